This is an optimization exercise on Yosys and OpenROAD, whose aim is small area, a short achievable clock period and few clock cycles, not a production implementation.
Where RTL was checked, it was by simulation tests only, not by an equivalence proof against the original.
Runs are listed by start time; runs that overlapped did not see each other's results, and the first one shown may already differ from the original design.
Some runs may be left out. An edit can pass the tests and still lose a function that they never use.
No functional check of the RTL was part of runs 3 to 6, 15, 25, 35 to 38 and 41.
The clock cells of runs 9 to 33, 35 to 48 and 50 to 53 come from the design's own scripts or RTL, not from TritonCTS.
The clock input has no modelled driver; a real chip could not lean on it and would need a root buffer or a full tree.
Power is estimated from default activity; no workload was simulated.

## flow/config.mk

```make
export PLATFORM = sky130hd
export DESIGN_NAME = zre_rot
export DESIGN_NICKNAME = zre_rot
export VERILOG_FILES = /design/flow/design.v
export SDC_FILE = /design/flow/constraint.sdc
export NUM_CORES = 4
export LEC_CHECK = 0
export CAP_MARGIN = 20
export CORE_MARGIN = 2
export CORE_UTILIZATION = 40
export PLACE_DENSITY = 0.6
export SLEW_MARGIN = 20
export SYNTH_MEMORY_MAX_BITS = 4096
```

## flow/constraint.sdc

```tcl
create_clock -name core_clock -period 10.0 [get_ports {clk}]
set_input_delay 2.0000 -clock core_clock [delete_from_list [all_inputs] [get_ports {clk}]]
set_output_delay 2.0000 -clock core_clock [all_outputs]
set_load 0.01 [all_outputs]
```

## flow/design.v

```verilog
module zre_rot (
    input  wire       clk,
    input  wire       rst,
    input  wire       start,
    input  wire [1:0] mode,
    input  wire [4:0] width,      
    input  wire [4:0] height,     
    input  wire       pix_valid,
    input  wire       pix,
    output reg        out_valid,
    output reg  [7:0] out_byte,
    output reg        out_last
);
    localparam [1:0] M_NONE = 2'd0, M_CW = 2'd1, M_CCW = 2'd2, M_180 = 2'd3;
    localparam [1:0] S_IDLE = 2'd0, S_LOAD = 2'd1, S_EMIT = 2'd2;
    reg [1:0]  state;
    reg [1:0]  cfg_mode;
    reg [5:0]  cfg_w, cfg_h;
    reg [15:0] tile [0:15];
    reg [3:0]  ld_x, ld_y;
    reg [5:0]  out_r;
    reg [2:0]  out_k;
    wire [5:0] ow   = (cfg_mode == M_CW || cfg_mode == M_CCW) ? cfg_h : cfg_w;
    wire [5:0] oh   = (cfg_mode == M_CW || cfg_mode == M_CCW) ? cfg_w : cfg_h;
    wire [2:0] last_k = 3'((ow - 6'd1) >> 3);
    function automatic pix_at(input [5:0] c, input [5:0] r);
        reg [5:0] sx, sy;
        begin
            case (cfg_mode)
                M_NONE: begin sx = c;                 sy = r;                 end
                M_CW:   begin sx = r;                 sy = cfg_h - 6'd1 - c;  end
                M_CCW:  begin sx = cfg_w - 6'd1 - r;  sy = c;                 end
                default:begin sx = cfg_w - 6'd1 - c;  sy = cfg_h - 6'd1 - r;  end
            endcase
            pix_at = tile[sy[3:0]][sx[3:0]];
        end
    endfunction
    reg [7:0] byte_now;
    integer b;
    always @(*) begin
        for (b = 0; b < 8; b = b + 1) begin
            if ({out_k, 3'(b)} < ow)
                byte_now[7 - b] = pix_at({out_k, 3'(b)}, out_r);
            else
                byte_now[7 - b] = 1'b0;
        end
    end
    always @(posedge clk) begin
        if (rst) begin
            state     <= S_IDLE;
            out_valid <= 1'b0;
            out_last  <= 1'b0;
            out_byte  <= 8'd0;
        end else begin
            out_valid <= 1'b0;
            out_last  <= 1'b0;
            case (state)
                S_IDLE: begin
                    if (start) begin
                        cfg_mode <= mode;
                        cfg_w    <= {1'b0, width};
                        cfg_h    <= {1'b0, height};
                        ld_x     <= 4'd0;
                        ld_y     <= 4'd0;
                        state    <= S_LOAD;
                    end
                end
                S_LOAD: begin
                    if (pix_valid) begin
                        tile[ld_y][ld_x] <= pix;
                        if (ld_x == 4'(cfg_w - 6'd1)) begin
                            ld_x <= 4'd0;
                            ld_y <= ld_y + 4'd1;
                            if (ld_y == 4'(cfg_h - 6'd1)) begin
                                out_r <= 6'd0;
                                out_k <= 3'd0;
                                state <= S_EMIT;
                            end
                        end else begin
                            ld_x <= ld_x + 4'd1;
                        end
                    end
                end
                S_EMIT: begin
                    out_valid <= 1'b1;
                    out_byte  <= byte_now;
                    if (out_k == last_k) begin
                        out_k <= 3'd0;
                        out_r <= out_r + 6'd1;
                        if (out_r == oh - 6'd1) begin
                            out_last <= 1'b1;
                            state    <= S_IDLE;
                        end
                    end else begin
                        out_k <= out_k + 3'd1;
                    end
                end
                default: state <= S_IDLE;
            endcase
        end
    end
endmodule
```

## flow/run.sh

```bash
#!/bin/bash
# synth_recipe.tcl (not shown) runs the flow's synth.tcl, then flattens the netlist and writes it again
# the make line also repeats each setting of config.mk as NAME=value (left out here)
make -C /OpenROAD-flow-scripts/flow DESIGN_CONFIG=/design/flow/config.mk WORK_HOME=/design/flow/orfs CLKGATE_MAP_FILE= SYNTH_SCRIPT=/design/flow/synth_recipe.tcl finish
```

==> results of run 1 <==
[path summary, 6_finish.rpt]
check	endpoint	start	slack, ps
setup reg to reg	out_byte[0]	cfg_h[0]	3750
setup / recovery	out_byte[0]	cfg_h[0]	3750
hold / removal	state[0]	state[0]	560
hold reg to reg	state[0]	state[0]	560
[per-layer routing]
metal  track usage (%)  share of wire, %
met5                 0             0.042
met4              17.0               6.1
met3              7.95                12
met2              50.6                43
met1              45.4                39
[power by group through the flow]
| stage | sequential [mW] | combinational [mW] | clock (mW) |
|---|---|---|---|
| 2_1_floorplan | 1.45 | 2.19 | 0 |
| 3_3_place_gp | 1.48 | 3.19 | 0 |
| 3_5_place_dp | 1.48 | 3.21 | 0 |
| 4_1_cts | 1.46 | 3.23 | 1.33 |
| 5_1_grt | 1.46 | 3.47 | 1.37 |
| 6_report | 1.46 | 3.34 | 1.32 |
[worst reg2reg max path: stages (launching register included)]
cell	delay, ps
edfxtp_1	730
inv_1	160
ha_1	610
fa_1	550
nand2_2	480
and2_4	900
buf_4	590
mux2i_1	350
mux2i_1	110
mux4_2	500
nand4_1	110
nand4_1	100
nor4_1	800
a2111oi_2	90
[sequential cells by signal, indices dropped and copies added (netlist names), 3 cells and up]
signal	count
tile	256
out_byte	8
out_r	6
cfg_h	5
cfg_w	5
ld_x	4
ld_y	4
out_k	3
[metrics by stage]
| stage | area, µm² | utilization (%) |
|---|---|---|
| 2_1_floorplan | 26400 | - |
| 3_3_place_gp | 27300 | 41.7 |
| 3_5_place_dp | 27300 | 41.7 |
| 4_1_cts | 28400 | 43.4 |
| 5_1_grt | 28400 | 43.4 |
| 6_report | 28400 | 43.4 |
[synth_stat cells (12+ instances only)]
| cell | n |
|---|---|
| inv_1 | 34 |
| edfxtp_1 | 285 |
| nand2b_1 | 13 |
| xnor2_1 | 34 |
| nand3_1 | 155 |
| and2_1 | 24 |
| ha_1 | 40 |
| o21ai_0 | 66 |
| nor3_1 | 32 |
| dfxtp_1 | 12 |
| a211oi_1 | 100 |
| mux4_2 | 183 |
| nor2b_1 | 29 |
| nor2_1 | 334 |
| buf_2 | 69 |
| mux2i_1 | 177 |
| a22oi_1 | 25 |
| buf_1 | 27 |
| xor2_1 | 12 |
| a31oi_1 | 52 |
| a311o_1 | 21 |
| mux2_2 | 35 |
| and3_1 | 58 |
| nand2_1 | 458 |
| o211ai_1 | 28 |
| nand4_1 | 18 |
| a21oi_1 | 104 |
| a311oi_1 | 33 |
| clkbuf_1 | 146 |
[final cells by class]
cell class | count | share of cell area (%)
clock buffer | 47 | 3.42
antenna | 3 | 0.0264
tap | 864 | 3.80
timing repair buffer | 86 | 2.50
clock inverter | 13 | 0.537
sequential | 297 | 30.9
multi-input combinational | 2202 | 58.3
inverter | 34 | 0.449
[cells by family (layout without fill, tap and decap cells)]
family,Yosys count,in the layout,synth area share (%)
DFF,297,297,33.4
xor gates and xnor gates,51,51,1.92
and+or+nand+nor,1163,1163,19.4
adders and majority gates,42,42,2.05
buffers and inverters,287,180,4.63
other,0,3,0
AOI/OAI and AO/OA,550,550,14.7
muxes,396,396,23.9
==> metrics.md, run 1 <==
| Metric | Value |
|---|---|
| Outcome | `finished clean` |
| Sequential Power Share | `23.9%` |
| Synthesized area per cell | `9.46 µm²` |
| YS warnings | `1` |
| Maximum vdd drop | `0.000128 V` |
| TritonCTS clock tree | `built` |
| Logic pwr share | `54.6%` |
| Syn Inst Count | `2,786` |
| Ranking of synthesized cells by area | `edfxtp_1 (32%), mux4_2 (16%), mux2i_1 (6.7%)` |
| Critical Path Fanout Max | `64` |
| Ports | `27` |
| Finished Layout Cells | `3,546` |
| Via count | `25,200` |
| Final Hold Vio Count | `0` |
| GRT Overall Usage | `33.7%` |
| Initial antenna violation count | `10` |
| Port Buf Inserts | `26` |
| Register bit total from synthesis | `297` |
| Drt pass-1 iters | `6` |
| Register area share after synthesis | `33.4%` |
| Die width | `261 µm` |
| Slowest stage delay, CP | `890 ps` |
| Pin count of the biggest net entering global routing | `73` |
| Die ar. | `0.0680 mm²` |
| Clock power frac | `21.5%` |
| Critical path's slowest cell | `and2_4` |
| Resized Gates After CTS | `0` |
| Detailed Route Iter0 Violations | `4,236` |
| Placed Cells | `3,483` |
| Achievable frequency | `160 MHz` |
| Pre-CTS setup slack | `4020 ps` |
| Max Root-Sink Buffers | `3` |
| Syn nets | `2,845` |
| Die Ht | `261 µm` |
| Area Growth Syn to Fin | `7.88%` |
| WP data required | `10,400 ps` |
| Crit path buf inv count | `2` |
| Postcts setup bufs | `0` |
| First-pass GRT wire length | `166,000 µm` |
| Fin. max-slew vios | `0` |
| Setup violations, final | `0` |
| Final period utilization | `62.5%` |
| RSZ-0062 raised after global routing | `false` |
| Post-CTS Hold Fix Bufs | `0` |
| CP cell instances | `inv_1 -> ha_1 -> fa_1 -> nand2_2 -> and2_4 -> buf_4 -> mux2i_1 -> mux2i_1 -> mux4_2 -> nand4_1 -> nand4_1 -> nor4_1 -> a2111oi_2` |
| Setup_tns | `0 ps` |
| Final WL | `116,000 µm` |
| Clock Sinks | `297` |
| H-Tree Depth | `2` |
| CP arrival | `6640 ps` |
| Synth async-reset ratio | `0%` |
| Seq. cell area | `0.00880 mm²` |
| Fin Clk Skew | `25.5 ps` |
| Total CTS buffers | `36` |
| Vias in the first global route | `23,300` |
| Pwr Density | `215 mW/mm²` |
| Area of the multi-input gates | `0.0166 mm²` |
| Syn Std Cell Area | `0.0264 mm²` |
| Post-synthesis cell type count | `86` |
| Crit. End Element | `flip-flop` |
| DR WL/cell | `32.8 µm` |
| Kind of critical path | `reg -> reg` |
| Post-route minimum period | `6250 ps` |
| Synth area leader | `edfxtp_1` |
| Vias/cell | `7.10` |
| Placer Congestion | `1.02` |
| LEAKAGE | `9.76 nW` |
| Slew margin rel. | `21.1%` |
| CP startpoint kind | `flip-flop` |
| Ys flop type | `edfxtp_1` |
| Layout net count | `2,716` |
| Commonest non-fill, non-tap cell in the layout | `nand2_1` |
| Net Sw Frac | `46.0%` |
| Row count | `94` |
| Commonest cells after routing, fill and taps aside | `nand2_1 (443), nor2_1 (327), edfxtp_1 (285), mux4_2 (183), mux2i_1 (177)` |
| Hold depth | `2` |
| Worst hold slack | `556 ps` |
| NetSw | `2.81 mW` |
| Worst Max-Slew Pin Slew | `1180 ps` |
| Reg2Reg Depth | `13` |
| GRT overflow | `0` |
| Pwr Total | `6.12 mW` |
| Worst-path clk slew | `60 ps` |
| Synth top area share | `32.5%` |
| Post-DP HPWL | `78,300 µm` |
| Max-cap violations | `0` |
| Levels on crit path | `13` |
| Initial core utilization | `40.2%` |
| Pint | `3.31 mW` |
| Worst Hold Class | `reg -> reg` |
| Core region area | `0.0655 mm²` |
| Layout fillers | `6,162` |
| Share of post-route cells with drive strength above 1 | `14.8%` |
| Clock tree root buffer cell | `clkbuf_16` |
| Routed Antenna Nets | `0` |
| Number of flops mapped to enable cells by yosys | `285` |
| Top delay family on crit path | `simple AND/OR/NAND/NOR gates` |
| Setup ws final | `3750 ps` |
| DRC viols | `0` |
| Clk Latency, worst-skew pair | `570 ps` |
Testbench counts, summed over its fixed seeds: cycles 96,451.
==> run 2: changes to the inputs <==
==> flow/design.v (replaced) <==
module zre_rot (
    input  wire       clk,
    input  wire       rst,
    input  wire       start,
    input  wire [1:0] mode,
    input  wire [4:0] width,      
    input  wire [4:0] height,     
    input  wire       pix_valid,
    input  wire       pix,
    output reg        out_valid,
    output reg  [7:0] out_byte,
    output reg        out_last
);
    reg [1:0]  cfg_mode;
    reg [3:0]  wm1, hm1;           
    reg        busy;               
    reg        in_act;             
    reg [3:0]  x, y;               
    reg        m0_pend;            
    reg        k;                  
    reg [3:0]  p;                  
    reg [4:0]  q;                  
    reg [15:0] col [0:15];
    wire m_none = (cfg_mode == 2'd0);
    wire m_cw   = (cfg_mode == 2'd1);
    wire m_ccw  = (cfg_mode == 2'd2);
    wire transp = cfg_mode[0] ^ cfg_mode[1];
    wire in_done = busy & ~in_act;
    wire [3:0] owm1 = transp ? hm1 : wm1;         
    wire [3:0] ohm1 = transp ? wm1 : hm1;         
    wire       s2   = owm1[3];                    
    wire we      = pix_valid & in_act;
    wire row_end = (x == wm1);
    wire last_px = row_end & (y == hm1);
    reg [3:0] wc;                                  
    always @(*) begin
        case (cfg_mode)
            2'd0: wc = x;
            2'd1: wc = hm1 - y;
            2'd2: wc = y;
            default: wc = wm1 - x;
        endcase
    end
    integer i;
    always @(posedge clk) begin
        for (i = 0; i < 16; i = i + 1)
            if (we && wc == i[3:0])
                col[i] <= {col[i][14:0], pix};
    end
    wire ready = m_none ? m0_pend : (m_cw ? ~q[4] : in_done);
    wire emit  = busy & ready;
    wire row_last = m_cw ? (p == 4'd0) : (p == ohm1);
    wire row_adv  = emit & ~m_none & (k == s2);
    wire last_b   = m_none ? in_done : (row_adv & row_last);
    reg [7:0] rd;
    integer b;
    always @(*) begin
        for (b = 0; b < 8; b = b + 1) begin
            if (k)
                rd[7 - b] = col[8 + b][p];
            else if (b == 0)
                rd[7 - b] = col[0][q[3:0]];
            else
                rd[7 - b] = col[b][p];
            if (!((~k & owm1[3]) | (b[2:0] <= owm1[2:0])))
                rd[7 - b] = 1'b0;
        end
    end
    always @(posedge clk) begin
        if (rst) begin
            busy      <= 1'b0;
            in_act    <= 1'b0;
            m0_pend   <= 1'b0;
            out_valid <= 1'b0;
        end else begin
            out_valid <= emit;
            m0_pend   <= 1'b0;
            if (start && !busy) begin
                busy   <= 1'b1;
                in_act <= 1'b1;
            end else begin
                if (we && last_px) in_act <= 1'b0;
                if (emit && last_b) busy <= 1'b0;
            end
            if (we && m_none && (x[2:0] == 3'd7 || row_end))
                m0_pend <= 1'b1;
        end
    end
    always @(posedge clk) begin
        out_byte <= rd;
        out_last <= last_b;
        if (start && !busy) begin
            cfg_mode <= mode;
            wm1      <= 4'(width - 5'd1);
            hm1      <= 4'(height - 5'd1);
            x        <= 4'd0;
            y        <= 4'd0;
            k        <= 1'b0;
            p        <= (mode == 2'd1) ? 4'(width - 5'd1) : 4'd0;
            q        <= (mode == 2'd1) ? 5'h1f : 5'd0;
        end else begin
            if (we) begin
                if (row_end) begin
                    x <= 4'd0;
                    y <= y + 4'd1;
                end else begin
                    x <= x + 4'd1;
                end
                if (m_none) k <= x[3];
            end
            if (emit && !m_none) begin
                k <= ~k & s2;
                if (row_adv)
                    p <= m_cw ? p - 4'd1 : p + 4'd1;
            end
            q <= q + {4'd0, we & m_cw & (wc == 4'd0)}
                   - {4'd0, row_adv & m_cw}
                   + {4'd0, row_adv & ~m_cw};
        end
    end
endmodule
==> metrics.md, run 2 <==
| Metric | Value |
|---|---|
| Post-route minimum period | `4840 ps (was 6250 ps)` |
| Largest family of logic cells by synthesized area | `multiplexers (unchanged)` |
| Worst Max-Slew Pin Slew | `1070 ps (was 1180 ps)` |
| Core region area | `0.0305 mm² (was 0.0655 mm²)` |
| Ranking of synthesized cells by area | `edfxtp_1 (66%), mux4_2 (12%), dfxtp_1 (4.4%) (was edfxtp_1 (32%), mux4_2 (16%), mux2i_1 (6.7%))` |
| Crit path buf inv count | `4 (was 2)` |
| Crit. End Element | `flip-flop (unchanged)` |
| Synthesized area per cell | `17.6 µm² (was 9.46 µm²)` |
| Synth area leader | `edfxtp_1 (unchanged)` |
| Setup ws final | `5160 ps (was 3750 ps)` |
| Achievable frequency | `207 MHz (was 160 MHz)` |
| Postcts setup bufs | `0 (unchanged)` |
| Final instance area | `0.0141 mm² (was 0.0284 mm²)` |
| Number of flops mapped to enable cells by yosys | `270 (was 285)` |
| Register area share after synthesis | `70.0% (was 33.4%)` |
| Post-synthesis cell type count | `59 (was 86)` |
| Commonest non-fill, non-tap cell in the layout | `edfxtp_1 (was nand2_1)` |
| RSZ-0062 raised after global routing | `false (unchanged)` |
| Detailed Route Iter0 Violations | `503 (was 4,236)` |
| YS warnings | `2 (was 1)` |
| NetSw | `0.703 mW (was 2.81 mW)` |
| Biggest regs | `col x256, out_byte x8, q x5 (was tile x256, out_byte x8, out_r x6)` |
| Resized Gates After CTS | `0 (unchanged)` |
| Placed Cells | `1,106 (was 3,483)` |
| Worst hold slack | `441 ps (was 556 ps)` |
| Die ar. | `0.0323 mm² (was 0.0680 mm²)` |
| Max-cap violations | `0 (unchanged)` |
| Worst-path clk slew | `60 ps (about the same)` |
| Hold path startpoint | `col[14][1] (was state[0])` |
| Most Crowded Layer GR | `met2 (unchanged)` |
| Max reg flops | `256 (unchanged)` |
| Final WL | `24,500 µm (was 116,000 µm)` |
| CP startpoint kind | `input port (was flip-flop)` |
| Total CTS buffers | `30 (was 36)` |
| CP cell instances | `clkdlybuf4s50_1 -> and2_1 -> o21ai_1 -> or4_4 -> ha_1 -> inv_1 -> fa_1 -> inv_1 -> fa_1 -> inv_1 -> a21o_1 -> a21oi_1 -> xnor2_1 -> o21ai_0 (was inv_1 -> ha_1 -> fa_1 -> nand2_2 -> and2_4 -> buf_4 -> mux2i_1 -> mux2i_1 -> mux4_2 -> nand4_1 -> nand4_1 -> nor4_1 -> a2111oi_2)` |
| DRC viols | `0 (unchanged)` |
| Initial antenna violation count | `0 (was 10)` |
| DP Area | `0.0131 mm² (was 0.0273 mm²)` |
| Logic pwr share | `13.8% (was 54.6%)` |
| Net Sw Frac | `23.9% (was 46.0%)` |
| Simple-gate portion of the synthesized area | `5.78% (was 19.4%)` |
| GRT Overall Usage | `15.2% (was 33.7%)` |
| Pint | `2.24 mW (was 3.31 mW)` |
| Ports | `27 (unchanged)` |
| Most common cell in the synthesized netlist | `edfxtp_1 (was nand2_1)` |
| Commonest cells post-synth | `edfxtp_1 (270), mux4_2 (64), nand2_1 (35), inv_1 (30), dfxtp_1 (27) (was nand2_1 (458), nor2_1 (334), edfxtp_1 (285), mux4_2 (183), mux2i_1 (177))` |
| Commonest cells after routing, fill and taps aside | `edfxtp_1 (270), mux4_2 (64), nand2_1 (35), inv_1 (30), clkbuf_16 (30) (was nand2_1 (443), nor2_1 (327), edfxtp_1 (285), mux4_2 (183), mux2i_1 (177))` |
| Met2 Track Usage GR | `24.1% (was 50.6%)` |
| LEAKAGE | `4.58 nW (was 9.76 nW)` |
| Fin Clk Skew | `7.34 ps (was 25.5 ps)` |
| RR Startpoint | `hm1[0] (was cfg_h[0])` |
| Compound-Gate Fraction of Synth Area | `3.66% (was 14.7%)` |
| Pwr Total | `2.95 mW (was 6.12 mW)` |
| Post-DP HPWL | `15,400 µm (was 78,300 µm)` |
| Final Hold Vio Count | `0 (unchanged)` |
| Worst Hold Class | `reg -> reg (unchanged)` |
| Max Root-Sink Buffers | `3 (unchanged)` |
| Setup violations, final | `0 (unchanged)` |
| Ys flop type | `edfxtp_1 (unchanged)` |
| ANT cells | `0 (was 3)` |
| Routing usage on met3 | `2.11% (was 7.95%)` |
| Kind of critical path | `in -> reg (was reg -> reg)` |
| Largest Register | `col (was tile)` |
| Outcome | `finished clean (unchanged)` |
| Vias in the first global route | `6,830 (was 23,300)` |
| CP arrival | `5250 ps (was 6640 ps)` |
| Layout net count | `786 (was 2,716)` |
| Setup_tns | `0 ps (unchanged)` |
| Clk Latency, worst-skew pair | `550 ps (was 570 ps)` |
| Final period utilization | `48.4% (was 62.5%)` |
| Placer Congestion | `0.805 (was 1.02)` |
[run 2: cell count changes in the layout (fill, tap and decap cells not counted), moves of 46 or more]
cell / previous run / this run
nor2_1: 327 / 24
mux2i_1: 177 / 17
a21oi_1: 97 / 18
a211oi_1: 100 / 1
and3_1: 58 / 5
o21ai_0: 65 / 19
nand2_1: 443 / 35
a31oi_1: 51 / 1
mux4_2: 183 / 64
nand3_1: 151 / 16
[run 2: routing by layer]
layer | wire length, µm | share of wire [%] | vias up
met5 | 0 | 0 | -
met4 | 624 | 2.5 | 0
met3 | 1100 | 4.5 | 45
met2 | 11500 | 47 | 176
met1 | 11200 | 46 | 3337
li1 | - | - | 2873
[run 2: power groups by stage]
| stage | sequential, mW | clock, mW | combinational, mW |
|---|---|---|---|
| after floorplan | 1.43 | 0 | 0.288 |
| after global placement | 1.44 | 0 | 0.401 |
| after detailed placement | 1.44 | 0 | 0.409 |
| after CTS | 1.42 | 1.15 | 0.412 |
| after global routing | 1.42 | 1.20 | 0.447 |
| final | 1.42 | 1.12 | 0.407 |
[run 2: cell families after synthesis]
logic type	Yosys count
flip-flops	297
AND/OR/NAND/NOR	139
multiplexers	85
AO/OA/AOI/OAI	69
buffers and inverters	62
adder cells (fa/ha/maj)	27
XOR/XNOR	22
[run 2: worst paths after layout]
kind / end / slack, ps / depth (start not counted)
min: col[14][2] / 440 / 0
max reg2reg: q[4] / 5420 / 18
min reg2reg: col[14][2] / 440 / 0
max: q[4] / 5160 / 14
[run 2: area by class of cell]
type | instances | area [µm²] | share of cell area, %
clock buffers | 45 | 857 | 6.08
clock inverters | 11 | 144 | 1.02
inverters | 31 | 116 | 0.825
multi-input cells | 342 | 3480 | 24.7
flip-flops and latches | 297 | 8650 | 61.3
well taps | 396 | 495 | 3.51
repair buffers | 40 | 360 | 2.55
Testbench counts for the RTL of run 2, summed over its fixed seeds: cycles 92,194.
==> run 3: changes to the inputs <==
--- a/flow/design.v
+++ b/flow/design.v
@@ -24,5 +24,4 @@
     wire m_none = (cfg_mode == 2'd0);
     wire m_cw   = (cfg_mode == 2'd1);
-    wire m_ccw  = (cfg_mode == 2'd2);
     wire transp = cfg_mode[0] ^ cfg_mode[1];
     wire in_done = busy & ~in_act;
@@ -32,5 +31,5 @@
     wire we      = pix_valid & in_act;
     wire row_end = (x == wm1);
-    wire last_px = row_end & (y == hm1);
+    wire last_y  = (y == hm1);
     reg [3:0] wc;                                  
     always @(*) begin
@@ -45,12 +44,13 @@
     always @(posedge clk) begin
         for (i = 0; i < 16; i = i + 1)
-            if (we && wc == i[3:0])
+            if (pix_valid && in_act && wc == i[3:0])
                 col[i] <= {col[i][14:0], pix};
     end
-    wire ready = m_none ? m0_pend : (m_cw ? ~q[4] : in_done);
-    wire emit  = busy & ready;
+    wire ready    = m_none ? m0_pend : (m_cw ? ~q[4] : in_done);
+    wire emit     = busy & ready;
     wire row_last = m_cw ? (p == 4'd0) : (p == ohm1);
-    wire row_adv  = emit & ~m_none & (k == s2);
-    wire last_b   = m_none ? in_done : (row_adv & row_last);
+    wire k_end    = (k == s2);
+    wire row_adv  = emit & ~m_none & k_end;
+    wire last_b   = m_none ? in_done : (k_end & row_last);
     reg [7:0] rd;
     integer b;
@@ -67,4 +67,7 @@
         end
     end
+    wire inc  = m_cw & last_y;                     
+    wire q_up = m_cw ? (we & inc & ~row_adv) : row_adv;
+    wire q_dn = m_cw & row_adv & ~(we & inc);
     always @(posedge clk) begin
         if (rst) begin
@@ -75,14 +78,12 @@
         end else begin
             out_valid <= emit;
-            m0_pend   <= 1'b0;
-            if (start && !busy) begin
-                busy   <= 1'b1;
-                in_act <= 1'b1;
+            m0_pend   <= we & m_none & ((x[2:0] == 3'd7) | row_end);
+            if (!busy) begin
+                busy   <= start;
+                in_act <= start;
             end else begin
-                if (we && last_px) in_act <= 1'b0;
+                if (we && row_end && last_y) in_act <= 1'b0;
                 if (emit && last_b) busy <= 1'b0;
             end
-            if (we && m_none && (x[2:0] == 3'd7 || row_end))
-                m0_pend <= 1'b1;
         end
     end
@@ -90,5 +91,5 @@
         out_byte <= rd;
         out_last <= last_b;
-        if (start && !busy) begin
+        if (!busy) begin
             cfg_mode <= mode;
             wm1      <= 4'(width - 5'd1);
@@ -101,20 +102,17 @@
         end else begin
             if (we) begin
-                if (row_end) begin
-                    x <= 4'd0;
-                    y <= y + 4'd1;
-                end else begin
-                    x <= x + 4'd1;
-                end
+                x <= row_end ? 4'd0 : x + 4'd1;
+                if (row_end) y <= y + 4'd1;
                 if (m_none) k <= x[3];
             end
             if (emit && !m_none) begin
                 k <= ~k & s2;
-                if (row_adv)
+                if (k_end)
                     p <= m_cw ? p - 4'd1 : p + 4'd1;
             end
-            q <= q + {4'd0, we & m_cw & (wc == 4'd0)}
-                   - {4'd0, row_adv & m_cw}
-                   + {4'd0, row_adv & ~m_cw};
+            if (q_up)
+                q <= q + 5'd1;
+            else if (q_dn)
+                q <= q - 5'd1;
         end
     end
--- a/flow/config.mk
+++ b/flow/config.mk
@@ -8,6 +8,8 @@
 export CAP_MARGIN = 20
 export CORE_MARGIN = 2
-export CORE_UTILIZATION = 40
-export PLACE_DENSITY = 0.6
+export CORE_UTILIZATION = 65
+export CTS_BUF_LIST = sky130_fd_sc_hd__clkbuf_8
+export CTS_CLUSTER_SIZE = 25
+export PLACE_DENSITY = 0.75
 export SLEW_MARGIN = 20
 export SYNTH_MEMORY_MAX_BITS = 4096
==> metrics.md, run 3 <==
| Metric | Value |
|---|---|
| Number of flops mapped to enable cells by yosys | `275 (was 270)` |
| Syn nets | `708 (was 745)` |
| Max Root-Sink Buffers | `3 (unchanged)` |
| Slew margin rel. | `29.7% (was 28.4%)` |
| Post-route minimum period | `4450 ps (was 4840 ps)` |
| Ranking of synthesized cells by area | `edfxtp_1 (67%), mux4_2 (15%), dfxtp_1 (3.5%) (was edfxtp_1 (66%), mux4_2 (12%), dfxtp_1 (4.4%))` |
| Die Ht | `142 µm (was 180 µm)` |
| DRC viols | `0 (unchanged)` |
| Layout fillers | `1,060 (was 2,527)` |
| Initial core utilization | `66.4% (was 40.5%)` |
| Pin count of the biggest net entering global routing | `66 (was 65)` |
| Pwr Total | `2.80 mW (was 2.95 mW)` |
| Biggest regs | `col x256, out_byte x8, q x5 (unchanged)` |
| Largest Register | `col (unchanged)` |
| Clock Sinks | `297 (unchanged)` |
| Setup_tns | `0 ps (unchanged)` |
| TritonCTS clock tree | `built (unchanged)` |
| Most common cell in the synthesized netlist | `edfxtp_1 (unchanged)` |
| Area Growth Syn to Fin | `12.6% (was 14.2%)` |
| LEAKAGE | `4.55 nW (was 4.58 nW)` |
| Pwr Density | `200 mW/mm² (was 209 mW/mm²)` |
| RSZ-0062 raised after global routing | `false (unchanged)` |
| Fin Clk Skew | `19.2 ps (was 7.34 ps)` |
| YS warnings | `2 (unchanged)` |
| Finished Layout Cells | `1,000 (was 1,162)` |
| Maximum vdd drop | `0.000171 V (was 0.000141 V)` |
| Outcome | `finished clean (unchanged)` |
| Crit. End Element | `flip-flop (unchanged)` |
| Worst Max-Slew Pin Slew | `1030 ps (was 1070 ps)` |
| Register bit total from synthesis | `297 (unchanged)` |
| Layout net count | `769 (was 786)` |
| Postcts setup bufs | `0 (unchanged)` |
| Fin. max-slew vios | `0 (unchanged)` |
| WP data required | `10,300 ps (was 10,420 ps)` |
| CP Launch Point | `cfg_mode[0] (was pix_valid)` |
| Syn Inst Count | `669 (was 701)` |
| Die width | `142 µm (was 180 µm)` |
| Via count | `6,516 (was 6,431)` |
| Synth async-reset ratio | `0% (unchanged)` |
| Synth top area share | `66.5% (was 65.6%)` |
| GRT overflow | `0 (unchanged)` |
| Placed Cells | `916 (was 1,106)` |
| Share of post-route cells with drive strength above 1 | `24.3% (was 19.3%)` |
| Syn Std Cell Area | `0.0124 mm² (about the same)` |
| Worst Hold Class | `reg -> reg (unchanged)` |
| Vias/cell | `6.52 (was 5.53)` |
| Hold depth | `0 (unchanged)` |
| Max-cap violations | `0 (unchanged)` |
| Commonest cells post-synth | `edfxtp_1 (275), mux4_2 (80), inv_1 (26), nand2_1 (24), dfxtp_1 (22) (was edfxtp_1 (270), mux4_2 (64), nand2_1 (35), inv_1 (30), dfxtp_1 (27))` |
| Ys flop type | `edfxtp_1 (unchanged)` |
| Initial antenna violation count | `0 (unchanged)` |
| Final WL | `23,100 µm (was 24,500 µm)` |
| Achievable frequency | `225 MHz (was 207 MHz)` |
| Post-DP HPWL | `14,200 µm (was 15,400 µm)` |
| Fin util | `74.7% (was 46.2%)` |
| Routing usage on met3 | `4.24% (was 2.11%)` |
| CP startpoint kind | `flip-flop (was input port)` |
| First-pass GRT wire length | `36,800 µm (was 39,300 µm)` |
| Drt pass-1 iters | `5 (unchanged)` |
| Resized Gates After CTS | `0 (unchanged)` |
| Synth area leader | `edfxtp_1 (unchanged)` |
| Total CTS buffers | `46 (was 30)` |
| Synthesized area per cell | `18.6 µm² (was 17.6 µm²)` |
| Clk Latency, worst-skew pair | `570 ps (was 550 ps)` |
| Worst-path clk slew | `60 ps (about the same)` |
| Worst hold slack | `441 ps (about the same)` |
| Max reg flops | `256 (unchanged)` |
| Grt met1 use | `36.0% (was 22.2%)` |
| Register area share after synthesis | `70.1% (was 70.0%)` |
| Setup violations, final | `0 (unchanged)` |
| RR Startpoint | `cfg_mode[0] (was hm1[0])` |
run 3: cell count changes in the layout (fill, tap and decap cells not counted), sizes merged, moves of 7 or more:
cell / before / now
nand2: 35 / 24
o21ai: 20 / 10
mux4: 64 / 80
a211oi: 1 / 11
clkinv: 8 / 15
inv: 31 / 40
nor3: 20 / 12
run 3: power by group:
part	total, mW	internal (mW)	switching [mW]
registers	1.43	1.38	0.0461
logic	0.367	0.193	0.174
clock network	1.01	0.549	0.460
total	2.80	2.12	0.680
run 3: cells by family (layout without fill, tap and decap cells):
family,Yosys count,after routing,synth area share (%)
AO/OA/AOI/OAI,74,74,4.26
XOR/XNOR,19,19,1.34
adder cells (fa/ha/maj),22,22,2.40
buffers and inverters,58,155,1.93
flip-flops,297,297,70.1
multiplexers,95,95,15.8
AND/OR/NAND/NOR,104,104,4.25
run 3: worst min-delay path by stage:
stage	start	end
CTS	col[9][12]	col[9][13]
global placement	col[12][9]	col[12][10]
detailed placement	col[1][7]	col[1][8]
finish	col[5][5]	col[5][6]
global route	col[9][7]	col[9][8]
floorplan	col[0][10]	col[0][11]
run 3: through the flow:
step	setup WS [ps]	cell area, µm²
after floorplan	5420	12400
after global placement	5180	13000
after detailed placement	5090	13000
after CTS	5620	14000
after global routing	5360	14000
final	5550	14000
run 3: area by class of cell:
| cell class | instances | area, µm² | share of cell area (%) |
|---|---|---|---|
| clock buffers | 51 | 702 | 5.02 |
| flip-flops and latches | 297 | 8700 | 62.3 |
| well taps | 234 | 293 | 2.09 |
| inverters | 27 | 101 | 0.725 |
| clock inverters | 33 | 226 | 1.62 |
| repair buffers | 44 | 390 | 2.79 |
| multi-input cells | 314 | 3560 | 25.5 |
run 3: per-layer routing:
metal / vias up / routed length (µm)
met5: - / 0
met4: 0 / 510
met3: 46 / 1410
met2: 234 / 10800
met1: 3376 / 10300
li1: 2860 / -
run 3: worst max-delay path: stages, from the launching register on:
cell and delay (ps):
edfxtp_1 390, inv_1 80, ha_1 610, mux2_2 400, ha_1 300, nand3b_1 240, nor3_1 670, a21oi_1 110
xor2_1 180, ha_1 250, or4_1 420, o41a_1 120, o311ai_0 130, or4_1 190, nand3_1 70
==> run 4: changes to the inputs <==
--- a/flow/config.mk
+++ b/flow/config.mk
@@ -8,8 +8,6 @@
 export CAP_MARGIN = 20
 export CORE_MARGIN = 2
-export CORE_UTILIZATION = 65
-export CTS_BUF_LIST = sky130_fd_sc_hd__clkbuf_8
-export CTS_CLUSTER_SIZE = 25
-export PLACE_DENSITY = 0.75
+export CORE_UTILIZATION = 40
+export PLACE_DENSITY = 0.6
 export SLEW_MARGIN = 20
 export SYNTH_MEMORY_MAX_BITS = 4096
==> metrics.md, run 4 <==
| Metric | Value |
|---|---|
| DP Area | `0.0132 mm² (was 0.0130 mm²)` |
| Outcome | `finished clean (unchanged)` |
| Most common cell in the synthesized netlist | `edfxtp_1 (unchanged)` |
| Largest Register | `col (unchanged)` |
| Worst Max-Slew Pin Slew | `1010 ps (was 1030 ps)` |
| Layout fillers | `2,594 (was 1,060)` |
| Drt pass-1 iters | `5 (unchanged)` |
| Syn Inst Count | `669 (unchanged)` |
| Fin. max-slew vios | `0 (unchanged)` |
| WP data required | `10,230 ps (was 10,300 ps)` |
| Commonest non-fill, non-tap cell in the layout | `edfxtp_1 (unchanged)` |
| LEAKAGE | `4.53 nW (was 4.55 nW)` |
| Maximum vdd drop | `0.000108 V (was 0.000171 V)` |
| GRT overflow | `0 (unchanged)` |
| Kind of critical path | `in -> reg (was reg -> reg)` |
| Die width | `180 µm (was 142 µm)` |
| Commonest cells after routing, fill and taps aside | `edfxtp_1 (275), mux4_2 (80), clkbuf_16 (35), inv_1 (26) (was edfxtp_1 (275), mux4_2 (80), clkbuf_8 (51), inv_1 (39))` |
| TritonCTS clock tree | `built (unchanged)` |
| H-Tree Depth | `2 (unchanged)` |
| Synthesized area per cell | `18.6 µm² (unchanged)` |
| Register bit total from synthesis | `297 (unchanged)` |
| Syn nets | `708 (unchanged)` |
| CP cell instances | `clkdlybuf4s50_1 -> and2_1 -> and4_1 -> a21oi_1 -> xor2_1 -> ha_1 -> or4_1 -> o41a_1 -> o311ai_0 -> or4_1 -> nand3_1 (was inv_1 -> ha_1 -> mux2_2 -> ha_1 -> nand3b_1 -> nor3_1 -> a21oi_1 -> xor2_1 -> ha_1 -> or4_1 -> o41a_1 -> o311ai_0 -> or4_1 -> nand3_1)` |
| RR Startpoint | `cfg_mode[1] (was cfg_mode[0])` |
| Post-synthesis cell type count | `57 (unchanged)` |
| Final instance area | `0.0143 mm² (was 0.0140 mm²)` |
| Critical path's most frequent cell | `or4_1 (was ha_1)` |
| RR Endpoint | `q[4] (unchanged)` |
| Syn Std Cell Area | `0.0124 mm² (unchanged)` |
| Via count | `6,417 (was 6,516)` |
| Placer Congestion | `0.857 (was 0.920)` |
| Ports | `27 (unchanged)` |
| Post-DP HPWL | `15,100 µm (was 14,200 µm)` |
| R2R setup slack | `5600 ps (was 5550 ps)` |
| Clock Sinks | `297 (unchanged)` |
| Final Hold Vio Count | `0 (unchanged)` |
| Commonest cells post-synth | `edfxtp_1 (275), mux4_2 (80), inv_1 (26), nand2_1 (24), dfxtp_1 (22) (unchanged)` |
| Core region area | `0.0306 mm² (was 0.0187 mm²)` |
| Critical Path Fanout Max | `10 (was 15)` |
| Pwr Density | `207 mW/mm² (was 200 mW/mm²)` |
| Critical path's slowest cell | `clkdlybuf4s50_1 (was nor3_1)` |
| Crit. End Element | `flip-flop (unchanged)` |
| Vias in the first global route | `6,716 (was 6,728)` |
| Setup_tns | `0 ps (unchanged)` |
| Resized Gates After CTS | `0 (unchanged)` |
| Synth async-reset ratio | `0% (unchanged)` |
| Area Growth Syn to Fin | `15.1% (was 12.6%)` |
| Routed Antenna Nets | `0 (unchanged)` |
| Synth top area share | `66.5% (unchanged)` |
| Pin count of the biggest net entering global routing | `66 (unchanged)` |
| Max Root-Sink Buffers | `3 (unchanged)` |
| Clock tree root buffer cell | `clkbuf_16 (was clkbuf_8)` |
| Slew margin rel. | `32.5% (was 29.7%)` |
| Max reg flops | `256 (unchanged)` |
| Slowest stage delay, CP | `480 ps (was 670 ps)` |
| Setup violations, final | `0 (unchanged)` |
| Die ar. | `0.0325 mm² (was 0.0202 mm²)` |
| Register area share after synthesis | `70.1% (unchanged)` |
| Layout net count | `755 (was 769)` |
| Ys flop type | `edfxtp_1 (unchanged)` |
| Reg2Reg Depth | `14 (unchanged)` |
| Achievable frequency | `224 MHz (was 225 MHz)` |
| Total CTS buffers | `34 (was 46)` |
| Initial antenna violation count | `0 (unchanged)` |
| Fin Clk Skew | `19.7 ps (was 19.2 ps)` |
| Post-CTS Hold Fix Bufs | `0 (unchanged)` |
| CP startpoint kind | `input port (was flip-flop)` |
| Vias/cell | `5.65 (was 6.52)` |
| Max-cap violations | `0 (unchanged)` |
| GRT Overall Usage | `14.9% (was 23.9%)` |
| Worst Hold Class | `reg -> reg (unchanged)` |
## run 4: cell counts after synthesis
No cell type changed its count.
## run 4: metal layers
metal	wire (µm)	up-vias	global-route usage, %
met3	1130	37	2.43
li1	-	2826	-
met1	10900	3355	21.3
met5	0	-	0
met2	11600	199	23.8
met4	445	0	4.10
## run 4: power breakdown
group	internal [mW]	total, mW	switching, mW	leakage [nW]
registers	1.38	1.43	0.0468	2.68
clock network	0.685	1.16	0.474	0.509
logic	0.193	0.370	0.177	1.34
## run 4: cell type report
cell class / count / area [µm²] / area share [%]
multi-input cells: 314 / 3580 / 25.0
inverters: 27 / 101 / 0.709
well taps: 396 / 495 / 3.47
repair buffers: 42 / 375 / 2.63
clock buffers: 47 / 941 / 6.59
clock inverters: 13 / 96.3 / 0.674
flip-flops and latches: 297 / 8700 / 60.9
## run 4: how the worst min path moves through the flow
stage | startpoint | to | slack [ps] | depth (start not counted)
5_1_grt | col[13][11] | col[13][12] | 450 | 0
4_1_cts | col[5][2] | col[5][3] | 440 | 0
2_1_floorplan | col[0][10] | col[0][11] | 420 | 0
3_5_place_dp | col[1][10] | col[1][11] | 430 | 0
3_3_place_gp | col[9][6] | col[9][7] | 430 | 0
6_report | col[4][14] | col[4][15] | 440 | 0
## run 4: cell families (layout without fill, tap and decap cells)
kind of cell	count (synthesis)	after routing	share of synthesized area [%]
flip-flops	297	297	70.1
AND/OR/NAND/NOR	104	104	4.25
multiplexers	95	95	15.8
AO/OA/AOI/OAI	74	74	4.26
buffers and inverters	58	129	1.93
adder cells (fa/ha/maj)	22	22	2.40
XOR/XNOR	19	19	1.34
## run 4: stage by stage
step,worst slack (ps),hold slack (ps),utilization (%)
floorplan,5420,421,-
global placement,5160,427,43.3
detailed placement,5060,429,43.3
CTS,5570,437,46.7
global route,5310,453,46.7
finish,5530,436,46.7
## run 4: worst max-delay path, delay by kind of cell
family / cells / cell delay [ps]
adder cells (fa/ha/maj): 1 / 260
buffers and inverters: 1 / 480
AO/OA/AOI/OAI: 3 / 380
AND/OR/NAND/NOR: 5 / 1400
XOR/XNOR: 1 / 180
==> run 5: changes to the inputs <==
--- a/flow/design.v
+++ b/flow/design.v
@@ -22,4 +22,9 @@
     reg [4:0]  q;                  
     reg [15:0] col [0:15];
+    reg        pv, px;
+    always @(posedge clk) begin
+        pv <= pix_valid;
+        px <= pix;
+    end
     wire m_none = (cfg_mode == 2'd0);
     wire m_cw   = (cfg_mode == 2'd1);
@@ -29,5 +34,5 @@
     wire [3:0] ohm1 = transp ? wm1 : hm1;         
     wire       s2   = owm1[3];                    
-    wire we      = pix_valid & in_act;
+    wire we      = pv & in_act;
     wire row_end = (x == wm1);
     wire last_y  = (y == hm1);
@@ -44,6 +49,6 @@
     always @(posedge clk) begin
         for (i = 0; i < 16; i = i + 1)
-            if (pix_valid && in_act && wc == i[3:0])
-                col[i] <= {col[i][14:0], pix};
+            if (we && wc == i[3:0])
+                col[i] <= {col[i][14:0], px};
     end
     wire ready    = m_none ? m0_pend : (m_cw ? ~q[4] : in_done);
==> flow/flow/run.sh (new file) <==
#!/bin/bash
# Standard ORFS layout (standard.sh), with the port buffers made of
# plain sky130 buffers instead of the delay cells buffer_ports picks by itself.
set -euo pipefail
cat >> config.mk <<'EOC'
export BUFFER_PORTS_ARGS = -buffer_cell sky130_fd_sc_hd__buf_2
EOC
bash standard.sh > standard.log 2>&1
==> flow/standard.sh (new file) <==
#!/bin/bash
# synth_recipe.tcl (not shown) runs the flow's synth.tcl, then flattens the netlist and writes it again
# the make line also repeats each setting of config.mk as NAME=value (left out here)
make -C /OpenROAD-flow-scripts/flow DESIGN_CONFIG=/design/flow/config.mk WORK_HOME=/design/flow/orfs CLKGATE_MAP_FILE= SYNTH_SCRIPT=/design/flow/synth_recipe.tcl "${@:-finish}"
--- a/flow/config.mk
+++ b/flow/config.mk
@@ -12,2 +12,3 @@
 export SLEW_MARGIN = 20
 export SYNTH_MEMORY_MAX_BITS = 4096
+export BUFFER_PORTS_ARGS = -buffer_cell sky130_fd_sc_hd__buf_2
removed: flow/run.sh
==> metrics.md, run 5 <==
| Metric | Value |
|---|---|
| Most common cell in the synthesized netlist | `edfxtp_1 (unchanged)` |
| Placed Cells | `1,085 (was 1,076)` |
| Die ar. | `0.0327 mm² (was 0.0325 mm²)` |
| Max reg flops | `256 (unchanged)` |
| Drt pass-1 iters | `6 (was 5)` |
| Crit. End Element | `flip-flop (unchanged)` |
| Commonest cells post-synth | `edfxtp_1 (275), mux4_2 (80), dfxtp_1 (24), nand2_1 (24), nor2_1 (24) (was edfxtp_1 (275), mux4_2 (80), inv_1 (26), nand2_1 (24), dfxtp_1 (22))` |
| Synth top area share | `66.1% (was 66.5%)` |
| Fin Clk Skew | `16.0 ps (was 19.7 ps)` |
| ANT cells | `0 (unchanged)` |
| CP arrival | `4360 ps (was 4690 ps)` |
| Commonest cells after routing, fill and taps aside | `edfxtp_1 (275), mux4_2 (80), clkbuf_16 (34) (was edfxtp_1 (275), mux4_2 (80), clkbuf_16 (35), inv_1 (26))` |
| Via count | `6,523 (was 6,417)` |
| Synthesized area per cell | `18.5 µm² (was 18.6 µm²)` |
| Simple-gate portion of the synthesized area | `4.79% (was 4.25%)` |
| WP data required | `10,280 ps (was 10,230 ps)` |
| Worst-path clk slew | `60 ps (about the same)` |
| Worst Hold Class | `reg -> reg (unchanged)` |
| Critical Path Fanout Max | `15 (was 10)` |
| Compound-Gate Fraction of Synth Area | `3.76% (was 4.26%)` |
| Post-synthesis xor/xnor area fraction | `1.33% (was 1.34%)` |
| Largest family of logic cells by synthesized area | `multiplexers (unchanged)` |
| Pwr Density | `205 mW/mm² (was 207 mW/mm²)` |
| Syn Std Cell Area | `0.0125 mm² (was 0.0124 mm²)` |
| Post-DP HPWL | `15,300 µm (was 15,100 µm)` |
| Initial core utilization | `40.8% (was 40.6%)` |
| Routed Antenna Nets | `0 (unchanged)` |
| Synth async-reset ratio | `0% (unchanged)` |
| LEAKAGE | `4.57 nW (was 4.53 nW)` |
| Syn nets | `715 (was 708)` |
| Area Growth Syn to Fin | `13.8% (was 15.1%)` |
| Register bit total from synthesis | `299 (was 297)` |
| Post-route minimum period | `4090 ps (was 4470 ps)` |
| Post-CTS Hold Fix Bufs | `0 (unchanged)` |
| Outcome | `finished clean (unchanged)` |
| Postcts setup bufs | `0 (unchanged)` |
| RSZ-0062 raised after global routing | `false (unchanged)` |
| Setup_tns | `0 ps (unchanged)` |
| Pwr Total | `2.92 mW (was 2.96 mW)` |
| Max-cap violations | `0 (unchanged)` |
| First-pass GRT wire length | `39,300 µm (was 38,600 µm)` |
| Ranking of synthesized cells by area | `edfxtp_1 (66%), mux4_2 (14%), dfxtp_1 (3.8%) (was edfxtp_1 (67%), mux4_2 (15%), dfxtp_1 (3.5%))` |
| Core region area | `0.0307 mm² (was 0.0306 mm²)` |
| Syn Inst Count | `676 (was 669)` |
| TritonCTS clock tree | `built (unchanged)` |
| Final period utilization | `40.9% (was 44.7%)` |
| Worst hold slack | `442 ps (was 436 ps)` |
| Register area share after synthesis | `69.9% (was 70.1%)` |
| Share of post-route cells with drive strength above 1 | `25.7% (was 22.6%)` |
| Initial antenna violation count | `0 (unchanged)` |
| DRC viols | `0 (unchanged)` |
| DR WL/cell | `21.5 µm (was 21.2 µm)` |
| Commonest non-fill, non-tap cell in the layout | `edfxtp_1 (unchanged)` |
| Port Buf Inserts | `24 (unchanged)` |
| Largest Register | `col (unchanged)` |
| Slew margin rel. | `31.3% (was 32.5%)` |
| Clock Sinks | `299 (was 297)` |
| Fin. max-slew vios | `0 (unchanged)` |
| Finished Layout Cells | `1,142 (was 1,136)` |
| Vias in the first global route | `6,783 (was 6,716)` |
| Synth area leader | `edfxtp_1 (unchanged)` |
| Detailed Route Iter0 Violations | `577 (was 730)` |
| Layout fillers | `2,581 (was 2,594)` |
| Number of flops mapped to enable cells by yosys | `275 (unchanged)` |
| H-Tree Depth | `1 (was 2)` |
| Vias/cell | `5.71 (was 5.65)` |
| Setup violations, final | `0 (unchanged)` |
| Placer Congestion | `0.827 (was 0.857)` |
| Final Hold Vio Count | `0 (unchanged)` |
| GRT overflow | `0 (unchanged)` |
| Kind of critical path | `reg -> reg (was in -> reg)` |
| Proportion of synthesized area in mux cells | `15.8% (about the same)` |
| CP startpoint kind | `flip-flop (was input port)` |
| Ports | `27 (unchanged)` |
| Achievable frequency | `245 MHz (was 224 MHz)` |
| Post-synthesis cell type count | `63 (was 57)` |
| Final WL | `24,600 µm (was 24,100 µm)` |
| Maximum vdd drop | `0.000130 V (was 0.000108 V)` |
| Total CTS buffers | `31 (was 34)` |
| Die Ht | `181 µm (was 180 µm)` |
| Biggest regs | `col x256, out_byte x8, q x5 (unchanged)` |
| Pin count of the biggest net entering global routing | `66 (unchanged)` |
| Layout net count | `761 (was 755)` |
| Row count | `64 (unchanged)` |
| Ys flop type | `edfxtp_1 (unchanged)` |
| Max Root-Sink Buffers | `3 (unchanged)` |
| Worst Max-Slew Pin Slew | `1030 ps (was 1010 ps)` |
| Post-synthesis adder-cell area fraction | `2.38% (was 2.40%)` |
| Clock tree root buffer cell | `clkbuf_16 (unchanged)` |
| Die width | `181 µm (was 180 µm)` |
| Resized Gates After CTS | `0 (unchanged)` |
| YS warnings | `2 (unchanged)` |
| Clk Latency, worst-skew pair | `550 ps (was 510 ps)` |
| GRT Overall Usage | `15.0% (was 14.9%)` |
-- run 5: cell type report --
type | count | area [µm²] | share of cell area (%)
timing repair buffer | 44 | 270 | 1.90
multi-input combinational | 320 | 3590 | 25.3
clock inverter | 8 | 55.1 | 0.387
tap | 396 | 495 | 3.48
inverter | 26 | 97.6 | 0.686
sequential | 299 | 8740 | 61.5
clock buffer | 49 | 967 | 6.80
-- run 5: per-stage QoR --
step / area (µm²) / setup WS (ps) / util [%]
2_1_floorplan: 12500 / 6100 / -
3_3_place_gp: 13200 / 6160 / 43.0
3_5_place_dp: 13200 / 6010 / 43.0
4_1_cts: 14200 / 5990 / 46.4
5_1_grt: 14200 / 5730 / 46.4
6_report: 14200 / 5910 / 46.4
-- run 5: worst paths after layout --
path                    start         end  slack [ps]  cells past startpoint
setup / recovery  cfg_mode[0]        q[4]        5910                     14
hold / removal     col[4][11]  col[4][12]         440                      0
setup reg to reg  cfg_mode[0]        q[4]        5910                     14
hold reg to reg    col[4][11]  col[4][12]         440                      0
-- run 5: worst max-delay path, cell delays in order (launching register included) --
cell and delay [ps]:
edfxtp_1 380, inv_1 80, ha_1 630, mux2_2 410, ha_1 320, and3b_1 210, nand3_1 140, a21boi_1 330
xor2_1 130, ha_1 260, or4_1 420, o41a_1 140, o41ai_1 100, a311o_1 190, o211ai_1 90
-- run 5: routing by layer --
metal | routed length, µm | vias to the layer above | GRT usage (%)
met1 | 10900 | 3414 | 21.2
met3 | 1480 | 49 | 2.56
li1 | - | 2841 | -
met5 | 0 | - | 0
met4 | 626 | 0 | 4.84
met2 | 11600 | 219 | 23.9
-- run 5: kinds of logic after synthesis --
| family | after synthesis |
|---|---|
| mux | 97 |
| flops | 299 |
| simple gates | 116 |
| compound gates | 66 |
| fa+ha+maj | 22 |
| xor+xnor | 19 |
| buf+inv | 57 |
-- run 5: power by group --
group | total, mW | switching, mW | internal [mW]
clock network | 1.13 | 0.463 | 0.663
logic | 0.360 | 0.184 | 0.176
registers | 1.43 | 0.0447 | 1.39
==> run 6: changes to the inputs <==
--- a/flow/design.v
+++ b/flow/design.v
@@ -33,17 +33,9 @@
     wire [3:0] owm1 = transp ? hm1 : wm1;         
     wire [3:0] ohm1 = transp ? wm1 : hm1;         
-    wire       s2   = owm1[3];                    
+    reg        s2;                                 
     wire we      = pv & in_act;
     wire row_end = (x == wm1);
     wire last_y  = (y == hm1);
-    reg [3:0] wc;                                  
-    always @(*) begin
-        case (cfg_mode)
-            2'd0: wc = x;
-            2'd1: wc = hm1 - y;
-            2'd2: wc = y;
-            default: wc = wm1 - x;
-        endcase
-    end
+    reg [3:0] wc;
     integer i;
     always @(posedge clk) begin
@@ -65,5 +57,5 @@
                 rd[7 - b] = col[8 + b][p];
             else if (b == 0)
-                rd[7 - b] = col[0][q[3:0]];
+                rd[7 - b] = col[0][m_cw ? q[3:0] : p];
             else
                 rd[7 - b] = col[b][p];
@@ -72,7 +64,6 @@
         end
     end
-    wire inc  = m_cw & last_y;                     
-    wire q_up = m_cw ? (we & inc & ~row_adv) : row_adv;
-    wire q_dn = m_cw & row_adv & ~(we & inc);
+    wire q_up = we & last_y;                       
+    wire q_dn = row_adv;
     always @(posedge clk) begin
         if (rst) begin
@@ -102,11 +93,23 @@
             x        <= 4'd0;
             y        <= 4'd0;
+            case (mode)
+                2'd0, 2'd2: wc <= 4'd0;
+                2'd1:       wc <= 4'(height - 5'd1);
+                default:    wc <= 4'(width - 5'd1);
+            endcase
             k        <= 1'b0;
             p        <= (mode == 2'd1) ? 4'(width - 5'd1) : 4'd0;
-            q        <= (mode == 2'd1) ? 5'h1f : 5'd0;
+            q        <= 5'h1f;
+            s2       <= (mode[0] ^ mode[1]) ? (height > 5'd8) : (width > 5'd8);
         end else begin
             if (we) begin
                 x <= row_end ? 4'd0 : x + 4'd1;
                 if (row_end) y <= y + 4'd1;
+                case (cfg_mode)
+                    2'd0: wc <= row_end ? 4'd0 : wc + 4'd1;
+                    2'd1: if (row_end) wc <= wc - 4'd1;
+                    2'd2: if (row_end) wc <= wc + 4'd1;
+                    default: wc <= row_end ? wm1 : wc - 4'd1;
+                endcase
                 if (m_none) k <= x[3];
             end
@@ -116,7 +119,7 @@
                     p <= m_cw ? p - 4'd1 : p + 4'd1;
             end
-            if (q_up)
+            if (q_up && !q_dn)
                 q <= q + 5'd1;
-            else if (q_dn)
+            else if (q_dn && !q_up)
                 q <= q - 5'd1;
         end
==> flow/flow/run.sh (replaced) <==
#!/bin/bash
# The standard ORFS layout (standard.sh: standard synthesis, floorplan,
# placement, CTS, routing) with a few settings of its steps changed:
#  - port buffers are plain buffers (buf_2) instead of the delay cells that
#    buffer_ports picks by itself,
#  - the clock tree uses fewer, larger leaf clusters and no dummy loads,
#  - repair_timing aims at 7.2 ns of setup slack on the design's 10 ns clock
#    (the SDC is the standard flow's, unchanged).
# make's full output goes to standard.log; ORFS keeps each step's log under
# orfs/logs/.
set -euo pipefail
cat >> config.mk <<'EOC'
export BUFFER_PORTS_ARGS = -buffer_cell sky130_fd_sc_hd__buf_2
export CTS_ARGS = -sink_clustering_enable -repair_clock_nets -sink_clustering_size 20 -sink_clustering_max_diameter 60 -buf_list sky130_fd_sc_hd__clkbuf_8 -dont_use_dummy_load
export SETUP_SLACK_MARGIN = 7.2
EOC
bash standard.sh > standard.log 2>&1
--- a/flow/config.mk
+++ b/flow/config.mk
@@ -8,7 +8,9 @@
 export CAP_MARGIN = 20
 export CORE_MARGIN = 2
-export CORE_UTILIZATION = 40
-export PLACE_DENSITY = 0.6
+export CORE_UTILIZATION = 65
+export PLACE_DENSITY = 0.75
 export SLEW_MARGIN = 20
 export SYNTH_MEMORY_MAX_BITS = 4096
 export BUFFER_PORTS_ARGS = -buffer_cell sky130_fd_sc_hd__buf_2
+export CTS_ARGS = -sink_clustering_enable -repair_clock_nets -sink_clustering_size 20 -sink_clustering_max_diameter 60 -buf_list sky130_fd_sc_hd__clkbuf_8 -dont_use_dummy_load
+export SETUP_SLACK_MARGIN = 7.2
==> metrics.md, run 6 <==
| Metric | Value |
|---|---|
| Outcome | `finished clean (unchanged)` |
| Row count | `51 (was 64)` |
| YS warnings | `2 (unchanged)` |
| Fin. max-slew vios | `0 (unchanged)` |
| Port Buf Inserts | `26 (was 24)` |
| Ranking of synthesized cells by area | `edfxtp_1 (65%), mux4_2 (13%), dfxtp_1 (4.6%) (was edfxtp_1 (66%), mux4_2 (14%), dfxtp_1 (3.8%))` |
| Synthesized area per cell | `18.0 µm² (was 18.5 µm²)` |
| DRC viols | `0 (unchanged)` |
| Synth top area share | `65.3% (was 66.1%)` |
| Crit. End Element | `output pin (was flip-flop)` |
| H-Tree Depth | `1 (unchanged)` |
| Detailed Route Iter0 Violations | `553 (was 577)` |
| Layout net count | `782 (was 761)` |
| Syn nets | `748 (was 715)` |
| Slew margin rel. | `32.4% (was 31.3%)` |
| Routed Antenna Nets | `0 (unchanged)` |
| Critical Path Fanout Max | `1 (was 15)` |
| Max Root-Sink Buffers | `3 (unchanged)` |
| Die ar. | `0.0206 mm² (was 0.0327 mm²)` |
| Worst Max-Slew Pin Slew | `1010 ps (was 1030 ps)` |
| Worst Hold Class | `reg -> reg (unchanged)` |
| Final Hold Vio Count | `0 (unchanged)` |
| Setup violations, final | `0 (unchanged)` |
| Die width | `144 µm (was 181 µm)` |
| GRT overflow | `0 (unchanged)` |
| LEAKAGE | `4.43 nW (was 4.57 nW)` |
| Syn Std Cell Area | `0.0126 mm² (was 0.0125 mm²)` |
| Maximum vdd drop | `0.000141 V (was 0.000130 V)` |
| Initial antenna violation count | `0 (unchanged)` |
| Crit path buf inv count | `1 (unchanged)` |
| Fin Clk Skew | `50.3 ps (was 16.0 ps)` |
| Placer Congestion | `0.889 (was 0.827)` |
| Post-route minimum period | `3010 ps (was 4090 ps)` |
| Max-cap violations | `0 (unchanged)` |
| Pwr Density | `173 mW/mm² (was 205 mW/mm²)` |
| CP startpoint kind | `flip-flop (unchanged)` |
| Vias in the first global route | `6,555 (was 6,783)` |
| RSZ-0062 raised after global routing | `true (was false)` |
| Setup_tns | `0 ps (unchanged)` |
| Max reg flops | `256 (unchanged)` |
| Ys flop type | `edfxtp_1 (unchanged)` |
| Clk Latency, worst-skew pair | `560 ps (was 550 ps)` |
| Largest Register | `col (unchanged)` |
| Final WL | `24,000 µm (was 24,600 µm)` |
| Worst-path clk slew | `120 ps (was 60 ps)` |
| Biggest regs | `col x256, out_byte x8, q x5 (unchanged)` |
| Final period utilization | `30.1% (was 40.9%)` |
| Post-CTS Hold Fix Bufs | `0 (unchanged)` |
| Post-synthesis cell type count | `48 (was 63)` |
| Drt pass-1 iters | `5 (was 6)` |
| Clock Sinks | `304 (was 299)` |
| WP data required | `8000 ps (was 10,280 ps)` |
| Fin util | `70.8% (was 46.4%)` |
| Clock tree root buffer cell | `clkbuf_8 (was clkbuf_16)` |
| Syn Inst Count | `704 (was 676)` |
| Post-DP HPWL | `15,100 µm (was 15,300 µm)` |
| Die Ht | `144 µm (was 181 µm)` |
| TritonCTS clock tree | `built (unchanged)` |
| GRT Overall Usage | `23.9% (was 15.0%)` |
| Area Growth Syn to Fin | `7.83% (was 13.8%)` |
| ANT cells | `0 (unchanged)` |
| Register area share after synthesis | `69.9% (about the same)` |
| Core region area | `0.0193 mm² (was 0.0307 mm²)` |
| Most common cell in the synthesized netlist | `edfxtp_1 (unchanged)` |
| Top delay family on crit path | `flip-flops (was adder cells)` |
| Vias/cell | `6.52 (was 5.71)` |
| Register bit total from synthesis | `304 (was 299)` |
| Pin count of the biggest net entering global routing | `66 (unchanged)` |
| Commonest non-fill, non-tap cell in the layout | `edfxtp_1 (unchanged)` |
| Ports | `27 (unchanged)` |
| CP cell instances | `buf_6 (was inv_1 -> ha_1 -> mux2_2 -> ha_1 -> and3b_1 -> nand3_1 -> a21boi_1 -> xor2_1 -> ha_1 -> or4_1 -> o41a_1 -> o41ai_1 -> a311o_1 -> o211ai_1)` |
## run 6: cell types whose count changed in the layout (fill, tap and decap cells not counted), sizes merged, moves of 6 or more
cell and change:
a21oi +6, nand2 +19, ha +6, xor2 +7, mux2i +7, nand3 -9, clkbuf -27, clkinv -6
and2 +15, a211oi -6, inv -8
## run 6: power breakdown
group / switching (mW) / internal, mW / leakage [nW]
registers: 0.0359 / 1.41 / 2.74
clock network: 0.352 / 0.198 / 0.158
logic: 0.191 / 0.171 / 1.53
total: 0.579 / 1.78 / 4.43
## run 6: path summary, 6_finish.rpt
path	from	end	cells past startpoint	slack (ps)
setup / recovery	out_byte[0]	out_byte[0]	1	6990
setup reg to reg	cfg_mode[1]	q[4]	12	7250
hold / removal	col[15][6]	col[15][7]	0	410
hold reg to reg	col[15][6]	col[15][7]	0	410
## run 6: cells by family after synthesis
logic type,share of synthesized area [%]
muxes,15.3
AOI/OAI and AO/OA,3.64
buffers and inverters,1.82
DFF,69.9
adders and majority gates,2.79
xor gates and xnor gates,2.08
and+or+nand+nor,4.51
## run 6: final cells by class
| type | count | area [µm²] |
|---|---|---|
| multi-input combinational | 349 | 3750 |
| tap | 265 | 332 |
| timing repair inverter | 1 | 5.00 |
| sequential | 304 | 8850 |
| inverter | 20 | 114 |
| timing repair buffer | 40 | 287 |
| fill | 1246 | 5630 |
| clock buffer | 22 | 303 |
## run 6: per-layer routing
| metal | track usage [%] | vias to the layer above | share of wire, % |
|---|---|---|---|
| met5 | 0 | - | 0 |
| met4 | 5.16 | 0 | 1.8 |
| met3 | 3.77 | 37 | 5.5 |
| met2 | 37.2 | 207 | 49 |
| met1 | 36.8 | 3455 | 44 |
| li1 | - | 2828 | - |
## run 6: per-stage QoR
stage | area (µm²) | cells | worst slack, ps | hold WS, ps
floorplan | 12800 | 704 | 7130 | 421
global placement | 13100 | 968 | 6660 | 426
detailed placement | 13100 | 968 | 6530 | 431
CTS | 13600 | 998 | 6950 | 414
global route | 13600 | 1001 | 6940 | 414
finish | 13600 | 1001 | 6990 | 414
## run 6: what timing repair did
item,CTS,global route
endpoints found under the setup margin,17,16
gates resized for setup,9,12
pin swaps,0,4
setup buffers,7,3
cloned,1,0
## run 6: worst register-to-register path, stage by stage, from the launching register on
cell	delay [ps]
edfxtp_1	430
inv_2	100
ha_4	150
mux2_4	310
or3_4	420
ha_4	180
inv_4	80
ha_4	210
a21o_1	170
a21oi_2	130
xnor2_1	100
or3_1	320
nand3_1	90
==> run 7: changes to the inputs <==
--- a/flow/design.v
+++ b/flow/design.v
@@ -16,5 +16,6 @@
     reg        busy;               
     reg        in_act;             
-    reg [3:0]  x, y;               
+    reg [3:0]  ic;                 
+    reg [3:0]  oc;                 
     reg        m0_pend;            
     reg        k;                  
@@ -29,4 +30,5 @@
     wire m_none = (cfg_mode == 2'd0);
     wire m_cw   = (cfg_mode == 2'd1);
+    wire m_180  = (cfg_mode == 2'd3);
     wire transp = cfg_mode[0] ^ cfg_mode[1];
     wire in_done = busy & ~in_act;
@@ -35,7 +37,7 @@
     reg        s2;                                 
     wire we      = pv & in_act;
-    wire row_end = (x == wm1);
-    wire last_y  = (y == hm1);
-    reg [3:0] wc;
+    wire row_end = m_180 ? (ic == 4'd0) : (ic == wm1);
+    wire last_y  = m_cw ? (oc == 4'd0) : (oc == hm1);
+    wire [3:0] wc = transp ? oc : ic;
     integer i;
     always @(posedge clk) begin
@@ -74,5 +76,5 @@
         end else begin
             out_valid <= emit;
-            m0_pend   <= we & m_none & ((x[2:0] == 3'd7) | row_end);
+            m0_pend   <= we & m_none & ((ic[2:0] == 3'd7) | row_end);
             if (!busy) begin
                 busy   <= start;
@@ -91,11 +93,6 @@
             wm1      <= 4'(width - 5'd1);
             hm1      <= 4'(height - 5'd1);
-            x        <= 4'd0;
-            y        <= 4'd0;
-            case (mode)
-                2'd0, 2'd2: wc <= 4'd0;
-                2'd1:       wc <= 4'(height - 5'd1);
-                default:    wc <= 4'(width - 5'd1);
-            endcase
+            ic       <= (mode == 2'd3) ? 4'(width - 5'd1) : 4'd0;
+            oc       <= (mode == 2'd1) ? 4'(height - 5'd1) : 4'd0;
             k        <= 1'b0;
             p        <= (mode == 2'd1) ? 4'(width - 5'd1) : 4'd0;
@@ -104,13 +101,11 @@
         end else begin
             if (we) begin
-                x <= row_end ? 4'd0 : x + 4'd1;
-                if (row_end) y <= y + 4'd1;
-                case (cfg_mode)
-                    2'd0: wc <= row_end ? 4'd0 : wc + 4'd1;
-                    2'd1: if (row_end) wc <= wc - 4'd1;
-                    2'd2: if (row_end) wc <= wc + 4'd1;
-                    default: wc <= row_end ? wm1 : wc - 4'd1;
-                endcase
-                if (m_none) k <= x[3];
+                if (row_end)
+                    ic <= m_180 ? wm1 : 4'd0;
+                else
+                    ic <= m_180 ? ic - 4'd1 : ic + 4'd1;
+                if (row_end)
+                    oc <= m_cw ? oc - 4'd1 : oc + 4'd1;
+                if (m_none) k <= ic[3];
             end
             if (emit && !m_none) begin
--- a/flow/flow/run.sh
+++ b/flow/flow/run.sh
@@ -12,5 +12,5 @@
 cat >> config.mk <<'EOC'
 export BUFFER_PORTS_ARGS = -buffer_cell sky130_fd_sc_hd__buf_2
-export CTS_ARGS = -sink_clustering_enable -repair_clock_nets -sink_clustering_size 20 -sink_clustering_max_diameter 60 -buf_list sky130_fd_sc_hd__clkbuf_8 -dont_use_dummy_load
+export CTS_ARGS = -sink_clustering_enable -repair_clock_nets -sink_clustering_size 24 -sink_clustering_max_diameter 80 -buf_list sky130_fd_sc_hd__clkbuf_16 -dont_use_dummy_load
 export SETUP_SLACK_MARGIN = 7.2
 EOC
--- a/flow/config.mk
+++ b/flow/config.mk
@@ -13,4 +13,4 @@
 export SYNTH_MEMORY_MAX_BITS = 4096
 export BUFFER_PORTS_ARGS = -buffer_cell sky130_fd_sc_hd__buf_2
-export CTS_ARGS = -sink_clustering_enable -repair_clock_nets -sink_clustering_size 20 -sink_clustering_max_diameter 60 -buf_list sky130_fd_sc_hd__clkbuf_8 -dont_use_dummy_load
+export CTS_ARGS = -sink_clustering_enable -repair_clock_nets -sink_clustering_size 24 -sink_clustering_max_diameter 80 -buf_list sky130_fd_sc_hd__clkbuf_16 -dont_use_dummy_load
 export SETUP_SLACK_MARGIN = 7.2
==> metrics.md, run 7 <==
| Metric | Value |
|---|---|
| Outcome | `finished clean (unchanged)` |
| ANT cells | `0 (unchanged)` |
| Hold depth | `0 (unchanged)` |
| Row count | `50 (was 51)` |
| Port Buf Inserts | `26 (unchanged)` |
| Share of post-route cells with drive strength above 1 | `23.6% (was 24.6%)` |
| Pwr Total | `2.50 mW (was 2.36 mW)` |
| Commonest cells after routing, fill and taps aside | `edfxtp_1 (279), mux4_2 (68), mux2i_1 (30), nor2_1 (28), buf_4 (28) (was edfxtp_1 (275), mux4_2 (75), nand2_1 (43), nor2_1 (27))` |
| Synth top area share | `66.8% (was 65.3%)` |
| Ports | `27 (unchanged)` |
| Max Root-Sink Buffers | `3 (unchanged)` |
| Setup violations, final | `0 (unchanged)` |
| RR Endpoint | `q[4] (unchanged)` |
| H-Tree Depth | `1 (unchanged)` |
| Biggest regs | `col x256, out_byte x8, q x5 (unchanged)` |
| GRT overflow | `0 (unchanged)` |
| Detailed Route Iter0 Violations | `563 (was 553)` |
| Fin Clk Skew | `27.4 ps (was 50.3 ps)` |
| Placer Congestion | `0.902 (was 0.889)` |
| Initial core utilization | `66.6% (was 65.6%)` |
| Final WL | `23,400 µm (was 24,000 µm)` |
| Pwr Density | `183 mW/mm² (was 173 mW/mm²)` |
| Fin util | `72.5% (was 70.8%)` |
| Pin count of the biggest net entering global routing | `67 (was 66)` |
| Most Crowded Layer GR | `met1 (was met2)` |
| Layout net count | `786 (was 782)` |
| Synth area leader | `edfxtp_1 (unchanged)` |
| Maximum vdd drop | `0.000172 V (was 0.000141 V)` |
| Synthesized area per cell | `17.9 µm² (was 18.0 µm²)` |
| Worst Max-Slew Pin Slew | `1050 ps (was 1010 ps)` |
| Die width | `143 µm (was 144 µm)` |
| LEAKAGE | `4.52 nW (was 4.43 nW)` |
| Levels on crit path | `1 (unchanged)` |
| Setup_tns | `0 ps (unchanged)` |
| DRC viols | `0 (unchanged)` |
| DR WL/cell | `23.3 µm (was 24.0 µm)` |
| Clk Latency, worst-skew pair | `500 ps (was 560 ps)` |
| Achievable frequency | `339 MHz (was 332 MHz)` |
| Final period utilization | `29.5% (was 30.1%)` |
| WHS Endpoint | `col[10][14] (was col[15][7])` |
| Commonest non-fill, non-tap cell in the layout | `edfxtp_1 (unchanged)` |
| WP data required | `8000 ps (about the same)` |
| Ranking of synthesized cells by area | `edfxtp_1 (67%), mux4_2 (12%), dfxtp_1 (3.4%) (was edfxtp_1 (65%), mux4_2 (13%), dfxtp_1 (4.6%))` |
| Final Hold Vio Count | `0 (unchanged)` |
| Grt met1 use | `36.5% (was 36.8%)` |
| Max reg flops | `256 (unchanged)` |
| First-pass GRT wire length | `36,500 µm (was 37,400 µm)` |
| CP arrival | `950 ps (was 1010 ps)` |
| Routed Antenna Nets | `0 (unchanged)` |
| Drt pass-1 iters | `5 (unchanged)` |
| Critical path's slowest cell | `dfxtp_2 (unchanged)` |
| Finished Layout Cells | `1,002 (was 1,001)` |
| Vias in the first global route | `6,409 (was 6,555)` |
| RSZ-0062 raised after global routing | `true (unchanged)` |
| Max-cap violations | `0 (unchanged)` |
| YS warnings | `2 (unchanged)` |
| Worst Hold Class | `reg -> reg (unchanged)` |
| Via count | `6,458 (was 6,527)` |
| Slowest stage delay, CP | `340 ps (about the same)` |
| Fin. max-slew vios | `0 (unchanged)` |
| Post-DP HPWL | `14,600 µm (was 15,100 µm)` |
| Crit. End Element | `output pin (unchanged)` |
| Initial antenna violation count | `0 (unchanged)` |
| Register area share after synthesis | `70.2% (was 69.9%)` |
| Placed Cells | `975 (was 968)` |
| Top delay family on crit path | `flip-flops (unchanged)` |
| Syn Inst Count | `702 (was 704)` |
| Slew margin rel. | `29.7% (was 32.4%)` |
| Critical Path Fanout Max | `1 (unchanged)` |
| Die Ht | `143 µm (was 144 µm)` |
| R2R setup slack | `7080 ps (was 7250 ps)` |
[run 7: cell types whose count changed after synthesis, sizes merged, moves of 8 or more]
cell	delta
mux2i	+11
dfxtp	-8
a31oi	+8
and2	-15
nand2	-17
nand2b	+8
inv	+9
o22ai	+13
[run 7: per-stage QoR]
stage / area, µm² / setup WS, ps
floorplan: 12600 / 7150
detailed placement: 13000 / 6880
global placement: 13000 / 6910
CTS: 13500 / 7000
global route: 13700 / 6950
finish: 13700 / 7050
[run 7: power breakdown]
group	leakage [nW]	internal, mW	total, mW	switching (mW)
Sequential	2.72	1.40	1.47	0.0611
Combinational	1.61	0.195	0.392	0.198
Clock	0.197	0.287	0.640	0.353
[run 7: worst max path at each step]
stage | end | slack (ps)
after CTS | q[4] | 7000
after global routing | q[4] | 6950
after floorplan | q[4] | 7150
after global placement | q[4] | 6910
after detailed placement | q[4] | 6880
final | out_byte[3] | 7050
[run 7: layout make-up]
type	instances	area, µm²
Timing Repair Buffer	56	422
Multi-Input combinational cell	342	3580
Tap cell	260	325
Sequential cell	300	8810
Inverter	28	113
Fill cell	1160	5170
Clock buffer	16	400
[run 7: cell families after synthesis]
group	share of synthesized area, %
compound gates	3.99
xor+xnor	1.75
fa+ha+maj	2.74
buf+inv	2.21
flops	70.2
mux	15.0
simple gates	4.12
[run 7: routing by layer]
metal	wire, µm	vias to the layer above	share of wire [%]
met4	412	0	1.8
met2	11200	205	48
met1	10400	3378	44
met5	0	-	0
met3	1360	32	5.8
li1	-	2843	-
[run 7: worst register-to-register path: stages (launching register included)]
cell	delay (ps)
edfxtp_1	460
ha_4	250
nor2b_1	160
o22ai_2	110
nor4_4	340
ha_4	230
inv_4	50
ha_4	210
nor2b_1	130
o21a_1	200
or3_1	330
a21oi_2	160
xnor2_1	120
nand2_1	60
[run 7: what timing repair did]
action | CTS | global route
hold buffers | 0 | 0
endpoints found under the setup margin | 13 | 14
pin swaps | 0 | 9
setup buffers | 2 | 9
gates resized for setup | 10 | 20
Testbench counts for the RTL of run 7, summed over its fixed seeds: cycles 92,706.
==> run 8: changes to the inputs <==
--- a/flow/config.mk
+++ b/flow/config.mk
@@ -8,6 +8,6 @@
 export CAP_MARGIN = 20
 export CORE_MARGIN = 2
-export CORE_UTILIZATION = 65
-export PLACE_DENSITY = 0.75
+export CORE_UTILIZATION = 75
+export PLACE_DENSITY = 0.85
 export SLEW_MARGIN = 20
 export SYNTH_MEMORY_MAX_BITS = 4096
==> metrics.md, run 8 <==
| Metric | Value |
|---|---|
| Outcome | `finished clean (unchanged)` |
| Max reg flops | `256 (unchanged)` |
| First-pass GRT wire length | `39,100 µm (was 36,500 µm)` |
| Die Ht | `133 µm (was 143 µm)` |
| Placer Congestion | `0.876 (was 0.902)` |
| Commonest non-fill, non-tap cell in the layout | `edfxtp_1 (unchanged)` |
| Share of post-route cells with drive strength above 1 | `23.6% (about the same)` |
| Fin Clk Skew | `26.7 ps (was 27.4 ps)` |
| Layout net count | `787 (was 786)` |
| Fin util | `82.5% (was 72.5%)` |
| Largest Register | `col (unchanged)` |
| Vias in the first global route | `6,926 (was 6,409)` |
| Final Hold Vio Count | `0 (unchanged)` |
| Initial antenna violation count | `0 (unchanged)` |
| GRT Overall Usage | `29.3% (was 23.7%)` |
| Commonest cells post-synth | `edfxtp_1 (279), mux4_2 (68), mux2i_1 (30), nor2_1 (28), inv_1 (27) (unchanged)` |
| Initial core utilization | `76.1% (was 66.6%)` |
| Top delay family on crit path | `simple AND/OR/NAND/NOR gates (was flip-flops)` |
| Final instance area | `0.0136 mm² (was 0.0137 mm²)` |
| Die ar. | `0.0178 mm² (was 0.0204 mm²)` |
| Pwr Total | `2.50 mW (about the same)` |
| Crit. End Element | `flip-flop (was output pin)` |
| WP data required | `10,340 ps (was 8000 ps)` |
| Fin. max-slew vios | `0 (unchanged)` |
| DP Area | `0.0130 mm² (about the same)` |
| Critical Path Fanout Max | `6 (was 1)` |
| Setup_tns | `0 ps (unchanged)` |
| CP startpoint kind | `flip-flop (unchanged)` |
| LEAKAGE | `4.53 nW (was 4.52 nW)` |
| Kind of critical path | `reg -> reg (was reg -> out)` |
| Pwr Density | `184 mW/mm² (was 183 mW/mm²)` |
| TritonCTS clock tree | `built (unchanged)` |
| Hold depth | `0 (unchanged)` |
| Register area share after synthesis | `70.2% (unchanged)` |
| Worst Max-Slew Pin Slew | `1030 ps (was 1050 ps)` |
| Levels on crit path | `15 (was 1)` |
| Slew margin rel. | `31.4% (was 29.7%)` |
| Biggest regs | `col x256, out_byte x8, q x5 (unchanged)` |
| Syn Inst Count | `702 (unchanged)` |
| Slowest stage delay, CP | `430 ps (was 340 ps)` |
| Reg2Reg Depth | `15 (was 13)` |
| Number of flops mapped to enable cells by yosys | `279 (unchanged)` |
| Worst Hold Class | `reg -> reg (unchanged)` |
| Critical path's slowest cell | `edfxtp_1 (was dfxtp_2)` |
| Row count | `47 (was 50)` |
| Maximum vdd drop | `0.000163 V (was 0.000172 V)` |
| Final period utilization | `30.0% (was 29.5%)` |
| Syn Std Cell Area | `0.0125 mm² (unchanged)` |
| Register bit total from synthesis | `300 (unchanged)` |
| RSZ-0062 raised after global routing | `true (unchanged)` |
| Synth area leader | `edfxtp_1 (unchanged)` |
| Via count | `6,744 (was 6,458)` |
| Post-route minimum period | `3000 ps (was 2950 ps)` |
| Syn nets | `744 (unchanged)` |
| Ranking of synthesized cells by area | `edfxtp_1 (67%), mux4_2 (12%), dfxtp_1 (3.4%) (unchanged)` |
| DRC viols | `0 (unchanged)` |
| Synthesized area per cell | `17.9 µm² (unchanged)` |
| Critical path's most frequent cell | `ha_4` |
| Commonest cells after routing, fill and taps aside | `edfxtp_1 (279), mux4_2 (68), mux2i_1 (30), buf_4 (29), nor2_1 (27) (was edfxtp_1 (279), mux4_2 (68), mux2i_1 (30), nor2_1 (28), buf_4 (28))` |
| Final WL | `25,200 µm (was 23,400 µm)` |
| Achievable frequency | `333 MHz (was 339 MHz)` |
| Clk Latency, worst-skew pair | `490 ps (was 500 ps)` |
| Ports | `27 (unchanged)` |
| Setup violations, final | `0 (unchanged)` |
| Total CTS buffers | `16 (unchanged)` |
| YS warnings | `2 (unchanged)` |
| Port Buf Inserts | `26 (unchanged)` |
| Worst-path clk slew | `90 ps (about the same)` |
| Clock Sinks | `300 (unchanged)` |
| DR WL/cell | `26.1 µm (was 23.3 µm)` |
| Post-DP HPWL | `15,900 µm (was 14,600 µm)` |
==> run 8: cell counts after synthesis <==
No cell type changed its count.
==> run 8: cell families after synthesis <==
| group | share of synthesized area [%] |
|---|---|
| AND/OR/NAND/NOR | 4.12 |
| buffers and inverters | 2.21 |
| multiplexers | 15.0 |
| AO/OA/AOI/OAI | 3.99 |
| adder cells (fa/ha/maj) | 2.74 |
| flip-flops | 70.2 |
| XOR/XNOR | 1.75 |
==> run 8: metrics by stage <==
step | cells | worst slack [ps] | hold WS [ps]
finish | 963 | 7000 | 442
global route | 963 | 6870 | 453
CTS | 958 | 7060 | 447
detailed placement | 935 | 6840 | 428
global placement | 935 | 6910 | 426
floorplan | 702 | 7150 | 421
==> run 8: where the power goes <==
group,total (mW),leakage (nW),switching [mW],internal [mW]
combinational,0.405,1.61,0.209,0.195
clock,0.634,0.197,0.346,0.287
sequential,1.46,2.72,0.0558,1.40
total,2.50,4.53,0.611,1.89
==> run 8: path summary, 6_finish.rpt <==
check                    from          to  slack, ps
hold reg to reg     col[1][9]  col[1][10]        440
hold / removal      col[1][9]  col[1][10]        440
setup / recovery  cfg_mode[1]        q[4]       7000
setup reg to reg  cfg_mode[1]        q[4]       7000
==> run 8: cell type report <==
cell class | instances | area [µm²]
repair buffers | 57 | 437
multi-input cells | 342 | 3550
clock buffers | 16 | 400
flip-flops and latches | 300 | 8810
well taps | 220 | 275
fillers | 765 | 2880
inverters | 28 | 110
==> run 8: what timing repair did <==
item,CTS,global route
setup endpoints to repair,30,14
endpoints found under the hold margin,0,0
pin swaps,3,3
cloned,0,0
gates resized for setup,4,22
setup buffers,7,5
==> run 8: metal layers <==
layer | vias up | wire [µm] | share of wire [%] | global-route usage [%]
li1 | 2848 | - | - | -
met1 | 3437 | 9560 | 38 | 41.1
met2 | 392 | 12800 | 51 | 48.7
met3 | 67 | 2020 | 8.0 | 4.34
met4 | 0 | 818 | 3.3 | 9.81
met5 | - | 0 | 0 | 0
==> run 8: worst reg2reg max path, stage by stage, from the launching register on <==
cell	delay, ps
edfxtp_1	430
inv_2	110
ha_4	190
buf_6	130
a41oi_1	50
nor4_2	310
buf_4	190
ha_4	170
inv_4	60
ha_4	210
nor2b_1	120
o21a_1	170
or3_4	360
a21oi_2	150
xnor2_1	130
nand2_1	70
==> run 9: changes to the inputs <==
==> flow/flow/run.sh (replaced) <==
#!/bin/bash
# The standard ORFS layout (standard.sh: standard synthesis, floorplan,
# placement, CTS, routing) with a few settings of its steps changed:
#  - port buffers are plain buffers (buf_2) instead of the delay cells that
#    buffer_ports picks by itself,
#  - the clock tree is a balanced two-level tree of clkbuf_16 built by
#    flow/manual_cts.tcl (PRE_CTS_TCL) instead of TritonCTS,
#  - repair_timing aims at 7.3 ns of setup slack on the design's 10 ns clock
#    (the SDC is the standard flow's, unchanged).
# make's full output goes to standard.log; ORFS keeps each step's log under
# orfs/logs/.
set -euo pipefail
cat >> config.mk <<EOC
export BUFFER_PORTS_ARGS = -buffer_cell sky130_fd_sc_hd__buf_2
export PRE_CTS_TCL = $PWD/flow/manual_cts.tcl
export SETUP_SLACK_MARGIN = 7.3
EOC
bash standard.sh > standard.log 2>&1
==> flow/flow/manual_cts.tcl (new file) <==
proc kmeans {pts nb iters} {
  # pts: list of {x y}; returns list of assignments and centres
  set n [llength $pts]
  set sorted [lsort -real -index 0 $pts]
  set cx {}; set cy {}
  for {set k 0} {$k < $nb} {incr k} {
    set s [lindex $sorted [expr {int(($k + 0.5) * $n / $nb)}]]
    lappend cx [lindex $s 0]; lappend cy [lindex $s 1]
  }
  for {set iter 0} {$iter < $iters} {incr iter} {
    set assign {}
    foreach s $pts {
      set best 0; set bd 1e30
      for {set k 0} {$k < $nb} {incr k} {
        set d [expr {hypot([lindex $s 0]-[lindex $cx $k], [lindex $s 1]-[lindex $cy $k])}]
        if {$d < $bd} {set bd $d; set best $k}
      }
      lappend assign $best
    }
    set sx [lrepeat $nb 0.0]; set sy [lrepeat $nb 0.0]; set cnt [lrepeat $nb 0]
    foreach s $pts a $assign {
      lset sx $a [expr {[lindex $sx $a] + [lindex $s 0]}]
      lset sy $a [expr {[lindex $sy $a] + [lindex $s 1]}]
      lset cnt $a [expr {[lindex $cnt $a] + 1}]
    }
    for {set k 0} {$k < $nb} {incr k} {
      if {[lindex $cnt $k] > 0} {
        lset cx $k [expr {[lindex $sx $k] / [lindex $cnt $k]}]
        lset cy $k [expr {[lindex $sy $k] / [lindex $cnt $k]}]
      }
    }
  }
  return [list $assign $cx $cy $cnt]
}


proc balance {pts nb la lcx lcy lcnt extra} {
  # rebalance: greedy capacity-limited assignment to the k-means centres,
  # then recentre, a few rounds
  set n [llength $pts]
  set cap [expr {($n + $nb - 1) / $nb + $extra}]
  for {set round 0} {$round < 6} {incr round} {
    set triples {}
    set i 0
    foreach s $pts {
      for {set k 0} {$k < $nb} {incr k} {
        lappend triples [list [expr {hypot([lindex $s 0]-[lindex $lcx $k], [lindex $s 1]-[lindex $lcy $k])}] $i $k]
      }
      incr i
    }
    set la [lrepeat $n -1]
    set lcnt [lrepeat $nb 0]
    foreach t [lsort -real -index 0 $triples] {
      lassign $t d i k
      if {[lindex $la $i] >= 0 || [lindex $lcnt $k] >= $cap} continue
      lset la $i $k
      lset lcnt $k [expr {[lindex $lcnt $k] + 1}]
    }
    set sx [lrepeat $nb 0.0]; set sy [lrepeat $nb 0.0]
    foreach s $pts a $la {
      lset sx $a [expr {[lindex $sx $a] + [lindex $s 0]}]
      lset sy $a [expr {[lindex $sy $a] + [lindex $s 1]}]
    }
    for {set k 0} {$k < $nb} {incr k} {
      if {[lindex $lcnt $k] > 0} {
        lset lcx $k [expr {[lindex $sx $k] / [lindex $lcnt $k]}]
        lset lcy $k [expr {[lindex $sy $k] / [lindex $lcnt $k]}]
      }
    }
  }
  return [list $la $lcx $lcy $lcnt]
}

proc add_buf {block master name in_net cx cy} {
  set inst [odb::dbInst_create $block $master $name]
  set net [odb::dbNet_create $block "${name}_net"]
  $net setSigType CLOCK
  [$inst findITerm A] connect $in_net
  [$inst findITerm X] connect $net
  $inst setLocation [expr {int($cx)}] [expr {int($cy)}]
  $inst setPlacementStatus PLACED
  return $net
}

proc manual_cts2 {nb1 nb2 midbuf leafbuf} {
  set db [ord::get_db]
  set block [ord::get_db_block]
  set clk_net [$block findNet clk]
  $clk_net setSigType CLOCK
  set sinks {}; set pts {}
  foreach it [$clk_net getITerms] {
    set bb [[$it getInst] getBBox]
    lappend sinks $it
    lappend pts [list [expr {([$bb xMin]+[$bb xMax])/2.0}] [expr {([$bb yMin]+[$bb yMax])/2.0}]]
  }
  lassign [kmeans $pts $nb2 60] la lcx lcy lcnt
  lassign [balance $pts $nb2 $la $lcx $lcy $lcnt 1] la lcx lcy lcnt
  puts "manual_cts2: leaf cluster sizes $lcnt"
  set lpts {}
  for {set k 0} {$k < $nb2} {incr k} { lappend lpts [list [lindex $lcx $k] [lindex $lcy $k]] }
  lassign [kmeans $lpts $nb1 60] ma mcx mcy mcnt
  lassign [balance $lpts $nb1 $ma $mcx $mcy $mcnt 0] ma mcx mcy mcnt
  puts "manual_cts2: mid cluster sizes $mcnt"
  set mm [$db findMaster $midbuf]
  set lm [$db findMaster $leafbuf]
  for {set m 0} {$m < $nb1} {incr m} {
    set mnet($m) [add_buf $block $mm "clkbuf_mid_$m" $clk_net [lindex $mcx $m] [lindex $mcy $m]]
  }
  for {set k 0} {$k < $nb2} {incr k} {
    set lnet($k) [add_buf $block $lm "clkbuf_leaf_$k" $mnet([lindex $ma $k]) [lindex $lcx $k] [lindex $lcy $k]]
  }
  foreach it $sinks a $la {
    $it disconnect
    $it connect $lnet($a)
  }
}

set ::mcts_nb1 4
set ::mcts_nb2 12
rename clock_tree_synthesis __tritoncts_clock_tree_synthesis
proc clock_tree_synthesis {args} {
  manual_cts2 $::mcts_nb1 $::mcts_nb2 sky130_fd_sc_hd__clkbuf_16 sky130_fd_sc_hd__clkbuf_16
}
==> flow/config.mk (replaced) <==
export PLATFORM = sky130hd
export DESIGN_NAME = zre_rot
export DESIGN_NICKNAME = zre_rot
export VERILOG_FILES = /design/flow/design.v
export SDC_FILE = /design/flow/constraint.sdc
export NUM_CORES = 4
export LEC_CHECK = 0
export CAP_MARGIN = 20
export CORE_MARGIN = 2
export CORE_UTILIZATION = 65
export PLACE_DENSITY = 0.75
export SLEW_MARGIN = 20
export SYNTH_MEMORY_MAX_BITS = 4096
export BUFFER_PORTS_ARGS = -buffer_cell sky130_fd_sc_hd__buf_2
export PRE_CTS_TCL = /design/flow/flow/manual_cts.tcl
export SETUP_SLACK_MARGIN = 7.3
==> metrics.md, run 9 <==
| Metric | Value |
|---|---|
| Detailed Route Iter0 Violations | `632 (was 786)` |
| Routing usage on met3 | `1.95% (was 4.34%)` |
| Post-synthesis cell type count | `44 (unchanged)` |
| Vias in the first global route | `6,550 (was 6,926)` |
| Outcome | `finished clean (unchanged)` |
| Ys flop type | `edfxtp_1 (unchanged)` |
| Final period utilization | `28.8% (was 30.0%)` |
| Kind of critical path | `reg -> reg (unchanged)` |
| Synth async-reset ratio | `0% (unchanged)` |
| Syn Inst Count | `702 (unchanged)` |
| Biggest regs | `col x256, out_byte x8, q x5 (unchanged)` |
| Worst hold slack | `439 ps (was 442 ps)` |
| Layout fillers | `1,074 (was 765)` |
| Die width | `143 µm (was 133 µm)` |
| Crit. End Element | `flip-flop (unchanged)` |
| Syn Std Cell Area | `0.0125 mm² (unchanged)` |
| Row count | `50 (was 47)` |
| YS warnings | `2 (unchanged)` |
| Ranking of synthesized cells by area | `edfxtp_1 (67%), mux4_2 (12%), dfxtp_1 (3.4%) (unchanged)` |
| Die Ht | `143 µm (was 133 µm)` |
| Post-DP HPWL | `15,300 µm (was 15,900 µm)` |
| Area Growth Syn to Fin | `12.0% (was 8.43%)` |
| Syn nets | `744 (unchanged)` |
| Core region area | `0.0188 mm² (was 0.0165 mm²)` |
| Final instance area | `0.0140 mm² (was 0.0136 mm²)` |
| LEAKAGE | `4.64 nW (was 4.53 nW)` |
| DR WL/cell | `23.9 µm (was 26.1 µm)` |
| Commonest non-fill, non-tap cell in the layout | `edfxtp_1 (unchanged)` |
| Placer Congestion | `0.901 (was 0.876)` |
| Maximum vdd drop | `0.000154 V (was 0.000163 V)` |
| Commonest cells after routing, fill and taps aside | `edfxtp_1 (279), mux4_2 (68), buf_4 (41), mux2i_1 (30), nor2_1 (27) (was edfxtp_1 (279), mux4_2 (68), mux2i_1 (30), buf_4 (29), nor2_1 (27))` |
| Pin count of the biggest net entering global routing | `67 (unchanged)` |
| Setup_tns | `0 ps (unchanged)` |
| CP startpoint kind | `flip-flop (unchanged)` |
| Register area share after synthesis | `70.2% (unchanged)` |
| GRT Overall Usage | `24.2% (was 29.3%)` |
| Commonest cells post-synth | `edfxtp_1 (279), mux4_2 (68), mux2i_1 (30), nor2_1 (28), inv_1 (27) (unchanged)` |
| Synthesized area per cell | `17.9 µm² (unchanged)` |
| Final WL | `24,300 µm (was 25,200 µm)` |
| Grt met1 use | `37.3% (was 41.1%)` |
| Worst Max-Slew Pin Slew | `1100 ps (was 1030 ps)` |
| WP data required | `10,210 ps (was 10,340 ps)` |
| First-pass GRT wire length | `37,800 µm (was 39,100 µm)` |
| Max-cap violations | `0 (unchanged)` |
| Fin Clk Skew | `41.8 ps (was 26.7 ps)` |
| Clk Latency, worst-skew pair | `330 ps (was 490 ps)` |
| Ports | `27 (unchanged)` |
| Synth top area share | `66.8% (unchanged)` |
| Vias/cell | `6.41 (was 7.00)` |
| Area of the multi-input gates | `0.00376 mm² (was 0.00355 mm²)` |
| Port Buf Inserts | `26 (unchanged)` |
| DRC viols | `0 (unchanged)` |
| Largest Register | `col (unchanged)` |
| Initial antenna violation count | `0 (unchanged)` |
| Max reg flops | `256 (unchanged)` |
| Most common cell in the synthesized netlist | `edfxtp_1 (unchanged)` |
| Synth area leader | `edfxtp_1 (unchanged)` |
| GRT overflow | `0 (unchanged)` |
| Fin util | `74.5% (was 82.5%)` |
| RSZ-0062 raised after global routing | `true (unchanged)` |
| Share of post-route cells with drive strength above 1 | `28.1% (was 23.6%)` |
| Final Hold Vio Count | `0 (unchanged)` |
| Most Crowded Layer GR | `met2 (unchanged)` |
| Via count | `6,522 (was 6,744)` |
| Initial core utilization | `66.6% (was 76.1%)` |
| CP arrival | `3090 ps (was 3340 ps)` |
| Achievable frequency | `347 MHz (was 333 MHz)` |
| ANT cells | `0 (unchanged)` |
| Met2 Track Usage GR | `39.5% (was 48.7%)` |
| Layout net count | `801 (was 787)` |
| Number of flops mapped to enable cells by yosys | `279 (unchanged)` |
| Drt pass-1 iters | `4 (was 6)` |
| Worst-path clk slew | `100 ps (was 90 ps)` |
| Worst Hold Class | `reg -> reg (unchanged)` |
| Register bit total from synthesis | `300 (unchanged)` |
| Pwr Total | `2.50 mW (about the same)` |
| Pwr Density | `178 mW/mm² (was 184 mW/mm²)` |
| Die ar. | `0.0204 mm² (was 0.0178 mm²)` |
| DP Area | `0.0131 mm² (was 0.0130 mm²)` |
| Routed Antenna Nets | `0 (unchanged)` |
| Critical Path Fanout Max | `6 (unchanged)` |
| Slew margin rel. | `26.9% (was 31.4%)` |
| Setup violations, final | `0 (unchanged)` |
| Post-route minimum period | `2880 ps (was 3000 ps)` |
| Seq. cell area | `0.00881 mm² (about the same)` |
| Fin. max-slew vios | `0 (unchanged)` |
-- run 9: cell counts after synthesis --
Identical to the previous run, type by type.
-- run 9: through the flow --
step	setup slack, ps	instances
final	7120	1017
after global routing	7010	1017
after CTS	7080	1013
after detailed placement	6840	975
after global placement	6970	975
after floorplan	7150	702
-- run 9: worst paths after layout --
path,start,endpoint,slack [ps],cells after the start
hold / removal,col[14][4],col[14][5],440,0
setup / recovery,cfg_mode[0],q[4],7120,13
hold reg to reg,col[14][4],col[14][5],440,0
setup reg to reg,cfg_mode[0],q[4],7120,13
-- run 9: timing repair --
action / in CTS / in global routing
setup endpoints to repair: 38 / 36
hold endpoints to repair: 0 / 0
setup buffers: 22 / 4
hold buffers: 0 / 0
resized for setup: 44 / 26
pin swaps: 22 / 16
-- run 9: logic make-up (layout without fill, tap and decap cells) --
kind of cell               Yosys count  in the layout  synth area share (%)
DFF                                300            300                  70.2
and+or+nand+nor                    108            108                  4.12
muxes                              102            102                  15.0
AOI/OAI and AO/OA                   82             82                  3.99
buffers and inverters               60            115                  2.21
adders and majority gates           25             25                  2.74
xor gates and xnor gates            25             25                  1.75
-- run 9: worst max-delay path, cell delays in order (launching register included) --
cell	delay, ps
edfxtp_1	460
ha_4	230
nor2b_2	140
o21ai_2	70
nor4_4	370
ha_4	220
inv_4	50
ha_4	210
nor2b_4	120
o21a_1	190
or3_1	380
a21oi_2	140
xnor2_1	120
nand2_1	60
-- run 9: metal layers --
metal	vias to the layer above	share of wire, %
li1	2875	-
met1	3381	44
met2	231	48
met3	35	5.0
met4	0	2.1
met5	-	0
-- run 9: power breakdown --
part	internal (mW)	leakage [nW]	switching [mW]
Sequential	1.40	2.72	0.0517
Clock	0.289	0.197	0.334
Combinational	0.204	1.73	0.222
Total	1.90	4.64	0.607
-- run 9: cell type report --
class	count	share of cell area, %
repair buffers	71	4.15
multi-input cells	342	26.8
plain buffers	16	2.85
flip-flops and latches	300	62.8
well taps	260	2.32
inverters	28	1.09
==> run 10: changes to the inputs <==
--- a/flow/design.v
+++ b/flow/design.v
@@ -66,6 +66,6 @@
         end
     end
-    wire q_up = we & last_y;                       
-    wire q_dn = row_adv;
+    wire q_up = we & (oc == 4'd0);                 
+    wire q_dn = busy & ~q[4] & k_end;              
     always @(posedge clk) begin
         if (rst) begin
--- a/flow/flow/run.sh
+++ b/flow/flow/run.sh
@@ -6,5 +6,5 @@
 #  - the clock tree is a balanced two-level tree of clkbuf_16 built by
 #    flow/manual_cts.tcl (PRE_CTS_TCL) instead of TritonCTS,
-#  - repair_timing aims at 7.3 ns of setup slack on the design's 10 ns clock
+#  - repair_timing aims at 7.15 ns of setup slack on the design's 10 ns clock
 #    (the SDC is the standard flow's, unchanged).
 # make's full output goes to standard.log; ORFS keeps each step's log under
@@ -14,5 +14,5 @@
 export BUFFER_PORTS_ARGS = -buffer_cell sky130_fd_sc_hd__buf_2
 export PRE_CTS_TCL = $PWD/flow/manual_cts.tcl
-export SETUP_SLACK_MARGIN = 7.3
+export SETUP_SLACK_MARGIN = 7.15
 EOC
 bash standard.sh > standard.log 2>&1
--- a/flow/config.mk
+++ b/flow/config.mk
@@ -14,3 +14,3 @@
 export BUFFER_PORTS_ARGS = -buffer_cell sky130_fd_sc_hd__buf_2
 export PRE_CTS_TCL = /design/flow/flow/manual_cts.tcl
-export SETUP_SLACK_MARGIN = 7.3
+export SETUP_SLACK_MARGIN = 7.15
==> metrics.md, run 10 <==
| Metric | Value |
|---|---|
| Die ar. | `0.0205 mm² (was 0.0204 mm²)` |
| Register bit total from synthesis | `300 (unchanged)` |
| Syn nets | `745 (was 744)` |
| Setup_tns | `0 ps (unchanged)` |
| Wire length on met3 | `1290 µm (was 1220 µm)` |
| Worst Max-Slew Pin Slew | `1020 ps (was 1100 ps)` |
| Achievable frequency | `347 MHz (about the same)` |
| Register area share after synthesis | `69.9% (was 70.2%)` |
| Core region area | `0.0188 mm² (unchanged)` |
| Syn Std Cell Area | `0.0126 mm² (was 0.0125 mm²)` |
| Slew margin rel. | `31.8% (was 26.9%)` |
| Pwr Density | `182 mW/mm² (was 178 mW/mm²)` |
| Largest Register | `col (unchanged)` |
| Most common cell in the synthesized netlist | `edfxtp_1 (unchanged)` |
| Maximum vdd drop | `0.000143 V (was 0.000154 V)` |
| Share of post-route cells with drive strength above 1 | `21.8% (was 28.1%)` |
| Biggest regs | `col x256, out_byte x8, q x5 (unchanged)` |
| Detailed Route Iter0 Violations | `565 (was 632)` |
| Outcome | `finished clean (unchanged)` |
| Commonest cells post-synth | `edfxtp_1 (279), mux4_2 (60), nor2_1 (40), nand2_1 (31), inv_1 (28) (was edfxtp_1 (279), mux4_2 (68), mux2i_1 (30), nor2_1 (28), inv_1 (27))` |
| Placed Cells | `974 (was 975)` |
| Ports | `27 (unchanged)` |
| Area Growth Syn to Fin | `9.05% (was 12.0%)` |
| Worst Hold Class | `reg -> reg (unchanged)` |
| Final period utilization | `28.9% (was 28.8%)` |
| Via count | `6,547 (was 6,522)` |
| Final WL | `24,300 µm (about the same)` |
| WP data required | `10,170 ps (was 10,210 ps)` |
| Die width | `143 µm (about the same)` |
| Finished Layout Cells | `1,003 (was 1,017)` |
| Synth async-reset ratio | `0% (unchanged)` |
| Worst-path clk slew | `110 ps (was 100 ps)` |
| Fin Clk Skew | `39.4 ps (was 41.8 ps)` |
| Crit. End Element | `flip-flop (unchanged)` |
| M1 WL | `10,500 µm (was 10,800 µm)` |
| Clk Latency, worst-skew pair | `330 ps (about the same)` |
| Critical path's slowest cell | `edfxtp_1 (unchanged)` |
| Post-route minimum period | `2890 ps (was 2880 ps)` |
| Initial antenna violation count | `0 (unchanged)` |
| Synth area leader | `edfxtp_1 (unchanged)` |
| Kind of critical path | `reg -> reg (unchanged)` |
| Post-synthesis cell type count | `46 (was 44)` |
| Ranking of synthesized cells by area | `edfxtp_1 (67%), mux4_2 (11%), dfxtp_1 (3.3%) (was edfxtp_1 (67%), mux4_2 (12%), dfxtp_1 (3.4%))` |
| GRT overflow | `0 (unchanged)` |
| Post-DP HPWL | `15,100 µm (was 15,300 µm)` |
| ANT cells | `0 (unchanged)` |
| Worst hold slack | `429 ps (was 439 ps)` |
| Placer Congestion | `0.872 (was 0.901)` |
| Port Buf Inserts | `26 (unchanged)` |
| Row count | `50 (unchanged)` |
| GRT Overall Usage | `24.4% (was 24.2%)` |
| CP cell instances | `inv_1 -> nand4_1 -> nor2_1 -> ha_1 -> inv_1 -> ha_1 -> nor2b_1 -> o21a_1 -> or3_1 -> a21oi_1 -> xnor2_1 -> nand2_1 (was ha_4 -> nor2b_2 -> o21ai_2 -> nor4_4 -> ha_4 -> inv_4 -> ha_4 -> nor2b_4 -> o21a_1 -> or3_1 -> a21oi_2 -> xnor2_1 -> nand2_1)` |
| Layout fillers | `1,112 (was 1,074)` |
| Setup violations, final | `0 (unchanged)` |
| LEAKAGE | `4.52 nW (was 4.64 nW)` |
| Reg2Reg Depth | `12 (was 13)` |
| Highest metal used | `met4 (unchanged)` |
| Routed Antenna Nets | `0 (unchanged)` |
| Max reg flops | `256 (unchanged)` |
| Top delay family on crit path | `simple AND/OR/NAND/NOR gates (unchanged)` |
| Hold depth | `0 (unchanged)` |
| Commonest cells after routing, fill and taps aside | `edfxtp_1 (279), mux4_2 (60), nor2_1 (38), buf_4 (32), nand2_1 (30) (was edfxtp_1 (279), mux4_2 (68), buf_4 (41), mux2i_1 (30), nor2_1 (27))` |
| Met2 WL | `11,800 µm (about the same)` |
| Critical Path Fanout Max | `5 (was 6)` |
| Drt pass-1 iters | `5 (was 4)` |
| Synthesized area per cell | `17.9 µm² (about the same)` |
| RSZ-0062 raised after global routing | `true (unchanged)` |
| Number of flops mapped to enable cells by yosys | `279 (unchanged)` |
| YS warnings | `2 (unchanged)` |
| Vias in the first global route | `6,494 (was 6,550)` |
| Die Ht | `143 µm (about the same)` |
| Max-cap violations | `0 (unchanged)` |
| Commonest non-fill, non-tap cell in the layout | `edfxtp_1 (unchanged)` |
| CP arrival | `3050 ps (was 3090 ps)` |
| Ys flop type | `edfxtp_1 (unchanged)` |
| CP startpoint kind | `flip-flop (unchanged)` |
| Initial core utilization | `66.9% (was 66.6%)` |
| DR WL/cell | `24.3 µm (was 23.9 µm)` |
| Vias/cell | `6.53 (was 6.41)` |
| DRC viols | `0 (unchanged)` |
| Synth top area share | `66.5% (was 66.8%)` |
| Final Hold Vio Count | `0 (unchanged)` |
| Pin count of the biggest net entering global routing | `68 (was 67)` |
| First-pass GRT wire length | `38,000 µm (was 37,800 µm)` |
| Levels on crit path | `12 (was 13)` |
| Layout net count | `787 (was 801)` |
| Crit path buf inv count | `2 (was 1)` |
| Slowest stage delay, CP | `510 ps (was 460 ps)` |
| Syn Inst Count | `703 (was 702)` |
| Fin. max-slew vios | `0 (unchanged)` |
==> run 10: layer usage <==
layer,GRT usage [%],up-vias
met1,36.6,3393
met4,6.41,0
li1,-,2854
met2,39.5,241
met3,2.25,59
met5,0,-
==> run 10: cells by family after synthesis <==
group	share of synthesized area (%)
and+or+nand+nor	4.33
AOI/OAI and AO/OA	3.64
muxes	15.1
DFF	69.9
buffers and inverters	2.29
adders and majority gates	2.72
xor gates and xnor gates	2.02
==> run 10: cell type report <==
cell class / count / area (µm²) / share of cell area, %
Tap cell: 260 / 325 / 2.37
Timing Repair Buffer: 57 / 438 / 3.19
Buffer: 16 / 400 / 2.92
Multi-Input combinational cell: 342 / 3640 / 26.5
Sequential cell: 300 / 8800 / 64.1
Inverter: 28 / 124 / 0.902
==> run 10: what timing repair did <==
action                                  CTS  global route
pin swaps                                15             0
endpoints found under the setup margin   49             2
hold endpoints to repair                  0             0
hold buffers                              0             0
resized for setup                        53             1
setup buffers                             6             7
==> run 10: final timing paths <==
kind | startpoint | endpoint | slack [ps]
max | oc[3] | q[4] | 7110
min | col[3][12] | col[3][13] | 430
max reg2reg | oc[3] | q[4] | 7110
min reg2reg | col[3][12] | col[3][13] | 430
==> run 10: power breakdown <==
| group | internal, mW | switching [mW] | total [mW] | leakage, nW |
|---|---|---|---|---|
| registers | 1.40 | 0.0457 | 1.45 | 2.72 |
| logic | 0.194 | 0.224 | 0.418 | 1.61 |
| clock network | 0.289 | 0.339 | 0.628 | 0.197 |
| total | 1.88 | 0.609 | 2.49 | 4.52 |
==> run 10: through the flow <==
| step | power (mW) | area [µm²] | setup WS [ps] | util, % |
|---|---|---|---|---|
| finish | 2.49 | 13700 | 7110 | 72.9 |
| global route | 2.58 | 13700 | 6990 | 72.9 |
| CTS | 2.38 | 13700 | 7060 | 72.6 |
| detailed placement | 1.86 | 13000 | 6790 | 69.1 |
| global placement | 1.85 | 13000 | 6940 | 69.1 |
| floorplan | 1.75 | 12600 | 7110 | - |
Testbench counts for the RTL of run 10, summed over its fixed seeds: cycles 92,706.
==> run 11: changes to the inputs <==
--- a/flow/flow/run.sh
+++ b/flow/flow/run.sh
@@ -6,5 +6,5 @@
 #  - the clock tree is a balanced two-level tree of clkbuf_16 built by
 #    flow/manual_cts.tcl (PRE_CTS_TCL) instead of TritonCTS,
-#  - repair_timing aims at 7.15 ns of setup slack on the design's 10 ns clock
+#  - repair_timing aims at 7.25 ns of setup slack on the design's 10 ns clock
 #    (the SDC is the standard flow's, unchanged).
 # make's full output goes to standard.log; ORFS keeps each step's log under
@@ -14,5 +14,5 @@
 export BUFFER_PORTS_ARGS = -buffer_cell sky130_fd_sc_hd__buf_2
 export PRE_CTS_TCL = $PWD/flow/manual_cts.tcl
-export SETUP_SLACK_MARGIN = 7.15
+export SETUP_SLACK_MARGIN = 7.25
 EOC
 bash standard.sh > standard.log 2>&1
--- a/flow/config.mk
+++ b/flow/config.mk
@@ -14,3 +14,3 @@
 export BUFFER_PORTS_ARGS = -buffer_cell sky130_fd_sc_hd__buf_2
 export PRE_CTS_TCL = /design/flow/flow/manual_cts.tcl
-export SETUP_SLACK_MARGIN = 7.15
+export SETUP_SLACK_MARGIN = 7.25
==> metrics.md, run 11 <==
| Metric | Value |
|---|---|
| CP arrival | `760 ps (was 3050 ps)` |
| Final period utilization | `27.6% (was 28.9%)` |
| Commonest cells after routing, fill and taps aside | `edfxtp_1 (279), mux4_2 (60), nor2_1 (34), nand2_1 (29), buf_4 (26) (was edfxtp_1 (279), mux4_2 (60), nor2_1 (38), buf_4 (32), nand2_1 (30))` |
| Kind of critical path | `reg -> out (was reg -> reg)` |
| R2R setup slack | `7290 ps (was 7110 ps)` |
| Die Ht | `143 µm (unchanged)` |
| Register bit total from synthesis | `300 (unchanged)` |
| Share of post-route cells with drive strength above 1 | `23.6% (was 21.8%)` |
| Commonest non-fill, non-tap cell in the layout | `edfxtp_1 (unchanged)` |
| RR Endpoint | `q[4] (unchanged)` |
| Setup_tns | `0 ps (unchanged)` |
| DRC viols | `0 (unchanged)` |
| Syn Inst Count | `703 (unchanged)` |
| CP cell instances | `buf_6 (was inv_1 -> nand4_1 -> nor2_1 -> ha_1 -> inv_1 -> ha_1 -> nor2b_1 -> o21a_1 -> or3_1 -> a21oi_1 -> xnor2_1 -> nand2_1)` |
| Final WL | `23,300 µm (was 24,300 µm)` |
| First-pass GRT wire length | `37,200 µm (was 38,000 µm)` |
| Hold path startpoint | `col[11][1] (was col[3][12])` |
| Core region area | `0.0188 mm² (unchanged)` |
| Maximum vdd drop | `0.000160 V (was 0.000143 V)` |
| Synthesized area per cell | `17.9 µm² (unchanged)` |
| Slew margin rel. | `31.6% (was 31.8%)` |
| Crit path buf inv count | `1 (was 2)` |
| Drt pass-1 iters | `5 (unchanged)` |
| CP Launch Point | `out_byte[3] (was oc[3])` |
| Outcome | `finished clean (unchanged)` |
| Fin Clk Skew | `35.7 ps (was 39.4 ps)` |
| Fin. max-slew vios | `0 (unchanged)` |
| Worst-path clk slew | `90 ps (was 110 ps)` |
| Worst Hold Class | `reg -> reg (unchanged)` |
| GRT Overall Usage | `23.6% (was 24.4%)` |
| Syn nets | `745 (unchanged)` |
| Pin count of the biggest net entering global routing | `68 (unchanged)` |
| Initial antenna violation count | `0 (unchanged)` |
| Critical path's slowest cell | `dfxtp_2 (was edfxtp_1)` |
| ANT cells | `0 (unchanged)` |
| Most common cell in the synthesized netlist | `edfxtp_1 (unchanged)` |
| Via count | `6,477 (was 6,547)` |
| Row count | `50 (unchanged)` |
| Slowest stage delay, CP | `340 ps (was 510 ps)` |
| Final Hold Vio Count | `0 (unchanged)` |
| Biggest regs | `col x256, out_byte x8, q x5 (unchanged)` |
| Synth top area share | `66.5% (unchanged)` |
| Ranking of synthesized cells by area | `edfxtp_1 (67%), mux4_2 (11%), dfxtp_1 (3.3%) (unchanged)` |
| RR Startpoint | `oc[1] (was oc[3])` |
| Vias/cell | `6.48 (was 6.53)` |
| Clk Latency, worst-skew pair | `310 ps (was 330 ps)` |
| Worst setup endpoint | `out_byte[3] (was q[4])` |
| Initial core utilization | `66.9% (unchanged)` |
| Layout net count | `784 (was 787)` |
| Die ar. | `0.0205 mm² (unchanged)` |
| LEAKAGE | `4.53 nW (was 4.52 nW)` |
| Pwr Density | `181 mW/mm² (was 182 mW/mm²)` |
| Synth async-reset ratio | `0% (unchanged)` |
| Levels on crit path | `1 (was 12)` |
| Placer Congestion | `0.850 (was 0.872)` |
| Synth area leader | `edfxtp_1 (unchanged)` |
| Ys flop type | `edfxtp_1 (unchanged)` |
| Port Buf Inserts | `26 (unchanged)` |
| Number of flops mapped to enable cells by yosys | `279 (unchanged)` |
| Area of the multi-input gates | `0.00371 mm² (was 0.00364 mm²)` |
| Final instance area | `0.0138 mm² (was 0.0137 mm²)` |
| Setup violations, final | `0 (unchanged)` |
| RSZ-0062 raised after global routing | `true (unchanged)` |
| GRT overflow | `0 (unchanged)` |
| CP startpoint kind | `flip-flop (unchanged)` |
| Vias in the first global route | `6,560 (was 6,494)` |
| Crit. End Element | `output pin (was flip-flop)` |
| Max-cap violations | `0 (unchanged)` |
| Layout fillers | `1,131 (was 1,112)` |
| Die width | `143 µm (unchanged)` |
| Routed Antenna Nets | `0 (unchanged)` |
| DR WL/cell | `23.3 µm (was 24.3 µm)` |
| Reg2Reg Depth | `12 (unchanged)` |
| Worst Max-Slew Pin Slew | `1020 ps (about the same)` |
| Top delay family on crit path | `flip-flops (was simple AND/OR/NAND/NOR gates)` |
| Commonest cells post-synth | `edfxtp_1 (279), mux4_2 (60), nor2_1 (40), nand2_1 (31), inv_1 (28) (unchanged)` |
| DP Area | `0.0130 mm² (about the same)` |
| Critical Path Fanout Max | `1 (was 5)` |
| WP data required | `8000 ps (was 10,170 ps)` |
| Register area share after synthesis | `69.9% (unchanged)` |
| Max reg flops | `256 (unchanged)` |
| YS warnings | `2 (unchanged)` |
| Largest Register | `col (unchanged)` |
| Post-CTS Hold Fix Bufs | `0 (unchanged)` |
| Post-route minimum period | `2760 ps (was 2890 ps)` |
| Achievable frequency | `363 MHz (was 347 MHz)` |
| Area Growth Syn to Fin | `9.96% (was 9.05%)` |
| Post-DP HPWL | `14,900 µm (was 15,100 µm)` |
| Syn Std Cell Area | `0.0126 mm² (unchanged)` |
| Detailed Route Iter0 Violations | `615 (was 565)` |
| Post-synthesis cell type count | `46 (unchanged)` |
| Seq. cell area | `0.00881 mm² (was 0.00880 mm²)` |
| Ports | `27 (unchanged)` |
[run 11: cell counts after synthesis]
Identical to the previous run, type by type.
[run 11: cell type report]
type	count	area share, %
repair buffers	54	3.44
inverters	28	0.931
flip-flops and latches	300	63.6
multi-input cells	342	26.8
well taps	260	2.35
plain buffers	16	2.89
[run 11: where the power goes]
| part | internal [mW] | leakage (nW) | switching, mW |
|---|---|---|---|
| registers | 1.41 | 2.72 | 0.0459 |
| logic | 0.211 | 1.61 | 0.223 |
| clock network | 0.289 | 0.197 | 0.329 |
| total | 1.91 | 4.53 | 0.598 |
[run 11: how the worst min path moves through the flow]
stage                       end  slack [ps]  cells after the start
detailed placement  col[12][14]         430                      0
finish               col[11][2]         430                      0
global route          col[1][5]         450                      0
CTS                 col[12][14]         430                      0
floorplan            col[10][3]         420                      0
global placement     col[12][1]         420                      0
[run 11: kinds of logic after synthesis]
family | after synthesis | share of synthesized area [%]
AO/OA/AOI/OAI | 75 | 3.64
AND/OR/NAND/NOR | 119 | 4.33
XOR/XNOR | 29 | 2.02
flip-flops | 300 | 69.9
multiplexers | 94 | 15.1
adder cells (fa/ha/maj) | 25 | 2.72
buffers and inverters | 61 | 2.29
[run 11: metal layers]
metal	global-route usage [%]	part of all wire, %	vias to the layer above
li1	-	-	2851
met5	0	0	-
met3	1.74	6.1	32
met2	38.3	49	247
met1	36.8	43	3347
met4	3.86	1.7	0
[run 11: timing repair]
| item | in CTS | in global routing |
|---|---|---|
| endpoints found under the hold margin | 0 | 0 |
| pin swaps | 14 | 1 |
| setup endpoints to repair | 106 | 79 |
| setup buffers | 9 | 4 |
| resized for setup | 52 | 24 |
[run 11: per-stage QoR]
step           util (%)  hold WS, ps  setup WS [ps]  power (mW)  std cells
3_3_place_gp       69.2          422           6960        1.85        971
3_5_place_dp       69.2          426           6760        1.86        971
4_1_cts            72.9          426           7070        2.38        996
5_1_grt            73.5          451           7090        2.60       1000
6_report           73.5          433           7240        2.50       1000
2_1_floorplan         -          417           7110        1.75        703
==> run 12: changes to the inputs <==
--- a/flow/config.mk
+++ b/flow/config.mk
@@ -8,6 +8,6 @@
 export CAP_MARGIN = 20
 export CORE_MARGIN = 2
-export CORE_UTILIZATION = 65
-export PLACE_DENSITY = 0.75
+export CORE_UTILIZATION = 75
+export PLACE_DENSITY = 0.85
 export SLEW_MARGIN = 20
 export SYNTH_MEMORY_MAX_BITS = 4096
==> metrics.md, run 12 <==
| Metric | Value |
|---|---|
| Outcome | `finished clean (unchanged)` |
| Commonest cells after routing, fill and taps aside | `edfxtp_1 (279), mux4_2 (60), nor2_1 (35), nand2_1 (30), buf_4 (24) (was edfxtp_1 (279), mux4_2 (60), nor2_1 (34), nand2_1 (29), buf_4 (26))` |
| Hold path startpoint | `col[1][12] (was col[11][1])` |
| Worst Max-Slew Pin Slew | `1050 ps (was 1020 ps)` |
| Final instance area | `0.0138 mm² (about the same)` |
| Worst Hold Class | `reg -> reg (unchanged)` |
| Ports | `27 (unchanged)` |
| Vias/cell | `7.15 (was 6.48)` |
| Final period utilization | `28.5% (was 27.6%)` |
| Pin count of the biggest net entering global routing | `68 (unchanged)` |
| Synth top area share | `66.5% (unchanged)` |
| GRT Overall Usage | `30.1% (was 23.6%)` |
| Die ar. | `0.0178 mm² (was 0.0205 mm²)` |
| Synthesized area per cell | `17.9 µm² (unchanged)` |
| Area Growth Syn to Fin | `9.27% (was 9.96%)` |
| Pre-CTS setup slack | `6760 ps (about the same)` |
| Initial core utilization | `76.2% (was 66.9%)` |
| Synth async-reset ratio | `0% (unchanged)` |
| Post-synthesis xor/xnor area fraction | `2.02% (unchanged)` |
| Slew margin rel. | `29.7% (was 31.6%)` |
| Detailed Route Iter0 Violations | `749 (was 615)` |
| Setup_tns | `0 ps (unchanged)` |
| Syn Inst Count | `703 (unchanged)` |
| WHS Endpoint | `col[1][13] (was col[11][2])` |
| Max reg flops | `256 (unchanged)` |
| Reg2Reg Depth | `12 (unchanged)` |
| Number of flops mapped to enable cells by yosys | `279 (unchanged)` |
| Vias in the first global route | `7,138 (was 6,560)` |
| Ranking of synthesized cells by area | `edfxtp_1 (67%), mux4_2 (11%), dfxtp_1 (3.3%) (unchanged)` |
| Largest family of logic cells by synthesized area | `multiplexers (unchanged)` |
| Pwr Total | `2.52 mW (was 2.50 mW)` |
| Synth area leader | `edfxtp_1 (unchanged)` |
| Hold depth | `0 (unchanged)` |
| Die Ht | `134 µm (was 143 µm)` |
| Post-synthesis cell type count | `46 (unchanged)` |
| Setup ws final | `7150 ps (was 7240 ps)` |
| Clk Latency, worst-skew pair | `320 ps (was 310 ps)` |
| Syn Std Cell Area | `0.0126 mm² (unchanged)` |
| Biggest regs | `col x256, out_byte x8, q x5 (unchanged)` |
| Commonest non-fill, non-tap cell in the layout | `edfxtp_1 (unchanged)` |
| Layout net count | `781 (was 784)` |
| Compound-Gate Fraction of Synth Area | `3.64% (unchanged)` |
| Crit path buf inv count | `2 (was 1)` |
| GRT overflow | `0 (unchanged)` |
| DRC viols | `0 (unchanged)` |
| Slowest stage delay, CP | `430 ps (was 340 ps)` |
| Fin. max-slew vios | `0 (unchanged)` |
| Register area share after synthesis | `69.9% (unchanged)` |
| Core region area | `0.0165 mm² (was 0.0188 mm²)` |
| Critical path's most frequent cell | `inv_1` |
| Critical Path Fanout Max | `4 (was 1)` |
| Top delay family on crit path | `simple AND/OR/NAND/NOR gates (was flip-flops)` |
| Achievable frequency | `351 MHz (was 363 MHz)` |
| Setup violations, final | `0 (unchanged)` |
| Final WL | `26,600 µm (was 23,300 µm)` |
| WP data required | `10,180 ps (was 8000 ps)` |
| Fin Clk Skew | `29.1 ps (was 35.7 ps)` |
| Largest Register | `col (unchanged)` |
| Share of post-route cells with drive strength above 1 | `23.1% (was 23.6%)` |
| Post-CTS Hold Fix Bufs | `0 (unchanged)` |
| RR Startpoint | `oc[0] (was oc[1])` |
| Worst-path clk slew | `100 ps (was 90 ps)` |
| Post-synthesis adder-cell area fraction | `2.72% (unchanged)` |
| Maximum vdd drop | `0.000189 V (was 0.000160 V)` |
| CP cell instances | `inv_1 -> nand4_1 -> nor2_2 -> ha_2 -> inv_1 -> ha_1 -> nor2b_1 -> o21a_1 -> or3_1 -> a21oi_1 -> xnor2_1 -> nand2_1 (was buf_6)` |
| Worst hold slack | `445 ps (was 433 ps)` |
| Post-DP HPWL | `16,200 µm (was 14,900 µm)` |
| Ys flop type | `edfxtp_1 (unchanged)` |
| Simple-gate portion of the synthesized area | `4.33% (unchanged)` |
| CP arrival | `3030 ps (was 760 ps)` |
| Proportion of synthesized area in mux cells | `15.1% (unchanged)` |
[run 12: cell counts after synthesis]
No cell type changed its count.
[run 12: logic make-up (layout without fill, tap and decap cells)]
| group | count (synthesis) | in the layout |
|---|---|---|
| AOI/OAI and AO/OA | 75 | 75 |
| buffers and inverters | 61 | 95 |
| and+or+nand+nor | 119 | 119 |
| muxes | 94 | 94 |
| xor gates and xnor gates | 29 | 29 |
| adders and majority gates | 25 | 25 |
| DFF | 300 | 300 |
[run 12: how the worst max path moves through the flow]
| stage | slack [ps] | to | from |
|---|---|---|---|
| floorplan | 7110 | col[11][0] | cfg_mode[0] |
| global placement | 6980 | s2 | width[0] |
| detailed placement | 6760 | col[8][0] | cfg_mode[0] |
| CTS | 7080 | oc[2] | height[0] |
| global route | 7060 | q[4] | oc[0] |
| finish | 7150 | q[4] | oc[0] |
[run 12: routing by layer]
metal | routed length (µm) | part of all wire, % | vias up | track usage (%)
li1 | - | - | 2835 | -
met1 | 9770 | 37 | 3444 | 42.1
met2 | 13400 | 50 | 458 | 49.9
met3 | 2410 | 9.1 | 107 | 4.68
met4 | 1020 | 3.8 | 0 | 10.9
met5 | 0 | 0 | - | 0
[run 12: through the flow]
step	cells	util, %
final	957	83.3
after global routing	957	83.3
after CTS	956	82.6
after detailed placement	932	78.6
after global placement	932	78.6
after floorplan	703	-
[run 12: worst register-to-register path, cell delays in order, from the launching register on]
cell and delay, ps:
edfxtp_1 430, inv_1 160, nand4_1 200, nor2_2 190, ha_2 240, inv_1 100
ha_1 300, nor2b_1 140, o21a_1 170, or3_1 310, a21oi_1 200, xnor2_1 170
nand2_1 90
[run 12: what timing repair did]
action | CTS | global route
endpoints found under the setup margin | 89 | 80
pin swaps | 13 | 1
gates resized for setup | 53 | 23
setup buffers | 8 | 1
[run 12: cell type report]
type | instances | area [µm²]
sequential | 300 | 8810
multi-input combinational | 342 | 3710
fill | 702 | 2760
timing repair buffer | 51 | 437
buffer | 16 | 400
tap | 220 | 275
inverter | 28 | 128
[run 12: report_power, final]
part / total (mW) / switching, mW / internal (mW)
Sequential: 1.46 / 0.0525 / 1.41
Combinational: 0.444 / 0.236 / 0.208
Clock: 0.620 / 0.332 / 0.289
Total: 2.52 / 0.620 / 1.90
==> run 13: changes to the inputs <==
--- a/flow/flow/run.sh
+++ b/flow/flow/run.sh
@@ -6,5 +6,5 @@
 #  - the clock tree is a balanced two-level tree of clkbuf_16 built by
 #    flow/manual_cts.tcl (PRE_CTS_TCL) instead of TritonCTS,
-#  - repair_timing aims at 7.25 ns of setup slack on the design's 10 ns clock
+#  - repair_timing aims at 7.2 ns of setup slack on the design's 10 ns clock
 #    (the SDC is the standard flow's, unchanged).
 # make's full output goes to standard.log; ORFS keeps each step's log under
@@ -14,5 +14,5 @@
 export BUFFER_PORTS_ARGS = -buffer_cell sky130_fd_sc_hd__buf_2
 export PRE_CTS_TCL = $PWD/flow/manual_cts.tcl
-export SETUP_SLACK_MARGIN = 7.25
+export SETUP_SLACK_MARGIN = 7.2
 EOC
 bash standard.sh > standard.log 2>&1
--- a/flow/config.mk
+++ b/flow/config.mk
@@ -8,9 +8,9 @@
 export CAP_MARGIN = 20
 export CORE_MARGIN = 2
-export CORE_UTILIZATION = 75
-export PLACE_DENSITY = 0.85
+export CORE_UTILIZATION = 65
+export PLACE_DENSITY = 0.75
 export SLEW_MARGIN = 20
 export SYNTH_MEMORY_MAX_BITS = 4096
 export BUFFER_PORTS_ARGS = -buffer_cell sky130_fd_sc_hd__buf_2
 export PRE_CTS_TCL = /design/flow/flow/manual_cts.tcl
-export SETUP_SLACK_MARGIN = 7.25
+export SETUP_SLACK_MARGIN = 7.2
==> metrics.md, run 13 <==
| Metric | Value |
|---|---|
| Biggest regs | `col x256, out_byte x8, q x5 (unchanged)` |
| Routing usage on met3 | `2.28% (was 4.68%)` |
| Final period utilization | `27.8% (was 28.5%)` |
| WHS Endpoint | `col[3][14] (was col[1][13])` |
| RR Startpoint | `oc[3] (was oc[0])` |
| DP Area | `0.0130 mm² (about the same)` |
| First-pass GRT wire length | `37,400 µm (was 40,500 µm)` |
| Pwr Total | `2.49 mW (was 2.52 mW)` |
| CP Launch Point | `out_byte[3] (was oc[0])` |
| Top delay family on crit path | `flip-flops (was simple AND/OR/NAND/NOR gates)` |
| Critical Path Fanout Max | `1 (was 4)` |
| Met2 Track Usage GR | `39.3% (was 49.9%)` |
| Register area share after synthesis | `69.9% (unchanged)` |
| GRT Overall Usage | `23.9% (was 30.1%)` |
| R2R setup slack | `7230 ps (was 7150 ps)` |
| Fin Clk Skew | `13.8 ps (was 29.1 ps)` |
| Synth top area share | `66.5% (unchanged)` |
| Initial core utilization | `66.9% (was 76.2%)` |
| Syn nets | `745 (unchanged)` |
| Max-cap violations | `0 (unchanged)` |
| Row count | `50 (was 47)` |
| Setup_tns | `0 ps (unchanged)` |
| Kind of critical path | `reg -> out (was reg -> reg)` |
| Hold depth | `0 (unchanged)` |
| Detailed Route Iter0 Violations | `605 (was 749)` |
| Final instance area | `0.0138 mm² (about the same)` |
| Largest Register | `col (unchanged)` |
| Worst Hold Class | `reg -> reg (unchanged)` |
| Worst Max-Slew Pin Slew | `996 ps (was 1050 ps)` |
| Share of post-route cells with drive strength above 1 | `22.9% (was 23.1%)` |
| Final WL | `24,200 µm (was 26,600 µm)` |
| DR WL/cell | `24.0 µm (was 27.8 µm)` |
| Pwr Density | `180 mW/mm² (was 183 mW/mm²)` |
| Crit. End Element | `output pin (was flip-flop)` |
| Number of flops mapped to enable cells by yosys | `279 (unchanged)` |
| Crit path buf inv count | `1 (was 2)` |
| Achievable frequency | `360 MHz (was 351 MHz)` |
| Placer Congestion | `0.806 (was 0.895)` |
| Clk Latency, worst-skew pair | `310 ps (was 320 ps)` |
| Synth area leader | `edfxtp_1 (unchanged)` |
| Synthesized area per cell | `17.9 µm² (unchanged)` |
| Max reg flops | `256 (unchanged)` |
| Die width | `143 µm (was 134 µm)` |
| Vias in the first global route | `6,486 (was 7,138)` |
| Die ar. | `0.0205 mm² (was 0.0178 mm²)` |
| Fin util | `73.2% (was 83.3%)` |
| Syn Inst Count | `703 (unchanged)` |
| CP startpoint kind | `flip-flop (unchanged)` |
| Levels on crit path | `1 (was 12)` |
| Syn Std Cell Area | `0.0126 mm² (unchanged)` |
| Initial antenna violation count | `0 (unchanged)` |
| Post-DP HPWL | `15,100 µm (was 16,200 µm)` |
| Die Ht | `143 µm (was 134 µm)` |
| Outcome | `finished clean (unchanged)` |
| Ys flop type | `edfxtp_1 (unchanged)` |
| RSZ-0062 raised after global routing | `true (unchanged)` |
| Slew margin rel. | `33.5% (was 29.7%)` |
| Worst-path clk slew | `100 ps (about the same)` |
| Ports | `27 (unchanged)` |
| Placed Cells | `975 (was 932)` |
| Area Growth Syn to Fin | `9.47% (was 9.27%)` |
| Ranking of synthesized cells by area | `edfxtp_1 (67%), mux4_2 (11%), dfxtp_1 (3.3%) (unchanged)` |
| Most common cell in the synthesized netlist | `edfxtp_1 (unchanged)` |
| CP cell instances | `buf_2 (was inv_1 -> nand4_1 -> nor2_2 -> ha_2 -> inv_1 -> ha_1 -> nor2b_1 -> o21a_1 -> or3_1 -> a21oi_1 -> xnor2_1 -> nand2_1)` |
| DRC viols | `0 (unchanged)` |
| Commonest cells after routing, fill and taps aside | `edfxtp_1 (279), mux4_2 (60), nor2_1 (37), buf_4 (34), nand2_1 (31) (was edfxtp_1 (279), mux4_2 (60), nor2_1 (35), nand2_1 (30), buf_4 (24))` |
| Register bit total from synthesis | `300 (unchanged)` |
| WP data required | `8000 ps (was 10,180 ps)` |
| Hold path startpoint | `col[3][13] (was col[1][12])` |
| Port Buf Inserts | `26 (unchanged)` |
| Reg2Reg Depth | `12 (unchanged)` |
==> run 13: cell counts after synthesis <==
Identical to the previous run, type by type.
==> run 13: repair_timing <==
action / CTS / global route
resized for setup: 46 / 9
endpoints found under the setup margin: 56 / 36
setup buffers: 7 / 9
pin swaps: 10 / 3
==> run 13: report_power, final <==
part / leakage [nW] / internal [mW] / switching (mW) / total, mW
logic: 1.63 / 0.198 / 0.227 / 0.426
clock network: 0.197 / 0.289 / 0.332 / 0.621
registers: 2.72 / 1.40 / 0.0391 / 1.44
==> run 13: how the worst max path moves through the flow <==
stage	to	slack [ps]
floorplan	col[11][0]	7110
detailed placement	col[8][5]	6810
global route	q[4]	7140
CTS	oc[2]	7090
finish	out_byte[3]	7220
global placement	q[4]	6970
==> run 13: cell type report <==
cell class / count / area (µm²)
sequential: 300 / 8800
fill: 1129 / 5040
multi-input combinational: 342 / 3660
timing repair buffer: 61 / 469
buffer: 16 / 400
tap: 260 / 325
inverter: 28 / 125
antenna: 1 / 2.50
==> run 13: logic make-up after synthesis <==
| family | share of synthesized area [%] |
|---|---|
| DFF | 69.9 |
| and+or+nand+nor | 4.33 |
| muxes | 15.1 |
| adders and majority gates | 2.72 |
| buffers and inverters | 2.29 |
| AOI/OAI and AO/OA | 3.64 |
| xor gates and xnor gates | 2.02 |
==> run 13: metrics by stage <==
stage	hold WS, ps	setup WS, ps
6_report	438	7220
3_5_place_dp	423	6810
2_1_floorplan	417	7110
4_1_cts	423	7090
5_1_grt	453	7140
3_3_place_gp	421	6970
==> run 13: per-layer routing <==
| metal | part of all wire, % | up-vias | routed length [µm] |
|---|---|---|---|
| met5 | 0 | - | 0 |
| met1 | 43 | 3358 | 10400 |
| met3 | 5.1 | 46 | 1240 |
| met4 | 2.2 | 0 | 531 |
| li1 | - | 2866 | - |
| met2 | 50 | 244 | 12000 |
==> run 14: changes to the inputs <==
--- a/flow/flow/run.sh
+++ b/flow/flow/run.sh
@@ -6,5 +6,5 @@
 #  - the clock tree is a balanced two-level tree of clkbuf_16 built by
 #    flow/manual_cts.tcl (PRE_CTS_TCL) instead of TritonCTS,
-#  - repair_timing aims at 7.2 ns of setup slack on the design's 10 ns clock
+#  - repair_timing aims at 7.3 ns of setup slack on the design's 10 ns clock
 #    (the SDC is the standard flow's, unchanged).
 # make's full output goes to standard.log; ORFS keeps each step's log under
@@ -14,5 +14,5 @@
 export BUFFER_PORTS_ARGS = -buffer_cell sky130_fd_sc_hd__buf_2
 export PRE_CTS_TCL = $PWD/flow/manual_cts.tcl
-export SETUP_SLACK_MARGIN = 7.2
+export SETUP_SLACK_MARGIN = 7.3
 EOC
 bash standard.sh > standard.log 2>&1
--- a/flow/config.mk
+++ b/flow/config.mk
@@ -14,3 +14,3 @@
 export BUFFER_PORTS_ARGS = -buffer_cell sky130_fd_sc_hd__buf_2
 export PRE_CTS_TCL = /design/flow/flow/manual_cts.tcl
-export SETUP_SLACK_MARGIN = 7.2
+export SETUP_SLACK_MARGIN = 7.3
==> metrics.md, run 14 <==
| Metric | Value |
|---|---|
| Hold depth | `0 (unchanged)` |
| DR WL/cell | `23.8 µm (was 24.0 µm)` |
| Area Growth Syn to Fin | `10.0% (was 9.47%)` |
| YS warnings | `2 (unchanged)` |
| Commonest cells post-synth | `edfxtp_1 (279), mux4_2 (60), nor2_1 (40), nand2_1 (31), inv_1 (28) (unchanged)` |
| Critical path's slowest cell | `dfxtp_2 (unchanged)` |
| Syn Std Cell Area | `0.0126 mm² (unchanged)` |
| Initial core utilization | `66.9% (unchanged)` |
| Final instance area | `0.0139 mm² (was 0.0138 mm²)` |
| Achievable frequency | `363 MHz (was 360 MHz)` |
| Crit. End Element | `output pin (unchanged)` |
| Compound-Gate Fraction of Synth Area | `3.64% (unchanged)` |
| Largest Register | `col (unchanged)` |
| Setup ws final | `7240 ps (was 7220 ps)` |
| Die ar. | `0.0205 mm² (unchanged)` |
| Worst Hold Class | `reg -> reg (unchanged)` |
| Core region area | `0.0188 mm² (unchanged)` |
| Ys flop type | `edfxtp_1 (unchanged)` |
| Row count | `50 (unchanged)` |
| Worst Max-Slew Pin Slew | `1000 ps (was 996 ps)` |
| GRT overflow | `0 (unchanged)` |
| Post-synthesis cell type count | `46 (unchanged)` |
| WP data required | `8000 ps (about the same)` |
| RR Startpoint | `cfg_mode[1] (was oc[3])` |
| CP cell instances | `buf_6 (was buf_2)` |
| Syn nets | `745 (unchanged)` |
| Synth area leader | `edfxtp_1 (unchanged)` |
| Outcome | `finished clean (unchanged)` |
| DRC viols | `0 (unchanged)` |
| Clk Latency, worst-skew pair | `310 ps (about the same)` |
| Worst-path clk slew | `90 ps (was 100 ps)` |
| WHS Endpoint | `col[9][10] (was col[3][14])` |
| Ports | `27 (unchanged)` |
| Pin count of the biggest net entering global routing | `68 (unchanged)` |
| Post-CTS Hold Fix Bufs | `0 (unchanged)` |
| Placer Congestion | `0.904 (was 0.806)` |
| DP Area | `0.0131 mm² (was 0.0130 mm²)` |
| Routed Antenna Nets | `0 (unchanged)` |
| Final WL | `23,800 µm (was 24,200 µm)` |
| Maximum vdd drop | `0.000106 V (was 0.000134 V)` |
| Simple-gate portion of the synthesized area | `4.33% (unchanged)` |
| Post-DP HPWL | `15,000 µm (was 15,100 µm)` |
| Post-synthesis xor/xnor area fraction | `2.02% (unchanged)` |
| Reg2Reg Depth | `6 (was 12)` |
| Synthesized area per cell | `17.9 µm² (unchanged)` |
| Number of flops mapped to enable cells by yosys | `279 (unchanged)` |
| Hold path startpoint | `col[9][9] (was col[3][13])` |
| Vias in the first global route | `6,595 (was 6,486)` |
| R2R setup slack | `7380 ps (was 7230 ps)` |
| Fin. max-slew vios | `0 (unchanged)` |
| RSZ-0062 raised after global routing | `true (unchanged)` |
| Die width | `143 µm (unchanged)` |
| Critical Path Fanout Max | `1 (unchanged)` |
| Layout net count | `787 (was 791)` |
| Kind of critical path | `reg -> out (unchanged)` |
| Pre-CTS setup slack | `6760 ps (was 6810 ps)` |
| LEAKAGE | `4.55 nW (about the same)` |
| Proportion of synthesized area in mux cells | `15.1% (unchanged)` |
| Synth async-reset ratio | `0% (unchanged)` |
| Slowest stage delay, CP | `340 ps (was 350 ps)` |
| Ranking of synthesized cells by area | `edfxtp_1 (67%), mux4_2 (11%), dfxtp_1 (3.3%) (unchanged)` |
| Post-synthesis adder-cell area fraction | `2.72% (unchanged)` |
| Port Buf Inserts | `26 (unchanged)` |
| Final period utilization | `27.6% (was 27.8%)` |
| CP arrival | `760 ps (was 780 ps)` |
| Setup violations, final | `0 (unchanged)` |
| Syn Inst Count | `703 (unchanged)` |
| Detailed Route Iter0 Violations | `543 (was 605)` |
| Initial antenna violation count | `0 (unchanged)` |
| Setup_tns | `0 ps (unchanged)` |
| Register area share after synthesis | `69.9% (unchanged)` |
| GRT Overall Usage | `23.8% (was 23.9%)` |
| Top delay family on crit path | `flip-flops (unchanged)` |
| Post-route minimum period | `2760 ps (was 2780 ps)` |
| Layout fillers | `1,108 (was 1,129)` |
| First-pass GRT wire length | `37,400 µm (about the same)` |
| Largest family of logic cells by synthesized area | `multiplexers (unchanged)` |
| Commonest non-fill, non-tap cell in the layout | `edfxtp_1 (unchanged)` |
| Fin Clk Skew | `22.0 ps (was 13.8 ps)` |
| Via count | `6,513 (was 6,514)` |
| CP startpoint kind | `flip-flop (unchanged)` |
| Crit path buf inv count | `1 (unchanged)` |
| Share of post-route cells with drive strength above 1 | `24.1% (was 22.9%)` |
| Vias/cell | `6.49 (was 6.46)` |
| Die Ht | `143 µm (unchanged)` |
| Most common cell in the synthesized netlist | `edfxtp_1 (unchanged)` |
| Synth top area share | `66.5% (unchanged)` |
| RR Endpoint | `p[2] (was q[4])` |
| Register bit total from synthesis | `300 (unchanged)` |
| Drt pass-1 iters | `5 (was 7)` |
| Max-cap violations | `0 (unchanged)` |
| Biggest regs | `col x256, out_byte x8, q x5 (unchanged)` |
| ANT cells | `0 (was 1)` |
| Slew margin rel. | `33.1% (was 33.5%)` |
| Max reg flops | `256 (unchanged)` |
| Pwr Density | `181 mW/mm² (was 180 mW/mm²)` |
| Final Hold Vio Count | `0 (unchanged)` |
| Commonest cells after routing, fill and taps aside | `edfxtp_1 (279), mux4_2 (60), nor2_1 (36), nand2_1 (30), buf_4 (29) (was edfxtp_1 (279), mux4_2 (60), nor2_1 (37), buf_4 (34), nand2_1 (31))` |
## run 14: kinds of logic (layout without fill, tap and decap cells)
logic type               count (synthesis)  after routing
AND/OR/NAND/NOR                        119            119
flip-flops                             300            300
adder cells (fa/ha/maj)                 25             25
buffers and inverters                   61            101
AO/OA/AOI/OAI                           75             75
multiplexers                            94             94
XOR/XNOR                                29             29
## run 14: cell type report
type	count	area [µm²]	area share, %
flip-flops and latches	300	8810	63.6
multi-input cells	342	3700	26.7
repair buffers	57	475	3.43
plain buffers	16	400	2.89
well taps	260	325	2.35
inverters	28	148	1.07
## run 14: worst max-delay path by stage
stage,start,end,slack [ps],depth (start not counted)
finish,out_byte[3],out_byte[3],7240,1
global route,out_byte[3],out_byte[3],7230,1
CTS,height[1],oc[3],7090,5
detailed placement,cfg_mode[0],col[8][3],6760,5
global placement,cfg_mode[0],col[8][0],6960,5
floorplan,cfg_mode[0],col[11][0],7110,9
## run 14: per-layer routing
layer  routed length [µm]  global-route usage [%]  vias to the layer above
met5                    0                       0                        -
met4                  577                    4.69                        0
met3                 1450                    2.52                       44
met2                11600                    38.2                      240
met1                10200                    36.6                     3368
li1                     -                       -                     2861
## run 14: where the power goes
part	internal, mW	switching (mW)
Combinational	0.207	0.228
Sequential	1.40	0.0460
Clock	0.289	0.330
Total	1.90	0.604
## run 14: metrics by stage
step | hold slack [ps] | total power, mW | util [%] | instances
2_1_floorplan | 417 | 1.75 | - | 703
3_3_place_gp | 421 | 1.86 | 69.7 | 972
3_5_place_dp | 428 | 1.87 | 69.7 | 972
4_1_cts | 424 | 2.39 | 72.9 | 999
5_1_grt | 457 | 2.60 | 73.6 | 1003
6_report | 446 | 2.50 | 73.6 | 1003
## run 14: repair_timing
item                                    CTS  global route
endpoints found under the setup margin   92            62
pin swaps                                 9             6
gates resized for setup                  33            24
setup buffers                            11             4
==> run 15: changes to the inputs <==
--- a/flow/design.v
+++ b/flow/design.v
@@ -36,4 +36,14 @@
     wire [3:0] ohm1 = transp ? wm1 : hm1;         
     reg        s2;                                 
+    wire [3:0] icz = ic ^ {4{m_180}};
+    wire [3:0] ic_step = ic ^ {&icz[2:0], &icz[1:0], icz[0], 1'b1};
+    wire [3:0] ocz = oc ^ {4{m_cw}};
+    wire [3:0] oc_step = oc ^ {&ocz[2:0], &ocz[1:0], ocz[0], 1'b1};
+    wire [3:0] pz = p ^ {4{m_cw}};
+    wire [3:0] p_step = p ^ {&pz[2:0], &pz[1:0], pz[0], 1'b1};
+    wire [4:0] q_inc = q ^ {&q[3:0], &q[2:0], &q[1:0], q[0], 1'b1};
+    wire [4:0] q_dec = q ^ {~|q[3:0], ~|q[2:0], ~|q[1:0], ~q[0], 1'b1};
+    wire [3:0] w_m1 = width[3:0] ^ {~|width[2:0], ~|width[1:0], ~width[0], 1'b1};
+    wire [3:0] h_m1 = height[3:0] ^ {~|height[2:0], ~|height[1:0], ~height[0], 1'b1};
     wire we      = pv & in_act;
     wire row_end = m_180 ? (ic == 4'd0) : (ic == wm1);
@@ -91,20 +101,17 @@
         if (!busy) begin
             cfg_mode <= mode;
-            wm1      <= 4'(width - 5'd1);
-            hm1      <= 4'(height - 5'd1);
-            ic       <= (mode == 2'd3) ? 4'(width - 5'd1) : 4'd0;
-            oc       <= (mode == 2'd1) ? 4'(height - 5'd1) : 4'd0;
+            wm1      <= w_m1;
+            hm1      <= h_m1;
+            ic       <= (mode == 2'd3) ? w_m1 : 4'd0;
+            oc       <= (mode == 2'd1) ? h_m1 : 4'd0;
             k        <= 1'b0;
-            p        <= (mode == 2'd1) ? 4'(width - 5'd1) : 4'd0;
+            p        <= (mode == 2'd1) ? w_m1 : 4'd0;
             q        <= 5'h1f;
-            s2       <= (mode[0] ^ mode[1]) ? (height > 5'd8) : (width > 5'd8);
+            s2       <= (mode[0] ^ mode[1]) ? h_m1[3] : w_m1[3];
         end else begin
             if (we) begin
+                ic <= row_end ? (m_180 ? wm1 : 4'd0) : ic_step;
                 if (row_end)
-                    ic <= m_180 ? wm1 : 4'd0;
-                else
-                    ic <= m_180 ? ic - 4'd1 : ic + 4'd1;
-                if (row_end)
-                    oc <= m_cw ? oc - 4'd1 : oc + 4'd1;
+                    oc <= oc_step;
                 if (m_none) k <= ic[3];
             end
@@ -112,10 +119,10 @@
                 k <= ~k & s2;
                 if (k_end)
-                    p <= m_cw ? p - 4'd1 : p + 4'd1;
+                    p <= p_step;
             end
             if (q_up && !q_dn)
-                q <= q + 5'd1;
+                q <= q_inc;
             else if (q_dn && !q_up)
-                q <= q - 5'd1;
+                q <= q_dec;
         end
     end
--- a/flow/flow/run.sh
+++ b/flow/flow/run.sh
@@ -6,5 +6,5 @@
 #  - the clock tree is a balanced two-level tree of clkbuf_16 built by
 #    flow/manual_cts.tcl (PRE_CTS_TCL) instead of TritonCTS,
-#  - repair_timing aims at 7.3 ns of setup slack on the design's 10 ns clock
+#  - repair_timing aims at 7.25 ns of setup slack on the design's 10 ns clock
 #    (the SDC is the standard flow's, unchanged).
 # make's full output goes to standard.log; ORFS keeps each step's log under
@@ -14,5 +14,5 @@
 export BUFFER_PORTS_ARGS = -buffer_cell sky130_fd_sc_hd__buf_2
 export PRE_CTS_TCL = $PWD/flow/manual_cts.tcl
-export SETUP_SLACK_MARGIN = 7.3
+export SETUP_SLACK_MARGIN = 7.25
 EOC
 bash standard.sh > standard.log 2>&1
--- a/flow/config.mk
+++ b/flow/config.mk
@@ -14,3 +14,3 @@
 export BUFFER_PORTS_ARGS = -buffer_cell sky130_fd_sc_hd__buf_2
 export PRE_CTS_TCL = /design/flow/flow/manual_cts.tcl
-export SETUP_SLACK_MARGIN = 7.3
+export SETUP_SLACK_MARGIN = 7.25
==> metrics.md, run 15 <==
| Metric | Value |
|---|---|
| Fin Clk Skew | `34.0 ps (was 22.0 ps)` |
| Vias in the first global route | `6,364 (was 6,595)` |
| Core region area | `0.0188 mm² (unchanged)` |
| YS warnings | `2 (unchanged)` |
| Setup ws final | `7240 ps (about the same)` |
| Levels on crit path | `1 (unchanged)` |
| Outcome | `finished clean (unchanged)` |
| Worst Max-Slew Pin Slew | `946 ps (was 1000 ps)` |
| Commonest cells after routing, fill and taps aside | `edfxtp_1 (279), mux4_2 (75), nor2_1 (28), nand2_1 (27), mux2i_1 (22) (was edfxtp_1 (279), mux4_2 (60), nor2_1 (36), nand2_1 (30), buf_4 (29))` |
| CP cell instances | `buf_6 (unchanged)` |
| RSZ-0062 raised after global routing | `true (unchanged)` |
| Synth async-reset ratio | `0% (unchanged)` |
| Critical Path Fanout Max | `1 (unchanged)` |
| CP arrival | `760 ps (about the same)` |
| Ys flop type | `edfxtp_1 (unchanged)` |
| Pre-CTS setup slack | `6840 ps (was 6760 ps)` |
| RR Endpoint | `col[4][6] (was p[2])` |
| Crit path buf inv count | `1 (unchanged)` |
| LEAKAGE | `4.35 nW (was 4.55 nW)` |
| DR WL/cell | `23.1 µm (was 23.8 µm)` |
| ANT cells | `0 (unchanged)` |
| Register bit total from synthesis | `300 (unchanged)` |
| Initial antenna violation count | `0 (unchanged)` |
| Post-synthesis cell type count | `55 (was 46)` |
| Post-route minimum period | `2760 ps (about the same)` |
| Clk Latency, worst-skew pair | `320 ps (was 310 ps)` |
| RR Startpoint | `cfg_mode[1] (unchanged)` |
| Final period utilization | `27.6% (about the same)` |
| Maximum vdd drop | `0.000141 V (was 0.000106 V)` |
| Worst-path clk slew | `90 ps (about the same)` |
| GRT Overall Usage | `22.7% (was 23.8%)` |
| Synthesized area per cell | `17.8 µm² (was 17.9 µm²)` |
| Syn nets | `732 (was 745)` |
| Pwr Density | `179 mW/mm² (was 181 mW/mm²)` |
| Ranking of synthesized cells by area | `edfxtp_1 (67%), mux4_2 (13%), dfxtp_1 (3.4%) (was edfxtp_1 (67%), mux4_2 (11%), dfxtp_1 (3.3%))` |
| Drt pass-1 iters | `5 (unchanged)` |
| Slowest stage delay, CP | `360 ps (was 340 ps)` |
| Row count | `50 (unchanged)` |
| Die ar. | `0.0204 mm² (was 0.0205 mm²)` |
| Final Hold Vio Count | `0 (unchanged)` |
| Most common cell in the synthesized netlist | `edfxtp_1 (unchanged)` |
| Critical path's slowest cell | `dfxtp_2 (unchanged)` |
| Largest Register | `col (unchanged)` |
| Syn Inst Count | `704 (was 703)` |
| Kind of critical path | `reg -> out (unchanged)` |
| Post-CTS Hold Fix Bufs | `0 (unchanged)` |
| Layout net count | `752 (was 787)` |
| Fin. max-slew vios | `0 (unchanged)` |
| Top delay family on crit path | `flip-flops (unchanged)` |
| Ports | `27 (unchanged)` |
| Via count | `6,338 (was 6,513)` |
| WP data required | `8000 ps (about the same)` |
| Biggest regs | `col x256, out_byte x8, q x5 (unchanged)` |
| Max-cap violations | `0 (unchanged)` |
| Share of post-route cells with drive strength above 1 | `24.4% (was 24.1%)` |
| Worst setup endpoint | `out_byte[4] (was out_byte[3])` |
| Synth top area share | `66.9% (was 66.5%)` |
| Die width | `143 µm (about the same)` |
| GRT overflow | `0 (unchanged)` |
| R2R setup slack | `7340 ps (was 7380 ps)` |
| CP Launch Point | `out_byte[4] (was out_byte[3])` |
| Final WL | `22,700 µm (was 23,800 µm)` |
| Routed Antenna Nets | `0 (unchanged)` |
| Achievable frequency | `362 MHz (was 363 MHz)` |
| Reg2Reg Depth | `6 (unchanged)` |
| DRC viols | `0 (unchanged)` |
| Placer Congestion | `0.854 (was 0.904)` |
| First-pass GRT wire length | `35,900 µm (was 37,400 µm)` |
| Commonest cells post-synth | `edfxtp_1 (279), mux4_2 (75), nor2_1 (36), nand2_1 (27), inv_1 (25) (was edfxtp_1 (279), mux4_2 (60), nor2_1 (40), nand2_1 (31), inv_1 (28))` |
| Crit. End Element | `output pin (unchanged)` |
| Die Ht | `143 µm (about the same)` |
| Number of flops mapped to enable cells by yosys | `279 (unchanged)` |
| Worst Hold Class | `reg -> reg (unchanged)` |
| Setup_tns | `0 ps (unchanged)` |
| Worst hold slack | `439 ps (was 446 ps)` |
| Post-DP HPWL | `14,000 µm (was 15,000 µm)` |
| Register area share after synthesis | `70.3% (was 69.9%)` |
| Synth area leader | `edfxtp_1 (unchanged)` |
| Slew margin rel. | `36.9% (was 33.1%)` |
| Max reg flops | `256 (unchanged)` |
| Initial core utilization | `66.5% (was 66.9%)` |
| Commonest non-fill, non-tap cell in the layout | `edfxtp_1 (unchanged)` |
| Syn Std Cell Area | `0.0125 mm² (was 0.0126 mm²)` |
| Detailed Route Iter0 Violations | `576 (was 543)` |
| Setup violations, final | `0 (unchanged)` |
| CP startpoint kind | `flip-flop (unchanged)` |
| Port Buf Inserts | `24 (was 26)` |
| Vias/cell | `6.45 (was 6.49)` |
| Area Growth Syn to Fin | `9.34% (was 10.0%)` |
| Pin count of the biggest net entering global routing | `73 (was 68)` |
[run 15: cell count changes after synthesis, moves of 8 or more]
cell	previous run	this run
ha_1	21	11
mux4_1	13	0
mux4_2	60	75
nor2b_1	3	12
o21ai_1	0	8
[run 15: layer usage]
| metal | global-route usage [%] | vias up | wire length (µm) |
|---|---|---|---|
| met3 | 2.15 | 36 | 1130 |
| li1 | - | 2794 | - |
| met5 | 0 | - | 0 |
| met2 | 36.6 | 193 | 11000 |
| met4 | 3.91 | 0 | 432 |
| met1 | 35.3 | 3315 | 10100 |
[run 15: worst min path at each step]
stage | from | to | cells after the start
detailed placement | col[14][12] | col[14][13] | 0
CTS | col[10][5] | col[10][6] | 0
global placement | col[14][14] | col[14][15] | 0
floorplan | col[0][5] | col[0][6] | 0
finish | col[7][14] | col[7][15] | 0
global route | col[12][4] | col[12][5] | 0
[run 15: final cells by class]
cell class                      instances  area (µm²)
Sequential cell                       300        8810
Fill cell                            1130        5140
Tap cell                              260         325
Buffer                                 16         400
Multi-Input combinational cell        336        3580
Inverter                               25         141
Timing Repair Buffer                   45         430
[run 15: logic make-up after synthesis]
logic type,Yosys count,share of synthesized area [%]
compound gates,68,3.33
xor+xnor,29,2.03
fa+ha+maj,11,1.10
buf+inv,68,2.53
flops,300,70.3
mux,102,15.7
simple gates,126,5.02
[run 15: power by group]
part | internal (mW) | switching, mW
logic | 0.189 | 0.189
registers | 1.40 | 0.0491
clock network | 0.289 | 0.331
[run 15: through the flow]
stage                     util, %  power, mW  cell area (µm²)  cells
after floorplan                 -       1.73            12700    704
after global placement       69.0       1.81            13000    959
after detailed placement     69.0       1.82            13000    959
after CTS                    72.0       2.33            13600    979
after global routing         72.7       2.53            13700    982
final                        72.7       2.45            13700    982
[run 15: timing repair]
action | 4_1_cts | 5_1_grt
pin swaps | 9 | 6
endpoints found under the hold margin | 0 | 0
resized for setup | 33 | 16
endpoints found under the setup margin | 136 | 110
setup buffers | 4 | 3
cloned | 0 | 0
==> run 16: changes to the inputs <==
--- a/flow/design.v
+++ b/flow/design.v
@@ -24,7 +24,9 @@
     reg [15:0] col [0:15];
     reg        pv, px;
+    reg        fresh;
     always @(posedge clk) begin
-        pv <= pix_valid;
-        px <= pix;
+        pv    <= pix_valid;
+        px    <= pix;
+        fresh <= start & ~busy;
     end
     wire m_none = (cfg_mode == 2'd0);
@@ -36,14 +38,4 @@
     wire [3:0] ohm1 = transp ? wm1 : hm1;         
     reg        s2;                                 
-    wire [3:0] icz = ic ^ {4{m_180}};
-    wire [3:0] ic_step = ic ^ {&icz[2:0], &icz[1:0], icz[0], 1'b1};
-    wire [3:0] ocz = oc ^ {4{m_cw}};
-    wire [3:0] oc_step = oc ^ {&ocz[2:0], &ocz[1:0], ocz[0], 1'b1};
-    wire [3:0] pz = p ^ {4{m_cw}};
-    wire [3:0] p_step = p ^ {&pz[2:0], &pz[1:0], pz[0], 1'b1};
-    wire [4:0] q_inc = q ^ {&q[3:0], &q[2:0], &q[1:0], q[0], 1'b1};
-    wire [4:0] q_dec = q ^ {~|q[3:0], ~|q[2:0], ~|q[1:0], ~q[0], 1'b1};
-    wire [3:0] w_m1 = width[3:0] ^ {~|width[2:0], ~|width[1:0], ~width[0], 1'b1};
-    wire [3:0] h_m1 = height[3:0] ^ {~|height[2:0], ~|height[1:0], ~height[0], 1'b1};
     wire we      = pv & in_act;
     wire row_end = m_180 ? (ic == 4'd0) : (ic == wm1);
@@ -101,17 +93,21 @@
         if (!busy) begin
             cfg_mode <= mode;
-            wm1      <= w_m1;
-            hm1      <= h_m1;
-            ic       <= (mode == 2'd3) ? w_m1 : 4'd0;
-            oc       <= (mode == 2'd1) ? h_m1 : 4'd0;
+            wm1      <= 4'(width - 5'd1);
+            hm1      <= 4'(height - 5'd1);
             k        <= 1'b0;
-            p        <= (mode == 2'd1) ? w_m1 : 4'd0;
             q        <= 5'h1f;
-            s2       <= (mode[0] ^ mode[1]) ? h_m1[3] : w_m1[3];
+        end else if (fresh) begin
+            ic       <= m_180 ? wm1 : 4'd0;
+            oc       <= m_cw ? hm1 : 4'd0;
+            p        <= m_cw ? wm1 : 4'd0;
+            s2       <= transp ? hm1[3] : wm1[3];
         end else begin
             if (we) begin
-                ic <= row_end ? (m_180 ? wm1 : 4'd0) : ic_step;
                 if (row_end)
-                    oc <= oc_step;
+                    ic <= m_180 ? wm1 : 4'd0;
+                else
+                    ic <= m_180 ? ic - 4'd1 : ic + 4'd1;
+                if (row_end)
+                    oc <= m_cw ? oc - 4'd1 : oc + 4'd1;
                 if (m_none) k <= ic[3];
             end
@@ -119,10 +115,10 @@
                 k <= ~k & s2;
                 if (k_end)
-                    p <= p_step;
+                    p <= m_cw ? p - 4'd1 : p + 4'd1;
             end
             if (q_up && !q_dn)
-                q <= q_inc;
+                q <= q + 5'd1;
             else if (q_dn && !q_up)
-                q <= q_dec;
+                q <= q - 5'd1;
         end
     end
==> metrics.md, run 16 <==
| Metric | Value |
|---|---|
| Ports | `27 (unchanged)` |
| Vias/cell | `6.38 (was 6.45)` |
| RSZ-0062 raised after global routing | `true (unchanged)` |
| Final Hold Vio Count | `0 (unchanged)` |
| Slowest stage delay, CP | `340 ps (was 360 ps)` |
| Syn Std Cell Area | `0.0125 mm² (about the same)` |
| Setup violations, final | `0 (unchanged)` |
| Worst Hold Class | `reg -> reg (unchanged)` |
| Post-synthesis cell type count | `46 (was 55)` |
| LEAKAGE | `4.53 nW (was 4.35 nW)` |
| Initial antenna violation count | `0 (unchanged)` |
| Area Growth Syn to Fin | `8.13% (was 9.34%)` |
| Commonest non-fill, non-tap cell in the layout | `edfxtp_1 (unchanged)` |
| Synth top area share | `66.9% (about the same)` |
| Ys flop type | `edfxtp_1 (unchanged)` |
| Most common cell in the synthesized netlist | `edfxtp_1 (unchanged)` |
| Worst Max-Slew Pin Slew | `989 ps (was 946 ps)` |
| Number of flops mapped to enable cells by yosys | `279 (unchanged)` |
| Die ar. | `0.0204 mm² (about the same)` |
| Die Ht | `143 µm (about the same)` |
| DRC viols | `0 (unchanged)` |
| GRT overflow | `0 (unchanged)` |
| Initial core utilization | `66.5% (about the same)` |
| Ranking of synthesized cells by area | `edfxtp_1 (67%), mux4_2 (11%), dfxtp_1 (3.5%) (was edfxtp_1 (67%), mux4_2 (13%), dfxtp_1 (3.4%))` |
| Biggest regs | `col x256, out_byte x8, q x5 (unchanged)` |
| Clk Latency, worst-skew pair | `310 ps (was 320 ps)` |
| Pwr Total | `2.23 mW (was 2.45 mW)` |
| Synthesized area per cell | `17.6 µm² (was 17.8 µm²)` |
| Routed Antenna Nets | `0 (unchanged)` |
| Syn nets | `747 (was 732)` |
| Post-route minimum period | `2760 ps (about the same)` |
| Largest Register | `col (unchanged)` |
| Max reg flops | `256 (unchanged)` |
| Fin. max-slew vios | `0 (unchanged)` |
| Fin util | `71.9% (was 72.7%)` |
| Register area share after synthesis | `70.4% (was 70.3%)` |
| Worst-path clk slew | `90 ps (about the same)` |
| Setup_tns | `0 ps (unchanged)` |
| GRT Overall Usage | `22.9% (was 22.7%)` |
| Die width | `143 µm (about the same)` |
| Top delay family on crit path | `flip-flops (unchanged)` |
| Via count | `6,419 (was 6,338)` |
| Outcome | `finished clean (unchanged)` |
| Syn Inst Count | `710 (was 704)` |
| Crit. End Element | `output pin (unchanged)` |
| Layout net count | `785 (was 752)` |
| Maximum vdd drop | `0.000131 V (was 0.000141 V)` |
| Fin Clk Skew | `23.0 ps (was 34.0 ps)` |
| Crit path buf inv count | `1 (unchanged)` |
| Synth area leader | `edfxtp_1 (unchanged)` |
| Critical Path Fanout Max | `1 (unchanged)` |
| Share of post-route cells with drive strength above 1 | `20.6% (was 24.4%)` |
| Max-cap violations | `0 (unchanged)` |
| Achievable frequency | `363 MHz (was 362 MHz)` |
| Critical path's slowest cell | `dfxtp_2 (unchanged)` |
| WP data required | `8000 ps (about the same)` |
| First-pass GRT wire length | `36,200 µm (was 35,900 µm)` |
| YS warnings | `2 (unchanged)` |
| Kind of critical path | `reg -> out (unchanged)` |
| Detailed Route Iter0 Violations | `643 (was 576)` |
| Row count | `50 (unchanged)` |
| Post-DP HPWL | `14,700 µm (was 14,000 µm)` |
| Commonest cells after routing, fill and taps aside | `edfxtp_1 (279), mux4_2 (60), mux2i_1 (38), nor2_1 (29), buf_4 (29) (was edfxtp_1 (279), mux4_2 (75), nor2_1 (28), nand2_1 (27), mux2i_1 (22))` |
| CP arrival | `760 ps (about the same)` |
| Placer Congestion | `0.844 (was 0.854)` |
| Synth async-reset ratio | `0% (unchanged)` |
| Core region area | `0.0188 mm² (unchanged)` |
| ANT cells | `0 (unchanged)` |
| Register bit total from synthesis | `301 (was 300)` |
| CP cell instances | `buf_6 (unchanged)` |
| Final WL | `22,900 µm (was 22,700 µm)` |
| Drt pass-1 iters | `5 (unchanged)` |
| Port Buf Inserts | `24 (unchanged)` |
| Finished Layout Cells | `1,006 (was 982)` |
| DR WL/cell | `22.8 µm (was 23.1 µm)` |
| Post-CTS Hold Fix Bufs | `0 (unchanged)` |
| Pin count of the biggest net entering global routing | `47 (was 73)` |
| Slew margin rel. | `33.8% (was 36.9%)` |
| Commonest cells post-synth | `edfxtp_1 (279), mux4_2 (60), mux2i_1 (38), nor2_1 (33) (was edfxtp_1 (279), mux4_2 (75), nor2_1 (36), nand2_1 (27), inv_1 (25))` |
| Pwr Density | `164 mW/mm² (was 179 mW/mm²)` |
| Vias in the first global route | `6,426 (was 6,364)` |
| Final period utilization | `27.6% (about the same)` |
| Placed Cells | `975 (was 959)` |
| CP startpoint kind | `flip-flop (unchanged)` |
[run 16: changes by cell type after synthesis, moves of 7 or more]
cell,change
mux2i_1,+16
o21ai_1,-8
o22ai_1,-7
nor2b_1,-11
xnor2_1,-7
mux4_2,-15
a21o_1,+7
[run 16: final cells by class]
cell class / instances / area (µm²)
Sequential cell: 301 / 8830
Multi-Input combinational cell: 344 / 3460
Fill cell: 1163 / 5290
Timing Repair Buffer: 57 / 427
Tap cell: 260 / 325
Buffer: 16 / 400
Inverter: 28 / 105
[run 16: kinds of logic (layout without fill, tap and decap cells)]
kind of cell	Yosys count	count (layout)	synth area share, %
buffers and inverters	65	101	2.30
XOR/XNOR	26	26	1.82
flip-flops	301	301	70.4
AO/OA/AOI/OAI	79	79	4.12
adder cells (fa/ha/maj)	20	20	2.24
AND/OR/NAND/NOR	113	113	4.25
multiplexers	106	106	14.9
[run 16: timing repair]
item | 4_1_cts | 5_1_grt
endpoints found under the setup margin | 76 | 59
setup buffers | 4 | 11
cloned | 0 | 0
resized for setup | 5 | 14
hold endpoints to repair | 0 | 0
[run 16: report_power, final]
part           internal [mW]  total, mW  switching, mW
combinational         0.0914      0.200          0.108
sequential              1.38       1.41         0.0225
clock                  0.289      0.620          0.332
total                   1.76       2.23          0.463
[run 16: worst paths after layout]
check                   start     endpoint  slack [ps]  cells past startpoint
setup reg to reg         p[0]  out_byte[7]        7410                      5
hold reg to reg     col[8][5]    col[8][6]         450                      0
hold / removal      col[8][5]    col[8][6]         450                      0
setup / recovery  out_byte[0]  out_byte[0]        7240                      1
[run 16: stage by stage]
stage               setup slack (ps)  hold slack [ps]  area (µm²)
floorplan                       7120              417       12500
global placement                6680              425       12900
detailed placement              6650              429       12900
CTS                             7050              429       13400
global route                    7210              456       13500
finish                          7240              448       13500
[run 16: metal layers]
layer	vias to the layer above	track usage (%)	part of all wire, %	routed length [µm]
met4	0	3.96	1.8	416
met2	246	36.8	48	11100
met3	24	2.11	6.6	1520
li1	2853	-	-	-
met5	-	0	0	0
met1	3296	35.6	43	9890
Testbench counts for the RTL of run 16, summed over its fixed seeds: cycles 92,706.
==> run 17: changes to the inputs <==
--- a/flow/design.v
+++ b/flow/design.v
@@ -38,4 +38,14 @@
     wire [3:0] ohm1 = transp ? wm1 : hm1;         
     reg        s2;                                 
+    wire [3:0] icz = ic ^ {4{m_180}};
+    wire [3:0] ic_step = ic ^ {&icz[2:0], &icz[1:0], icz[0], 1'b1};
+    wire [3:0] ocz = oc ^ {4{m_cw}};
+    wire [3:0] oc_step = oc ^ {&ocz[2:0], &ocz[1:0], ocz[0], 1'b1};
+    wire [3:0] pz = p ^ {4{m_cw}};
+    wire [3:0] p_step = p ^ {&pz[2:0], &pz[1:0], pz[0], 1'b1};
+    wire [4:0] q_inc = q ^ {&q[3:0], &q[2:0], &q[1:0], q[0], 1'b1};
+    wire [4:0] q_dec = q ^ {~|q[3:0], ~|q[2:0], ~|q[1:0], ~q[0], 1'b1};
+    wire [3:0] w_m1 = width[3:0] ^ {~|width[2:0], ~|width[1:0], ~width[0], 1'b1};
+    wire [3:0] h_m1 = height[3:0] ^ {~|height[2:0], ~|height[1:0], ~height[0], 1'b1};
     wire we      = pv & in_act;
     wire row_end = m_180 ? (ic == 4'd0) : (ic == wm1);
@@ -93,6 +103,6 @@
         if (!busy) begin
             cfg_mode <= mode;
-            wm1      <= 4'(width - 5'd1);
-            hm1      <= 4'(height - 5'd1);
+            wm1      <= w_m1;
+            hm1      <= h_m1;
             k        <= 1'b0;
             q        <= 5'h1f;
@@ -104,10 +114,7 @@
         end else begin
             if (we) begin
+                ic <= row_end ? (m_180 ? wm1 : 4'd0) : ic_step;
                 if (row_end)
-                    ic <= m_180 ? wm1 : 4'd0;
-                else
-                    ic <= m_180 ? ic - 4'd1 : ic + 4'd1;
-                if (row_end)
-                    oc <= m_cw ? oc - 4'd1 : oc + 4'd1;
+                    oc <= oc_step;
                 if (m_none) k <= ic[3];
             end
@@ -115,10 +122,10 @@
                 k <= ~k & s2;
                 if (k_end)
-                    p <= m_cw ? p - 4'd1 : p + 4'd1;
+                    p <= p_step;
             end
             if (q_up && !q_dn)
-                q <= q + 5'd1;
+                q <= q_inc;
             else if (q_dn && !q_up)
-                q <= q - 5'd1;
+                q <= q_dec;
         end
     end
==> metrics.md, run 17 <==
| Metric | Value |
|---|---|
| Finished Layout Cells | `966 (was 1,006)` |
| Final Hold Vio Count | `0 (unchanged)` |
| Register area share after synthesis | `70.6% (was 70.4%)` |
| Grt met1 use | `35.6% (about the same)` |
| Syn Inst Count | `710 (unchanged)` |
| Reg2Reg Depth | `5 (unchanged)` |
| Achievable frequency | `362 MHz (was 363 MHz)` |
| Placed Cells | `947 (was 975)` |
| RSZ-0062 raised after global routing | `true (unchanged)` |
| Max-cap violations | `0 (unchanged)` |
| Most common cell in the synthesized netlist | `edfxtp_1 (unchanged)` |
| Worst Hold Class | `reg -> reg (unchanged)` |
| Port Buf Inserts | `24 (unchanged)` |
| M1 WL | `9860 µm (was 9890 µm)` |
| Max reg flops | `256 (unchanged)` |
| Drt pass-1 iters | `5 (unchanged)` |
| Setup violations, final | `0 (unchanged)` |
| Maximum vdd drop | `0.000125 V (was 0.000131 V)` |
| Commonest cells post-synth | `edfxtp_1 (279), mux4_2 (67), nor2_1 (42), nand2_1 (27), inv_1 (23) (was edfxtp_1 (279), mux4_2 (60), mux2i_1 (38), nor2_1 (33))` |
| Syn nets | `736 (was 747)` |
| Core region area | `0.0188 mm² (about the same)` |
| WHS Endpoint | `col[11][3] (was col[8][6])` |
| LEAKAGE | `4.29 nW (was 4.53 nW)` |
| Vias/cell | `6.65 (was 6.38)` |
| Slew margin rel. | `29.7% (was 33.8%)` |
| Fin. max-slew vios | `0 (unchanged)` |
| ANT cells | `0 (unchanged)` |
| Placer Congestion | `0.805 (was 0.844)` |
| Commonest cells after routing, fill and taps aside | `edfxtp_1 (279), mux4_2 (67), nor2_1 (39), nand2_1 (27), buf_4 (21) (was edfxtp_1 (279), mux4_2 (60), mux2i_1 (38), nor2_1 (29), buf_4 (29))` |
| Clk Latency, worst-skew pair | `310 ps (about the same)` |
| Layout fillers | `1,154 (was 1,163)` |
| Post-DP HPWL | `14,200 µm (was 14,700 µm)` |
| Ranking of synthesized cells by area | `edfxtp_1 (67%), mux4_2 (12%), dfxtp_1 (3.5%) (was edfxtp_1 (67%), mux4_2 (11%), dfxtp_1 (3.5%))` |
| DRC viols | `0 (unchanged)` |
| Hold path startpoint | `col[11][2] (was col[8][5])` |
| Hold depth | `0 (unchanged)` |
| Proportion of synthesized area in mux cells | `14.9% (about the same)` |
| GRT overflow | `0 (unchanged)` |
| Register bit total from synthesis | `301 (unchanged)` |
| Outcome | `finished clean (unchanged)` |
| Synth async-reset ratio | `0% (unchanged)` |
| Critical path's slowest cell | `dfxtp_2 (unchanged)` |
| Compound-Gate Fraction of Synth Area | `4.06% (was 4.12%)` |
| Via count | `6,420 (was 6,419)` |
| YS warnings | `2 (unchanged)` |
| Routed Antenna Nets | `0 (unchanged)` |
| Post-synthesis xor/xnor area fraction | `1.82% (about the same)` |
| CP Launch Point | `out_byte[1] (was out_byte[0])` |
| Wire length on met3 | `1410 µm (was 1520 µm)` |
| Post-synthesis cell type count | `51 (was 46)` |
| Area Growth Syn to Fin | `7.26% (was 8.13%)` |
| Worst Max-Slew Pin Slew | `1040 ps (was 989 ps)` |
| WP data required | `8000 ps (about the same)` |
| Pin count of the biggest net entering global routing | `52 (was 47)` |
| RR Startpoint | `k (was p[0])` |
| Share of post-route cells with drive strength above 1 | `22.4% (was 20.6%)` |
| Ports | `27 (unchanged)` |
| Largest Register | `col (unchanged)` |
| Largest family of logic cells by synthesized area | `multiplexers (unchanged)` |
| Highest metal used | `met4 (unchanged)` |
| Simple-gate portion of the synthesized area | `5.10% (was 4.25%)` |
| Post-route minimum period | `2770 ps (was 2760 ps)` |
| Synthesized area per cell | `17.6 µm² (about the same)` |
| Slowest stage delay, CP | `340 ps (about the same)` |
| Kind of critical path | `reg -> out (unchanged)` |
| Die ar. | `0.0204 mm² (about the same)` |
| Met2 Track Usage GR | `36.1% (was 36.8%)` |
| Ys flop type | `edfxtp_1 (unchanged)` |
| Synth area leader | `edfxtp_1 (unchanged)` |
| Syn Std Cell Area | `0.0125 mm² (about the same)` |
| Post-synthesis adder-cell area fraction | `0.901% (was 2.24%)` |
==> run 17: cell count changes in the layout (fill, tap and decap cells not counted), moves of 9 or more <==
| cell | previous run | this run |
|---|---|---|
| inv_1 | 28 | 17 |
| o22ai_1 | 0 | 9 |
| xnor2_1 | 8 | 17 |
| mux2i_1 | 38 | 18 |
| o21ai_1 | 0 | 10 |
| nor2b_1 | 1 | 11 |
| ha_1 | 15 | 4 |
| nand2b_1 | 0 | 9 |
| xor2_1 | 18 | 9 |
| nor2_1 | 29 | 39 |
==> run 17: where the power goes <==
| part | total [mW] | switching (mW) | internal [mW] |
|---|---|---|---|
| sequential | 1.41 | 0.0242 | 1.38 |
| clock | 0.622 | 0.333 | 0.289 |
| combinational | 0.193 | 0.101 | 0.0917 |
| total | 2.22 | 0.458 | 1.76 |
==> run 17: how the worst max path moves through the flow <==
stage | slack, ps | cells after the start | to
after floorplan | 7170 | 9 | col[11][0]
after global placement | 6780 | 5 | col[1][15]
after detailed placement | 6790 | 6 | out_byte[4]
after CTS | 7210 | 5 | wm1[3]
after global routing | 7210 | 1 | out_byte[1]
final | 7230 | 1 | out_byte[1]
==> run 17: kinds of logic (layout without fill, tap and decap cells) <==
kind of cell             Yosys count  after routing
AO/OA/AOI/OAI                     81             81
AND/OR/NAND/NOR                  129            129
multiplexers                     100            100
buffers and inverters             64             86
adder cells (fa/ha/maj)            9              9
XOR/XNOR                          26             26
flip-flops                       301            301
==> run 17: final cells by class <==
class	count	area (µm²)	area share, %
buffer	16	400	2.99
inverter	23	91.3	0.681
multi-input combinational	345	3430	25.6
sequential	301	8830	65.9
tap	234	293	2.18
timing repair buffer	47	364	2.72
==> run 17: timing repair <==
item / in CTS / in global routing
resized for setup: 22 / 14
hold buffers: 0 / 0
setup endpoints to repair: 43 / 42
pin swaps: 4 / 0
setup buffers: 1 / 2
==> run 17: worst register-to-register path: stages (launching register included) <==
cell      delay, ps
dfxtp_4         550
buf_8           500
mux4_2          640
mux4_2          480
nor2_1          140
a211oi_1         80
==> run 17: stage by stage <==
stage	power [mW]	hold slack, ps	worst slack (ps)	util (%)
final	2.22	445	7230	71.4
after floorplan	1.56	418	7170	-
after global routing	2.29	463	7210	71.4
after CTS	2.11	430	7210	71.0
after detailed placement	1.61	429	6790	68.4
after global placement	1.61	426	6780	68.4
Testbench counts for the RTL of run 17, summed over its fixed seeds: cycles 92,706.
==> run 18: changes to the inputs <==
--- a/flow/config.mk
+++ b/flow/config.mk
@@ -9,4 +9,5 @@
 export CORE_MARGIN = 2
 export CORE_UTILIZATION = 65
+export GPL_TIMING_DRIVEN = 1
 export PLACE_DENSITY = 0.75
 export SLEW_MARGIN = 20
==> metrics.md, run 18 <==
| Metric | Value |
|---|---|
| First-pass GRT wire length | `36,100 µm (unchanged)` |
| Ys flop type | `edfxtp_1 (unchanged)` |
| Syn Std Cell Area | `0.0125 mm² (unchanged)` |
| Commonest non-fill, non-tap cell in the layout | `edfxtp_1 (unchanged)` |
| Row count | `50 (unchanged)` |
| Drt pass-1 iters | `5 (unchanged)` |
| RR Startpoint | `k (unchanged)` |
| Setup_tns | `0 ps (unchanged)` |
| Achievable frequency | `362 MHz (unchanged)` |
| Number of flops mapped to enable cells by yosys | `279 (unchanged)` |
| Pwr Density | `166 mW/mm² (unchanged)` |
| Top delay family on crit path | `flip-flops (unchanged)` |
| Post-route minimum period | `2770 ps (unchanged)` |
| Post-synthesis adder-cell area fraction | `0.901% (unchanged)` |
| Post-DP HPWL | `14,200 µm (unchanged)` |
| Detailed Route Iter0 Violations | `667 (unchanged)` |
| Register area share after synthesis | `70.6% (unchanged)` |
| Compound-Gate Fraction of Synth Area | `4.06% (unchanged)` |
| Pin count of the biggest net entering global routing | `52 (unchanged)` |
| Max-cap violations | `0 (unchanged)` |
| Fin. max-slew vios | `0 (unchanged)` |
| Post-CTS Hold Fix Bufs | `0 (unchanged)` |
| Maximum vdd drop | `0.000125 V (unchanged)` |
| Largest Register | `col (unchanged)` |
| Vias in the first global route | `6,317 (unchanged)` |
| CP startpoint kind | `flip-flop (unchanged)` |
| Register bit total from synthesis | `301 (unchanged)` |
| Logic pwr share | `8.7% (about the same)` |
| Die width | `143 µm (unchanged)` |
| DRC viols | `0 (unchanged)` |
| R2R setup slack | `7460 ps (about the same)` |
| WHS Endpoint | `col[11][3] (unchanged)` |
| Largest family of logic cells by synthesized area | `multiplexers (unchanged)` |
| Simple-gate portion of the synthesized area | `5.10% (unchanged)` |
| WP data required | `8000 ps (about the same)` |
| Setup violations, final | `0 (unchanged)` |
| Reg2Reg Depth | `5 (unchanged)` |
| Synth async-reset ratio | `0% (unchanged)` |
| DP Area | `0.0128 mm² (unchanged)` |
| Final WL | `22,500 µm (unchanged)` |
| GRT Overall Usage | `22.6% (unchanged)` |
| Routed Antenna Nets | `0 (unchanged)` |
| Biggest regs | `col x256, out_byte x8, q x5 (unchanged)` |
| Vias/cell | `6.65 (unchanged)` |
| LEAKAGE | `4.29 nW (unchanged)` |
| Area Growth Syn to Fin | `7.26% (unchanged)` |
| Syn Inst Count | `710 (unchanged)` |
| Via count | `6,420 (unchanged)` |
| Ports | `27 (unchanged)` |
| RSZ-0062 raised after global routing | `true (unchanged)` |
| Die ar. | `0.0204 mm² (unchanged)` |
| Net Sw Frac | `20.6% (unchanged)` |
| Final period utilization | `27.7% (unchanged)` |
| Critical path's slowest cell | `dfxtp_2 (unchanged)` |
| Hold path startpoint | `col[11][2] (unchanged)` |
| Layout fillers | `1,154 (unchanged)` |
| Fin Clk Skew | `21.2 ps (unchanged)` |
| CP cell instances | `buf_6 (unchanged)` |
| Critical Path Fanout Max | `1 (unchanged)` |
| Post-synthesis xor/xnor area fraction | `1.82% (unchanged)` |
| GRT overflow | `0 (unchanged)` |
| Synth top area share | `67.0% (unchanged)` |
| Commonest cells after routing, fill and taps aside | `edfxtp_1 (279), mux4_2 (67), nor2_1 (39), nand2_1 (27), buf_4 (21) (unchanged)` |
| Pint | `1.76 mW (unchanged)` |
| Share of post-route cells with drive strength above 1 | `22.4% (unchanged)` |
| Port Buf Inserts | `24 (unchanged)` |
| Proportion of synthesized area in mux cells | `14.9% (unchanged)` |
| Crit path buf inv count | `1 (unchanged)` |
| Outcome | `finished clean (unchanged)` |
| Initial core utilization | `66.6% (unchanged)` |
| Synth area leader | `edfxtp_1 (unchanged)` |
| NetSw | `0.458 mW (unchanged)` |
| Layout net count | `760 (unchanged)` |
| Ranking of synthesized cells by area | `edfxtp_1 (67%), mux4_2 (12%), dfxtp_1 (3.5%) (unchanged)` |
| Final Hold Vio Count | `0 (unchanged)` |
| Post-synthesis cell type count | `51 (unchanged)` |
| Sequential Power Share | `63.3% (about the same)` |
| Die Ht | `143 µm (unchanged)` |
| Slew margin rel. | `29.7% (unchanged)` |
| Final instance area | `0.0134 mm² (unchanged)` |
| Worst Max-Slew Pin Slew | `1040 ps (unchanged)` |
| DR WL/cell | `23.3 µm (unchanged)` |
| Placer Congestion | `0.805 (unchanged)` |
| Worst Hold Class | `reg -> reg (unchanged)` |
| YS warnings | `2 (unchanged)` |
| Worst-path clk slew | `100 ps (about the same)` |
| Clk Latency, worst-skew pair | `310 ps (about the same)` |
| Crit. End Element | `output pin (unchanged)` |
| Core region area | `0.0188 mm² (unchanged)` |
| Most common cell in the synthesized netlist | `edfxtp_1 (unchanged)` |
| Syn nets | `736 (unchanged)` |
| Kind of critical path | `reg -> out (unchanged)` |
| Slowest stage delay, CP | `340 ps (about the same)` |
| Commonest cells post-synth | `edfxtp_1 (279), mux4_2 (67), nor2_1 (42), nand2_1 (27), inv_1 (23) (unchanged)` |
| CP arrival | `770 ps (about the same)` |
| Hold depth | `0 (unchanged)` |
| Initial antenna violation count | `0 (unchanged)` |
| RR Endpoint | `out_byte[6] (unchanged)` |
| Synthesized area per cell | `17.6 µm² (unchanged)` |
| ANT cells | `0 (unchanged)` |
| Max reg flops | `256 (unchanged)` |
| Clock power frac | `28.0% (about the same)` |
==> run 18: final cells by class <==
class,count,area [µm²],share of cell area (%)
inverters,23,91.3,0.681
multi-input cells,345,3430,25.6
repair buffers,47,364,2.72
plain buffers,16,400,2.99
well taps,234,293,2.18
flip-flops and latches,301,8830,65.9
==> run 18: kinds of logic after synthesis <==
family / count (synthesis)
compound gates: 81
xor+xnor: 26
fa+ha+maj: 9
buf+inv: 64
flops: 301
mux: 100
simple gates: 129
==> run 18: worst max path at each step <==
| stage | from | to | slack, ps | cells past startpoint |
|---|---|---|---|---|
| detailed placement | p[0] | out_byte[4] | 6790 | 6 |
| finish | out_byte[1] | out_byte[1] | 7230 | 1 |
| CTS | width[0] | wm1[3] | 7210 | 5 |
| global route | out_byte[1] | out_byte[1] | 7210 | 1 |
| floorplan | cfg_mode[0] | col[11][0] | 7170 | 9 |
| global placement | cfg_mode[0] | col[1][15] | 6780 | 5 |
==> run 18: per-stage QoR <==
step / instances / util, % / power, mW / hold WS, ps / setup slack [ps]
floorplan: 710 / - / 1.56 / 418 / 7170
global route: 966 / 71.4 / 2.29 / 463 / 7210
global placement: 947 / 68.4 / 1.61 / 426 / 6780
finish: 966 / 71.4 / 2.22 / 445 / 7230
detailed placement: 947 / 68.4 / 1.61 / 429 / 6790
CTS: 964 / 71.0 / 2.11 / 430 / 7210
==> run 18: routing by layer <==
metal | vias to the layer above | GRT usage [%] | wire [µm]
met3 | 37 | 1.91 | 1410
met4 | 0 | 3.91 | 424
met5 | - | 0 | 0
li1 | 2820 | - | -
met2 | 237 | 36.1 | 10800
met1 | 3326 | 35.6 | 9860
==> run 18: repair_timing <==
item                       4_1_cts  5_1_grt
pin swaps                        4        0
setup buffers                    1        2
setup endpoints to repair       43       42
hold endpoints to repair         0        0
gates resized for setup         22       14
==> run 18: power by group through the flow <==
stage	Clock, mW	Sequential, mW	Combinational, mW
floorplan	0	1.42	0.136
global placement	0	1.43	0.173
detailed placement	0	1.43	0.177
CTS	0.496	1.43	0.184
global route	0.669	1.41	0.210
finish	0.622	1.41	0.193
==> run 19: changes to the inputs <==
--- a/flow/flow/run.sh
+++ b/flow/flow/run.sh
@@ -6,5 +6,5 @@
 #  - the clock tree is a balanced two-level tree of clkbuf_16 built by
 #    flow/manual_cts.tcl (PRE_CTS_TCL) instead of TritonCTS,
-#  - repair_timing aims at 7.25 ns of setup slack on the design's 10 ns clock
+#  - repair_timing aims at 7.0 ns of setup slack on the design's 10 ns clock
 #    (the SDC is the standard flow's, unchanged).
 # make's full output goes to standard.log; ORFS keeps each step's log under
@@ -14,5 +14,5 @@
 export BUFFER_PORTS_ARGS = -buffer_cell sky130_fd_sc_hd__buf_2
 export PRE_CTS_TCL = $PWD/flow/manual_cts.tcl
-export SETUP_SLACK_MARGIN = 7.25
+export SETUP_SLACK_MARGIN = 7.0
 EOC
 bash standard.sh > standard.log 2>&1
==> flow/config.mk (replaced) <==
export PLATFORM = sky130hd
export DESIGN_NAME = zre_rot
export DESIGN_NICKNAME = zre_rot
export VERILOG_FILES = /design/flow/design.v
export SDC_FILE = /design/flow/constraint.sdc
export NUM_CORES = 4
export LEC_CHECK = 0
export CAP_MARGIN = 5
export CORE_MARGIN = 2
export CORE_UTILIZATION = 65
export PLACE_DENSITY = 0.75
export SLEW_MARGIN = 5
export SYNTH_MEMORY_MAX_BITS = 4096
export BUFFER_PORTS_ARGS = -buffer_cell sky130_fd_sc_hd__buf_2
export PRE_CTS_TCL = /design/flow/flow/manual_cts.tcl
export SETUP_SLACK_MARGIN = 7.0
==> metrics.md, run 19 <==
| Metric | Value |
|---|---|
| Outcome | `finished clean (unchanged)` |
| Post-synthesis cell type count | `51 (unchanged)` |
| Critical Path Fanout Max | `1 (unchanged)` |
| Worst hold slack | `444 ps (was 445 ps)` |
| GRT overflow | `0 (unchanged)` |
| CP startpoint kind | `flip-flop (unchanged)` |
| Fin Clk Skew | `26.5 ps (was 21.2 ps)` |
| Placer Congestion | `0.792 (was 0.805)` |
| Logic pwr share | `8.0% (was 8.7%)` |
| Sequential Power Share | `63.9% (was 63.3%)` |
| CP arrival | `780 ps (was 770 ps)` |
| RSZ-0062 raised after global routing | `false (was true)` |
| Achievable frequency | `360 MHz (was 362 MHz)` |
| Slowest stage delay, CP | `340 ps (about the same)` |
| Crit. End Element | `output pin (unchanged)` |
| Final period utilization | `27.8% (was 27.7%)` |
| Row count | `50 (unchanged)` |
| Register bit total from synthesis | `301 (unchanged)` |
| Worst Hold Class | `reg -> reg (unchanged)` |
| Fin util | `70.6% (was 71.4%)` |
| Commonest non-fill, non-tap cell in the layout | `edfxtp_1 (unchanged)` |
| Core region area | `0.0188 mm² (unchanged)` |
| Hold path startpoint | `col[12][7] (was col[11][2])` |
| LEAKAGE | `4.28 nW (was 4.29 nW)` |
| GRT Overall Usage | `22.2% (was 22.6%)` |
| Clock power frac | `28.1% (was 28.0%)` |
| Syn Inst Count | `710 (unchanged)` |
| Commonest cells after routing, fill and taps aside | `edfxtp_1 (279), mux4_2 (67), nor2_1 (42), nand2_1 (27), buf_2 (24) (was edfxtp_1 (279), mux4_2 (67), nor2_1 (39), nand2_1 (27), buf_4 (21))` |
| Synthesized area per cell | `17.6 µm² (unchanged)` |
| Share of post-route cells with drive strength above 1 | `19.9% (was 22.4%)` |
| Die width | `143 µm (unchanged)` |
| Max reg flops | `256 (unchanged)` |
| DR WL/cell | `22.9 µm (was 23.3 µm)` |
| Postcts setup bufs | `0 (was 1)` |
| CP cell instances | `buf_2 (was buf_6)` |
| Layout net count | `760 (unchanged)` |
| Commonest cells post-synth | `edfxtp_1 (279), mux4_2 (67), nor2_1 (42), nand2_1 (27), inv_1 (23) (unchanged)` |
| Seq. cell area | `0.00882 mm² (was 0.00883 mm²)` |
| Layout fillers | `1,193 (was 1,154)` |
| CP Launch Point | `out_byte[2] (was out_byte[1])` |
| Routed Antenna Nets | `0 (unchanged)` |
| Via count | `6,391 (was 6,420)` |
| Synth async-reset ratio | `0% (unchanged)` |
| Post-DP HPWL | `14,300 µm (was 14,200 µm)` |
| Syn Std Cell Area | `0.0125 mm² (unchanged)` |
| Syn nets | `736 (unchanged)` |
| Die Ht | `143 µm (unchanged)` |
| Final WL | `22,200 µm (was 22,500 µm)` |
| Post-CTS Hold Fix Bufs | `0 (unchanged)` |
| Pwr Density | `166 mW/mm² (about the same)` |
| Ranking of synthesized cells by area | `edfxtp_1 (67%), mux4_2 (12%), dfxtp_1 (3.5%) (unchanged)` |
| Most common cell in the synthesized netlist | `edfxtp_1 (unchanged)` |
| Top delay family on crit path | `flip-flops (unchanged)` |
| ANT cells | `0 (unchanged)` |
| Critical path's slowest cell | `dfxtp_1 (was dfxtp_2)` |
| WP data required | `8000 ps (about the same)` |
| Setup violations, final | `0 (unchanged)` |
| Setup_tns | `0 ps (unchanged)` |
| Port Buf Inserts | `24 (unchanged)` |
| Net Sw Frac | `20.5% (was 20.6%)` |
| Biggest regs | `col x256, out_byte x8, q x5 (unchanged)` |
| Kind of critical path | `reg -> out (unchanged)` |
| DRC viols | `0 (unchanged)` |
| Initial antenna violation count | `0 (unchanged)` |
| Detailed Route Iter0 Violations | `822 (was 667)` |
| Area Growth Syn to Fin | `5.98% (was 7.26%)` |
| Worst-path clk slew | `100 ps (about the same)` |
| YS warnings | `2 (unchanged)` |
| Vias/cell | `6.62 (was 6.65)` |
| Pin count of the biggest net entering global routing | `50 (was 52)` |
| Fin. max-slew vios | `0 (unchanged)` |
| Synth area leader | `edfxtp_1 (unchanged)` |
| Ys flop type | `edfxtp_1 (unchanged)` |
| Register area share after synthesis | `70.6% (unchanged)` |
| Area of the multi-input gates | `0.00335 mm² (was 0.00343 mm²)` |
| Crit path buf inv count | `1 (unchanged)` |
| Ports | `27 (unchanged)` |
| Drt pass-1 iters | `5 (unchanged)` |
| Largest Register | `col (unchanged)` |
| Initial core utilization | `66.6% (unchanged)` |
| RR Startpoint | `k (unchanged)` |
| Post-route minimum period | `2780 ps (was 2770 ps)` |
| Clk Latency, worst-skew pair | `310 ps (about the same)` |
| Maximum vdd drop | `0.000137 V (was 0.000125 V)` |
| Synth top area share | `67.0% (unchanged)` |
| Final Hold Vio Count | `0 (unchanged)` |
| First-pass GRT wire length | `35,300 µm (was 36,100 µm)` |
| Vias in the first global route | `6,340 (was 6,317)` |
| Pint | `1.75 mW (was 1.76 mW)` |
| Number of flops mapped to enable cells by yosys | `279 (unchanged)` |
| Slew margin rel. | `42.3% (was 29.7%)` |
| NetSw | `0.451 mW (was 0.458 mW)` |
| Worst Max-Slew Pin Slew | `865 ps (was 1040 ps)` |
| Die ar. | `0.0204 mm² (unchanged)` |
| Max-cap violations | `0 (unchanged)` |
[run 19: cell counts after synthesis]
Identical to the previous run, type by type.
[run 19: metrics by stage]
step,cells,cell area (µm²),total power [mW],worst slack (ps)
finish,966,13200,2.20,7220
global route,966,13200,2.27,7120
CTS,966,13200,2.11,7000
detailed placement,950,12800,1.61,6970
global placement,950,12800,1.61,7080
floorplan,710,12500,1.56,7170
[run 19: worst paths after layout]
check | endpoint | slack (ps) | cells after the start
worst min register to register | col[12][8] | 440 | 0
worst max register to register | out_byte[4] | 7240 | 6
worst min-delay path | col[12][8] | 440 | 0
worst max-delay path | out_byte[2] | 7220 | 1
[run 19: cells by family after synthesis]
kind of cell / count (synthesis) / synth area share, %
adders and majority gates: 9 / 0.901
DFF: 301 / 70.6
AOI/OAI and AO/OA: 81 / 4.06
and+or+nand+nor: 129 / 5.10
muxes: 100 / 14.9
xor gates and xnor gates: 26 / 1.82
buffers and inverters: 64 / 2.68
[run 19: area by class of cell]
| cell class | instances | share of cell area (%) |
|---|---|---|
| tap | 234 | 2.21 |
| sequential | 301 | 66.6 |
| timing repair buffer | 47 | 2.24 |
| inverter | 23 | 0.652 |
| multi-input combinational | 345 | 25.3 |
| buffer | 16 | 3.02 |
[run 19: power by group through the flow]
stage	registers [mW]	logic [mW]	clock network [mW]
after CTS	1.44	0.176	0.496
after detailed placement	1.44	0.175	0
final	1.41	0.175	0.619
after global placement	1.43	0.171	0
after global routing	1.41	0.190	0.672
after floorplan	1.42	0.136	0
[run 19: what timing repair did]
item / 4_1_cts / 5_1_grt
endpoints found under the setup margin: 0 / 3
gates resized for setup: 0 / 2
endpoints found under the hold margin: 0 / 0
[run 19: worst reg2reg max path, stage by stage (launching register included)]
cell and delay, ps:
dfxtp_4 520, buf_6 600, mux4_2 360, mux2i_1 80
a22oi_1 220, o21ai_1 100, a2111oi_1 710
[run 19: layer usage]
metal / vias to the layer above / wire length (µm) / GRT usage [%]
met5: - / 0 / 0
met2: 215 / 10900 / 35.6
li1: 2832 / - / -
met1: 3324 / 9760 / 35.0
met4: 0 / 286 / 2.81
met3: 20 / 1230 / 2.31
==> run 20: changes to the inputs <==
--- a/flow/flow/run.sh
+++ b/flow/flow/run.sh
@@ -6,5 +6,5 @@
 #  - the clock tree is a balanced two-level tree of clkbuf_16 built by
 #    flow/manual_cts.tcl (PRE_CTS_TCL) instead of TritonCTS,
-#  - repair_timing aims at 7.0 ns of setup slack on the design's 10 ns clock
+#  - repair_timing aims at 7.1 ns of setup slack on the design's 10 ns clock
 #    (the SDC is the standard flow's, unchanged).
 # make's full output goes to standard.log; ORFS keeps each step's log under
@@ -14,5 +14,5 @@
 export BUFFER_PORTS_ARGS = -buffer_cell sky130_fd_sc_hd__buf_2
 export PRE_CTS_TCL = $PWD/flow/manual_cts.tcl
-export SETUP_SLACK_MARGIN = 7.0
+export SETUP_SLACK_MARGIN = 7.1
 EOC
 bash standard.sh > standard.log 2>&1
--- a/flow/config.mk
+++ b/flow/config.mk
@@ -14,3 +14,3 @@
 export BUFFER_PORTS_ARGS = -buffer_cell sky130_fd_sc_hd__buf_2
 export PRE_CTS_TCL = /design/flow/flow/manual_cts.tcl
-export SETUP_SLACK_MARGIN = 7.0
+export SETUP_SLACK_MARGIN = 7.1
==> metrics.md, run 20 <==
| Metric | Value |
|---|---|
| Outcome | `finished clean (unchanged)` |
| Setup_tns | `0 ps (unchanged)` |
| Highest metal used | `met4 (unchanged)` |
| Sequential Power Share | `63.9% (about the same)` |
| NetSw | `0.450 mW (was 0.451 mW)` |
| Pin count of the biggest net entering global routing | `50 (unchanged)` |
| Final WL | `22,100 µm (was 22,200 µm)` |
| Most common cell in the synthesized netlist | `edfxtp_1 (unchanged)` |
| DR WL/cell | `22.9 µm (about the same)` |
| ANT cells | `0 (unchanged)` |
| Logic pwr share | `8.0% (about the same)` |
| Area Growth Syn to Fin | `6.04% (was 5.98%)` |
| Worst hold slack | `443 ps (was 444 ps)` |
| Crit path buf inv count | `1 (unchanged)` |
| Kind of critical path | `reg -> out (unchanged)` |
| Initial core utilization | `66.6% (unchanged)` |
| Worst-path clk slew | `90 ps (was 100 ps)` |
| Synth top area share | `67.0% (unchanged)` |
| Pwr Density | `166 mW/mm² (about the same)` |
| RSZ-0062 raised after global routing | `false (unchanged)` |
| Post-DP HPWL | `14,300 µm (unchanged)` |
| Syn Inst Count | `710 (unchanged)` |
| Top delay family on crit path | `flip-flops (unchanged)` |
| M1 WL | `9690 µm (was 9760 µm)` |
| Setup violations, final | `0 (unchanged)` |
| Ranking of synthesized cells by area | `edfxtp_1 (67%), mux4_2 (12%), dfxtp_1 (3.5%) (unchanged)` |
| Commonest cells post-synth | `edfxtp_1 (279), mux4_2 (67), nor2_1 (42), nand2_1 (27), inv_1 (23) (unchanged)` |
| Net Sw Frac | `20.5% (about the same)` |
| Commonest cells after routing, fill and taps aside | `edfxtp_1 (279), mux4_2 (67), nor2_1 (42), nand2_1 (27), buf_2 (24) (unchanged)` |
| Wire length on met3 | `1220 µm (was 1230 µm)` |
| Final Hold Vio Count | `0 (unchanged)` |
| Final instance area | `0.0133 mm² (was 0.0132 mm²)` |
| WP data required | `8000 ps (about the same)` |
| Max-cap violations | `0 (unchanged)` |
| Max reg flops | `256 (unchanged)` |
| Clock power frac | `28.1% (about the same)` |
| Synth async-reset ratio | `0% (unchanged)` |
| Fin. max-slew vios | `0 (unchanged)` |
| Share of post-route cells with drive strength above 1 | `20.4% (was 19.9%)` |
| Core region area | `0.0188 mm² (unchanged)` |
| Post-route minimum period | `2780 ps (about the same)` |
| Achievable frequency | `360 MHz (about the same)` |
| DP Area | `0.0128 mm² (unchanged)` |
| GRT overflow | `0 (unchanged)` |
| Register bit total from synthesis | `301 (unchanged)` |
| Die ar. | `0.0204 mm² (unchanged)` |
| Synthesized area per cell | `17.6 µm² (unchanged)` |
| DRC viols | `0 (unchanged)` |
| Final period utilization | `27.8% (about the same)` |
| Slew margin rel. | `42.9% (was 42.3%)` |
| Critical path's slowest cell | `dfxtp_1 (unchanged)` |
| Drt pass-1 iters | `5 (unchanged)` |
| GRT Overall Usage | `22.2% (about the same)` |
| Vias/cell | `6.58 (was 6.62)` |
| Ports | `27 (unchanged)` |
| Number of flops mapped to enable cells by yosys | `279 (unchanged)` |
| Clk Latency, worst-skew pair | `310 ps (about the same)` |
| Routed Antenna Nets | `0 (unchanged)` |
| Commonest non-fill, non-tap cell in the layout | `edfxtp_1 (unchanged)` |
| Worst Hold Class | `reg -> reg (unchanged)` |
| Layout net count | `760 (unchanged)` |
| Die width | `143 µm (unchanged)` |
| Vias in the first global route | `6,325 (was 6,340)` |
| Ys flop type | `edfxtp_1 (unchanged)` |
| Post-synthesis cell type count | `51 (unchanged)` |
| Register area share after synthesis | `70.6% (unchanged)` |
| Maximum vdd drop | `0.000137 V (about the same)` |
| Port Buf Inserts | `24 (unchanged)` |
| Syn Std Cell Area | `0.0125 mm² (unchanged)` |
| YS warnings | `2 (unchanged)` |
| Largest Register | `col (unchanged)` |
| Synth area leader | `edfxtp_1 (unchanged)` |
| Biggest regs | `col x256, out_byte x8, q x5 (unchanged)` |
| Via count | `6,356 (was 6,391)` |
| Pint | `1.75 mW (about the same)` |
| Placer Congestion | `0.792 (unchanged)` |
| Row count | `50 (unchanged)` |
| Detailed Route Iter0 Violations | `791 (was 822)` |
| LEAKAGE | `4.27 nW (was 4.28 nW)` |
| CP startpoint kind | `flip-flop (unchanged)` |
| Syn nets | `736 (unchanged)` |
| Slowest stage delay, CP | `340 ps (about the same)` |
| CP cell instances | `buf_2 (unchanged)` |
| Die Ht | `143 µm (unchanged)` |
| Layout fillers | `1,193 (unchanged)` |
| Fin Clk Skew | `24.6 ps (was 26.5 ps)` |
| Pwr Total | `2.20 mW (about the same)` |
| Critical Path Fanout Max | `1 (unchanged)` |
| Met2 WL | `10,900 µm (about the same)` |
| Worst Max-Slew Pin Slew | `855 ps (was 865 ps)` |
| First-pass GRT wire length | `35,300 µm (about the same)` |
| CP arrival | `780 ps (about the same)` |
| Crit. End Element | `output pin (unchanged)` |
| Initial antenna violation count | `0 (unchanged)` |
==> run 20: cell types whose count changed in the layout (fill, tap and decap cells not counted) <==
cell,delta
ha_1,-3
ha_2,+3
==> run 20: area by class of cell <==
cell class	instances	area (µm²)	share of cell area, %
buffer	16	400	3.02
inverter	23	86.3	0.651
multi-input combinational	345	3360	25.3
sequential	301	8820	66.6
tap	234	293	2.21
timing repair buffer	47	297	2.24
==> run 20: worst paths after layout <==
path          startpoint  depth (start not counted)           to  slack (ps)
min           col[12][7]                          0   col[12][8]         440
max          out_byte[2]                          1  out_byte[2]        7220
max reg2reg            k                          6  out_byte[4]        7240
min reg2reg   col[12][7]                          0   col[12][8]         440
==> run 20: what timing repair did <==
item                       CTS  global route
hold buffers                 0             0
setup buffers                0             0
setup endpoints to repair    3             5
gates resized for setup      4             1
==> run 20: cells by family after synthesis <==
group / after synthesis / share of synthesized area (%)
AOI/OAI and AO/OA: 81 / 4.06
and+or+nand+nor: 129 / 5.10
adders and majority gates: 9 / 0.901
xor gates and xnor gates: 26 / 1.82
buffers and inverters: 64 / 2.68
muxes: 100 / 14.9
DFF: 301 / 70.6
==> run 20: power by group through the flow <==
stage	Sequential [mW]	Clock, mW	Combinational (mW)
CTS	1.44	0.496	0.176
detailed placement	1.44	0	0.175
global route	1.41	0.672	0.191
floorplan	1.42	0	0.136
global placement	1.43	0	0.171
finish	1.41	0.619	0.175
==> run 20: through the flow <==
step / instances / worst slack (ps) / util, %
global placement: 950 / 7080 / 68.4
finish: 966 / 7220 / 70.6
floorplan: 710 / 7170 / -
CTS: 966 / 7080 / 70.6
detailed placement: 950 / 6970 / 68.4
global route: 966 / 7110 / 70.6
==> run 20: routing by layer <==
layer / track usage (%) / vias to the layer above
li1: - / 2831
met4: 2.81 / 0
met3: 2.31 / 21
met1: 35.3 / 3294
met2: 35.5 / 210
met5: 0 / -
==> run 21: changes to the inputs <==
--- a/flow/flow/run.sh
+++ b/flow/flow/run.sh
@@ -6,5 +6,5 @@
 #  - the clock tree is a balanced two-level tree of clkbuf_16 built by
 #    flow/manual_cts.tcl (PRE_CTS_TCL) instead of TritonCTS,
-#  - repair_timing aims at 7.1 ns of setup slack on the design's 10 ns clock
+#  - repair_timing aims at 6.5 ns of setup slack on the design's 10 ns clock
 #    (the SDC is the standard flow's, unchanged).
 # make's full output goes to standard.log; ORFS keeps each step's log under
@@ -14,5 +14,5 @@
 export BUFFER_PORTS_ARGS = -buffer_cell sky130_fd_sc_hd__buf_2
 export PRE_CTS_TCL = $PWD/flow/manual_cts.tcl
-export SETUP_SLACK_MARGIN = 7.1
+export SETUP_SLACK_MARGIN = 6.5
 EOC
 bash standard.sh > standard.log 2>&1
--- a/flow/config.mk
+++ b/flow/config.mk
@@ -14,3 +14,3 @@
 export BUFFER_PORTS_ARGS = -buffer_cell sky130_fd_sc_hd__buf_2
 export PRE_CTS_TCL = /design/flow/flow/manual_cts.tcl
-export SETUP_SLACK_MARGIN = 7.1
+export SETUP_SLACK_MARGIN = 6.5
==> metrics.md, run 21 <==
| Metric | Value |
|---|---|
| Outcome | `finished clean (unchanged)` |
| Maximum vdd drop | `0.000137 V (about the same)` |
| Hold path startpoint | `col[12][7] (unchanged)` |
| Achievable frequency | `333 MHz (was 360 MHz)` |
| ANT cells | `0 (unchanged)` |
| Die width | `143 µm (unchanged)` |
| Max reg flops | `256 (unchanged)` |
| Kind of critical path | `reg -> reg (was reg -> out)` |
| Routed Antenna Nets | `0 (unchanged)` |
| Final WL | `22,100 µm (about the same)` |
| Reg2Reg Depth | `7 (was 6)` |
| CP arrival | `3140 ps (was 780 ps)` |
| Worst hold slack | `444 ps (was 443 ps)` |
| Post-DP HPWL | `14,300 µm (unchanged)` |
| Max-cap violations | `0 (unchanged)` |
| Slew margin rel. | `37.5% (was 42.9%)` |
| Synthesized area per cell | `17.6 µm² (unchanged)` |
| Most common cell in the synthesized netlist | `edfxtp_1 (unchanged)` |
| Initial core utilization | `66.6% (unchanged)` |
| Post-route minimum period | `3010 ps (was 2780 ps)` |
| WP data required | `10,130 ps (was 8000 ps)` |
| Vias in the first global route | `6,340 (was 6,325)` |
| Worst Max-Slew Pin Slew | `938 ps (was 855 ps)` |
| Setup violations, final | `0 (unchanged)` |
| Resized Gates After CTS | `0 (was 4)` |
| WHS Endpoint | `col[12][8] (unchanged)` |
| Commonest non-fill, non-tap cell in the layout | `edfxtp_1 (unchanged)` |
| Die ar. | `0.0204 mm² (unchanged)` |
| Via count | `6,382 (was 6,356)` |
| R2R setup slack | `6990 ps (was 7240 ps)` |
| GRT overflow | `0 (unchanged)` |
| CP Launch Point | `cfg_mode[0] (was out_byte[2])` |
| Ranking of synthesized cells by area | `edfxtp_1 (67%), mux4_2 (12%), dfxtp_1 (3.5%) (unchanged)` |
| Commonest cells after routing, fill and taps aside | `edfxtp_1 (279), mux4_2 (67), nor2_1 (42), nand2_1 (27), buf_2 (24) (unchanged)` |
| Ys flop type | `edfxtp_1 (unchanged)` |
| Register area share after synthesis | `70.6% (unchanged)` |
| Register bit total from synthesis | `301 (unchanged)` |
| Placer Congestion | `0.792 (unchanged)` |
| GRT Overall Usage | `22.2% (about the same)` |
| RR Endpoint | `out_byte[4] (unchanged)` |
| Worst-path clk slew | `100 ps (was 90 ps)` |
| Worst Hold Class | `reg -> reg (unchanged)` |
| Final Hold Vio Count | `0 (unchanged)` |
| Commonest cells post-synth | `edfxtp_1 (279), mux4_2 (67), nor2_1 (42), nand2_1 (27), inv_1 (23) (unchanged)` |
| Ports | `27 (unchanged)` |
| Initial antenna violation count | `0 (unchanged)` |
| Critical path's slowest cell | `ha_1 (was dfxtp_1)` |
| Pwr Density | `166 mW/mm² (about the same)` |
| Synth async-reset ratio | `0% (unchanged)` |
| Port Buf Inserts | `24 (unchanged)` |
| Postcts setup bufs | `0 (unchanged)` |
| Setup_tns | `0 ps (unchanged)` |
| DRC viols | `0 (unchanged)` |
| RSZ-0062 raised after global routing | `false (unchanged)` |
| Biggest regs | `col x256, out_byte x8, q x5 (unchanged)` |
| First-pass GRT wire length | `35,300 µm (about the same)` |
| Layout fillers | `1,194 (was 1,193)` |
| Drt pass-1 iters | `5 (unchanged)` |
| LEAKAGE | `4.28 nW (was 4.27 nW)` |
| Core region area | `0.0188 mm² (unchanged)` |
| Detailed Route Iter0 Violations | `821 (was 791)` |
| Row count | `50 (unchanged)` |
| DR WL/cell | `22.9 µm (about the same)` |
| Crit path buf inv count | `2 (was 1)` |
| Slowest stage delay, CP | `860 ps (was 340 ps)` |
| Final period utilization | `30.1% (was 27.8%)` |
| Layout net count | `760 (unchanged)` |
| Share of post-route cells with drive strength above 1 | `19.8% (was 20.4%)` |
| Synth top area share | `67.0% (unchanged)` |
| Post-CTS Hold Fix Bufs | `0 (unchanged)` |
| Fin Clk Skew | `25.1 ps (was 24.6 ps)` |
| Syn Std Cell Area | `0.0125 mm² (unchanged)` |
| CP cell instances | `inv_1 -> ha_1 -> mux2i_1 -> nor2_1 -> a2111oi_0 -> buf_4 -> a2111oi_1 (was buf_2)` |
| Largest Register | `col (unchanged)` |
| Critical Path Fanout Max | `26 (was 1)` |
| Number of flops mapped to enable cells by yosys | `279 (unchanged)` |
| Syn nets | `736 (unchanged)` |
| Vias/cell | `6.61 (was 6.58)` |
| Die Ht | `143 µm (unchanged)` |
| Clk Latency, worst-skew pair | `310 ps (about the same)` |
| Fin. max-slew vios | `0 (unchanged)` |
| Syn Inst Count | `710 (unchanged)` |
| CP startpoint kind | `flip-flop (unchanged)` |
| Post-synthesis cell type count | `51 (unchanged)` |
| Synth area leader | `edfxtp_1 (unchanged)` |
| Pin count of the biggest net entering global routing | `50 (unchanged)` |
| Top delay family on crit path | `adder cells (was flip-flops)` |
| Crit. End Element | `flip-flop (was output pin)` |
| Pwr Total | `2.20 mW (about the same)` |
| YS warnings | `2 (unchanged)` |
| Hold depth | `0 (unchanged)` |
| RR Startpoint | `cfg_mode[0] (was k)` |
| Area Growth Syn to Fin | `5.93% (was 6.04%)` |
## run 21: how the worst max path moves through the flow
| stage | endpoint | depth (start not counted) |
|---|---|---|
| 2_1_floorplan | col[11][0] | 9 |
| 3_3_place_gp | out_byte[4] | 6 |
| 3_5_place_dp | out_byte[4] | 6 |
| 4_1_cts | out_byte[4] | 6 |
| 5_1_grt | out_byte[4] | 6 |
| 6_report | out_byte[4] | 7 |
## run 21: area by class of cell
| type | instances | area, µm² | area share (%) |
|---|---|---|---|
| buffer | 16 | 400 | 3.02 |
| multi-input combinational | 345 | 3350 | 25.3 |
| timing repair buffer | 47 | 293 | 2.21 |
| tap | 234 | 293 | 2.21 |
| sequential | 301 | 8820 | 66.6 |
| inverter | 23 | 86.3 | 0.652 |
## run 21: power by group
part / internal [mW] / switching, mW
Sequential: 1.38 / 0.0261
Clock: 0.289 / 0.330
Combinational: 0.0807 / 0.0941
Total: 1.75 / 0.450
## run 21: metal layers
layer  global-route usage (%)  share of wire [%]
met1                     35.0                 44
met2                     35.6                 49
met3                     2.31                5.6
met4                     2.81                1.4
met5                        0                  0
## run 21: kinds of logic (layout without fill, tap and decap cells)
| logic type | after synthesis | count (layout) | synth area share, % |
|---|---|---|---|
| flops | 301 | 301 | 70.6 |
| simple gates | 129 | 129 | 5.10 |
| mux | 100 | 100 | 14.9 |
| compound gates | 81 | 81 | 4.06 |
| buf+inv | 64 | 86 | 2.68 |
| xor+xnor | 26 | 26 | 1.82 |
| fa+ha+maj | 9 | 9 | 0.901 |
## run 21: stage by stage
| step | setup slack, ps | std cells | utilization [%] | cell area [µm²] |
|---|---|---|---|---|
| after floorplan | 7170 | 710 | - | 12500 |
| after global placement | 7080 | 950 | 68.4 | 12800 |
| after detailed placement | 6970 | 950 | 68.4 | 12800 |
| after CTS | 7000 | 966 | 70.5 | 13200 |
| after global routing | 6840 | 966 | 70.5 | 13200 |
| final | 6990 | 966 | 70.5 | 13200 |
==> run 22: changes to the inputs <==
--- a/flow/flow/run.sh
+++ b/flow/flow/run.sh
@@ -6,5 +6,5 @@
 #  - the clock tree is a balanced two-level tree of clkbuf_16 built by
 #    flow/manual_cts.tcl (PRE_CTS_TCL) instead of TritonCTS,
-#  - repair_timing aims at 6.5 ns of setup slack on the design's 10 ns clock
+#  - repair_timing aims at 6.8 ns of setup slack on the design's 10 ns clock
 #    (the SDC is the standard flow's, unchanged).
 # make's full output goes to standard.log; ORFS keeps each step's log under
@@ -14,5 +14,5 @@
 export BUFFER_PORTS_ARGS = -buffer_cell sky130_fd_sc_hd__buf_2
 export PRE_CTS_TCL = $PWD/flow/manual_cts.tcl
-export SETUP_SLACK_MARGIN = 6.5
+export SETUP_SLACK_MARGIN = 6.8
 EOC
 bash standard.sh > standard.log 2>&1
--- a/flow/config.mk
+++ b/flow/config.mk
@@ -14,3 +14,3 @@
 export BUFFER_PORTS_ARGS = -buffer_cell sky130_fd_sc_hd__buf_2
 export PRE_CTS_TCL = /design/flow/flow/manual_cts.tcl
-export SETUP_SLACK_MARGIN = 6.5
+export SETUP_SLACK_MARGIN = 6.8
==> metrics.md, run 22 <==
| Metric | Value |
|---|---|
| CP Launch Point | `cfg_mode[0] (unchanged)` |
| Syn Inst Count | `710 (unchanged)` |
| Fin Clk Skew | `25.1 ps (unchanged)` |
| Routing usage on met3 | `2.31% (unchanged)` |
| Register area share after synthesis | `70.6% (unchanged)` |
| GRT Overall Usage | `22.2% (unchanged)` |
| Initial antenna violation count | `0 (unchanged)` |
| Biggest regs | `col x256, out_byte x8, q x5 (unchanged)` |
| Die width | `143 µm (unchanged)` |
| Row count | `50 (unchanged)` |
| Setup violations, final | `0 (unchanged)` |
| Via count | `6,382 (unchanged)` |
| First-pass GRT wire length | `35,300 µm (unchanged)` |
| Commonest non-fill, non-tap cell in the layout | `edfxtp_1 (unchanged)` |
| Achievable frequency | `333 MHz (unchanged)` |
| Ports | `27 (unchanged)` |
| Worst setup endpoint | `out_byte[4] (unchanged)` |
| RSZ-0062 raised after global routing | `false (unchanged)` |
| Area of the multi-input gates | `0.00335 mm² (unchanged)` |
| Fin. max-slew vios | `0 (unchanged)` |
| Worst Hold Class | `reg -> reg (unchanged)` |
| Met2 Track Usage GR | `35.6% (unchanged)` |
| Register bit total from synthesis | `301 (unchanged)` |
| Crit. End Element | `flip-flop (unchanged)` |
| Slew margin rel. | `37.5% (unchanged)` |
| Ranking of synthesized cells by area | `edfxtp_1 (67%), mux4_2 (12%), dfxtp_1 (3.5%) (unchanged)` |
| Postcts setup bufs | `0 (unchanged)` |
| Worst-path clk slew | `100 ps (about the same)` |
| CP startpoint kind | `flip-flop (unchanged)` |
| Ys flop type | `edfxtp_1 (unchanged)` |
| ANT cells | `0 (unchanged)` |
| Die Ht | `143 µm (unchanged)` |
| Synthesized area per cell | `17.6 µm² (unchanged)` |
| WP data required | `10,130 ps (about the same)` |
| RR Startpoint | `cfg_mode[0] (unchanged)` |
| Most Crowded Layer GR | `met2 (unchanged)` |
| Final period utilization | `30.1% (unchanged)` |
| Post-CTS Hold Fix Bufs | `0 (unchanged)` |
| Layout fillers | `1,194 (unchanged)` |
| Max-cap violations | `0 (unchanged)` |
| Final Hold Vio Count | `0 (unchanged)` |
| Kind of critical path | `reg -> reg (unchanged)` |
| Critical Path Fanout Max | `26 (unchanged)` |
| DRC viols | `0 (unchanged)` |
| Final WL | `22,100 µm (unchanged)` |
| Layout net count | `760 (unchanged)` |
| Initial core utilization | `66.6% (unchanged)` |
| Post-synthesis cell type count | `51 (unchanged)` |
| Reg2Reg Depth | `7 (unchanged)` |
| Setup ws final | `6990 ps (unchanged)` |
| Clk Latency, worst-skew pair | `310 ps (about the same)` |
| Synth async-reset ratio | `0% (unchanged)` |
| Commonest cells post-synth | `edfxtp_1 (279), mux4_2 (67), nor2_1 (42), nand2_1 (27), inv_1 (23) (unchanged)` |
| CP arrival | `3140 ps (about the same)` |
| Most common cell in the synthesized netlist | `edfxtp_1 (unchanged)` |
| Post-route minimum period | `3010 ps (unchanged)` |
| Routed Antenna Nets | `0 (unchanged)` |
| Area Growth Syn to Fin | `5.93% (unchanged)` |
| Placer Congestion | `0.792 (unchanged)` |
| Resized Gates After CTS | `0 (unchanged)` |
| Syn nets | `736 (unchanged)` |
| Core region area | `0.0188 mm² (unchanged)` |
| Worst hold slack | `444 ps (unchanged)` |
| Number of flops mapped to enable cells by yosys | `279 (unchanged)` |
| Port Buf Inserts | `24 (unchanged)` |
| Worst Max-Slew Pin Slew | `938 ps (unchanged)` |
| Commonest cells after routing, fill and taps aside | `edfxtp_1 (279), mux4_2 (67), nor2_1 (42), nand2_1 (27), buf_2 (24) (unchanged)` |
| Share of post-route cells with drive strength above 1 | `19.8% (unchanged)` |
| R2R setup slack | `6990 ps (about the same)` |
| Vias in the first global route | `6,340 (unchanged)` |
| Max reg flops | `256 (unchanged)` |
| Vias/cell | `6.61 (unchanged)` |
| DR WL/cell | `22.9 µm (unchanged)` |
| Pre-CTS setup slack | `6970 ps (unchanged)` |
| LEAKAGE | `4.28 nW (unchanged)` |
| Maximum vdd drop | `0.000137 V (unchanged)` |
| Outcome | `finished clean (unchanged)` |
| Grt met1 use | `35.0% (unchanged)` |
| GRT overflow | `0 (unchanged)` |
| Die ar. | `0.0204 mm² (unchanged)` |
| RR Endpoint | `out_byte[4] (unchanged)` |
| Syn Std Cell Area | `0.0125 mm² (unchanged)` |
| Detailed Route Iter0 Violations | `821 (unchanged)` |
| Pwr Density | `166 mW/mm² (unchanged)` |
| Post-DP HPWL | `14,300 µm (unchanged)` |
| Largest Register | `col (unchanged)` |
| Setup_tns | `0 ps (unchanged)` |
| Seq. cell area | `0.00882 mm² (unchanged)` |
| Synth top area share | `67.0% (unchanged)` |
| YS warnings | `2 (unchanged)` |
| Pin count of the biggest net entering global routing | `50 (unchanged)` |
| Synth area leader | `edfxtp_1 (unchanged)` |
| Drt pass-1 iters | `5 (unchanged)` |
## run 22: per-layer routing
layer	vias up	wire length, µm	share of wire, %
li1	2832	-	-
met1	3321	9740	44
met2	208	10900	49
met3	21	1230	5.6
met4	0	300	1.4
met5	-	0	0
## run 22: logic make-up (layout without fill, tap and decap cells)
logic type / count (synthesis) / in the layout / share of synthesized area [%]
AOI/OAI and AO/OA: 81 / 81 / 4.06
xor gates and xnor gates: 26 / 26 / 1.82
adders and majority gates: 9 / 9 / 0.901
muxes: 100 / 100 / 14.9
DFF: 301 / 301 / 70.6
buffers and inverters: 64 / 86 / 2.68
and+or+nand+nor: 129 / 129 / 5.10
## run 22: final cells by class
type                            count  area share (%)
Sequential cell                   301            66.6
Inverter                           23           0.652
Buffer                             16            3.02
Multi-Input combinational cell    345            25.3
Tap cell                          234            2.21
Timing Repair Buffer               47            2.21
## run 22: stage by stage
stage,cells,total power [mW],instance area [µm²],util [%]
finish,966,2.20,13200,70.5
global route,966,2.27,13200,70.5
CTS,966,2.11,13200,70.5
detailed placement,950,1.61,12800,68.4
global placement,950,1.61,12800,68.4
floorplan,710,1.56,12500,-
## run 22: how the worst min path moves through the flow
stage,cells after the start,slack (ps),endpoint,from
after global routing,0,460,col[0][2],col[0][1]
after CTS,0,430,col[7][4],col[7][3]
after global placement,0,420,col[7][11],col[7][10]
final,0,440,col[12][8],col[12][7]
after floorplan,0,420,col[0][6],col[0][5]
after detailed placement,0,430,col[5][6],col[5][5]
## run 22: power breakdown
part	leakage, nW	internal (mW)	switching (mW)	total [mW]
Clock	0.197	0.289	0.330	0.619
Combinational	1.38	0.0807	0.0941	0.175
Sequential	2.71	1.38	0.0261	1.41
Total	4.28	1.75	0.450	2.20
## run 22: critical path, cell delays in order (launching register included)
cell	delay [ps]
edfxtp_1	390
inv_1	60
ha_1	860
mux2i_1	300
nor2_1	220
a2111oi_0	110
buf_4	230
a2111oi_1	650
==> run 23: changes to the inputs <==
--- a/flow/flow/run.sh
+++ b/flow/flow/run.sh
@@ -6,5 +6,5 @@
 #  - the clock tree is a balanced two-level tree of clkbuf_16 built by
 #    flow/manual_cts.tcl (PRE_CTS_TCL) instead of TritonCTS,
-#  - repair_timing aims at 6.8 ns of setup slack on the design's 10 ns clock
+#  - repair_timing aims at 7.25 ns of setup slack on the design's 10 ns clock
 #    (the SDC is the standard flow's, unchanged).
 # make's full output goes to standard.log; ORFS keeps each step's log under
@@ -14,5 +14,5 @@
 export BUFFER_PORTS_ARGS = -buffer_cell sky130_fd_sc_hd__buf_2
 export PRE_CTS_TCL = $PWD/flow/manual_cts.tcl
-export SETUP_SLACK_MARGIN = 6.8
+export SETUP_SLACK_MARGIN = 7.25
 EOC
 bash standard.sh > standard.log 2>&1
--- a/flow/config.mk
+++ b/flow/config.mk
@@ -14,3 +14,3 @@
 export BUFFER_PORTS_ARGS = -buffer_cell sky130_fd_sc_hd__buf_2
 export PRE_CTS_TCL = /design/flow/flow/manual_cts.tcl
-export SETUP_SLACK_MARGIN = 6.8
+export SETUP_SLACK_MARGIN = 7.25
==> metrics.md, run 23 <==
| Metric | Value |
|---|---|
| DR WL/cell | `23.2 µm (was 22.9 µm)` |
| DRC viols | `0 (unchanged)` |
| Vias/cell | `6.65 (was 6.61)` |
| RR Startpoint | `k (was cfg_mode[0])` |
| Slew margin rel. | `45.7% (was 37.5%)` |
| Detailed Route Iter0 Violations | `589 (was 821)` |
| Post-synthesis cell type count | `51 (unchanged)` |
| Setup_tns | `0 ps (unchanged)` |
| Fin. max-slew vios | `0 (unchanged)` |
| Core region area | `0.0188 mm² (unchanged)` |
| Vias in the first global route | `6,329 (was 6,340)` |
| Layout fillers | `1,157 (was 1,194)` |
| YS warnings | `2 (unchanged)` |
| Initial antenna violation count | `0 (unchanged)` |
| Initial core utilization | `66.6% (unchanged)` |
| Clk Latency, worst-skew pair | `310 ps (about the same)` |
| Ports | `27 (unchanged)` |
| Final period utilization | `27.5% (was 30.1%)` |
| Crit path buf inv count | `1 (was 2)` |
| Synth async-reset ratio | `0% (unchanged)` |
| Post-route minimum period | `2750 ps (was 3010 ps)` |
| Synth top area share | `67.0% (unchanged)` |
| Post-CTS Hold Fix Bufs | `0 (unchanged)` |
| Top delay family on crit path | `flip-flops (was adder cells)` |
| Die width | `143 µm (unchanged)` |
| Routed Antenna Nets | `0 (unchanged)` |
| RR Endpoint | `out_byte[5] (was out_byte[4])` |
| Row count | `50 (unchanged)` |
| Area Growth Syn to Fin | `7.16% (was 5.93%)` |
| CP startpoint kind | `flip-flop (unchanged)` |
| Worst-path clk slew | `90 ps (was 100 ps)` |
| Pwr Density | `165 mW/mm² (was 166 mW/mm²)` |
| Largest Register | `col (unchanged)` |
| Critical Path Fanout Max | `1 (was 26)` |
| GRT overflow | `0 (unchanged)` |
| CP arrival | `750 ps (was 3140 ps)` |
| Layout net count | `759 (was 760)` |
| Ys flop type | `edfxtp_1 (unchanged)` |
| Crit. End Element | `output pin (was flip-flop)` |
| Fin Clk Skew | `16.7 ps (was 25.1 ps)` |
| Reg2Reg Depth | `5 (was 7)` |
| CP cell instances | `buf_6 (was inv_1 -> ha_1 -> mux2i_1 -> nor2_1 -> a2111oi_0 -> buf_4 -> a2111oi_1)` |
| First-pass GRT wire length | `35,800 µm (was 35,300 µm)` |
| Setup ws final | `7250 ps (was 6990 ps)` |
| Synth area leader | `edfxtp_1 (unchanged)` |
| Kind of critical path | `reg -> out (was reg -> reg)` |
| Final WL | `22,400 µm (was 22,100 µm)` |
| Port Buf Inserts | `24 (unchanged)` |
| Synthesized area per cell | `17.6 µm² (unchanged)` |
| GRT Overall Usage | `22.4% (was 22.2%)` |
| Number of flops mapped to enable cells by yosys | `279 (unchanged)` |
| LEAKAGE | `4.29 nW (was 4.28 nW)` |
| Commonest non-fill, non-tap cell in the layout | `edfxtp_1 (unchanged)` |
| ANT cells | `0 (unchanged)` |
| Die ar. | `0.0204 mm² (unchanged)` |
| Placer Congestion | `0.805 (was 0.792)` |
| Drt pass-1 iters | `5 (unchanged)` |
| Ranking of synthesized cells by area | `edfxtp_1 (67%), mux4_2 (12%), dfxtp_1 (3.5%) (unchanged)` |
| Slowest stage delay, CP | `340 ps (was 860 ps)` |
| Placed Cells | `947 (was 950)` |
| WP data required | `8000 ps (was 10,130 ps)` |
| Biggest regs | `col x256, out_byte x8, q x5 (unchanged)` |
| R2R setup slack | `7420 ps (was 6990 ps)` |
| Most common cell in the synthesized netlist | `edfxtp_1 (unchanged)` |
| Setup violations, final | `0 (unchanged)` |
| Achievable frequency | `363 MHz (was 333 MHz)` |
| RSZ-0062 raised after global routing | `true (was false)` |
| Finished Layout Cells | `965 (was 966)` |
| Commonest cells post-synth | `edfxtp_1 (279), mux4_2 (67), nor2_1 (42), nand2_1 (27), inv_1 (23) (unchanged)` |
| Die Ht | `143 µm (unchanged)` |
| Register area share after synthesis | `70.6% (unchanged)` |
| Syn nets | `736 (unchanged)` |
| Pin count of the biggest net entering global routing | `52 (was 50)` |
| Commonest cells after routing, fill and taps aside | `edfxtp_1 (279), mux4_2 (67), nor2_1 (39), nand2_1 (27), buf_4 (20) (was edfxtp_1 (279), mux4_2 (67), nor2_1 (42), nand2_1 (27), buf_2 (24))` |
| Share of post-route cells with drive strength above 1 | `22.3% (was 19.8%)` |
| Critical path's slowest cell | `dfxtp_2 (was ha_1)` |
| Final Hold Vio Count | `0 (unchanged)` |
| Worst Max-Slew Pin Slew | `814 ps (was 938 ps)` |
| Register bit total from synthesis | `301 (unchanged)` |
| Hold path startpoint | `col[8][5] (was col[12][7])` |
| Maximum vdd drop | `0.000133 V (was 0.000137 V)` |
| Hold depth | `0 (unchanged)` |
| Max reg flops | `256 (unchanged)` |
| Syn Std Cell Area | `0.0125 mm² (unchanged)` |
| Post-DP HPWL | `14,200 µm (was 14,300 µm)` |
| Pre-CTS setup slack | `6580 ps (was 6970 ps)` |
| WHS Endpoint | `col[8][6] (was col[12][8])` |
| Outcome | `finished clean (unchanged)` |
| Worst Hold Class | `reg -> reg (unchanged)` |
| Via count | `6,420 (was 6,382)` |
| Max-cap violations | `0 (unchanged)` |
| Syn Inst Count | `710 (unchanged)` |
run 23: logic make-up (layout without fill, tap and decap cells):
| kind of cell | count (synthesis) | count (layout) | share of synthesized area (%) |
|---|---|---|---|
| adders and majority gates | 9 | 9 | 0.901 |
| muxes | 100 | 100 | 14.9 |
| buffers and inverters | 64 | 85 | 2.68 |
| DFF | 301 | 301 | 70.6 |
| AOI/OAI and AO/OA | 81 | 81 | 4.06 |
| and+or+nand+nor | 129 | 129 | 5.10 |
| xor gates and xnor gates | 26 | 26 | 1.82 |
run 23: report_power, final:
group	internal (mW)	switching, mW
logic	0.0913	0.101
clock network	0.289	0.328
registers	1.38	0.0237
run 23: metrics by stage:
stage	total power [mW]	hold WS (ps)	util (%)	area (µm²)
2_1_floorplan	1.56	418	-	12500
3_3_place_gp	1.61	426	68.4	12800
3_5_place_dp	1.61	429	68.4	12800
4_1_cts	2.11	430	71.0	13300
5_1_grt	2.29	443	71.4	13400
6_report	2.21	442	71.4	13400
run 23: timing repair:
| action | 4_1_cts | 5_1_grt |
|---|---|---|
| gates resized for setup | 22 | 14 |
| pin swaps | 4 | 0 |
| setup endpoints to repair | 43 | 47 |
| setup buffers | 1 | 1 |
run 23: routing by layer:
metal,track usage [%],routed length [µm],vias up
met5,0,0,-
met4,3.65,404,0
met3,1.74,1310,31
met2,35.0,10600,220
met1,36.2,10100,3345
li1,-,-,2824
run 23: worst max path at each step:
stage | startpoint | end | slack (ps) | cells after the start
global route | out_byte[1] | out_byte[1] | 7220 | 1
CTS | width[0] | wm1[3] | 7210 | 5
finish | out_byte[1] | out_byte[1] | 7250 | 1
floorplan | cfg_mode[0] | col[11][0] | 7170 | 9
global placement | cfg_mode[0] | col[1][15] | 6780 | 5
detailed placement | cfg_mode[0] | col[1][13] | 6580 | 5
run 23: final cells by class:
class / count / area [µm²] / share of cell area (%)
buffer: 16 / 400 / 2.99
tap: 234 / 293 / 2.19
sequential: 301 / 8830 / 65.9
timing repair buffer: 46 / 352 / 2.62
inverter: 23 / 91.3 / 0.682
multi-input combinational: 345 / 3430 / 25.6
==> run 24: changes to the inputs <==
--- a/flow/config.mk
+++ b/flow/config.mk
@@ -8,6 +8,6 @@
 export CAP_MARGIN = 5
 export CORE_MARGIN = 2
-export CORE_UTILIZATION = 65
-export PLACE_DENSITY = 0.75
+export CORE_UTILIZATION = 70
+export PLACE_DENSITY = 0.8
 export SLEW_MARGIN = 5
 export SYNTH_MEMORY_MAX_BITS = 4096
==> metrics.md, run 24 <==
| Metric | Value |
|---|---|
| DRC viols | `0 (unchanged)` |
| Final instance area | `0.0134 mm² (about the same)` |
| Syn Std Cell Area | `0.0125 mm² (unchanged)` |
| Number of flops mapped to enable cells by yosys | `279 (unchanged)` |
| Register bit total from synthesis | `301 (unchanged)` |
| Post-route minimum period | `2780 ps (was 2750 ps)` |
| Final Hold Vio Count | `0 (unchanged)` |
| Register area share after synthesis | `70.6% (unchanged)` |
| Slowest stage delay, CP | `370 ps (was 340 ps)` |
| Post-CTS Hold Fix Bufs | `0 (unchanged)` |
| Die Ht | `138 µm (was 143 µm)` |
| Routed Antenna Nets | `0 (unchanged)` |
| Vias in the first global route | `6,409 (was 6,329)` |
| Setup violations, final | `0 (unchanged)` |
| Via count | `6,428 (was 6,420)` |
| Area Growth Syn to Fin | `7.10% (was 7.16%)` |
| Layout fillers | `958 (was 1,157)` |
| Most common cell in the synthesized netlist | `edfxtp_1 (unchanged)` |
| DR WL/cell | `24.2 µm (was 23.2 µm)` |
| Share of post-route cells with drive strength above 1 | `22.5% (was 22.3%)` |
| Fin. max-slew vios | `0 (unchanged)` |
| Die width | `138 µm (was 143 µm)` |
| Core region area | `0.0174 mm² (was 0.0188 mm²)` |
| Worst hold slack | `425 ps (was 442 ps)` |
| GRT overflow | `0 (unchanged)` |
| Clk Latency, worst-skew pair | `310 ps (about the same)` |
| Outcome | `finished clean (unchanged)` |
| Worst-path clk slew | `100 ps (was 90 ps)` |
| Maximum vdd drop | `0.000173 V (was 0.000133 V)` |
| Row count | `48 (was 50)` |
| Final WL | `23,000 µm (was 22,400 µm)` |
| Detailed Route Iter0 Violations | `600 (was 589)` |
| Max reg flops | `256 (unchanged)` |
| Critical Path Fanout Max | `1 (unchanged)` |
| CP cell instances | `buf_6 (unchanged)` |
| ANT cells | `0 (unchanged)` |
| Commonest cells after routing, fill and taps aside | `edfxtp_1 (279), mux4_2 (67), nor2_1 (38), nand2_1 (27) (was edfxtp_1 (279), mux4_2 (67), nor2_1 (39), nand2_1 (27), buf_4 (20))` |
| DP Area | `0.0128 mm² (about the same)` |
| Area of the multi-input gates | `0.00343 mm² (about the same)` |
| Largest Register | `col (unchanged)` |
| Worst Max-Slew Pin Slew | `889 ps (was 814 ps)` |
| LEAKAGE | `4.28 nW (was 4.29 nW)` |
| Drt pass-1 iters | `5 (unchanged)` |
| Initial antenna violation count | `0 (unchanged)` |
| Crit path buf inv count | `1 (unchanged)` |
| Layout net count | `757 (was 759)` |
| Critical path's slowest cell | `dfxtp_2 (unchanged)` |
| GRT Overall Usage | `24.5% (was 22.4%)` |
| Top delay family on crit path | `flip-flops (unchanged)` |
| Placed Cells | `936 (was 947)` |
| Setup ws final | `7220 ps (was 7250 ps)` |
| RSZ-0062 raised after global routing | `true (unchanged)` |
| Synthesized area per cell | `17.6 µm² (unchanged)` |
| Crit. End Element | `output pin (unchanged)` |
| Pwr Total | `2.22 mW (was 2.21 mW)` |
| CP startpoint kind | `flip-flop (unchanged)` |
| Syn nets | `736 (unchanged)` |
| Synth top area share | `67.0% (unchanged)` |
| YS warnings | `2 (unchanged)` |
| Ys flop type | `edfxtp_1 (unchanged)` |
| WP data required | `8000 ps (about the same)` |
| Final period utilization | `27.8% (was 27.5%)` |
| Initial core utilization | `72.0% (was 66.6%)` |
| Finished Layout Cells | `954 (was 965)` |
| Seq. cell area | `0.00883 mm² (about the same)` |
| Worst Hold Class | `reg -> reg (unchanged)` |
| Biggest regs | `col x256, out_byte x8, q x5 (unchanged)` |
| Port Buf Inserts | `24 (unchanged)` |
| Commonest non-fill, non-tap cell in the layout | `edfxtp_1 (unchanged)` |
| Syn Inst Count | `710 (unchanged)` |
| Kind of critical path | `reg -> out (unchanged)` |
| Die ar. | `0.0189 mm² (was 0.0204 mm²)` |
| Fin util | `77.1% (was 71.4%)` |
| Commonest cells post-synth | `edfxtp_1 (279), mux4_2 (67), nor2_1 (42), nand2_1 (27), inv_1 (23) (unchanged)` |
| Post-synthesis cell type count | `51 (unchanged)` |
| Max-cap violations | `0 (unchanged)` |
| Pin count of the biggest net entering global routing | `57 (was 52)` |
| Vias/cell | `6.74 (was 6.65)` |
| Ports | `27 (unchanged)` |
| First-pass GRT wire length | `35,700 µm (was 35,800 µm)` |
| Slew margin rel. | `40.5% (was 45.7%)` |
| Pwr Density | `166 mW/mm² (was 165 mW/mm²)` |
| Achievable frequency | `359 MHz (was 363 MHz)` |
| CP arrival | `780 ps (was 750 ps)` |
| Setup_tns | `0 ps (unchanged)` |
| Synth async-reset ratio | `0% (unchanged)` |
| Ranking of synthesized cells by area | `edfxtp_1 (67%), mux4_2 (12%), dfxtp_1 (3.5%) (unchanged)` |
| Pre-CTS setup slack | `6780 ps (was 6580 ps)` |
| Post-DP HPWL | `14,800 µm (was 14,200 µm)` |
| Synth area leader | `edfxtp_1 (unchanged)` |
| Placer Congestion | `0.831 (was 0.805)` |
| Fin Clk Skew | `23.4 ps (was 16.7 ps)` |
## run 24: final timing paths
check	startpoint	endpoint	slack (ps)	cells past startpoint
worst max-delay path	out_byte[1]	out_byte[1]	7220	1
worst min-delay path	col[0][5]	col[0][6]	420	0
worst min register to register	col[0][5]	col[0][6]	420	0
worst max register to register	cfg_mode[0]	out_byte[0]	7330	8
## run 24: layer usage
layer	share of wire, %	up-vias	global-route usage, %	routed length (µm)
li1	-	2828	-	-
met1	43	3311	38.1	9910
met2	49	257	39.4	11300
met3	5.8	32	1.80	1330
met4	2.1	0	4.87	486
met5	0	-	0	0
## run 24: cells by family (layout without fill, tap and decap cells)
logic type | after synthesis | count (layout) | share of synthesized area [%]
compound gates | 81 | 81 | 4.06
xor+xnor | 26 | 26 | 1.82
fa+ha+maj | 9 | 9 | 0.901
buf+inv | 64 | 83 | 2.68
flops | 301 | 301 | 70.6
mux | 100 | 100 | 14.9
simple gates | 129 | 129 | 5.10
## run 24: repair_timing
item | 4_1_cts | 5_1_grt
resized for setup | 23 | 19
hold endpoints to repair | 0 | 0
endpoints found under the setup margin | 76 | 24
pin swaps | 4 | 0
setup buffers | 2 | 0
## run 24: where the power goes
part           internal [mW]  switching [mW]  total, mW
clock network          0.289           0.334      0.622
registers               1.38          0.0264       1.41
logic                 0.0919           0.100      0.192
## run 24: final cells by class
| class | count | area share, % |
|---|---|---|
| multi-input combinational | 345 | 25.6 |
| timing repair buffer | 44 | 2.62 |
| inverter | 23 | 0.682 |
| sequential | 301 | 66.0 |
| buffer | 16 | 2.99 |
| tap | 225 | 2.10 |
==> run 25: changes to the inputs <==
--- a/flow/design.v
+++ b/flow/design.v
@@ -16,6 +16,5 @@
     reg        busy;               
     reg        in_act;             
-    reg [3:0]  ic;                 
-    reg [3:0]  oc;                 
+    reg [3:0]  wc, xb;
     reg        m0_pend;            
     reg        k;                  
@@ -38,8 +37,7 @@
     wire [3:0] ohm1 = transp ? wm1 : hm1;         
     reg        s2;                                 
-    wire [3:0] icz = ic ^ {4{m_180}};
-    wire [3:0] ic_step = ic ^ {&icz[2:0], &icz[1:0], icz[0], 1'b1};
-    wire [3:0] ocz = oc ^ {4{m_cw}};
-    wire [3:0] oc_step = oc ^ {&ocz[2:0], &ocz[1:0], ocz[0], 1'b1};
+    wire [3:0] wcz = wc ^ {4{cfg_mode[0]}};
+    wire [3:0] wc_step = wc ^ {&wcz[2:0], &wcz[1:0], wcz[0], 1'b1};
+    wire [3:0] xb_inc = xb ^ {&xb[2:0], &xb[1:0], xb[0], 1'b1};
     wire [3:0] pz = p ^ {4{m_cw}};
     wire [3:0] p_step = p ^ {&pz[2:0], &pz[1:0], pz[0], 1'b1};
@@ -49,7 +47,7 @@
     wire [3:0] h_m1 = height[3:0] ^ {~|height[2:0], ~|height[1:0], ~height[0], 1'b1};
     wire we      = pv & in_act;
-    wire row_end = m_180 ? (ic == 4'd0) : (ic == wm1);
-    wire last_y  = m_cw ? (oc == 4'd0) : (oc == hm1);
-    wire [3:0] wc = transp ? oc : ic;
+    wire wc_zero = (wc == 4'd0);
+    wire row_end = transp ? (xb == wm1) : (m_180 ? wc_zero : (wc == wm1));
+    wire last_y  = transp ? (m_cw ? wc_zero : (wc == hm1)) : (xb == hm1);
     integer i;
     always @(posedge clk) begin
@@ -78,5 +76,5 @@
         end
     end
-    wire q_up = we & (oc == 4'd0);                 
+    wire q_up = we & wc_zero;                      
     wire q_dn = busy & ~q[4] & k_end;              
     always @(posedge clk) begin
@@ -88,5 +86,5 @@
         end else begin
             out_valid <= emit;
-            m0_pend   <= we & m_none & ((ic[2:0] == 3'd7) | row_end);
+            m0_pend   <= we & m_none & ((wc[2:0] == 3'd7) | row_end);
             if (!busy) begin
                 busy   <= start;
@@ -108,14 +106,15 @@
             q        <= 5'h1f;
         end else if (fresh) begin
-            ic       <= m_180 ? wm1 : 4'd0;
-            oc       <= m_cw ? hm1 : 4'd0;
+            wc       <= m_180 ? wm1 : (m_cw ? hm1 : 4'd0);
+            xb       <= 4'd0;
             p        <= m_cw ? wm1 : 4'd0;
             s2       <= transp ? hm1[3] : wm1[3];
         end else begin
             if (we) begin
-                ic <= row_end ? (m_180 ? wm1 : 4'd0) : ic_step;
-                if (row_end)
-                    oc <= oc_step;
-                if (m_none) k <= ic[3];
+                if (transp ? row_end : 1'b1)
+                    wc <= (!transp && row_end) ? (m_180 ? wm1 : 4'd0) : wc_step;
+                if (transp ? 1'b1 : row_end)
+                    xb <= (transp && row_end) ? 4'd0 : xb_inc;
+                if (m_none) k <= wc[3];
             end
             if (emit && !m_none) begin
--- a/flow/config.mk
+++ b/flow/config.mk
@@ -8,6 +8,6 @@
 export CAP_MARGIN = 5
 export CORE_MARGIN = 2
-export CORE_UTILIZATION = 70
-export PLACE_DENSITY = 0.8
+export CORE_UTILIZATION = 65
+export PLACE_DENSITY = 0.75
 export SLEW_MARGIN = 5
 export SYNTH_MEMORY_MAX_BITS = 4096
==> metrics.md, run 25 <==
| Metric | Value |
|---|---|
| Post-CTS Hold Fix Bufs | `0 (unchanged)` |
| Ports | `27 (unchanged)` |
| Drt pass-1 iters | `5 (unchanged)` |
| Setup violations, final | `0 (unchanged)` |
| Ys flop type | `edfxtp_1 (unchanged)` |
| Initial antenna violation count | `0 (unchanged)` |
| Worst Max-Slew Pin Slew | `1200 ps (was 889 ps)` |
| Synth async-reset ratio | `0% (unchanged)` |
| Number of flops mapped to enable cells by yosys | `279 (unchanged)` |
| Final WL | `22,700 µm (was 23,000 µm)` |
| Ranking of synthesized cells by area | `edfxtp_1 (68%), mux4_2 (13%), dfxtp_1 (3.5%) (was edfxtp_1 (67%), mux4_2 (12%), dfxtp_1 (3.5%))` |
| Max-cap violations | `0 (unchanged)` |
| GRT Overall Usage | `22.6% (was 24.5%)` |
| Syn Inst Count | `692 (was 710)` |
| Vias in the first global route | `6,224 (was 6,409)` |
| DR WL/cell | `23.9 µm (was 24.2 µm)` |
| YS warnings | `2 (unchanged)` |
| Hold path startpoint | `col[15][13] (was col[0][5])` |
| Achievable frequency | `363 MHz (was 359 MHz)` |
| ANT cells | `0 (unchanged)` |
| LEAKAGE | `4.35 nW (was 4.28 nW)` |
| Reg2Reg Depth | `5 (was 8)` |
| Placer Congestion | `0.825 (was 0.831)` |
| Outcome | `finished clean (unchanged)` |
| Area Growth Syn to Fin | `7.96% (was 7.10%)` |
| CP Launch Point | `out_byte[6] (was out_byte[1])` |
| Syn nets | `720 (was 736)` |
| First-pass GRT wire length | `35,800 µm (was 35,700 µm)` |
| RR Endpoint | `out_byte[7] (was out_byte[0])` |
| Core region area | `0.0187 mm² (was 0.0174 mm²)` |
| Syn Std Cell Area | `0.0124 mm² (was 0.0125 mm²)` |
| Pin count of the biggest net entering global routing | `57 (unchanged)` |
| Setup_tns | `0 ps (unchanged)` |
| Register bit total from synthesis | `301 (unchanged)` |
| Crit. End Element | `output pin (unchanged)` |
| Fin util | `71.6% (was 77.1%)` |
| Final period utilization | `27.6% (was 27.8%)` |
| CP arrival | `760 ps (was 780 ps)` |
| Layout fillers | `1,135 (was 958)` |
| WHS Endpoint | `col[15][14] (was col[0][6])` |
| Synth top area share | `67.5% (was 67.0%)` |
| Levels on crit path | `1 (unchanged)` |
| Register area share after synthesis | `71.1% (was 70.6%)` |
| R2R setup slack | `7390 ps (was 7330 ps)` |
| Crit path buf inv count | `1 (unchanged)` |
| Layout net count | `748 (was 757)` |
| Commonest cells after routing, fill and taps aside | `edfxtp_1 (279), mux4_2 (70), nor2_1 (31), nand2_1 (28), mux2i_1 (27) (was edfxtp_1 (279), mux4_2 (67), nor2_1 (38), nand2_1 (27))` |
| Share of post-route cells with drive strength above 1 | `23.1% (was 22.5%)` |
| Slowest stage delay, CP | `330 ps (was 370 ps)` |
| CP startpoint kind | `flip-flop (unchanged)` |
| Synthesized area per cell | `17.9 µm² (was 17.6 µm²)` |
| Via count | `6,306 (was 6,428)` |
| DRC viols | `0 (unchanged)` |
| Critical Path Fanout Max | `1 (unchanged)` |
| Biggest regs | `col x256, out_byte x8, q x5 (unchanged)` |
| Row count | `50 (was 48)` |
| Commonest non-fill, non-tap cell in the layout | `edfxtp_1 (unchanged)` |
| RR Startpoint | `cfg_mode[0] (unchanged)` |
| Largest Register | `col (unchanged)` |
| GRT overflow | `0 (unchanged)` |
| Pwr Total | `2.24 mW (was 2.22 mW)` |
| Hold depth | `0 (unchanged)` |
| Post-synthesis cell type count | `52 (was 51)` |
| Worst Hold Class | `reg -> reg (unchanged)` |
| CP cell instances | `buf_2 (was buf_6)` |
| Vias/cell | `6.62 (was 6.74)` |
| Worst-path clk slew | `110 ps (was 100 ps)` |
| WP data required | `8000 ps (about the same)` |
| Die ar. | `0.0202 mm² (was 0.0189 mm²)` |
| Commonest cells post-synth | `edfxtp_1 (279), mux4_2 (70), nor2_1 (32), nand2_1 (28), mux2i_1 (27) (was edfxtp_1 (279), mux4_2 (67), nor2_1 (42), nand2_1 (27), inv_1 (23))` |
| Die width | `142 µm (was 138 µm)` |
## run 25: changes by cell type after synthesis, moves of 7 or more
cell,delta
mux2_2,-11
a211oi_1,-9
nor2b_1,-9
nor2_1,-10
o21ai_1,-7
mux2i_1,+9
xor2_1,+9
nand2b_1,-7
nor3_1,+9
## run 25: power by group
group          leakage (nW)  switching [mW]  internal (mW)
logic                  1.45           0.102         0.0960
registers              2.71          0.0269           1.38
clock network         0.197           0.343          0.289
## run 25: metal layers
layer	wire length (µm)	track usage [%]
met1	10100	36.1
met2	10800	34.9
met3	1260	1.92
met4	505	5.16
met5	0	0
## run 25: repair_timing
action | in CTS | in global routing
setup buffers | 2 | 7
endpoints found under the setup margin | 14 | 21
pin swaps | 4 | 0
resized for setup | 20 | 9
## run 25: worst max-delay path by stage
stage | endpoint | slack (ps)
after floorplan | hm1[2] | 7250
after global placement | out_byte[7] | 7000
after detailed placement | out_byte[7] | 6940
after CTS | out_byte[7] | 7150
after global routing | out_byte[4] | 7220
final | out_byte[6] | 7240
## run 25: area by class of cell
class / count / area, µm² / area share (%)
tap: 234 / 293 / 2.19
multi-input combinational: 327 / 3390 / 25.3
sequential: 301 / 8830 / 65.9
buffer: 16 / 400 / 2.99
timing repair buffer: 51 / 400 / 2.99
inverter: 23 / 92.6 / 0.691
## run 25: cell families (layout without fill, tap and decap cells)
group	after synthesis	in the layout	synth area share (%)
multiplexers	100	100	15.2
AND/OR/NAND/NOR	116	116	4.50
XOR/XNOR	33	33	2.33
flip-flops	301	301	71.1
buffers and inverters	64	90	2.31
AO/OA/AOI/OAI	67	67	3.52
adder cells (fa/ha/maj)	11	11	1.11
## run 25: stage by stage
step | instance area [µm²] | setup WS (ps) | hold slack, ps | cells
after floorplan | 12400 | 7250 | 421 | 692
after global placement | 12800 | 7000 | 425 | 926
after detailed placement | 12800 | 6940 | 429 | 926
after CTS | 13300 | 7150 | 429 | 944
after global routing | 13400 | 7220 | 460 | 952
final | 13400 | 7240 | 442 | 952
## run 25: worst register-to-register path, delay by kind of cell, from the launching register on
| kind | cells | cell delay (ps) |
|---|---|---|
| multiplexers | 2 | 1020 |
| flip-flops | 1 | 500 |
| adder cells (fa/ha/maj) | 1 | 480 |
| AO/OA/AOI/OAI | 2 | 510 |
==> run 26: changes to the inputs <==
==> flow/design.v: back to that of run 17 <==
--- a/flow/flow/manual_cts.tcl
+++ b/flow/flow/manual_cts.tcl
@@ -117,5 +117,5 @@
 
 set ::mcts_nb1 4
-set ::mcts_nb2 12
+set ::mcts_nb2 10
 rename clock_tree_synthesis __tritoncts_clock_tree_synthesis
 proc clock_tree_synthesis {args} {
==> metrics.md, run 26 <==
| Metric | Value |
|---|---|
| Met2 WL | `10,600 µm (was 10,800 µm)` |
| Initial antenna violation count | `0 (unchanged)` |
| Layout fillers | `1,163 (was 1,135)` |
| DRC viols | `0 (unchanged)` |
| Syn Std Cell Area | `0.0125 mm² (was 0.0124 mm²)` |
| Top delay family on crit path | `flip-flops (unchanged)` |
| CP cell instances | `buf_2 (unchanged)` |
| ANT cells | `0 (unchanged)` |
| Fin Clk Skew | `30.4 ps (was 25.1 ps)` |
| DP Area | `0.0128 mm² (about the same)` |
| WP data required | `8000 ps (about the same)` |
| Pwr Density | `163 mW/mm² (was 167 mW/mm²)` |
| YS warnings | `2 (unchanged)` |
| Die Ht | `143 µm (was 142 µm)` |
| Critical path's slowest cell | `dfxtp_1 (unchanged)` |
| Core region area | `0.0188 mm² (was 0.0187 mm²)` |
| Row count | `50 (unchanged)` |
| Worst Max-Slew Pin Slew | `815 ps (was 1200 ps)` |
| Pin count of the biggest net entering global routing | `52 (was 57)` |
| Initial core utilization | `66.6% (was 66.3%)` |
| Drt pass-1 iters | `5 (unchanged)` |
| Simple-gate portion of the synthesized area | `5.10% (was 4.50%)` |
| Post-synthesis cell type count | `51 (was 52)` |
| Crit. End Element | `output pin (unchanged)` |
| Setup violations, final | `0 (unchanged)` |
| Final instance area | `0.0133 mm² (was 0.0134 mm²)` |
| Port Buf Inserts | `24 (unchanged)` |
| Area of the multi-input gates | `0.00343 mm² (was 0.00339 mm²)` |
| Syn Inst Count | `710 (was 692)` |
| Post-synthesis adder-cell area fraction | `0.901% (was 1.11%)` |
| Detailed Route Iter0 Violations | `595 (was 523)` |
| Register area share after synthesis | `70.6% (was 71.1%)` |
| M1 WL | `9990 µm (was 10,100 µm)` |
| Synth top area share | `67.0% (was 67.5%)` |
| Synth async-reset ratio | `0% (unchanged)` |
| Post-synthesis xor/xnor area fraction | `1.82% (was 2.33%)` |
| Biggest regs | `col x256, out_byte x8, q x5 (unchanged)` |
| Setup_tns | `0 ps (unchanged)` |
| Final period utilization | `27.7% (was 27.6%)` |
| Crit path buf inv count | `1 (unchanged)` |
| Most common cell in the synthesized netlist | `edfxtp_1 (unchanged)` |
| Kind of critical path | `reg -> out (unchanged)` |
| Ports | `27 (unchanged)` |
| Vias/cell | `6.62 (about the same)` |
| Slowest stage delay, CP | `330 ps (about the same)` |
| Register bit total from synthesis | `301 (unchanged)` |
| CP arrival | `770 ps (was 760 ps)` |
| Commonest cells post-synth | `edfxtp_1 (279), mux4_2 (67), nor2_1 (42), nand2_1 (27), inv_1 (23) (was edfxtp_1 (279), mux4_2 (70), nor2_1 (32), nand2_1 (28), mux2i_1 (27))` |
| Highest metal used | `met4 (unchanged)` |
| Clk Latency, worst-skew pair | `320 ps (about the same)` |
| Ys flop type | `edfxtp_1 (unchanged)` |
| Worst-path clk slew | `110 ps (about the same)` |
| Seq. cell area | `0.00883 mm² (about the same)` |
| Synth area leader | `edfxtp_1 (unchanged)` |
| DR WL/cell | `23.2 µm (was 23.9 µm)` |
| Ranking of synthesized cells by area | `edfxtp_1 (67%), mux4_2 (12%), dfxtp_1 (3.5%) (was edfxtp_1 (68%), mux4_2 (13%), dfxtp_1 (3.5%))` |
| Die width | `143 µm (was 142 µm)` |
| Wire length on met3 | `1270 µm (was 1260 µm)` |
| Max-cap violations | `0 (unchanged)` |
| Final WL | `22,300 µm (was 22,700 µm)` |
| GRT overflow | `0 (unchanged)` |
| CP startpoint kind | `flip-flop (unchanged)` |
| Share of post-route cells with drive strength above 1 | `21.9% (was 23.1%)` |
| Worst Hold Class | `reg -> reg (unchanged)` |
| R2R setup slack | `7510 ps (was 7390 ps)` |
| Fin. max-slew vios | `0 (unchanged)` |
| LEAKAGE | `4.26 nW (was 4.35 nW)` |
| Via count | `6,374 (was 6,306)` |
| Largest family of logic cells by synthesized area | `multiplexers (unchanged)` |
| Commonest cells after routing, fill and taps aside | `edfxtp_1 (279), mux4_2 (67), nor2_1 (39), nand2_1 (27), buf_4 (20) (was edfxtp_1 (279), mux4_2 (70), nor2_1 (31), nand2_1 (28), mux2i_1 (27))` |
| Layout net count | `757 (was 748)` |
| Critical Path Fanout Max | `1 (unchanged)` |
| Die ar. | `0.0204 mm² (was 0.0202 mm²)` |
| Final Hold Vio Count | `0 (unchanged)` |
| Area Growth Syn to Fin | `6.71% (was 7.96%)` |
| Post-DP HPWL | `14,200 µm (was 13,700 µm)` |
| Post-CTS Hold Fix Bufs | `0 (unchanged)` |
| Outcome | `finished clean (unchanged)` |
| Commonest non-fill, non-tap cell in the layout | `edfxtp_1 (unchanged)` |
| Syn nets | `736 (was 720)` |
| Number of flops mapped to enable cells by yosys | `279 (unchanged)` |
| Achievable frequency | `362 MHz (was 363 MHz)` |
| Pwr Total | `2.18 mW (was 2.24 mW)` |
| Largest Register | `col (unchanged)` |
| Proportion of synthesized area in mux cells | `14.9% (was 15.2%)` |
| Worst hold slack | `449 ps (was 442 ps)` |
| First-pass GRT wire length | `35,600 µm (was 35,800 µm)` |
| RSZ-0062 raised after global routing | `true (unchanged)` |
| Slew margin rel. | `45.6% (was 19.5%)` |
| Vias in the first global route | `6,302 (was 6,224)` |
| Maximum vdd drop | `0.000135 V (was 0.000194 V)` |
| Routed Antenna Nets | `0 (unchanged)` |
| GRT Overall Usage | `22.3% (was 22.6%)` |
| Post-route minimum period | `2770 ps (was 2760 ps)` |
| Placer Congestion | `0.805 (was 0.825)` |
| Max reg flops | `256 (unchanged)` |
| Compound-Gate Fraction of Synth Area | `4.06% (was 3.52%)` |
| Synthesized area per cell | `17.6 µm² (was 17.9 µm²)` |
[run 26: cell count changes after synthesis, sizes merged, moves of 8 or more]
cell	previous run	this run
a211oi	3	12
mux2	2	14
mux2i	28	19
nor2	32	42
nor2b	2	11
nor3	14	5
o21ai	17	25
xor2	18	9
[run 26: power by group]
part           switching [mW]  total, mW  internal (mW)
Sequential             0.0235       1.41           1.38
Clock                   0.327      0.581          0.254
Combinational           0.101      0.191         0.0901
[run 26: what timing repair did]
item                       in CTS  in global routing
setup endpoints to repair      43                 55
setup buffers                   1                  1
gates resized for setup        22                 13
pin swaps                       4                  0
[run 26: layout make-up]
type	count	area share [%]
Buffer	14	2.63
Inverter	23	0.685
Multi-Input combinational cell	345	25.7
Sequential cell	301	66.2
Tap cell	234	2.20
Timing Repair Buffer	46	2.60
[run 26: per-layer routing]
metal  vias up  track usage (%)
met2       213             35.3
met5         -                0
met1      3310             35.2
met3        32             2.52
li1       2819                -
met4         0             3.39
[run 26: final timing paths]
path	depth (start not counted)	from	endpoint
min	0	col[10][12]	col[10][13]
max	1	out_byte[4]	out_byte[4]
max reg2reg	8	cfg_mode[1]	out_byte[7]
min reg2reg	0	col[10][12]	col[10][13]
[run 26: kinds of logic (layout without fill, tap and decap cells)]
group,after synthesis,after routing
DFF,301,301
and+or+nand+nor,129,129
muxes,100,100
AOI/OAI and AO/OA,81,81
buffers and inverters,64,83
xor gates and xnor gates,26,26
adders and majority gates,9,9
[run 26: per-stage QoR]
step           std cells  setup WS, ps  util, %
2_1_floorplan        710          7170        -
3_3_place_gp         947          6780     68.4
3_5_place_dp         947          6580     68.4
4_1_cts              962          7210     70.7
5_1_grt              963          7200     71.1
6_report             963          7230     71.1
Testbench counts for the RTL of run 26, summed over its fixed seeds: cycles 92,706.
==> run 27: changes to the inputs <==
--- a/flow/flow/manual_cts.tcl
+++ b/flow/flow/manual_cts.tcl
@@ -117,5 +117,5 @@
 
 set ::mcts_nb1 4
-set ::mcts_nb2 10
+set ::mcts_nb2 12
 rename clock_tree_synthesis __tritoncts_clock_tree_synthesis
 proc clock_tree_synthesis {args} {
--- a/flow/config.mk
+++ b/flow/config.mk
@@ -9,5 +9,5 @@
 export CORE_MARGIN = 2
 export CORE_UTILIZATION = 65
-export PLACE_DENSITY = 0.75
+export PLACE_DENSITY = 0.65
 export SLEW_MARGIN = 5
 export SYNTH_MEMORY_MAX_BITS = 4096
==> metrics.md, run 27 <==
| Metric | Value |
|---|---|
| Final instance area | `0.0134 mm² (was 0.0133 mm²)` |
| Worst Max-Slew Pin Slew | `1090 ps (was 815 ps)` |
| Port Buf Inserts | `24 (unchanged)` |
| First-pass GRT wire length | `36,000 µm (was 35,600 µm)` |
| R2R setup slack | `7380 ps (was 7510 ps)` |
| Routed Antenna Nets | `0 (unchanged)` |
| Via count | `6,238 (was 6,374)` |
| Slew margin rel. | `26.3% (was 45.6%)` |
| Top delay family on crit path | `flip-flops (unchanged)` |
| Synthesized area per cell | `17.6 µm² (unchanged)` |
| DRC viols | `0 (unchanged)` |
| Synth async-reset ratio | `0% (unchanged)` |
| Layout net count | `755 (was 757)` |
| Syn nets | `736 (unchanged)` |
| Ys flop type | `edfxtp_1 (unchanged)` |
| Final period utilization | `27.6% (was 27.7%)` |
| Ranking of synthesized cells by area | `edfxtp_1 (67%), mux4_2 (12%), dfxtp_1 (3.5%) (unchanged)` |
| Postcts setup bufs | `0 (was 1)` |
| Achievable frequency | `363 MHz (was 362 MHz)` |
| Number of flops mapped to enable cells by yosys | `279 (unchanged)` |
| Setup_tns | `0 ps (unchanged)` |
| Initial antenna violation count | `0 (unchanged)` |
| Max reg flops | `256 (unchanged)` |
| Row count | `50 (unchanged)` |
| Post-CTS Hold Fix Bufs | `0 (unchanged)` |
| CP arrival | `760 ps (was 770 ps)` |
| CP startpoint kind | `flip-flop (unchanged)` |
| GRT overflow | `0 (unchanged)` |
| Seq. cell area | `0.00883 mm² (about the same)` |
| Register area share after synthesis | `70.6% (unchanged)` |
| Area Growth Syn to Fin | `7.18% (was 6.71%)` |
| Max-cap violations | `0 (unchanged)` |
| Layout fillers | `1,195 (was 1,163)` |
| Commonest non-fill, non-tap cell in the layout | `edfxtp_1 (unchanged)` |
| Post-route minimum period | `2760 ps (was 2770 ps)` |
| Share of post-route cells with drive strength above 1 | `22.4% (was 21.9%)` |
| Hold path startpoint | `col[14][14] (was col[10][12])` |
| Syn Std Cell Area | `0.0125 mm² (unchanged)` |
| GRT Overall Usage | `22.5% (was 22.3%)` |
| Pin count of the biggest net entering global routing | `60 (was 52)` |
| Die Ht | `143 µm (unchanged)` |
| Reg2Reg Depth | `8 (unchanged)` |
| Critical path's slowest cell | `dfxtp_2 (was dfxtp_1)` |
| Pwr Density | `166 mW/mm² (was 163 mW/mm²)` |
| Detailed Route Iter0 Violations | `508 (was 595)` |
| DR WL/cell | `23.1 µm (was 23.2 µm)` |
| Outcome | `finished clean (unchanged)` |
| RR Startpoint | `cfg_mode[1] (unchanged)` |
| Placed Cells | `945 (was 947)` |
| CP cell instances | `buf_6 (was buf_2)` |
| Maximum vdd drop | `0.000148 V (was 0.000135 V)` |
| Die width | `143 µm (unchanged)` |
| Hold depth | `0 (unchanged)` |
| Final Hold Vio Count | `0 (unchanged)` |
| WHS Endpoint | `col[14][15] (was col[10][13])` |
| Commonest cells after routing, fill and taps aside | `edfxtp_1 (279), mux4_2 (67), nor2_1 (38), nand2_1 (27), mux2i_1 (18) (was edfxtp_1 (279), mux4_2 (67), nor2_1 (39), nand2_1 (27), buf_4 (20))` |
| ANT cells | `0 (unchanged)` |
| Biggest regs | `col x256, out_byte x8, q x5 (unchanged)` |
| Post-DP HPWL | `14,400 µm (was 14,200 µm)` |
| Finished Layout Cells | `961 (was 963)` |
| Fin Clk Skew | `21.5 ps (was 30.4 ps)` |
| Slowest stage delay, CP | `340 ps (was 330 ps)` |
| DP Area | `0.0128 mm² (about the same)` |
| Critical Path Fanout Max | `1 (unchanged)` |
| Commonest cells post-synth | `edfxtp_1 (279), mux4_2 (67), nor2_1 (42), nand2_1 (27), inv_1 (23) (unchanged)` |
| Synth area leader | `edfxtp_1 (unchanged)` |
| Pwr Total | `2.22 mW (was 2.18 mW)` |
| Drt pass-1 iters | `5 (unchanged)` |
| Fin. max-slew vios | `0 (unchanged)` |
| Vias/cell | `6.49 (was 6.62)` |
| Setup violations, final | `0 (unchanged)` |
run 27: power breakdown:
part           total, mW  leakage, nW  switching, mW  internal [mW]
Combinational      0.188         1.37         0.0954         0.0926
Clock              0.621        0.197          0.333          0.289
Sequential          1.41         2.71         0.0282           1.38
Total               2.22         4.27          0.456           1.76
run 27: per-stage QoR:
stage          hold WS [ps]  util [%]
6_report                446      71.4
2_1_floorplan           418         -
4_1_cts                 433      71.0
3_5_place_dp            432      68.3
3_3_place_gp            425      68.3
5_1_grt                 459      71.4
run 27: cell type report:
| class | instances | share of cell area (%) |
|---|---|---|
| inverters | 23 | 0.700 |
| well taps | 234 | 2.19 |
| flip-flops and latches | 301 | 65.9 |
| plain buffers | 16 | 2.99 |
| multi-input cells | 345 | 25.6 |
| repair buffers | 42 | 2.61 |
run 27: how the worst max path moves through the flow:
stage | start | to | slack [ps] | depth (start not counted)
2_1_floorplan | cfg_mode[0] | col[11][0] | 7170 | 9
3_3_place_gp | cfg_mode[0] | col[10][15] | 6800 | 5
3_5_place_dp | cfg_mode[0] | col[2][15] | 6670 | 5
4_1_cts | height[0] | hm1[3] | 7210 | 5
5_1_grt | cfg_mode[1] | out_byte[7] | 7220 | 8
6_report | out_byte[4] | out_byte[4] | 7240 | 1
run 27: worst register-to-register path, cell delays in order, from the launching register on:
cell and delay [ps]:
edfxtp_1 400, inv_1 130, ha_1 160, buf_4 320, mux2i_2 510, mux4_2 560, nand2_1 80, nor4bb_1 260
a211oi_1 90
run 27: repair_timing:
item	4_1_cts	5_1_grt
pin swaps	4	0
endpoints found under the setup margin	75	112
resized for setup	26	21
cloned	0	0
run 27: cell families after synthesis:
| group | count (synthesis) | share of synthesized area, % |
|---|---|---|
| AOI/OAI and AO/OA | 81 | 4.06 |
| buffers and inverters | 64 | 2.68 |
| xor gates and xnor gates | 26 | 1.82 |
| muxes | 100 | 14.9 |
| and+or+nand+nor | 129 | 5.10 |
| DFF | 301 | 70.6 |
| adders and majority gates | 9 | 0.901 |
run 27: per-layer routing:
metal,vias to the layer above,routed length [µm],share of wire (%),track usage [%]
li1,2813,-,-,-
met1,3248,10400,47,36.4
met2,157,10600,48,35.6
met3,20,842,3.8,1.84
met4,0,351,1.6,2.97
met5,-,0,0,0
==> run 28: changes to the inputs <==
--- a/flow/config.mk
+++ b/flow/config.mk
@@ -8,6 +8,6 @@
 export CAP_MARGIN = 5
 export CORE_MARGIN = 2
-export CORE_UTILIZATION = 65
-export PLACE_DENSITY = 0.65
+export CORE_UTILIZATION = 60
+export PLACE_DENSITY = 0.7
 export SLEW_MARGIN = 5
 export SYNTH_MEMORY_MAX_BITS = 4096
==> metrics.md, run 28 <==
| Metric | Value |
|---|---|
| Hold depth | `0 (unchanged)` |
| Max-cap violations | `0 (unchanged)` |
| Clk Latency, worst-skew pair | `320 ps (was 310 ps)` |
| Setup_tns | `0 ps (unchanged)` |
| Syn Std Cell Area | `0.0125 mm² (unchanged)` |
| Synth async-reset ratio | `0% (unchanged)` |
| Routing usage on met3 | `2.12% (was 1.84%)` |
| CP startpoint kind | `flip-flop (unchanged)` |
| Layout fillers | `1,353 (was 1,195)` |
| YS warnings | `2 (unchanged)` |
| Ranking of synthesized cells by area | `edfxtp_1 (67%), mux4_2 (12%), dfxtp_1 (3.5%) (unchanged)` |
| First-pass GRT wire length | `35,700 µm (was 36,000 µm)` |
| Worst Hold Class | `reg -> reg (unchanged)` |
| Most common cell in the synthesized netlist | `edfxtp_1 (unchanged)` |
| Logic pwr share | `8.4% (was 8.5%)` |
| Syn nets | `736 (unchanged)` |
| DR WL/cell | `22.7 µm (was 23.1 µm)` |
| Final WL | `22,700 µm (was 22,200 µm)` |
| Biggest regs | `col x256, out_byte x8, q x5 (unchanged)` |
| Detailed Route Iter0 Violations | `554 (was 508)` |
| Number of flops mapped to enable cells by yosys | `279 (unchanged)` |
| GRT overflow | `0 (unchanged)` |
| Post-CTS Hold Fix Bufs | `0 (unchanged)` |
| Worst Max-Slew Pin Slew | `866 ps (was 1090 ps)` |
| Sequential Power Share | `63.3% (was 63.5%)` |
| Vias/cell | `6.26 (was 6.49)` |
| CP arrival | `760 ps (about the same)` |
| Pin count of the biggest net entering global routing | `44 (was 60)` |
| Largest Register | `col (unchanged)` |
| Post-route minimum period | `2760 ps (about the same)` |
| Post-DP HPWL | `14,100 µm (was 14,400 µm)` |
| WP data required | `8000 ps (about the same)` |
| Outcome | `finished clean (unchanged)` |
| Ports | `27 (unchanged)` |
| Slew margin rel. | `42.3% (was 26.3%)` |
| Worst-path clk slew | `110 ps (was 90 ps)` |
| Die ar. | `0.0220 mm² (was 0.0204 mm²)` |
| RSZ-0062 raised after global routing | `true (unchanged)` |
| Maximum vdd drop | `0.000113 V (was 0.000148 V)` |
| Drt pass-1 iters | `4 (was 5)` |
| Setup violations, final | `0 (unchanged)` |
| Fin util | `66.0% (was 71.4%)` |
| Share of post-route cells with drive strength above 1 | `22.0% (was 22.4%)` |
| Layout net count | `759 (was 755)` |
| DRC viols | `0 (unchanged)` |
| Max reg flops | `256 (unchanged)` |
| Fin. max-slew vios | `0 (unchanged)` |
| Row count | `52 (was 50)` |
| Register area share after synthesis | `70.6% (unchanged)` |
| CP cell instances | `buf_6 (unchanged)` |
| Commonest cells after routing, fill and taps aside | `edfxtp_1 (279), mux4_2 (67), nor2_1 (41), nand2_1 (27), buf_4 (20) (was edfxtp_1 (279), mux4_2 (67), nor2_1 (38), nand2_1 (27), mux2i_1 (18))` |
| Synth top area share | `67.0% (unchanged)` |
| Crit. End Element | `output pin (unchanged)` |
| Achievable frequency | `362 MHz (was 363 MHz)` |
| Die width | `148 µm (was 143 µm)` |
| Placer Congestion | `0.799 (was 0.854)` |
| Met2 Track Usage GR | `32.9% (was 35.6%)` |
| Critical Path Fanout Max | `1 (unchanged)` |
| Synthesized area per cell | `17.6 µm² (unchanged)` |
| Register bit total from synthesis | `301 (unchanged)` |
| Area Growth Syn to Fin | `7.52% (was 7.18%)` |
| Crit path buf inv count | `1 (unchanged)` |
| ANT cells | `0 (unchanged)` |
| Slowest stage delay, CP | `340 ps (about the same)` |
| Kind of critical path | `reg -> out (unchanged)` |
| Port Buf Inserts | `24 (unchanged)` |
| Net Sw Frac | `20.9% (was 20.5%)` |
| Reg2Reg Depth | `8 (unchanged)` |
| Pint | `1.76 mW (about the same)` |
| Initial antenna violation count | `0 (unchanged)` |
| Final Hold Vio Count | `0 (unchanged)` |
| Top delay family on crit path | `flip-flops (unchanged)` |
| Syn Inst Count | `710 (unchanged)` |
| Commonest cells post-synth | `edfxtp_1 (279), mux4_2 (67), nor2_1 (42), nand2_1 (27), inv_1 (23) (unchanged)` |
| Via count | `6,268 (was 6,238)` |
| NetSw | `0.464 mW (was 0.456 mW)` |
| Critical path's slowest cell | `dfxtp_2 (unchanged)` |
| Post-synthesis cell type count | `51 (unchanged)` |
| Vias in the first global route | `6,238 (was 6,270)` |
| Routed Antenna Nets | `0 (unchanged)` |
| GRT Overall Usage | `20.6% (was 22.5%)` |
| Initial core utilization | `61.4% (was 66.6%)` |
| Pwr Density | `166 mW/mm² (about the same)` |
| Die Ht | `148 µm (was 143 µm)` |
| Core region area | `0.0204 mm² (was 0.0188 mm²)` |
| Commonest non-fill, non-tap cell in the layout | `edfxtp_1 (unchanged)` |
| Clock power frac | `28.3% (was 28.0%)` |
| Synth area leader | `edfxtp_1 (unchanged)` |
| Grt met1 use | `32.6% (was 36.4%)` |
| Most Crowded Layer GR | `met2 (was met1)` |
| LEAKAGE | `4.29 nW (was 4.27 nW)` |
| Levels on crit path | `1 (unchanged)` |
| Final period utilization | `27.6% (about the same)` |
| Ys flop type | `edfxtp_1 (unchanged)` |
| Fin Clk Skew | `43.0 ps (was 21.5 ps)` |
-- run 28: layout make-up --
class / instances / area, µm² / share of cell area (%)
flip-flops and latches: 301 / 8830 / 65.7
multi-input cells: 345 / 3420 / 25.4
repair buffers: 46 / 362 / 2.69
well taps: 270 / 338 / 2.51
plain buffers: 16 / 400 / 2.98
inverters: 23 / 91.3 / 0.680
-- run 28: kinds of logic after synthesis --
logic type | synth area share, %
xor+xnor | 1.82
flops | 70.6
fa+ha+maj | 0.901
compound gates | 4.06
buf+inv | 2.68
mux | 14.9
simple gates | 5.10
-- run 28: path summary, 6_finish.rpt --
kind          startpoint     endpoint  slack (ps)
max          out_byte[6]  out_byte[6]        7240
min           col[5][12]   col[5][13]         430
max reg2reg  cfg_mode[1]  out_byte[7]        7470
min reg2reg   col[5][12]   col[5][13]         430
-- run 28: per-layer routing --
| layer | part of all wire, % | up-vias | wire, µm |
|---|---|---|---|
| li1 | - | 2828 | - |
| met1 | 47 | 3262 | 10600 |
| met2 | 48 | 153 | 10900 |
| met3 | 4.3 | 25 | 969 |
| met4 | 1.3 | 0 | 294 |
| met5 | 0 | - | 0 |
-- run 28: through the flow --
step	hold slack, ps	cell area (µm²)	worst slack (ps)	instances	total power, mW
after global routing	436	13400	7200	1001	2.30
final	425	13400	7240	1001	2.23
after floorplan	418	12500	7170	710	1.56
after detailed placement	429	12900	7080	984	1.61
after global placement	427	12900	7040	984	1.61
after CTS	429	13400	7200	1000	2.11
-- run 28: what timing repair did --
item,4_1_cts,5_1_grt
endpoints found under the setup margin,24,15
setup buffers,0,1
resized for setup,18,14
pin swaps,4,0
-- run 28: power groups by stage --
stage | Sequential, mW | Combinational (mW) | Clock, mW
after global placement | 1.43 | 0.172 | 0
after global routing | 1.41 | 0.205 | 0.685
after floorplan | 1.42 | 0.136 | 0
final | 1.41 | 0.188 | 0.629
after detailed placement | 1.44 | 0.175 | 0
after CTS | 1.44 | 0.181 | 0.496
==> run 29: changes to the inputs <==
--- a/flow/flow/manual_cts.tcl
+++ b/flow/flow/manual_cts.tcl
@@ -117,5 +117,5 @@
 
 set ::mcts_nb1 4
-set ::mcts_nb2 12
+set ::mcts_nb2 14
 rename clock_tree_synthesis __tritoncts_clock_tree_synthesis
 proc clock_tree_synthesis {args} {
--- a/flow/config.mk
+++ b/flow/config.mk
@@ -8,6 +8,6 @@
 export CAP_MARGIN = 5
 export CORE_MARGIN = 2
-export CORE_UTILIZATION = 60
-export PLACE_DENSITY = 0.7
+export CORE_UTILIZATION = 65
+export PLACE_DENSITY = 0.75
 export SLEW_MARGIN = 5
 export SYNTH_MEMORY_MAX_BITS = 4096
==> metrics.md, run 29 <==
| Metric | Value |
|---|---|
| Outcome | `finished clean (unchanged)` |
| Ports | `27 (unchanged)` |
| Finished Layout Cells | `967 (was 1,001)` |
| Vias/cell | `6.58 (was 6.26)` |
| Drt pass-1 iters | `5 (was 4)` |
| Fin util | `71.6% (was 66.0%)` |
| Syn Std Cell Area | `0.0125 mm² (unchanged)` |
| Commonest non-fill, non-tap cell in the layout | `edfxtp_1 (unchanged)` |
| Pin count of the biggest net entering global routing | `52 (was 44)` |
| Syn nets | `736 (unchanged)` |
| Core region area | `0.0188 mm² (was 0.0204 mm²)` |
| CP cell instances | `buf_6 (unchanged)` |
| Seq. cell area | `0.00883 mm² (unchanged)` |
| Placer Congestion | `0.805 (was 0.799)` |
| Max-cap violations | `0 (unchanged)` |
| Initial core utilization | `66.6% (was 61.4%)` |
| Synth top area share | `67.0% (unchanged)` |
| DR WL/cell | `23.3 µm (was 22.7 µm)` |
| Layout net count | `761 (was 759)` |
| RSZ-0062 raised after global routing | `true (unchanged)` |
| Top delay family on crit path | `flip-flops (unchanged)` |
| Layout fillers | `1,145 (was 1,353)` |
| Maximum vdd drop | `0.000141 V (was 0.000113 V)` |
| Crit. End Element | `output pin (unchanged)` |
| Setup violations, final | `0 (unchanged)` |
| Worst Max-Slew Pin Slew | `829 ps (was 866 ps)` |
| Kind of critical path | `reg -> out (unchanged)` |
| Post-DP HPWL | `14,200 µm (was 14,100 µm)` |
| Post-synthesis cell type count | `51 (unchanged)` |
| Placed Cells | `947 (was 984)` |
| Worst Hold Class | `reg -> reg (unchanged)` |
| Critical path's slowest cell | `dfxtp_2 (unchanged)` |
| Clock power frac | `29.4% (was 28.3%)` |
| Register bit total from synthesis | `301 (unchanged)` |
| ANT cells | `0 (unchanged)` |
| Slowest stage delay, CP | `340 ps (about the same)` |
| YS warnings | `2 (unchanged)` |
| Die width | `143 µm (was 148 µm)` |
| Setup ws final | `7240 ps (about the same)` |
| Synth area leader | `edfxtp_1 (unchanged)` |
| CP arrival | `760 ps (about the same)` |
| Final period utilization | `27.6% (about the same)` |
| Pre-CTS setup slack | `6580 ps (was 7080 ps)` |
| Vias in the first global route | `6,434 (was 6,238)` |
| Number of flops mapped to enable cells by yosys | `279 (unchanged)` |
| Met2 WL | `10,800 µm (was 10,900 µm)` |
| Fin. max-slew vios | `0 (unchanged)` |
| Wire length on met3 | `1130 µm (was 969 µm)` |
| WP data required | `8000 ps (about the same)` |
| Post-route minimum period | `2760 ps (about the same)` |
| Setup_tns | `0 ps (unchanged)` |
| Achievable frequency | `362 MHz (about the same)` |
| Pwr Total | `2.26 mW (was 2.23 mW)` |
| Die Ht | `143 µm (was 148 µm)` |
| Most common cell in the synthesized netlist | `edfxtp_1 (unchanged)` |
| Logic pwr share | `8.5% (was 8.4%)` |
| M1 WL | `10,100 µm (was 10,600 µm)` |
| Worst hold slack | `443 ps (was 425 ps)` |
| Worst-path clk slew | `80 ps (was 110 ps)` |
| LEAKAGE | `4.31 nW (was 4.29 nW)` |
| Area Growth Syn to Fin | `7.57% (was 7.52%)` |
| Initial antenna violation count | `0 (unchanged)` |
| Detailed Route Iter0 Violations | `540 (was 554)` |
| Biggest regs | `col x256, out_byte x8, q x5 (unchanged)` |
| Final instance area | `0.0134 mm² (about the same)` |
| Commonest cells post-synth | `edfxtp_1 (279), mux4_2 (67), nor2_1 (42), nand2_1 (27), inv_1 (23) (unchanged)` |
| Pint | `1.80 mW (was 1.76 mW)` |
| Port Buf Inserts | `24 (unchanged)` |
| Slew margin rel. | `44.6% (was 42.3%)` |
| Clk Latency, worst-skew pair | `310 ps (was 320 ps)` |
| DRC viols | `0 (unchanged)` |
| Commonest cells after routing, fill and taps aside | `edfxtp_1 (279), mux4_2 (67), nor2_1 (39), nand2_1 (27), buf_4 (20) (was edfxtp_1 (279), mux4_2 (67), nor2_1 (41), nand2_1 (27), buf_4 (20))` |
| Row count | `50 (was 52)` |
| Final Hold Vio Count | `0 (unchanged)` |
| NetSw | `0.467 mW (was 0.464 mW)` |
| Via count | `6,359 (was 6,268)` |
| Crit path buf inv count | `1 (unchanged)` |
| Sequential Power Share | `62.1% (was 63.3%)` |
| Fin Clk Skew | `20.6 ps (was 43.0 ps)` |
| Register area share after synthesis | `70.6% (unchanged)` |
| Syn Inst Count | `710 (unchanged)` |
| Synthesized area per cell | `17.6 µm² (unchanged)` |
| Critical Path Fanout Max | `1 (unchanged)` |
| Largest Register | `col (unchanged)` |
| CP startpoint kind | `flip-flop (unchanged)` |
| Ys flop type | `edfxtp_1 (unchanged)` |
| Final WL | `22,600 µm (was 22,700 µm)` |
| Pwr Density | `168 mW/mm² (was 166 mW/mm²)` |
| Net Sw Frac | `20.6% (was 20.9%)` |
| Area of the multi-input gates | `0.00343 mm² (was 0.00342 mm²)` |
| GRT overflow | `0 (unchanged)` |
| Die ar. | `0.0204 mm² (was 0.0220 mm²)` |
| GRT Overall Usage | `22.6% (was 20.6%)` |
| DP Area | `0.0128 mm² (was 0.0129 mm²)` |
| Synth async-reset ratio | `0% (unchanged)` |
| Max reg flops | `256 (unchanged)` |
| Highest metal used | `met4 (unchanged)` |
| First-pass GRT wire length | `36,000 µm (was 35,700 µm)` |
| Share of post-route cells with drive strength above 1 | `22.5% (was 22.0%)` |
| Routed Antenna Nets | `0 (unchanged)` |
| Ranking of synthesized cells by area | `edfxtp_1 (67%), mux4_2 (12%), dfxtp_1 (3.5%) (unchanged)` |
-- run 29: cell counts after synthesis --
Identical to the previous run, type by type.
-- run 29: cells by family after synthesis --
| family | share of synthesized area (%) |
|---|---|
| adders and majority gates | 0.901 |
| DFF | 70.6 |
| AOI/OAI and AO/OA | 4.06 |
| xor gates and xnor gates | 1.82 |
| muxes | 14.9 |
| buffers and inverters | 2.68 |
| and+or+nand+nor | 5.10 |
-- run 29: layout make-up --
| cell class | instances | share of cell area [%] |
|---|---|---|
| multi-input cells | 345 | 25.5 |
| inverters | 23 | 0.679 |
| plain buffers | 18 | 3.35 |
| well taps | 234 | 2.18 |
| repair buffers | 46 | 2.62 |
| flip-flops and latches | 301 | 65.7 |
-- run 29: final timing paths --
path | start | endpoint | slack (ps) | cells past startpoint
max | out_byte[1] | out_byte[1] | 7240 | 1
min | col[5][0] | col[5][1] | 440 | 0
max reg2reg | k | out_byte[5] | 7470 | 5
min reg2reg | col[5][0] | col[5][1] | 440 | 0
-- run 29: per-layer routing --
metal | vias up | global-route usage [%]
met1 | 3307 | 35.0
met2 | 198 | 36.1
li1 | 2821 | -
met5 | - | 0
met3 | 33 | 2.38
met4 | 0 | 4.69
-- run 29: power groups by stage --
stage               combinational [mW]  sequential, mW  clock, mW
finish                           0.192            1.41      0.665
detailed placement               0.178            1.43          0
CTS                              0.184            1.43      0.536
global route                     0.209            1.41      0.712
global placement                 0.173            1.43          0
floorplan                        0.136            1.42          0
-- run 29: timing repair --
action	CTS	global route
setup buffers	1	1
gates resized for setup	22	15
endpoints found under the setup margin	43	62
hold buffers	0	0
pin swaps	4	0
==> run 30: changes to the inputs <==
--- a/flow/flow/run.sh
+++ b/flow/flow/run.sh
@@ -6,5 +6,5 @@
 #  - the clock tree is a balanced two-level tree of clkbuf_16 built by
 #    flow/manual_cts.tcl (PRE_CTS_TCL) instead of TritonCTS,
-#  - repair_timing aims at 7.25 ns of setup slack on the design's 10 ns clock
+#  - repair_timing aims at 7.5 ns of setup slack on the design's 10 ns clock
 #    (the SDC is the standard flow's, unchanged).
 # make's full output goes to standard.log; ORFS keeps each step's log under
@@ -14,5 +14,5 @@
 export BUFFER_PORTS_ARGS = -buffer_cell sky130_fd_sc_hd__buf_2
 export PRE_CTS_TCL = $PWD/flow/manual_cts.tcl
-export SETUP_SLACK_MARGIN = 7.25
+export SETUP_SLACK_MARGIN = 7.5
 EOC
 bash standard.sh > standard.log 2>&1
--- a/flow/flow/manual_cts.tcl
+++ b/flow/flow/manual_cts.tcl
@@ -117,5 +117,5 @@
 
 set ::mcts_nb1 4
-set ::mcts_nb2 14
+set ::mcts_nb2 12
 rename clock_tree_synthesis __tritoncts_clock_tree_synthesis
 proc clock_tree_synthesis {args} {
--- a/flow/config.mk
+++ b/flow/config.mk
@@ -14,3 +14,3 @@
 export BUFFER_PORTS_ARGS = -buffer_cell sky130_fd_sc_hd__buf_2
 export PRE_CTS_TCL = /design/flow/flow/manual_cts.tcl
-export SETUP_SLACK_MARGIN = 7.25
+export SETUP_SLACK_MARGIN = 7.5
==> metrics.md, run 30 <==
| Metric | Value |
|---|---|
| Outcome | `finished clean (unchanged)` |
| Share of post-route cells with drive strength above 1 | `26.1% (was 22.5%)` |
| Commonest non-fill, non-tap cell in the layout | `edfxtp_1 (unchanged)` |
| WHS Endpoint | `col[2][2] (was col[5][1])` |
| Reg2Reg Depth | `6 (was 5)` |
| Post-synthesis cell type count | `51 (unchanged)` |
| Number of flops mapped to enable cells by yosys | `279 (unchanged)` |
| Pin count of the biggest net entering global routing | `61 (was 52)` |
| Worst Hold Class | `reg -> reg (unchanged)` |
| DR WL/cell | `24.1 µm (was 23.3 µm)` |
| Achievable frequency | `360 MHz (was 362 MHz)` |
| Placed Cells | `931 (was 947)` |
| Ranking of synthesized cells by area | `edfxtp_1 (67%), mux4_2 (12%), dfxtp_1 (3.5%) (unchanged)` |
| Seq. cell area | `0.00883 mm² (about the same)` |
| Placer Congestion | `0.822 (was 0.805)` |
| Row count | `50 (unchanged)` |
| ANT cells | `0 (unchanged)` |
| Routed Antenna Nets | `0 (unchanged)` |
| Fin. max-slew vios | `0 (unchanged)` |
| Synth area leader | `edfxtp_1 (unchanged)` |
| Crit. End Element | `output pin (unchanged)` |
| Post-DP HPWL | `14,400 µm (was 14,200 µm)` |
| DP Area | `0.0129 mm² (was 0.0128 mm²)` |
| Syn Std Cell Area | `0.0125 mm² (unchanged)` |
| Detailed Route Iter0 Violations | `565 (was 540)` |
| Register bit total from synthesis | `301 (unchanged)` |
| First-pass GRT wire length | `36,500 µm (was 36,000 µm)` |
| Core region area | `0.0188 mm² (unchanged)` |
| Crit path buf inv count | `1 (unchanged)` |
| Drt pass-1 iters | `5 (unchanged)` |
| Final Hold Vio Count | `0 (unchanged)` |
| Layout fillers | `1,129 (was 1,145)` |
| Vias/cell | `6.71 (was 6.58)` |
| Slew margin rel. | `34.3% (was 44.6%)` |
| Most common cell in the synthesized netlist | `edfxtp_1 (unchanged)` |
| RR Startpoint | `cfg_mode[1] (was k)` |
| Ys flop type | `edfxtp_1 (unchanged)` |
| Biggest regs | `col x256, out_byte x8, q x5 (unchanged)` |
| Synth async-reset ratio | `0% (unchanged)` |
| Hold depth | `0 (unchanged)` |
| Die Ht | `143 µm (unchanged)` |
| Critical path's slowest cell | `dfxtp_2 (unchanged)` |
| Maximum vdd drop | `0.000199 V (was 0.000141 V)` |
| Final WL | `23,300 µm (was 22,600 µm)` |
| Via count | `6,489 (was 6,359)` |
| Clk Latency, worst-skew pair | `320 ps (was 310 ps)` |
| Post-CTS Hold Fix Bufs | `0 (unchanged)` |
| Final period utilization | `27.7% (was 27.6%)` |
| Syn Inst Count | `710 (unchanged)` |
| DRC viols | `0 (unchanged)` |
| WP data required | `8000 ps (about the same)` |
| Worst Max-Slew Pin Slew | `979 ps (was 829 ps)` |
| Finished Layout Cells | `967 (unchanged)` |
| Kind of critical path | `reg -> out (unchanged)` |
| Final instance area | `0.0138 mm² (was 0.0134 mm²)` |
| Post-route minimum period | `2770 ps (was 2760 ps)` |
| Synth top area share | `67.0% (unchanged)` |
| Slowest stage delay, CP | `340 ps (about the same)` |
| GRT overflow | `0 (unchanged)` |
| Pwr Density | `163 mW/mm² (was 168 mW/mm²)` |
| Register area share after synthesis | `70.6% (unchanged)` |
| Layout net count | `761 (unchanged)` |
| Max-cap violations | `0 (unchanged)` |
| Area Growth Syn to Fin | `10.6% (was 7.57%)` |
| Initial core utilization | `66.6% (unchanged)` |
| RSZ-0062 raised after global routing | `true (unchanged)` |
| Critical Path Fanout Max | `1 (unchanged)` |
| Top delay family on crit path | `flip-flops (unchanged)` |
| Initial antenna violation count | `0 (unchanged)` |
| Setup violations, final | `0 (unchanged)` |
| Synthesized area per cell | `17.6 µm² (unchanged)` |
| CP arrival | `770 ps (was 760 ps)` |
| Hold path startpoint | `col[2][1] (was col[5][0])` |
| Fin Clk Skew | `30.4 ps (was 20.6 ps)` |
| Commonest cells after routing, fill and taps aside | `edfxtp_1 (279), mux4_2 (67), nand2_1 (27), nor2_1 (25), mux2i_1 (18) (was edfxtp_1 (279), mux4_2 (67), nor2_1 (39), nand2_1 (27), buf_4 (20))` |
| Area of the multi-input gates | `0.00360 mm² (was 0.00343 mm²)` |
| Worst-path clk slew | `100 ps (was 80 ps)` |
| Port Buf Inserts | `24 (unchanged)` |
| Die ar. | `0.0204 mm² (unchanged)` |
| R2R setup slack | `7620 ps (was 7470 ps)` |
| Commonest cells post-synth | `edfxtp_1 (279), mux4_2 (67), nor2_1 (42), nand2_1 (27), inv_1 (23) (unchanged)` |
| YS warnings | `2 (unchanged)` |
| Die width | `143 µm (unchanged)` |
| Largest Register | `col (unchanged)` |
| CP cell instances | `buf_6 (unchanged)` |
| Setup_tns | `0 ps (unchanged)` |
| CP startpoint kind | `flip-flop (unchanged)` |
| GRT Overall Usage | `23.1% (was 22.6%)` |
| Vias in the first global route | `6,364 (was 6,434)` |
| LEAKAGE | `4.37 nW (was 4.31 nW)` |
| RR Endpoint | `col[12][6] (was out_byte[5])` |
| Ports | `27 (unchanged)` |
| Syn nets | `736 (unchanged)` |
| Max reg flops | `256 (unchanged)` |
## run 30: power by group
| group | switching (mW) | internal [mW] |
|---|---|---|
| Sequential | 0.0280 | 1.38 |
| Combinational | 0.107 | 0.102 |
| Clock | 0.339 | 0.289 |
## run 30: final cells by class
type                            instances  area share [%]
Tap cell                              234            2.12
Buffer                                 16            2.90
Sequential cell                       301            63.9
Inverter                               23           0.914
Timing Repair Buffer                   48            4.15
Multi-Input combinational cell        345            26.0
## run 30: per-stage QoR
step                      hold slack, ps  power [mW]  setup WS (ps)  utilization [%]
after floorplan                      418        1.56           7320                -
after global placement               426        1.61           6880             68.6
after detailed placement             427        1.62           6800             68.6
after CTS                            428        2.13           7200             72.7
after global routing                 463        2.31           7210             73.6
final                                451        2.25           7230             73.6
## run 30: logic make-up (layout without fill, tap and decap cells)
group	Yosys count	after routing	synth area share, %
flip-flops	301	301	70.6
buffers and inverters	64	87	2.68
XOR/XNOR	26	26	1.82
adder cells (fa/ha/maj)	9	9	0.901
AO/OA/AOI/OAI	81	81	4.06
AND/OR/NAND/NOR	129	129	5.10
multiplexers	100	100	14.9
## run 30: per-layer routing
layer | part of all wire [%] | routed length (µm) | track usage [%]
met3 | 5.5 | 1290 | 2.01
met5 | 0 | 0 | 0
met2 | 49 | 11300 | 36.6
met4 | 2.4 | 561 | 5.00
met1 | 44 | 10100 | 36.4
## run 30: how the worst max path moves through the flow
stage,start,to,cells past startpoint
floorplan,height[1],hm1[3],4
global route,out_byte[3],out_byte[3],1
finish,out_byte[3],out_byte[3],1
global placement,cfg_mode[0],out_byte[5],6
CTS,height[1],hm1[3],5
detailed placement,cfg_mode[0],out_byte[5],6
## run 30: repair_timing
item | CTS | global route
gates resized for setup | 45 | 18
endpoints found under the setup margin | 275 | 68
pin swaps | 13 | 4
setup buffers | 10 | 10
==> run 31: changes to the inputs <==
--- a/flow/flow/run.sh
+++ b/flow/flow/run.sh
@@ -6,5 +6,5 @@
 #  - the clock tree is a balanced two-level tree of clkbuf_16 built by
 #    flow/manual_cts.tcl (PRE_CTS_TCL) instead of TritonCTS,
-#  - repair_timing aims at 7.5 ns of setup slack on the design's 10 ns clock
+#  - repair_timing aims at 7.4 ns of setup slack on the design's 10 ns clock
 #    (the SDC is the standard flow's, unchanged).
 # make's full output goes to standard.log; ORFS keeps each step's log under
@@ -14,5 +14,5 @@
 export BUFFER_PORTS_ARGS = -buffer_cell sky130_fd_sc_hd__buf_2
 export PRE_CTS_TCL = $PWD/flow/manual_cts.tcl
-export SETUP_SLACK_MARGIN = 7.5
+export SETUP_SLACK_MARGIN = 7.4
 EOC
 bash standard.sh > standard.log 2>&1
--- a/flow/config.mk
+++ b/flow/config.mk
@@ -14,3 +14,3 @@
 export BUFFER_PORTS_ARGS = -buffer_cell sky130_fd_sc_hd__buf_2
 export PRE_CTS_TCL = /design/flow/flow/manual_cts.tcl
-export SETUP_SLACK_MARGIN = 7.5
+export SETUP_SLACK_MARGIN = 7.4
==> metrics.md, run 31 <==
| Metric | Value |
|---|---|
| Port Buf Inserts | `24 (unchanged)` |
| Synthesized area per cell | `17.6 µm² (unchanged)` |
| CP cell instances | `buf_6 (unchanged)` |
| Syn nets | `736 (unchanged)` |
| Slowest stage delay, CP | `340 ps (about the same)` |
| Setup violations, final | `0 (unchanged)` |
| Die Ht | `143 µm (unchanged)` |
| Worst-path clk slew | `100 ps (about the same)` |
| Commonest cells post-synth | `edfxtp_1 (279), mux4_2 (67), nor2_1 (42), nand2_1 (27), inv_1 (23) (unchanged)` |
| Area Growth Syn to Fin | `7.63% (was 10.6%)` |
| RSZ-0062 raised after global routing | `true (unchanged)` |
| Core region area | `0.0188 mm² (unchanged)` |
| Critical Path Fanout Max | `1 (unchanged)` |
| Worst Max-Slew Pin Slew | `1080 ps (was 979 ps)` |
| Synth top area share | `67.0% (unchanged)` |
| Setup ws final | `7230 ps (about the same)` |
| Syn Inst Count | `710 (unchanged)` |
| Layout net count | `756 (was 761)` |
| Ranking of synthesized cells by area | `edfxtp_1 (67%), mux4_2 (12%), dfxtp_1 (3.5%) (unchanged)` |
| Synth area leader | `edfxtp_1 (unchanged)` |
| Detailed Route Iter0 Violations | `865 (was 565)` |
| Max-cap violations | `0 (unchanged)` |
| Commonest cells after routing, fill and taps aside | `edfxtp_1 (279), mux4_2 (67), nor2_1 (37), nand2_1 (27), mux2i_1 (18) (was edfxtp_1 (279), mux4_2 (67), nand2_1 (27), nor2_1 (25), mux2i_1 (18))` |
| Placer Congestion | `0.806 (was 0.822)` |
| Clk Latency, worst-skew pair | `310 ps (was 320 ps)` |
| Max reg flops | `256 (unchanged)` |
| Top delay family on crit path | `flip-flops (unchanged)` |
| Final WL | `22,100 µm (was 23,300 µm)` |
| Final Hold Vio Count | `0 (unchanged)` |
| Fin Clk Skew | `24.5 ps (was 30.4 ps)` |
| YS warnings | `2 (unchanged)` |
| Outcome | `finished clean (unchanged)` |
| Post-synthesis cell type count | `51 (unchanged)` |
| Synth async-reset ratio | `0% (unchanged)` |
| Crit. End Element | `output pin (unchanged)` |
| WP data required | `8000 ps (about the same)` |
| Achievable frequency | `362 MHz (was 360 MHz)` |
| Commonest non-fill, non-tap cell in the layout | `edfxtp_1 (unchanged)` |
| Die ar. | `0.0204 mm² (unchanged)` |
| Layout fillers | `1,163 (was 1,129)` |
| DRC viols | `0 (unchanged)` |
| DR WL/cell | `22.9 µm (was 24.1 µm)` |
| Initial core utilization | `66.6% (unchanged)` |
| ANT cells | `0 (unchanged)` |
| Syn Std Cell Area | `0.0125 mm² (unchanged)` |
| Post-DP HPWL | `14,100 µm (was 14,400 µm)` |
| First-pass GRT wire length | `35,100 µm (was 36,500 µm)` |
| Most common cell in the synthesized netlist | `edfxtp_1 (unchanged)` |
| Largest Register | `col (unchanged)` |
| Hold path startpoint | `col[11][8] (was col[2][1])` |
| Vias/cell | `6.61 (was 6.71)` |
| CP startpoint kind | `flip-flop (unchanged)` |
| RR Startpoint | `cfg_mode[1] (unchanged)` |
| Biggest regs | `col x256, out_byte x8, q x5 (unchanged)` |
| Vias in the first global route | `6,174 (was 6,364)` |
| Ys flop type | `edfxtp_1 (unchanged)` |
| Ports | `27 (unchanged)` |
| Fin. max-slew vios | `0 (unchanged)` |
| Via count | `6,356 (was 6,489)` |
| Initial antenna violation count | `0 (unchanged)` |
| Final period utilization | `27.7% (about the same)` |
| CP arrival | `770 ps (about the same)` |
| Register bit total from synthesis | `301 (unchanged)` |
| Routed Antenna Nets | `0 (unchanged)` |
| Post-route minimum period | `2770 ps (about the same)` |
| Crit path buf inv count | `1 (unchanged)` |
| GRT overflow | `0 (unchanged)` |
| Critical path's slowest cell | `dfxtp_2 (unchanged)` |
| Share of post-route cells with drive strength above 1 | `22.5% (was 26.1%)` |
| Pwr Total | `2.23 mW (was 2.25 mW)` |
| GRT Overall Usage | `22.1% (was 23.1%)` |
| Row count | `50 (unchanged)` |
| Die width | `143 µm (unchanged)` |
| Maximum vdd drop | `0.000120 V (was 0.000199 V)` |
| Pwr Density | `166 mW/mm² (was 163 mW/mm²)` |
| Pre-CTS setup slack | `6650 ps (was 6800 ps)` |
| CP Launch Point | `out_byte[3] (unchanged)` |
| Kind of critical path | `reg -> out (unchanged)` |
| LEAKAGE | `4.28 nW (was 4.37 nW)` |
| Drt pass-1 iters | `5 (unchanged)` |
| Slew margin rel. | `27.3% (was 34.3%)` |
| Setup_tns | `0 ps (unchanged)` |
| Register area share after synthesis | `70.6% (unchanged)` |
| Number of flops mapped to enable cells by yosys | `279 (unchanged)` |
| Pin count of the biggest net entering global routing | `60 (was 61)` |
| Worst Hold Class | `reg -> reg (unchanged)` |
==> run 31: cell counts after synthesis <==
No cell type changed its count.
==> run 31: kinds of logic after synthesis <==
logic type / Yosys count / share of synthesized area [%]
and+or+nand+nor: 129 / 5.10
AOI/OAI and AO/OA: 81 / 4.06
adders and majority gates: 9 / 0.901
DFF: 301 / 70.6
xor gates and xnor gates: 26 / 1.82
buffers and inverters: 64 / 2.68
muxes: 100 / 14.9
==> run 31: cell type report <==
type	instances	area [µm²]	share of cell area, %
buffer	16	400	2.98
tap	234	293	2.18
sequential	301	8830	65.6
inverter	23	126	0.939
multi-input combinational	345	3450	25.7
timing repair buffer	43	350	2.60
==> run 31: worst reg2reg max path: stages (launching register included) <==
cell	delay [ps]
edfxtp_1	410
inv_1	140
ha_4	300
and3b_1	200
o21ai_0	840
nor2_1	150
buf_4	260
==> run 31: timing repair <==
action | 4_1_cts | 5_1_grt
endpoints found under the setup margin | 173 | 161
gates resized for setup | 26 | 15
pin swaps | 4 | 0
setup buffers | 1 | 2
hold buffers | 0 | 0
==> run 31: layer usage <==
| layer | share of wire, % | track usage [%] |
|---|---|---|
| met1 | 45 | 36.3 |
| met2 | 47 | 33.4 |
| met3 | 5.6 | 1.95 |
| met4 | 2.5 | 4.95 |
| met5 | 0 | 0 |
==> run 31: path summary, 6_finish.rpt <==
kind / to / slack, ps / cells past startpoint
hold / removal: col[11][9] / 450 / 0
setup / recovery: out_byte[3] / 7230 / 1
hold reg to reg: col[11][9] / 450 / 0
setup reg to reg: col[10][13] / 7460 / 6
==> run 31: through the flow <==
stage	cells	hold WS [ps]	utilization, %	instance area, µm²
2_1_floorplan	710	418	-	12600
3_3_place_gp	943	425	68.7	12900
3_5_place_dp	943	428	68.7	12900
4_1_cts	960	429	71.2	13400
5_1_grt	962	464	71.7	13500
6_report	962	451	71.7	13500
==> run 31: power by group <==
group	internal, mW	switching, mW	total, mW
sequential	1.38	0.0283	1.41
combinational	0.0930	0.0972	0.190
clock	0.289	0.340	0.629
==> run 32: changes to the inputs <==
--- a/flow/flow/run.sh
+++ b/flow/flow/run.sh
@@ -6,5 +6,5 @@
 #  - the clock tree is a balanced two-level tree of clkbuf_16 built by
 #    flow/manual_cts.tcl (PRE_CTS_TCL) instead of TritonCTS,
-#  - repair_timing aims at 7.4 ns of setup slack on the design's 10 ns clock
+#  - repair_timing aims at 7.35 ns of setup slack on the design's 10 ns clock
 #    (the SDC is the standard flow's, unchanged).
 # make's full output goes to standard.log; ORFS keeps each step's log under
@@ -14,5 +14,6 @@
 export BUFFER_PORTS_ARGS = -buffer_cell sky130_fd_sc_hd__buf_2
 export PRE_CTS_TCL = $PWD/flow/manual_cts.tcl
-export SETUP_SLACK_MARGIN = 7.4
+export SETUP_SLACK_MARGIN = 7.35
+export MATCH_CELL_FOOTPRINT = 0
 EOC
 bash standard.sh > standard.log 2>&1
--- a/flow/config.mk
+++ b/flow/config.mk
@@ -14,3 +14,4 @@
 export BUFFER_PORTS_ARGS = -buffer_cell sky130_fd_sc_hd__buf_2
 export PRE_CTS_TCL = /design/flow/flow/manual_cts.tcl
-export SETUP_SLACK_MARGIN = 7.4
+export SETUP_SLACK_MARGIN = 7.35
+export MATCH_CELL_FOOTPRINT = 0
==> metrics.md, run 32 <==
| Metric | Value |
|---|---|
| Crit. End Element | `output pin (unchanged)` |
| Register area share after synthesis | `70.6% (unchanged)` |
| Vias in the first global route | `6,168 (was 6,174)` |
| Hold path startpoint | `col[11][8] (unchanged)` |
| CP Launch Point | `out_byte[3] (unchanged)` |
| Outcome | `finished clean (unchanged)` |
| Routed Antenna Nets | `0 (unchanged)` |
| Die Ht | `143 µm (unchanged)` |
| Most common cell in the synthesized netlist | `edfxtp_1 (unchanged)` |
| Synth area leader | `edfxtp_1 (unchanged)` |
| Share of post-route cells with drive strength above 1 | `22.5% (unchanged)` |
| Syn Std Cell Area | `0.0125 mm² (unchanged)` |
| GRT Overall Usage | `22.1% (about the same)` |
| Synth async-reset ratio | `0% (unchanged)` |
| Layout fillers | `1,166 (was 1,163)` |
| R2R setup slack | `7510 ps (was 7460 ps)` |
| Final period utilization | `27.6% (was 27.7%)` |
| Kind of critical path | `reg -> out (unchanged)` |
| Row count | `50 (unchanged)` |
| Final WL | `22,100 µm (about the same)` |
| Maximum vdd drop | `0.000119 V (was 0.000120 V)` |
| Setup violations, final | `0 (unchanged)` |
| Fin Clk Skew | `27.0 ps (was 24.5 ps)` |
| Commonest non-fill, non-tap cell in the layout | `edfxtp_1 (unchanged)` |
| Post-DP HPWL | `14,100 µm (unchanged)` |
| Final Hold Vio Count | `0 (unchanged)` |
| Ranking of synthesized cells by area | `edfxtp_1 (67%), mux4_2 (12%), dfxtp_1 (3.5%) (unchanged)` |
| RR Endpoint | `out_byte[7] (was col[10][13])` |
| Top delay family on crit path | `flip-flops (unchanged)` |
| Post-CTS Hold Fix Bufs | `0 (unchanged)` |
| Worst hold slack | `448 ps (was 451 ps)` |
| Slowest stage delay, CP | `340 ps (about the same)` |
| Area Growth Syn to Fin | `7.67% (was 7.63%)` |
| WP data required | `8000 ps (about the same)` |
| Detailed Route Iter0 Violations | `808 (was 865)` |
| RR Startpoint | `cfg_mode[1] (unchanged)` |
| YS warnings | `2 (unchanged)` |
| Number of flops mapped to enable cells by yosys | `279 (unchanged)` |
| Biggest regs | `col x256, out_byte x8, q x5 (unchanged)` |
| Register bit total from synthesis | `301 (unchanged)` |
| Drt pass-1 iters | `5 (unchanged)` |
| Post-synthesis cell type count | `51 (unchanged)` |
| Synth top area share | `67.0% (unchanged)` |
| Core region area | `0.0188 mm² (unchanged)` |
| Commonest cells after routing, fill and taps aside | `edfxtp_1 (279), mux4_2 (67), nor2_1 (37), nand2_1 (27), mux2i_1 (18) (unchanged)` |
| DRC viols | `0 (unchanged)` |
| Area of the multi-input gates | `0.00346 mm² (was 0.00345 mm²)` |
| Worst setup endpoint | `out_byte[3] (unchanged)` |
| Finished Layout Cells | `962 (unchanged)` |
| Die width | `143 µm (unchanged)` |
| Worst Max-Slew Pin Slew | `984 ps (was 1080 ps)` |
| CP cell instances | `buf_6 (unchanged)` |
| Max-cap violations | `0 (unchanged)` |
| CP arrival | `760 ps (was 770 ps)` |
| ANT cells | `0 (unchanged)` |
| DR WL/cell | `23.0 µm (was 22.9 µm)` |
| RSZ-0062 raised after global routing | `true (unchanged)` |
| CP startpoint kind | `flip-flop (unchanged)` |
| Setup ws final | `7240 ps (was 7230 ps)` |
| Ports | `27 (unchanged)` |
| LEAKAGE | `4.28 nW (about the same)` |
| Worst-path clk slew | `100 ps (about the same)` |
| Layout net count | `756 (unchanged)` |
| Reg2Reg Depth | `8 (was 6)` |
| Post-route minimum period | `2760 ps (was 2770 ps)` |
| Placed Cells | `943 (unchanged)` |
| Syn Inst Count | `710 (unchanged)` |
| Clk Latency, worst-skew pair | `310 ps (about the same)` |
| Achievable frequency | `362 MHz (about the same)` |
| Largest Register | `col (unchanged)` |
| Pwr Total | `2.23 mW (about the same)` |
| Die ar. | `0.0204 mm² (unchanged)` |
| Syn nets | `736 (unchanged)` |
| Pwr Density | `166 mW/mm² (about the same)` |
| Ys flop type | `edfxtp_1 (unchanged)` |
| First-pass GRT wire length | `35,000 µm (was 35,100 µm)` |
| Worst Hold Class | `reg -> reg (unchanged)` |
| Fin. max-slew vios | `0 (unchanged)` |
| Vias/cell | `6.58 (was 6.61)` |
| Placer Congestion | `0.806 (unchanged)` |
| Initial antenna violation count | `0 (unchanged)` |
| Setup_tns | `0 ps (unchanged)` |
| Critical path's slowest cell | `dfxtp_2 (unchanged)` |
| Synthesized area per cell | `17.6 µm² (unchanged)` |
| Initial core utilization | `66.6% (unchanged)` |
| Commonest cells post-synth | `edfxtp_1 (279), mux4_2 (67), nor2_1 (42), nand2_1 (27), inv_1 (23) (unchanged)` |
| Max reg flops | `256 (unchanged)` |
| Levels on crit path | `1 (unchanged)` |
| Slew margin rel. | `34.4% (was 27.3%)` |
| Pin count of the biggest net entering global routing | `60 (unchanged)` |
| Pre-CTS setup slack | `6650 ps (unchanged)` |
| GRT overflow | `0 (unchanged)` |
| Port Buf Inserts | `24 (unchanged)` |
| Seq. cell area | `0.00883 mm² (about the same)` |
| Critical Path Fanout Max | `1 (unchanged)` |
| Via count | `6,333 (was 6,356)` |
| Crit path buf inv count | `1 (unchanged)` |
run 32: power by group:
part           switching [mW]  internal, mW  leakage [nW]
combinational          0.0969        0.0929          1.38
clock                   0.343         0.289         0.197
sequential             0.0285          1.38          2.71
total                   0.468          1.76          4.28
run 32: worst min-delay path by stage:
stage                             end  depth (start not counted)  slack, ps
after floorplan             col[0][6]                          0        420
after global placement      col[0][8]                          0        420
after detailed placement  col[13][12]                          0        430
after CTS                  col[10][4]                          0        430
after global routing       col[11][9]                          0        460
final                      col[11][9]                          0        450
run 32: per-stage QoR:
| step | cell area [µm²] | utilization, % |
|---|---|---|
| final | 13500 | 71.7 |
| after global routing | 13500 | 71.7 |
| after detailed placement | 12900 | 68.7 |
| after global placement | 12900 | 68.7 |
| after CTS | 13400 | 71.2 |
| after floorplan | 12600 | - |
run 32: worst register-to-register path, stage by stage (launching register included):
cell and delay, ps:
edfxtp_1 410, inv_1 140, ha_1 180, buf_6 250, mux2i_4 400, mux4_2 540
nand2_1 70, nor4bb_1 290, a211oi_1 80
run 32: final cells by class:
cell class | count | share of cell area [%]
Sequential cell | 301 | 65.6
Multi-Input combinational cell | 345 | 25.7
Timing Repair Buffer | 43 | 2.60
Buffer | 16 | 2.98
Inverter | 23 | 0.939
Tap cell | 234 | 2.18
run 32: cell families after synthesis:
family / after synthesis / share of synthesized area, %
flip-flops: 301 / 70.6
AND/OR/NAND/NOR: 129 / 5.10
AO/OA/AOI/OAI: 81 / 4.06
XOR/XNOR: 26 / 1.82
buffers and inverters: 64 / 2.68
multiplexers: 100 / 14.9
adder cells (fa/ha/maj): 9 / 0.901
run 32: repair_timing:
action | 4_1_cts | 5_1_grt
resized for setup | 28 | 14
setup buffers | 0 | 3
hold endpoints to repair | 0 | 0
setup endpoints to repair | 173 | 129
pin swaps | 4 | 0
run 32: routing by layer:
metal | track usage (%) | routed length [µm]
met5 | 0 | 0
met4 | 4.95 | 541
met3 | 1.95 | 1500
met2 | 33.3 | 10200
met1 | 36.1 | 9850
==> run 33: changes to the inputs <==
--- a/flow/flow/run.sh
+++ b/flow/flow/run.sh
@@ -6,5 +6,5 @@
 #  - the clock tree is a balanced two-level tree of clkbuf_16 built by
 #    flow/manual_cts.tcl (PRE_CTS_TCL) instead of TritonCTS,
-#  - repair_timing aims at 7.35 ns of setup slack on the design's 10 ns clock
+#  - repair_timing aims at 7.25 ns of setup slack on the design's 10 ns clock
 #    (the SDC is the standard flow's, unchanged).
 # make's full output goes to standard.log; ORFS keeps each step's log under
@@ -14,5 +14,5 @@
 export BUFFER_PORTS_ARGS = -buffer_cell sky130_fd_sc_hd__buf_2
 export PRE_CTS_TCL = $PWD/flow/manual_cts.tcl
-export SETUP_SLACK_MARGIN = 7.35
+export SETUP_SLACK_MARGIN = 7.25
 export MATCH_CELL_FOOTPRINT = 0
 EOC
--- a/flow/config.mk
+++ b/flow/config.mk
@@ -14,4 +14,4 @@
 export BUFFER_PORTS_ARGS = -buffer_cell sky130_fd_sc_hd__buf_2
 export PRE_CTS_TCL = /design/flow/flow/manual_cts.tcl
-export SETUP_SLACK_MARGIN = 7.35
+export SETUP_SLACK_MARGIN = 7.25
 export MATCH_CELL_FOOTPRINT = 0
==> metrics.md, run 33 <==
| Metric | Value |
|---|---|
| Outcome | `finished clean (unchanged)` |
| Commonest cells post-synth | `edfxtp_1 (279), mux4_2 (67), nor2_1 (42), nand2_1 (27), inv_1 (23) (unchanged)` |
| Largest Register | `col (unchanged)` |
| Kind of critical path | `reg -> out (unchanged)` |
| Setup_tns | `0 ps (unchanged)` |
| Die width | `143 µm (unchanged)` |
| Vias in the first global route | `6,329 (was 6,168)` |
| Logic pwr share | `8.7% (was 8.5%)` |
| Setup violations, final | `0 (unchanged)` |
| Register bit total from synthesis | `301 (unchanged)` |
| GRT overflow | `0 (unchanged)` |
| Slew margin rel. | `45.7% (was 34.4%)` |
| Vias/cell | `6.65 (was 6.58)` |
| NetSw | `0.452 mW (was 0.468 mW)` |
| LEAKAGE | `4.29 nW (was 4.28 nW)` |
| Ranking of synthesized cells by area | `edfxtp_1 (67%), mux4_2 (12%), dfxtp_1 (3.5%) (unchanged)` |
| Clk Latency, worst-skew pair | `310 ps (about the same)` |
| Post-synthesis cell type count | `51 (unchanged)` |
| Layout net count | `759 (was 756)` |
| Top delay family on crit path | `flip-flops (unchanged)` |
| Synthesized area per cell | `17.6 µm² (unchanged)` |
| Fin. max-slew vios | `0 (unchanged)` |
| Core region area | `0.0188 mm² (unchanged)` |
| Drt pass-1 iters | `5 (unchanged)` |
| Via count | `6,420 (was 6,333)` |
| Worst Max-Slew Pin Slew | `814 ps (was 984 ps)` |
| CP cell instances | `buf_6 (unchanged)` |
| Fin Clk Skew | `16.7 ps (was 27.0 ps)` |
| Worst Hold Class | `reg -> reg (unchanged)` |
| Final Hold Vio Count | `0 (unchanged)` |
| Post-synthesis adder-cell area fraction | `0.901% (unchanged)` |
| Initial antenna violation count | `0 (unchanged)` |
| Most common cell in the synthesized netlist | `edfxtp_1 (unchanged)` |
| Share of post-route cells with drive strength above 1 | `22.3% (was 22.5%)` |
| Ports | `27 (unchanged)` |
| DP Area | `0.0128 mm² (was 0.0129 mm²)` |
| Syn nets | `736 (unchanged)` |
| Crit. End Element | `output pin (unchanged)` |
| Synth top area share | `67.0% (unchanged)` |
| CP arrival | `750 ps (was 760 ps)` |
| Syn Inst Count | `710 (unchanged)` |
| Post-route minimum period | `2750 ps (was 2760 ps)` |
| Net Sw Frac | `20.4% (was 21.0%)` |
| Max reg flops | `256 (unchanged)` |
| Achievable frequency | `363 MHz (was 362 MHz)` |
| Register area share after synthesis | `70.6% (unchanged)` |
| DRC viols | `0 (unchanged)` |
| Critical path's slowest cell | `dfxtp_2 (unchanged)` |
| Post-CTS Hold Fix Bufs | `0 (unchanged)` |
| Row count | `50 (unchanged)` |
| Area Growth Syn to Fin | `7.16% (was 7.67%)` |
| Port Buf Inserts | `24 (unchanged)` |
| Die ar. | `0.0204 mm² (unchanged)` |
| Number of flops mapped to enable cells by yosys | `279 (unchanged)` |
| RSZ-0062 raised after global routing | `true (unchanged)` |
| Placer Congestion | `0.805 (was 0.806)` |
| Pwr Density | `165 mW/mm² (was 166 mW/mm²)` |
| Critical Path Fanout Max | `1 (unchanged)` |
| Post-synthesis xor/xnor area fraction | `1.82% (unchanged)` |
| Pin count of the biggest net entering global routing | `52 (was 60)` |
| First-pass GRT wire length | `35,800 µm (was 35,000 µm)` |
| WP data required | `8000 ps (about the same)` |
| Worst-path clk slew | `90 ps (was 100 ps)` |
| Largest family of logic cells by synthesized area | `multiplexers (unchanged)` |
| Ys flop type | `edfxtp_1 (unchanged)` |
| Post-DP HPWL | `14,200 µm (was 14,100 µm)` |
| Pint | `1.76 mW (about the same)` |
| Biggest regs | `col x256, out_byte x8, q x5 (unchanged)` |
| Max-cap violations | `0 (unchanged)` |
| Maximum vdd drop | `0.000133 V (was 0.000119 V)` |
| Compound-Gate Fraction of Synth Area | `4.06% (unchanged)` |
| CP startpoint kind | `flip-flop (unchanged)` |
| GRT Overall Usage | `22.4% (was 22.1%)` |
| ANT cells | `0 (unchanged)` |
| Clock power frac | `27.8% (was 28.3%)` |
| Sequential Power Share | `63.5% (was 63.2%)` |
| YS warnings | `2 (unchanged)` |
| Final period utilization | `27.5% (was 27.6%)` |
| Final WL | `22,400 µm (was 22,100 µm)` |
| Syn Std Cell Area | `0.0125 mm² (unchanged)` |
| Commonest non-fill, non-tap cell in the layout | `edfxtp_1 (unchanged)` |
| Slowest stage delay, CP | `340 ps (about the same)` |
| Commonest cells after routing, fill and taps aside | `edfxtp_1 (279), mux4_2 (67), nor2_1 (39), nand2_1 (27), buf_4 (20) (was edfxtp_1 (279), mux4_2 (67), nor2_1 (37), nand2_1 (27), mux2i_1 (18))` |
| Initial core utilization | `66.6% (unchanged)` |
| Detailed Route Iter0 Violations | `589 (was 808)` |
| Die Ht | `143 µm (unchanged)` |
| DR WL/cell | `23.2 µm (was 23.0 µm)` |
| Routed Antenna Nets | `0 (unchanged)` |
| Crit path buf inv count | `1 (unchanged)` |
| Pwr Total | `2.21 mW (was 2.23 mW)` |
| Synth area leader | `edfxtp_1 (unchanged)` |
| Synth async-reset ratio | `0% (unchanged)` |
| Proportion of synthesized area in mux cells | `14.9% (unchanged)` |
| Final instance area | `0.0134 mm² (was 0.0135 mm²)` |
| Simple-gate portion of the synthesized area | `5.10% (unchanged)` |
-- run 33: cell type report --
| type | count | area [µm²] |
|---|---|---|
| Inverter | 23 | 91.3 |
| Sequential cell | 301 | 8830 |
| Fill cell | 1157 | 5370 |
| Tap cell | 234 | 293 |
| Timing Repair Buffer | 46 | 352 |
| Multi-Input combinational cell | 345 | 3430 |
| Buffer | 16 | 400 |
-- run 33: logic make-up after synthesis --
family	after synthesis
adders and majority gates	9
muxes	100
AOI/OAI and AO/OA	81
buffers and inverters	64
xor gates and xnor gates	26
DFF	301
and+or+nand+nor	129
-- run 33: path summary, 6_finish.rpt --
kind,start,endpoint,slack (ps),cells past startpoint
worst max register to register,k,out_byte[5],7420,5
worst max-delay path,out_byte[1],out_byte[1],7250,1
worst min register to register,col[8][5],col[8][6],440,0
worst min-delay path,col[8][5],col[8][6],440,0
-- run 33: timing repair --
item                       in CTS  in global routing
pin swaps                       4                  0
setup buffers                   1                  1
setup endpoints to repair      43                 47
resized for setup              22                 14
-- run 33: power by group through the flow --
stage                     Combinational (mW)  Sequential [mW]  Clock (mW)
after floorplan                        0.136             1.42           0
after global placement                 0.173             1.43           0
after detailed placement               0.178             1.43           0
after CTS                              0.184             1.43       0.496
after global routing                   0.209             1.41       0.669
final                                  0.192             1.41       0.616
-- run 33: stage by stage --
| stage | cells | utilization (%) | setup WS, ps | hold slack, ps |
|---|---|---|---|---|
| after CTS | 964 | 71.0 | 7210 | 430 |
| after floorplan | 710 | - | 7170 | 418 |
| after global routing | 965 | 71.4 | 7220 | 443 |
| after global placement | 947 | 68.4 | 6780 | 426 |
| final | 965 | 71.4 | 7250 | 442 |
| after detailed placement | 947 | 68.4 | 6580 | 429 |
-- run 33: layer usage --
metal / global-route usage (%) / vias up / wire [µm]
li1: - / 2824 / -
met1: 36.2 / 3345 / 10100
met2: 35.0 / 220 / 10600
met3: 1.74 / 31 / 1310
met4: 3.65 / 0 / 404
met5: 0 / - / 0
==> run 34: changes to the inputs <==
==> flow/run.sh (new file) <==
#!/bin/bash
# synth_recipe.tcl (not shown) runs the flow's synth.tcl, then flattens the netlist and writes it again
# the make line also repeats each setting of config.mk as NAME=value (left out here)
make -C /OpenROAD-flow-scripts/flow DESIGN_CONFIG=/design/flow/config.mk WORK_HOME=/design/flow/orfs CLKGATE_MAP_FILE= SYNTH_SCRIPT=/design/flow/synth_recipe.tcl finish
==> flow/config.mk (replaced) <==
export PLATFORM = sky130hd
export DESIGN_NAME = zre_rot
export DESIGN_NICKNAME = zre_rot
export VERILOG_FILES = /design/flow/design.v
export SDC_FILE = /design/flow/constraint.sdc
export NUM_CORES = 4
export LEC_CHECK = 0
export CAP_MARGIN = 5
export CORE_MARGIN = 2
export CORE_UTILIZATION = 65
export CTS_BUF_LIST = sky130_fd_sc_hd__clkbuf_16
export CTS_CLUSTER_DIAMETER = 80
export CTS_CLUSTER_SIZE = 24
export PLACE_DENSITY = 0.75
export SETUP_SLACK_MARGIN = 5
export SLEW_MARGIN = 5
export SYNTH_MEMORY_MAX_BITS = 4096
removed: flow/flow/run.sh
removed: flow/flow/manual_cts.tcl
removed: flow/standard.sh
==> metrics.md, run 34 <==
| Metric | Value |
|---|---|
| Outcome | `finished clean (unchanged)` |
| Synth async-reset ratio | `0% (unchanged)` |
| Postcts setup bufs | `0 (was 1)` |
| Die width | `143 µm (unchanged)` |
| Biggest regs | `col x256, out_byte x8, q x5 (unchanged)` |
| Pwr Density | `169 mW/mm² (was 165 mW/mm²)` |
| Post-route minimum period | `3420 ps (was 2750 ps)` |
| Final WL | `22,500 µm (was 22,400 µm)` |
| Most common cell in the synthesized netlist | `edfxtp_1 (unchanged)` |
| Worst Hold Class | `reg -> reg (unchanged)` |
| Ports | `27 (unchanged)` |
| Fin Clk Skew | `13.7 ps (was 16.7 ps)` |
| CP cell instances | `clkdlybuf4s50_1 (was buf_6)` |
| Achievable frequency | `292 MHz (was 363 MHz)` |
| Final Hold Vio Count | `0 (unchanged)` |
| Setup violations, final | `0 (unchanged)` |
| Die Ht | `143 µm (unchanged)` |
| Routed Antenna Nets | `0 (unchanged)` |
| YS warnings | `2 (unchanged)` |
| Synth area leader | `edfxtp_1 (unchanged)` |
| Max reg flops | `256 (unchanged)` |
| Area Growth Syn to Fin | `7.17% (was 7.16%)` |
| Initial core utilization | `66.6% (unchanged)` |
| Slowest stage delay, CP | `550 ps (was 340 ps)` |
| Port Buf Inserts | `24 (unchanged)` |
| Fin. max-slew vios | `0 (unchanged)` |
| Top delay family on crit path | `buffers and inverters (was flip-flops)` |
| Via count | `6,409 (was 6,420)` |
| Number of flops mapped to enable cells by yosys | `279 (unchanged)` |
| Core region area | `0.0188 mm² (unchanged)` |
| Clock Sinks | `301` |
| CP startpoint kind | `flip-flop (unchanged)` |
| Setup_tns | `0 ps (unchanged)` |
| Die ar. | `0.0204 mm² (unchanged)` |
| Commonest non-fill, non-tap cell in the layout | `edfxtp_1 (unchanged)` |
| DP Area | `0.0129 mm² (was 0.0128 mm²)` |
| Max Root-Sink Buffers | `3` |
| TritonCTS clock tree | `built` |
| Ys flop type | `edfxtp_1 (unchanged)` |
| Clk Latency, worst-skew pair | `500 ps (was 310 ps)` |
| Post-CTS Hold Fix Bufs | `0 (unchanged)` |
| Layout net count | `755 (was 759)` |
| RSZ-0062 raised after global routing | `false (was true)` |
| LEAKAGE | `4.29 nW (about the same)` |
| CP arrival | `1420 ps (was 750 ps)` |
| H-Tree Depth | `1` |
| WP data required | `8000 ps (about the same)` |
| Pwr Total | `2.27 mW (was 2.21 mW)` |
| Commonest cells post-synth | `edfxtp_1 (279), mux4_2 (67), nor2_1 (42), nand2_1 (27), inv_1 (23) (unchanged)` |
| ANT cells | `0 (unchanged)` |
| DRC viols | `0 (unchanged)` |
| Largest Register | `col (unchanged)` |
| Initial antenna violation count | `0 (unchanged)` |
| Slew margin rel. | `30.5% (was 45.7%)` |
| Commonest cells after routing, fill and taps aside | `edfxtp_1 (279), mux4_2 (67), nor2_1 (40), inv_1 (29), nand2_1 (27) (was edfxtp_1 (279), mux4_2 (67), nor2_1 (39), nand2_1 (27), buf_4 (20))` |
| Synth top area share | `67.0% (unchanged)` |
| Fin util | `71.4% (about the same)` |
| Crit. End Element | `output pin (unchanged)` |
| Critical path's slowest cell | `clkdlybuf4s50_1 (was dfxtp_2)` |
| GRT Overall Usage | `23.1% (was 22.4%)` |
| Levels on crit path | `1 (unchanged)` |
| Critical Path Fanout Max | `1 (unchanged)` |
| Worst-path clk slew | `100 ps (was 90 ps)` |
| Hold depth | `0 (unchanged)` |
| Post-synthesis cell type count | `51 (unchanged)` |
| Register bit total from synthesis | `301 (unchanged)` |
| Register area share after synthesis | `70.6% (unchanged)` |
| Syn Std Cell Area | `0.0125 mm² (unchanged)` |
| Vias in the first global route | `6,436 (was 6,329)` |
| Layout fillers | `1,170 (was 1,157)` |
| Ranking of synthesized cells by area | `edfxtp_1 (67%), mux4_2 (12%), dfxtp_1 (3.5%) (unchanged)` |
| DR WL/cell | `23.1 µm (was 23.2 µm)` |
| Syn Inst Count | `710 (unchanged)` |
| GRT overflow | `0 (unchanged)` |
| Worst Max-Slew Pin Slew | `1040 ps (was 814 ps)` |
| Total CTS buffers | `16` |
| Maximum vdd drop | `0.000151 V (was 0.000133 V)` |
| Clock tree root buffer cell | `clkbuf_16` |
| Reg2Reg Depth | `6 (was 5)` |
| Share of post-route cells with drive strength above 1 | `16.3% (was 22.3%)` |
| Pin count of the biggest net entering global routing | `69 (was 52)` |
| Resized Gates After CTS | `0 (was 22)` |
| Final period utilization | `34.2% (was 27.5%)` |
| Detailed Route Iter0 Violations | `549 (was 589)` |
| Row count | `50 (unchanged)` |
| Post-DP HPWL | `14,100 µm (was 14,200 µm)` |
| Syn nets | `736 (unchanged)` |
| Synthesized area per cell | `17.6 µm² (unchanged)` |
| Crit path buf inv count | `1 (unchanged)` |
| Final instance area | `0.0134 mm² (about the same)` |
| First-pass GRT wire length | `36,100 µm (was 35,800 µm)` |
| Placer Congestion | `0.849 (was 0.805)` |
| Vias/cell | `6.59 (was 6.65)` |
| Drt pass-1 iters | `5 (unchanged)` |
| Max-cap violations | `0 (unchanged)` |
| Kind of critical path | `reg -> out (unchanged)` |
run 34: cell counts after synthesis:
Identical to the previous run, type by type.
run 34: area by class of cell:
cell class / count / area [µm²] / area share (%)
multi-input combinational: 345 / 3350 / 25.0
inverter: 23 / 86.3 / 0.645
sequential: 301 / 8820 / 65.9
clock inverter: 10 / 41.3 / 0.308
clock buffer: 17 / 425 / 3.18
timing repair buffer: 42 / 375 / 2.80
tap: 234 / 293 / 2.19
run 34: logic make-up (layout without fill, tap and decap cells):
family | after synthesis | count (layout) | synth area share (%)
adder cells (fa/ha/maj) | 9 | 9 | 0.901
XOR/XNOR | 26 | 26 | 1.82
multiplexers | 100 | 100 | 14.9
buffers and inverters | 64 | 92 | 2.68
flip-flops | 301 | 301 | 70.6
AO/OA/AOI/OAI | 81 | 81 | 4.06
AND/OR/NAND/NOR | 129 | 129 | 5.10
run 34: through the flow:
stage | hold slack, ps | instances | setup WS (ps)
floorplan | 418 | 710 | 7170
global placement | 426 | 944 | 6720
detailed placement | 428 | 944 | 6580
CTS | 450 | 971 | 6550
global route | 462 | 972 | 6540
finish | 441 | 972 | 6580
run 34: report_power, final:
group	switching (mW)	leakage, nW	internal [mW]
sequential	0.0254	2.71	1.38
clock	0.366	0.246	0.310
combinational	0.0952	1.34	0.0905
run 34: final timing paths:
| kind | startpoint | end | slack [ps] |
|---|---|---|---|
| max | out_byte[4] | out_byte[4] | 6580 |
| min | col[6][2] | col[6][3] | 440 |
| max reg2reg | cfg_mode[0] | out_byte[5] | 6900 |
| min reg2reg | col[6][2] | col[6][3] | 440 |
run 34: metal layers:
metal	wire length [µm]	track usage, %	vias up
met4	274	3.86	0
li1	-	-	2826
met1	9850	35.8	3338
met5	0	0	-
met2	10900	36.5	224
met3	1420	3.59	21
==> run 35: changes to the inputs <==
--- a/flow/design.v
+++ b/flow/design.v
@@ -58,5 +58,5 @@
                 col[i] <= {col[i][14:0], px};
     end
-    wire ready    = m_none ? m0_pend : (m_cw ? ~q[4] : in_done);
+    wire ready    = m_none ? m0_pend : in_done;
     wire emit     = busy & ready;
     wire row_last = m_cw ? (p == 4'd0) : (p == ohm1);
@@ -71,5 +71,5 @@
                 rd[7 - b] = col[8 + b][p];
             else if (b == 0)
-                rd[7 - b] = col[0][m_cw ? q[3:0] : p];
+                rd[7 - b] = col[0][p];
             else
                 rd[7 - b] = col[b][p];
==> flow/flow/run.sh (new file) <==
#!/bin/bash
# The standard ORFS layout (standard.sh: standard synthesis, floorplan,
# placement, CTS, routing) with a few settings of its steps changed:
#  - port buffers are plain buffers (buf_2) instead of the delay cells that
#    buffer_ports picks by itself,
#  - the clock tree is a balanced two-level tree of clkbuf_16 built by
#    flow/manual_cts.tcl (PRE_CTS_TCL) instead of TritonCTS,
#  - repair_timing aims at 7.25 ns of setup slack on the design's 10 ns clock
#    (the SDC is the standard flow's, unchanged).
# make's full output goes to standard.log; ORFS keeps each step's log under
# orfs/logs/.
set -euo pipefail
cat >> config.mk <<EOC
export BUFFER_PORTS_ARGS = -buffer_cell sky130_fd_sc_hd__buf_2
export PRE_CTS_TCL = $PWD/flow/manual_cts.tcl
export SETUP_SLACK_MARGIN = 7.25
EOC
bash standard.sh > standard.log 2>&1
==> flow/flow/manual_cts.tcl: back to that of run 9 <==
==> flow/standard.sh (new file) <==
#!/bin/bash
# synth_recipe.tcl (not shown) runs the flow's synth.tcl, then flattens the netlist and writes it again
# the make line also repeats each setting of config.mk as NAME=value (left out here)
make -C /OpenROAD-flow-scripts/flow DESIGN_CONFIG=/design/flow/config.mk WORK_HOME=/design/flow/orfs CLKGATE_MAP_FILE= SYNTH_SCRIPT=/design/flow/synth_recipe.tcl "${@:-finish}"
--- a/flow/config.mk
+++ b/flow/config.mk
@@ -9,9 +9,8 @@
 export CORE_MARGIN = 2
 export CORE_UTILIZATION = 65
-export CTS_BUF_LIST = sky130_fd_sc_hd__clkbuf_16
-export CTS_CLUSTER_DIAMETER = 80
-export CTS_CLUSTER_SIZE = 24
 export PLACE_DENSITY = 0.75
-export SETUP_SLACK_MARGIN = 5
 export SLEW_MARGIN = 5
 export SYNTH_MEMORY_MAX_BITS = 4096
+export BUFFER_PORTS_ARGS = -buffer_cell sky130_fd_sc_hd__buf_2
+export PRE_CTS_TCL = /design/flow/flow/manual_cts.tcl
+export SETUP_SLACK_MARGIN = 7.25
removed: flow/run.sh
==> metrics.md, run 35 <==
| Metric | Value |
|---|---|
| Outcome | `finished clean (unchanged)` |
| Post-synthesis adder-cell area fraction | `0.830% (was 0.901%)` |
| DP Area | `0.0125 mm² (was 0.0129 mm²)` |
| Die width | `140 µm (was 143 µm)` |
| Setup ws final | `7240 ps (was 6580 ps)` |
| Post-DP HPWL | `14,200 µm (was 14,100 µm)` |
| Setup violations, final | `0 (unchanged)` |
| Achievable frequency | `362 MHz (was 292 MHz)` |
| Compound-Gate Fraction of Synth Area | `5.36% (was 4.06%)` |
| Largest family of logic cells by synthesized area | `multiplexers (unchanged)` |
| Ports | `27 (unchanged)` |
| Kind of critical path | `reg -> out (unchanged)` |
| Crit path buf inv count | `1 (unchanged)` |
| GRT Overall Usage | `23.3% (was 23.1%)` |
| Area Growth Syn to Fin | `8.00% (was 7.17%)` |
| GRT overflow | `0 (unchanged)` |
| Post-synthesis xor/xnor area fraction | `1.31% (was 1.82%)` |
| First-pass GRT wire length | `36,100 µm (about the same)` |
| ANT cells | `0 (unchanged)` |
| Worst-path clk slew | `90 ps (was 100 ps)` |
| Slew margin rel. | `33.0% (was 30.5%)` |
| Setup_tns | `0 ps (unchanged)` |
| Register area share after synthesis | `72.3% (was 70.6%)` |
| Fin. max-slew vios | `0 (unchanged)` |
| Placer Congestion | `0.835 (was 0.849)` |
| Pre-CTS setup slack | `7030 ps (was 6580 ps)` |
| Syn Inst Count | `675 (was 710)` |
| Syn nets | `700 (was 736)` |
| Max-cap violations | `0 (unchanged)` |
| Top delay family on crit path | `flip-flops (was buffers and inverters)` |
| Synth top area share | `69.5% (was 67.0%)` |
| LEAKAGE | `4.17 nW (was 4.29 nW)` |
| Layout net count | `726 (was 755)` |
| Seq. cell area | `0.00873 mm² (was 0.00882 mm²)` |
| Clk Latency, worst-skew pair | `310 ps (was 500 ps)` |
| DRC viols | `0 (unchanged)` |
| Layout fillers | `1,091 (was 1,170)` |
| YS warnings | `2 (unchanged)` |
| Routed Antenna Nets | `0 (unchanged)` |
| Die ar. | `0.0196 mm² (was 0.0204 mm²)` |
| Critical Path Fanout Max | `1 (unchanged)` |
| Synth area leader | `edfxtp_1 (unchanged)` |
| Initial core utilization | `66.6% (about the same)` |
| RSZ-0062 raised after global routing | `true (was false)` |
| Register bit total from synthesis | `296 (was 301)` |
| Largest Register | `col (unchanged)` |
| Commonest cells post-synth | `edfxtp_1 (279), mux4_2 (57), nor2_1 (35), nand2_1 (24) (was edfxtp_1 (279), mux4_2 (67), nor2_1 (42), nand2_1 (27), inv_1 (23))` |
| Worst Hold Class | `reg -> reg (unchanged)` |
| WP data required | `8000 ps (about the same)` |
| Syn Std Cell Area | `0.0121 mm² (was 0.0125 mm²)` |
| Most common cell in the synthesized netlist | `edfxtp_1 (unchanged)` |
| Pwr Density | `167 mW/mm² (was 169 mW/mm²)` |
| Slowest stage delay, CP | `320 ps (was 550 ps)` |
| Biggest regs | `col x256, out_byte x8 (was col x256, out_byte x8, q x5)` |
| Worst Max-Slew Pin Slew | `1000 ps (was 1040 ps)` |
| Commonest non-fill, non-tap cell in the layout | `edfxtp_1 (unchanged)` |
| Row count | `49 (was 50)` |
| Maximum vdd drop | `0.000141 V (was 0.000151 V)` |
| Critical path's slowest cell | `dfxtp_1 (was clkdlybuf4s50_1)` |
| CP arrival | `760 ps (was 1420 ps)` |
| Hold depth | `0 (unchanged)` |
| CP cell instances | `buf_2 (was clkdlybuf4s50_1)` |
| Post-synthesis cell type count | `57 (was 51)` |
| Detailed Route Iter0 Violations | `668 (was 549)` |
| Die Ht | `140 µm (was 143 µm)` |
| Post-route minimum period | `2760 ps (was 3420 ps)` |
| Final period utilization | `27.6% (was 34.2%)` |
| Reg2Reg Depth | `5 (was 6)` |
| Proportion of synthesized area in mux cells | `13.7% (was 14.9%)` |
| Core region area | `0.0181 mm² (was 0.0188 mm²)` |
| Initial antenna violation count | `0 (unchanged)` |
| Ranking of synthesized cells by area | `edfxtp_1 (70%), mux4_2 (11%), dfxtp_1 (2.8%) (was edfxtp_1 (67%), mux4_2 (12%), dfxtp_1 (3.5%))` |
| Vias in the first global route | `6,266 (was 6,436)` |
| Number of flops mapped to enable cells by yosys | `279 (unchanged)` |
| Ys flop type | `edfxtp_1 (unchanged)` |
| Pin count of the biggest net entering global routing | `42 (was 69)` |
| Drt pass-1 iters | `5 (unchanged)` |
| Levels on crit path | `1 (unchanged)` |
| Port Buf Inserts | `24 (unchanged)` |
| Final WL | `22,600 µm (was 22,500 µm)` |
| Area of the multi-input gates | `0.00316 mm² (was 0.00335 mm²)` |
| Synth async-reset ratio | `0% (unchanged)` |
| Commonest cells after routing, fill and taps aside | `edfxtp_1 (279), mux4_2 (57), nor2_1 (31), nand2_1 (24) (was edfxtp_1 (279), mux4_2 (67), nor2_1 (40), inv_1 (29), nand2_1 (27))` |
| Crit. End Element | `output pin (unchanged)` |
| Simple-gate portion of the synthesized area | `4.29% (was 5.10%)` |
| Via count | `6,220 (was 6,409)` |
| Final Hold Vio Count | `0 (unchanged)` |
| Final instance area | `0.0130 mm² (was 0.0134 mm²)` |
| Fin util | `72.0% (was 71.4%)` |
| Max reg flops | `256 (unchanged)` |
| Fin Clk Skew | `21.3 ps (was 13.7 ps)` |
| CP startpoint kind | `flip-flop (unchanged)` |
| Vias/cell | `6.70 (was 6.59)` |
| Synthesized area per cell | `17.9 µm² (was 17.6 µm²)` |
| DR WL/cell | `24.3 µm (was 23.1 µm)` |
| Share of post-route cells with drive strength above 1 | `22.7% (was 16.3%)` |
## run 35: through the flow
| stage | hold slack (ps) | power, mW | std cells |
|---|---|---|---|
| final | 449 | 2.18 | 928 |
| after CTS | 431 | 2.07 | 928 |
| after global routing | 464 | 2.24 | 928 |
| after detailed placement | 429 | 1.57 | 911 |
| after floorplan | 420 | 1.52 | 675 |
| after global placement | 423 | 1.57 | 911 |
## run 35: timing repair
action,in CTS,in global routing
hold buffers,0,0
pin swaps,4,0
endpoints found under the setup margin,41,181
setup buffers,1,0
resized for setup,19,15
## run 35: worst paths after layout
check | start | to | slack (ps)
hold reg to reg | col[6][5] | col[6][6] | 450
setup reg to reg | p[0] | out_byte[7] | 7450
setup / recovery | out_byte[4] | out_byte[4] | 7240
hold / removal | col[6][5] | col[6][6] | 450
## run 35: final cells by class
cell class | count | share of cell area, %
multi-input cells | 318 | 24.3
repair buffers | 45 | 2.69
well taps | 229 | 2.20
inverters | 24 | 0.730
plain buffers | 16 | 3.08
flip-flops and latches | 296 | 67.1
## run 35: power by group
part / switching (mW) / total [mW] / internal, mW / leakage, nW
clock network: 0.331 / 0.620 / 0.289 / 0.197
registers: 0.0224 / 1.38 / 1.36 / 2.67
logic: 0.0938 / 0.173 / 0.0795 / 1.30
total: 0.447 / 2.18 / 1.73 / 4.17
## run 35: layer usage
layer / vias to the layer above / track usage, % / wire length [µm]
met4: 0 / 3.08 / 351
met1: 3189 / 35.3 / 9470
met2: 256 / 39.1 / 11300
li1: 2738 / - / -
met5: - / 0 / 0
met3: 37 / 2.46 / 1490
## run 35: cells by family after synthesis
logic type | Yosys count
AND/OR/NAND/NOR | 108
AO/OA/AOI/OAI | 92
multiplexers | 92
XOR/XNOR | 18
flip-flops | 296
adder cells (fa/ha/maj) | 8
buffers and inverters | 61
==> run 36: changes to the inputs <==
--- a/flow/design.v
+++ b/flow/design.v
@@ -21,5 +21,5 @@
     reg        k;                  
     reg [3:0]  p;                  
-    reg [4:0]  q;                  
+    reg        s2;                 
     reg [15:0] col [0:15];
     reg        pv, px;
@@ -37,5 +37,4 @@
     wire [3:0] owm1 = transp ? hm1 : wm1;         
     wire [3:0] ohm1 = transp ? wm1 : hm1;         
-    reg        s2;                                 
     wire [3:0] icz = ic ^ {4{m_180}};
     wire [3:0] ic_step = ic ^ {&icz[2:0], &icz[1:0], icz[0], 1'b1};
@@ -44,6 +43,4 @@
     wire [3:0] pz = p ^ {4{m_cw}};
     wire [3:0] p_step = p ^ {&pz[2:0], &pz[1:0], pz[0], 1'b1};
-    wire [4:0] q_inc = q ^ {&q[3:0], &q[2:0], &q[1:0], q[0], 1'b1};
-    wire [4:0] q_dec = q ^ {~|q[3:0], ~|q[2:0], ~|q[1:0], ~q[0], 1'b1};
     wire [3:0] w_m1 = width[3:0] ^ {~|width[2:0], ~|width[1:0], ~width[0], 1'b1};
     wire [3:0] h_m1 = height[3:0] ^ {~|height[2:0], ~|height[1:0], ~height[0], 1'b1};
@@ -62,5 +59,4 @@
     wire row_last = m_cw ? (p == 4'd0) : (p == ohm1);
     wire k_end    = (k == s2);
-    wire row_adv  = emit & ~m_none & k_end;
     wire last_b   = m_none ? in_done : (k_end & row_last);
     reg [7:0] rd;
@@ -68,16 +64,9 @@
     always @(*) begin
         for (b = 0; b < 8; b = b + 1) begin
-            if (k)
-                rd[7 - b] = col[8 + b][p];
-            else if (b == 0)
-                rd[7 - b] = col[0][p];
-            else
-                rd[7 - b] = col[b][p];
+            rd[7 - b] = k ? col[8 + b][p] : col[b][p];
             if (!((~k & owm1[3]) | (b[2:0] <= owm1[2:0])))
                 rd[7 - b] = 1'b0;
         end
     end
-    wire q_up = we & (oc == 4'd0);                 
-    wire q_dn = busy & ~q[4] & k_end;              
     always @(posedge clk) begin
         if (rst) begin
@@ -106,5 +95,4 @@
             hm1      <= h_m1;
             k        <= 1'b0;
-            q        <= 5'h1f;
         end else if (fresh) begin
             ic       <= m_180 ? wm1 : 4'd0;
@@ -124,8 +112,4 @@
                     p <= p_step;
             end
-            if (q_up && !q_dn)
-                q <= q_inc;
-            else if (q_dn && !q_up)
-                q <= q_dec;
         end
     end
==> metrics.md, run 36 <==
| Metric | Value |
|---|---|
| Outcome | `finished clean (unchanged)` |
| Register bit total from synthesis | `296 (unchanged)` |
| Largest Register | `col (unchanged)` |
| Post-DP HPWL | `14,100 µm (was 14,200 µm)` |
| Worst Max-Slew Pin Slew | `872 ps (was 1000 ps)` |
| Critical Path Fanout Max | `1 (unchanged)` |
| Pin count of the biggest net entering global routing | `65 (was 42)` |
| Worst-path clk slew | `100 ps (was 90 ps)` |
| Synth top area share | `69.0% (was 69.5%)` |
| Max reg flops | `256 (unchanged)` |
| Clock power frac | `28.6% (was 28.5%)` |
| Row count | `49 (unchanged)` |
| Port Buf Inserts | `24 (unchanged)` |
| GRT Overall Usage | `23.1% (was 23.3%)` |
| DR WL/cell | `23.9 µm (was 24.3 µm)` |
| Initial core utilization | `66.9% (was 66.6%)` |
| Maximum vdd drop | `0.000209 V (was 0.000141 V)` |
| Post-CTS Hold Fix Bufs | `0 (unchanged)` |
| Achievable frequency | `362 MHz (about the same)` |
| Worst Hold Class | `reg -> reg (unchanged)` |
| Placer Congestion | `0.876 (was 0.835)` |
| Share of post-route cells with drive strength above 1 | `20.0% (was 22.7%)` |
| Most common cell in the synthesized netlist | `edfxtp_1 (unchanged)` |
| Fin. max-slew vios | `0 (unchanged)` |
| Final Hold Vio Count | `0 (unchanged)` |
| Sequential Power Share | `63.2% (was 63.5%)` |
| Register area share after synthesis | `71.8% (was 72.3%)` |
| First-pass GRT wire length | `35,900 µm (was 36,100 µm)` |
| Setup violations, final | `0 (unchanged)` |
| Seq. cell area | `0.00873 mm² (about the same)` |
| Drt pass-1 iters | `5 (unchanged)` |
| WP data required | `8000 ps (about the same)` |
| CP cell instances | `buf_2 (unchanged)` |
| Synth area leader | `edfxtp_1 (unchanged)` |
| GRT overflow | `0 (unchanged)` |
| Setup_tns | `0 ps (unchanged)` |
| Commonest cells after routing, fill and taps aside | `edfxtp_1 (279), mux4_2 (53), nor2_1 (42), nand2_1 (34), mux2i_1 (25) (was edfxtp_1 (279), mux4_2 (57), nor2_1 (31), nand2_1 (24))` |
| Routed Antenna Nets | `0 (unchanged)` |
| Kind of critical path | `reg -> out (unchanged)` |
| Commonest non-fill, non-tap cell in the layout | `edfxtp_1 (unchanged)` |
| Syn Inst Count | `695 (was 675)` |
| Fin util | `72.2% (was 72.0%)` |
| DRC viols | `0 (unchanged)` |
| Layout net count | `748 (was 726)` |
| Syn Std Cell Area | `0.0121 mm² (about the same)` |
| Slew margin rel. | `41.7% (was 33.0%)` |
| Area Growth Syn to Fin | `7.86% (was 8.00%)` |
| Die width | `141 µm (was 140 µm)` |
| DP Area | `0.0125 mm² (about the same)` |
| Crit path buf inv count | `1 (unchanged)` |
| Post-route minimum period | `2770 ps (was 2760 ps)` |
| Ranking of synthesized cells by area | `edfxtp_1 (69%), mux4_2 (9.8%), dfxtp_1 (2.8%) (was edfxtp_1 (70%), mux4_2 (11%), dfxtp_1 (2.8%))` |
| Commonest cells post-synth | `edfxtp_1 (279), mux4_2 (53), nor2_1 (45), nand2_1 (35), mux2i_1 (25) (was edfxtp_1 (279), mux4_2 (57), nor2_1 (35), nand2_1 (24))` |
| Max-cap violations | `0 (unchanged)` |
| Critical path's slowest cell | `dfxtp_1 (unchanged)` |
| YS warnings | `2 (unchanged)` |
| RSZ-0062 raised after global routing | `true (unchanged)` |
| Synthesized area per cell | `17.5 µm² (was 17.9 µm²)` |
| Synth async-reset ratio | `0% (unchanged)` |
| Top delay family on crit path | `flip-flops (unchanged)` |
| Final period utilization | `27.7% (was 27.6%)` |
| Final instance area | `0.0131 mm² (was 0.0130 mm²)` |
| Initial antenna violation count | `0 (unchanged)` |
| Pint | `1.73 mW (about the same)` |
| Die ar. | `0.0198 mm² (was 0.0196 mm²)` |
| Die Ht | `141 µm (was 140 µm)` |
| CP startpoint kind | `flip-flop (unchanged)` |
| ANT cells | `0 (unchanged)` |
| Ports | `27 (unchanged)` |
| Pwr Density | `167 mW/mm² (about the same)` |
| Post-synthesis cell type count | `50 (was 57)` |
| Final WL | `22,700 µm (was 22,600 µm)` |
| Crit. End Element | `output pin (unchanged)` |
| Fin Clk Skew | `24.4 ps (was 21.3 ps)` |
| NetSw | `0.455 mW (was 0.447 mW)` |
| Detailed Route Iter0 Violations | `729 (was 668)` |
| Ys flop type | `edfxtp_1 (unchanged)` |
| Syn nets | `720 (was 700)` |
| Core region area | `0.0181 mm² (about the same)` |
| LEAKAGE | `4.22 nW (was 4.17 nW)` |
| Number of flops mapped to enable cells by yosys | `279 (unchanged)` |
| Biggest regs | `col x256, out_byte x8 (unchanged)` |
| Vias in the first global route | `6,369 (was 6,266)` |
| Layout fillers | `1,091 (unchanged)` |
| Vias/cell | `6.66 (was 6.70)` |
| Via count | `6,323 (was 6,220)` |
| Logic pwr share | `8.2% (was 8.0%)` |
| Slowest stage delay, CP | `330 ps (was 320 ps)` |
| Area of the multi-input gates | `0.00318 mm² (was 0.00316 mm²)` |
| CP arrival | `770 ps (was 760 ps)` |
| Net Sw Frac | `20.8% (was 20.6%)` |
| Clk Latency, worst-skew pair | `310 ps (about the same)` |
[run 36: final timing paths]
| kind | start | to | slack, ps | depth (start not counted) |
|---|---|---|---|---|
| setup / recovery | out_valid | out_valid | 7230 | 1 |
| hold / removal | col[6][7] | col[6][8] | 440 | 0 |
| setup reg to reg | cfg_mode[0] | col[6][7] | 7420 | 6 |
| hold reg to reg | col[6][7] | col[6][8] | 440 | 0 |
[run 36: stage by stage]
stage | power, mW | cells | hold slack, ps | worst slack (ps)
final | 2.18 | 950 | 441 | 7230
after global placement | 1.57 | 927 | 421 | 6780
after CTS | 2.07 | 945 | 432 | 7180
after global routing | 2.25 | 950 | 458 | 7210
after floorplan | 1.52 | 695 | 417 | 7210
after detailed placement | 1.57 | 927 | 428 | 6840
[run 36: cell families (layout without fill, tap and decap cells)]
kind of cell,after synthesis,count (layout),synth area share [%]
buffers and inverters,65,91,2.64
multiplexers,88,88,13.6
flip-flops,296,296,71.8
AO/OA/AOI/OAI,92,92,5.09
AND/OR/NAND/NOR,127,127,4.77
adder cells (fa/ha/maj),8,8,0.824
XOR/XNOR,19,19,1.37
[run 36: what timing repair did]
item,in CTS,in global routing
endpoints found under the setup margin,43,28
setup buffers,2,5
pin swaps,6,0
gates resized for setup,24,11
[run 36: routing by layer]
| layer | vias to the layer above | track usage, % | routed length, µm |
|---|---|---|---|
| li1 | 2781 | - | - |
| met1 | 3278 | 35.8 | 9890 |
| met3 | 31 | 2.00 | 1220 |
| met4 | 0 | 4.16 | 480 |
| met5 | - | 0 | 0 |
| met2 | 233 | 37.6 | 11100 |
[run 36: final cells by class]
class,count,share of cell area (%)
sequential,296,66.6
multi-input combinational,334,24.3
timing repair buffer,49,3.10
inverter,26,0.783
tap,229,2.19
buffer,16,3.06
[run 36: power by group through the flow]
stage / clock, mW / combinational (mW) / sequential (mW)
floorplan: 0 / 0.124 / 1.40
global placement: 0 / 0.158 / 1.41
detailed placement: 0 / 0.161 / 1.41
CTS: 0.493 / 0.170 / 1.41
global route: 0.674 / 0.196 / 1.38
finish: 0.626 / 0.179 / 1.38
==> run 37: changes to the inputs <==
--- a/flow/flow/run.sh
+++ b/flow/flow/run.sh
@@ -6,5 +6,5 @@
 #  - the clock tree is a balanced two-level tree of clkbuf_16 built by
 #    flow/manual_cts.tcl (PRE_CTS_TCL) instead of TritonCTS,
-#  - repair_timing aims at 7.25 ns of setup slack on the design's 10 ns clock
+#  - repair_timing aims at 7.0 ns of setup slack on the design's 10 ns clock
 #    (the SDC is the standard flow's, unchanged).
 # make's full output goes to standard.log; ORFS keeps each step's log under
@@ -14,5 +14,5 @@
 export BUFFER_PORTS_ARGS = -buffer_cell sky130_fd_sc_hd__buf_2
 export PRE_CTS_TCL = $PWD/flow/manual_cts.tcl
-export SETUP_SLACK_MARGIN = 7.25
+export SETUP_SLACK_MARGIN = 7.0
 EOC
 bash standard.sh > standard.log 2>&1
--- a/flow/config.mk
+++ b/flow/config.mk
@@ -14,3 +14,3 @@
 export BUFFER_PORTS_ARGS = -buffer_cell sky130_fd_sc_hd__buf_2
 export PRE_CTS_TCL = /design/flow/flow/manual_cts.tcl
-export SETUP_SLACK_MARGIN = 7.25
+export SETUP_SLACK_MARGIN = 7.0
==> metrics.md, run 37 <==
| Metric | Value |
|---|---|
| Area of the multi-input gates | `0.00311 mm² (was 0.00318 mm²)` |
| Setup_tns | `0 ps (unchanged)` |
| Fin. max-slew vios | `0 (unchanged)` |
| Hold depth | `0 (unchanged)` |
| First-pass GRT wire length | `36,600 µm (was 35,900 µm)` |
| Synth async-reset ratio | `0% (unchanged)` |
| Seq. cell area | `0.00872 mm² (was 0.00873 mm²)` |
| Die Ht | `141 µm (unchanged)` |
| WHS Endpoint | `col[12][13] (was col[6][8])` |
| Core region area | `0.0181 mm² (unchanged)` |
| Finished Layout Cells | `946 (was 950)` |
| Layout net count | `744 (was 748)` |
| Post-route minimum period | `2790 ps (was 2770 ps)` |
| Largest Register | `col (unchanged)` |
| Pwr Density | `167 mW/mm² (about the same)` |
| Syn Std Cell Area | `0.0121 mm² (unchanged)` |
| Layout fillers | `1,139 (was 1,091)` |
| Final Hold Vio Count | `0 (unchanged)` |
| ANT cells | `0 (unchanged)` |
| Fin Clk Skew | `17.6 ps (was 24.4 ps)` |
| Post-synthesis cell type count | `50 (unchanged)` |
| Clk Latency, worst-skew pair | `310 ps (about the same)` |
| Reg2Reg Depth | `6 (unchanged)` |
| Pin count of the biggest net entering global routing | `62 (was 65)` |
| Crit. End Element | `flip-flop (was output pin)` |
| Fin util | `71.2% (was 72.2%)` |
| Register area share after synthesis | `71.8% (unchanged)` |
| Port Buf Inserts | `24 (unchanged)` |
| Vias in the first global route | `6,481 (was 6,369)` |
| Post-CTS Hold Fix Bufs | `0 (unchanged)` |
| GRT Overall Usage | `23.6% (was 23.1%)` |
| Max reg flops | `256 (unchanged)` |
| Ranking of synthesized cells by area | `edfxtp_1 (69%), mux4_2 (9.8%), dfxtp_1 (2.8%) (unchanged)` |
| Detailed Route Iter0 Violations | `621 (was 729)` |
| Largest family of logic cells by synthesized area | `multiplexers (unchanged)` |
| Placer Congestion | `0.930 (was 0.876)` |
| Row count | `49 (unchanged)` |
| R2R setup slack | `7210 ps (was 7420 ps)` |
| Commonest non-fill, non-tap cell in the layout | `edfxtp_1 (unchanged)` |
| CP cell instances | `buf_8 -> mux4_2 -> mux2i_1 -> nor2_1 -> a2111oi_0 -> a2111oi_0 (was buf_2)` |
| Synthesized area per cell | `17.5 µm² (unchanged)` |
| Post-DP HPWL | `14,400 µm (was 14,100 µm)` |
| Syn nets | `720 (unchanged)` |
| Ys flop type | `edfxtp_1 (unchanged)` |
| Compound-Gate Fraction of Synth Area | `5.09% (unchanged)` |
| Kind of critical path | `reg -> reg (was reg -> out)` |
| Worst-path clk slew | `90 ps (was 100 ps)` |
| Most common cell in the synthesized netlist | `edfxtp_1 (unchanged)` |
| Pwr Total | `2.16 mW (was 2.18 mW)` |
| Worst hold slack | `446 ps (was 441 ps)` |
| YS warnings | `2 (unchanged)` |
| Simple-gate portion of the synthesized area | `4.77% (unchanged)` |
| Syn Inst Count | `695 (unchanged)` |
| Slew margin rel. | `45.0% (was 41.7%)` |
| CP startpoint kind | `flip-flop (unchanged)` |
| Synth top area share | `69.0% (unchanged)` |
| Hold path startpoint | `col[12][12] (was col[6][7])` |
| Worst Hold Class | `reg -> reg (unchanged)` |
| Routed Antenna Nets | `0 (unchanged)` |
| Ports | `27 (unchanged)` |
| CP arrival | `2930 ps (was 770 ps)` |
| Maximum vdd drop | `0.000155 V (was 0.000209 V)` |
| Outcome | `finished clean (unchanged)` |
| Drt pass-1 iters | `5 (unchanged)` |
| RR Endpoint | `out_byte[1] (was col[6][7])` |
| Initial antenna violation count | `0 (unchanged)` |
| Post-synthesis xor/xnor area fraction | `1.37% (unchanged)` |
| DR WL/cell | `24.2 µm (was 23.9 µm)` |
| Biggest regs | `col x256, out_byte x8 (unchanged)` |
| WP data required | `10,140 ps (was 8000 ps)` |
| Max-cap violations | `0 (unchanged)` |
| Final WL | `22,900 µm (was 22,700 µm)` |
| DRC viols | `0 (unchanged)` |
| Placed Cells | `930 (was 927)` |
| Die width | `141 µm (unchanged)` |
| Vias/cell | `6.67 (was 6.66)` |
| Number of flops mapped to enable cells by yosys | `279 (unchanged)` |
| Die ar. | `0.0198 mm² (unchanged)` |
| Final period utilization | `27.9% (was 27.7%)` |
| Slowest stage delay, CP | `820 ps (was 330 ps)` |
| RSZ-0062 raised after global routing | `false (was true)` |
| Setup violations, final | `0 (unchanged)` |
| Proportion of synthesized area in mux cells | `13.6% (unchanged)` |
| Initial core utilization | `66.9% (unchanged)` |
| Critical Path Fanout Max | `61 (was 1)` |
| Via count | `6,314 (was 6,323)` |
| Critical path's most frequent cell | `a2111oi_0` |
| RR Startpoint | `p[0] (was cfg_mode[0])` |
| Register bit total from synthesis | `296 (unchanged)` |
| Commonest cells after routing, fill and taps aside | `edfxtp_1 (279), mux4_2 (53), nor2_1 (45), nand2_1 (35), mux2i_1 (25) (was edfxtp_1 (279), mux4_2 (53), nor2_1 (42), nand2_1 (34), mux2i_1 (25))` |
| Critical path's slowest cell | `edfxtp_1 (was dfxtp_1)` |
| Achievable frequency | `359 MHz (was 362 MHz)` |
| Commonest cells post-synth | `edfxtp_1 (279), mux4_2 (53), nor2_1 (45), nand2_1 (35), mux2i_1 (25) (unchanged)` |
| Crit path buf inv count | `1 (unchanged)` |
| LEAKAGE | `4.18 nW (was 4.22 nW)` |
| Worst Max-Slew Pin Slew | `823 ps (was 872 ps)` |
| GRT overflow | `0 (unchanged)` |
| Postcts setup bufs | `0 (was 2)` |
| Share of post-route cells with drive strength above 1 | `16.9% (was 20.0%)` |
| Synth area leader | `edfxtp_1 (unchanged)` |
| Top delay family on crit path | `flip-flops (unchanged)` |
| Post-synthesis adder-cell area fraction | `0.824% (unchanged)` |
-- run 37: layout make-up --
cell class / instances / area share [%]
tap: 229 / 2.22
multi-input combinational: 334 / 24.1
buffer: 16 / 3.10
sequential: 296 / 67.5
inverter: 26 / 0.756
timing repair buffer: 45 / 2.27
-- run 37: worst max-delay path by stage --
| stage | startpoint | to | slack, ps | depth (start not counted) |
|---|---|---|---|---|
| global placement | p[0] | out_byte[1] | 6850 | 6 |
| detailed placement | p[0] | out_byte[1] | 6910 | 6 |
| global route | p[0] | out_byte[1] | 7060 | 6 |
| floorplan | cfg_mode[0] | col[13][0] | 7210 | 9 |
| CTS | width[0] | wm1[3] | 7070 | 5 |
| finish | p[0] | out_byte[1] | 7210 | 6 |
-- run 37: repair_timing --
item | 4_1_cts | 5_1_grt
pin swaps | 0 | 0
gates resized for setup | 2 | 5
setup endpoints to repair | 1 | 33
-- run 37: kinds of logic after synthesis --
logic type,count (synthesis)
AOI/OAI and AO/OA,92
muxes,88
DFF,296
xor gates and xnor gates,19
adders and majority gates,8
buffers and inverters,65
and+or+nand+nor,127
-- run 37: routing by layer --
metal  GRT usage, %  wire length [µm]
met4           6.05               728
met5              0                 0
met3           2.96              1540
met2           37.0             10800
met1           36.3              9840
-- run 37: power breakdown --
part / switching [mW] / internal (mW)
clock network: 0.323 / 0.288
logic: 0.0940 / 0.0709
registers: 0.0226 / 1.36
total: 0.440 / 1.72
-- run 37: per-stage QoR --
step	cell area, µm²	setup slack (ps)
6_report	12900	7210
5_1_grt	12900	7060
4_1_cts	12900	7070
3_5_place_dp	12500	6910
3_3_place_gp	12500	6850
2_1_floorplan	12100	7210
==> run 38: changes to the inputs <==
--- a/flow/flow/run.sh
+++ b/flow/flow/run.sh
@@ -6,5 +6,5 @@
 #  - the clock tree is a balanced two-level tree of clkbuf_16 built by
 #    flow/manual_cts.tcl (PRE_CTS_TCL) instead of TritonCTS,
-#  - repair_timing aims at 7.0 ns of setup slack on the design's 10 ns clock
+#  - repair_timing aims at 7.15 ns of setup slack on the design's 10 ns clock
 #    (the SDC is the standard flow's, unchanged).
 # make's full output goes to standard.log; ORFS keeps each step's log under
@@ -14,5 +14,5 @@
 export BUFFER_PORTS_ARGS = -buffer_cell sky130_fd_sc_hd__buf_2
 export PRE_CTS_TCL = $PWD/flow/manual_cts.tcl
-export SETUP_SLACK_MARGIN = 7.0
+export SETUP_SLACK_MARGIN = 7.15
 EOC
 bash standard.sh > standard.log 2>&1
--- a/flow/config.mk
+++ b/flow/config.mk
@@ -14,3 +14,3 @@
 export BUFFER_PORTS_ARGS = -buffer_cell sky130_fd_sc_hd__buf_2
 export PRE_CTS_TCL = /design/flow/flow/manual_cts.tcl
-export SETUP_SLACK_MARGIN = 7.0
+export SETUP_SLACK_MARGIN = 7.15
==> metrics.md, run 38 <==
| Metric | Value |
|---|---|
| Outcome | `finished clean (unchanged)` |
| Worst-path clk slew | `90 ps (about the same)` |
| Core region area | `0.0181 mm² (unchanged)` |
| Net Sw Frac | `20.4% (about the same)` |
| Fin. max-slew vios | `0 (unchanged)` |
| Synthesized area per cell | `17.5 µm² (unchanged)` |
| Commonest cells after routing, fill and taps aside | `edfxtp_1 (279), mux4_2 (53), nor2_1 (45), nand2_1 (35), mux2i_1 (25) (unchanged)` |
| Clk Latency, worst-skew pair | `310 ps (about the same)` |
| Maximum vdd drop | `0.000155 V (about the same)` |
| Pint | `1.72 mW (about the same)` |
| Final instance area | `0.0130 mm² (was 0.0129 mm²)` |
| First-pass GRT wire length | `36,800 µm (was 36,600 µm)` |
| Final period utilization | `27.7% (was 27.9%)` |
| Kind of critical path | `reg -> out (was reg -> reg)` |
| Synth async-reset ratio | `0% (unchanged)` |
| GRT Overall Usage | `23.7% (was 23.6%)` |
| Worst hold slack | `445 ps (was 446 ps)` |
| Logic pwr share | `7.9% (was 7.6%)` |
| Critical Path Fanout Max | `1 (was 61)` |
| Placed Cells | `930 (unchanged)` |
| Most common cell in the synthesized netlist | `edfxtp_1 (unchanged)` |
| Fin Clk Skew | `19.3 ps (was 17.6 ps)` |
| Slowest stage delay, CP | `320 ps (was 820 ps)` |
| Commonest cells post-synth | `edfxtp_1 (279), mux4_2 (53), nor2_1 (45), nand2_1 (35), mux2i_1 (25) (unchanged)` |
| Pwr Total | `2.16 mW (about the same)` |
| Vias in the first global route | `6,506 (was 6,481)` |
| Detailed Route Iter0 Violations | `739 (was 621)` |
| Initial antenna violation count | `0 (unchanged)` |
| Ports | `27 (unchanged)` |
| Drt pass-1 iters | `5 (unchanged)` |
| Row count | `49 (unchanged)` |
| Ranking of synthesized cells by area | `edfxtp_1 (69%), mux4_2 (9.8%), dfxtp_1 (2.8%) (unchanged)` |
| Vias/cell | `6.67 (about the same)` |
| WP data required | `8000 ps (was 10,140 ps)` |
| Die Ht | `141 µm (unchanged)` |
| CP cell instances | `buf_2 (was buf_8 -> mux4_2 -> mux2i_1 -> nor2_1 -> a2111oi_0 -> a2111oi_0)` |
| Number of flops mapped to enable cells by yosys | `279 (unchanged)` |
| Pwr Density | `166 mW/mm² (was 167 mW/mm²)` |
| Share of post-route cells with drive strength above 1 | `18.7% (was 16.9%)` |
| Ys flop type | `edfxtp_1 (unchanged)` |
| Final WL | `22,900 µm (about the same)` |
| Clock power frac | `28.3% (about the same)` |
| ANT cells | `0 (unchanged)` |
| Worst Max-Slew Pin Slew | `815 ps (was 823 ps)` |
| Critical path's slowest cell | `dfxtp_1 (was edfxtp_1)` |
| Finished Layout Cells | `951 (was 946)` |
| Register bit total from synthesis | `296 (unchanged)` |
| Via count | `6,342 (was 6,314)` |
| RSZ-0062 raised after global routing | `false (unchanged)` |
| Register area share after synthesis | `71.8% (unchanged)` |
| NetSw | `0.442 mW (was 0.440 mW)` |
| Routed Antenna Nets | `0 (unchanged)` |
| Syn nets | `720 (unchanged)` |
| YS warnings | `2 (unchanged)` |
| GRT overflow | `0 (unchanged)` |
| Crit path buf inv count | `1 (unchanged)` |
| Synth area leader | `edfxtp_1 (unchanged)` |
| Sequential Power Share | `63.8% (was 64.0%)` |
| LEAKAGE | `4.20 nW (was 4.18 nW)` |
| DP Area | `0.0125 mm² (unchanged)` |
| Port Buf Inserts | `24 (unchanged)` |
| Crit. End Element | `output pin (was flip-flop)` |
| Syn Inst Count | `695 (unchanged)` |
| Post-route minimum period | `2770 ps (was 2790 ps)` |
| Initial core utilization | `66.9% (unchanged)` |
| DR WL/cell | `24.1 µm (was 24.2 µm)` |
| Biggest regs | `col x256, out_byte x8 (unchanged)` |
| Slew margin rel. | `45.6% (was 45.0%)` |
| DRC viols | `0 (unchanged)` |
| Setup_tns | `0 ps (unchanged)` |
| Synth top area share | `69.0% (unchanged)` |
| CP arrival | `770 ps (was 2930 ps)` |
| Pin count of the biggest net entering global routing | `62 (unchanged)` |
| Top delay family on crit path | `flip-flops (unchanged)` |
| Largest Register | `col (unchanged)` |
| Syn Std Cell Area | `0.0121 mm² (unchanged)` |
| Placer Congestion | `0.930 (unchanged)` |
| Post-synthesis cell type count | `50 (unchanged)` |
| Setup violations, final | `0 (unchanged)` |
| Achievable frequency | `361 MHz (was 359 MHz)` |
| Post-DP HPWL | `14,400 µm (unchanged)` |
| Max-cap violations | `0 (unchanged)` |
| Max reg flops | `256 (unchanged)` |
| CP startpoint kind | `flip-flop (unchanged)` |
| Worst Hold Class | `reg -> reg (unchanged)` |
| Final Hold Vio Count | `0 (unchanged)` |
| Die ar. | `0.0198 mm² (unchanged)` |
| Commonest non-fill, non-tap cell in the layout | `edfxtp_1 (unchanged)` |
| Layout net count | `749 (was 744)` |
| Area Growth Syn to Fin | `7.05% (was 6.28%)` |
| Die width | `141 µm (unchanged)` |
-- run 38: cell counts after synthesis --
No cell type changed its count.
-- run 38: per-layer routing --
| layer | vias up | track usage, % | wire, µm |
|---|---|---|---|
| met4 | 0 | 6.05 | 679 |
| li1 | 2791 | - | - |
| met2 | 270 | 37.3 | 10800 |
| met1 | 3235 | 36.3 | 9710 |
| met5 | - | 0 | 0 |
| met3 | 46 | 2.96 | 1670 |
-- run 38: kinds of logic after synthesis --
logic type,Yosys count,share of synthesized area (%)
muxes,88,13.6
and+or+nand+nor,127,4.77
xor gates and xnor gates,19,1.37
adders and majority gates,8,0.824
buffers and inverters,65,2.64
AOI/OAI and AO/OA,92,5.09
DFF,296,71.8
-- run 38: what timing repair did --
action                     CTS  global route
setup buffers                0             5
setup endpoints to repair   11           132
hold buffers                 0             0
gates resized for setup     14             7
pin swaps                    2             0
-- run 38: worst paths after layout --
| kind | from | to | slack, ps | depth (start not counted) |
|---|---|---|---|---|
| setup reg to reg | cfg_mode[0] | out_byte[5] | 7460 | 6 |
| setup / recovery | out_byte[7] | out_byte[7] | 7230 | 1 |
| hold reg to reg | col[13][6] | col[13][7] | 440 | 0 |
| hold / removal | col[13][6] | col[13][7] | 440 | 0 |
-- run 38: final cells by class --
cell class                 count  area (µm²)
tap                          229         287
timing repair buffer          50         335
inverter                      26        97.6
buffer                        16         400
fill                        1122        5140
sequential                   296        8720
multi-input combinational    334        3160
-- run 38: per-stage QoR --
stage | worst slack, ps | utilization, %
after detailed placement | 6910 | 68.9
after global placement | 6850 | 68.9
final | 7230 | 71.7
after global routing | 7210 | 71.7
after CTS | 7150 | 71.4
after floorplan | 7210 | -
-- run 38: power by group through the flow --
stage	registers, mW	logic (mW)	clock network [mW]
2_1_floorplan	1.40	0.124	0
3_3_place_gp	1.41	0.160	0
3_5_place_dp	1.41	0.163	0
4_1_cts	1.41	0.166	0.493
5_1_grt	1.38	0.186	0.667
6_report	1.38	0.170	0.612
==> run 39: changes to the inputs <==
--- a/flow/design.v
+++ b/flow/design.v
@@ -20,5 +20,4 @@
     reg        m0_pend;            
     reg        k;                  
-    reg [3:0]  p;                  
     reg        s2;                 
     reg [15:0] col [0:15];
@@ -41,6 +40,4 @@
     wire [3:0] ocz = oc ^ {4{m_cw}};
     wire [3:0] oc_step = oc ^ {&ocz[2:0], &ocz[1:0], ocz[0], 1'b1};
-    wire [3:0] pz = p ^ {4{m_cw}};
-    wire [3:0] p_step = p ^ {&pz[2:0], &pz[1:0], pz[0], 1'b1};
     wire [3:0] w_m1 = width[3:0] ^ {~|width[2:0], ~|width[1:0], ~width[0], 1'b1};
     wire [3:0] h_m1 = height[3:0] ^ {~|height[2:0], ~|height[1:0], ~height[0], 1'b1};
@@ -57,5 +54,6 @@
     wire ready    = m_none ? m0_pend : in_done;
     wire emit     = busy & ready;
-    wire row_last = m_cw ? (p == 4'd0) : (p == ohm1);
+    wire [3:0] p  = oc & {4{~m_none}};            
+    wire row_last = m_cw ? (oc == 4'd0) : (oc == ohm1);
     wire k_end    = (k == s2);
     wire last_b   = m_none ? in_done : (k_end & row_last);
@@ -98,5 +96,4 @@
             ic       <= m_180 ? wm1 : 4'd0;
             oc       <= m_cw ? hm1 : 4'd0;
-            p        <= m_cw ? wm1 : 4'd0;
             s2       <= transp ? hm1[3] : wm1[3];
         end else begin
@@ -104,5 +101,5 @@
                 ic <= row_end ? (m_180 ? wm1 : 4'd0) : ic_step;
                 if (row_end)
-                    oc <= oc_step;
+                    oc <= last_y ? (m_cw ? wm1 : 4'd0) : oc_step;
                 if (m_none) k <= ic[3];
             end
@@ -110,5 +107,5 @@
                 k <= ~k & s2;
                 if (k_end)
-                    p <= p_step;
+                    oc <= oc_step;
             end
         end
--- a/flow/flow/run.sh
+++ b/flow/flow/run.sh
@@ -6,5 +6,5 @@
 #  - the clock tree is a balanced two-level tree of clkbuf_16 built by
 #    flow/manual_cts.tcl (PRE_CTS_TCL) instead of TritonCTS,
-#  - repair_timing aims at 7.15 ns of setup slack on the design's 10 ns clock
+#  - repair_timing aims at 7.25 ns of setup slack on the design's 10 ns clock
 #    (the SDC is the standard flow's, unchanged).
 # make's full output goes to standard.log; ORFS keeps each step's log under
@@ -14,5 +14,5 @@
 export BUFFER_PORTS_ARGS = -buffer_cell sky130_fd_sc_hd__buf_2
 export PRE_CTS_TCL = $PWD/flow/manual_cts.tcl
-export SETUP_SLACK_MARGIN = 7.15
+export SETUP_SLACK_MARGIN = 7.25
 EOC
 bash standard.sh > standard.log 2>&1
--- a/flow/config.mk
+++ b/flow/config.mk
@@ -14,3 +14,3 @@
 export BUFFER_PORTS_ARGS = -buffer_cell sky130_fd_sc_hd__buf_2
 export PRE_CTS_TCL = /design/flow/flow/manual_cts.tcl
-export SETUP_SLACK_MARGIN = 7.15
+export SETUP_SLACK_MARGIN = 7.25
==> metrics.md, run 39 <==
| Metric | Value |
|---|---|
| Outcome | `finished clean (unchanged)` |
| Placed Cells | `906 (was 930)` |
| CP arrival | `740 ps (was 770 ps)` |
| Ports | `27 (unchanged)` |
| Area of the multi-input gates | `0.00336 mm² (was 0.00316 mm²)` |
| Crit path buf inv count | `1 (unchanged)` |
| Slowest stage delay, CP | `330 ps (was 320 ps)` |
| CP cell instances | `buf_6 (was buf_2)` |
| Via count | `6,178 (was 6,342)` |
| Largest Register | `col (unchanged)` |
| Ranking of synthesized cells by area | `edfxtp_1 (68%), mux4_2 (9.6%), dfxtp_1 (2.8%) (was edfxtp_1 (69%), mux4_2 (9.8%), dfxtp_1 (2.8%))` |
| Final Hold Vio Count | `0 (unchanged)` |
| Max reg flops | `256 (unchanged)` |
| LEAKAGE | `4.19 nW (was 4.20 nW)` |
| Syn Std Cell Area | `0.0121 mm² (about the same)` |
| Synth top area share | `68.0% (was 69.0%)` |
| YS warnings | `2 (unchanged)` |
| Post-synthesis xor/xnor area fraction | `1.37% (about the same)` |
| Layout fillers | `1,148 (was 1,122)` |
| Proportion of synthesized area in mux cells | `14.2% (was 13.6%)` |
| DR WL/cell | `23.4 µm (was 24.1 µm)` |
| Hold path startpoint | `col[14][10] (was col[13][6])` |
| Pin count of the biggest net entering global routing | `47 (was 62)` |
| Largest family of logic cells by synthesized area | `multiplexers (unchanged)` |
| Synth async-reset ratio | `0% (unchanged)` |
| Clk Latency, worst-skew pair | `300 ps (was 310 ps)` |
| Vias/cell | `6.68 (was 6.67)` |
| Crit. End Element | `output pin (unchanged)` |
| Top delay family on crit path | `flip-flops (unchanged)` |
| WHS Endpoint | `col[14][11] (was col[13][7])` |
| Maximum vdd drop | `0.000130 V (was 0.000155 V)` |
| GRT Overall Usage | `22.5% (was 23.7%)` |
| Commonest cells post-synth | `edfxtp_1 (275), mux4_2 (52), nor2_1 (36), nand2_1 (31), inv_1 (20) (was edfxtp_1 (279), mux4_2 (53), nor2_1 (45), nand2_1 (35), mux2i_1 (25))` |
| Post-CTS Hold Fix Bufs | `0 (unchanged)` |
| Vias in the first global route | `6,175 (was 6,506)` |
| Routed Antenna Nets | `0 (unchanged)` |
| WP data required | `8000 ps (about the same)` |
| Pwr Density | `171 mW/mm² (was 166 mW/mm²)` |
| Detailed Route Iter0 Violations | `527 (was 739)` |
| Worst-path clk slew | `90 ps (about the same)` |
| Seq. cell area | `0.00861 mm² (was 0.00872 mm²)` |
| GRT overflow | `0 (unchanged)` |
| Compound-Gate Fraction of Synth Area | `4.33% (was 5.09%)` |
| Die ar. | `0.0198 mm² (about the same)` |
| RR Startpoint | `cfg_mode[0] (unchanged)` |
| Setup violations, final | `0 (unchanged)` |
| Ys flop type | `edfxtp_1 (unchanged)` |
| Register bit total from synthesis | `292 (was 296)` |
| Critical Path Fanout Max | `1 (unchanged)` |
| Worst Hold Class | `reg -> reg (unchanged)` |
| Port Buf Inserts | `24 (unchanged)` |
| Kind of critical path | `reg -> out (unchanged)` |
| Number of flops mapped to enable cells by yosys | `275 (was 279)` |
| Area Growth Syn to Fin | `7.44% (was 7.05%)` |
| Die width | `141 µm (about the same)` |
| Row count | `49 (unchanged)` |
| Drt pass-1 iters | `5 (unchanged)` |
| Hold depth | `0 (unchanged)` |
| Syn Inst Count | `679 (was 695)` |
| Placer Congestion | `0.843 (was 0.930)` |
| RR Endpoint | `col[14][15] (was out_byte[5])` |
| ANT cells | `0 (unchanged)` |
| Layout net count | `723 (was 749)` |
| Setup_tns | `0 ps (unchanged)` |
| Die Ht | `141 µm (about the same)` |
| Slew margin rel. | `39.3% (was 45.6%)` |
| Post-synthesis adder-cell area fraction | `0.825% (was 0.824%)` |
| Most common cell in the synthesized netlist | `edfxtp_1 (unchanged)` |
| CP startpoint kind | `flip-flop (unchanged)` |
| Commonest cells after routing, fill and taps aside | `edfxtp_1 (275), mux4_2 (52), nand2_1 (31), nor2_1 (27), clkbuf_16 (16) (was edfxtp_1 (279), mux4_2 (53), nor2_1 (45), nand2_1 (35), mux2i_1 (25))` |
| Initial core utilization | `66.9% (about the same)` |
-- run 39: changes by cell type in the layout (fill, tap and decap cells not counted), moves of 8 or more --
cell,delta
nor2_1,-18
buf_6,+10
mux2i_1,-12
nor2b_1,-10
nand3_1,+8
buf_4,-12
o211ai_1,+8
buf_2,-9
a22oi_1,-8
-- run 39: timing repair --
action                     4_1_cts  5_1_grt
setup endpoints to repair      156       91
resized for setup               32       16
pin swaps                        6        0
gates cloned                     1        0
setup buffers                    2        0
-- run 39: through the flow --
stage               util [%]  hold WS, ps  power, mW  setup slack (ps)  cell area [µm²]
floorplan                  -          417       1.57              7250            12200
global placement        68.6          422       1.63              6320            12400
detailed placement      68.6          427       1.63              6310            12400
CTS                     71.5          430       2.13              7200            13000
global route            71.9          453       2.31              7100            13000
finish                  71.9          450       2.23              7260            13000
-- run 39: how the worst max path moves through the flow --
stage,from,to
2_1_floorplan,height[0],hm1[3]
3_3_place_gp,cfg_mode[0],out_byte[6]
3_5_place_dp,cfg_mode[0],out_byte[6]
4_1_cts,width[0],wm1[3]
5_1_grt,cfg_mode[1],col[14][15]
6_report,out_byte[7],out_byte[7]
-- run 39: cell families (layout without fill, tap and decap cells) --
logic type	Yosys count	after routing
AOI/OAI and AO/OA	76	76
xor gates and xnor gates	19	19
adders and majority gates	8	8
buffers and inverters	59	75
DFF	292	292
muxes	86	86
and+or+nand+nor	139	140
-- run 39: layout make-up --
class | count | share of cell area, %
Sequential cell | 292 | 66.0
Multi-Input combinational cell | 329 | 25.8
Timing Repair Buffer | 38 | 2.28
Tap cell | 229 | 2.20
Inverter | 21 | 0.662
Buffer | 16 | 3.07
-- run 39: power breakdown --
| part | switching [mW] | leakage [nW] | internal [mW] |
|---|---|---|---|
| combinational | 0.131 | 1.36 | 0.116 |
| clock | 0.324 | 0.197 | 0.288 |
| sequential | 0.0278 | 2.63 | 1.35 |
| total | 0.483 | 4.19 | 1.75 |
-- run 39: routing by layer --
| metal | up-vias | GRT usage (%) | part of all wire, % | wire, µm |
|---|---|---|---|---|
| met5 | - | 0 | 0 | 0 |
| met4 | 0 | 5.26 | 2.5 | 546 |
| met3 | 37 | 2.51 | 5.8 | 1250 |
| met2 | 239 | 35.2 | 47 | 10200 |
| met1 | 3160 | 35.3 | 44 | 9630 |
| li1 | 2742 | - | - | - |
Testbench counts for the RTL of run 39, summed over its fixed seeds: cycles 94,156.
==> run 40: changes to the inputs <==
--- a/flow/flow/run.sh
+++ b/flow/flow/run.sh
@@ -6,5 +6,5 @@
 #  - the clock tree is a balanced two-level tree of clkbuf_16 built by
 #    flow/manual_cts.tcl (PRE_CTS_TCL) instead of TritonCTS,
-#  - repair_timing aims at 7.25 ns of setup slack on the design's 10 ns clock
+#  - repair_timing aims at 7.15 ns of setup slack on the design's 10 ns clock
 #    (the SDC is the standard flow's, unchanged).
 # make's full output goes to standard.log; ORFS keeps each step's log under
@@ -14,5 +14,5 @@
 export BUFFER_PORTS_ARGS = -buffer_cell sky130_fd_sc_hd__buf_2
 export PRE_CTS_TCL = $PWD/flow/manual_cts.tcl
-export SETUP_SLACK_MARGIN = 7.25
+export SETUP_SLACK_MARGIN = 7.15
 EOC
 bash standard.sh > standard.log 2>&1
--- a/flow/config.mk
+++ b/flow/config.mk
@@ -14,3 +14,3 @@
 export BUFFER_PORTS_ARGS = -buffer_cell sky130_fd_sc_hd__buf_2
 export PRE_CTS_TCL = /design/flow/flow/manual_cts.tcl
-export SETUP_SLACK_MARGIN = 7.25
+export SETUP_SLACK_MARGIN = 7.15
==> metrics.md, run 40 <==
| Metric | Value |
|---|---|
| Post-synthesis adder-cell area fraction | `0.825% (unchanged)` |
| Worst Hold Class | `reg -> reg (unchanged)` |
| Number of flops mapped to enable cells by yosys | `275 (unchanged)` |
| Detailed Route Iter0 Violations | `511 (was 527)` |
| Post-synthesis cell type count | `64 (unchanged)` |
| WP data required | `8000 ps (about the same)` |
| Post-synthesis xor/xnor area fraction | `1.37% (unchanged)` |
| Hold path startpoint | `col[5][6] (was col[14][10])` |
| Hold depth | `0 (unchanged)` |
| Final WL | `22,000 µm (was 21,700 µm)` |
| CP startpoint kind | `flip-flop (unchanged)` |
| GRT overflow | `0 (unchanged)` |
| Commonest non-fill, non-tap cell in the layout | `edfxtp_1 (unchanged)` |
| Crit path buf inv count | `1 (unchanged)` |
| Crit. End Element | `output pin (unchanged)` |
| CP cell instances | `buf_2 (was buf_6)` |
| Syn nets | `704 (unchanged)` |
| Pwr Total | `2.23 mW (about the same)` |
| Worst hold slack | `446 ps (was 450 ps)` |
| WHS Endpoint | `col[5][7] (was col[14][11])` |
| Via count | `6,187 (was 6,178)` |
| ANT cells | `0 (unchanged)` |
| R2R setup slack | `7280 ps (was 7260 ps)` |
| Synthesized area per cell | `17.9 µm² (unchanged)` |
| Placer Congestion | `0.841 (was 0.843)` |
| Routed Antenna Nets | `0 (unchanged)` |
| Layout net count | `723 (unchanged)` |
| LEAKAGE | `4.18 nW (was 4.19 nW)` |
| Syn Std Cell Area | `0.0121 mm² (unchanged)` |
| Kind of critical path | `reg -> out (unchanged)` |
| Die Ht | `141 µm (unchanged)` |
| Final Hold Vio Count | `0 (unchanged)` |
| Synth area leader | `edfxtp_1 (unchanged)` |
| Clk Latency, worst-skew pair | `310 ps (was 300 ps)` |
| Max reg flops | `256 (unchanged)` |
| Initial antenna violation count | `0 (unchanged)` |
| Achievable frequency | `362 MHz (was 364 MHz)` |
| Outcome | `finished clean (unchanged)` |
| Vias/cell | `6.69 (was 6.68)` |
| Pwr Density | `172 mW/mm² (was 171 mW/mm²)` |
| Ports | `27 (unchanged)` |
| Commonest cells after routing, fill and taps aside | `edfxtp_1 (275), mux4_2 (52), nand2_1 (31), nor2_1 (29), buf_2 (24) (was edfxtp_1 (275), mux4_2 (52), nand2_1 (31), nor2_1 (27), clkbuf_16 (16))` |
| Die width | `141 µm (unchanged)` |
| Commonest cells post-synth | `edfxtp_1 (275), mux4_2 (52), nor2_1 (36), nand2_1 (31), inv_1 (20) (unchanged)` |
| Slew margin rel. | `32.3% (was 39.3%)` |
| Register area share after synthesis | `70.8% (unchanged)` |
| Final period utilization | `27.6% (was 27.4%)` |
| Critical path's slowest cell | `dfxtp_1 (was dfxtp_2)` |
| Fin. max-slew vios | `0 (unchanged)` |
| Top delay family on crit path | `flip-flops (unchanged)` |
| Post-CTS Hold Fix Bufs | `0 (unchanged)` |
| First-pass GRT wire length | `35,000 µm (was 35,200 µm)` |
| Post-route minimum period | `2760 ps (was 2740 ps)` |
| Compound-Gate Fraction of Synth Area | `4.33% (unchanged)` |
| Pin count of the biggest net entering global routing | `47 (unchanged)` |
| Most common cell in the synthesized netlist | `edfxtp_1 (unchanged)` |
| YS warnings | `2 (unchanged)` |
| GRT Overall Usage | `22.5% (about the same)` |
| Critical Path Fanout Max | `1 (unchanged)` |
| Max-cap violations | `0 (unchanged)` |
| Layout fillers | `1,099 (was 1,148)` |
| Synth async-reset ratio | `0% (unchanged)` |
| CP arrival | `760 ps (was 740 ps)` |
| Worst Max-Slew Pin Slew | `1010 ps (was 900 ps)` |
| Share of post-route cells with drive strength above 1 | `20.5% (was 22.0%)` |
| Biggest regs | `col x256, out_byte x8 (unchanged)` |
| Register bit total from synthesis | `292 (unchanged)` |
| Setup_tns | `0 ps (unchanged)` |
| Drt pass-1 iters | `5 (unchanged)` |
| Vias in the first global route | `6,268 (was 6,175)` |
| Proportion of synthesized area in mux cells | `14.2% (unchanged)` |
run 40: cell counts after synthesis:
No cell type changed its count.
run 40: cells by family (layout without fill, tap and decap cells):
family                   count (synthesis)  count (layout)
buffers and inverters                   59              76
flip-flops                             292             292
adder cells (fa/ha/maj)                  8               8
XOR/XNOR                                19              19
AND/OR/NAND/NOR                        139             139
AO/OA/AOI/OAI                           76              76
multiplexers                            86              86
run 40: per-layer routing:
metal	vias to the layer above	share of wire, %	GRT usage [%]
met5	-	0	0
met4	0	2.8	5.42
met3	46	5.4	2.14
met2	211	49	37.0
met1	3186	43	33.6
li1	2744	-	-
run 40: power breakdown:
group / switching [mW] / total [mW] / internal [mW]
registers: 0.0273 / 1.37 / 1.35
clock network: 0.324 / 0.612 / 0.288
logic: 0.132 / 0.242 / 0.111
run 40: cell type report:
class / instances / area, µm² / share of cell area (%)
sequential: 292 / 8600 / 66.4
multi-input combinational: 328 / 3310 / 25.5
buffer: 16 / 400 / 3.09
tap: 229 / 287 / 2.21
timing repair buffer: 39 / 283 / 2.18
inverter: 21 / 82.6 / 0.637
run 40: stage by stage:
| stage | util [%] | cell area [µm²] | cells | worst slack (ps) |
|---|---|---|---|---|
| global route | 71.4 | 13000 | 925 | 7070 |
| CTS | 71.1 | 12900 | 923 | 7060 |
| floorplan | - | 12100 | 679 | 7210 |
| global placement | 68.4 | 12400 | 907 | 6510 |
| detailed placement | 68.4 | 12400 | 907 | 6490 |
| finish | 71.4 | 13000 | 925 | 7240 |
run 40: worst max path at each step:
| stage | start | to | slack (ps) | depth (start not counted) |
|---|---|---|---|---|
| 2_1_floorplan | height[0] | hm1[3] | 7210 | 4 |
| 3_3_place_gp | cfg_mode[0] | out_byte[1] | 6510 | 9 |
| 3_5_place_dp | cfg_mode[0] | out_byte[4] | 6490 | 9 |
| 4_1_cts | cfg_mode[0] | col[1][4] | 7060 | 5 |
| 5_1_grt | cfg_mode[0] | col[6][14] | 7070 | 5 |
| 6_report | out_byte[5] | out_byte[5] | 7240 | 1 |
run 40: what timing repair did:
item | CTS | global route
setup buffers | 0 | 0
setup endpoints to repair | 137 | 82
gates resized for setup | 22 | 5
gates cloned | 0 | 1
pin swaps | 5 | 0
endpoints found under the hold margin | 0 | 0
==> run 41: changes to the inputs <==
--- a/flow/design.v
+++ b/flow/design.v
@@ -20,5 +20,4 @@
     reg        m0_pend;            
     reg        k;                  
-    reg        s2;                 
     reg [15:0] col [0:15];
     reg        pv, px;
@@ -36,4 +35,5 @@
     wire [3:0] owm1 = transp ? hm1 : wm1;         
     wire [3:0] ohm1 = transp ? wm1 : hm1;         
+    wire       s2   = owm1[3];                    
     wire [3:0] icz = ic ^ {4{m_180}};
     wire [3:0] ic_step = ic ^ {&icz[2:0], &icz[1:0], icz[0], 1'b1};
@@ -96,5 +96,4 @@
             ic       <= m_180 ? wm1 : 4'd0;
             oc       <= m_cw ? hm1 : 4'd0;
-            s2       <= transp ? hm1[3] : wm1[3];
         end else begin
             if (we) begin
==> metrics.md, run 41 <==
| Metric | Value |
|---|---|
| Outcome | `finished clean (unchanged)` |
| Setup violations, final | `0 (unchanged)` |
| Row count | `49 (unchanged)` |
| Worst-path clk slew | `90 ps (was 100 ps)` |
| Synth async-reset ratio | `0% (unchanged)` |
| Pin count of the biggest net entering global routing | `45 (was 47)` |
| Pwr Total | `2.22 mW (was 2.23 mW)` |
| WP data required | `8000 ps (about the same)` |
| Crit. End Element | `output pin (unchanged)` |
| Drt pass-1 iters | `19 (was 5)` |
| Ranking of synthesized cells by area | `edfxtp_1 (68%), mux4_2 (11%), dfxtp_1 (2.8%) (was edfxtp_1 (68%), mux4_2 (9.6%), dfxtp_1 (2.8%))` |
| LEAKAGE | `4.21 nW (was 4.18 nW)` |
| Via count | `6,246 (was 6,187)` |
| Biggest regs | `col x256, out_byte x8 (unchanged)` |
| Final instance area | `0.0129 mm² (was 0.0130 mm²)` |
| Vias in the first global route | `6,100 (was 6,268)` |
| Achievable frequency | `359 MHz (was 362 MHz)` |
| R2R setup slack | `7230 ps (was 7280 ps)` |
| Final period utilization | `27.8% (was 27.6%)` |
| Syn Inst Count | `673 (was 679)` |
| CP cell instances | `buf_2 (unchanged)` |
| Share of post-route cells with drive strength above 1 | `22.4% (was 20.5%)` |
| GRT overflow | `0 (unchanged)` |
| Top delay family on crit path | `flip-flops (unchanged)` |
| Slew margin rel. | `46.6% (was 32.3%)` |
| Worst Max-Slew Pin Slew | `799 ps (was 1010 ps)` |
| Layout net count | `728 (was 723)` |
| Most common cell in the synthesized netlist | `edfxtp_1 (unchanged)` |
| Die width | `140 µm (was 141 µm)` |
| Routed Antenna Nets | `0 (unchanged)` |
| Post-CTS Hold Fix Bufs | `0 (unchanged)` |
| Pwr Density | `172 mW/mm² (about the same)` |
| Die Ht | `140 µm (was 141 µm)` |
| YS warnings | `2 (unchanged)` |
| Max reg flops | `256 (unchanged)` |
| Core region area | `0.0181 mm² (about the same)` |
| Commonest cells after routing, fill and taps aside | `edfxtp_1 (274), mux4_2 (60), nand2_1 (43), nor2_1 (34), buf_4 (25) (was edfxtp_1 (275), mux4_2 (52), nand2_1 (31), nor2_1 (29), buf_2 (24))` |
| GRT Overall Usage | `22.6% (was 22.5%)` |
| Kind of critical path | `reg -> out (unchanged)` |
| Post-route minimum period | `2780 ps (was 2760 ps)` |
| Initial core utilization | `66.6% (was 66.9%)` |
| Post-DP HPWL | `14,200 µm (about the same)` |
| Maximum vdd drop | `0.000130 V (was 0.000129 V)` |
| Slowest stage delay, CP | `350 ps (was 320 ps)` |
| Critical path's slowest cell | `dfxtp_1 (unchanged)` |
| Placer Congestion | `0.854 (was 0.841)` |
| Syn nets | `698 (was 704)` |
| Setup_tns | `0 ps (unchanged)` |
| Crit path buf inv count | `1 (unchanged)` |
| Die ar. | `0.0196 mm² (was 0.0198 mm²)` |
| Register bit total from synthesis | `291 (was 292)` |
| DR WL/cell | `24.1 µm (was 23.8 µm)` |
| Critical Path Fanout Max | `1 (unchanged)` |
| Area Growth Syn to Fin | `7.28% (was 6.78%)` |
| Port Buf Inserts | `24 (unchanged)` |
| Vias/cell | `6.72 (was 6.69)` |
| Synthesized area per cell | `17.9 µm² (about the same)` |
| Ys flop type | `edfxtp_1 (unchanged)` |
| First-pass GRT wire length | `34,700 µm (was 35,000 µm)` |
| Detailed Route Iter0 Violations | `575 (was 511)` |
| Reg2Reg Depth | `6 (was 9)` |
| CP startpoint kind | `flip-flop (unchanged)` |
| Commonest non-fill, non-tap cell in the layout | `edfxtp_1 (unchanged)` |
| Ports | `27 (unchanged)` |
| Finished Layout Cells | `930 (was 925)` |
| Post-synthesis cell type count | `57 (was 64)` |
| CP arrival | `780 ps (was 760 ps)` |
| Commonest cells post-synth | `edfxtp_1 (274), mux4_2 (60), nand2_1 (43), nor2_1 (40) (was edfxtp_1 (275), mux4_2 (52), nor2_1 (36), nand2_1 (31), inv_1 (20))` |
| Fin. max-slew vios | `0 (unchanged)` |
| DP Area | `0.0123 mm² (was 0.0124 mm²)` |
| Synth area leader | `edfxtp_1 (unchanged)` |
| Largest Register | `col (unchanged)` |
| Initial antenna violation count | `0 (unchanged)` |
| Final WL | `22,400 µm (was 22,000 µm)` |
| Number of flops mapped to enable cells by yosys | `274 (was 275)` |
| Worst Hold Class | `reg -> reg (unchanged)` |
| Levels on crit path | `1 (unchanged)` |
| ANT cells | `0 (unchanged)` |
| Register area share after synthesis | `71.2% (was 70.8%)` |
| Fin Clk Skew | `31.8 ps (was 21.0 ps)` |
| Synth top area share | `68.4% (was 68.0%)` |
| Final Hold Vio Count | `0 (unchanged)` |
| Clk Latency, worst-skew pair | `310 ps (about the same)` |
| Placed Cells | `898 (was 907)` |
| Hold depth | `0 (unchanged)` |
| Max-cap violations | `0 (unchanged)` |
| DRC viols | `0 (unchanged)` |
| RSZ-0062 raised after global routing | `true (unchanged)` |
| Syn Std Cell Area | `0.0120 mm² (was 0.0121 mm²)` |
==> run 41: cell count changes after synthesis, moves of 4 or more <==
cell      previous run  this run
mux2_2               9         3
buf_2               14         8
a31oi_1              4         8
nor3b_1              9         3
nor3_1              13         9
o211ai_1             9         1
clkbuf_1            12        16
o22ai_1              9         0
nor2_1              36        40
mux4_2              52        60
a21oi_1             12        16
nand2_1             31        43
nand3b_1             5         1
a221oi_1             1         6
==> run 41: logic make-up (layout without fill, tap and decap cells) <==
family                     after synthesis  after routing  share of synthesized area [%]
DFF                                    291            291                           71.2
adders and majority gates                8              8                          0.832
buffers and inverters                   61             87                           2.84
xor gates and xnor gates                20             20                           1.46
AOI/OAI and AO/OA                       71             71                           3.91
muxes                                   83             83                           14.4
and+or+nand+nor                        139            141                           5.40
==> run 41: layout make-up <==
| class | instances | area [µm²] |
|---|---|---|
| buffer | 16 | 400 |
| fill | 1112 | 5170 |
| inverter | 20 | 75.1 |
| multi-input combinational | 323 | 3250 |
| sequential | 291 | 8570 |
| tap | 229 | 287 |
| timing repair buffer | 51 | 330 |
==> run 41: report_power, final <==
part | internal [mW] | switching, mW
logic | 0.111 | 0.130
registers | 1.34 | 0.0276
clock network | 0.288 | 0.319
total | 1.74 | 0.477
==> run 41: what timing repair did <==
| action | in CTS | in global routing |
|---|---|---|
| setup endpoints to repair | 122 | 19 |
| gates resized for setup | 17 | 5 |
| hold endpoints to repair | 0 | 0 |
| pin swaps | 5 | 1 |
| setup buffers | 3 | 11 |
| gates cloned | 2 | 0 |
==> run 41: path summary, 6_finish.rpt <==
check | end | startpoint
hold / removal | col[7][6] | col[7][5]
setup reg to reg | out_byte[0] | oc[2]
hold reg to reg | col[7][6] | col[7][5]
setup / recovery | out_byte[2] | out_byte[2]
==> run 41: per-layer routing <==
| metal | wire (µm) | GRT usage, % |
|---|---|---|
| met3 | 1590 | 2.70 |
| met1 | 9370 | 34.2 |
| met2 | 11000 | 36.9 |
| met5 | 0 | 0 |
| met4 | 404 | 4.47 |
==> run 41: through the flow <==
step / hold slack [ps] / util, % / setup WS (ps)
final: 442 / 71.4 / 7220
after global routing: 437 / 71.4 / 7130
after CTS: 431 / 70.8 / 7160
after global placement: 420 / 67.9 / 6470
after floorplan: 417 / - / 7180
after detailed placement: 431 / 67.9 / 6430
==> run 42: changes to the inputs <==
--- a/flow/design.v
+++ b/flow/design.v
@@ -20,4 +20,5 @@
     reg        m0_pend;            
     reg        k;                  
+    reg        s2;                 
     reg [15:0] col [0:15];
     reg        pv, px;
@@ -35,5 +36,4 @@
     wire [3:0] owm1 = transp ? hm1 : wm1;         
     wire [3:0] ohm1 = transp ? wm1 : hm1;         
-    wire       s2   = owm1[3];                    
     wire [3:0] icz = ic ^ {4{m_180}};
     wire [3:0] ic_step = ic ^ {&icz[2:0], &icz[1:0], icz[0], 1'b1};
@@ -96,4 +96,5 @@
             ic       <= m_180 ? wm1 : 4'd0;
             oc       <= m_cw ? hm1 : 4'd0;
+            s2       <= transp ? hm1[3] : wm1[3];
         end else begin
             if (we) begin
--- a/flow/config.mk
+++ b/flow/config.mk
@@ -6,4 +6,5 @@
 export NUM_CORES = 4
 export LEC_CHECK = 0
+export ABC_AREA = 1
 export CAP_MARGIN = 5
 export CORE_MARGIN = 2
==> metrics.md, run 42 <==
| Metric | Value |
|---|---|
| Outcome | `finished clean (unchanged)` |
| Postcts setup bufs | `0 (was 3)` |
| Slew margin rel. | `31.9% (was 46.6%)` |
| GRT Overall Usage | `23.9% (was 22.6%)` |
| Core region area | `0.0188 mm² (was 0.0181 mm²)` |
| Layout fillers | `1,343 (was 1,112)` |
| Placer Congestion | `0.942 (was 0.854)` |
| Area Growth Syn to Fin | `5.20% (was 7.28%)` |
| Ports | `27 (unchanged)` |
| Critical path's slowest cell | `dfxtp_1 (unchanged)` |
| Drt pass-1 iters | `6 (was 19)` |
| Vias in the first global route | `7,509 (was 6,100)` |
| RR Endpoint | `out_byte[4] (was out_byte[0])` |
| Row count | `50 (was 49)` |
| Setup violations, final | `0 (unchanged)` |
| RSZ-0062 raised after global routing | `false (was true)` |
| Ys flop type | `edfxtp_1 (unchanged)` |
| Post-route minimum period | `2760 ps (was 2780 ps)` |
| Worst hold slack | `439 ps (was 442 ps)` |
| Initial antenna violation count | `0 (unchanged)` |
| Detailed Route Iter0 Violations | `805 (was 575)` |
| Final period utilization | `27.6% (was 27.8%)` |
| Max-cap violations | `0 (unchanged)` |
| Worst-path clk slew | `90 ps (about the same)` |
| Reg2Reg Depth | `8 (was 6)` |
| Syn Std Cell Area | `0.0126 mm² (was 0.0120 mm²)` |
| Pwr Density | `169 mW/mm² (was 172 mW/mm²)` |
| Top delay family on crit path | `flip-flops (unchanged)` |
| Ranking of synthesized cells by area | `edfxtp_1 (66%), o211ai_1 (5.0%), nand2_1 (4.9%) (was edfxtp_1 (68%), mux4_2 (11%), dfxtp_1 (2.8%))` |
| Syn nets | `1,061 (was 698)` |
| Die Ht | `143 µm (was 140 µm)` |
| Area of the multi-input gates | `0.00346 mm² (was 0.00325 mm²)` |
| Worst Max-Slew Pin Slew | `1020 ps (was 799 ps)` |
| Synth top area share | `65.6% (was 68.4%)` |
| GRT overflow | `0 (unchanged)` |
| Clk Latency, worst-skew pair | `310 ps (about the same)` |
| Die ar. | `0.0205 mm² (was 0.0196 mm²)` |
| Crit path buf inv count | `1 (unchanged)` |
| WHS Endpoint | `col[5][3] (was col[7][6])` |
| Maximum vdd drop | `0.000140 V (was 0.000130 V)` |
| YS warnings | `2 (unchanged)` |
| RR Startpoint | `k (was oc[2])` |
| Synth area leader | `edfxtp_1 (unchanged)` |
| Initial core utilization | `66.8% (was 66.6%)` |
| Largest Register | `col (unchanged)` |
| Port Buf Inserts | `24 (unchanged)` |
| Pin count of the biggest net entering global routing | `73 (was 45)` |
| Worst Hold Class | `reg -> reg (unchanged)` |
| Post-CTS Hold Fix Bufs | `0 (unchanged)` |
| Most common cell in the synthesized netlist | `edfxtp_1 (unchanged)` |
| LEAKAGE | `4.66 nW (was 4.21 nW)` |
| Post-DP HPWL | `14,800 µm (was 14,200 µm)` |
| Max reg flops | `256 (unchanged)` |
| Number of flops mapped to enable cells by yosys | `275 (was 274)` |
| Hold path startpoint | `col[5][2] (was col[7][5])` |
| First-pass GRT wire length | `39,100 µm (was 34,700 µm)` |
| Final WL | `24,600 µm (was 22,400 µm)` |
| Kind of critical path | `reg -> out (unchanged)` |
| CP startpoint kind | `flip-flop (unchanged)` |
| Crit. End Element | `output pin (unchanged)` |
| Fin. max-slew vios | `0 (unchanged)` |
| Biggest regs | `col x256, out_byte x8 (unchanged)` |
| Setup_tns | `0 ps (unchanged)` |
| Synth async-reset ratio | `0% (unchanged)` |
| Pwr Total | `2.24 mW (was 2.22 mW)` |
| Slowest stage delay, CP | `340 ps (was 350 ps)` |
| Die width | `143 µm (was 140 µm)` |
| Seq. cell area | `0.00860 mm² (was 0.00857 mm²)` |
| Setup ws final | `7240 ps (was 7220 ps)` |
| Syn Inst Count | `1,036 (was 673)` |
| WP data required | `8000 ps (about the same)` |
-- run 42: changes by cell type in the layout (fill, tap and decap cells not counted), moves of 11 or more --
cell | before | now
o21ai_1 | 0 | 21
inv_1 | 14 | 38
nand3_1 | 18 | 74
mux2i_1 | 11 | 0
or2_2 | 0 | 49
o21ai_0 | 16 | 69
nor2_1 | 34 | 90
mux4_2 | 60 | 0
o211ai_1 | 1 | 84
xnor2_1 | 12 | 1
nand2_1 | 43 | 164
-- run 42: worst max-delay path by stage --
stage / from / to / cells after the start
3_5_place_dp: cfg_mode[0] / col[6][0] / 6
5_1_grt: k / out_byte[4] / 8
6_report: out_byte[3] / out_byte[3] / 1
4_1_cts: width[1] / wm1[3] / 5
3_3_place_gp: cfg_mode[0] / col[6][0] / 6
2_1_floorplan: height[0] / hm1[3] / 4
-- run 42: layout make-up --
cell class	instances	area share, %
buffer	16	3.02
multi-input combinational	637	26.1
sequential	292	65.0
inverter	51	1.52
timing repair buffer	41	1.93
tap	260	2.46
-- run 42: worst reg2reg max path: cells and delay by family (launching register included) --
family / cells / cell delay (ps)
DFF: 1 / 540
and+or+nand+nor: 4 / 450
AOI/OAI and AO/OA: 2 / 440
buffers and inverters: 2 / 1120
-- run 42: kinds of logic (layout without fill, tap and decap cells) --
kind of cell	count (synthesis)	in the layout	share of synthesized area [%]
simple gates	395	396	14.0
flops	292	292	68.3
compound gates	224	224	11.5
buf+inv	108	108	4.77
xor+xnor	9	9	0.626
fa+ha+maj	8	8	0.795
-- run 42: metrics by stage --
step                      utilization [%]  instance area (µm²)  cells
after CTS                            70.2                13200   1296
after global placement               67.8                12800   1280
after global routing                 70.3                13200   1297
after floorplan                         -                12600   1036
final                                70.3                13200   1297
after detailed placement             67.8                12800   1280
-- run 42: routing by layer --
layer	vias to the layer above	wire length, µm	track usage [%]
li1	3731	-	-
met1	3809	11000	36.0
met2	251	11600	39.2
met3	38	1390	1.44
met4	0	585	5.26
met5	-	0	0
-- run 42: power by group --
part / switching, mW / total, mW / internal (mW)
combinational: 0.170 / 0.251 / 0.0809
clock: 0.331 / 0.619 / 0.289
sequential: 0.0224 / 1.37 / 1.35
-- run 42: timing repair --
action                     CTS  global route
setup endpoints to repair   73            72
resized for setup           15             4
pin swaps                    3             1
cloned                       0             1
hold endpoints to repair     0             0
Testbench counts for the RTL of run 42, summed over its fixed seeds: cycles 94,156.
==> run 43: changes to the inputs <==
--- a/flow/flow/run.sh
+++ b/flow/flow/run.sh
@@ -6,5 +6,5 @@
 #  - the clock tree is a balanced two-level tree of clkbuf_16 built by
 #    flow/manual_cts.tcl (PRE_CTS_TCL) instead of TritonCTS,
-#  - repair_timing aims at 7.15 ns of setup slack on the design's 10 ns clock
+#  - repair_timing aims at 7.1 ns of setup slack on the design's 10 ns clock
 #    (the SDC is the standard flow's, unchanged).
 # make's full output goes to standard.log; ORFS keeps each step's log under
@@ -14,5 +14,5 @@
 export BUFFER_PORTS_ARGS = -buffer_cell sky130_fd_sc_hd__buf_2
 export PRE_CTS_TCL = $PWD/flow/manual_cts.tcl
-export SETUP_SLACK_MARGIN = 7.15
+export SETUP_SLACK_MARGIN = 7.1
 EOC
 bash standard.sh > standard.log 2>&1
--- a/flow/config.mk
+++ b/flow/config.mk
@@ -6,5 +6,4 @@
 export NUM_CORES = 4
 export LEC_CHECK = 0
-export ABC_AREA = 1
 export CAP_MARGIN = 5
 export CORE_MARGIN = 2
@@ -15,3 +14,3 @@
 export BUFFER_PORTS_ARGS = -buffer_cell sky130_fd_sc_hd__buf_2
 export PRE_CTS_TCL = /design/flow/flow/manual_cts.tcl
-export SETUP_SLACK_MARGIN = 7.15
+export SETUP_SLACK_MARGIN = 7.1
==> metrics.md, run 43 <==
| Metric | Value |
|---|---|
| Die Ht | `141 µm (was 143 µm)` |
| CP cell instances | `buf_2 (unchanged)` |
| Port Buf Inserts | `24 (unchanged)` |
| Pint | `1.74 mW (was 1.72 mW)` |
| Max reg flops | `256 (unchanged)` |
| Simple-gate portion of the synthesized area | `5.89% (was 14.0%)` |
| Die width | `141 µm (was 143 µm)` |
| Logic pwr share | `10.8% (was 11.2%)` |
| DR WL/cell | `23.7 µm (was 18.9 µm)` |
| Placer Congestion | `0.841 (was 0.942)` |
| Most common cell in the synthesized netlist | `edfxtp_1 (unchanged)` |
| Synthesized area per cell | `17.9 µm² (was 12.1 µm²)` |
| Synth async-reset ratio | `0% (unchanged)` |
| Net Sw Frac | `21.7% (was 23.3%)` |
| Worst Max-Slew Pin Slew | `1070 ps (was 1020 ps)` |
| CP startpoint kind | `flip-flop (unchanged)` |
| Row count | `49 (was 50)` |
| Via count | `6,230 (was 7,829)` |
| RSZ-0062 raised after global routing | `true (was false)` |
| Pin count of the biggest net entering global routing | `47 (was 73)` |
| Fin. max-slew vios | `0 (unchanged)` |
| Clock power frac | `27.5% (was 27.6%)` |
| Final instance area | `0.0129 mm² (was 0.0132 mm²)` |
| Worst-path clk slew | `90 ps (about the same)` |
| Fin util | `71.2% (was 70.3%)` |
| Post-synthesis xor/xnor area fraction | `1.37% (was 0.626%)` |
| Finished Layout Cells | `925 (was 1,297)` |
| Fin Clk Skew | `23.0 ps (was 24.5 ps)` |
| Largest family of logic cells by synthesized area | `multiplexers (was simple AND/OR/NAND/NOR gates)` |
| Post-synthesis adder-cell area fraction | `0.825% (was 0.795%)` |
| Crit. End Element | `output pin (unchanged)` |
| Initial antenna violation count | `0 (unchanged)` |
| Reg2Reg Depth | `5 (was 8)` |
| Register bit total from synthesis | `292 (unchanged)` |
| Top delay family on crit path | `flip-flops (unchanged)` |
| Share of post-route cells with drive strength above 1 | `20.0% (was 14.5%)` |
| GRT overflow | `0 (unchanged)` |
| LEAKAGE | `4.18 nW (was 4.66 nW)` |
| ANT cells | `0 (unchanged)` |
| Drt pass-1 iters | `5 (was 6)` |
| Syn Std Cell Area | `0.0121 mm² (was 0.0126 mm²)` |
| Levels on crit path | `1 (unchanged)` |
| Commonest cells after routing, fill and taps aside | `edfxtp_1 (275), mux4_2 (52), nand2_1 (31), nor2_1 (29), buf_2 (24) (was edfxtp_1 (275), nand2_1 (164), nor2_1 (90), o211ai_1 (84), nand3_1 (74))` |
| Slew margin rel. | `28.2% (was 31.9%)` |
| Die ar. | `0.0198 mm² (was 0.0205 mm²)` |
| Clk Latency, worst-skew pair | `310 ps (about the same)` |
| Number of flops mapped to enable cells by yosys | `275 (unchanged)` |
| Hold depth | `0 (unchanged)` |
| Initial core utilization | `66.9% (was 66.8%)` |
| Post-route minimum period | `2760 ps (about the same)` |
| Commonest cells post-synth | `edfxtp_1 (275), mux4_2 (52), nor2_1 (36), nand2_1 (31), inv_1 (20) (was edfxtp_1 (275), nand2_1 (164), nor2_1 (94), o211ai_1 (84), nand3_1 (74))` |
| Proportion of synthesized area in mux cells | `14.2% (was 0%)` |
| GRT Overall Usage | `22.5% (was 23.9%)` |
| Critical Path Fanout Max | `1 (unchanged)` |
| Syn Inst Count | `679 (was 1,036)` |
| Vias in the first global route | `6,277 (was 7,509)` |
| Critical path's slowest cell | `dfxtp_1 (unchanged)` |
| Final Hold Vio Count | `0 (unchanged)` |
| Max-cap violations | `0 (unchanged)` |
| CP arrival | `760 ps (about the same)` |
| Detailed Route Iter0 Violations | `540 (was 805)` |
| Post-synthesis cell type count | `64 (was 42)` |
| Maximum vdd drop | `0.000129 V (was 0.000140 V)` |
| Outcome | `finished clean (unchanged)` |
| Postcts setup bufs | `0 (unchanged)` |
| Slowest stage delay, CP | `320 ps (was 340 ps)` |
| Post-CTS Hold Fix Bufs | `0 (unchanged)` |
| WP data required | `8000 ps (about the same)` |
| Crit path buf inv count | `1 (unchanged)` |
| Commonest non-fill, non-tap cell in the layout | `edfxtp_1 (unchanged)` |
| Pwr Total | `2.23 mW (was 2.24 mW)` |
[run 43: changes by cell type after synthesis, moves of 21 or more]
| cell | before | now |
|---|---|---|
| or2_2 | 49 | 2 |
| nand3_1 | 74 | 15 |
| o21ai_0 | 69 | 14 |
| o211ai_1 | 84 | 9 |
| o21ai_1 | 21 | 0 |
| nor2_1 | 94 | 36 |
| nand2_1 | 164 | 31 |
| mux4_2 | 0 | 52 |
| inv_1 | 41 | 20 |
[run 43: stage by stage]
step	hold slack, ps	worst slack (ps)
after floorplan	417	7210
after global placement	425	6510
after detailed placement	426	6490
after CTS	426	7060
after global routing	455	7090
final	442	7240
[run 43: metal layers]
| metal | vias to the layer above | track usage [%] | part of all wire, % |
|---|---|---|---|
| met2 | 218 | 37.3 | 49 |
| met4 | 0 | 5.42 | 2.8 |
| met3 | 46 | 2.14 | 5.5 |
| met1 | 3220 | 33.4 | 42 |
| li1 | 2746 | - | - |
| met5 | - | 0 | 0 |
[run 43: timing repair]
action	4_1_cts	5_1_grt
gates resized for setup	14	4
setup endpoints to repair	135	15
gates cloned	0	1
hold endpoints to repair	0	0
pin swaps	0	0
[run 43: layout make-up]
cell class,instances,area (µm²)
flip-flops and latches,292,8600
fillers,1102,5230
plain buffers,16,400
repair buffers,39,283
inverters,21,82.6
multi-input cells,328,3270
well taps,229,287
[run 43: path summary, 6_finish.rpt]
| kind | slack [ps] | start | endpoint |
|---|---|---|---|
| worst max-delay path | 7240 | out_byte[5] | out_byte[5] |
| worst min-delay path | 440 | col[15][11] | col[15][12] |
| worst max register to register | 7250 | oc[2] | out_byte[2] |
| worst min register to register | 440 | col[15][11] | col[15][12] |
[run 43: cells by family after synthesis]
group | after synthesis
compound gates | 76
xor+xnor | 19
fa+ha+maj | 8
buf+inv | 59
flops | 292
mux | 86
simple gates | 139
[run 43: power groups by stage]
stage / logic, mW / clock network [mW] / registers, mW
global placement: 0.229 / 0 / 1.40
global route: 0.260 / 0.663 / 1.38
finish: 0.240 / 0.613 / 1.37
CTS: 0.237 / 0.490 / 1.40
floorplan: 0.180 / 0 / 1.39
detailed placement: 0.233 / 0 / 1.40
==> run 44: changes to the inputs <==
--- a/flow/flow/run.sh
+++ b/flow/flow/run.sh
@@ -6,5 +6,5 @@
 #  - the clock tree is a balanced two-level tree of clkbuf_16 built by
 #    flow/manual_cts.tcl (PRE_CTS_TCL) instead of TritonCTS,
-#  - repair_timing aims at 7.1 ns of setup slack on the design's 10 ns clock
+#  - repair_timing aims at 7.05 ns of setup slack on the design's 10 ns clock
 #    (the SDC is the standard flow's, unchanged).
 # make's full output goes to standard.log; ORFS keeps each step's log under
@@ -14,5 +14,5 @@
 export BUFFER_PORTS_ARGS = -buffer_cell sky130_fd_sc_hd__buf_2
 export PRE_CTS_TCL = $PWD/flow/manual_cts.tcl
-export SETUP_SLACK_MARGIN = 7.1
+export SETUP_SLACK_MARGIN = 7.05
 EOC
 bash standard.sh > standard.log 2>&1
--- a/flow/config.mk
+++ b/flow/config.mk
@@ -14,3 +14,3 @@
 export BUFFER_PORTS_ARGS = -buffer_cell sky130_fd_sc_hd__buf_2
 export PRE_CTS_TCL = /design/flow/flow/manual_cts.tcl
-export SETUP_SLACK_MARGIN = 7.1
+export SETUP_SLACK_MARGIN = 7.05
==> metrics.md, run 44 <==
| Metric | Value |
|---|---|
| Most common cell in the synthesized netlist | `edfxtp_1 (unchanged)` |
| Die ar. | `0.0198 mm² (unchanged)` |
| Setup violations, final | `0 (unchanged)` |
| Fin util | `71.0% (was 71.2%)` |
| Commonest cells after routing, fill and taps aside | `edfxtp_1 (275), mux4_2 (52), nand2_1 (31), nor2_1 (29), buf_2 (24) (unchanged)` |
| Detailed Route Iter0 Violations | `505 (was 540)` |
| Worst Max-Slew Pin Slew | `969 ps (was 1070 ps)` |
| Outcome | `finished clean (unchanged)` |
| Syn nets | `704 (unchanged)` |
| Synth async-reset ratio | `0% (unchanged)` |
| ANT cells | `0 (unchanged)` |
| Maximum vdd drop | `0.000129 V (about the same)` |
| Post-CTS Hold Fix Bufs | `0 (unchanged)` |
| GRT overflow | `0 (unchanged)` |
| Syn Inst Count | `679 (unchanged)` |
| Number of flops mapped to enable cells by yosys | `275 (unchanged)` |
| Synth top area share | `68.0% (unchanged)` |
| CP arrival | `2950 ps (was 760 ps)` |
| Grt met1 use | `33.5% (was 33.4%)` |
| LEAKAGE | `4.17 nW (was 4.18 nW)` |
| Layout fillers | `1,111 (was 1,102)` |
| GRT Overall Usage | `22.4% (was 22.5%)` |
| Kind of critical path | `reg -> reg (was reg -> out)` |
| Register area share after synthesis | `70.8% (unchanged)` |
| Die width | `141 µm (unchanged)` |
| Final period utilization | `28.2% (was 27.6%)` |
| Max-cap violations | `0 (unchanged)` |
| DRC viols | `0 (unchanged)` |
| Worst Hold Class | `reg -> reg (unchanged)` |
| Commonest non-fill, non-tap cell in the layout | `edfxtp_1 (unchanged)` |
| Fin Clk Skew | `22.9 ps (was 23.0 ps)` |
| Register bit total from synthesis | `292 (unchanged)` |
| Post-DP HPWL | `14,200 µm (unchanged)` |
| Placer Congestion | `0.841 (unchanged)` |
| WP data required | `10,130 ps (was 8000 ps)` |
| Syn Std Cell Area | `0.0121 mm² (unchanged)` |
| Row count | `49 (unchanged)` |
| Post-synthesis cell type count | `64 (unchanged)` |
| Vias/cell | `6.70 (was 6.74)` |
| Achievable frequency | `355 MHz (was 362 MHz)` |
| Seq. cell area | `0.00860 mm² (unchanged)` |
| Setup ws final | `7180 ps (was 7240 ps)` |
| CP startpoint kind | `flip-flop (unchanged)` |
| Ranking of synthesized cells by area | `edfxtp_1 (68%), mux4_2 (9.6%), dfxtp_1 (2.8%) (unchanged)` |
| Finished Layout Cells | `924 (was 925)` |
| Area of the multi-input gates | `0.00326 mm² (was 0.00327 mm²)` |
| Ports | `27 (unchanged)` |
| Core region area | `0.0181 mm² (unchanged)` |
| Drt pass-1 iters | `8 (was 5)` |
| Ys flop type | `edfxtp_1 (unchanged)` |
| Crit. End Element | `flip-flop (was output pin)` |
| Worst-path clk slew | `100 ps (was 90 ps)` |
| Max reg flops | `256 (unchanged)` |
| Setup_tns | `0 ps (unchanged)` |
| Critical Path Fanout Max | `34 (was 1)` |
| Share of post-route cells with drive strength above 1 | `19.4% (was 20.0%)` |
| Via count | `6,190 (was 6,230)` |
| Commonest cells post-synth | `edfxtp_1 (275), mux4_2 (52), nor2_1 (36), nand2_1 (31), inv_1 (20) (unchanged)` |
| Placed Cells | `907 (unchanged)` |
| Port Buf Inserts | `24 (unchanged)` |
| Vias in the first global route | `6,238 (was 6,277)` |
| Pre-CTS setup slack | `6490 ps (unchanged)` |
| Post-route minimum period | `2820 ps (was 2760 ps)` |
| Synth area leader | `edfxtp_1 (unchanged)` |
| First-pass GRT wire length | `34,900 µm (was 35,000 µm)` |
| Routed Antenna Nets | `0 (unchanged)` |
| Clk Latency, worst-skew pair | `310 ps (about the same)` |
| Postcts setup bufs | `0 (unchanged)` |
| Initial antenna violation count | `0 (unchanged)` |
| RSZ-0062 raised after global routing | `false (was true)` |
| Slew margin rel. | `35.2% (was 28.2%)` |
| Pin count of the biggest net entering global routing | `47 (unchanged)` |
| Worst hold slack | `443 ps (was 442 ps)` |
| DR WL/cell | `23.7 µm (about the same)` |
| YS warnings | `2 (unchanged)` |
| Routing usage on met3 | `2.14% (unchanged)` |
| Area Growth Syn to Fin | `6.09% (was 6.47%)` |
| Initial core utilization | `66.9% (unchanged)` |
| Largest Register | `col (unchanged)` |
| Met2 Track Usage GR | `37.1% (was 37.3%)` |
| Pwr Density | `173 mW/mm² (was 172 mW/mm²)` |
| Layout net count | `722 (was 723)` |
| Most Crowded Layer GR | `met2 (unchanged)` |
| Final Hold Vio Count | `0 (unchanged)` |
| Final WL | `21,900 µm (about the same)` |
| Synthesized area per cell | `17.9 µm² (unchanged)` |
| Biggest regs | `col x256, out_byte x8 (unchanged)` |
| Die Ht | `141 µm (unchanged)` |
| Fin. max-slew vios | `0 (unchanged)` |
-- run 44: cell types whose count changed in the layout (fill, tap and decap cells not counted), sizes merged --
cell / previous run / this run
clkbuf: 17 / 16
-- run 44: metrics by stage --
| stage | power [mW] | area [µm²] |
|---|---|---|
| final | 2.22 | 12900 |
| after global routing | 2.30 | 12900 |
| after CTS | 2.13 | 12800 |
| after detailed placement | 1.63 | 12400 |
| after global placement | 1.63 | 12400 |
| after floorplan | 1.57 | 12100 |
-- run 44: cell families after synthesis --
group / count (synthesis) / share of synthesized area [%]
AO/OA/AOI/OAI: 76 / 4.33
XOR/XNOR: 19 / 1.37
adder cells (fa/ha/maj): 8 / 0.825
buffers and inverters: 59 / 2.59
flip-flops: 292 / 70.8
multiplexers: 86 / 14.2
AND/OR/NAND/NOR: 139 / 5.89
-- run 44: worst max-delay path: stages (launching register included) --
cell      delay [ps]
edfxtp_1         390
inv_1             60
ha_2             300
nor2b_4          170
buf_12           260
buf_12           280
mux4_1           640
mux2_2           300
o22ai_1          140
a211oi_1          70
-- run 44: per-layer routing --
| metal | part of all wire (%) | vias up |
|---|---|---|
| met1 | 43 | 3213 |
| li1 | - | 2741 |
| met4 | 2.6 | 0 |
| met3 | 4.9 | 43 |
| met2 | 49 | 193 |
| met5 | 0 | - |
-- run 44: power breakdown --
group,leakage (nW),internal (mW),switching [mW]
clock network,0.197,0.288,0.326
registers,2.63,1.35,0.0270
logic,1.35,0.107,0.130
total,4.17,1.74,0.482
-- run 44: final cells by class --
type,count,area share (%)
tap,229,2.23
sequential,292,66.8
buffer,16,3.11
timing repair buffer,38,1.94
multi-input combinational,328,25.3
inverter,21,0.641
-- run 44: worst paths after layout --
path / startpoint / to / slack, ps / cells past startpoint
worst max-delay path: cfg_mode[0] / out_byte[1] / 7180 / 9
worst min-delay path: col[5][6] / col[5][7] / 440 / 0
worst max register to register: cfg_mode[0] / out_byte[1] / 7180 / 9
worst min register to register: col[5][6] / col[5][7] / 440 / 0
-- run 44: repair_timing --
item | 4_1_cts | 5_1_grt
setup endpoints to repair | 133 | 4
pin swaps | 0 | 0
gates cloned | 0 | 0
gates resized for setup | 7 | 2
==> run 45: changes to the inputs <==
--- a/flow/flow/run.sh
+++ b/flow/flow/run.sh
@@ -6,5 +6,5 @@
 #  - the clock tree is a balanced two-level tree of clkbuf_16 built by
 #    flow/manual_cts.tcl (PRE_CTS_TCL) instead of TritonCTS,
-#  - repair_timing aims at 7.05 ns of setup slack on the design's 10 ns clock
+#  - repair_timing aims at 7.15 ns of setup slack on the design's 10 ns clock
 #    (the SDC is the standard flow's, unchanged).
 # make's full output goes to standard.log; ORFS keeps each step's log under
@@ -14,5 +14,5 @@
 export BUFFER_PORTS_ARGS = -buffer_cell sky130_fd_sc_hd__buf_2
 export PRE_CTS_TCL = $PWD/flow/manual_cts.tcl
-export SETUP_SLACK_MARGIN = 7.05
+export SETUP_SLACK_MARGIN = 7.15
 EOC
 bash standard.sh > standard.log 2>&1
--- a/flow/config.mk
+++ b/flow/config.mk
@@ -8,9 +8,9 @@
 export CAP_MARGIN = 5
 export CORE_MARGIN = 2
-export CORE_UTILIZATION = 65
-export PLACE_DENSITY = 0.75
+export CORE_UTILIZATION = 60
+export PLACE_DENSITY = 0.7
 export SLEW_MARGIN = 5
 export SYNTH_MEMORY_MAX_BITS = 4096
 export BUFFER_PORTS_ARGS = -buffer_cell sky130_fd_sc_hd__buf_2
 export PRE_CTS_TCL = /design/flow/flow/manual_cts.tcl
-export SETUP_SLACK_MARGIN = 7.05
+export SETUP_SLACK_MARGIN = 7.15
==> metrics.md, run 45 <==
| Metric | Value |
|---|---|
| Ports | `27 (unchanged)` |
| Sequential Power Share | `61.3% (was 61.7%)` |
| Port Buf Inserts | `24 (unchanged)` |
| First-pass GRT wire length | `36,000 µm (was 34,900 µm)` |
| Maximum vdd drop | `0.000137 V (was 0.000129 V)` |
| Initial core utilization | `60.6% (was 66.9%)` |
| CP cell instances | `buf_2 (was inv_1 -> ha_2 -> nor2b_4 -> buf_12 -> buf_12 -> mux4_1 -> mux2_2 -> o22ai_1 -> a211oi_1)` |
| Die Ht | `146 µm (was 141 µm)` |
| Synth top area share | `68.0% (unchanged)` |
| GRT overflow | `0 (unchanged)` |
| Pre-CTS setup slack | `6510 ps (was 6490 ps)` |
| CP arrival | `760 ps (was 2950 ps)` |
| Setup_tns | `0 ps (unchanged)` |
| Number of flops mapped to enable cells by yosys | `275 (unchanged)` |
| Worst Hold Class | `reg -> reg (unchanged)` |
| Final WL | `23,000 µm (was 21,900 µm)` |
| Ranking of synthesized cells by area | `edfxtp_1 (68%), mux4_2 (9.6%), dfxtp_1 (2.8%) (unchanged)` |
| Clock power frac | `27.8% (was 27.6%)` |
| Register bit total from synthesis | `292 (unchanged)` |
| Ys flop type | `edfxtp_1 (unchanged)` |
| Final period utilization | `27.6% (was 28.2%)` |
| Most Crowded Layer GR | `met2 (unchanged)` |
| Fin. max-slew vios | `0 (unchanged)` |
| DRC viols | `0 (unchanged)` |
| Vias/cell | `6.42 (was 6.70)` |
| Row count | `52 (was 49)` |
| Syn nets | `704 (unchanged)` |
| Share of post-route cells with drive strength above 1 | `20.5% (was 19.4%)` |
| Synth area leader | `edfxtp_1 (unchanged)` |
| Synth async-reset ratio | `0% (unchanged)` |
| CP startpoint kind | `flip-flop (unchanged)` |
| LEAKAGE | `4.16 nW (was 4.17 nW)` |
| Pin count of the biggest net entering global routing | `47 (unchanged)` |
| Max reg flops | `256 (unchanged)` |
| Clk Latency, worst-skew pair | `310 ps (about the same)` |
| Commonest cells after routing, fill and taps aside | `edfxtp_1 (275), mux4_2 (52), nand2_1 (31), nor2_1 (25), buf_2 (23) (was edfxtp_1 (275), mux4_2 (52), nand2_1 (31), nor2_1 (29), buf_2 (24))` |
| Kind of critical path | `reg -> out (was reg -> reg)` |
| Commonest non-fill, non-tap cell in the layout | `edfxtp_1 (unchanged)` |
| Drt pass-1 iters | `5 (was 8)` |
| Pwr Density | `172 mW/mm² (was 173 mW/mm²)` |
| Largest Register | `col (unchanged)` |
| Critical Path Fanout Max | `1 (was 34)` |
| ANT cells | `0 (unchanged)` |
| Biggest regs | `col x256, out_byte x8 (unchanged)` |
| Register area share after synthesis | `70.8% (unchanged)` |
| Syn Inst Count | `679 (unchanged)` |
| Top delay family on crit path | `flip-flops (was multiplexers)` |
| Worst Max-Slew Pin Slew | `1070 ps (was 969 ps)` |
| Detailed Route Iter0 Violations | `498 (was 505)` |
| Pint | `1.74 mW (about the same)` |
| Vias in the first global route | `6,352 (was 6,238)` |
| Outcome | `finished clean (unchanged)` |
| Setup ws final | `7240 ps (was 7180 ps)` |
| Die ar. | `0.0214 mm² (was 0.0198 mm²)` |
| Placed Cells | `945 (was 907)` |
| Pwr Total | `2.24 mW (was 2.22 mW)` |
| YS warnings | `2 (unchanged)` |
| Logic pwr share | `10.9% (was 10.6%)` |
| RSZ-0062 raised after global routing | `true (was false)` |
| Post-route minimum period | `2760 ps (was 2820 ps)` |
| Fin Clk Skew | `28.7 ps (was 22.9 ps)` |
| Critical path's slowest cell | `dfxtp_1 (was mux4_1)` |
| Postcts setup bufs | `0 (unchanged)` |
| Most common cell in the synthesized netlist | `edfxtp_1 (unchanged)` |
| Final instance area | `0.0130 mm² (was 0.0129 mm²)` |
| DP Area | `0.0124 mm² (about the same)` |
| Max-cap violations | `0 (unchanged)` |
| Fin util | `64.9% (was 71.0%)` |
| Grt met1 use | `31.8% (was 33.5%)` |
| Setup violations, final | `0 (unchanged)` |
| Post-synthesis cell type count | `64 (unchanged)` |
run 45: cell counts after synthesis:
Identical to the previous run, type by type.
run 45: power groups by stage:
stage | Sequential, mW | Combinational, mW | Clock (mW)
final | 1.37 | 0.244 | 0.623
after global routing | 1.38 | 0.264 | 0.673
after CTS | 1.40 | 0.240 | 0.490
after detailed placement | 1.40 | 0.235 | 0
after global placement | 1.40 | 0.229 | 0
after floorplan | 1.39 | 0.180 | 0
run 45: cell families (layout without fill, tap and decap cells):
family | after synthesis | after routing | share of synthesized area, %
flip-flops | 292 | 292 | 70.8
multiplexers | 86 | 86 | 14.2
AND/OR/NAND/NOR | 139 | 139 | 5.89
AO/OA/AOI/OAI | 76 | 76 | 4.33
XOR/XNOR | 19 | 19 | 1.37
buffers and inverters | 59 | 72 | 2.59
adder cells (fa/ha/maj) | 8 | 8 | 0.825
run 45: final cells by class:
cell class / instances / area [µm²]
repair buffers: 35 / 254
flip-flops and latches: 292 / 8600
well taps: 270 / 338
plain buffers: 16 / 400
multi-input cells: 328 / 3330
fillers: 1408 / 7030
inverters: 21 / 80.1
run 45: worst paths after layout:
check | from | endpoint | slack (ps) | depth (start not counted)
setup / recovery | out_byte[3] | out_byte[3] | 7240 | 1
setup reg to reg | cfg_mode[0] | col[13][1] | 7280 | 5
hold reg to reg | col[9][1] | col[9][2] | 440 | 0
hold / removal | col[9][1] | col[9][2] | 440 | 0
run 45: metal layers:
| layer | wire length (µm) | vias to the layer above | part of all wire [%] |
|---|---|---|---|
| li1 | - | 2741 | - |
| met2 | 11300 | 168 | 49 |
| met4 | 480 | 0 | 2.1 |
| met5 | 0 | - | 0 |
| met3 | 999 | 34 | 4.3 |
| met1 | 10200 | 3233 | 44 |
run 45: what timing repair did:
| item | CTS | global route |
|---|---|---|
| resized for setup | 27 | 8 |
| hold buffers | 0 | 0 |
| setup endpoints to repair | 187 | 129 |
| gates cloned | 0 | 1 |
| pin swaps | 3 | 0 |
| hold endpoints to repair | 0 | 0 |
==> run 46: changes to the inputs <==
--- a/flow/flow/manual_cts.tcl
+++ b/flow/flow/manual_cts.tcl
@@ -117,5 +117,5 @@
 
 set ::mcts_nb1 4
-set ::mcts_nb2 12
+set ::mcts_nb2 13
 rename clock_tree_synthesis __tritoncts_clock_tree_synthesis
 proc clock_tree_synthesis {args} {
--- a/flow/config.mk
+++ b/flow/config.mk
@@ -8,6 +8,6 @@
 export CAP_MARGIN = 5
 export CORE_MARGIN = 2
-export CORE_UTILIZATION = 60
-export PLACE_DENSITY = 0.7
+export CORE_UTILIZATION = 65
+export PLACE_DENSITY = 0.75
 export SLEW_MARGIN = 5
 export SYNTH_MEMORY_MAX_BITS = 4096
==> metrics.md, run 46 <==
| Metric | Value |
|---|---|
| Post-route minimum period | `2770 ps (was 2760 ps)` |
| Final instance area | `0.0130 mm² (about the same)` |
| Ports | `27 (unchanged)` |
| Most Crowded Layer GR | `met2 (unchanged)` |
| Pwr Density | `173 mW/mm² (was 172 mW/mm²)` |
| Commonest non-fill, non-tap cell in the layout | `edfxtp_1 (unchanged)` |
| Most common cell in the synthesized netlist | `edfxtp_1 (unchanged)` |
| Fin Clk Skew | `54.3 ps (was 28.7 ps)` |
| Placer Congestion | `0.841 (was 0.793)` |
| Ys flop type | `edfxtp_1 (unchanged)` |
| Drt pass-1 iters | `6 (was 5)` |
| RR Startpoint | `cfg_mode[0] (unchanged)` |
| Fin. max-slew vios | `0 (unchanged)` |
| Synth async-reset ratio | `0% (unchanged)` |
| Clock power frac | `28.1% (was 27.8%)` |
| CP startpoint kind | `flip-flop (unchanged)` |
| Worst Hold Class | `reg -> reg (unchanged)` |
| Layout net count | `723 (was 719)` |
| Top delay family on crit path | `flip-flops (unchanged)` |
| NetSw | `0.482 mW (was 0.495 mW)` |
| RSZ-0062 raised after global routing | `true (unchanged)` |
| Setup_tns | `0 ps (unchanged)` |
| ANT cells | `0 (unchanged)` |
| Achievable frequency | `361 MHz (was 362 MHz)` |
| Core region area | `0.0181 mm² (was 0.0200 mm²)` |
| Row count | `49 (was 52)` |
| Pre-CTS setup slack | `6490 ps (was 6510 ps)` |
| Sequential Power Share | `61.2% (was 61.3%)` |
| GRT Overall Usage | `22.5% (was 21.3%)` |
| Pin count of the biggest net entering global routing | `47 (unchanged)` |
| CP arrival | `770 ps (was 760 ps)` |
| Largest Register | `col (unchanged)` |
| WP data required | `8000 ps (about the same)` |
| Die width | `141 µm (was 146 µm)` |
| Levels on crit path | `1 (unchanged)` |
| Crit path buf inv count | `1 (unchanged)` |
| Reg2Reg Depth | `5 (unchanged)` |
| GRT overflow | `0 (unchanged)` |
| Kind of critical path | `reg -> out (unchanged)` |
| Ranking of synthesized cells by area | `edfxtp_1 (68%), mux4_2 (9.6%), dfxtp_1 (2.8%) (unchanged)` |
| Commonest cells post-synth | `edfxtp_1 (275), mux4_2 (52), nor2_1 (36), nand2_1 (31), inv_1 (20) (unchanged)` |
| Max reg flops | `256 (unchanged)` |
| Routing usage on met3 | `1.66% (was 2.00%)` |
| Setup ws final | `7230 ps (was 7240 ps)` |
| Final WL | `22,000 µm (was 23,000 µm)` |
| Routed Antenna Nets | `0 (unchanged)` |
| Net Sw Frac | `21.5% (was 22.1%)` |
| DRC viols | `0 (unchanged)` |
| Register bit total from synthesis | `292 (unchanged)` |
| Outcome | `finished clean (unchanged)` |
| Vias in the first global route | `6,295 (was 6,352)` |
| Die ar. | `0.0198 mm² (was 0.0214 mm²)` |
| Post-DP HPWL | `14,200 µm (was 14,700 µm)` |
| Final period utilization | `27.7% (was 27.6%)` |
| Worst Max-Slew Pin Slew | `946 ps (was 1070 ps)` |
| Commonest cells after routing, fill and taps aside | `edfxtp_1 (275), mux4_2 (52), nand2_1 (31), nor2_1 (28), buf_2 (24) (was edfxtp_1 (275), mux4_2 (52), nand2_1 (31), nor2_1 (25), buf_2 (23))` |
| Critical path's slowest cell | `dfxtp_1 (unchanged)` |
| DR WL/cell | `23.8 µm (was 24.0 µm)` |
| Post-synthesis cell type count | `64 (unchanged)` |
| Port Buf Inserts | `24 (unchanged)` |
| Syn Std Cell Area | `0.0121 mm² (unchanged)` |
| DP Area | `0.0124 mm² (about the same)` |
| Clk Latency, worst-skew pair | `320 ps (was 310 ps)` |
| CP cell instances | `buf_2 (unchanged)` |
| Met2 Track Usage GR | `37.2% (was 35.8%)` |
| Initial antenna violation count | `0 (unchanged)` |
| R2R setup slack | `7260 ps (was 7280 ps)` |
| First-pass GRT wire length | `35,000 µm (was 36,000 µm)` |
| Setup violations, final | `0 (unchanged)` |
| Syn nets | `704 (unchanged)` |
| RR Endpoint | `col[14][0] (was col[13][1])` |
## run 46: changes by cell type in the layout (fill, tap and decap cells not counted), sizes merged
| cell | delta |
|---|---|
| buf | +3 |
| clkbuf | +1 |
| clkinv | -1 |
| clkinvlp | +1 |
## run 46: timing repair
item | in CTS | in global routing
endpoints found under the setup margin | 137 | 38
hold buffers | 0 | 0
pin swaps | 5 | 0
resized for setup | 24 | 5
gates cloned | 0 | 1
## run 46: area by class of cell
type	instances	area (µm²)
multi-input combinational	328	3310
tap	229	287
fill	1103	5170
buffer	17	425
sequential	292	8600
inverter	21	82.6
timing repair buffer	38	275
## run 46: per-stage QoR
step / hold slack (ps) / utilization (%) / cells
after detailed placement: 426 / 68.4 / 907
after global routing: 432 / 71.5 / 925
after CTS: 426 / 71.2 / 924
after floorplan: 417 / - / 679
final: 430 / 71.5 / 925
after global placement: 425 / 68.4 / 907
## run 46: cells by family (layout without fill, tap and decap cells)
| kind of cell | count (synthesis) | in the layout | share of synthesized area, % |
|---|---|---|---|
| xor+xnor | 19 | 19 | 1.37 |
| simple gates | 139 | 139 | 5.89 |
| mux | 86 | 86 | 14.2 |
| buf+inv | 59 | 76 | 2.59 |
| flops | 292 | 292 | 70.8 |
| fa+ha+maj | 8 | 8 | 0.825 |
| compound gates | 76 | 76 | 4.33 |
## run 46: how the worst min path moves through the flow
| stage | from | to | slack (ps) | cells after the start |
|---|---|---|---|---|
| final | col[14][0] | col[14][1] | 430 | 0 |
| after global routing | col[14][0] | col[14][1] | 430 | 0 |
| after CTS | col[6][12] | col[6][13] | 430 | 0 |
| after detailed placement | col[6][12] | col[6][13] | 430 | 0 |
| after global placement | col[14][10] | col[14][11] | 420 | 0 |
| after floorplan | col[12][9] | col[12][10] | 420 | 0 |
## run 46: per-layer routing
layer	share of wire, %	vias to the layer above
met4	2.3	0
met2	49	199
met5	0	-
met1	44	3213
li1	-	2746
met3	4.7	39
## run 46: power groups by stage
stage / logic, mW / clock network [mW] / registers, mW
finish: 0.242 / 0.630 / 1.37
global route: 0.262 / 0.684 / 1.38
CTS: 0.239 / 0.510 / 1.40
floorplan: 0.180 / 0 / 1.39
detailed placement: 0.233 / 0 / 1.40
global placement: 0.229 / 0 / 1.40
==> run 47: changes to the inputs <==
--- a/flow/flow/manual_cts.tcl
+++ b/flow/flow/manual_cts.tcl
@@ -117,5 +117,5 @@
 
 set ::mcts_nb1 4
-set ::mcts_nb2 13
+set ::mcts_nb2 12
 rename clock_tree_synthesis __tritoncts_clock_tree_synthesis
 proc clock_tree_synthesis {args} {
--- a/flow/config.mk
+++ b/flow/config.mk
@@ -9,5 +9,5 @@
 export CORE_MARGIN = 2
 export CORE_UTILIZATION = 65
-export PLACE_DENSITY = 0.75
+export PLACE_DENSITY = 0.8
 export SLEW_MARGIN = 5
 export SYNTH_MEMORY_MAX_BITS = 4096
==> metrics.md, run 47 <==
| Metric | Value |
|---|---|
| Final Hold Vio Count | `0 (unchanged)` |
| Fin util | `71.4% (was 71.5%)` |
| Slew margin rel. | `29.9% (was 36.8%)` |
| Detailed Route Iter0 Violations | `684 (was 467)` |
| Setup_tns | `0 ps (unchanged)` |
| Port Buf Inserts | `24 (unchanged)` |
| Largest Register | `col (unchanged)` |
| Logic pwr share | `10.8% (about the same)` |
| Proportion of synthesized area in mux cells | `14.2% (unchanged)` |
| Synth async-reset ratio | `0% (unchanged)` |
| ANT cells | `0 (unchanged)` |
| Post-route minimum period | `2770 ps (about the same)` |
| Vias/cell | `6.74 (was 6.70)` |
| Placer Congestion | `0.864 (was 0.841)` |
| Synthesized area per cell | `17.9 µm² (unchanged)` |
| Biggest regs | `col x256, out_byte x8 (unchanged)` |
| Ys flop type | `edfxtp_1 (unchanged)` |
| Crit. End Element | `output pin (unchanged)` |
| Slowest stage delay, CP | `330 ps (about the same)` |
| Initial core utilization | `66.9% (unchanged)` |
| Register bit total from synthesis | `292 (unchanged)` |
| Top delay family on crit path | `flip-flops (unchanged)` |
| Number of flops mapped to enable cells by yosys | `275 (unchanged)` |
| Area Growth Syn to Fin | `6.74% (was 6.95%)` |
| Initial antenna violation count | `0 (unchanged)` |
| Syn Std Cell Area | `0.0121 mm² (unchanged)` |
| Via count | `6,218 (was 6,197)` |
| Setup violations, final | `0 (unchanged)` |
| Seq. cell area | `0.00860 mm² (unchanged)` |
| Max-cap violations | `0 (unchanged)` |
| Kind of critical path | `reg -> out (unchanged)` |
| Worst Max-Slew Pin Slew | `1050 ps (was 946 ps)` |
| Achievable frequency | `361 MHz (about the same)` |
| CP arrival | `770 ps (about the same)` |
| NetSw | `0.480 mW (was 0.482 mW)` |
| CP startpoint kind | `flip-flop (unchanged)` |
| WP data required | `8000 ps (about the same)` |
| Max reg flops | `256 (unchanged)` |
| Syn nets | `704 (unchanged)` |
| Crit path buf inv count | `1 (unchanged)` |
| Net Sw Frac | `21.6% (was 21.5%)` |
| Pin count of the biggest net entering global routing | `47 (unchanged)` |
| Commonest cells post-synth | `edfxtp_1 (275), mux4_2 (52), nor2_1 (36), nand2_1 (31), inv_1 (20) (unchanged)` |
| Fin. max-slew vios | `0 (unchanged)` |
| Drt pass-1 iters | `5 (was 6)` |
| Post-synthesis adder-cell area fraction | `0.825% (unchanged)` |
| Routed Antenna Nets | `0 (unchanged)` |
| LEAKAGE | `4.16 nW (was 4.19 nW)` |
| R2R setup slack | `7330 ps (was 7260 ps)` |
| Die ar. | `0.0198 mm² (unchanged)` |
| GRT Overall Usage | `22.7% (was 22.5%)` |
| Outcome | `finished clean (unchanged)` |
| DR WL/cell | `23.8 µm (about the same)` |
| Vias in the first global route | `6,275 (was 6,295)` |
| Post-CTS Hold Fix Bufs | `0 (unchanged)` |
| DRC viols | `0 (unchanged)` |
| Clk Latency, worst-skew pair | `310 ps (was 320 ps)` |
| CP cell instances | `buf_2 (unchanged)` |
| First-pass GRT wire length | `35,500 µm (was 35,000 µm)` |
| Syn Inst Count | `679 (unchanged)` |
| Commonest non-fill, non-tap cell in the layout | `edfxtp_1 (unchanged)` |
| Largest family of logic cells by synthesized area | `multiplexers (unchanged)` |
| Post-synthesis xor/xnor area fraction | `1.37% (unchanged)` |
| Register area share after synthesis | `70.8% (unchanged)` |
| RSZ-0062 raised after global routing | `false (was true)` |
| Core region area | `0.0181 mm² (unchanged)` |
| Most common cell in the synthesized netlist | `edfxtp_1 (unchanged)` |
| Fin Clk Skew | `17.9 ps (was 54.3 ps)` |
| Pwr Density | `172 mW/mm² (was 173 mW/mm²)` |
| Die width | `141 µm (unchanged)` |
| Sequential Power Share | `61.8% (was 61.2%)` |
| Ranking of synthesized cells by area | `edfxtp_1 (68%), mux4_2 (9.6%), dfxtp_1 (2.8%) (unchanged)` |
| GRT overflow | `0 (unchanged)` |
| Layout net count | `721 (was 723)` |
| YS warnings | `2 (unchanged)` |
| Post-synthesis cell type count | `64 (unchanged)` |
| Critical Path Fanout Max | `1 (unchanged)` |
| Compound-Gate Fraction of Synth Area | `4.33% (unchanged)` |
| Worst Hold Class | `reg -> reg (unchanged)` |
| Share of post-route cells with drive strength above 1 | `20.6% (was 20.7%)` |
| Layout fillers | `1,112 (was 1,103)` |
| Ports | `27 (unchanged)` |
| Pwr Total | `2.22 mW (was 2.24 mW)` |
| Pint | `1.74 mW (was 1.76 mW)` |
| Post-DP HPWL | `14,300 µm (was 14,200 µm)` |
| Row count | `49 (unchanged)` |
| Die Ht | `141 µm (unchanged)` |
| Final period utilization | `27.7% (about the same)` |
| Maximum vdd drop | `0.000141 V (was 0.000140 V)` |
| Synth top area share | `68.0% (unchanged)` |
| Worst-path clk slew | `90 ps (about the same)` |
| Clock power frac | `27.4% (was 28.1%)` |
| Critical path's slowest cell | `dfxtp_1 (unchanged)` |
| Commonest cells after routing, fill and taps aside | `edfxtp_1 (275), mux4_2 (52), nand2_1 (31), nor2_1 (26), buf_2 (24) (was edfxtp_1 (275), mux4_2 (52), nand2_1 (31), nor2_1 (28), buf_2 (24))` |
| Synth area leader | `edfxtp_1 (unchanged)` |
| Final WL | `22,000 µm (about the same)` |
| Area of the multi-input gates | `0.00337 mm² (was 0.00331 mm²)` |
| Simple-gate portion of the synthesized area | `5.89% (unchanged)` |
[run 47: cell counts after synthesis]
Identical to the previous run, type by type.
[run 47: timing repair]
action	4_1_cts	5_1_grt
gates cloned	1	0
pin swaps	5	0
setup endpoints to repair	172	201
gates resized for setup	25	10
setup buffers	1	0
[run 47: logic make-up after synthesis]
| kind of cell | count (synthesis) |
|---|---|
| flip-flops | 292 |
| AND/OR/NAND/NOR | 139 |
| multiplexers | 86 |
| AO/OA/AOI/OAI | 76 |
| buffers and inverters | 59 |
| XOR/XNOR | 19 |
| adder cells (fa/ha/maj) | 8 |
[run 47: stage by stage]
stage	instance area, µm²	hold slack [ps]	worst slack, ps	std cells
detailed placement	12400	428	6150	905
CTS	12900	428	6920	923
global placement	12400	425	6160	905
finish	13000	435	7230	923
floorplan	12100	417	7210	679
global route	13000	443	7160	923
[run 47: area by class of cell]
cell class	instances	area share, %
tap	229	2.21
inverter	21	0.608
timing repair buffer	36	1.72
buffer	16	3.09
multi-input combinational	329	26.0
sequential	292	66.4
[run 47: routing by layer]
layer / global-route usage, % / part of all wire, %
met3: 2.24 / 6.2
met2: 37.3 / 49
met1: 34.6 / 43
met4: 4.58 / 2.3
met5: 0 / 0
[run 47: power by group through the flow]
stage / Combinational (mW) / Clock (mW) / Sequential (mW)
floorplan: 0.180 / 0 / 1.39
global placement: 0.226 / 0 / 1.40
detailed placement: 0.232 / 0 / 1.40
CTS: 0.240 / 0.490 / 1.40
global route: 0.262 / 0.661 / 1.38
finish: 0.240 / 0.609 / 1.37
[run 47: path summary, 6_finish.rpt]
kind                 endpoint        start  depth (start not counted)
setup / recovery  out_byte[3]  out_byte[3]                          1
hold / removal     col[12][9]   col[12][8]                          0
setup reg to reg        oc[1]  cfg_mode[1]                          7
hold reg to reg    col[12][9]   col[12][8]                          0
==> run 48: changes to the inputs <==
--- a/flow/config.mk
+++ b/flow/config.mk
@@ -9,5 +9,5 @@
 export CORE_MARGIN = 2
 export CORE_UTILIZATION = 65
-export PLACE_DENSITY = 0.8
+export PLACE_DENSITY = 0.7
 export SLEW_MARGIN = 5
 export SYNTH_MEMORY_MAX_BITS = 4096
==> metrics.md, run 48 <==
| Metric | Value |
|---|---|
| Seq. cell area | `0.00860 mm² (unchanged)` |
| Worst Max-Slew Pin Slew | `922 ps (was 1050 ps)` |
| Outcome | `finished clean (unchanged)` |
| Fin. max-slew vios | `0 (unchanged)` |
| Maximum vdd drop | `0.000140 V (was 0.000141 V)` |
| Commonest non-fill, non-tap cell in the layout | `edfxtp_1 (unchanged)` |
| ANT cells | `0 (unchanged)` |
| Final instance area | `0.0129 mm² (was 0.0130 mm²)` |
| Synthesized area per cell | `17.9 µm² (unchanged)` |
| Kind of critical path | `reg -> out (unchanged)` |
| Slew margin rel. | `38.4% (was 29.9%)` |
| Layout fillers | `1,150 (was 1,112)` |
| Synth area leader | `edfxtp_1 (unchanged)` |
| Top delay family on crit path | `flip-flops (unchanged)` |
| Pwr Total | `2.23 mW (was 2.22 mW)` |
| Setup violations, final | `0 (unchanged)` |
| Ports | `27 (unchanged)` |
| Share of post-route cells with drive strength above 1 | `20.4% (was 20.6%)` |
| Highest metal used | `met4 (unchanged)` |
| Pwr Density | `172 mW/mm² (about the same)` |
| Post-DP HPWL | `14,200 µm (was 14,300 µm)` |
| First-pass GRT wire length | `35,100 µm (was 35,500 µm)` |
| DR WL/cell | `23.9 µm (was 23.8 µm)` |
| Post-route minimum period | `2790 ps (was 2770 ps)` |
| Clk Latency, worst-skew pair | `320 ps (was 310 ps)` |
| Layout net count | `724 (was 721)` |
| Die ar. | `0.0198 mm² (unchanged)` |
| Register area share after synthesis | `70.8% (unchanged)` |
| Commonest cells after routing, fill and taps aside | `edfxtp_1 (275), mux4_2 (52), nand2_1 (31), nor2_1 (28), buf_2 (24) (was edfxtp_1 (275), mux4_2 (52), nand2_1 (31), nor2_1 (26), buf_2 (24))` |
| Finished Layout Cells | `926 (was 923)` |
| Final period utilization | `27.9% (was 27.7%)` |
| Logic pwr share | `10.7% (was 10.8%)` |
| YS warnings | `2 (unchanged)` |
| CP startpoint kind | `flip-flop (unchanged)` |
| Via count | `6,201 (was 6,218)` |
| Final WL | `22,200 µm (was 22,000 µm)` |
| Clock power frac | `27.7% (was 27.4%)` |
| Slowest stage delay, CP | `350 ps (was 330 ps)` |
| Drt pass-1 iters | `5 (unchanged)` |
| Placed Cells | `909 (was 905)` |
| RSZ-0062 raised after global routing | `true (was false)` |
| DP Area | `0.0124 mm² (about the same)` |
| Die Ht | `141 µm (unchanged)` |
| Setup_tns | `0 ps (unchanged)` |
| Ys flop type | `edfxtp_1 (unchanged)` |
| Ranking of synthesized cells by area | `edfxtp_1 (68%), mux4_2 (9.6%), dfxtp_1 (2.8%) (unchanged)` |
| Die width | `141 µm (unchanged)` |
| Commonest cells post-synth | `edfxtp_1 (275), mux4_2 (52), nor2_1 (36), nand2_1 (31), inv_1 (20) (unchanged)` |
| Initial antenna violation count | `0 (unchanged)` |
| Port Buf Inserts | `24 (unchanged)` |
| Worst hold slack | `446 ps (was 435 ps)` |
| Post-CTS Hold Fix Bufs | `0 (unchanged)` |
| Synth top area share | `68.0% (unchanged)` |
| Worst-path clk slew | `90 ps (about the same)` |
| Crit path buf inv count | `1 (unchanged)` |
| Met2 WL | `10,600 µm (was 10,800 µm)` |
| Detailed Route Iter0 Violations | `644 (was 684)` |
| Number of flops mapped to enable cells by yosys | `275 (unchanged)` |
| Vias in the first global route | `6,080 (was 6,275)` |
| CP cell instances | `buf_2 (unchanged)` |
| Critical Path Fanout Max | `1 (unchanged)` |
| Syn nets | `704 (unchanged)` |
| M1 WL | `9650 µm (was 9370 µm)` |
| Net Sw Frac | `21.8% (was 21.6%)` |
| Biggest regs | `col x256, out_byte x8 (unchanged)` |
| Area Growth Syn to Fin | `6.57% (was 6.74%)` |
| Most common cell in the synthesized netlist | `edfxtp_1 (unchanged)` |
| Crit. End Element | `output pin (unchanged)` |
| Pin count of the biggest net entering global routing | `38 (was 47)` |
| Final Hold Vio Count | `0 (unchanged)` |
| Sequential Power Share | `61.6% (was 61.8%)` |
| GRT overflow | `0 (unchanged)` |
| Syn Std Cell Area | `0.0121 mm² (unchanged)` |
| Post-synthesis cell type count | `64 (unchanged)` |
| Largest Register | `col (unchanged)` |
| Row count | `49 (unchanged)` |
| Wire length on met3 | `1490 µm (was 1360 µm)` |
| Achievable frequency | `358 MHz (was 361 MHz)` |
| Syn Inst Count | `679 (unchanged)` |
| Pint | `1.74 mW (about the same)` |
| Vias/cell | `6.70 (was 6.74)` |
| Placer Congestion | `0.875 (was 0.864)` |
| Area of the multi-input gates | `0.00332 mm² (was 0.00337 mm²)` |
| Initial core utilization | `66.9% (unchanged)` |
| WP data required | `8000 ps (about the same)` |
| Critical path's slowest cell | `dfxtp_1 (unchanged)` |
| Synth async-reset ratio | `0% (unchanged)` |
| NetSw | `0.487 mW (was 0.480 mW)` |
| Postcts setup bufs | `0 (was 1)` |
| Fin Clk Skew | `25.0 ps (was 17.9 ps)` |
| Core region area | `0.0181 mm² (unchanged)` |
| Worst Hold Class | `reg -> reg (unchanged)` |
| LEAKAGE | `4.17 nW (was 4.16 nW)` |
| Register bit total from synthesis | `292 (unchanged)` |
| Max reg flops | `256 (unchanged)` |
| GRT Overall Usage | `22.7% (about the same)` |
| Routed Antenna Nets | `0 (unchanged)` |
| CP arrival | `790 ps (was 770 ps)` |
| Max-cap violations | `0 (unchanged)` |
| DRC viols | `0 (unchanged)` |
run 48: cell counts after synthesis:
Identical to the previous run, type by type.
run 48: path summary, 6_finish.rpt:
path               start           to  slack [ps]  cells after the start
max          out_byte[5]  out_byte[5]        7210                      1
min            col[7][3]    col[7][4]         450                      0
max reg2reg  cfg_mode[1]  col[12][14]        7280                      5
min reg2reg    col[7][3]    col[7][4]         450                      0
run 48: per-layer routing:
layer | vias up | global-route usage [%]
met5 | - | 0
met4 | 0 | 3.42
met3 | 37 | 2.92
met2 | 223 | 36.8
met1 | 3196 | 34.8
li1 | 2745 | -
run 48: power by group through the flow:
stage | clock network (mW) | logic, mW | registers, mW
after global routing | 0.675 | 0.256 | 1.38
final | 0.618 | 0.237 | 1.37
after global placement | 0 | 0.230 | 1.40
after detailed placement | 0 | 0.233 | 1.40
after CTS | 0.490 | 0.238 | 1.40
after floorplan | 0 | 0.180 | 1.39
run 48: layout make-up:
cell class              count  share of cell area (%)
multi-input cells         329                    25.7
well taps                 229                    2.22
inverters                  21                   0.609
repair buffers             39                    1.89
flip-flops and latches    292                    66.5
plain buffers              16                    3.10
run 48: cell families (layout without fill, tap and decap cells):
logic type                 count (synthesis)  after routing  share of synthesized area, %
adders and majority gates                  8              8                         0.825
xor gates and xnor gates                  19             19                          1.37
and+or+nand+nor                          139            140                          5.89
muxes                                     86             86                          14.2
AOI/OAI and AO/OA                         76             76                          4.33
DFF                                      292            292                          70.8
buffers and inverters                     59             76                          2.59
run 48: metrics by stage:
step	utilization [%]	setup slack, ps
6_report	71.3	7210
5_1_grt	71.3	7050
4_1_cts	71.1	7150
3_5_place_dp	68.5	6740
3_3_place_gp	68.5	6910
2_1_floorplan	-	7210
run 48: repair_timing:
item / in CTS / in global routing
pin swaps: 1 / 0
resized for setup: 17 / 6
gates cloned: 1 / 0
endpoints found under the setup margin: 137 / 69
==> run 49: changes to the inputs <==
==> flow/run.sh (new file) <==
#!/bin/bash
# synth_recipe.tcl (not shown) runs the flow's synth.tcl, then flattens the netlist and writes it again
# the make line also repeats each setting of config.mk as NAME=value (left out here)
make -C /OpenROAD-flow-scripts/flow DESIGN_CONFIG=/design/flow/config.mk WORK_HOME=/design/flow/orfs CLKGATE_MAP_FILE= SYNTH_SCRIPT=/design/flow/synth_recipe.tcl finish
==> flow/config.mk (replaced) <==
export PLATFORM = sky130hd
export DESIGN_NAME = zre_rot
export DESIGN_NICKNAME = zre_rot
export VERILOG_FILES = /design/flow/design.v
export SDC_FILE = /design/flow/constraint.sdc
export NUM_CORES = 4
export LEC_CHECK = 0
export CAP_MARGIN = 5
export CORE_MARGIN = 2
export CORE_UTILIZATION = 65
export CTS_BUF_LIST = sky130_fd_sc_hd__clkbuf_16
export CTS_CLUSTER_DIAMETER = 80
export CTS_CLUSTER_SIZE = 24
export PLACE_DENSITY = 0.75
export SETUP_SLACK_MARGIN = 5
export SLEW_MARGIN = 5
export SYNTH_MEMORY_MAX_BITS = 4096
removed: flow/flow/run.sh
removed: flow/flow/manual_cts.tcl
removed: flow/standard.sh
==> metrics.md, run 49 <==
| Metric | Value |
|---|---|
| Max-cap violations | `0 (unchanged)` |
| RR Endpoint | `col[1][14] (was col[12][14])` |
| Hold depth | `0 (unchanged)` |
| Worst-path clk slew | `90 ps (about the same)` |
| GRT Overall Usage | `23.1% (was 22.7%)` |
| Ranking of synthesized cells by area | `edfxtp_1 (68%), mux4_2 (9.6%), dfxtp_1 (2.8%) (unchanged)` |
| Met2 WL | `10,900 µm (was 10,600 µm)` |
| Final instance area | `0.0130 mm² (was 0.0129 mm²)` |
| Synth area leader | `edfxtp_1 (unchanged)` |
| Highest metal used | `met4 (unchanged)` |
| Area Growth Syn to Fin | `7.25% (was 6.57%)` |
| Largest Register | `col (unchanged)` |
| CP startpoint kind | `flip-flop (unchanged)` |
| Row count | `49 (unchanged)` |
| Pwr Density | `176 mW/mm² (was 172 mW/mm²)` |
| Placer Congestion | `0.806 (was 0.875)` |
| YS warnings | `2 (unchanged)` |
| Critical Path Fanout Max | `1 (unchanged)` |
| CP arrival | `1360 ps (was 790 ps)` |
| Worst Max-Slew Pin Slew | `1250 ps (was 922 ps)` |
| GRT overflow | `0 (unchanged)` |
| Core region area | `0.0181 mm² (unchanged)` |
| Fin. max-slew vios | `0 (unchanged)` |
| Vias in the first global route | `6,253 (was 6,080)` |
| Pin count of the biggest net entering global routing | `47 (was 38)` |
| RR Startpoint | `cfg_mode[0] (was cfg_mode[1])` |
| Final period utilization | `33.6% (was 27.9%)` |
| TritonCTS clock tree | `built` |
| DRC viols | `0 (unchanged)` |
| Share of post-route cells with drive strength above 1 | `15.5% (was 20.4%)` |
| Max reg flops | `256 (unchanged)` |
| LEAKAGE | `4.20 nW (was 4.17 nW)` |
| Crit path buf inv count | `1 (unchanged)` |
| CP Launch Point | `out_byte[7] (was out_byte[5])` |
| Synth top area share | `68.0% (unchanged)` |
| RSZ-0062 raised after global routing | `false (was true)` |
| Crit. End Element | `output pin (unchanged)` |
| Syn Std Cell Area | `0.0121 mm² (unchanged)` |
| ANT cells | `0 (unchanged)` |
| CP cell instances | `clkdlybuf4s50_1 (was buf_2)` |
| Reg2Reg Depth | `5 (unchanged)` |
| Commonest non-fill, non-tap cell in the layout | `edfxtp_1 (unchanged)` |
| Post-synthesis cell type count | `64 (unchanged)` |
| Clock Sinks | `292` |
| Commonest cells post-synth | `edfxtp_1 (275), mux4_2 (52), nor2_1 (36), nand2_1 (31), inv_1 (20) (unchanged)` |
| Max Root-Sink Buffers | `3` |
| Die ar. | `0.0198 mm² (unchanged)` |
| Initial antenna violation count | `0 (unchanged)` |
| Clock tree root buffer cell | `clkbuf_16` |
| Ys flop type | `edfxtp_1 (unchanged)` |
| Achievable frequency | `298 MHz (was 358 MHz)` |
| Post-CTS Hold Fix Bufs | `0 (unchanged)` |
| Slew margin rel. | `16.3% (was 38.4%)` |
| Biggest regs | `col x256, out_byte x8 (unchanged)` |
| WP data required | `8000 ps (about the same)` |
| Synth async-reset ratio | `0% (unchanged)` |
| Port Buf Inserts | `24 (unchanged)` |
| Layout net count | `720 (was 724)` |
| Outcome | `finished clean (unchanged)` |
| Setup violations, final | `0 (unchanged)` |
| Levels on crit path | `1 (unchanged)` |
| Commonest cells after routing, fill and taps aside | `edfxtp_1 (275), mux4_2 (52), nand2_1 (31), nor2_1 (30), inv_1 (25) (was edfxtp_1 (275), mux4_2 (52), nand2_1 (31), nor2_1 (28), buf_2 (24))` |
| M1 WL | `9590 µm (was 9650 µm)` |
| Via count | `6,205 (was 6,201)` |
| Register area share after synthesis | `70.8% (unchanged)` |
| Synthesized area per cell | `17.9 µm² (unchanged)` |
| Wire length on met3 | `1250 µm (was 1490 µm)` |
| Final WL | `22,100 µm (was 22,200 µm)` |
| DR WL/cell | `23.8 µm (was 23.9 µm)` |
| First-pass GRT wire length | `35,100 µm (about the same)` |
| Register bit total from synthesis | `292 (unchanged)` |
| H-Tree Depth | `1` |
| Number of flops mapped to enable cells by yosys | `275 (unchanged)` |
| Top delay family on crit path | `buffers and inverters (was flip-flops)` |
| Critical path's slowest cell | `clkdlybuf4s50_1 (was dfxtp_1)` |
| Fin Clk Skew | `26.1 ps (was 25.0 ps)` |
| Hold path startpoint | `col[0][7] (was col[7][3])` |
| R2R setup slack | `6730 ps (was 7280 ps)` |
| Layout fillers | `1,113 (was 1,150)` |
| Vias/cell | `6.67 (was 6.70)` |
| DP Area | `0.0125 mm² (was 0.0124 mm²)` |
| Routed Antenna Nets | `0 (unchanged)` |
| Post-route minimum period | `3360 ps (was 2790 ps)` |
| Worst Hold Class | `reg -> reg (unchanged)` |
| Post-DP HPWL | `14,300 µm (was 14,200 µm)` |
| Total CTS buffers | `16` |
| Final Hold Vio Count | `0 (unchanged)` |
| Initial core utilization | `66.9% (unchanged)` |
| Clk Latency, worst-skew pair | `490 ps (was 320 ps)` |
| Resized Gates After CTS | `0 (was 17)` |
| Ports | `27 (unchanged)` |
| Most common cell in the synthesized netlist | `edfxtp_1 (unchanged)` |
| Setup_tns | `0 ps (unchanged)` |
| Drt pass-1 iters | `6 (was 5)` |
| Maximum vdd drop | `0.000166 V (was 0.000140 V)` |
| Syn nets | `704 (unchanged)` |
| Detailed Route Iter0 Violations | `540 (was 644)` |
| WHS Endpoint | `col[0][8] (was col[7][4])` |
| Die Ht | `141 µm (unchanged)` |
| Postcts setup bufs | `0 (unchanged)` |
| Kind of critical path | `reg -> out (unchanged)` |
| Die width | `141 µm (unchanged)` |
==> run 49: cell counts after synthesis <==
Identical to the previous run, type by type.
==> run 49: how the worst max path moves through the flow <==
| stage | slack [ps] | end |
|---|---|---|
| after floorplan | 7210 | hm1[3] |
| after global placement | 6720 | hm1[3] |
| after detailed placement | 6680 | wm1[3] |
| after CTS | 6610 | out_byte[7] |
| after global routing | 6560 | col[1][4] |
| final | 6640 | out_byte[7] |
==> run 49: routing by layer <==
metal	up-vias	track usage, %
li1	2746	-
met1	3190	34.7
met2	245	37.4
met3	24	3.02
met4	0	5.11
met5	-	0
==> run 49: cells by family after synthesis <==
| group | synth area share [%] |
|---|---|
| AO/OA/AOI/OAI | 4.33 |
| AND/OR/NAND/NOR | 5.89 |
| multiplexers | 14.2 |
| flip-flops | 70.8 |
| XOR/XNOR | 1.37 |
| buffers and inverters | 2.59 |
| adder cells (fa/ha/maj) | 0.825 |
==> run 49: stage by stage <==
step / std cells / power, mW / hold WS [ps] / setup WS [ps] / utilization (%)
final: 930 / 2.29 / 439 / 6640 / 71.7
after global routing: 930 / 2.37 / 452 / 6560 / 71.7
after CTS: 930 / 2.31 / 439 / 6610 / 71.6
after detailed placement: 906 / 1.65 / 428 / 6680 / 69.1
after global placement: 906 / 1.64 / 424 / 6720 / 69.1
after floorplan: 679 / 1.57 / 417 / 7210 / -
==> run 49: area by class of cell <==
class                      instances  area, µm²  area share (%)
timing repair buffer              36        330            2.54
inverter                          21       78.8           0.606
multi-input combinational        328       3250            25.0
clock buffer                      17        425            3.27
tap                              229        287            2.20
clock inverter                     7       43.8           0.336
sequential                       292       8600            66.1
==> run 49: power breakdown <==
part / internal, mW / switching (mW) / total (mW) / leakage, nW
Clock: 0.312 / 0.363 / 0.675 / 0.248
Sequential: 1.35 / 0.0266 / 1.37 / 2.63
Combinational: 0.117 / 0.129 / 0.246 / 1.32
==> run 50: changes to the inputs <==
==> flow/flow/run.sh (new file) <==
#!/bin/bash
# The standard ORFS layout (standard.sh: standard synthesis, floorplan,
# placement, CTS, routing) with a few settings of its steps changed:
#  - port buffers are plain buffers (buf_2) instead of the delay cells that
#    buffer_ports picks by itself,
#  - the clock tree is a balanced two-level tree of clkbuf_16 built by
#    flow/manual_cts.tcl (PRE_CTS_TCL) instead of TritonCTS,
#  - repair_timing aims at 7.15 ns of setup slack on the design's 10 ns clock
#    (the SDC is the standard flow's, unchanged).
# make's full output goes to standard.log; ORFS keeps each step's log under
# orfs/logs/.
set -euo pipefail
cat >> config.mk <<EOC
export BUFFER_PORTS_ARGS = -buffer_cell sky130_fd_sc_hd__buf_2
export PRE_CTS_TCL = $PWD/flow/manual_cts.tcl
export SETUP_SLACK_MARGIN = 7.15
EOC
bash standard.sh > standard.log 2>&1
==> flow/flow/manual_cts.tcl (new file) <==
proc kmeans {pts nb iters} {
  # pts: list of {x y}; returns list of assignments and centres
  set n [llength $pts]
  set sorted [lsort -real -index 0 $pts]
  set cx {}; set cy {}
  for {set k 0} {$k < $nb} {incr k} {
    set s [lindex $sorted [expr {int(($k + 0.5) * $n / $nb)}]]
    lappend cx [lindex $s 0]; lappend cy [lindex $s 1]
  }
  for {set iter 0} {$iter < $iters} {incr iter} {
    set assign {}
    foreach s $pts {
      set best 0; set bd 1e30
      for {set k 0} {$k < $nb} {incr k} {
        set d [expr {hypot([lindex $s 0]-[lindex $cx $k], [lindex $s 1]-[lindex $cy $k])}]
        if {$d < $bd} {set bd $d; set best $k}
      }
      lappend assign $best
    }
    set sx [lrepeat $nb 0.0]; set sy [lrepeat $nb 0.0]; set cnt [lrepeat $nb 0]
    foreach s $pts a $assign {
      lset sx $a [expr {[lindex $sx $a] + [lindex $s 0]}]
      lset sy $a [expr {[lindex $sy $a] + [lindex $s 1]}]
      lset cnt $a [expr {[lindex $cnt $a] + 1}]
    }
    for {set k 0} {$k < $nb} {incr k} {
      if {[lindex $cnt $k] > 0} {
        lset cx $k [expr {[lindex $sx $k] / [lindex $cnt $k]}]
        lset cy $k [expr {[lindex $sy $k] / [lindex $cnt $k]}]
      }
    }
  }
  return [list $assign $cx $cy $cnt]
}


proc balance {pts nb la lcx lcy lcnt extra} {
  # rebalance: greedy capacity-limited assignment to the k-means centres,
  # then recentre, a few rounds
  set n [llength $pts]
  set cap [expr {($n + $nb - 1) / $nb + $extra}]
  for {set round 0} {$round < 6} {incr round} {
    set triples {}
    set i 0
    foreach s $pts {
      for {set k 0} {$k < $nb} {incr k} {
        lappend triples [list [expr {hypot([lindex $s 0]-[lindex $lcx $k], [lindex $s 1]-[lindex $lcy $k])}] $i $k]
      }
      incr i
    }
    set la [lrepeat $n -1]
    set lcnt [lrepeat $nb 0]
    foreach t [lsort -real -index 0 $triples] {
      lassign $t d i k
      if {[lindex $la $i] >= 0 || [lindex $lcnt $k] >= $cap} continue
      lset la $i $k
      lset lcnt $k [expr {[lindex $lcnt $k] + 1}]
    }
    set sx [lrepeat $nb 0.0]; set sy [lrepeat $nb 0.0]
    foreach s $pts a $la {
      lset sx $a [expr {[lindex $sx $a] + [lindex $s 0]}]
      lset sy $a [expr {[lindex $sy $a] + [lindex $s 1]}]
    }
    for {set k 0} {$k < $nb} {incr k} {
      if {[lindex $lcnt $k] > 0} {
        lset lcx $k [expr {[lindex $sx $k] / [lindex $lcnt $k]}]
        lset lcy $k [expr {[lindex $sy $k] / [lindex $lcnt $k]}]
      }
    }
  }
  return [list $la $lcx $lcy $lcnt]
}

proc add_buf {block master name in_net cx cy} {
  set inst [odb::dbInst_create $block $master $name]
  set net [odb::dbNet_create $block "${name}_net"]
  $net setSigType CLOCK
  [$inst findITerm A] connect $in_net
  [$inst findITerm X] connect $net
  $inst setLocation [expr {int($cx)}] [expr {int($cy)}]
  $inst setPlacementStatus PLACED
  return $net
}

proc manual_cts2 {nb1 nb2 midbuf leafbuf} {
  set db [ord::get_db]
  set block [ord::get_db_block]
  set clk_net [$block findNet clk]
  $clk_net setSigType CLOCK
  set sinks {}; set pts {}
  foreach it [$clk_net getITerms] {
    set bb [[$it getInst] getBBox]
    lappend sinks $it
    lappend pts [list [expr {([$bb xMin]+[$bb xMax])/2.0}] [expr {([$bb yMin]+[$bb yMax])/2.0}]]
  }
  lassign [kmeans $pts $nb2 60] la lcx lcy lcnt
  lassign [balance $pts $nb2 $la $lcx $lcy $lcnt 1] la lcx lcy lcnt
  puts "manual_cts2: leaf cluster sizes $lcnt"
  set lpts {}
  for {set k 0} {$k < $nb2} {incr k} { lappend lpts [list [lindex $lcx $k] [lindex $lcy $k]] }
  lassign [kmeans $lpts $nb1 60] ma mcx mcy mcnt
  lassign [balance $lpts $nb1 $ma $mcx $mcy $mcnt 0] ma mcx mcy mcnt
  puts "manual_cts2: mid cluster sizes $mcnt"
  set mm [$db findMaster $midbuf]
  set lm [$db findMaster $leafbuf]
  for {set m 0} {$m < $nb1} {incr m} {
    set mnet($m) [add_buf $block $mm "clkbuf_mid_$m" $clk_net [lindex $mcx $m] [lindex $mcy $m]]
  }
  for {set k 0} {$k < $nb2} {incr k} {
    set lnet($k) [add_buf $block $lm "clkbuf_leaf_$k" $mnet([lindex $ma $k]) [lindex $lcx $k] [lindex $lcy $k]]
  }
  foreach it $sinks a $la {
    $it disconnect
    $it connect $lnet($a)
  }
}

set ::mcts_nb1 4
set ::mcts_nb2 12
rename clock_tree_synthesis __tritoncts_clock_tree_synthesis
proc clock_tree_synthesis {args} {
  manual_cts2 $::mcts_nb1 $::mcts_nb2 sky130_fd_sc_hd__buf_12 sky130_fd_sc_hd__buf_16
}
==> flow/standard.sh (new file) <==
#!/bin/bash
# synth_recipe.tcl (not shown) runs the flow's synth.tcl, then flattens the netlist and writes it again
# the make line also repeats each setting of config.mk as NAME=value (left out here)
make -C /OpenROAD-flow-scripts/flow DESIGN_CONFIG=/design/flow/config.mk WORK_HOME=/design/flow/orfs CLKGATE_MAP_FILE= SYNTH_SCRIPT=/design/flow/synth_recipe.tcl "${@:-finish}"
--- a/flow/config.mk
+++ b/flow/config.mk
@@ -9,9 +9,8 @@
 export CORE_MARGIN = 2
 export CORE_UTILIZATION = 65
-export CTS_BUF_LIST = sky130_fd_sc_hd__clkbuf_16
-export CTS_CLUSTER_DIAMETER = 80
-export CTS_CLUSTER_SIZE = 24
 export PLACE_DENSITY = 0.75
-export SETUP_SLACK_MARGIN = 5
 export SLEW_MARGIN = 5
 export SYNTH_MEMORY_MAX_BITS = 4096
+export BUFFER_PORTS_ARGS = -buffer_cell sky130_fd_sc_hd__buf_2
+export PRE_CTS_TCL = /design/flow/flow/manual_cts.tcl
+export SETUP_SLACK_MARGIN = 7.15
removed: flow/run.sh
==> metrics.md, run 50 <==
| Metric | Value |
|---|---|
| Synth top area share | `68.0% (unchanged)` |
| Vias in the first global route | `6,284 (was 6,253)` |
| YS warnings | `2 (unchanged)` |
| Final period utilization | `27.3% (was 33.6%)` |
| Worst Max-Slew Pin Slew | `1030 ps (was 1250 ps)` |
| Layout fillers | `1,097 (was 1,113)` |
| Critical path's slowest cell | `dfxtp_1 (was clkdlybuf4s50_1)` |
| Post-synthesis cell type count | `64 (unchanged)` |
| Vias/cell | `6.72 (was 6.67)` |
| GRT overflow | `0 (unchanged)` |
| Kind of critical path | `reg -> out (unchanged)` |
| Pwr Density | `177 mW/mm² (was 176 mW/mm²)` |
| Routed Antenna Nets | `0 (unchanged)` |
| Synth async-reset ratio | `0% (unchanged)` |
| Reg2Reg Depth | `5 (unchanged)` |
| Postcts setup bufs | `0 (unchanged)` |
| Proportion of synthesized area in mux cells | `14.2% (unchanged)` |
| Max-cap violations | `0 (unchanged)` |
| Max reg flops | `256 (unchanged)` |
| WP data required | `8000 ps (about the same)` |
| CP Launch Point | `out_byte[5] (was out_byte[7])` |
| Port Buf Inserts | `24 (unchanged)` |
| RSZ-0062 raised after global routing | `true (was false)` |
| Top delay family on crit path | `flip-flops (was buffers and inverters)` |
| RR Startpoint | `cfg_mode[0] (unchanged)` |
| Slew margin rel. | `31.0% (was 16.3%)` |
| Initial antenna violation count | `0 (unchanged)` |
| Worst-path clk slew | `90 ps (about the same)` |
| Logic pwr share | `10.6% (was 10.7%)` |
| NetSw | `0.506 mW (was 0.519 mW)` |
| Achievable frequency | `366 MHz (was 298 MHz)` |
| ANT cells | `0 (unchanged)` |
| Fin Clk Skew | `26.2 ps (was 26.1 ps)` |
| Outcome | `finished clean (unchanged)` |
| CP cell instances | `buf_2 (was clkdlybuf4s50_1)` |
| Post-synthesis xor/xnor area fraction | `1.37% (unchanged)` |
| Post-synthesis adder-cell area fraction | `0.825% (unchanged)` |
| Post-route minimum period | `2730 ps (was 3360 ps)` |
| Final Hold Vio Count | `0 (unchanged)` |
| Core region area | `0.0181 mm² (unchanged)` |
| Die Ht | `141 µm (unchanged)` |
| GRT Overall Usage | `22.5% (was 23.1%)` |
| Hold path startpoint | `col[15][11] (was col[0][7])` |
| Setup violations, final | `0 (unchanged)` |
| Detailed Route Iter0 Violations | `558 (was 540)` |
| Critical Path Fanout Max | `1 (unchanged)` |
| Placer Congestion | `0.841 (was 0.806)` |
| Die width | `141 µm (unchanged)` |
| Levels on crit path | `1 (unchanged)` |
| Via count | `6,218 (was 6,205)` |
| Final WL | `22,100 µm (about the same)` |
| Compound-Gate Fraction of Synth Area | `4.33% (unchanged)` |
| DRC viols | `0 (unchanged)` |
| Syn Inst Count | `679 (unchanged)` |
| Layout net count | `723 (was 720)` |
| Crit path buf inv count | `1 (unchanged)` |
| Clk Latency, worst-skew pair | `280 ps (was 490 ps)` |
| Hold depth | `0 (unchanged)` |
| Row count | `49 (unchanged)` |
| Synth area leader | `edfxtp_1 (unchanged)` |
| Placed Cells | `907 (was 906)` |
| Ports | `27 (unchanged)` |
| Drt pass-1 iters | `7 (was 6)` |
| DR WL/cell | `23.9 µm (was 23.8 µm)` |
| Slowest stage delay, CP | `320 ps (was 540 ps)` |
| Fin. max-slew vios | `0 (unchanged)` |
| Setup ws final | `7270 ps (was 6640 ps)` |
| Commonest cells after routing, fill and taps aside | `edfxtp_1 (275), mux4_2 (52), nand2_1 (31), nor2_1 (29), buf_2 (24) (was edfxtp_1 (275), mux4_2 (52), nand2_1 (31), nor2_1 (30), inv_1 (25))` |
| Synthesized area per cell | `17.9 µm² (unchanged)` |
| Ranking of synthesized cells by area | `edfxtp_1 (68%), mux4_2 (9.6%), dfxtp_1 (2.8%) (unchanged)` |
| Ys flop type | `edfxtp_1 (unchanged)` |
-- run 50: path summary, 6_finish.rpt --
kind / end / slack (ps)
max: out_byte[5] / 7270
max reg2reg: col[14][15] / 7270
min: col[15][12] / 440
min reg2reg: col[15][12] / 440
-- run 50: area by class of cell --
cell class              count  area, µm²  area share (%)
plain buffers              16        410            3.16
repair buffers             39        283            2.18
multi-input cells         328       3310            25.5
inverters                  21       80.1           0.618
well taps                 229        287            2.21
flip-flops and latches    292       8600            66.3
-- run 50: repair_timing --
item	CTS	global route
cloned	0	1
hold endpoints to repair	0	0
gates resized for setup	23	4
setup endpoints to repair	138	74
pin swaps	5	0
-- run 50: power groups by stage --
stage / sequential [mW] / combinational, mW / clock, mW
after floorplan: 1.39 / 0.180 / 0
after global placement: 1.40 / 0.229 / 0
after detailed placement: 1.40 / 0.233 / 0
after CTS: 1.40 / 0.239 / 0.565
after global routing: 1.38 / 0.262 / 0.732
final: 1.37 / 0.242 / 0.678
-- run 50: logic make-up after synthesis --
| kind of cell | count (synthesis) |
|---|---|
| simple gates | 139 |
| xor+xnor | 19 |
| fa+ha+maj | 8 |
| buf+inv | 59 |
| compound gates | 76 |
| flops | 292 |
| mux | 86 |
-- run 50: layer usage --
metal  vias up  wire length (µm)  GRT usage [%]
li1       2748                 -              -
met1      3197              9370           33.4
met2       225             10900           37.3
met3        48              1220           2.34
met4         0               607           5.37
met5         -                 0              0
-- run 50: through the flow --
| step | cell area [µm²] | hold WS, ps | total power, mW | utilization (%) |
|---|---|---|---|---|
| after floorplan | 12100 | 417 | 1.57 | - |
| after global placement | 12400 | 425 | 1.63 | 68.4 |
| after detailed placement | 12400 | 426 | 1.63 | 68.4 |
| after CTS | 12900 | 426 | 2.20 | 71.1 |
| after global routing | 13000 | 456 | 2.37 | 71.5 |
| final | 13000 | 442 | 2.29 | 71.5 |
==> run 51: changes to the inputs <==
--- a/flow/flow/manual_cts.tcl
+++ b/flow/flow/manual_cts.tcl
@@ -120,4 +120,4 @@
 rename clock_tree_synthesis __tritoncts_clock_tree_synthesis
 proc clock_tree_synthesis {args} {
-  manual_cts2 $::mcts_nb1 $::mcts_nb2 sky130_fd_sc_hd__buf_12 sky130_fd_sc_hd__buf_16
+  manual_cts2 $::mcts_nb1 $::mcts_nb2 sky130_fd_sc_hd__buf_16 sky130_fd_sc_hd__buf_16
 }
==> metrics.md, run 51 <==
| Metric | Value |
|---|---|
| Outcome | `finished clean (unchanged)` |
| DRC viols | `0 (unchanged)` |
| Slowest stage delay, CP | `750 ps (was 320 ps)` |
| Pwr Density | `179 mW/mm² (was 177 mW/mm²)` |
| YS warnings | `2 (unchanged)` |
| Critical path's slowest cell | `nor2_2 (was dfxtp_1)` |
| Largest family of logic cells by synthesized area | `multiplexers (unchanged)` |
| Post-CTS Hold Fix Bufs | `0 (unchanged)` |
| Fin util | `71.6% (was 71.5%)` |
| Final Hold Vio Count | `0 (unchanged)` |
| Register bit total from synthesis | `292 (unchanged)` |
| Die width | `141 µm (unchanged)` |
| Achievable frequency | `366 MHz (about the same)` |
| Via count | `6,215 (was 6,218)` |
| Wire length on met3 | `1130 µm (was 1220 µm)` |
| Pin count of the biggest net entering global routing | `47 (unchanged)` |
| Max-cap violations | `0 (unchanged)` |
| CP arrival | `2630 ps (was 730 ps)` |
| Largest Register | `col (unchanged)` |
| Syn nets | `704 (unchanged)` |
| Share of post-route cells with drive strength above 1 | `20.5% (unchanged)` |
| Worst Hold Class | `reg -> reg (unchanged)` |
| Met2 WL | `11,000 µm (was 10,900 µm)` |
| GRT Overall Usage | `22.5% (about the same)` |
| Highest metal used | `met4 (unchanged)` |
| Reg2Reg Depth | `5 (unchanged)` |
| Placer Congestion | `0.841 (unchanged)` |
| Ys flop type | `edfxtp_1 (unchanged)` |
| Critical Path Fanout Max | `28 (was 1)` |
| Area Growth Syn to Fin | `7.09% (was 6.85%)` |
| First-pass GRT wire length | `35,000 µm (was 35,100 µm)` |
| Layout net count | `723 (unchanged)` |
| Syn Inst Count | `679 (unchanged)` |
| Top delay family on crit path | `simple AND/OR/NAND/NOR gates (was flip-flops)` |
| Fin. max-slew vios | `0 (unchanged)` |
| ANT cells | `0 (unchanged)` |
| Port Buf Inserts | `24 (unchanged)` |
| Worst-path clk slew | `90 ps (about the same)` |
| Core region area | `0.0181 mm² (unchanged)` |
| Commonest cells after routing, fill and taps aside | `edfxtp_1 (275), mux4_2 (52), nand2_1 (31), nor2_1 (29), buf_2 (24) (unchanged)` |
| Hold path startpoint | `col[15][11] (unchanged)` |
| Routed Antenna Nets | `0 (unchanged)` |
| Ports | `27 (unchanged)` |
| LEAKAGE | `4.19 nW (was 4.18 nW)` |
| Post-synthesis adder-cell area fraction | `0.825% (unchanged)` |
| Kind of critical path | `reg -> reg (was reg -> out)` |
| Number of flops mapped to enable cells by yosys | `275 (unchanged)` |
| Post-synthesis cell type count | `64 (unchanged)` |
| Row count | `49 (unchanged)` |
| Register area share after synthesis | `70.8% (unchanged)` |
| Die ar. | `0.0198 mm² (unchanged)` |
| Setup_tns | `0 ps (unchanged)` |
| Initial antenna violation count | `0 (unchanged)` |
| Post-route minimum period | `2740 ps (was 2730 ps)` |
| Slew margin rel. | `34.3% (was 31.0%)` |
| Die Ht | `141 µm (unchanged)` |
| Proportion of synthesized area in mux cells | `14.2% (unchanged)` |
| Synth async-reset ratio | `0% (unchanged)` |
| Synth top area share | `68.0% (unchanged)` |
| Crit path buf inv count | `1 (unchanged)` |
| Crit. End Element | `flip-flop (was output pin)` |
| Final WL | `22,100 µm (about the same)` |
| Post-DP HPWL | `14,200 µm (unchanged)` |
| Detailed Route Iter0 Violations | `469 (was 558)` |
| Commonest non-fill, non-tap cell in the layout | `edfxtp_1 (unchanged)` |
| Commonest cells post-synth | `edfxtp_1 (275), mux4_2 (52), nor2_1 (36), nand2_1 (31), inv_1 (20) (unchanged)` |
| Synth area leader | `edfxtp_1 (unchanged)` |
| Drt pass-1 iters | `5 (was 7)` |
| Simple-gate portion of the synthesized area | `5.89% (unchanged)` |
| Max reg flops | `256 (unchanged)` |
| Most common cell in the synthesized netlist | `edfxtp_1 (unchanged)` |
| Biggest regs | `col x256, out_byte x8 (unchanged)` |
| DR WL/cell | `23.8 µm (was 23.9 µm)` |
| Hold depth | `0 (unchanged)` |
| RR Startpoint | `cfg_mode[0] (unchanged)` |
| Ranking of synthesized cells by area | `edfxtp_1 (68%), mux4_2 (9.6%), dfxtp_1 (2.8%) (unchanged)` |
| Vias/cell | `6.72 (about the same)` |
| Syn Std Cell Area | `0.0121 mm² (unchanged)` |
| RR Endpoint | `col[14][15] (unchanged)` |
| Worst Max-Slew Pin Slew | `984 ps (was 1030 ps)` |
| Final period utilization | `27.4% (was 27.3%)` |
| M1 WL | `9460 µm (was 9370 µm)` |
| WHS Endpoint | `col[15][12] (unchanged)` |
| Setup violations, final | `0 (unchanged)` |
| R2R setup slack | `7260 ps (was 7270 ps)` |
| RSZ-0062 raised after global routing | `true (unchanged)` |
| Fin Clk Skew | `22.8 ps (was 26.2 ps)` |
| Initial core utilization | `66.9% (unchanged)` |
| Clk Latency, worst-skew pair | `280 ps (about the same)` |
| CP startpoint kind | `flip-flop (unchanged)` |
| Post-synthesis xor/xnor area fraction | `1.37% (unchanged)` |
| Compound-Gate Fraction of Synth Area | `4.33% (unchanged)` |
| Synthesized area per cell | `17.9 µm² (unchanged)` |
| Maximum vdd drop | `0.000133 V (was 0.000134 V)` |
| WP data required | `9900 ps (was 8000 ps)` |
| GRT overflow | `0 (unchanged)` |
| CP cell instances | `inv_1 -> ha_2 -> and3b_1 -> o21ai_0 -> nor2_2 (was buf_2)` |
| Vias in the first global route | `6,281 (was 6,284)` |
## run 51: power by group
group | internal (mW) | switching [mW] | total (mW)
clock network | 0.356 | 0.348 | 0.705
registers | 1.35 | 0.0273 | 1.37
logic | 0.110 | 0.132 | 0.242
total | 1.81 | 0.507 | 2.32
## run 51: worst max-delay path by stage
stage	endpoint	start	cells after the start	slack, ps
global placement	out_byte[1]	cfg_mode[0]	9	6510
global route	col[6][14]	cfg_mode[0]	5	7070
detailed placement	out_byte[4]	cfg_mode[0]	9	6490
finish	col[14][15]	cfg_mode[0]	5	7260
CTS	col[1][4]	cfg_mode[0]	5	7060
floorplan	hm1[3]	height[0]	4	7210
## run 51: cell families after synthesis
kind of cell	after synthesis
DFF	292
muxes	86
adders and majority gates	8
AOI/OAI and AO/OA	76
xor gates and xnor gates	19
buffers and inverters	59
and+or+nand+nor	139
## run 51: worst register-to-register path, stage by stage (launching register included)
cell and delay [ps]:
edfxtp_1 390, inv_1 60, ha_2 650, and3b_1 230
o21ai_0 280, nor2_2 750
## run 51: through the flow
step | setup WS [ps] | instances | instance area (µm²) | total power, mW | hold slack, ps
final | 7260 | 925 | 13000 | 2.32 | 444
after global routing | 7070 | 925 | 13000 | 2.40 | 456
after CTS | 7060 | 923 | 12900 | 2.23 | 426
after detailed placement | 6490 | 907 | 12400 | 1.63 | 426
after global placement | 6510 | 907 | 12400 | 1.63 | 425
after floorplan | 7210 | 679 | 12100 | 1.57 | 417
## run 51: metal layers
layer	up-vias	track usage, %
met3	41	2.24
li1	2751	-
met2	205	37.2
met4	0	5.47
met1	3218	33.4
met5	-	0
## run 51: timing repair
action	CTS	global route
setup buffers	0	0
pin swaps	5	0
resized for setup	23	4
cloned	0	1
setup endpoints to repair	138	75
## run 51: layout make-up
type / instances / area, µm²
inverter: 21 / 80.1
timing repair buffer: 39 / 283
multi-input combinational: 328 / 3310
tap: 229 / 287
sequential: 292 / 8600
fill: 1089 / 5150
buffer: 16 / 440
==> run 52: changes to the inputs <==
--- a/flow/flow/run.sh
+++ b/flow/flow/run.sh
@@ -6,5 +6,5 @@
 #  - the clock tree is a balanced two-level tree of clkbuf_16 built by
 #    flow/manual_cts.tcl (PRE_CTS_TCL) instead of TritonCTS,
-#  - repair_timing aims at 7.15 ns of setup slack on the design's 10 ns clock
+#  - repair_timing aims at 7.25 ns of setup slack on the design's 10 ns clock
 #    (the SDC is the standard flow's, unchanged).
 # make's full output goes to standard.log; ORFS keeps each step's log under
@@ -14,5 +14,5 @@
 export BUFFER_PORTS_ARGS = -buffer_cell sky130_fd_sc_hd__buf_2
 export PRE_CTS_TCL = $PWD/flow/manual_cts.tcl
-export SETUP_SLACK_MARGIN = 7.15
+export SETUP_SLACK_MARGIN = 7.25
 EOC
 bash standard.sh > standard.log 2>&1
--- a/flow/flow/manual_cts.tcl
+++ b/flow/flow/manual_cts.tcl
@@ -120,4 +120,4 @@
 rename clock_tree_synthesis __tritoncts_clock_tree_synthesis
 proc clock_tree_synthesis {args} {
-  manual_cts2 $::mcts_nb1 $::mcts_nb2 sky130_fd_sc_hd__buf_16 sky130_fd_sc_hd__buf_16
+  manual_cts2 $::mcts_nb1 $::mcts_nb2 sky130_fd_sc_hd__buf_12 sky130_fd_sc_hd__buf_16
 }
--- a/flow/config.mk
+++ b/flow/config.mk
@@ -14,3 +14,3 @@
 export BUFFER_PORTS_ARGS = -buffer_cell sky130_fd_sc_hd__buf_2
 export PRE_CTS_TCL = /design/flow/flow/manual_cts.tcl
-export SETUP_SLACK_MARGIN = 7.15
+export SETUP_SLACK_MARGIN = 7.25
==> metrics.md, run 52 <==
| Metric | Value |
|---|---|
| Synth top area share | `68.0% (unchanged)` |
| RR Startpoint | `cfg_mode[0] (unchanged)` |
| Row count | `49 (unchanged)` |
| Syn nets | `704 (unchanged)` |
| CP cell instances | `buf_2 (was inv_1 -> ha_2 -> and3b_1 -> o21ai_0 -> nor2_2)` |
| Register area share after synthesis | `70.8% (unchanged)` |
| Ports | `27 (unchanged)` |
| Ys flop type | `edfxtp_1 (unchanged)` |
| Syn Std Cell Area | `0.0121 mm² (unchanged)` |
| Final WL | `21,700 µm (was 22,100 µm)` |
| Setup violations, final | `0 (unchanged)` |
| RR Endpoint | `col[10][11] (was col[14][15])` |
| Reg2Reg Depth | `6 (was 5)` |
| WHS Endpoint | `col[12][13] (was col[15][12])` |
| Vias/cell | `6.72 (about the same)` |
| Port Buf Inserts | `24 (unchanged)` |
| CP Launch Point | `out_byte[7] (was cfg_mode[0])` |
| Initial core utilization | `66.9% (unchanged)` |
| Fin Clk Skew | `16.9 ps (was 22.8 ps)` |
| DR WL/cell | `23.5 µm (was 23.8 µm)` |
| ANT cells | `0 (unchanged)` |
| LEAKAGE | `4.17 nW (was 4.19 nW)` |
| Final period utilization | `27.2% (was 27.4%)` |
| Critical Path Fanout Max | `1 (was 28)` |
| Slew margin rel. | `26.8% (was 34.3%)` |
| Synth area leader | `edfxtp_1 (unchanged)` |
| Max reg flops | `256 (unchanged)` |
| Max-cap violations | `0 (unchanged)` |
| Outcome | `finished clean (unchanged)` |
| Crit path buf inv count | `1 (unchanged)` |
| Crit. End Element | `output pin (was flip-flop)` |
| DP Area | `0.0124 mm² (about the same)` |
| WP data required | `8000 ps (was 9900 ps)` |
| Post-route minimum period | `2720 ps (was 2740 ps)` |
| Finished Layout Cells | `925 (unchanged)` |
| Post-CTS Hold Fix Bufs | `0 (unchanged)` |
| Pwr Density | `176 mW/mm² (was 179 mW/mm²)` |
| Pin count of the biggest net entering global routing | `47 (unchanged)` |
| Die ar. | `0.0198 mm² (unchanged)` |
| Final Hold Vio Count | `0 (unchanged)` |
| Biggest regs | `col x256, out_byte x8 (unchanged)` |
| Syn Inst Count | `679 (unchanged)` |
| Initial antenna violation count | `0 (unchanged)` |
| Maximum vdd drop | `0.000134 V (was 0.000133 V)` |
| Hold depth | `0 (unchanged)` |
| Worst hold slack | `450 ps (was 444 ps)` |
| Achievable frequency | `367 MHz (was 366 MHz)` |
| Kind of critical path | `reg -> out (was reg -> reg)` |
| Post-DP HPWL | `14,000 µm (was 14,200 µm)` |
| Clk Latency, worst-skew pair | `270 ps (was 280 ps)` |
| Share of post-route cells with drive strength above 1 | `21.6% (was 20.5%)` |
| Drt pass-1 iters | `5 (unchanged)` |
| R2R setup slack | `7290 ps (was 7260 ps)` |
| Layout fillers | `1,146 (was 1,089)` |
| Post-synthesis cell type count | `64 (unchanged)` |
| Fin. max-slew vios | `0 (unchanged)` |
| Vias in the first global route | `6,209 (was 6,281)` |
| Die width | `141 µm (unchanged)` |
| Largest Register | `col (unchanged)` |
| Slowest stage delay, CP | `320 ps (was 750 ps)` |
| Commonest cells post-synth | `edfxtp_1 (275), mux4_2 (52), nor2_1 (36), nand2_1 (31), inv_1 (20) (unchanged)` |
| Detailed Route Iter0 Violations | `534 (was 469)` |
| Area Growth Syn to Fin | `7.16% (was 7.09%)` |
| RSZ-0062 raised after global routing | `true (unchanged)` |
| Ranking of synthesized cells by area | `edfxtp_1 (68%), mux4_2 (9.6%), dfxtp_1 (2.8%) (unchanged)` |
| Top delay family on crit path | `flip-flops (was simple AND/OR/NAND/NOR gates)` |
| Most common cell in the synthesized netlist | `edfxtp_1 (unchanged)` |
| YS warnings | `2 (unchanged)` |
| GRT overflow | `0 (unchanged)` |
| Commonest non-fill, non-tap cell in the layout | `edfxtp_1 (unchanged)` |
| Placed Cells | `906 (was 907)` |
| Routed Antenna Nets | `0 (unchanged)` |
| Synth async-reset ratio | `0% (unchanged)` |
| Number of flops mapped to enable cells by yosys | `275 (unchanged)` |
| CP arrival | `720 ps (was 2630 ps)` |
| Pwr Total | `2.29 mW (was 2.32 mW)` |
| Worst Hold Class | `reg -> reg (unchanged)` |
| Hold path startpoint | `col[12][12] (was col[15][11])` |
| Commonest cells after routing, fill and taps aside | `edfxtp_1 (275), mux4_2 (52), nand2_1 (31), nor2_1 (27), buf_2 (20) (was edfxtp_1 (275), mux4_2 (52), nand2_1 (31), nor2_1 (29), buf_2 (24))` |
| First-pass GRT wire length | `35,300 µm (was 35,000 µm)` |
| Register bit total from synthesis | `292 (unchanged)` |
| CP startpoint kind | `flip-flop (unchanged)` |
| Setup_tns | `0 ps (unchanged)` |
| Via count | `6,218 (was 6,215)` |
| Synthesized area per cell | `17.9 µm² (unchanged)` |
| Placer Congestion | `0.843 (was 0.841)` |
| Die Ht | `141 µm (unchanged)` |
| GRT Overall Usage | `22.6% (was 22.5%)` |
| DRC viols | `0 (unchanged)` |
| Critical path's slowest cell | `dfxtp_2 (was nor2_2)` |
| Final instance area | `0.0130 mm² (about the same)` |
| Worst-path clk slew | `90 ps (about the same)` |
| Worst Max-Slew Pin Slew | `1090 ps (was 984 ps)` |
| Layout net count | `723 (unchanged)` |
| Core region area | `0.0181 mm² (unchanged)` |
-- run 52: cell counts after synthesis --
No cell type changed its count.
-- run 52: how the worst max path moves through the flow --
| stage | cells after the start | endpoint | slack (ps) |
|---|---|---|---|
| 2_1_floorplan | 4 | hm1[3] | 7250 |
| 3_5_place_dp | 8 | out_byte[6] | 6310 |
| 4_1_cts | 5 | wm1[3] | 7200 |
| 3_3_place_gp | 8 | out_byte[6] | 6320 |
| 6_report | 1 | out_byte[7] | 7280 |
| 5_1_grt | 6 | col[10][12] | 7160 |
-- run 52: where the power goes --
part,switching (mW),internal [mW],total [mW]
Combinational,0.132,0.110,0.242
Sequential,0.0267,1.35,1.37
Clock,0.344,0.331,0.675
Total,0.503,1.79,2.29
-- run 52: timing repair --
item,CTS,global route
setup endpoints to repair,156,87
pin swaps,6,0
resized for setup,31,7
cloned,1,0
setup buffers,2,0
-- run 52: logic make-up after synthesis --
kind of cell,synth area share [%]
flops,70.8
simple gates,5.89
mux,14.2
compound gates,4.33
buf+inv,2.59
xor+xnor,1.37
fa+ha+maj,0.825
-- run 52: final cells by class --
class                      count  area [µm²]  area share [%]
sequential                   292        8600            66.1
timing repair buffer          38         263            2.02
buffer                        16         410            3.16
inverter                      21        86.3           0.664
multi-input combinational    329        3360            25.8
tap                          229         287            2.20
-- run 52: routing by layer --
metal | global-route usage (%) | share of wire, %
met1 | 35.0 | 44
met3 | 2.96 | 6.4
met2 | 35.3 | 47
met4 | 5.53 | 2.8
met5 | 0 | 0
-- run 52: metrics by stage --
step	setup WS [ps]	util, %
after floorplan	7250	-
after global placement	6320	68.6
after detailed placement	6310	68.6
after CTS	7200	71.5
after global routing	7160	71.7
final	7280	71.7
==> run 53: changes to the inputs <==
--- a/flow/flow/run.sh
+++ b/flow/flow/run.sh
@@ -6,5 +6,5 @@
 #  - the clock tree is a balanced two-level tree of clkbuf_16 built by
 #    flow/manual_cts.tcl (PRE_CTS_TCL) instead of TritonCTS,
-#  - repair_timing aims at 7.25 ns of setup slack on the design's 10 ns clock
+#  - repair_timing aims at 7.35 ns of setup slack on the design's 10 ns clock
 #    (the SDC is the standard flow's, unchanged).
 # make's full output goes to standard.log; ORFS keeps each step's log under
@@ -14,5 +14,5 @@
 export BUFFER_PORTS_ARGS = -buffer_cell sky130_fd_sc_hd__buf_2
 export PRE_CTS_TCL = $PWD/flow/manual_cts.tcl
-export SETUP_SLACK_MARGIN = 7.25
+export SETUP_SLACK_MARGIN = 7.35
 EOC
 bash standard.sh > standard.log 2>&1
--- a/flow/config.mk
+++ b/flow/config.mk
@@ -14,3 +14,3 @@
 export BUFFER_PORTS_ARGS = -buffer_cell sky130_fd_sc_hd__buf_2
 export PRE_CTS_TCL = /design/flow/flow/manual_cts.tcl
-export SETUP_SLACK_MARGIN = 7.25
+export SETUP_SLACK_MARGIN = 7.35
==> metrics.md, run 53 <==
| Metric | Value |
|---|---|
| Register bit total from synthesis | `292 (unchanged)` |
| Fin. max-slew vios | `0 (unchanged)` |
| WP data required | `8000 ps (about the same)` |
| CP arrival | `740 ps (was 720 ps)` |
| Synth top area share | `68.0% (unchanged)` |
| Post-route minimum period | `2740 ps (was 2720 ps)` |
| Register area share after synthesis | `70.8% (unchanged)` |
| Routed Antenna Nets | `0 (unchanged)` |
| Final WL | `23,100 µm (was 21,700 µm)` |
| DR WL/cell | `24.8 µm (was 23.5 µm)` |
| GRT overflow | `0 (unchanged)` |
| Syn nets | `704 (unchanged)` |
| Placer Congestion | `0.859 (was 0.843)` |
| Largest Register | `col (unchanged)` |
| Ports | `27 (unchanged)` |
| Synthesized area per cell | `17.9 µm² (unchanged)` |
| Highest metal used | `met4 (unchanged)` |
| Hold path startpoint | `col[6][8] (was col[12][12])` |
| Critical path's slowest cell | `dfxtp_2 (unchanged)` |
| Initial core utilization | `66.9% (unchanged)` |
| Final instance area | `0.0132 mm² (was 0.0130 mm²)` |
| Slowest stage delay, CP | `360 ps (was 320 ps)` |
| Pin count of the biggest net entering global routing | `43 (was 47)` |
| Most common cell in the synthesized netlist | `edfxtp_1 (unchanged)` |
| Number of flops mapped to enable cells by yosys | `275 (unchanged)` |
| Synth area leader | `edfxtp_1 (unchanged)` |
| Maximum vdd drop | `0.000154 V (was 0.000134 V)` |
| Achievable frequency | `366 MHz (was 367 MHz)` |
| DRC viols | `0 (unchanged)` |
| Layout net count | `728 (was 723)` |
| Commonest cells post-synth | `edfxtp_1 (275), mux4_2 (52), nor2_1 (36), nand2_1 (31), inv_1 (20) (unchanged)` |
| Port Buf Inserts | `24 (unchanged)` |
| Die ar. | `0.0198 mm² (unchanged)` |
| CP cell instances | `buf_6 (was buf_2)` |
| Met2 WL | `11,400 µm (was 10,300 µm)` |
| Critical Path Fanout Max | `1 (unchanged)` |
| Vias/cell | `6.77 (was 6.72)` |
| Die Ht | `141 µm (unchanged)` |
| Post-DP HPWL | `14,400 µm (was 14,000 µm)` |
| DP Area | `0.0125 mm² (was 0.0124 mm²)` |
| Final Hold Vio Count | `0 (unchanged)` |
| Max-cap violations | `0 (unchanged)` |
| Die width | `141 µm (unchanged)` |
| Slew margin rel. | `40.7% (was 26.8%)` |
| Clk Latency, worst-skew pair | `270 ps (about the same)` |
| Via count | `6,296 (was 6,218)` |
| Top delay family on crit path | `flip-flops (unchanged)` |
| Core region area | `0.0181 mm² (unchanged)` |
| Drt pass-1 iters | `5 (unchanged)` |
| Final period utilization | `27.4% (was 27.2%)` |
| ANT cells | `0 (unchanged)` |
| Outcome | `finished clean (unchanged)` |
| Initial antenna violation count | `0 (unchanged)` |
| CP Launch Point | `out_byte[6] (was out_byte[7])` |
| Ys flop type | `edfxtp_1 (unchanged)` |
| LEAKAGE | `4.24 nW (was 4.17 nW)` |
| YS warnings | `2 (unchanged)` |
| Worst-path clk slew | `90 ps (about the same)` |
| Post-CTS Hold Fix Bufs | `0 (unchanged)` |
| Setup_tns | `0 ps (unchanged)` |
| Syn Inst Count | `679 (unchanged)` |
| First-pass GRT wire length | `35,500 µm (was 35,300 µm)` |
| Kind of critical path | `reg -> out (unchanged)` |
| Crit path buf inv count | `1 (unchanged)` |
| Fin Clk Skew | `22.9 ps (was 16.9 ps)` |
| Ranking of synthesized cells by area | `edfxtp_1 (68%), mux4_2 (9.6%), dfxtp_1 (2.8%) (unchanged)` |
| Worst Hold Class | `reg -> reg (unchanged)` |
| Setup violations, final | `0 (unchanged)` |
| Pwr Density | `175 mW/mm² (was 176 mW/mm²)` |
| Synth async-reset ratio | `0% (unchanged)` |
| Layout fillers | `1,101 (was 1,146)` |
| Area Growth Syn to Fin | `8.96% (was 7.16%)` |
| Share of post-route cells with drive strength above 1 | `23.5% (was 21.6%)` |
| GRT Overall Usage | `22.9% (was 22.6%)` |
| RSZ-0062 raised after global routing | `true (unchanged)` |
| Biggest regs | `col x256, out_byte x8 (unchanged)` |
| Wire length on met3 | `1390 µm (was 1380 µm)` |
| Max reg flops | `256 (unchanged)` |
| M1 WL | `9660 µm (was 9450 µm)` |
| Detailed Route Iter0 Violations | `572 (was 534)` |
| Commonest non-fill, non-tap cell in the layout | `edfxtp_1 (unchanged)` |
| Commonest cells after routing, fill and taps aside | `edfxtp_1 (275), mux4_2 (52), nand2_1 (31), nor2_1 (27), nand3_1 (15) (was edfxtp_1 (275), mux4_2 (52), nand2_1 (31), nor2_1 (27), buf_2 (20))` |
| Syn Std Cell Area | `0.0121 mm² (unchanged)` |
| Post-synthesis cell type count | `64 (unchanged)` |
| RR Startpoint | `cfg_mode[0] (unchanged)` |
| Crit. End Element | `output pin (unchanged)` |
| Row count | `49 (unchanged)` |
| Vias in the first global route | `6,164 (was 6,209)` |
| CP startpoint kind | `flip-flop (unchanged)` |
| Worst Max-Slew Pin Slew | `881 ps (was 1090 ps)` |
[run 53: area by class of cell]
| class | instances | area [µm²] | share of cell area (%) |
|---|---|---|---|
| sequential | 292 | 8610 | 65.1 |
| multi-input combinational | 330 | 3420 | 25.8 |
| buffer | 16 | 410 | 3.10 |
| timing repair buffer | 42 | 384 | 2.90 |
| tap | 229 | 287 | 2.17 |
| inverter | 21 | 120 | 0.908 |
[run 53: logic make-up after synthesis]
kind of cell               after synthesis  share of synthesized area (%)
AOI/OAI and AO/OA                       76                           4.33
and+or+nand+nor                        139                           5.89
xor gates and xnor gates                19                           1.37
buffers and inverters                   59                           2.59
adders and majority gates                8                          0.825
DFF                                    292                           70.8
muxes                                   86                           14.2
[run 53: stage by stage]
stage               power (mW)  hold WS, ps  cells  util (%)  setup slack (ps)
floorplan                 1.57          417    679         -              7300
global placement          1.63          424    904      68.8              6220
detailed placement        1.64          426    904      68.8              6180
CTS                       2.21          426    924      71.9              7200
global route              2.39          433    930      72.9              7240
finish                    2.32          433    930      72.9              7260
[run 53: worst paths after layout]
kind	to	slack, ps	cells after the start
hold / removal	col[6][9]	430	0
setup / recovery	out_byte[6]	7260	1
setup reg to reg	out_byte[2]	7420	7
hold reg to reg	col[6][9]	430	0
[run 53: timing repair]
action / CTS / global route
resized for setup: 34 / 23
setup buffers: 2 / 5
setup endpoints to repair: 161 / 213
pin swaps: 4 / 1
cloned: 2 / 1
[run 53: routing by layer]
| layer | track usage, % | vias to the layer above |
|---|---|---|
| met5 | 0 | - |
| met2 | 36.7 | 248 |
| met1 | 34.7 | 3245 |
| met3 | 2.89 | 40 |
| met4 | 5.79 | 0 |
| li1 | - | 2763 |
[run 53: power breakdown]
group | total, mW | leakage, nW | internal (mW) | switching (mW)
sequential | 1.38 | 2.63 | 1.35 | 0.0293
combinational | 0.262 | 1.42 | 0.123 | 0.139
clock | 0.679 | 0.190 | 0.331 | 0.348

afterwards: timing with drivers on the ports:
Ports are ideal in the flow. The routed layouts listed here were re-timed in OpenROAD.
Step 1 assumes that a clkbuf_16 drives the clock port and a buf_2 every other input.
Step 2 adds t to the input delays and takes it off the output delays; t is the mean of the earliest and latest rising clock arrival at the registers after step 1. Input paths then give back, and output paths get back, about the clock's delay inside the block.
a / b / c = ideal ports / drivers / drivers and shift; a / b = the first two.
run	shift t [ns]	setup WS [ns]	worst setup path after step 2	worst slew at a driven data input, ns	pins driven straight from the clock port
run 1	0.623	3.755 / 3.755 / 3.755	register to register	0.06	1
run 2	0.589	5.163 / 5.180 / 4.591	input to register	0.04	1
run 3	0.603	5.553 / 5.553 / 5.038	input to register	0.05	1
run 4	0.542	5.532 / 5.556 / 5.014	input to register	0.04	1
run 5	0.590	5.914 / 5.914 / 5.914	register to register	0.03	1
run 6	0.581	6.987 / 6.943 / 6.782	input to register	0.04	1
run 7	0.529	7.046 / 7.002 / 6.878	input to register	0.04	1
run 8	0.518	7.001 / 7.001 / 6.817	input to register	0.03	1
run 9	0.407	7.118 / 7.118 / 7.039	input to register	0.06	4
run 10	0.397	7.114 / 7.081 / 7.021	input to register	0.08	4
run 11	0.388	7.243 / 7.148 / 7.032	input to register	0.08	4
run 12	0.392	7.154 / 7.142 / 6.933	input to register	0.06	4
run 13	0.392	7.221 / 7.129 / 7.048	input to register	0.06	4
run 14	0.400	7.242 / 7.145 / 7.066	input to register	0.08	4
run 15	0.391	7.241 / 7.154 / 6.917	input to register	0.06	4
run 16	0.388	7.244 / 7.157 / 7.244	input to register	0.04	4
run 17	0.395	7.234 / 7.137 / 7.202	input to register	0.04	4
run 18	0.395	7.234 / 7.137 / 7.202	input to register	0.04	4
run 19	0.397	7.222 / 7.122 / 7.082	input to register	0.04	4
run 20	0.396	7.220 / 7.120 / 7.102	input to register	0.04	4
run 21	0.396	6.993 / 6.993 / 6.993	register to register	0.04	4
run 22	0.396	6.993 / 6.993 / 6.993	register to register	0.04	4
run 23	0.393	7.247 / 7.151 / 7.193	input to register	0.04	4
run 24	0.390	7.218 / 7.127 / 7.188	input to register	0.04	4
run 25	0.400	7.242 / 7.145 / 7.149	input to register	0.04	4
run 26	0.400	7.235 / 7.142 / 7.185	input to register	0.04	4
run 27	0.391	7.244 / 7.152 / 7.180	input to register	0.05	4
run 28	0.388	7.235 / 7.147 / 7.203	input to register	0.04	4
run 29	0.390	7.239 / 7.149 / 7.192	input to register	0.04	4
run 30	0.387	7.226 / 7.140 / 7.183	input to register	0.05	4
run 31	0.391	7.234 / 7.141 / 7.175	input to register	0.06	4
run 32	0.392	7.238 / 7.145 / 7.176	input to register	0.06	4
run 33	0.393	7.247 / 7.151 / 7.193	input to register	0.04	4
run 34	0.537	6.581 / 6.533 / 6.699	input to register	0.04	1
run 35	0.403	7.237 / 7.135 / 7.179	input to register	0.04	4
run 36	0.397	7.234 / 7.139 / 7.149	input to register	0.06	4
run 37	0.398	7.211 / 7.129 / 7.074	input to register	0.04	4
run 38	0.398	7.229 / 7.130 / 7.155	input to register	0.04	4
run 39	0.389	7.255 / 7.161 / 7.178	input to register	0.05	4
run 40	0.394	7.241 / 7.148 / 7.154	input to register	0.04	4
run 41	0.390	7.215 / 7.123 / 7.172	input to register	0.03	4
run 42	0.394	7.241 / 7.147 / 7.156	input to register	0.04	4
run 43	0.394	7.239 / 7.146 / 7.089	input to register	0.04	4
run 44	0.391	7.184 / 7.149 / 7.087	input to register	0.03	4
run 45	0.404	7.235 / 7.131 / 7.131	input to register	0.04	4
run 46	0.391	7.232 / 7.135 / 7.142	input to register	0.04	4
run 47	0.395	7.228 / 7.136 / 7.163	input to register	0.03	4
run 48	0.394	7.206 / 7.116 / 7.131	input to register	0.03	4
run 49	0.522	6.640 / 6.597 / 6.675	input to register	0.04	1
run 50	0.369	7.268 / 7.169 / 7.156	input to register	0.04	4
run 51	0.388	7.264 / 7.153 / 7.154	input to register	0.04	4
run 52	0.364	7.277 / 7.177 / 7.178	input to register	0.05	4
run 53	0.360	7.265 / 7.171 / 7.172	input to register	0.06	4
After both steps every run listed still meets setup and hold. The setup slack of run 2, which loses most, moves by +0.017 ns with the drivers and by -0.572 ns with both steps.
